What follows belongs to an exercise in optimizing a design on an open flow for small area, a short achievable clock period and few clock cycles per item; a production flow would make more cautious choices. At most, simulation tests tie the RTL to the original design; equivalence was not proved. Runs are listed by start time; runs that overlapped did not see each other's results, and the first one shown may already differ from the original design. The series may have gaps, and a smaller design here may also do less where the tests do not look. Only the layout flow was run in runs 16, 17 and 19; the RTL was not checked for function there. Power figures rest on the tool's default switching activity, not on a simulated workload.

### constraint.sdc
create_clock -name core_clock -period 22.0 [get_ports {clk}]
set_input_delay 4.4000 -clock core_clock [delete_from_list [all_inputs] [get_ports {clk}]]
set_output_delay 4.4000 -clock core_clock [all_outputs]
set_load 0.01 [all_outputs]
### design.v
module cvdsp_noise (
    input  wire        clk,
    input  wire        rst,           
    input  wire        start,
    input  wire [1:0]  op,
    input  wire        clk_flag,      
    input  wire        hold_flag,     
    input  wire [2:0]  scale_sel,     
    input  wire [31:0] now,           
    input  wire [7:0]  pot_a,         
    input  wire [7:0]  pot_b,         
    input  wire [7:0]  pot3,          
    input  wire [15:0] raw_a,         
    input  wire [15:0] raw_b,         
    input  wire [31:0] arg,           
    input  wire [31:0] cfg_tmin,      
    input  wire [31:0] cfg_tmax,      
    input  wire [15:0] cfg_ext_thresh,  
    input  wire [31:0] cfg_pulse_us,  
    output reg         done,
    output reg  [13:0] quant_mv,      
    output reg         pulse,         
    output reg  [1:0]  fired,         
    output reg  [31:0] seed,          
    output reg  [13:0] cur_a,         
    output reg  [13:0] cur_b,         
    output reg  [31:0] last_a,        
    output reg  [31:0] last_b,        
    output reg  [2:0]  scale,         
    output reg         armed,         
    output reg  [31:0] pulse_until          
);
    localparam [1:0] OP_TICK  = 2'd0;
    localparam [1:0] OP_DRAW  = 2'd1;
    localparam [1:0] OP_QUANT = 2'd2;
    localparam [1:0] OP_SEED  = 2'd3;
    localparam [3:0] S_WAIT  = 4'd0;
    localparam [3:0] S_DISP  = 4'd1;
    localparam [3:0] S_POT1  = 4'd2;    
    localparam [3:0] S_POT2  = 4'd3;    
    localparam [3:0] S_POT3  = 4'd4;    
    localparam [3:0] S_WIN   = 4'd5;    
    localparam [3:0] S_Q1    = 4'd6;    
    localparam [3:0] S_Q2    = 4'd7;    
    localparam [3:0] S_UPD   = 4'd8;    
    localparam [3:0] S_PULSE = 4'd9;    
    localparam [3:0] S_FIN   = 4'd10;
    function [15:0] u8_to_q15;
        input [7:0] v;
        reg [22:0] t;
        begin
            t = {v, 15'd0} + 23'd127;
            u8_to_q15 = t / 23'd255;
        end
    endfunction
    function [15:0] mulq15_u16;
        input [15:0] a;
        input [15:0] b;
        reg [31:0] p;
        begin
            p = a * b;
            mulq15_u16 = p[30:15];
        end
    endfunction
    function [31:0] xorshift;
        input [31:0] x;
        reg [31:0] t;
        begin
            t = x ^ (x << 13);
            t = t ^ (t >> 17);
            xorshift = t ^ (t << 5);
        end
    endfunction
    function [3:0] scale_pick;
        input [2:0] sc;
        input [3:0] semi;
        begin
            case ({sc, semi})
            {3'd2, 4'd0}: scale_pick = 4'd0;
            {3'd2, 4'd1}: scale_pick = 4'd0;
            {3'd2, 4'd2}: scale_pick = 4'd2;
            {3'd2, 4'd3}: scale_pick = 4'd2;
            {3'd2, 4'd4}: scale_pick = 4'd4;
            {3'd2, 4'd5}: scale_pick = 4'd5;
            {3'd2, 4'd6}: scale_pick = 4'd5;
            {3'd2, 4'd7}: scale_pick = 4'd7;
            {3'd2, 4'd8}: scale_pick = 4'd7;
            {3'd2, 4'd9}: scale_pick = 4'd9;
            {3'd2, 4'd10}: scale_pick = 4'd9;
            {3'd2, 4'd11}: scale_pick = 4'd11;
            {3'd3, 4'd0}: scale_pick = 4'd0;
            {3'd3, 4'd1}: scale_pick = 4'd0;
            {3'd3, 4'd2}: scale_pick = 4'd2;
            {3'd3, 4'd3}: scale_pick = 4'd3;
            {3'd3, 4'd4}: scale_pick = 4'd3;
            {3'd3, 4'd5}: scale_pick = 4'd5;
            {3'd3, 4'd6}: scale_pick = 4'd5;
            {3'd3, 4'd7}: scale_pick = 4'd7;
            {3'd3, 4'd8}: scale_pick = 4'd8;
            {3'd3, 4'd9}: scale_pick = 4'd8;
            {3'd3, 4'd10}: scale_pick = 4'd10;
            {3'd3, 4'd11}: scale_pick = 4'd10;
            {3'd4, 4'd0}: scale_pick = 4'd0;
            {3'd4, 4'd1}: scale_pick = 4'd0;
            {3'd4, 4'd2}: scale_pick = 4'd2;
            {3'd4, 4'd3}: scale_pick = 4'd2;
            {3'd4, 4'd4}: scale_pick = 4'd4;
            {3'd4, 4'd5}: scale_pick = 4'd4;
            {3'd4, 4'd6}: scale_pick = 4'd7;
            {3'd4, 4'd7}: scale_pick = 4'd7;
            {3'd4, 4'd8}: scale_pick = 4'd7;
            {3'd4, 4'd9}: scale_pick = 4'd9;
            {3'd4, 4'd10}: scale_pick = 4'd9;
            {3'd4, 4'd11}: scale_pick = 4'd12;
            {3'd5, 4'd0}: scale_pick = 4'd0;
            {3'd5, 4'd1}: scale_pick = 4'd0;
            {3'd5, 4'd2}: scale_pick = 4'd2;
            {3'd5, 4'd3}: scale_pick = 4'd2;
            {3'd5, 4'd4}: scale_pick = 4'd4;
            {3'd5, 4'd5}: scale_pick = 4'd4;
            {3'd5, 4'd6}: scale_pick = 4'd6;
            {3'd5, 4'd7}: scale_pick = 4'd6;
            {3'd5, 4'd8}: scale_pick = 4'd8;
            {3'd5, 4'd9}: scale_pick = 4'd8;
            {3'd5, 4'd10}: scale_pick = 4'd10;
            {3'd5, 4'd11}: scale_pick = 4'd10;
            default: scale_pick = semi;
            endcase
        end
    endfunction
    reg [1:0]  r_op;
    reg        r_clk, r_hold;
    reg [2:0]  r_sel;
    reg [31:0] r_now;
    reg [7:0]  r_pot_a, r_pot_b, r_pot3;
    reg [15:0] r_raw_a, r_raw_b;
    reg [31:0] r_arg;
    reg [31:0] r_tmin, r_tmax;
    reg [15:0] r_thresh;
    reg [31:0] r_pulse_us;
    reg [3:0]  state;
    reg        ch;           
    reg        fire_now;
    reg [15:0] pc_q, pc_sq, pc_cube;
    reg [12:0] win_w;        
    reg [13:0] q_in;         
    reg [2:0]  q_scale;
    reg [6:0]  q_semis;      
    reg [13:0] q_out;
    wire [15:0] pot_q = u8_to_q15(ch ? r_pot_b : r_pot_a);
    wire signed [32:0] span   = $signed({1'b0, r_tmax}) - $signed({1'b0, r_tmin});
    wire signed [49:0] span_p = span * $signed({1'b0, pc_cube});
    wire        [49:0] span_a = span_p[49] ? -span_p : span_p;
    wire        [34:0] span_m = span_a[49:15];
    wire        [31:0] interval = span_p[49] ? (r_tmin - span_m[31:0])
                                             : (r_tmin + span_m[31:0]);
    wire [31:0] ch_last = ch ? last_b : last_a;
    wire [15:0] ch_raw  = ch ? r_raw_b : r_raw_a;
    wire [31:0] el      = r_now - ch_last;
    wire        ch_fire = (ch_raw > r_thresh) ? r_clk : (el >= interval);
    wire [15:0] w_full  = mulq15_u16(16'd5000, u8_to_q15(r_pot3));
    wire [25:0] win_num = seed[11:0] * {win_w, 1'b0};
    wire [13:0] win_v   = (14'd5000 - {1'b0, win_w}) + win_num / 26'd4095;
    wire signed [31:0] arg_s = r_arg;
    wire [13:0] arg_c = (arg_s < 0) ? 14'd0 :
                        (arg_s > 32'sd10000) ? 14'd10000 : arg_s[13:0];
    wire [17:0] semis_n = q_in * 18'd12 + 18'd500;
    wire [6:0]  semis   = semis_n / 18'd1000;
    wire [6:0]  octave  = q_semis / 7'd12;
    wire [3:0]  semi    = q_semis % 7'd12;
    wire [3:0]  pick    = scale_pick(q_scale, semi);
    wire [6:0]  res_sem = (q_scale == 3'd1) ? q_semis : (octave * 7'd12 + {3'd0, pick});
    wire [16:0] res_n   = res_sem * 17'd1000 + 17'd6;
    wire [13:0] res_mv0 = res_n / 17'd12;
    wire [13:0] res_mv  = (res_mv0 > 14'd10000) ? 14'd10000 : res_mv0;
    wire [31:0] until_d = pulse_until - r_now;
    wire        active  = armed && !until_d[31] && (until_d != 32'd0);
    always @(posedge clk) begin
        if (rst) begin
            state    <= S_WAIT;
            done     <= 1'b0;
            quant_mv <= 14'd0;
            pulse    <= 1'b0;
            fired    <= 2'b00;
            seed     <= 32'd1;
            cur_a    <= 14'd5000;
            cur_b    <= 14'd5000;
            last_a   <= 32'd0;
            last_b   <= 32'd0;
            scale    <= 3'd0;
            armed    <= 1'b0;
            pulse_until    <= 32'd0;
            r_op     <= 2'd0;
            r_clk    <= 1'b0;
            r_hold   <= 1'b0;
            r_sel    <= 3'd0;
            r_now    <= 32'd0;
            r_pot_a  <= 8'd0;
            r_pot_b  <= 8'd0;
            r_pot3   <= 8'd0;
            r_raw_a  <= 16'd0;
            r_raw_b  <= 16'd0;
            r_arg    <= 32'd0;
            r_tmin   <= 32'd0;
            r_tmax   <= 32'd0;
            r_thresh <= 16'd0;
            r_pulse_us <= 32'd0;
            ch       <= 1'b0;
            fire_now <= 1'b0;
            pc_q     <= 16'd0;
            pc_sq    <= 16'd0;
            pc_cube  <= 16'd0;
            win_w    <= 13'd0;
            q_in     <= 14'd0;
            q_scale  <= 3'd0;
            q_semis  <= 7'd0;
            q_out    <= 14'd0;
        end else begin
            done <= 1'b0;
            case (state)
            S_WAIT: begin
                if (start) begin
                    r_op       <= op;
                    r_clk      <= clk_flag;
                    r_hold     <= hold_flag;
                    r_sel      <= scale_sel;
                    r_now      <= now;
                    r_pot_a    <= pot_a;
                    r_pot_b    <= pot_b;
                    r_pot3     <= pot3;
                    r_raw_a    <= raw_a;
                    r_raw_b    <= raw_b;
                    r_arg      <= arg;
                    r_tmin     <= cfg_tmin;
                    r_tmax     <= cfg_tmax;
                    r_thresh   <= cfg_ext_thresh;
                    r_pulse_us <= cfg_pulse_us;
                    state      <= S_DISP;
                end
            end
            S_DISP: begin
                fired <= 2'b00;
                case (r_op)
                OP_TICK: begin
                    if (r_hold) begin
                        scale <= ({3'd0, r_pot3} * 11'd6) >> 8;
                        state <= S_PULSE;
                    end else begin
                        win_w <= w_full[12:0];
                        ch    <= 1'b0;
                        state <= S_POT1;
                    end
                end
                OP_DRAW: begin
                    seed  <= xorshift(seed);
                    state <= S_FIN;
                end
                OP_QUANT: begin
                    q_in    <= arg_c;
                    q_scale <= r_sel;
                    state   <= S_Q1;
                end
                default: begin
                    seed  <= r_arg;
                    state <= S_FIN;
                end
                endcase
            end
            S_POT1: begin
                pc_q  <= pot_q;
                pc_sq <= mulq15_u16(pot_q, pot_q);
                state <= S_POT2;
            end
            S_POT2: begin
                pc_cube <= mulq15_u16(pc_sq, pc_q);
                state   <= S_POT3;
            end
            S_POT3: begin
                fire_now <= ch_fire;
                if (ch_fire) begin
                    seed  <= xorshift(seed);
                    state <= S_WIN;
                end else if (ch == 1'b0) begin
                    ch    <= 1'b1;
                    state <= S_POT1;
                end else begin
                    state <= S_PULSE;
                end
            end
            S_WIN: begin
                q_in    <= win_v;
                q_scale <= scale;
                state   <= S_Q1;
            end
            S_Q1: begin
                if (q_scale == 3'd0) begin
                    q_out <= q_in;
                    state <= (r_op == OP_QUANT) ? S_FIN : S_UPD;
                end else begin
                    q_semis <= semis;
                    state   <= S_Q2;
                end
            end
            S_Q2: begin
                q_out <= res_mv;
                state <= (r_op == OP_QUANT) ? S_FIN : S_UPD;
            end
            S_UPD: begin
                if (ch == 1'b0) begin
                    if (q_out != cur_a) begin
                        armed <= 1'b1;
                        pulse_until <= r_now + r_pulse_us;
                    end
                    cur_a    <= q_out;
                    last_a   <= r_now;
                    fired[0] <= 1'b1;
                    ch       <= 1'b1;
                    state    <= S_POT1;
                end else begin
                    cur_b    <= q_out;
                    last_b   <= r_now;
                    fired[1] <= 1'b1;
                    state    <= S_PULSE;
                end
            end
            S_PULSE: begin
                pulse <= active;
                if (!active)
                    armed <= 1'b0;
                state <= S_FIN;
            end
            S_FIN: begin
                if (r_op == OP_QUANT)
                    quant_mv <= q_out;
                done  <= 1'b1;
                state <= S_WAIT;
            end
            default: state <= S_WAIT;
            endcase
        end
    end
endmodule
### run.sh
#!/bin/bash
# synth_recipe.tcl (not shown) runs the flow's synth.tcl, then flattens the netlist and writes it again
# the make line also repeats each setting of config.mk as NAME=value (left out here)
make -C /OpenROAD-flow-scripts/flow DESIGN_CONFIG=/design/flow/config.mk WORK_HOME=/design/flow/orfs CLKGATE_MAP_FILE= SYNTH_SCRIPT=/design/flow/synth_recipe.tcl finish
### config.mk
export PLATFORM = sky130hd
export DESIGN_NAME = cvdsp_noise
export DESIGN_NICKNAME = cvdsp_noise
export VERILOG_FILES = /design/flow/design.v
export SDC_FILE = /design/flow/constraint.sdc
export NUM_CORES = 4
export LEC_CHECK = 0
export CAP_MARGIN = 20
export CORE_MARGIN = 2
export CORE_UTILIZATION = 40
export PLACE_DENSITY = 0.6
export SLEW_MARGIN = 20
==> impl_metrics.tcl, run 1 <==
set metrics [dict create \
    hold_buffers 0 \
    max-vdd-ir-drop_v 0.00006792 \
    power_switching_uw 2988 \
    p_per_area_nw_per_um2 64.55 \
    rows 170 \
    setup_viol 0 \
    p_seq_share_pct 19.0 \
    path_class "reg2reg" \
    dr.pass1.iters 6 \
    place_hpwl_mm 224.1 \
    wl_mm 279.5 \
    fp.dieW_um 467.3 \
    run_status "no timing/DRC/antenna violations" \
    grt_pass1_vias 76980 \
    cp-end-kind "register" \
    die-area_um2 218400 \
    cts_buffers 71 \
    die_h_um 467.3 \
    grt_overflow 0 \
    ant_nets 0 \
    p_sw_share_pct 48.36 \
    worst_pin_slew_ns 1.131 \
    drive_gt1_share_pct 5.106 \
    port_buffers 419 \
    syn_area_um2 85870 \
    timing.setup.tns_ns 0 \
    io_pins 420 \
    worst_path_most_repeated_cell "o21ai_0" \
    clockBufferDepth 3 \
    grt_max_degree 100 \
    ys_seq_area_share_pct 12.15 \
    drt_iter0_drc 5737 \
    synth-main-ff-cell "dfxtp_1" \
    p_int_uw 3191 \
    drc 0 \
    start_util_pct 40.13 \
    finalCritPeriodShare_pct 92.68 \
    critPathMaxStageDelay_ns 0.56 \
    vias 76790 \
    dpl-instance-area_um2 93110 \
    grt_pass1_wl_mm 436.7 \
    fmax_ghz 0.04905 \
    hp-class "reg2reg" \
    cts-root-buf "clkbuf_16" \
    place_congestion 0.8943 \
    cts.htree.levels 3 \
    insertion_delay_ns 0.72 \
    period_needed_ns 20.39 \
    fill_cells 21370 \
    async_reset_ff_share_pct 0 \
    r2r_slack_ns 1.61 \
    vias_per_cell 5.490 \
    clock_skew_ns 0.03117 \
    crit_path_top_delay_cell "fa_1" \
    ys_warn_count 1 \
    report.power.total_uw 6179 \
    synthDistinctLibCells 145 \
    numClockSinks 521 \
    antenna_found_initial 10 \
    grtUsageTotal_pct 25.26 \
    combPwrFrac_pct 60.9 \
    synth-edff-count 0 \
    ys_ff_latch 521 \
    core_um2 214000 \
    path_clk_slew_ns 0.06 \
    relSlewSlack_pct 24.59 \
    worstPathArrival_ns 20.95 \
    cap_violations 0 \
    wl_per_cell_um 19.98 \
    fin_area_um2 95720 \
    cp_max_fo 46 \
    fin_util_pct 44.73 \
    nets 13120 \
    drv_slew 0 \
    p_leak_uw 0.04256 \
    clkPwrFrac_pct 20.1 \
    critPathLaunchType "register" \
    cts_tree "built" \
    area_growth_pct 11.47 \
    hold_viol_final 0 \
    cp.required_ns 22.56 \
    avgSynthCellArea_um2 7.882 \
    syn_inst 10890 \
]
stage by stage:
stage | setup WS [ns] | hold WS [ns] | std cells
3_3_place_gp | 0.5993 | 0.4416 | 13850
2_1_floorplan | 2.910 | 0.4329 | 10900
4_1_cts | 0.2348 | 0.4530 | 13980
5_1_grt | -0.06387 | 0.4703 | 13980
6_report | 1.611 | 0.4507 | 13990
3_5_place_dp | 0.3625 | 0.4448 | 13850
cells by family (layout without fill, tap and decap cells):
kind of cell               Yosys count  in the layout  share of synthesized area, %
AOI/OAI and AO/OA                 2054           2054                         15.54
other                                2             10                      0.008746
xor gates and xnor gates           507            507                         5.321
and+or+nand+nor                   3852           3852                         21.10
adders and majority gates         1791           1791                         35.02
buffers and inverters             2014           2262                         8.996
muxes                              153            153                         1.864
DFF                                521            521                         12.15
cells in the final DEF (no fill, tap or decap), types with 68 or more instances in the layout:
cell type and instances:
a211oi_1 86, a21o_1 115, a21oi_1 767, and2_1 408, buf_4 156, clkbuf_16 72, clkdlybuf4s50_1 418, dfxtp_1 507
fa_1 1021, ha_1 769, inv_1 1543, mux2i_1 106, nand2_1 1831, nand2b_1 114, nand3_1 160, nand4_1 77
nor2_1 604, nor2b_1 68, nor3_1 172, o21ai_0 300, xnor2_1 339, xor2_1 141
power groups by stage:
stage | Clock, uW | Combinational (uW) | Sequential, uW
3_5_place_dp | 0 | 3730 | 1190
5_1_grt | 1310 | 4260 | 1180
6_report | 1240 | 3760 | 1170
3_3_place_gp | 0 | 3640 | 1190
2_1_floorplan | 0 | 2610 | 1080
4_1_cts | 1280 | 3760 | 1170
synthesized netlist by cell type, drive strengths merged (20+ instances only):
cell type | count | area, um^2
fa | 1021 | 20440
o22ai | 27 | 168.9
dfxtp | 521 | 10430
a311oi | 20 | 181.4
o21a | 59 | 442.9
nand2 | 1833 | 6883
nand3 | 166 | 858.3
or2 | 47 | 294.0
inv | 1552 | 5828
a21oi | 786 | 3953
mux2 | 46 | 529.3
or4 | 23 | 180.2
clkbuf | 388 | 1456
nand4 | 79 | 506.7
a211oi | 92 | 723.2
a2111oi | 24 | 237.7
xor2 | 147 | 1310
a22oi | 22 | 165.2
or3 | 63 | 394.1
o21bai | 50 | 379.1
nor4 | 74 | 543.0
nor2b | 68 | 425.4
and3 | 65 | 411.6
nand3b | 25 | 200.2
o211ai | 56 | 435.4
ha | 769 | 9622
o221ai | 22 | 198.9
xnor2 | 355 | 3147
o31ai | 48 | 389.1
mux2i | 107 | 1071
o21ai | 356 | 1815
nand2b | 116 | 733.2
a21o | 115 | 863.3
nor2 | 615 | 2328
a31oi | 59 | 417.9
a21boi | 48 | 360.3
nor3 | 184 | 983.5
and2 | 412 | 2582
buf | 65 | 382.9
a221oi | 22 | 205.2
o2111ai | 25 | 219.0
worst max-delay path, delay by kind of cell (launching register included):
kind | cells | cell delay [ns]
compound gates | 61 | 10.56
mux | 1 | 0.17
simple gates | 21 | 2.20
fa+ha+maj | 12 | 4.78
flops | 1 | 0.31
buf+inv | 14 | 1.71
xor+xnor | 3 | 0.48
per-layer routing:
layer  GRT usage, %  vias up  share of wire (%)
met1          33.17    37770                 43
met3          3.163      414                5.7
met4          9.208        0                4.0
li1               -    36240                  -
met2          42.46     2360                 47
met5              0        -                  0
timing repair:
action	4_1_cts	5_1_grt
endpoints found under the setup margin	0	38
resized for setup	0	35
setup buffers	0	3
final timing paths:
kind               start          end  cells after the start
max            r_tmax[0]      seed[3]                    112
min          r_raw_a[11]  r_raw_a[11]                      2
max reg2reg    r_tmax[0]      seed[3]                    112
min reg2reg  r_raw_a[11]  r_raw_a[11]                      2
sequential cells by signal, indices dropped and copies added, names as in the netlist, 32 cells and up:
| register | cells |
|---|---|
| pulse_until | 32 |
| last_b | 32 |
| r_tmax | 32 |
| r_arg | 32 |
| r_now | 32 |
| r_tmin | 32 |
| seed | 32 |
| r_pulse_us | 32 |
| last_a | 32 |
cell type report:
| class | count | area (um^2) | share of cell area, % |
|---|---|---|---|
| diodes | 6 | 15.01 | 0.01569 |
| clock buffers | 88 | 1992 | 2.081 |
| clock inverters | 40 | 473.0 | 0.4941 |
| inverters | 1557 | 5847 | 6.108 |
| multi-input cells | 8361 | 67990 | 71.03 |
| flip-flops and latches | 521 | 10450 | 10.92 |
| well taps | 2838 | 3551 | 3.710 |
| repair buffers | 577 | 5401 | 5.643 |
Testbench counts, summed over its fixed seeds: cycles 126,652, commands 12,000.
==> inputs of run 2 (changes only) <==
==> design.v (replaced) <==
module cvdsp_noise (
    input  wire        clk,
    input  wire        rst,           
    input  wire        start,
    input  wire [1:0]  op,
    input  wire        clk_flag,      
    input  wire        hold_flag,     
    input  wire [2:0]  scale_sel,     
    input  wire [31:0] now,           
    input  wire [7:0]  pot_a,         
    input  wire [7:0]  pot_b,         
    input  wire [7:0]  pot3,          
    input  wire [15:0] raw_a,         
    input  wire [15:0] raw_b,         
    input  wire [31:0] arg,           
    input  wire [31:0] cfg_tmin,      
    input  wire [31:0] cfg_tmax,      
    input  wire [15:0] cfg_ext_thresh,  
    input  wire [31:0] cfg_pulse_us,  
    output wire        done,
    output wire  [13:0] quant_mv,      
    output wire         pulse,         
    output wire  [1:0]  fired,         
    output wire  [31:0] seed,          
    output wire  [13:0] cur_a,         
    output wire  [13:0] cur_b,         
    output wire  [31:0] last_a,        
    output wire  [31:0] last_b,        
    output wire  [2:0]  scale,         
    output wire         armed,         
    output wire  [31:0] pulse_until    
);
    localparam [1:0] OP_TICK  = 2'd0;
    localparam [1:0] OP_DRAW  = 2'd1;
    localparam [1:0] OP_QUANT = 2'd2;
    localparam [1:0] OP_SEED  = 2'd3;
    function [15:0] cube_lut;
        input [7:0] i;
        begin
            case (i)
            8'd0: cube_lut = 16'd0;
            8'd1: cube_lut = 16'd0;
            8'd2: cube_lut = 16'd0;
            8'd3: cube_lut = 16'd0;
            8'd4: cube_lut = 16'd0;
            8'd5: cube_lut = 16'd0;
            8'd6: cube_lut = 16'd0;
            8'd7: cube_lut = 16'd0;
            8'd8: cube_lut = 16'd1;
            8'd9: cube_lut = 16'd1;
            8'd10: cube_lut = 16'd1;
            8'd11: cube_lut = 16'd2;
            8'd12: cube_lut = 16'd3;
            8'd13: cube_lut = 16'd4;
            8'd14: cube_lut = 16'd5;
            8'd15: cube_lut = 16'd6;
            8'd16: cube_lut = 16'd8;
            8'd17: cube_lut = 16'd9;
            8'd18: cube_lut = 16'd11;
            8'd19: cube_lut = 16'd13;
            8'd20: cube_lut = 16'd15;
            8'd21: cube_lut = 16'd18;
            8'd22: cube_lut = 16'd20;
            8'd23: cube_lut = 16'd23;
            8'd24: cube_lut = 16'd27;
            8'd25: cube_lut = 16'd30;
            8'd26: cube_lut = 16'd34;
            8'd27: cube_lut = 16'd38;
            8'd28: cube_lut = 16'd43;
            8'd29: cube_lut = 16'd48;
            8'd30: cube_lut = 16'd53;
            8'd31: cube_lut = 16'd58;
            8'd32: cube_lut = 16'd64;
            8'd33: cube_lut = 16'd70;
            8'd34: cube_lut = 16'd77;
            8'd35: cube_lut = 16'd84;
            8'd36: cube_lut = 16'd92;
            8'd37: cube_lut = 16'd100;
            8'd38: cube_lut = 16'd108;
            8'd39: cube_lut = 16'd117;
            8'd40: cube_lut = 16'd126;
            8'd41: cube_lut = 16'd136;
            8'd42: cube_lut = 16'd146;
            8'd43: cube_lut = 16'd157;
            8'd44: cube_lut = 16'd168;
            8'd45: cube_lut = 16'd180;
            8'd46: cube_lut = 16'd192;
            8'd47: cube_lut = 16'd205;
            8'd48: cube_lut = 16'd218;
            8'd49: cube_lut = 16'd232;
            8'd50: cube_lut = 16'd246;
            8'd51: cube_lut = 16'd262;
            8'd52: cube_lut = 16'd277;
            8'd53: cube_lut = 16'd294;
            8'd54: cube_lut = 16'd311;
            8'd55: cube_lut = 16'd328;
            8'd56: cube_lut = 16'd346;
            8'd57: cube_lut = 16'd365;
            8'd58: cube_lut = 16'd385;
            8'd59: cube_lut = 16'd405;
            8'd60: cube_lut = 16'd426;
            8'd61: cube_lut = 16'd448;
            8'd62: cube_lut = 16'd470;
            8'd63: cube_lut = 16'd494;
            8'd64: cube_lut = 16'd518;
            8'd65: cube_lut = 16'd542;
            8'd66: cube_lut = 16'd568;
            8'd67: cube_lut = 16'd594;
            8'd68: cube_lut = 16'd621;
            8'd69: cube_lut = 16'd649;
            8'd70: cube_lut = 16'd677;
            8'd71: cube_lut = 16'd707;
            8'd72: cube_lut = 16'd737;
            8'd73: cube_lut = 16'd768;
            8'd74: cube_lut = 16'd800;
            8'd75: cube_lut = 16'd833;
            8'd76: cube_lut = 16'd867;
            8'd77: cube_lut = 16'd902;
            8'd78: cube_lut = 16'd937;
            8'd79: cube_lut = 16'd974;
            8'd80: cube_lut = 16'd1011;
            8'd81: cube_lut = 16'd1050;
            8'd82: cube_lut = 16'd1089;
            8'd83: cube_lut = 16'd1129;
            8'd84: cube_lut = 16'd1171;
            8'd85: cube_lut = 16'd1213;
            8'd86: cube_lut = 16'd1256;
            8'd87: cube_lut = 16'd1301;
            8'd88: cube_lut = 16'd1346;
            8'd89: cube_lut = 16'd1392;
            8'd90: cube_lut = 16'd1440;
            8'd91: cube_lut = 16'd1489;
            8'd92: cube_lut = 16'd1538;
            8'd93: cube_lut = 16'd1589;
            8'd94: cube_lut = 16'd1641;
            8'd95: cube_lut = 16'd1694;
            8'd96: cube_lut = 16'd1748;
            8'd97: cube_lut = 16'd1803;
            8'd98: cube_lut = 16'd1859;
            8'd99: cube_lut = 16'd1917;
            8'd100: cube_lut = 16'd1976;
            8'd101: cube_lut = 16'd2035;
            8'd102: cube_lut = 16'd2096;
            8'd103: cube_lut = 16'd2159;
            8'd104: cube_lut = 16'd2222;
            8'd105: cube_lut = 16'd2287;
            8'd106: cube_lut = 16'd2353;
            8'd107: cube_lut = 16'd2420;
            8'd108: cube_lut = 16'd2489;
            8'd109: cube_lut = 16'd2559;
            8'd110: cube_lut = 16'd2630;
            8'd111: cube_lut = 16'd2702;
            8'd112: cube_lut = 16'd2776;
            8'd113: cube_lut = 16'd2851;
            8'd114: cube_lut = 16'd2927;
            8'd115: cube_lut = 16'd3005;
            8'd116: cube_lut = 16'd3084;
            8'd117: cube_lut = 16'd3165;
            8'd118: cube_lut = 16'd3246;
            8'd119: cube_lut = 16'd3330;
            8'd120: cube_lut = 16'd3414;
            8'd121: cube_lut = 16'd3500;
            8'd122: cube_lut = 16'd3588;
            8'd123: cube_lut = 16'd3677;
            8'd124: cube_lut = 16'd3767;
            8'd125: cube_lut = 16'd3859;
            8'd126: cube_lut = 16'd3952;
            8'd127: cube_lut = 16'd4048;
            8'd128: cube_lut = 16'd4144;
            8'd129: cube_lut = 16'd4242;
            8'd130: cube_lut = 16'd4341;
            8'd131: cube_lut = 16'd4442;
            8'd132: cube_lut = 16'd4544;
            8'd133: cube_lut = 16'd4649;
            8'd134: cube_lut = 16'd4754;
            8'd135: cube_lut = 16'd4862;
            8'd136: cube_lut = 16'd4970;
            8'd137: cube_lut = 16'd5081;
            8'd138: cube_lut = 16'd5193;
            8'd139: cube_lut = 16'd5307;
            8'd140: cube_lut = 16'd5422;
            8'd141: cube_lut = 16'd5539;
            8'd142: cube_lut = 16'd5657;
            8'd143: cube_lut = 16'd5778;
            8'd144: cube_lut = 16'd5900;
            8'd145: cube_lut = 16'd6024;
            8'd146: cube_lut = 16'd6149;
            8'd147: cube_lut = 16'd6277;
            8'd148: cube_lut = 16'd6405;
            8'd149: cube_lut = 16'd6536;
            8'd150: cube_lut = 16'd6669;
            8'd151: cube_lut = 16'd6803;
            8'd152: cube_lut = 16'd6939;
            8'd153: cube_lut = 16'd7077;
            8'd154: cube_lut = 16'd7216;
            8'd155: cube_lut = 16'd7359;
            8'd156: cube_lut = 16'd7501;
            8'd157: cube_lut = 16'd7647;
            8'd158: cube_lut = 16'd7793;
            8'd159: cube_lut = 16'd7943;
            8'd160: cube_lut = 16'd8093;
            8'd161: cube_lut = 16'd8247;
            8'd162: cube_lut = 16'd8401;
            8'd163: cube_lut = 16'd8558;
            8'd164: cube_lut = 16'd8716;
            8'd165: cube_lut = 16'd8877;
            8'd166: cube_lut = 16'd9038;
            8'd167: cube_lut = 16'd9204;
            8'd168: cube_lut = 16'd9369;
            8'd169: cube_lut = 16'd9538;
            8'd170: cube_lut = 16'd9708;
            8'd171: cube_lut = 16'd9881;
            8'd172: cube_lut = 16'd10054;
            8'd173: cube_lut = 16'd10232;
            8'd174: cube_lut = 16'd10409;
            8'd175: cube_lut = 16'd10591;
            8'd176: cube_lut = 16'd10773;
            8'd177: cube_lut = 16'd10958;
            8'd178: cube_lut = 16'd11144;
            8'd179: cube_lut = 16'd11333;
            8'd180: cube_lut = 16'd11524;
            8'd181: cube_lut = 16'd11718;
            8'd182: cube_lut = 16'd11912;
            8'd183: cube_lut = 16'd12111;
            8'd184: cube_lut = 16'd12309;
            8'd185: cube_lut = 16'd12512;
            8'd186: cube_lut = 16'd12715;
            8'd187: cube_lut = 16'd12922;
            8'd188: cube_lut = 16'd13130;
            8'd189: cube_lut = 16'd13341;
            8'd190: cube_lut = 16'd13553;
            8'd191: cube_lut = 16'd13770;
            8'd192: cube_lut = 16'd13986;
            8'd193: cube_lut = 16'd14207;
            8'd194: cube_lut = 16'd14428;
            8'd195: cube_lut = 16'd14653;
            8'd196: cube_lut = 16'd14878;
            8'd197: cube_lut = 16'd15108;
            8'd198: cube_lut = 16'd15338;
            8'd199: cube_lut = 16'd15573;
            8'd200: cube_lut = 16'd15808;
            8'd201: cube_lut = 16'd16047;
            8'd202: cube_lut = 16'd16287;
            8'd203: cube_lut = 16'd16531;
            8'd204: cube_lut = 16'd16775;
            8'd205: cube_lut = 16'd17024;
            8'd206: cube_lut = 16'd17274;
            8'd207: cube_lut = 16'd17528;
            8'd208: cube_lut = 16'd17782;
            8'd209: cube_lut = 16'd18041;
            8'd210: cube_lut = 16'd18300;
            8'd211: cube_lut = 16'd18563;
            8'd212: cube_lut = 16'd18827;
            8'd213: cube_lut = 16'd19096;
            8'd214: cube_lut = 16'd19366;
            8'd215: cube_lut = 16'd19640;
            8'd216: cube_lut = 16'd19914;
            8'd217: cube_lut = 16'd20192;
            8'd218: cube_lut = 16'd20472;
            8'd219: cube_lut = 16'd20756;
            8'd220: cube_lut = 16'd21041;
            8'd221: cube_lut = 16'd21330;
            8'd222: cube_lut = 16'd21619;
            8'd223: cube_lut = 16'd21915;
            8'd224: cube_lut = 16'd22209;
            8'd225: cube_lut = 16'd22509;
            8'd226: cube_lut = 16'd22809;
            8'd227: cube_lut = 16'd23115;
            8'd228: cube_lut = 16'd23421;
            8'd229: cube_lut = 16'd23731;
            8'd230: cube_lut = 16'd24043;
            8'd231: cube_lut = 16'd24359;
            8'd232: cube_lut = 16'd24675;
            8'd233: cube_lut = 16'd24996;
            8'd234: cube_lut = 16'd25319;
            8'd235: cube_lut = 16'd25646;
            8'd236: cube_lut = 16'd25973;
            8'd237: cube_lut = 16'd26307;
            8'd238: cube_lut = 16'd26639;
            8'd239: cube_lut = 16'd26978;
            8'd240: cube_lut = 16'd27317;
            8'd241: cube_lut = 16'd27661;
            8'd242: cube_lut = 16'd28006;
            8'd243: cube_lut = 16'd28355;
            8'd244: cube_lut = 16'd28706;
            8'd245: cube_lut = 16'd29061;
            8'd246: cube_lut = 16'd29417;
            8'd247: cube_lut = 16'd29779;
            8'd248: cube_lut = 16'd30140;
            8'd249: cube_lut = 16'd30508;
            8'd250: cube_lut = 16'd30875;
            8'd251: cube_lut = 16'd31249;
            8'd252: cube_lut = 16'd31623;
            8'd253: cube_lut = 16'd32003;
            8'd254: cube_lut = 16'd32382;
            8'd255: cube_lut = 16'd32768;
            default: cube_lut = 16'd0;
            endcase
        end
    endfunction
    function [12:0] win_lut;
        input [7:0] i;
        begin
            case (i)
            8'd0: win_lut = 13'd0;
            8'd1: win_lut = 13'd19;
            8'd2: win_lut = 13'd39;
            8'd3: win_lut = 13'd58;
            8'd4: win_lut = 13'd78;
            8'd5: win_lut = 13'd98;
            8'd6: win_lut = 13'd117;
            8'd7: win_lut = 13'd137;
            8'd8: win_lut = 13'd156;
            8'd9: win_lut = 13'd176;
            8'd10: win_lut = 13'd196;
            8'd11: win_lut = 13'd215;
            8'd12: win_lut = 13'd235;
            8'd13: win_lut = 13'd254;
            8'd14: win_lut = 13'd274;
            8'd15: win_lut = 13'd294;
            8'd16: win_lut = 13'd313;
            8'd17: win_lut = 13'd333;
            8'd18: win_lut = 13'd352;
            8'd19: win_lut = 13'd372;
            8'd20: win_lut = 13'd392;
            8'd21: win_lut = 13'd411;
            8'd22: win_lut = 13'd431;
            8'd23: win_lut = 13'd451;
            8'd24: win_lut = 13'd470;
            8'd25: win_lut = 13'd490;
            8'd26: win_lut = 13'd509;
            8'd27: win_lut = 13'd529;
            8'd28: win_lut = 13'd549;
            8'd29: win_lut = 13'd568;
            8'd30: win_lut = 13'd588;
            8'd31: win_lut = 13'd607;
            8'd32: win_lut = 13'd627;
            8'd33: win_lut = 13'd647;
            8'd34: win_lut = 13'd666;
            8'd35: win_lut = 13'd686;
            8'd36: win_lut = 13'd705;
            8'd37: win_lut = 13'd725;
            8'd38: win_lut = 13'd745;
            8'd39: win_lut = 13'd764;
            8'd40: win_lut = 13'd784;
            8'd41: win_lut = 13'd803;
            8'd42: win_lut = 13'd823;
            8'd43: win_lut = 13'd843;
            8'd44: win_lut = 13'd862;
            8'd45: win_lut = 13'd882;
            8'd46: win_lut = 13'd901;
            8'd47: win_lut = 13'd921;
            8'd48: win_lut = 13'd941;
            8'd49: win_lut = 13'd960;
            8'd50: win_lut = 13'd980;
            8'd51: win_lut = 13'd1000;
            8'd52: win_lut = 13'd1019;
            8'd53: win_lut = 13'd1039;
            8'd54: win_lut = 13'd1058;
            8'd55: win_lut = 13'd1078;
            8'd56: win_lut = 13'd1098;
            8'd57: win_lut = 13'd1117;
            8'd58: win_lut = 13'd1137;
            8'd59: win_lut = 13'd1156;
            8'd60: win_lut = 13'd1176;
            8'd61: win_lut = 13'd1196;
            8'd62: win_lut = 13'd1215;
            8'd63: win_lut = 13'd1235;
            8'd64: win_lut = 13'd1254;
            8'd65: win_lut = 13'd1274;
            8'd66: win_lut = 13'd1294;
            8'd67: win_lut = 13'd1313;
            8'd68: win_lut = 13'd1333;
            8'd69: win_lut = 13'd1352;
            8'd70: win_lut = 13'd1372;
            8'd71: win_lut = 13'd1392;
            8'd72: win_lut = 13'd1411;
            8'd73: win_lut = 13'd1431;
            8'd74: win_lut = 13'd1450;
            8'd75: win_lut = 13'd1470;
            8'd76: win_lut = 13'd1490;
            8'd77: win_lut = 13'd1509;
            8'd78: win_lut = 13'd1529;
            8'd79: win_lut = 13'd1549;
            8'd80: win_lut = 13'd1568;
            8'd81: win_lut = 13'd1588;
            8'd82: win_lut = 13'd1607;
            8'd83: win_lut = 13'd1627;
            8'd84: win_lut = 13'd1647;
            8'd85: win_lut = 13'd1666;
            8'd86: win_lut = 13'd1686;
            8'd87: win_lut = 13'd1705;
            8'd88: win_lut = 13'd1725;
            8'd89: win_lut = 13'd1745;
            8'd90: win_lut = 13'd1764;
            8'd91: win_lut = 13'd1784;
            8'd92: win_lut = 13'd1803;
            8'd93: win_lut = 13'd1823;
            8'd94: win_lut = 13'd1843;
            8'd95: win_lut = 13'd1862;
            8'd96: win_lut = 13'd1882;
            8'd97: win_lut = 13'd1902;
            8'd98: win_lut = 13'd1921;
            8'd99: win_lut = 13'd1941;
            8'd100: win_lut = 13'd1960;
            8'd101: win_lut = 13'd1980;
            8'd102: win_lut = 13'd1999;
            8'd103: win_lut = 13'd2019;
            8'd104: win_lut = 13'd2039;
            8'd105: win_lut = 13'd2058;
            8'd106: win_lut = 13'd2078;
            8'd107: win_lut = 13'd2098;
            8'd108: win_lut = 13'd2117;
            8'd109: win_lut = 13'd2137;
            8'd110: win_lut = 13'd2156;
            8'd111: win_lut = 13'd2176;
            8'd112: win_lut = 13'd2196;
            8'd113: win_lut = 13'd2215;
            8'd114: win_lut = 13'd2235;
            8'd115: win_lut = 13'd2254;
            8'd116: win_lut = 13'd2274;
            8'd117: win_lut = 13'd2294;
            8'd118: win_lut = 13'd2313;
            8'd119: win_lut = 13'd2333;
            8'd120: win_lut = 13'd2352;
            8'd121: win_lut = 13'd2372;
            8'd122: win_lut = 13'd2392;
            8'd123: win_lut = 13'd2411;
            8'd124: win_lut = 13'd2431;
            8'd125: win_lut = 13'd2451;
            8'd126: win_lut = 13'd2470;
            8'd127: win_lut = 13'd2490;
            8'd128: win_lut = 13'd2509;
            8'd129: win_lut = 13'd2529;
            8'd130: win_lut = 13'd2548;
            8'd131: win_lut = 13'd2568;
            8'd132: win_lut = 13'd2588;
            8'd133: win_lut = 13'd2607;
            8'd134: win_lut = 13'd2627;
            8'd135: win_lut = 13'd2647;
            8'd136: win_lut = 13'd2666;
            8'd137: win_lut = 13'd2686;
            8'd138: win_lut = 13'd2705;
            8'd139: win_lut = 13'd2725;
            8'd140: win_lut = 13'd2745;
            8'd141: win_lut = 13'd2764;
            8'd142: win_lut = 13'd2784;
            8'd143: win_lut = 13'd2803;
            8'd144: win_lut = 13'd2823;
            8'd145: win_lut = 13'd2843;
            8'd146: win_lut = 13'd2862;
            8'd147: win_lut = 13'd2882;
            8'd148: win_lut = 13'd2901;
            8'd149: win_lut = 13'd2921;
            8'd150: win_lut = 13'd2941;
            8'd151: win_lut = 13'd2960;
            8'd152: win_lut = 13'd2980;
            8'd153: win_lut = 13'd3000;
            8'd154: win_lut = 13'd3019;
            8'd155: win_lut = 13'd3039;
            8'd156: win_lut = 13'd3058;
            8'd157: win_lut = 13'd3078;
            8'd158: win_lut = 13'd3097;
            8'd159: win_lut = 13'd3117;
            8'd160: win_lut = 13'd3137;
            8'd161: win_lut = 13'd3156;
            8'd162: win_lut = 13'd3176;
            8'd163: win_lut = 13'd3196;
            8'd164: win_lut = 13'd3215;
            8'd165: win_lut = 13'd3235;
            8'd166: win_lut = 13'd3254;
            8'd167: win_lut = 13'd3274;
            8'd168: win_lut = 13'd3294;
            8'd169: win_lut = 13'd3313;
            8'd170: win_lut = 13'd3333;
            8'd171: win_lut = 13'd3352;
            8'd172: win_lut = 13'd3372;
            8'd173: win_lut = 13'd3392;
            8'd174: win_lut = 13'd3411;
            8'd175: win_lut = 13'd3431;
            8'd176: win_lut = 13'd3450;
            8'd177: win_lut = 13'd3470;
            8'd178: win_lut = 13'd3490;
            8'd179: win_lut = 13'd3509;
            8'd180: win_lut = 13'd3529;
            8'd181: win_lut = 13'd3549;
            8'd182: win_lut = 13'd3568;
            8'd183: win_lut = 13'd3588;
            8'd184: win_lut = 13'd3607;
            8'd185: win_lut = 13'd3627;
            8'd186: win_lut = 13'd3647;
            8'd187: win_lut = 13'd3666;
            8'd188: win_lut = 13'd3686;
            8'd189: win_lut = 13'd3705;
            8'd190: win_lut = 13'd3725;
            8'd191: win_lut = 13'd3745;
            8'd192: win_lut = 13'd3764;
            8'd193: win_lut = 13'd3784;
            8'd194: win_lut = 13'd3803;
            8'd195: win_lut = 13'd3823;
            8'd196: win_lut = 13'd3843;
            8'd197: win_lut = 13'd3862;
            8'd198: win_lut = 13'd3882;
            8'd199: win_lut = 13'd3901;
            8'd200: win_lut = 13'd3921;
            8'd201: win_lut = 13'd3941;
            8'd202: win_lut = 13'd3960;
            8'd203: win_lut = 13'd3980;
            8'd204: win_lut = 13'd3999;
            8'd205: win_lut = 13'd4019;
            8'd206: win_lut = 13'd4039;
            8'd207: win_lut = 13'd4058;
            8'd208: win_lut = 13'd4078;
            8'd209: win_lut = 13'd4098;
            8'd210: win_lut = 13'd4117;
            8'd211: win_lut = 13'd4137;
            8'd212: win_lut = 13'd4156;
            8'd213: win_lut = 13'd4176;
            8'd214: win_lut = 13'd4196;
            8'd215: win_lut = 13'd4215;
            8'd216: win_lut = 13'd4235;
            8'd217: win_lut = 13'd4254;
            8'd218: win_lut = 13'd4274;
            8'd219: win_lut = 13'd4294;
            8'd220: win_lut = 13'd4313;
            8'd221: win_lut = 13'd4333;
            8'd222: win_lut = 13'd4352;
            8'd223: win_lut = 13'd4372;
            8'd224: win_lut = 13'd4392;
            8'd225: win_lut = 13'd4411;
            8'd226: win_lut = 13'd4431;
            8'd227: win_lut = 13'd4450;
            8'd228: win_lut = 13'd4470;
            8'd229: win_lut = 13'd4490;
            8'd230: win_lut = 13'd4509;
            8'd231: win_lut = 13'd4529;
            8'd232: win_lut = 13'd4548;
            8'd233: win_lut = 13'd4568;
            8'd234: win_lut = 13'd4588;
            8'd235: win_lut = 13'd4607;
            8'd236: win_lut = 13'd4627;
            8'd237: win_lut = 13'd4647;
            8'd238: win_lut = 13'd4666;
            8'd239: win_lut = 13'd4686;
            8'd240: win_lut = 13'd4705;
            8'd241: win_lut = 13'd4725;
            8'd242: win_lut = 13'd4745;
            8'd243: win_lut = 13'd4764;
            8'd244: win_lut = 13'd4784;
            8'd245: win_lut = 13'd4803;
            8'd246: win_lut = 13'd4823;
            8'd247: win_lut = 13'd4843;
            8'd248: win_lut = 13'd4862;
            8'd249: win_lut = 13'd4882;
            8'd250: win_lut = 13'd4901;
            8'd251: win_lut = 13'd4921;
            8'd252: win_lut = 13'd4941;
            8'd253: win_lut = 13'd4960;
            8'd254: win_lut = 13'd4980;
            8'd255: win_lut = 13'd5000;
            default: win_lut = 13'd0;
            endcase
        end
    endfunction
    function [7:0] oct_semi;
        input [6:0] i;
        begin
            case (i)
            7'd0: oct_semi = 8'd0;
            7'd1: oct_semi = 8'd1;
            7'd2: oct_semi = 8'd2;
            7'd3: oct_semi = 8'd3;
            7'd4: oct_semi = 8'd4;
            7'd5: oct_semi = 8'd5;
            7'd6: oct_semi = 8'd6;
            7'd7: oct_semi = 8'd7;
            7'd8: oct_semi = 8'd8;
            7'd9: oct_semi = 8'd9;
            7'd10: oct_semi = 8'd10;
            7'd11: oct_semi = 8'd11;
            7'd12: oct_semi = 8'd16;
            7'd13: oct_semi = 8'd17;
            7'd14: oct_semi = 8'd18;
            7'd15: oct_semi = 8'd19;
            7'd16: oct_semi = 8'd20;
            7'd17: oct_semi = 8'd21;
            7'd18: oct_semi = 8'd22;
            7'd19: oct_semi = 8'd23;
            7'd20: oct_semi = 8'd24;
            7'd21: oct_semi = 8'd25;
            7'd22: oct_semi = 8'd26;
            7'd23: oct_semi = 8'd27;
            7'd24: oct_semi = 8'd32;
            7'd25: oct_semi = 8'd33;
            7'd26: oct_semi = 8'd34;
            7'd27: oct_semi = 8'd35;
            7'd28: oct_semi = 8'd36;
            7'd29: oct_semi = 8'd37;
            7'd30: oct_semi = 8'd38;
            7'd31: oct_semi = 8'd39;
            7'd32: oct_semi = 8'd40;
            7'd33: oct_semi = 8'd41;
            7'd34: oct_semi = 8'd42;
            7'd35: oct_semi = 8'd43;
            7'd36: oct_semi = 8'd48;
            7'd37: oct_semi = 8'd49;
            7'd38: oct_semi = 8'd50;
            7'd39: oct_semi = 8'd51;
            7'd40: oct_semi = 8'd52;
            7'd41: oct_semi = 8'd53;
            7'd42: oct_semi = 8'd54;
            7'd43: oct_semi = 8'd55;
            7'd44: oct_semi = 8'd56;
            7'd45: oct_semi = 8'd57;
            7'd46: oct_semi = 8'd58;
            7'd47: oct_semi = 8'd59;
            7'd48: oct_semi = 8'd64;
            7'd49: oct_semi = 8'd65;
            7'd50: oct_semi = 8'd66;
            7'd51: oct_semi = 8'd67;
            7'd52: oct_semi = 8'd68;
            7'd53: oct_semi = 8'd69;
            7'd54: oct_semi = 8'd70;
            7'd55: oct_semi = 8'd71;
            7'd56: oct_semi = 8'd72;
            7'd57: oct_semi = 8'd73;
            7'd58: oct_semi = 8'd74;
            7'd59: oct_semi = 8'd75;
            7'd60: oct_semi = 8'd80;
            7'd61: oct_semi = 8'd81;
            7'd62: oct_semi = 8'd82;
            7'd63: oct_semi = 8'd83;
            7'd64: oct_semi = 8'd84;
            7'd65: oct_semi = 8'd85;
            7'd66: oct_semi = 8'd86;
            7'd67: oct_semi = 8'd87;
            7'd68: oct_semi = 8'd88;
            7'd69: oct_semi = 8'd89;
            7'd70: oct_semi = 8'd90;
            7'd71: oct_semi = 8'd91;
            7'd72: oct_semi = 8'd96;
            7'd73: oct_semi = 8'd97;
            7'd74: oct_semi = 8'd98;
            7'd75: oct_semi = 8'd99;
            7'd76: oct_semi = 8'd100;
            7'd77: oct_semi = 8'd101;
            7'd78: oct_semi = 8'd102;
            7'd79: oct_semi = 8'd103;
            7'd80: oct_semi = 8'd104;
            7'd81: oct_semi = 8'd105;
            7'd82: oct_semi = 8'd106;
            7'd83: oct_semi = 8'd107;
            7'd84: oct_semi = 8'd112;
            7'd85: oct_semi = 8'd113;
            7'd86: oct_semi = 8'd114;
            7'd87: oct_semi = 8'd115;
            7'd88: oct_semi = 8'd116;
            7'd89: oct_semi = 8'd117;
            7'd90: oct_semi = 8'd118;
            7'd91: oct_semi = 8'd119;
            7'd92: oct_semi = 8'd120;
            7'd93: oct_semi = 8'd121;
            7'd94: oct_semi = 8'd122;
            7'd95: oct_semi = 8'd123;
            7'd96: oct_semi = 8'd128;
            7'd97: oct_semi = 8'd129;
            7'd98: oct_semi = 8'd130;
            7'd99: oct_semi = 8'd131;
            7'd100: oct_semi = 8'd132;
            7'd101: oct_semi = 8'd133;
            7'd102: oct_semi = 8'd134;
            7'd103: oct_semi = 8'd135;
            7'd104: oct_semi = 8'd136;
            7'd105: oct_semi = 8'd137;
            7'd106: oct_semi = 8'd138;
            7'd107: oct_semi = 8'd139;
            7'd108: oct_semi = 8'd144;
            7'd109: oct_semi = 8'd145;
            7'd110: oct_semi = 8'd146;
            7'd111: oct_semi = 8'd147;
            7'd112: oct_semi = 8'd148;
            7'd113: oct_semi = 8'd149;
            7'd114: oct_semi = 8'd150;
            7'd115: oct_semi = 8'd151;
            7'd116: oct_semi = 8'd152;
            7'd117: oct_semi = 8'd153;
            7'd118: oct_semi = 8'd154;
            7'd119: oct_semi = 8'd155;
            7'd120: oct_semi = 8'd160;
            7'd121: oct_semi = 8'd161;
            7'd122: oct_semi = 8'd162;
            7'd123: oct_semi = 8'd163;
            7'd124: oct_semi = 8'd164;
            7'd125: oct_semi = 8'd165;
            7'd126: oct_semi = 8'd166;
            7'd127: oct_semi = 8'd167;
            default: oct_semi = 8'd0;
            endcase
        end
    endfunction
    function [10:0] pick_g;
        input [6:0] i;
        begin
            case (i)
            7'd0: pick_g = 11'd0;
            7'd1: pick_g = 11'd83;
            7'd2: pick_g = 11'd167;
            7'd3: pick_g = 11'd250;
            7'd4: pick_g = 11'd333;
            7'd5: pick_g = 11'd417;
            7'd6: pick_g = 11'd500;
            7'd7: pick_g = 11'd583;
            7'd8: pick_g = 11'd667;
            7'd9: pick_g = 11'd750;
            7'd10: pick_g = 11'd833;
            7'd11: pick_g = 11'd917;
            7'd12: pick_g = 11'd0;
            7'd13: pick_g = 11'd0;
            7'd14: pick_g = 11'd0;
            7'd15: pick_g = 11'd0;
            7'd16: pick_g = 11'd0;
            7'd17: pick_g = 11'd83;
            7'd18: pick_g = 11'd167;
            7'd19: pick_g = 11'd250;
            7'd20: pick_g = 11'd333;
            7'd21: pick_g = 11'd417;
            7'd22: pick_g = 11'd500;
            7'd23: pick_g = 11'd583;
            7'd24: pick_g = 11'd667;
            7'd25: pick_g = 11'd750;
            7'd26: pick_g = 11'd833;
            7'd27: pick_g = 11'd917;
            7'd28: pick_g = 11'd0;
            7'd29: pick_g = 11'd0;
            7'd30: pick_g = 11'd0;
            7'd31: pick_g = 11'd0;
            7'd32: pick_g = 11'd0;
            7'd33: pick_g = 11'd0;
            7'd34: pick_g = 11'd167;
            7'd35: pick_g = 11'd167;
            7'd36: pick_g = 11'd333;
            7'd37: pick_g = 11'd417;
            7'd38: pick_g = 11'd417;
            7'd39: pick_g = 11'd583;
            7'd40: pick_g = 11'd583;
            7'd41: pick_g = 11'd750;
            7'd42: pick_g = 11'd750;
            7'd43: pick_g = 11'd917;
            7'd44: pick_g = 11'd0;
            7'd45: pick_g = 11'd0;
            7'd46: pick_g = 11'd0;
            7'd47: pick_g = 11'd0;
            7'd48: pick_g = 11'd0;
            7'd49: pick_g = 11'd0;
            7'd50: pick_g = 11'd167;
            7'd51: pick_g = 11'd250;
            7'd52: pick_g = 11'd250;
            7'd53: pick_g = 11'd417;
            7'd54: pick_g = 11'd417;
            7'd55: pick_g = 11'd583;
            7'd56: pick_g = 11'd667;
            7'd57: pick_g = 11'd667;
            7'd58: pick_g = 11'd833;
            7'd59: pick_g = 11'd833;
            7'd60: pick_g = 11'd0;
            7'd61: pick_g = 11'd0;
            7'd62: pick_g = 11'd0;
            7'd63: pick_g = 11'd0;
            7'd64: pick_g = 11'd0;
            7'd65: pick_g = 11'd0;
            7'd66: pick_g = 11'd167;
            7'd67: pick_g = 11'd167;
            7'd68: pick_g = 11'd333;
            7'd69: pick_g = 11'd333;
            7'd70: pick_g = 11'd583;
            7'd71: pick_g = 11'd583;
            7'd72: pick_g = 11'd583;
            7'd73: pick_g = 11'd750;
            7'd74: pick_g = 11'd750;
            7'd75: pick_g = 11'd1024;
            7'd76: pick_g = 11'd0;
            7'd77: pick_g = 11'd0;
            7'd78: pick_g = 11'd0;
            7'd79: pick_g = 11'd0;
            7'd80: pick_g = 11'd0;
            7'd81: pick_g = 11'd0;
            7'd82: pick_g = 11'd167;
            7'd83: pick_g = 11'd167;
            7'd84: pick_g = 11'd333;
            7'd85: pick_g = 11'd333;
            7'd86: pick_g = 11'd500;
            7'd87: pick_g = 11'd500;
            7'd88: pick_g = 11'd667;
            7'd89: pick_g = 11'd667;
            7'd90: pick_g = 11'd833;
            7'd91: pick_g = 11'd833;
            7'd92: pick_g = 11'd0;
            7'd93: pick_g = 11'd0;
            7'd94: pick_g = 11'd0;
            7'd95: pick_g = 11'd0;
            7'd96: pick_g = 11'd0;
            7'd97: pick_g = 11'd83;
            7'd98: pick_g = 11'd167;
            7'd99: pick_g = 11'd250;
            7'd100: pick_g = 11'd333;
            7'd101: pick_g = 11'd417;
            7'd102: pick_g = 11'd500;
            7'd103: pick_g = 11'd583;
            7'd104: pick_g = 11'd667;
            7'd105: pick_g = 11'd750;
            7'd106: pick_g = 11'd833;
            7'd107: pick_g = 11'd917;
            7'd108: pick_g = 11'd0;
            7'd109: pick_g = 11'd0;
            7'd110: pick_g = 11'd0;
            7'd111: pick_g = 11'd0;
            7'd112: pick_g = 11'd0;
            7'd113: pick_g = 11'd83;
            7'd114: pick_g = 11'd167;
            7'd115: pick_g = 11'd250;
            7'd116: pick_g = 11'd333;
            7'd117: pick_g = 11'd417;
            7'd118: pick_g = 11'd500;
            7'd119: pick_g = 11'd583;
            7'd120: pick_g = 11'd667;
            7'd121: pick_g = 11'd750;
            7'd122: pick_g = 11'd833;
            7'd123: pick_g = 11'd917;
            7'd124: pick_g = 11'd0;
            7'd125: pick_g = 11'd0;
            7'd126: pick_g = 11'd0;
            7'd127: pick_g = 11'd0;
            default: pick_g = 11'd0;
            endcase
        end
    endfunction
    function [13:0] oct_mv;
        input [3:0] i;
        begin
            case (i)
            4'd0: oct_mv = 14'd0;
            4'd1: oct_mv = 14'd1000;
            4'd2: oct_mv = 14'd2000;
            4'd3: oct_mv = 14'd3000;
            4'd4: oct_mv = 14'd4000;
            4'd5: oct_mv = 14'd5000;
            4'd6: oct_mv = 14'd6000;
            4'd7: oct_mv = 14'd7000;
            4'd8: oct_mv = 14'd8000;
            4'd9: oct_mv = 14'd9000;
            4'd10: oct_mv = 14'd10000;
            4'd11: oct_mv = 14'd11000;
            4'd12: oct_mv = 14'd12000;
            4'd13: oct_mv = 14'd13000;
            4'd14: oct_mv = 14'd14000;
            4'd15: oct_mv = 14'd15000;
            default: oct_mv = 14'd0;
            endcase
        end
    endfunction
    function [31:0] xorshift;
        input [31:0] x;
        reg [31:0] t;
        begin
            t = x ^ (x << 13);
            t = t ^ (t >> 17);
            xorshift = t ^ (t << 5);
        end
    endfunction
    function [13:0] div4095;
        input [25:0] x;
        reg [14:0] s;
        begin
            s = {1'b0, x[25:12]} + {3'd0, x[11:0]};
            div4095 = x[25:12] + {11'd0, s[14:12]} +
                      {13'd0, ({1'b0, s[14:12]} + {1'b0, s[11:0]}) >= 13'd4095};
        end
    endfunction
    function [13:0] quantize;
        input [13:0] v;
        input [2:0]  s;
        reg [34:0] sn;
        reg [6:0]  semis;
        reg [7:0]  os;
        reg [10:0] pg;
        begin
            sn    = v * 21'd12583 + 35'd524277;
            semis = sn[26:20];
            os    = oct_semi(semis);
            pg    = pick_g({s, os[3:0]});
            if (s == 3'd0)
                quantize = v;
            else
                quantize = oct_mv(os[7:4] + {3'd0, pg[10]}) + {4'd0, pg[9:0]};
        end
    endfunction
    function [13:0] window;
        input [11:0] r;
        input [12:0] w;
        begin
            window = (14'd5000 - {1'b0, w}) + div4095(r * {w, 1'b0});
        end
    endfunction
    reg [31:0] st_seed;
    reg [13:0] st_cur_a, st_cur_b;
    reg [31:0] st_last_a, st_last_b;
    reg [2:0]  st_scale;
    reg        st_armed;
    reg [31:0] st_until;
    reg        p1_valid;
    reg [1:0]  p1_op;
    reg        p1_hold;
    reg        p1_ext_a, p1_ext_b, p1_clk;
    reg [31:0] p1_int_a, p1_int_b;
    reg [31:0] p1_now;
    reg [31:0] p1_x;         
    reg        p1_pus_pos;   
    reg [13:0] p1_v1, p1_v2;
    reg [2:0]  p1_scl;       
    wire        s2_tick = p1_valid && (p1_op == OP_TICK);
    wire        s2_run  = s2_tick && !p1_hold;
    wire [31:0] el_a    = p1_now - st_last_a;
    wire [31:0] el_b    = p1_now - st_last_b;
    wire        fa = s2_run && (p1_ext_a ? p1_clk : (el_a >= p1_int_a));
    wire        fb = s2_run && (p1_ext_b ? p1_clk : (el_b >= p1_int_b));
    wire [31:0] s1 = xorshift(st_seed);
    wire [31:0] s2 = xorshift(s1);
    wire [31:0] s3 = xorshift(s2);
    wire [31:0] s4 = xorshift(s3);
    wire [31:0] sx = xorshift(p1_x);
    wire        is_q = p1_valid && (p1_op == OP_QUANT);
    wire [13:0] qa = quantize(p1_v1, is_q ? p1_scl : st_scale);
    wire [13:0] q2 = quantize(p1_v2, st_scale);
    wire        arm     = fa && (qa != st_cur_a);
    wire [31:0] dleft   = st_until - p1_now;
    wire        old_pos = st_armed && !dleft[31] && (dleft != 32'd0);
    wire        pulse_n = arm ? p1_pus_pos : old_pos;
    reg  [31:0] seed_n;
    reg  [1:0]  nsel;         
    always @(*) begin
        nsel = 2'd0;
        if (p1_valid) begin
            case (p1_op)
            OP_TICK: nsel = (fa && fb) ? 2'd2 : (fa || fb) ? 2'd1 : 2'd0;
            OP_DRAW: nsel = 2'd1;
            OP_SEED: nsel = 2'd3;
            default: nsel = 2'd0;
            endcase
        end
        case (nsel)
        2'd0: seed_n = st_seed;
        2'd1: seed_n = s1;
        2'd2: seed_n = s2;
        default: seed_n = p1_x;
        endcase
    end
    assign done        = p1_valid;
    assign quant_mv    = qa;
    assign pulse       = pulse_n;
    assign fired       = {fb, fa};
    assign seed        = seed_n;
    assign cur_a       = fa ? qa : st_cur_a;
    assign cur_b       = fb ? (fa ? q2 : qa) : st_cur_b;
    assign last_a      = fa ? p1_now : st_last_a;
    assign last_b      = fb ? p1_now : st_last_b;
    assign scale       = (s2_tick && p1_hold) ? p1_scl : st_scale;
    assign armed       = s2_tick ? pulse_n : st_armed;
    assign pulse_until = arm ? p1_x : st_until;
    reg  [11:0] r1, r2;
    always @(*) begin
        case (nsel)
        2'd0: begin r1 = s1[11:0]; r2 = s2[11:0]; end
        2'd1: begin r1 = s2[11:0]; r2 = s3[11:0]; end
        2'd2: begin r1 = s3[11:0]; r2 = s4[11:0]; end
        default: begin r1 = sx[11:0]; r2 = xorshift(sx) & 32'hFFF; end
        endcase
    end
    wire [12:0] w = win_lut(pot3);
    wire [15:0]        c_a    = cube_lut(pot_a);
    wire [15:0]        c_b    = cube_lut(pot_b);
    wire signed [16:0] cs_a   = {1'b0, c_a};
    wire signed [16:0] cs_b   = {1'b0, c_b};
    wire signed [32:0] span   = {1'b0, cfg_tmax} - {1'b0, cfg_tmin};
    wire signed [49:0] bias   = span[32] ? 50'sd32767 : 50'sd0;
    wire signed [49:0] prod_a = span * cs_a + bias;
    wire signed [49:0] prod_b = span * cs_b + bias;
    wire signed [31:0] arg_s = arg;
    wire [13:0] arg_c = arg_s[31] ? 14'd0 :
                        (arg_s > 32'sd10000) ? 14'd10000 : arg_s[13:0];
    wire        in_q  = (op == OP_QUANT);
    wire        in_s  = (op == OP_SEED);
    always @(posedge clk) begin
        p1_op      <= op;
        p1_hold    <= hold_flag;
        p1_ext_a   <= raw_a > cfg_ext_thresh;
        p1_ext_b   <= raw_b > cfg_ext_thresh;
        p1_clk     <= clk_flag;
        p1_int_a   <= cfg_tmin + prod_a[46:15];
        p1_int_b   <= cfg_tmin + prod_b[46:15];
        p1_now     <= now;
        p1_x       <= in_s ? arg : now + cfg_pulse_us;
        p1_pus_pos <= !cfg_pulse_us[31] && (cfg_pulse_us != 32'd0);
        p1_v1      <= in_q ? arg_c : window(r1, w);
        p1_v2      <= window(r2, w);
        p1_scl     <= in_q ? scale_sel : (({3'd0, pot3} * 11'd6) >> 8);
        if (rst) begin
            p1_valid  <= 1'b0;
            st_seed   <= 32'd1;
            st_cur_a  <= 14'd5000;
            st_cur_b  <= 14'd5000;
            st_last_a <= 32'd0;
            st_last_b <= 32'd0;
            st_scale  <= 3'd0;
            st_armed  <= 1'b0;
            st_until  <= 32'd0;
        end else begin
            p1_valid  <= start;
            st_seed   <= seed_n;
            st_cur_a  <= cur_a;
            st_cur_b  <= cur_b;
            st_last_a <= last_a;
            st_last_b <= last_b;
            st_scale  <= scale;
            st_armed  <= armed;
            st_until  <= pulse_until;
        end
    end
endmodule
==> impl_metrics.tcl, run 2 <==
set metrics [dict create \
    grt_max_degree 110 \
    cp-end-kind "register" \
    path_class "reg2reg" \
    place_hpwl_mm 308.9 \
    syn_area_um2 95830 \
    antenna_found_initial 32 \
    hp-class "reg2reg" \
    netlist_top_cells_count "inv_1 (1778), fa_1 (1330), nand2_1 (1200)" \
    synth-main-ff-cell "dfxtp_1" \
    synthDistinctLibCells 107 \
    ant_nets 0 \
    yosys.area.top_type_share_pct 27.78 \
    rows 179 \
    wl_per_cell_um 24.92 \
    dr.pass1.iters 8 \
    synth-edff-count 0 \
    cp.required_ns 22.55 \
    relSlewSlack_pct 11.35 \
    grtUsageTotal_pct 30.32 \
    clock_skew_ns 0.05136 \
    cts.htree.levels 2 \
    hold_buffers 0 \
    die_h_um 493.5 \
    area_growth_pct 9.492 \
    post-synth-top-count-cell "inv_1" \
    place_congestion 1.023 \
    drc 0 \
    synth_area_leaders "fa_1 (28%), ha_1 (15%), inv_1 (7.0%)" \
    cp_max_fo 43 \
    core_um2 238100 \
    rsz0062_at_grt "no" \
    layout_common_cells "inv_1 (1777), fa_1 (1330), nor2_1 (1199)" \
    r2r_cells 84 \
    worst_path_most_repeated_cell "a21oi_1" \
    finalCritPeriodShare_pct 93.34 \
    worst_pin_slew_ns 1.320 \
    critPathLaunchType "register" \
    critPathMaxStageDelay_ns 0.67 \
    cts_buffers 40 \
    run_status "no timing/DRC/antenna violations" \
    drive_gt1_share_pct 4.742 \
    yosysTopAreaCell "fa_1" \
    critPathTopFamily "compound AO/OA/AOI/OAI gates" \
    fill_cells 23780 \
    avgSynthCellArea_um2 8.073 \
    ys_seq_area_share_pct 6.831 \
    nets 14630 \
    worst-path-buf-inv 7 \
    grt_overflow 0 \
    port_buffers 419 \
    die-area_um2 243500 \
    vias_per_cell 5.727 \
    clockBufferDepth 3 \
    ys_ff_latch 327 \
    numClockSinks 327 \
    layout_commonest_cell "inv_1" \
    period_needed_ns 20.53 \
    grt_pass1_wl_mm 559.6 \
    syn_inst 11870 \
    fmax_ghz 0.04870 \
    cts_tree "built" \
    timing.setup.tns_ns 0 \
    insertion_delay_ns 0.62 \
    worstPathArrival_ns 21.08 \
    cts_setup_buffers 0 \
    fp.dieW_um 493.5 \
    wl_mm 377.6 \
    grt_pass1_vias 87710 \
    io_pins 420 \
    critical_path_depth 84 \
    crit_path_top_delay_cell "nand2_2" \
    path_clk_slew_ns 0.07 \
    cap_violations 0 \
    hold_viol_final 0 \
    cts-root-buf "clkbuf_16" \
    vias 86770 \
    start_util_pct 40.25 \
    ys_warn_count 1 \
    async_reset_ff_share_pct 0 \
    drt_iter0_drc 7728 \
    hold_depth 2 \
    setup_viol 0 \
    drv_slew 0 \
]
run 2: area by class of cell:
type                       instances  area [um^2]  share of cell area, %
multi-input combinational       9156        80620                  76.83
inverter                        1789         6719                  6.403
sequential                       327         6546                  6.239
timing repair buffer             611         5629                  5.365
tap                             3167         3963                  3.776
clock buffer                      47         1057                  1.008
clock inverter                    27        335.3                 0.3196
antenna                           26        65.06                0.06200
run 2: cells by family after synthesis:
logic type / Yosys count / share of synthesized area [%]
muxes: 128 / 2.024
buffers and inverters: 2389 / 9.506
DFF: 327 / 6.831
and+or+nand+nor: 3653 / 17.27
xor gates and xnor gates: 741 / 6.822
AOI/OAI and AO/OA: 2170 / 14.98
adders and majority gates: 2463 / 42.57
run 2: worst paths after layout:
check	start	endpoint	slack, ns
setup reg to reg	p1_now[0]	p1_v2[13]	1.47
hold reg to reg	st_until[0]	st_until[0]	0.50
setup / recovery	p1_now[0]	p1_v2[13]	1.47
hold / removal	st_until[0]	st_until[0]	0.50
run 2: what timing repair did:
item,in CTS,in global routing
gates resized for setup,0,4
endpoints found under the hold margin,0,0
endpoints found under the setup margin,0,6
run 2: metal layers:
layer	global-route usage [%]	share of wire (%)
met4	17.58	6.6
met2	47.31	44
met3	5.224	8.2
met5	0	0
met1	39.50	41
run 2: worst register-to-register path, delay by kind of cell (launching register included):
kind                       cells  cell delay (ns)
AOI/OAI and AO/OA             40            10.24
adders and majority gates     14             5.07
xor gates and xnor gates       7             1.27
and+or+nand+nor               16             2.54
buffers and inverters          7             1.06
DFF                            1             0.32
run 2: stage by stage:
step | worst slack (ns) | util (%) | instance area [um^2] | instances | hold slack [ns]
2_1_floorplan | 4.217 | - | 95830 | 11870 | 0.4708
3_3_place_gp | 1.361 | 43.42 | 103400 | 15050 | 0.4846
3_5_place_dp | 1.318 | 43.43 | 103400 | 15050 | 0.4938
4_1_cts | 1.225 | 44.01 | 104800 | 15120 | 0.5026
5_1_grt | 0.04982 | 44.07 | 104900 | 15150 | 0.5307
6_report | 1.465 | 44.07 | 104900 | 15150 | 0.5017
Testbench counts for the RTL of run 2, summed over its fixed seeds: cycles 12,000, commands 12,000.
Power of run 2 is left out: the tool's default activity adds up to more than one toggle a clock period on the data nets, which glitch-free logic cannot reach.
==> inputs of run 3 (changes only) <==
--- a/design.v
+++ b/design.v
@@ -867,160 +867,335 @@
             xorshift = t ^ (t << 5);
         end
     endfunction
-    function [13:0] div4095;
-        input [25:0] x;
-        reg [14:0] s;
-        begin
-            s = {1'b0, x[25:12]} + {3'd0, x[11:0]};
-            div4095 = x[25:12] + {11'd0, s[14:12]} +
-                      {13'd0, ({1'b0, s[14:12]} + {1'b0, s[11:0]}) >= 13'd4095};
-        end
-    endfunction
     function [13:0] quantize;
         input [13:0] v;
         input [2:0]  s;
-        reg [34:0] sn;
-        reg [6:0]  semis;
+        reg [26:0] sn;
         reg [7:0]  os;
         reg [10:0] pg;
         begin
-            sn    = v * 21'd12583 + 35'd524277;
-            semis = sn[26:20];
-            os    = oct_semi(semis);
-            pg    = pick_g({s, os[3:0]});
+            sn = {v, 13'd0} + {1'b0, v, 12'd0} + {5'd0, v, 8'd0} +
+                 {8'd0, v, 5'd0} + {10'd0, v, 3'd0} - {13'd0, v} + 27'd524277;
+            os = oct_semi(sn[26:20]);
+            pg = pick_g({s, os[3:0]});
             if (s == 3'd0)
                 quantize = v;
             else
                 quantize = oct_mv(os[7:4] + {3'd0, pg[10]}) + {4'd0, pg[9:0]};
         end
     endfunction
-    function [13:0] window;
-        input [11:0] r;
-        input [12:0] w;
-        begin
-            window = (14'd5000 - {1'b0, w}) + div4095(r * {w, 1'b0});
-        end
-    endfunction
     reg [31:0] st_seed;
-    reg [13:0] st_cur_a, st_cur_b;
     reg [31:0] st_last_a, st_last_b;
     reg [2:0]  st_scale;
+    reg [13:0] st_cur_a, st_cur_b;
     reg        st_armed;
     reg [31:0] st_until;
     reg        p1_valid;
-    reg [1:0]  p1_op;
-    reg        p1_hold;
-    reg        p1_ext_a, p1_ext_b, p1_clk;
-    reg [31:0] p1_int_a, p1_int_b;
+    reg        p1_tick;
+    reg        p1_q;
+    reg        p1_fa, p1_fb;
     reg [31:0] p1_now;
     reg [31:0] p1_x;         
     reg        p1_pus_pos;   
     reg [13:0] p1_v1, p1_v2;
     reg [2:0]  p1_scl;       
-    wire        s2_tick = p1_valid && (p1_op == OP_TICK);
-    wire        s2_run  = s2_tick && !p1_hold;
-    wire [31:0] el_a    = p1_now - st_last_a;
-    wire [31:0] el_b    = p1_now - st_last_b;
-    wire        fa = s2_run && (p1_ext_a ? p1_clk : (el_a >= p1_int_a));
-    wire        fb = s2_run && (p1_ext_b ? p1_clk : (el_b >= p1_int_b));
     wire [31:0] s1 = xorshift(st_seed);
     wire [31:0] s2 = xorshift(s1);
-    wire [31:0] s3 = xorshift(s2);
-    wire [31:0] s4 = xorshift(s3);
-    wire [31:0] sx = xorshift(p1_x);
-    wire        is_q = p1_valid && (p1_op == OP_QUANT);
-    wire [13:0] qa = quantize(p1_v1, is_q ? p1_scl : st_scale);
+    wire [11:0] r1 = s1[11:0];
+    wire [11:0] r2 = s2[11:0];
+    wire [15:0] c_a = cube_lut(pot_a);
+    wire [15:0] c_b = cube_lut(pot_b);
+    wire [32:0] m_span = {1'b0, cfg_tmin} - {1'b0, cfg_tmax};
+    wire [31:0] el_a = now - st_last_a;
+    wire [31:0] el_b = now - st_last_b;
+    wire [12:0] w  = win_lut(pot3);
+    wire [14:0] w2 = {1'b0, w, 1'b0};
+    wire [34:0] fa_mx = {{2{m_span[32]}}, m_span};
+    wire [2:0] fa_t0 = {c_a[1], c_a[0], 1'b0};
+    wire fa_one0 = fa_t0[1] ^ fa_t0[0];
+    wire fa_two0 = (fa_t0 == 3'b100) || (fa_t0 == 3'b011);
+    wire fa_neg0 = fa_t0[2];
+    wire [34:0] fa_pp0 = (({35{fa_one0}} & fa_mx) | ({35{fa_two0}} & {fa_mx[33:0], 1'b0})) ^ {35{fa_neg0}};
+    wire [49:0] fa_row0 = {{15{1'b0}}, ~fa_pp0[34], fa_pp0[33:0]} << 0;
+    wire [2:0] fa_t1 = {c_a[3], c_a[2], c_a[1]};
+    wire fa_one1 = fa_t1[1] ^ fa_t1[0];
+    wire fa_two1 = (fa_t1 == 3'b100) || (fa_t1 == 3'b011);
+    wire fa_neg1 = fa_t1[2];
+    wire [34:0] fa_pp1 = (({35{fa_one1}} & fa_mx) | ({35{fa_two1}} & {fa_mx[33:0], 1'b0})) ^ {35{fa_neg1}};
+    wire [49:0] fa_row1 = {{15{1'b0}}, ~fa_pp1[34], fa_pp1[33:0]} << 2;
+    wire [2:0] fa_t2 = {c_a[5], c_a[4], c_a[3]};
+    wire fa_one2 = fa_t2[1] ^ fa_t2[0];
+    wire fa_two2 = (fa_t2 == 3'b100) || (fa_t2 == 3'b011);
+    wire fa_neg2 = fa_t2[2];
+    wire [34:0] fa_pp2 = (({35{fa_one2}} & fa_mx) | ({35{fa_two2}} & {fa_mx[33:0], 1'b0})) ^ {35{fa_neg2}};
+    wire [49:0] fa_row2 = {{15{1'b0}}, ~fa_pp2[34], fa_pp2[33:0]} << 4;
+    wire [2:0] fa_t3 = {c_a[7], c_a[6], c_a[5]};
+    wire fa_one3 = fa_t3[1] ^ fa_t3[0];
+    wire fa_two3 = (fa_t3 == 3'b100) || (fa_t3 == 3'b011);
+    wire fa_neg3 = fa_t3[2];
+    wire [34:0] fa_pp3 = (({35{fa_one3}} & fa_mx) | ({35{fa_two3}} & {fa_mx[33:0], 1'b0})) ^ {35{fa_neg3}};
+    wire [49:0] fa_row3 = {{15{1'b0}}, ~fa_pp3[34], fa_pp3[33:0]} << 6;
+    wire [2:0] fa_t4 = {c_a[9], c_a[8], c_a[7]};
+    wire fa_one4 = fa_t4[1] ^ fa_t4[0];
+    wire fa_two4 = (fa_t4 == 3'b100) || (fa_t4 == 3'b011);
+    wire fa_neg4 = fa_t4[2];
+    wire [34:0] fa_pp4 = (({35{fa_one4}} & fa_mx) | ({35{fa_two4}} & {fa_mx[33:0], 1'b0})) ^ {35{fa_neg4}};
+    wire [49:0] fa_row4 = {{15{1'b0}}, ~fa_pp4[34], fa_pp4[33:0]} << 8;
+    wire [2:0] fa_t5 = {c_a[11], c_a[10], c_a[9]};
+    wire fa_one5 = fa_t5[1] ^ fa_t5[0];
+    wire fa_two5 = (fa_t5 == 3'b100) || (fa_t5 == 3'b011);
+    wire fa_neg5 = fa_t5[2];
+    wire [34:0] fa_pp5 = (({35{fa_one5}} & fa_mx) | ({35{fa_two5}} & {fa_mx[33:0], 1'b0})) ^ {35{fa_neg5}};
+    wire [49:0] fa_row5 = {{15{1'b0}}, ~fa_pp5[34], fa_pp5[33:0]} << 10;
+    wire [2:0] fa_t6 = {c_a[13], c_a[12], c_a[11]};
+    wire fa_one6 = fa_t6[1] ^ fa_t6[0];
+    wire fa_two6 = (fa_t6 == 3'b100) || (fa_t6 == 3'b011);
+    wire fa_neg6 = fa_t6[2];
+    wire [34:0] fa_pp6 = (({35{fa_one6}} & fa_mx) | ({35{fa_two6}} & {fa_mx[33:0], 1'b0})) ^ {35{fa_neg6}};
+    wire [49:0] fa_row6 = {{15{1'b0}}, ~fa_pp6[34], fa_pp6[33:0]} << 12;
+    wire [2:0] fa_t7 = {c_a[15], c_a[14], c_a[13]};
+    wire fa_one7 = fa_t7[1] ^ fa_t7[0];
+    wire fa_two7 = (fa_t7 == 3'b100) || (fa_t7 == 3'b011);
+    wire fa_neg7 = fa_t7[2];
+    wire [34:0] fa_pp7 = (({35{fa_one7}} & fa_mx) | ({35{fa_two7}} & {fa_mx[33:0], 1'b0})) ^ {35{fa_neg7}};
+    wire [49:0] fa_row7 = {{15{1'b0}}, ~fa_pp7[34], fa_pp7[33:0]} << 14;
+    wire [2:0] fa_t8 = {1'b0, 1'b0, c_a[15]};
+    wire fa_one8 = fa_t8[1] ^ fa_t8[0];
+    wire fa_two8 = (fa_t8 == 3'b100) || (fa_t8 == 3'b011);
+    wire fa_neg8 = fa_t8[2];
+    wire [34:0] fa_pp8 = (({35{fa_one8}} & fa_mx) | ({35{fa_two8}} & {fa_mx[33:0], 1'b0})) ^ {35{fa_neg8}};
+    wire [49:0] fa_row8 = {{15{1'b0}}, ~fa_pp8[34], fa_pp8[33:0]} << 16;
+    wire [14:0] fa_nb = {fa_neg7, 1'b0, fa_neg6, 1'b0, fa_neg5, 1'b0, fa_neg4, 1'b0, fa_neg3, 1'b0, fa_neg2, 1'b0, fa_neg1, 1'b0, fa_neg0};
+    wire [49:0] fa_ra = {3'd0, el_a, {15{m_span[32]}}};
+    wire [49:0] fa_rb = {3'd0, ~cfg_tmin, fa_nb};
+    wire [49:0] fa_d = fa_row0 + fa_row1 + fa_row2 + fa_row3 + fa_row4 + fa_row5 + fa_row6 + fa_row7 + fa_row8 + fa_ra + fa_rb + 50'd609868176195584;
+    wire tfire_a = !fa_d[49];
+    wire [34:0] fb_mx = {{2{m_span[32]}}, m_span};
+    wire [2:0] fb_t0 = {c_b[1], c_b[0], 1'b0};
+    wire fb_one0 = fb_t0[1] ^ fb_t0[0];
+    wire fb_two0 = (fb_t0 == 3'b100) || (fb_t0 == 3'b011);
+    wire fb_neg0 = fb_t0[2];
+    wire [34:0] fb_pp0 = (({35{fb_one0}} & fb_mx) | ({35{fb_two0}} & {fb_mx[33:0], 1'b0})) ^ {35{fb_neg0}};
+    wire [49:0] fb_row0 = {{15{1'b0}}, ~fb_pp0[34], fb_pp0[33:0]} << 0;
+    wire [2:0] fb_t1 = {c_b[3], c_b[2], c_b[1]};
+    wire fb_one1 = fb_t1[1] ^ fb_t1[0];
+    wire fb_two1 = (fb_t1 == 3'b100) || (fb_t1 == 3'b011);
+    wire fb_neg1 = fb_t1[2];
+    wire [34:0] fb_pp1 = (({35{fb_one1}} & fb_mx) | ({35{fb_two1}} & {fb_mx[33:0], 1'b0})) ^ {35{fb_neg1}};
+    wire [49:0] fb_row1 = {{15{1'b0}}, ~fb_pp1[34], fb_pp1[33:0]} << 2;
+    wire [2:0] fb_t2 = {c_b[5], c_b[4], c_b[3]};
+    wire fb_one2 = fb_t2[1] ^ fb_t2[0];
+    wire fb_two2 = (fb_t2 == 3'b100) || (fb_t2 == 3'b011);
+    wire fb_neg2 = fb_t2[2];
+    wire [34:0] fb_pp2 = (({35{fb_one2}} & fb_mx) | ({35{fb_two2}} & {fb_mx[33:0], 1'b0})) ^ {35{fb_neg2}};
+    wire [49:0] fb_row2 = {{15{1'b0}}, ~fb_pp2[34], fb_pp2[33:0]} << 4;
+    wire [2:0] fb_t3 = {c_b[7], c_b[6], c_b[5]};
+    wire fb_one3 = fb_t3[1] ^ fb_t3[0];
+    wire fb_two3 = (fb_t3 == 3'b100) || (fb_t3 == 3'b011);
+    wire fb_neg3 = fb_t3[2];
+    wire [34:0] fb_pp3 = (({35{fb_one3}} & fb_mx) | ({35{fb_two3}} & {fb_mx[33:0], 1'b0})) ^ {35{fb_neg3}};
+    wire [49:0] fb_row3 = {{15{1'b0}}, ~fb_pp3[34], fb_pp3[33:0]} << 6;
+    wire [2:0] fb_t4 = {c_b[9], c_b[8], c_b[7]};
+    wire fb_one4 = fb_t4[1] ^ fb_t4[0];
+    wire fb_two4 = (fb_t4 == 3'b100) || (fb_t4 == 3'b011);
+    wire fb_neg4 = fb_t4[2];
+    wire [34:0] fb_pp4 = (({35{fb_one4}} & fb_mx) | ({35{fb_two4}} & {fb_mx[33:0], 1'b0})) ^ {35{fb_neg4}};
+    wire [49:0] fb_row4 = {{15{1'b0}}, ~fb_pp4[34], fb_pp4[33:0]} << 8;
+    wire [2:0] fb_t5 = {c_b[11], c_b[10], c_b[9]};
+    wire fb_one5 = fb_t5[1] ^ fb_t5[0];
+    wire fb_two5 = (fb_t5 == 3'b100) || (fb_t5 == 3'b011);
+    wire fb_neg5 = fb_t5[2];
+    wire [34:0] fb_pp5 = (({35{fb_one5}} & fb_mx) | ({35{fb_two5}} & {fb_mx[33:0], 1'b0})) ^ {35{fb_neg5}};
+    wire [49:0] fb_row5 = {{15{1'b0}}, ~fb_pp5[34], fb_pp5[33:0]} << 10;
+    wire [2:0] fb_t6 = {c_b[13], c_b[12], c_b[11]};
+    wire fb_one6 = fb_t6[1] ^ fb_t6[0];
+    wire fb_two6 = (fb_t6 == 3'b100) || (fb_t6 == 3'b011);
+    wire fb_neg6 = fb_t6[2];
+    wire [34:0] fb_pp6 = (({35{fb_one6}} & fb_mx) | ({35{fb_two6}} & {fb_mx[33:0], 1'b0})) ^ {35{fb_neg6}};
+    wire [49:0] fb_row6 = {{15{1'b0}}, ~fb_pp6[34], fb_pp6[33:0]} << 12;
+    wire [2:0] fb_t7 = {c_b[15], c_b[14], c_b[13]};
+    wire fb_one7 = fb_t7[1] ^ fb_t7[0];
+    wire fb_two7 = (fb_t7 == 3'b100) || (fb_t7 == 3'b011);
+    wire fb_neg7 = fb_t7[2];
+    wire [34:0] fb_pp7 = (({35{fb_one7}} & fb_mx) | ({35{fb_two7}} & {fb_mx[33:0], 1'b0})) ^ {35{fb_neg7}};
+    wire [49:0] fb_row7 = {{15{1'b0}}, ~fb_pp7[34], fb_pp7[33:0]} << 14;
+    wire [2:0] fb_t8 = {1'b0, 1'b0, c_b[15]};
+    wire fb_one8 = fb_t8[1] ^ fb_t8[0];
+    wire fb_two8 = (fb_t8 == 3'b100) || (fb_t8 == 3'b011);
+    wire fb_neg8 = fb_t8[2];
+    wire [34:0] fb_pp8 = (({35{fb_one8}} & fb_mx) | ({35{fb_two8}} & {fb_mx[33:0], 1'b0})) ^ {35{fb_neg8}};
+    wire [49:0] fb_row8 = {{15{1'b0}}, ~fb_pp8[34], fb_pp8[33:0]} << 16;
+    wire [14:0] fb_nb = {fb_neg7, 1'b0, fb_neg6, 1'b0, fb_neg5, 1'b0, fb_neg4, 1'b0, fb_neg3, 1'b0, fb_neg2, 1'b0, fb_neg1, 1'b0, fb_neg0};
+    wire [49:0] fb_ra = {3'd0, el_b, {15{m_span[32]}}};
+    wire [49:0] fb_rb = {3'd0, ~cfg_tmin, fb_nb};
+    wire [49:0] fb_d = fb_row0 + fb_row1 + fb_row2 + fb_row3 + fb_row4 + fb_row5 + fb_row6 + fb_row7 + fb_row8 + fb_ra + fb_rb + 50'd609868176195584;
+    wire tfire_b = !fb_d[49];
+    wire [15:0] w1_mx = {{1{w2[14]}}, w2};
+    wire [2:0] w1_t0 = {r1[1], r1[0], 1'b0};
+    wire w1_one0 = w1_t0[1] ^ w1_t0[0];
+    wire w1_two0 = (w1_t0 == 3'b100) || (w1_t0 == 3'b011);
+    wire w1_neg0 = w1_t0[2];
+    wire [15:0] w1_pp0 = (({16{w1_one0}} & w1_mx) | ({16{w1_two0}} & {w1_mx[14:0], 1'b0})) ^ {16{w1_neg0}};
+    wire [27:0] w1_row0 = {{12{1'b0}}, ~w1_pp0[15], w1_pp0[14:0]} << 0;
+    wire [2:0] w1_t1 = {r1[3], r1[2], r1[1]};
+    wire w1_one1 = w1_t1[1] ^ w1_t1[0];
+    wire w1_two1 = (w1_t1 == 3'b100) || (w1_t1 == 3'b011);
+    wire w1_neg1 = w1_t1[2];
+    wire [15:0] w1_pp1 = (({16{w1_one1}} & w1_mx) | ({16{w1_two1}} & {w1_mx[14:0], 1'b0})) ^ {16{w1_neg1}};
+    wire [27:0] w1_row1 = {{12{1'b0}}, ~w1_pp1[15], w1_pp1[14:0]} << 2;
+    wire [2:0] w1_t2 = {r1[5], r1[4], r1[3]};
+    wire w1_one2 = w1_t2[1] ^ w1_t2[0];
+    wire w1_two2 = (w1_t2 == 3'b100) || (w1_t2 == 3'b011);
+    wire w1_neg2 = w1_t2[2];
+    wire [15:0] w1_pp2 = (({16{w1_one2}} & w1_mx) | ({16{w1_two2}} & {w1_mx[14:0], 1'b0})) ^ {16{w1_neg2}};
+    wire [27:0] w1_row2 = {{12{1'b0}}, ~w1_pp2[15], w1_pp2[14:0]} << 4;
+    wire [2:0] w1_t3 = {r1[7], r1[6], r1[5]};
+    wire w1_one3 = w1_t3[1] ^ w1_t3[0];
+    wire w1_two3 = (w1_t3 == 3'b100) || (w1_t3 == 3'b011);
+    wire w1_neg3 = w1_t3[2];
+    wire [15:0] w1_pp3 = (({16{w1_one3}} & w1_mx) | ({16{w1_two3}} & {w1_mx[14:0], 1'b0})) ^ {16{w1_neg3}};
+    wire [27:0] w1_row3 = {{12{1'b0}}, ~w1_pp3[15], w1_pp3[14:0]} << 6;
+    wire [2:0] w1_t4 = {r1[9], r1[8], r1[7]};
+    wire w1_one4 = w1_t4[1] ^ w1_t4[0];
+    wire w1_two4 = (w1_t4 == 3'b100) || (w1_t4 == 3'b011);
+    wire w1_neg4 = w1_t4[2];
+    wire [15:0] w1_pp4 = (({16{w1_one4}} & w1_mx) | ({16{w1_two4}} & {w1_mx[14:0], 1'b0})) ^ {16{w1_neg4}};
+    wire [27:0] w1_row4 = {{12{1'b0}}, ~w1_pp4[15], w1_pp4[14:0]} << 8;
+    wire [2:0] w1_t5 = {r1[11], r1[10], r1[9]};
+    wire w1_one5 = w1_t5[1] ^ w1_t5[0];
+    wire w1_two5 = (w1_t5 == 3'b100) || (w1_t5 == 3'b011);
+    wire w1_neg5 = w1_t5[2];
+    wire [15:0] w1_pp5 = (({16{w1_one5}} & w1_mx) | ({16{w1_two5}} & {w1_mx[14:0], 1'b0})) ^ {16{w1_neg5}};
+    wire [27:0] w1_row5 = {{12{1'b0}}, ~w1_pp5[15], w1_pp5[14:0]} << 10;
+    wire [2:0] w1_t6 = {1'b0, 1'b0, r1[11]};
+    wire w1_one6 = w1_t6[1] ^ w1_t6[0];
+    wire w1_two6 = (w1_t6 == 3'b100) || (w1_t6 == 3'b011);
+    wire w1_neg6 = w1_t6[2];
+    wire [15:0] w1_pp6 = (({16{w1_one6}} & w1_mx) | ({16{w1_two6}} & {w1_mx[14:0], 1'b0})) ^ {16{w1_neg6}};
+    wire [27:0] w1_row6 = {{12{1'b0}}, ~w1_pp6[15], w1_pp6[14:0]} << 12;
+    wire [27:0] w1_nb = {16'd0, 1'b0, w1_neg5, 1'b0, w1_neg4, 1'b0, w1_neg3, 1'b0, w1_neg2, 1'b0, w1_neg1, 1'b0, w1_neg0};
+    wire [27:0] w1_x = w1_row0 + w1_row1 + w1_row2 + w1_row3 + w1_row4 + w1_row5 + w1_row6 + w1_nb + 28'd89489408;
+    wire [15:0] w2_mx = {{1{w2[14]}}, w2};
+    wire [2:0] w2_t0 = {r2[1], r2[0], 1'b0};
+    wire w2_one0 = w2_t0[1] ^ w2_t0[0];
+    wire w2_two0 = (w2_t0 == 3'b100) || (w2_t0 == 3'b011);
+    wire w2_neg0 = w2_t0[2];
+    wire [15:0] w2_pp0 = (({16{w2_one0}} & w2_mx) | ({16{w2_two0}} & {w2_mx[14:0], 1'b0})) ^ {16{w2_neg0}};
+    wire [27:0] w2_row0 = {{12{1'b0}}, ~w2_pp0[15], w2_pp0[14:0]} << 0;
+    wire [2:0] w2_t1 = {r2[3], r2[2], r2[1]};
+    wire w2_one1 = w2_t1[1] ^ w2_t1[0];
+    wire w2_two1 = (w2_t1 == 3'b100) || (w2_t1 == 3'b011);
+    wire w2_neg1 = w2_t1[2];
+    wire [15:0] w2_pp1 = (({16{w2_one1}} & w2_mx) | ({16{w2_two1}} & {w2_mx[14:0], 1'b0})) ^ {16{w2_neg1}};
+    wire [27:0] w2_row1 = {{12{1'b0}}, ~w2_pp1[15], w2_pp1[14:0]} << 2;
+    wire [2:0] w2_t2 = {r2[5], r2[4], r2[3]};
+    wire w2_one2 = w2_t2[1] ^ w2_t2[0];
+    wire w2_two2 = (w2_t2 == 3'b100) || (w2_t2 == 3'b011);
+    wire w2_neg2 = w2_t2[2];
+    wire [15:0] w2_pp2 = (({16{w2_one2}} & w2_mx) | ({16{w2_two2}} & {w2_mx[14:0], 1'b0})) ^ {16{w2_neg2}};
+    wire [27:0] w2_row2 = {{12{1'b0}}, ~w2_pp2[15], w2_pp2[14:0]} << 4;
+    wire [2:0] w2_t3 = {r2[7], r2[6], r2[5]};
+    wire w2_one3 = w2_t3[1] ^ w2_t3[0];
+    wire w2_two3 = (w2_t3 == 3'b100) || (w2_t3 == 3'b011);
+    wire w2_neg3 = w2_t3[2];
+    wire [15:0] w2_pp3 = (({16{w2_one3}} & w2_mx) | ({16{w2_two3}} & {w2_mx[14:0], 1'b0})) ^ {16{w2_neg3}};
+    wire [27:0] w2_row3 = {{12{1'b0}}, ~w2_pp3[15], w2_pp3[14:0]} << 6;
+    wire [2:0] w2_t4 = {r2[9], r2[8], r2[7]};
+    wire w2_one4 = w2_t4[1] ^ w2_t4[0];
+    wire w2_two4 = (w2_t4 == 3'b100) || (w2_t4 == 3'b011);
+    wire w2_neg4 = w2_t4[2];
+    wire [15:0] w2_pp4 = (({16{w2_one4}} & w2_mx) | ({16{w2_two4}} & {w2_mx[14:0], 1'b0})) ^ {16{w2_neg4}};
+    wire [27:0] w2_row4 = {{12{1'b0}}, ~w2_pp4[15], w2_pp4[14:0]} << 8;
+    wire [2:0] w2_t5 = {r2[11], r2[10], r2[9]};
+    wire w2_one5 = w2_t5[1] ^ w2_t5[0];
+    wire w2_two5 = (w2_t5 == 3'b100) || (w2_t5 == 3'b011);
+    wire w2_neg5 = w2_t5[2];
+    wire [15:0] w2_pp5 = (({16{w2_one5}} & w2_mx) | ({16{w2_two5}} & {w2_mx[14:0], 1'b0})) ^ {16{w2_neg5}};
+    wire [27:0] w2_row5 = {{12{1'b0}}, ~w2_pp5[15], w2_pp5[14:0]} << 10;
+    wire [2:0] w2_t6 = {1'b0, 1'b0, r2[11]};
+    wire w2_one6 = w2_t6[1] ^ w2_t6[0];
+    wire w2_two6 = (w2_t6 == 3'b100) || (w2_t6 == 3'b011);
+    wire w2_neg6 = w2_t6[2];
+    wire [15:0] w2_pp6 = (({16{w2_one6}} & w2_mx) | ({16{w2_two6}} & {w2_mx[14:0], 1'b0})) ^ {16{w2_neg6}};
+    wire [27:0] w2_row6 = {{12{1'b0}}, ~w2_pp6[15], w2_pp6[14:0]} << 12;
+    wire [27:0] w2_nb = {16'd0, 1'b0, w2_neg5, 1'b0, w2_neg4, 1'b0, w2_neg3, 1'b0, w2_neg2, 1'b0, w2_neg1, 1'b0, w2_neg0};
+    wire [27:0] w2_x = w2_row0 + w2_row1 + w2_row2 + w2_row3 + w2_row4 + w2_row5 + w2_row6 + w2_nb + 28'd89489408;
+    wire        in_tick = start && (op == OP_TICK);
+    wire        in_run  = in_tick && !hold_flag;
+    wire        fire_a  = in_run && ((raw_a > cfg_ext_thresh) ? clk_flag : tfire_a);
+    wire        fire_b  = in_run && ((raw_b > cfg_ext_thresh) ? clk_flag : tfire_b);
+    wire [12:0] w_lo  = 13'd5000 - w;
+    wire [37:0] t1 = {w1_x[25:0], 12'd0} + {12'd0, w1_x[25:0]} + {24'd0, w1_x[25:12]} +
+                     38'd3 + {w_lo, 24'd0};
+    wire [37:0] t2 = {w2_x[25:0], 12'd0} + {12'd0, w2_x[25:0]} + {24'd0, w2_x[25:12]} +
+                     38'd3 + {w_lo, 24'd0};
+    wire signed [31:0] arg_s = arg;
+    wire [13:0] arg_c = arg_s[31] ? 14'd0 :
+                        (arg_s > 32'sd10000) ? 14'd10000 : arg_s[13:0];
+    wire        in_q  = (op == OP_QUANT);
+    wire [13:0] qa = quantize(p1_v1, p1_q ? p1_scl : st_scale);
     wire [13:0] q2 = quantize(p1_v2, st_scale);
-    wire        arm     = fa && (qa != st_cur_a);
+    wire        arm     = p1_fa && (qa != st_cur_a);
     wire [31:0] dleft   = st_until - p1_now;
     wire        old_pos = st_armed && !dleft[31] && (dleft != 32'd0);
     wire        pulse_n = arm ? p1_pus_pos : old_pos;
-    reg  [31:0] seed_n;
-    reg  [1:0]  nsel;         
-    always @(*) begin
-        nsel = 2'd0;
-        if (p1_valid) begin
-            case (p1_op)
-            OP_TICK: nsel = (fa && fb) ? 2'd2 : (fa || fb) ? 2'd1 : 2'd0;
-            OP_DRAW: nsel = 2'd1;
-            OP_SEED: nsel = 2'd3;
-            default: nsel = 2'd0;
-            endcase
-        end
-        case (nsel)
-        2'd0: seed_n = st_seed;
-        2'd1: seed_n = s1;
-        2'd2: seed_n = s2;
-        default: seed_n = p1_x;
-        endcase
-    end
     assign done        = p1_valid;
     assign quant_mv    = qa;
     assign pulse       = pulse_n;
-    assign fired       = {fb, fa};
-    assign seed        = seed_n;
-    assign cur_a       = fa ? qa : st_cur_a;
-    assign cur_b       = fb ? (fa ? q2 : qa) : st_cur_b;
-    assign last_a      = fa ? p1_now : st_last_a;
-    assign last_b      = fb ? p1_now : st_last_b;
-    assign scale       = (s2_tick && p1_hold) ? p1_scl : st_scale;
-    assign armed       = s2_tick ? pulse_n : st_armed;
+    assign fired       = {p1_fb, p1_fa};
+    assign seed        = st_seed;
+    assign cur_a       = p1_fa ? qa : st_cur_a;
+    assign cur_b       = p1_fb ? (p1_fa ? q2 : qa) : st_cur_b;
+    assign last_a      = st_last_a;
+    assign last_b      = st_last_b;
+    assign scale       = st_scale;
+    assign armed       = p1_tick ? pulse_n : st_armed;
     assign pulse_until = arm ? p1_x : st_until;
-    reg  [11:0] r1, r2;
-    always @(*) begin
-        case (nsel)
-        2'd0: begin r1 = s1[11:0]; r2 = s2[11:0]; end
-        2'd1: begin r1 = s2[11:0]; r2 = s3[11:0]; end
-        2'd2: begin r1 = s3[11:0]; r2 = s4[11:0]; end
-        default: begin r1 = sx[11:0]; r2 = xorshift(sx) & 32'hFFF; end
-        endcase
-    end
-    wire [12:0] w = win_lut(pot3);
-    wire [15:0]        c_a    = cube_lut(pot_a);
-    wire [15:0]        c_b    = cube_lut(pot_b);
-    wire signed [16:0] cs_a   = {1'b0, c_a};
-    wire signed [16:0] cs_b   = {1'b0, c_b};
-    wire signed [32:0] span   = {1'b0, cfg_tmax} - {1'b0, cfg_tmin};
-    wire signed [49:0] bias   = span[32] ? 50'sd32767 : 50'sd0;
-    wire signed [49:0] prod_a = span * cs_a + bias;
-    wire signed [49:0] prod_b = span * cs_b + bias;
-    wire signed [31:0] arg_s = arg;
-    wire [13:0] arg_c = arg_s[31] ? 14'd0 :
-                        (arg_s > 32'sd10000) ? 14'd10000 : arg_s[13:0];
-    wire        in_q  = (op == OP_QUANT);
-    wire        in_s  = (op == OP_SEED);
     always @(posedge clk) begin
-        p1_op      <= op;
-        p1_hold    <= hold_flag;
-        p1_ext_a   <= raw_a > cfg_ext_thresh;
-        p1_ext_b   <= raw_b > cfg_ext_thresh;
-        p1_clk     <= clk_flag;
-        p1_int_a   <= cfg_tmin + prod_a[46:15];
-        p1_int_b   <= cfg_tmin + prod_b[46:15];
         p1_now     <= now;
-        p1_x       <= in_s ? arg : now + cfg_pulse_us;
+        p1_x       <= now + cfg_pulse_us;
         p1_pus_pos <= !cfg_pulse_us[31] && (cfg_pulse_us != 32'd0);
-        p1_v1      <= in_q ? arg_c : window(r1, w);
-        p1_v2      <= window(r2, w);
-        p1_scl     <= in_q ? scale_sel : (({3'd0, pot3} * 11'd6) >> 8);
+        p1_v1      <= in_q ? arg_c : t1[37:24];
+        p1_v2      <= t2[37:24];
+        p1_scl     <= scale_sel;
+        p1_q       <= in_q;
         if (rst) begin
             p1_valid  <= 1'b0;
+            p1_tick   <= 1'b0;
+            p1_fa     <= 1'b0;
+            p1_fb     <= 1'b0;
             st_seed   <= 32'd1;
-            st_cur_a  <= 14'd5000;
-            st_cur_b  <= 14'd5000;
             st_last_a <= 32'd0;
             st_last_b <= 32'd0;
             st_scale  <= 3'd0;
+            st_cur_a  <= 14'd5000;
+            st_cur_b  <= 14'd5000;
             st_armed  <= 1'b0;
             st_until  <= 32'd0;
         end else begin
             p1_valid  <= start;
-            st_seed   <= seed_n;
+            p1_tick   <= in_tick;
+            p1_fa     <= fire_a;
+            p1_fb     <= fire_b;
+            if (start) begin
+                case (op)
+                OP_TICK: begin
+                    if (hold_flag)
+                        st_scale <= ({3'd0, pot3} * 11'd6) >> 8;
+                    if (fire_a && fire_b)
+                        st_seed <= s2;
+                    else if (fire_a || fire_b)
+                        st_seed <= s1;
+                end
+                OP_DRAW: st_seed <= s1;
+                OP_SEED: st_seed <= arg;
+                default: ;
+                endcase
+            end
+            if (fire_a) st_last_a <= now;
+            if (fire_b) st_last_b <= now;
             st_cur_a  <= cur_a;
             st_cur_b  <= cur_b;
-            st_last_a <= last_a;
-            st_last_b <= last_b;
-            st_scale  <= scale;
             st_armed  <= armed;
             st_until  <= pulse_until;
         end
--- a/config.mk
+++ b/config.mk
@@ -5,6 +5,7 @@
 export SDC_FILE = /design/flow/constraint.sdc
 export NUM_CORES = 4
 export LEC_CHECK = 0
+export ABC_AREA = 1
 export CAP_MARGIN = 20
 export CORE_MARGIN = 2
 export CORE_UTILIZATION = 40
==> impl_metrics.tcl, run 3 <==
set metrics [dict create \
    run_status "no timing/DRC/antenna violations" \
    critPathLaunchType "register" \
    crit_path_top_delay_cell "buf_4" \
    clockBufferDepth 3 \
    hold_viol_final 0 \
    clock_skew_ns 0.02572 \
    grt_pass1_wl_mm 498.0 \
    r2r_slack_ns 9.39 \
    dr.pass1.iters 9 \
    timing.setup.tns_ns 0 \
    r2r_cells 51 \
    timing.rr.end "p1_v2[13]" \
    cp_max_fo 65 \
    period_needed_ns 16.31 \
    synth-main-ff-cell "dfxtp_1" \
    relSlewSlack_pct 21.59 \
    wl_mm 337.4 \
    port_buffers 419 \
    grt_max_degree 92 \
    vias 78720 \
    post-synth-top-count-cell "inv_1" \
    io_pins 420 \
    cts_buffers 31 \
    async_reset_ff_share_pct 0 \
    worstPathArrival_ns 11.91 \
    fmax_ghz 0.06132 \
    fp.dieW_um 448.4 \
    place_congestion 0.9994 \
    drt_iter0_drc 7541 \
    vias_per_cell 5.769 \
    numClockSinks 261 \
    wl_per_cell_um 24.73 \
    grt_overflow 0 \
    rows 163 \
    cts_setup_buffers 0 \
    grtUsageTotal_pct 32.58 \
    synth_area_leaders "fa_1 (20%), ha_1 (16%), xor2_1 (10%)" \
    drv_slew 0 \
    setup_viol 0 \
    rr_startpoint "st_seed[7]" \
    avgSynthCellArea_um2 7.283 \
    yosys.area.top_type_share_pct 20.30 \
    worst_pin_slew_ns 1.175 \
    hp-class "reg2reg" \
    hp-start "st_cur_b[10]" \
    cts-root-buf "clkbuf_16" \
    cts.htree.levels 1 \
    core_um2 196800 \
    cap_violations 0 \
    drc 0 \
    hold_depth 2 \
    drive_gt1_share_pct 4.601 \
    antenna_found_initial 16 \
    synthDistinctLibCells 78 \
    min_to "st_cur_b[10]" \
    path_clk_slew_ns 0.06 \
    insertion_delay_ns 0.63 \
    die-area_um2 201100 \
    cp-end-kind "output port" \
    ys_ff_latch 261 \
    synth-edff-count 0 \
    ys_seq_area_share_pct 6.614 \
    yosysTopAreaCell "fa_1" \
    finalCritPeriodShare_pct 74.13 \
    grt_pass1_vias 78170 \
    area_growth_pct 10.45 \
    layout_common_cells "inv_1 (1879), nand2_1 (1484), ha_1 (1001)" \
    netlist_top_cells_count "inv_1 (1881), nand2_1 (1490), ha_1 (1001)" \
    ys_warn_count 1 \
    cts_resized 0 \
    critPathMaxStageDelay_ns 0.75 \
    syn_inst 10850 \
    rsz0062_at_grt "no" \
    die_h_um 448.4 \
    cts_tree "built" \
    path_class "reg2out" \
    place_hpwl_mm 261.5 \
    start_util_pct 40.14 \
    syn_area_um2 79000 \
    layout_commonest_cell "inv_1" \
    hold_buffers 0 \
    nets 13020 \
    worst_path_most_repeated_cell "nand2_1" \
    cp.required_ns 17.60 \
    ant_nets 0 \
]
-- run 3: changes by cell type after synthesis, sizes merged, moves of 177 or more --
cell / before / now
xor2: 215 / 907
nand3: 166 / 343
xnor2: 525 / 149
nor2b: 204 / 0
nor2: 1199 / 732
o22ai: 34 / 705
nand2: 1200 / 1532
fa: 1330 / 801
-- run 3: cell families after synthesis --
logic type,synth area share [%]
and+or+nand+nor,15.00
buffers and inverters,12.01
AOI/OAI and AO/OA,18.08
adders and majority gates,36.15
xor gates and xnor gates,11.86
DFF,6.614
muxes,0.2788
-- run 3: worst max-delay path by stage --
stage / depth (start not counted) / slack, ns / from / to
2_1_floorplan: 48 / 8.85 / pot3[2] / p1_v1[12]
3_3_place_gp: 41 / 5.46 / pot_b[0] / st_seed[5]
3_5_place_dp: 40 / 5.36 / pot_b[0] / st_seed[3]
4_1_cts: 56 / 5.80 / p1_v1[6] / armed
5_1_grt: 56 / 4.96 / p1_v1[5] / armed
6_report: 56 / 5.69 / p1_v1[6] / armed
-- run 3: worst max-delay path, delay by kind of cell (launching register included) --
| kind | cells | cell delay [ns] |
|---|---|---|
| compound gates | 4 | 0.68 |
| xor+xnor | 2 | 0.38 |
| fa+ha+maj | 10 | 3.71 |
| buf+inv | 11 | 1.93 |
| flops | 1 | 0.65 |
| simple gates | 29 | 3.91 |
-- run 3: area by class of cell --
cell class | count | area (um^2)
fill | 20170 | 109600
multi-input combinational | 8112 | 64620
inverter | 1951 | 7330
timing repair buffer | 617 | 5677
sequential | 261 | 5225
tap | 2640 | 3303
clock buffer | 41 | 903.4
clock inverter | 15 | 172.7
antenna | 9 | 22.52
-- run 3: per-layer routing --
layer,up-vias,GRT usage [%],wire length [um]
li1,35780,-,-
met5,-,0,50
met1,38050,41.51,134900
met2,4007,52.29,152300
met4,8,18.52,22350
met3,883,5.217,27890
-- run 3: stage by stage --
stage | hold slack [ns] | instances | area [um^2] | util [%] | worst slack [ns]
finish | 0.4759 | 13650 | 87250 | 44.33 | 5.692
global placement | 0.4614 | 13580 | 86100 | 43.75 | 5.455
floorplan | 0.4472 | 10850 | 79000 | - | 8.849
CTS | 0.4739 | 13640 | 87200 | 44.31 | 5.796
global route | 0.4939 | 13640 | 87250 | 44.33 | 4.956
detailed placement | 0.4655 | 13580 | 86130 | 43.76 | 5.361
Testbench counts for the RTL of run 3, summed over its fixed seeds: cycles 12,000, commands 12,000.
Power of run 3 is left out for the same reason.
==> inputs of run 4 (changes only) <==
--- a/config.mk
+++ b/config.mk
@@ -8,6 +8,6 @@
 export ABC_AREA = 1
 export CAP_MARGIN = 20
 export CORE_MARGIN = 2
-export CORE_UTILIZATION = 40
-export PLACE_DENSITY = 0.6
+export CORE_UTILIZATION = 60
+export PLACE_DENSITY = 0.75
 export SLEW_MARGIN = 20
==> impl_metrics.tcl, run 4 <==
set metrics [dict create \
    ys_warn_count 1 \
    hp-class "reg2reg" \
    placed_cells 12660 \
    critPathTopFamily "adder cells" \
    path_class "in2reg" \
    cts_tree "built" \
    dr.pass1.iters 10 \
    clockBufferDepth 3 \
    relSlewSlack_pct 28.76 \
    insertion_delay_ns 0.63 \
    setup_viol 0 \
    avgSynthCellArea_um2 7.283 \
    synthDistinctLibCells 78 \
    cp.required_ns 22.45 \
    critPathLaunchType "primary input" \
    die-area_um2 134600 \
    fill_cells 11640 \
    hold_viol_final 0 \
    vias_per_cell 6.325 \
    holdWs_ns 0.4736 \
    clock_skew_ns 0.05067 \
    run_status "no timing/DRC/antenna violations" \
    ys_seq_area_share_pct 6.614 \
    ant_nets 0 \
    drc 0 \
    start_util_pct 60.24 \
    area_growth_pct 8.715 \
    drt_iter0_drc 9923 \
    rows 133 \
    finalCritPeriodShare_pct 74.38 \
    worstPathArrival_ns 16.82 \
    cts_setup_buffers 0 \
    ys_ff_latch 261 \
    critPathMaxStageDelay_ns 0.84 \
    place_hpwl_mm 224.5 \
    numClockSinks 261 \
    synth-edff-count 0 \
    netlist_top_cells_count "inv_1 (1881), nand2_1 (1490), ha_1 (1001)" \
    cts_resized 0 \
    layout.area.seq_um2 5225 \
    layout_commonest_cell "inv_1" \
    cp-end-kind "register" \
    crit_path_top_delay_cell "nand2_1" \
    rr_startpoint "st_seed[6]" \
    grt_overflow 0 \
    cap_violations 0 \
    synth-main-ff-cell "dfxtp_1" \
    fp.dieW_um 366.9 \
    wl_per_cell_um 23.13 \
    grt_pass1_wl_mm 451.0 \
    synth_area_leaders "fa_1 (20%), ha_1 (16%), xor2_1 (10%)" \
    worst_pin_slew_ns 1.039 \
    cts.htree.levels 1 \
    drive_gt1_share_pct 4.306 \
    async_reset_ff_share_pct 0 \
    cts-root-buf "clkbuf_16" \
    wl_mm 294.1 \
    rsz0062_at_grt "no" \
    post-synth-top-count-cell "inv_1" \
    port_buffers 419 \
    cts_buffers 31 \
    core_um2 131100 \
    path_clk_slew_ns 0.07 \
    drv_slew 0 \
    grt_pass1_vias 79700 \
    die_h_um 366.9 \
    fmax_ghz 0.06111 \
    timing.setup.tns_ns 0 \
    place_congestion 1.087 \
    period_needed_ns 16.36 \
    hp-start "st_cur_b[10]" \
    vias 80440 \
    cp-startpoint "pot3[2]" \
    yosys.area.top_type_share_pct 20.30 \
    grt_max_degree 101 \
    multi_input_area_um2 64610 \
    io_pins 420 \
    cp_max_fo 30 \
    syn_area_um2 79000 \
    antenna_found_initial 7 \
    yosysTopAreaCell "fa_1" \
    final_cells 12720 \
    worst-path-buf-inv 10 \
    layout_common_cells "inv_1 (1879), nand2_1 (1482), ha_1 (1001)" \
    nets 12980 \
    hold_buffers 0 \
    syn_inst 10850 \
    grtUsageTotal_pct 42.24 \
]
==> run 4: area by class of cell <==
class	instances	area share (%)
Multi-Input combinational cell	8112	75.23
Clock inverter	21	0.3060
Timing Repair Buffer	580	6.323
Clock buffer	36	0.9601
Tap cell	1755	2.557
Inverter	1951	8.533
Sequential cell	261	6.084
Antenna cell	1	0.002914
==> run 4: stage by stage <==
| stage | setup WS (ns) | area (um^2) | util [%] |
|---|---|---|---|
| finish | 5.636 | 85880 | 65.49 |
| global route | 4.807 | 85880 | 65.49 |
| CTS | 5.909 | 85800 | 65.43 |
| detailed placement | 5.315 | 84710 | 64.60 |
| global placement | 5.578 | 84690 | 64.59 |
| floorplan | 8.849 | 79000 | - |
==> run 4: cell families (layout without fill, tap and decap cells) <==
kind of cell    count (synthesis)  in the layout  share of synthesized area [%]
other cells                     0              1                              0
simple gates                 2825           2825                          15.00
buf+inv                      2473           2588                          12.01
compound gates               2407           2407                          18.08
mux                            22             22                         0.2788
fa+ha+maj                    1802           1802                          36.15
xor+xnor                     1056           1056                          11.86
flops                         261            261                          6.614
==> run 4: routing by layer <==
layer	GRT usage, %	share of wire (%)	vias to the layer above
met4	21.36	6.0	14
met2	65.10	43	5587
met1	54.13	38	37790
met5	0	0.028	-
met3	11.85	14	1309
li1	-	-	35740
==> run 4: path summary, 6_finish.rpt <==
| path | endpoint | slack (ns) | cells after the start |
|---|---|---|---|
| worst min register to register | st_cur_b[10] | 0.47 | 2 |
| worst min-delay path | st_cur_b[10] | 0.47 | 2 |
| worst max register to register | p1_v2[13] | 9.39 | 46 |
| worst max-delay path | p1_v1[13] | 5.64 | 48 |
==> run 4: worst register-to-register path: cells and delay by family, from the launching register on <==
kind	cells	cell delay [ns]
AOI/OAI and AO/OA	10	2.59
xor gates and xnor gates	8	3.10
adders and majority gates	8	3.20
buffers and inverters	6	1.29
DFF	1	0.39
muxes	1	0.81
and+or+nand+nor	13	1.15
Power of run 4 is left out for the same reason.
==> inputs of run 5 (changes only) <==
--- a/design.v
+++ b/design.v
@@ -910,125 +910,113 @@
     wire [31:0] el_b = now - st_last_b;
     wire [12:0] w  = win_lut(pot3);
     wire [14:0] w2 = {1'b0, w, 1'b0};
-    wire [34:0] fa_mx = {{2{m_span[32]}}, m_span};
-    wire [2:0] fa_t0 = {c_a[1], c_a[0], 1'b0};
-    wire fa_one0 = fa_t0[1] ^ fa_t0[0];
-    wire fa_two0 = (fa_t0 == 3'b100) || (fa_t0 == 3'b011);
-    wire fa_neg0 = fa_t0[2];
-    wire [34:0] fa_pp0 = (({35{fa_one0}} & fa_mx) | ({35{fa_two0}} & {fa_mx[33:0], 1'b0})) ^ {35{fa_neg0}};
-    wire [49:0] fa_row0 = {{15{1'b0}}, ~fa_pp0[34], fa_pp0[33:0]} << 0;
-    wire [2:0] fa_t1 = {c_a[3], c_a[2], c_a[1]};
-    wire fa_one1 = fa_t1[1] ^ fa_t1[0];
-    wire fa_two1 = (fa_t1 == 3'b100) || (fa_t1 == 3'b011);
-    wire fa_neg1 = fa_t1[2];
-    wire [34:0] fa_pp1 = (({35{fa_one1}} & fa_mx) | ({35{fa_two1}} & {fa_mx[33:0], 1'b0})) ^ {35{fa_neg1}};
-    wire [49:0] fa_row1 = {{15{1'b0}}, ~fa_pp1[34], fa_pp1[33:0]} << 2;
-    wire [2:0] fa_t2 = {c_a[5], c_a[4], c_a[3]};
-    wire fa_one2 = fa_t2[1] ^ fa_t2[0];
-    wire fa_two2 = (fa_t2 == 3'b100) || (fa_t2 == 3'b011);
-    wire fa_neg2 = fa_t2[2];
-    wire [34:0] fa_pp2 = (({35{fa_one2}} & fa_mx) | ({35{fa_two2}} & {fa_mx[33:0], 1'b0})) ^ {35{fa_neg2}};
-    wire [49:0] fa_row2 = {{15{1'b0}}, ~fa_pp2[34], fa_pp2[33:0]} << 4;
-    wire [2:0] fa_t3 = {c_a[7], c_a[6], c_a[5]};
-    wire fa_one3 = fa_t3[1] ^ fa_t3[0];
-    wire fa_two3 = (fa_t3 == 3'b100) || (fa_t3 == 3'b011);
-    wire fa_neg3 = fa_t3[2];
-    wire [34:0] fa_pp3 = (({35{fa_one3}} & fa_mx) | ({35{fa_two3}} & {fa_mx[33:0], 1'b0})) ^ {35{fa_neg3}};
-    wire [49:0] fa_row3 = {{15{1'b0}}, ~fa_pp3[34], fa_pp3[33:0]} << 6;
-    wire [2:0] fa_t4 = {c_a[9], c_a[8], c_a[7]};
-    wire fa_one4 = fa_t4[1] ^ fa_t4[0];
-    wire fa_two4 = (fa_t4 == 3'b100) || (fa_t4 == 3'b011);
-    wire fa_neg4 = fa_t4[2];
-    wire [34:0] fa_pp4 = (({35{fa_one4}} & fa_mx) | ({35{fa_two4}} & {fa_mx[33:0], 1'b0})) ^ {35{fa_neg4}};
-    wire [49:0] fa_row4 = {{15{1'b0}}, ~fa_pp4[34], fa_pp4[33:0]} << 8;
-    wire [2:0] fa_t5 = {c_a[11], c_a[10], c_a[9]};
-    wire fa_one5 = fa_t5[1] ^ fa_t5[0];
-    wire fa_two5 = (fa_t5 == 3'b100) || (fa_t5 == 3'b011);
-    wire fa_neg5 = fa_t5[2];
-    wire [34:0] fa_pp5 = (({35{fa_one5}} & fa_mx) | ({35{fa_two5}} & {fa_mx[33:0], 1'b0})) ^ {35{fa_neg5}};
-    wire [49:0] fa_row5 = {{15{1'b0}}, ~fa_pp5[34], fa_pp5[33:0]} << 10;
-    wire [2:0] fa_t6 = {c_a[13], c_a[12], c_a[11]};
-    wire fa_one6 = fa_t6[1] ^ fa_t6[0];
-    wire fa_two6 = (fa_t6 == 3'b100) || (fa_t6 == 3'b011);
-    wire fa_neg6 = fa_t6[2];
-    wire [34:0] fa_pp6 = (({35{fa_one6}} & fa_mx) | ({35{fa_two6}} & {fa_mx[33:0], 1'b0})) ^ {35{fa_neg6}};
-    wire [49:0] fa_row6 = {{15{1'b0}}, ~fa_pp6[34], fa_pp6[33:0]} << 12;
-    wire [2:0] fa_t7 = {c_a[15], c_a[14], c_a[13]};
-    wire fa_one7 = fa_t7[1] ^ fa_t7[0];
-    wire fa_two7 = (fa_t7 == 3'b100) || (fa_t7 == 3'b011);
-    wire fa_neg7 = fa_t7[2];
-    wire [34:0] fa_pp7 = (({35{fa_one7}} & fa_mx) | ({35{fa_two7}} & {fa_mx[33:0], 1'b0})) ^ {35{fa_neg7}};
-    wire [49:0] fa_row7 = {{15{1'b0}}, ~fa_pp7[34], fa_pp7[33:0]} << 14;
-    wire [2:0] fa_t8 = {1'b0, 1'b0, c_a[15]};
-    wire fa_one8 = fa_t8[1] ^ fa_t8[0];
-    wire fa_two8 = (fa_t8 == 3'b100) || (fa_t8 == 3'b011);
-    wire fa_neg8 = fa_t8[2];
-    wire [34:0] fa_pp8 = (({35{fa_one8}} & fa_mx) | ({35{fa_two8}} & {fa_mx[33:0], 1'b0})) ^ {35{fa_neg8}};
-    wire [49:0] fa_row8 = {{15{1'b0}}, ~fa_pp8[34], fa_pp8[33:0]} << 16;
-    wire [14:0] fa_nb = {fa_neg7, 1'b0, fa_neg6, 1'b0, fa_neg5, 1'b0, fa_neg4, 1'b0, fa_neg3, 1'b0, fa_neg2, 1'b0, fa_neg1, 1'b0, fa_neg0};
+    wire [34:0] m_x1 = {{2{m_span[32]}}, m_span};
+    wire [34:0] m_x3 = ({3'd0, cfg_tmin} + {2'd0, cfg_tmin, 1'b0}) - ({3'd0, cfg_tmax} + {2'd0, cfg_tmax, 1'b0});
+    wire [3:0] fa0_t = {c_a[2], c_a[1], c_a[0], 1'b0};
+    wire [2:0] fa0_x = fa0_t[2:0] ^ {3{fa0_t[3]}};
+    wire fa0_s1 = !fa0_x[2] && (fa0_x[1] ^ fa0_x[0]);
+    wire fa0_s2 = !fa0_x[2] ? (fa0_x[1] && fa0_x[0]) : !(fa0_x[1] || fa0_x[0]);
+    wire fa0_s3 = fa0_x[2] && (fa0_x[1] ^ fa0_x[0]);
+    wire fa0_s4 = fa0_x[2] && fa0_x[1] && fa0_x[0];
+    wire [34:0] fa0_pp = (({35{fa0_s1}} & m_x1) | ({35{fa0_s2}} & {m_x1[33:0], 1'b0}) | ({35{fa0_s3}} & m_x3) | ({35{fa0_s4}} & {m_x1[32:0], 2'b0})) ^ {35{fa0_t[3]}};
+    wire [49:0] fa0_row = {{15{1'b0}}, ~fa0_pp[34], fa0_pp[33:0]} << 0;
+    wire [3:0] fa1_t = {c_a[5], c_a[4], c_a[3], c_a[2]};
+    wire [2:0] fa1_x = fa1_t[2:0] ^ {3{fa1_t[3]}};
+    wire fa1_s1 = !fa1_x[2] && (fa1_x[1] ^ fa1_x[0]);
+    wire fa1_s2 = !fa1_x[2] ? (fa1_x[1] && fa1_x[0]) : !(fa1_x[1] || fa1_x[0]);
+    wire fa1_s3 = fa1_x[2] && (fa1_x[1] ^ fa1_x[0]);
+    wire fa1_s4 = fa1_x[2] && fa1_x[1] && fa1_x[0];
+    wire [34:0] fa1_pp = (({35{fa1_s1}} & m_x1) | ({35{fa1_s2}} & {m_x1[33:0], 1'b0}) | ({35{fa1_s3}} & m_x3) | ({35{fa1_s4}} & {m_x1[32:0], 2'b0})) ^ {35{fa1_t[3]}};
+    wire [49:0] fa1_row = {{15{1'b0}}, ~fa1_pp[34], fa1_pp[33:0]} << 3;
+    wire [3:0] fa2_t = {c_a[8], c_a[7], c_a[6], c_a[5]};
+    wire [2:0] fa2_x = fa2_t[2:0] ^ {3{fa2_t[3]}};
+    wire fa2_s1 = !fa2_x[2] && (fa2_x[1] ^ fa2_x[0]);
+    wire fa2_s2 = !fa2_x[2] ? (fa2_x[1] && fa2_x[0]) : !(fa2_x[1] || fa2_x[0]);
+    wire fa2_s3 = fa2_x[2] && (fa2_x[1] ^ fa2_x[0]);
+    wire fa2_s4 = fa2_x[2] && fa2_x[1] && fa2_x[0];
+    wire [34:0] fa2_pp = (({35{fa2_s1}} & m_x1) | ({35{fa2_s2}} & {m_x1[33:0], 1'b0}) | ({35{fa2_s3}} & m_x3) | ({35{fa2_s4}} & {m_x1[32:0], 2'b0})) ^ {35{fa2_t[3]}};
+    wire [49:0] fa2_row = {{15{1'b0}}, ~fa2_pp[34], fa2_pp[33:0]} << 6;
+    wire [3:0] fa3_t = {c_a[11], c_a[10], c_a[9], c_a[8]};
+    wire [2:0] fa3_x = fa3_t[2:0] ^ {3{fa3_t[3]}};
+    wire fa3_s1 = !fa3_x[2] && (fa3_x[1] ^ fa3_x[0]);
+    wire fa3_s2 = !fa3_x[2] ? (fa3_x[1] && fa3_x[0]) : !(fa3_x[1] || fa3_x[0]);
+    wire fa3_s3 = fa3_x[2] && (fa3_x[1] ^ fa3_x[0]);
+    wire fa3_s4 = fa3_x[2] && fa3_x[1] && fa3_x[0];
+    wire [34:0] fa3_pp = (({35{fa3_s1}} & m_x1) | ({35{fa3_s2}} & {m_x1[33:0], 1'b0}) | ({35{fa3_s3}} & m_x3) | ({35{fa3_s4}} & {m_x1[32:0], 2'b0})) ^ {35{fa3_t[3]}};
+    wire [49:0] fa3_row = {{15{1'b0}}, ~fa3_pp[34], fa3_pp[33:0]} << 9;
+    wire [3:0] fa4_t = {c_a[14], c_a[13], c_a[12], c_a[11]};
+    wire [2:0] fa4_x = fa4_t[2:0] ^ {3{fa4_t[3]}};
+    wire fa4_s1 = !fa4_x[2] && (fa4_x[1] ^ fa4_x[0]);
+    wire fa4_s2 = !fa4_x[2] ? (fa4_x[1] && fa4_x[0]) : !(fa4_x[1] || fa4_x[0]);
+    wire fa4_s3 = fa4_x[2] && (fa4_x[1] ^ fa4_x[0]);
+    wire fa4_s4 = fa4_x[2] && fa4_x[1] && fa4_x[0];
+    wire [34:0] fa4_pp = (({35{fa4_s1}} & m_x1) | ({35{fa4_s2}} & {m_x1[33:0], 1'b0}) | ({35{fa4_s3}} & m_x3) | ({35{fa4_s4}} & {m_x1[32:0], 2'b0})) ^ {35{fa4_t[3]}};
+    wire [49:0] fa4_row = {{15{1'b0}}, ~fa4_pp[34], fa4_pp[33:0]} << 12;
+    wire [3:0] fa5_t = {1'b0, 1'b0, c_a[15], c_a[14]};
+    wire [2:0] fa5_x = fa5_t[2:0] ^ {3{fa5_t[3]}};
+    wire fa5_s1 = !fa5_x[2] && (fa5_x[1] ^ fa5_x[0]);
+    wire fa5_s2 = !fa5_x[2] ? (fa5_x[1] && fa5_x[0]) : !(fa5_x[1] || fa5_x[0]);
+    wire fa5_s3 = fa5_x[2] && (fa5_x[1] ^ fa5_x[0]);
+    wire fa5_s4 = fa5_x[2] && fa5_x[1] && fa5_x[0];
+    wire [34:0] fa5_pp = (({35{fa5_s1}} & m_x1) | ({35{fa5_s2}} & {m_x1[33:0], 1'b0}) | ({35{fa5_s3}} & m_x3) | ({35{fa5_s4}} & {m_x1[32:0], 2'b0})) ^ {35{fa5_t[3]}};
+    wire [49:0] fa5_row = {{15{1'b0}}, ~fa5_pp[34], fa5_pp[33:0]} << 15;
+    wire [14:0] fa_nb = {1'b0, 1'b0, fa4_t[3], 1'b0, 1'b0, fa3_t[3], 1'b0, 1'b0, fa2_t[3], 1'b0, 1'b0, fa1_t[3], 1'b0, 1'b0, fa0_t[3]};
     wire [49:0] fa_ra = {3'd0, el_a, {15{m_span[32]}}};
     wire [49:0] fa_rb = {3'd0, ~cfg_tmin, fa_nb};
-    wire [49:0] fa_d = fa_row0 + fa_row1 + fa_row2 + fa_row3 + fa_row4 + fa_row5 + fa_row6 + fa_row7 + fa_row8 + fa_ra + fa_rb + 50'd609868176195584;
+    wire [49:0] fa_d = fa0_row + fa1_row + fa2_row + fa3_row + fa4_row + fa5_row + fa_ra + fa_rb + 50'd341793497448448;
     wire tfire_a = !fa_d[49];
-    wire [34:0] fb_mx = {{2{m_span[32]}}, m_span};
-    wire [2:0] fb_t0 = {c_b[1], c_b[0], 1'b0};
-    wire fb_one0 = fb_t0[1] ^ fb_t0[0];
-    wire fb_two0 = (fb_t0 == 3'b100) || (fb_t0 == 3'b011);
-    wire fb_neg0 = fb_t0[2];
-    wire [34:0] fb_pp0 = (({35{fb_one0}} & fb_mx) | ({35{fb_two0}} & {fb_mx[33:0], 1'b0})) ^ {35{fb_neg0}};
-    wire [49:0] fb_row0 = {{15{1'b0}}, ~fb_pp0[34], fb_pp0[33:0]} << 0;
-    wire [2:0] fb_t1 = {c_b[3], c_b[2], c_b[1]};
-    wire fb_one1 = fb_t1[1] ^ fb_t1[0];
-    wire fb_two1 = (fb_t1 == 3'b100) || (fb_t1 == 3'b011);
-    wire fb_neg1 = fb_t1[2];
-    wire [34:0] fb_pp1 = (({35{fb_one1}} & fb_mx) | ({35{fb_two1}} & {fb_mx[33:0], 1'b0})) ^ {35{fb_neg1}};
-    wire [49:0] fb_row1 = {{15{1'b0}}, ~fb_pp1[34], fb_pp1[33:0]} << 2;
-    wire [2:0] fb_t2 = {c_b[5], c_b[4], c_b[3]};
-    wire fb_one2 = fb_t2[1] ^ fb_t2[0];
-    wire fb_two2 = (fb_t2 == 3'b100) || (fb_t2 == 3'b011);
-    wire fb_neg2 = fb_t2[2];
-    wire [34:0] fb_pp2 = (({35{fb_one2}} & fb_mx) | ({35{fb_two2}} & {fb_mx[33:0], 1'b0})) ^ {35{fb_neg2}};
-    wire [49:0] fb_row2 = {{15{1'b0}}, ~fb_pp2[34], fb_pp2[33:0]} << 4;
-    wire [2:0] fb_t3 = {c_b[7], c_b[6], c_b[5]};
-    wire fb_one3 = fb_t3[1] ^ fb_t3[0];
-    wire fb_two3 = (fb_t3 == 3'b100) || (fb_t3 == 3'b011);
-    wire fb_neg3 = fb_t3[2];
-    wire [34:0] fb_pp3 = (({35{fb_one3}} & fb_mx) | ({35{fb_two3}} & {fb_mx[33:0], 1'b0})) ^ {35{fb_neg3}};
-    wire [49:0] fb_row3 = {{15{1'b0}}, ~fb_pp3[34], fb_pp3[33:0]} << 6;
-    wire [2:0] fb_t4 = {c_b[9], c_b[8], c_b[7]};
-    wire fb_one4 = fb_t4[1] ^ fb_t4[0];
-    wire fb_two4 = (fb_t4 == 3'b100) || (fb_t4 == 3'b011);
-    wire fb_neg4 = fb_t4[2];
-    wire [34:0] fb_pp4 = (({35{fb_one4}} & fb_mx) | ({35{fb_two4}} & {fb_mx[33:0], 1'b0})) ^ {35{fb_neg4}};
-    wire [49:0] fb_row4 = {{15{1'b0}}, ~fb_pp4[34], fb_pp4[33:0]} << 8;
-    wire [2:0] fb_t5 = {c_b[11], c_b[10], c_b[9]};
-    wire fb_one5 = fb_t5[1] ^ fb_t5[0];
-    wire fb_two5 = (fb_t5 == 3'b100) || (fb_t5 == 3'b011);
-    wire fb_neg5 = fb_t5[2];
-    wire [34:0] fb_pp5 = (({35{fb_one5}} & fb_mx) | ({35{fb_two5}} & {fb_mx[33:0], 1'b0})) ^ {35{fb_neg5}};
-    wire [49:0] fb_row5 = {{15{1'b0}}, ~fb_pp5[34], fb_pp5[33:0]} << 10;
-    wire [2:0] fb_t6 = {c_b[13], c_b[12], c_b[11]};
-    wire fb_one6 = fb_t6[1] ^ fb_t6[0];
-    wire fb_two6 = (fb_t6 == 3'b100) || (fb_t6 == 3'b011);
-    wire fb_neg6 = fb_t6[2];
-    wire [34:0] fb_pp6 = (({35{fb_one6}} & fb_mx) | ({35{fb_two6}} & {fb_mx[33:0], 1'b0})) ^ {35{fb_neg6}};
-    wire [49:0] fb_row6 = {{15{1'b0}}, ~fb_pp6[34], fb_pp6[33:0]} << 12;
-    wire [2:0] fb_t7 = {c_b[15], c_b[14], c_b[13]};
-    wire fb_one7 = fb_t7[1] ^ fb_t7[0];
-    wire fb_two7 = (fb_t7 == 3'b100) || (fb_t7 == 3'b011);
-    wire fb_neg7 = fb_t7[2];
-    wire [34:0] fb_pp7 = (({35{fb_one7}} & fb_mx) | ({35{fb_two7}} & {fb_mx[33:0], 1'b0})) ^ {35{fb_neg7}};
-    wire [49:0] fb_row7 = {{15{1'b0}}, ~fb_pp7[34], fb_pp7[33:0]} << 14;
-    wire [2:0] fb_t8 = {1'b0, 1'b0, c_b[15]};
-    wire fb_one8 = fb_t8[1] ^ fb_t8[0];
-    wire fb_two8 = (fb_t8 == 3'b100) || (fb_t8 == 3'b011);
-    wire fb_neg8 = fb_t8[2];
-    wire [34:0] fb_pp8 = (({35{fb_one8}} & fb_mx) | ({35{fb_two8}} & {fb_mx[33:0], 1'b0})) ^ {35{fb_neg8}};
-    wire [49:0] fb_row8 = {{15{1'b0}}, ~fb_pp8[34], fb_pp8[33:0]} << 16;
-    wire [14:0] fb_nb = {fb_neg7, 1'b0, fb_neg6, 1'b0, fb_neg5, 1'b0, fb_neg4, 1'b0, fb_neg3, 1'b0, fb_neg2, 1'b0, fb_neg1, 1'b0, fb_neg0};
+    wire [3:0] fb0_t = {c_b[2], c_b[1], c_b[0], 1'b0};
+    wire [2:0] fb0_x = fb0_t[2:0] ^ {3{fb0_t[3]}};
+    wire fb0_s1 = !fb0_x[2] && (fb0_x[1] ^ fb0_x[0]);
+    wire fb0_s2 = !fb0_x[2] ? (fb0_x[1] && fb0_x[0]) : !(fb0_x[1] || fb0_x[0]);
+    wire fb0_s3 = fb0_x[2] && (fb0_x[1] ^ fb0_x[0]);
+    wire fb0_s4 = fb0_x[2] && fb0_x[1] && fb0_x[0];
+    wire [34:0] fb0_pp = (({35{fb0_s1}} & m_x1) | ({35{fb0_s2}} & {m_x1[33:0], 1'b0}) | ({35{fb0_s3}} & m_x3) | ({35{fb0_s4}} & {m_x1[32:0], 2'b0})) ^ {35{fb0_t[3]}};
+    wire [49:0] fb0_row = {{15{1'b0}}, ~fb0_pp[34], fb0_pp[33:0]} << 0;
+    wire [3:0] fb1_t = {c_b[5], c_b[4], c_b[3], c_b[2]};
+    wire [2:0] fb1_x = fb1_t[2:0] ^ {3{fb1_t[3]}};
+    wire fb1_s1 = !fb1_x[2] && (fb1_x[1] ^ fb1_x[0]);
+    wire fb1_s2 = !fb1_x[2] ? (fb1_x[1] && fb1_x[0]) : !(fb1_x[1] || fb1_x[0]);
+    wire fb1_s3 = fb1_x[2] && (fb1_x[1] ^ fb1_x[0]);
+    wire fb1_s4 = fb1_x[2] && fb1_x[1] && fb1_x[0];
+    wire [34:0] fb1_pp = (({35{fb1_s1}} & m_x1) | ({35{fb1_s2}} & {m_x1[33:0], 1'b0}) | ({35{fb1_s3}} & m_x3) | ({35{fb1_s4}} & {m_x1[32:0], 2'b0})) ^ {35{fb1_t[3]}};
+    wire [49:0] fb1_row = {{15{1'b0}}, ~fb1_pp[34], fb1_pp[33:0]} << 3;
+    wire [3:0] fb2_t = {c_b[8], c_b[7], c_b[6], c_b[5]};
+    wire [2:0] fb2_x = fb2_t[2:0] ^ {3{fb2_t[3]}};
+    wire fb2_s1 = !fb2_x[2] && (fb2_x[1] ^ fb2_x[0]);
+    wire fb2_s2 = !fb2_x[2] ? (fb2_x[1] && fb2_x[0]) : !(fb2_x[1] || fb2_x[0]);
+    wire fb2_s3 = fb2_x[2] && (fb2_x[1] ^ fb2_x[0]);
+    wire fb2_s4 = fb2_x[2] && fb2_x[1] && fb2_x[0];
+    wire [34:0] fb2_pp = (({35{fb2_s1}} & m_x1) | ({35{fb2_s2}} & {m_x1[33:0], 1'b0}) | ({35{fb2_s3}} & m_x3) | ({35{fb2_s4}} & {m_x1[32:0], 2'b0})) ^ {35{fb2_t[3]}};
+    wire [49:0] fb2_row = {{15{1'b0}}, ~fb2_pp[34], fb2_pp[33:0]} << 6;
+    wire [3:0] fb3_t = {c_b[11], c_b[10], c_b[9], c_b[8]};
+    wire [2:0] fb3_x = fb3_t[2:0] ^ {3{fb3_t[3]}};
+    wire fb3_s1 = !fb3_x[2] && (fb3_x[1] ^ fb3_x[0]);
+    wire fb3_s2 = !fb3_x[2] ? (fb3_x[1] && fb3_x[0]) : !(fb3_x[1] || fb3_x[0]);
+    wire fb3_s3 = fb3_x[2] && (fb3_x[1] ^ fb3_x[0]);
+    wire fb3_s4 = fb3_x[2] && fb3_x[1] && fb3_x[0];
+    wire [34:0] fb3_pp = (({35{fb3_s1}} & m_x1) | ({35{fb3_s2}} & {m_x1[33:0], 1'b0}) | ({35{fb3_s3}} & m_x3) | ({35{fb3_s4}} & {m_x1[32:0], 2'b0})) ^ {35{fb3_t[3]}};
+    wire [49:0] fb3_row = {{15{1'b0}}, ~fb3_pp[34], fb3_pp[33:0]} << 9;
+    wire [3:0] fb4_t = {c_b[14], c_b[13], c_b[12], c_b[11]};
+    wire [2:0] fb4_x = fb4_t[2:0] ^ {3{fb4_t[3]}};
+    wire fb4_s1 = !fb4_x[2] && (fb4_x[1] ^ fb4_x[0]);
+    wire fb4_s2 = !fb4_x[2] ? (fb4_x[1] && fb4_x[0]) : !(fb4_x[1] || fb4_x[0]);
+    wire fb4_s3 = fb4_x[2] && (fb4_x[1] ^ fb4_x[0]);
+    wire fb4_s4 = fb4_x[2] && fb4_x[1] && fb4_x[0];
+    wire [34:0] fb4_pp = (({35{fb4_s1}} & m_x1) | ({35{fb4_s2}} & {m_x1[33:0], 1'b0}) | ({35{fb4_s3}} & m_x3) | ({35{fb4_s4}} & {m_x1[32:0], 2'b0})) ^ {35{fb4_t[3]}};
+    wire [49:0] fb4_row = {{15{1'b0}}, ~fb4_pp[34], fb4_pp[33:0]} << 12;
+    wire [3:0] fb5_t = {1'b0, 1'b0, c_b[15], c_b[14]};
+    wire [2:0] fb5_x = fb5_t[2:0] ^ {3{fb5_t[3]}};
+    wire fb5_s1 = !fb5_x[2] && (fb5_x[1] ^ fb5_x[0]);
+    wire fb5_s2 = !fb5_x[2] ? (fb5_x[1] && fb5_x[0]) : !(fb5_x[1] || fb5_x[0]);
+    wire fb5_s3 = fb5_x[2] && (fb5_x[1] ^ fb5_x[0]);
+    wire fb5_s4 = fb5_x[2] && fb5_x[1] && fb5_x[0];
+    wire [34:0] fb5_pp = (({35{fb5_s1}} & m_x1) | ({35{fb5_s2}} & {m_x1[33:0], 1'b0}) | ({35{fb5_s3}} & m_x3) | ({35{fb5_s4}} & {m_x1[32:0], 2'b0})) ^ {35{fb5_t[3]}};
+    wire [49:0] fb5_row = {{15{1'b0}}, ~fb5_pp[34], fb5_pp[33:0]} << 15;
+    wire [14:0] fb_nb = {1'b0, 1'b0, fb4_t[3], 1'b0, 1'b0, fb3_t[3], 1'b0, 1'b0, fb2_t[3], 1'b0, 1'b0, fb1_t[3], 1'b0, 1'b0, fb0_t[3]};
     wire [49:0] fb_ra = {3'd0, el_b, {15{m_span[32]}}};
     wire [49:0] fb_rb = {3'd0, ~cfg_tmin, fb_nb};
-    wire [49:0] fb_d = fb_row0 + fb_row1 + fb_row2 + fb_row3 + fb_row4 + fb_row5 + fb_row6 + fb_row7 + fb_row8 + fb_ra + fb_rb + 50'd609868176195584;
+    wire [49:0] fb_d = fb0_row + fb1_row + fb2_row + fb3_row + fb4_row + fb5_row + fb_ra + fb_rb + 50'd341793497448448;
     wire tfire_b = !fb_d[49];
     wire [15:0] w1_mx = {{1{w2[14]}}, w2};
     wire [2:0] w1_t0 = {r1[1], r1[0], 1'b0};
--- a/config.mk
+++ b/config.mk
@@ -8,6 +8,6 @@
 export ABC_AREA = 1
 export CAP_MARGIN = 20
 export CORE_MARGIN = 2
-export CORE_UTILIZATION = 60
-export PLACE_DENSITY = 0.75
+export CORE_UTILIZATION = 40
+export PLACE_DENSITY = 0.6
 export SLEW_MARGIN = 20
==> impl_metrics.tcl, run 5 <==
set metrics [dict create \
    io_pins 420 \
    wl_per_cell_um 25.10 \
    cp_max_fo 37 \
    period_needed_ns 17.94 \
    ys_ff_latch 261 \
    synth_area_leaders "fa_1 (17%), ha_1 (16%), inv_1 (9.1%)" \
    die-area_um2 199700 \
    insertion_delay_ns 0.57 \
    die_h_um 446.9 \
    hp-start "st_cur_b[10]" \
    post-synth-top-count-cell "inv_1" \
    ys_warn_count 1 \
    async_reset_ff_share_pct 0 \
    core_um2 195000 \
    avgSynthCellArea_um2 6.935 \
    rows 162 \
    drive_gt1_share_pct 4.949 \
    place_congestion 1.025 \
    cts_buffers 36 \
    antenna_found_initial 20 \
    cp.required_ns 22.47 \
    drv_slew 0 \
    yosysTopAreaCell "fa_1" \
    worst_pin_slew_ns 1.257 \
    hold_buffers 0 \
    cap_violations 0 \
    place_hpwl_mm 279.5 \
    worstPathArrival_ns 18.41 \
    hp-class "reg2reg" \
    final_cells 14160 \
    syn_area_um2 78470 \
    run_status "no timing/DRC/antenna violations" \
    fin_util_pct 44.51 \
    crit_path_top_delay_cell "clkdlybuf4s50_1" \
    syn_inst 11320 \
    clockBufferDepth 3 \
    grt_overflow 0 \
    wl_mm 355.3 \
    setup_viol 0 \
    yosys.area.top_type_share_pct 16.73 \
    drc 0 \
    port_buffers 419 \
    area_growth_pct 10.59 \
    cts_resized 0 \
    cts_setup_buffers 0 \
    nets 13380 \
    synth-edff-count 0 \
    cts_tree "built" \
    critPathLaunchType "primary input" \
    critPathMaxStageDelay_ns 1.00 \
    cp-startpoint "pot_b[0]" \
    hold_viol_final 0 \
    layout_commonest_cell "inv_1" \
    layout_common_cells "inv_1 (1896), nand2_1 (1812), ha_1 (993)" \
    grt_pass1_vias 81260 \
    relSlewSlack_pct 16.14 \
    vias_per_cell 5.844 \
    vias 82720 \
    finalCritPeriodShare_pct 81.55 \
    cp-end-kind "register" \
    rsz0062_at_grt "no" \
    grt_max_degree 69 \
    ant_nets 0 \
    timing.setup.tns_ns 0 \
    grtUsageTotal_pct 34.50 \
    grt_pass1_wl_mm 523.2 \
    numClockSinks 261 \
    placed_cells 14080 \
    holdWs_ns 0.4751 \
    worst-path-buf-inv 15 \
    dr.pass1.iters 8 \
    netlist_top_cells_count "inv_1 (1900), nand2_1 (1815), ha_1 (993)" \
    path_clk_slew_ns 0.06 \
    rr_startpoint "st_seed[8]" \
    ys_seq_area_share_pct 6.658 \
    cts.htree.levels 2 \
    synthDistinctLibCells 87 \
    cts-root-buf "clkbuf_16" \
    fmax_ghz 0.05574 \
    path_class "in2reg" \
    clock_skew_ns 0.03001 \
    start_util_pct 40.24 \
    fp.dieW_um 446.9 \
    critPathTopFamily "simple AND/OR/NAND/NOR gates" \
    drt_iter0_drc 8376 \
    synth-main-ff-cell "dfxtp_1" \
]
run 5: cell count changes in the layout (fill, tap and decap cells not counted), moves of 145 or more:
cell     before   now
nand2_1    1482  1812
a21oi_1     686   889
o21ai_0     516   780
o22ai_1     704   413
xor2_1      890   703
fa_1        801   656
run 5: final timing paths:
kind | to | slack [ns] | cells after the start
setup / recovery | st_seed[0] | 4.06 | 50
hold / removal | st_cur_b[10] | 0.48 | 2
setup reg to reg | p1_v2[12] | 9.95 | 52
hold reg to reg | st_cur_b[10] | 0.48 | 2
run 5: worst register-to-register path, delay by kind of cell, from the launching register on:
family	cells	cell delay, ns
xor gates and xnor gates	8	3.13
and+or+nand+nor	20	1.72
buffers and inverters	7	1.54
adders and majority gates	8	3.43
DFF	1	0.42
AOI/OAI and AO/OA	9	1.75
run 5: cell families after synthesis:
family,after synthesis,synth area share (%)
adders and majority gates,1649,32.57
DFF,261,6.658
muxes,9,0.1148
AOI/OAI and AO/OA,2757,20.52
xor gates and xnor gates,906,10.34
and+or+nand+nor,3248,17.46
buffers and inverters,2486,12.34
run 5: layout make-up:
cell class | count | area (um^2)
fillers | 20440 | 108200
multi-input cells | 8569 | 63750
inverters | 1987 | 7461
repair buffers | 637 | 5818
flip-flops and latches | 261 | 5225
well taps | 2624 | 3283
clock buffers | 49 | 1041
clock inverters | 15 | 163.9
diodes | 14 | 35.03
run 5: metal layers:
layer | vias up | wire (um) | part of all wire (%) | global-route usage, %
met1 | 39560 | 143600 | 40 | 44.20
li1 | 37650 | - | - | -
met4 | 6 | 23370 | 6.6 | 18.71
met5 | - | 33 | 0.0093 | 0
met2 | 4404 | 157000 | 44 | 54.80
met3 | 1108 | 31300 | 8.8 | 6.356
run 5: metrics by stage:
step	area, um^2	worst slack, ns
2_1_floorplan	78470	8.578
3_3_place_gp	85480	4.000
3_5_place_dp	85490	3.997
4_1_cts	86700	4.541
5_1_grt	86770	3.415
6_report	86780	4.058
Testbench counts for the RTL of run 5, summed over its fixed seeds: cycles 12,000, commands 12,000.
Power of run 5 is left out for the same reason.
==> run 6: too many edits to list; what changed since run 5 <==
design.v: 1191 -> 2503 lines; modules unchanged: 0
  cvdsp_noise: edited, 1191 -> 2503 lines, shown in part
==> module cvdsp_noise, changes in run 6, first 52 of 1799 lines <==
@@ -858,6 +858,1328 @@
             endcase
         end
     endfunction
+    function [12:0] wa_lo;
+        input [7:0] i;
+        begin
+            case (i)
+            8'd0: wa_lo = 13'd0;
+            8'd1: wa_lo = 13'd39;
+            8'd2: wa_lo = 13'd79;
+            8'd3: wa_lo = 13'd117;
+            8'd4: wa_lo = 13'd157;
+            8'd5: wa_lo = 13'd197;
+            8'd6: wa_lo = 13'd235;
+            8'd7: wa_lo = 13'd275;
+            8'd8: wa_lo = 13'd313;
+            8'd9: wa_lo = 13'd353;
+            8'd10: wa_lo = 13'd393;
+            8'd11: wa_lo = 13'd431;
+            8'd12: wa_lo = 13'd471;
+            8'd13: wa_lo = 13'd509;
+            8'd14: wa_lo = 13'd549;
+            8'd15: wa_lo = 13'd589;
+            8'd16: wa_lo = 13'd627;
+            8'd17: wa_lo = 13'd667;
+            8'd18: wa_lo = 13'd705;
+            8'd19: wa_lo = 13'd745;
+            8'd20: wa_lo = 13'd785;
+            8'd21: wa_lo = 13'd823;
+            8'd22: wa_lo = 13'd863;
+            8'd23: wa_lo = 13'd903;
+            8'd24: wa_lo = 13'd941;
+            8'd25: wa_lo = 13'd981;
+            8'd26: wa_lo = 13'd1019;
+            8'd27: wa_lo = 13'd1059;
+            8'd28: wa_lo = 13'd1099;
+            8'd29: wa_lo = 13'd1137;
+            8'd30: wa_lo = 13'd1177;
+            8'd31: wa_lo = 13'd1215;
+            8'd32: wa_lo = 13'd1255;
+            8'd33: wa_lo = 13'd1295;
+            8'd34: wa_lo = 13'd1333;
+            8'd35: wa_lo = 13'd1373;
+            8'd36: wa_lo = 13'd1411;
+            8'd37: wa_lo = 13'd1451;
+            8'd38: wa_lo = 13'd1491;
+            8'd39: wa_lo = 13'd1529;
+            8'd40: wa_lo = 13'd1569;
+            8'd41: wa_lo = 13'd1607;
+            8'd42: wa_lo = 13'd1647;
+            8'd43: wa_lo = 13'd1687;
==> impl_metrics.tcl, run 6 <==
set metrics [dict create \
    hold_viol_final 0 \
    path_clk_slew_ns 0.06 \
    cts-root-buf "clkbuf_16" \
    layout_commonest_cell "nand2_1" \
    place_congestion 1.049 \
    vias 95190 \
    worst_path_most_repeated_cell "nand2_1" \
    grt_pass1_wl_mm 585.2 \
    cts_resized 0 \
    run_status "no timing/DRC/antenna violations" \
    numClockSinks 263 \
    path_class "reg2out" \
    nets 15180 \
    critPathLaunchType "register" \
    fmax_ghz 0.06574 \
    dr.pass1.iters 7 \
    port_buffers 419 \
    wl_per_cell_um 23.97 \
    synthDistinctLibCells 77 \
    synth-main-ff-cell "dfxtp_1" \
    post-synth-top-count-cell "nand2_1" \
    yosysTopAreaCell "fa_1" \
    cts_tree "built" \
    start_util_pct 40.28 \
    cts_setup_buffers 0 \
    rows 172 \
    ys_ff_latch 263 \
    core_um2 219900 \
    cap_violations 0 \
    synth-edff-count 0 \
    avgSynthCellArea_um2 6.663 \
    drc 0 \
    timing.setup.tns_ns 0 \
    syn_inst 13300 \
    wl_mm 390.0 \
    ys_seq_area_share_pct 5.943 \
    finalCritPeriodShare_pct 69.14 \
    cts_buffers 34 \
    drt_iter0_drc 10930 \
    io_pins 420 \
    crit_path_top_delay_cell "clkdlybuf4s50_1" \
    async_reset_ff_share_pct 0 \
    grt_max_degree 70 \
    setup_viol 0 \
    place_hpwl_mm 298.9 \
    hold_buffers 0 \
    cts.htree.levels 2 \
    ys_warn_count 1 \
    layout_common_cells "nand2_1 (2582), inv_1 (2042), nor2_1 (1088)" \
    hp-class "reg2reg" \
    relSlewSlack_pct 21.25 \
    grt_pass1_vias 92440 \
    die-area_um2 225300 \
    worstPathArrival_ns 10.81 \
    worst_pin_slew_ns 1.178 \
    rsz0062_at_grt "no" \
    yosys.area.top_type_share_pct 19.86 \
    vias_per_cell 5.849 \
    cp_max_fo 65 \
    drv_slew 0 \
    grt_overflow 0 \
    clockBufferDepth 3 \
    netlist_top_cells_count "nand2_1 (2588), inv_1 (2046), nor2_1 (1092)" \
    area_growth_pct 9.649 \
    ant_nets 0 \
    synth_area_leaders "fa_1 (20%), ha_1 (11%), nand2_1 (11%)" \
    drive_gt1_share_pct 3.946 \
    die_h_um 474.6 \
    clock_skew_ns 0.08018 \
    cp.required_ns 17.60 \
    period_needed_ns 15.21 \
    r2r_slack_ns 11.69 \
    grtUsageTotal_pct 33.69 \
    antenna_found_initial 29 \
    cp-end-kind "output port" \
    syn_area_um2 88590 \
    critPathMaxStageDelay_ns 0.56 \
    fill_cells 23410 \
    fp.dieW_um 474.6 \
    insertion_delay_ns 0.65 \
]
run 6: cell types whose count changed after synthesis, moves of 199 or more:
cell and delta:
a21oi_1 -210, ha_1 -211, nand2_1 +773, clkbuf_1 +199, nor2_1 +403, nand3_1 +240
o22ai_1 +286, fa_1 +223
run 6: metrics by stage:
| stage | setup slack (ns) | utilization, % | cell area, um^2 | cells | hold WS, ns |
|---|---|---|---|---|---|
| finish | 6.789 | 44.17 | 97140 | 16270 | 0.4666 |
| global route | 5.898 | 44.16 | 97130 | 16270 | 0.4916 |
| CTS | 6.921 | 44.15 | 97100 | 16260 | 0.4703 |
| floorplan | 9.944 | - | 88590 | 13300 | 0.4374 |
| detailed placement | 7.114 | 43.61 | 95910 | 16200 | 0.4520 |
| global placement | 7.124 | 43.60 | 95900 | 16200 | 0.4478 |
run 6: worst max-delay path: cells and delay by family, from the launching register on:
family | cells | cell delay [ns]
buffers and inverters | 8 | 2.42
AND/OR/NAND/NOR | 38 | 5.10
flip-flops | 1 | 0.29
XOR/XNOR | 1 | 0.14
adder cells (fa/ha/maj) | 5 | 1.49
AO/OA/AOI/OAI | 4 | 0.66
run 6: worst paths after layout:
check | start | endpoint | depth (start not counted)
max reg2reg | st_sbase[15] | p1_v2[13] | 45
max | p1_v1[11] | armed | 56
min | st_cur_b[12] | st_cur_b[12] | 2
min reg2reg | st_cur_b[12] | st_cur_b[12] | 2
run 6: cell families (layout without fill, tap and decap cells):
logic type	count (synthesis)	in the layout	share of synthesized area, %
and+or+nand+nor	4638	4638	21.46
AOI/OAI and AO/OA	2935	2935	19.80
buffers and inverters	2840	2849	12.21
adders and majority gates	1661	1661	30.91
xor gates and xnor gates	952	952	9.607
DFF	263	263	5.943
muxes	6	6	0.06780
other	0	12	0
run 6: final cells by class:
class                      instances  area (um^2)  share of cell area (%)
inverter                        2135         8021                   8.258
clock inverter                    16        219.0                  0.2254
sequential                       263         5273                   5.428
clock buffer                      46        965.9                  0.9944
tap                             2958         3701                   3.810
multi-input combinational      10190        73010                   75.16
timing repair buffer             652         5919                   6.094
antenna                           12        30.03                 0.03091
run 6: metal layers:
layer	part of all wire, %	wire length [um]	global-route usage (%)
met5	0.023	89	0
met4	5.2	20290	15.41
met3	11	41850	6.978
met2	42	165400	51.22
met1	42	162400	45.65
Testbench counts for the RTL of run 6, summed over its fixed seeds: cycles 12,000, commands 12,000.
Power of run 6 is left out for the same reason.
==> inputs of run 7 (changes only) <==
==> flow/run.sh (new file) <==
#!/bin/bash
# The standard layout, with the port buffers that buffer_ports inserts
# made plain buffers (sky130_fd_sc_hd__buf_2) instead of its default choice.
# The make output goes to layout.log here; ORFS's per-step logs stay under orfs/logs.
set -euo pipefail
export BUFFER_PORTS_ARGS="-buffer_cell sky130_fd_sc_hd__buf_2"
bash standard.sh > layout.log 2>&1
==> standard.sh (new file) <==
#!/bin/bash
# synth_recipe.tcl (not shown) runs the flow's synth.tcl, then flattens the netlist and writes it again
# the make line also repeats each setting of config.mk as NAME=value (left out here)
make -C /OpenROAD-flow-scripts/flow DESIGN_CONFIG=/design/flow/config.mk WORK_HOME=/design/flow/orfs CLKGATE_MAP_FILE= SYNTH_SCRIPT=/design/flow/synth_recipe.tcl "${@:-finish}"
removed: run.sh
==> impl_metrics.tcl, run 7 <==
set metrics [dict create \
    syn_inst 13300 \
    placed_cells 16190 \
    finalCritPeriodShare_pct 67.85 \
    rr_startpoint "st_sbase[7]" \
    cp-startpoint "p1_v1[11]" \
    timing.rr.end "p1_v2[13]" \
    rows 172 \
    grt_pass1_wl_mm 574.4 \
    drc 0 \
    r2r_slack_ns 11.79 \
    ys_seq_area_share_pct 5.943 \
    worstPathArrival_ns 10.53 \
    die-area_um2 225300 \
    cp.required_ns 17.60 \
    critPathMaxStageDelay_ns 0.59 \
    path_class "reg2out" \
    async_reset_ff_share_pct 0 \
    worst_path_most_repeated_cell "nand2_1" \
    dr.pass1.iters 8 \
    hold_viol_final 0 \
    setup_viol 0 \
    path_clk_slew_ns 0.06 \
    nets 15170 \
    grt_max_degree 83 \
    cp-end-kind "output port" \
    cts_resized 0 \
    fmax_ghz 0.06699 \
    drive_gt1_share_pct 6.932 \
    port_buffers 419 \
    drt_iter0_drc 11740 \
    place_hpwl_mm 294.6 \
    cts_buffers 31 \
    layout_common_cells "nand2_1 (2582), inv_1 (2044), nor2_1 (1087)" \
    place_congestion 1.043 \
    hp-class "reg2reg" \
    cts_tree "built" \
    cts.htree.levels 1 \
    vias 95100 \
    rsz0062_at_grt "no" \
    synthDistinctLibCells 77 \
    synth-main-ff-cell "dfxtp_1" \
    final_cells 16260 \
    post-synth-top-count-cell "nand2_1" \
    synth-edff-count 0 \
    yosysTopAreaCell "fa_1" \
    yosys.area.top_type_share_pct 19.86 \
    ant_nets 0 \
    crit_path_top_delay_cell "nor2_2" \
    layout_commonest_cell "nand2_1" \
    clock_skew_ns 0.06955 \
    numClockSinks 263 \
    critPathLaunchType "register" \
    timing.setup.tns_ns 0 \
    area_growth_pct 7.217 \
    grtUsageTotal_pct 33.03 \
    drv_slew 0 \
    ys_warn_count 1 \
    run_status "no timing/DRC/antenna violations" \
    wl_mm 385.5 \
    cap_violations 0 \
    cts-root-buf "clkbuf_16" \
    avgSynthCellArea_um2 6.663 \
    cp_max_fo 65 \
    die_h_um 474.6 \
    holdWs_ns 0.4740 \
    synth_area_leaders "fa_1 (20%), ha_1 (11%), nand2_1 (11%)" \
    core_um2 219900 \
    clockBufferDepth 3 \
    vias_per_cell 5.848 \
    netlist_top_cells_count "nand2_1 (2588), inv_1 (2046), nor2_1 (1092)" \
    start_util_pct 40.28 \
    cts_setup_buffers 0 \
    r2r_cells 41 \
    grt_overflow 0 \
    worst_pin_slew_ns 1.139 \
    io_pins 420 \
    period_needed_ns 14.93 \
    hold_buffers 0 \
    fin_util_pct 43.19 \
    syn_area_um2 88590 \
    cp-endpoint "armed" \
    wl_per_cell_um 23.71 \
    relSlewSlack_pct 23.88 \
    grt_pass1_vias 90560 \
    insertion_delay_ns 0.70 \
    fp.dieW_um 474.6 \
    antenna_found_initial 25 \
    ys_ff_latch 263 \
]
==> run 7: critical path, delay by kind of cell (launching register included) <==
kind	cells	cell delay, ns
adders and majority gates	5	1.30
buffers and inverters	11	1.91
xor gates and xnor gates	1	0.19
DFF	1	0.30
AOI/OAI and AO/OA	4	0.82
and+or+nand+nor	33	5.25
==> run 7: layout make-up <==
class	count	area, um^2
diodes	18	45.04
clock buffers	40	849.6
clock inverters	17	275.3
fillers	23430	125000
inverters	2135	8021
multi-input cells	10190	73040
flip-flops and latches	263	5273
well taps	2958	3701
repair buffers	640	3782
==> run 7: worst min-delay path by stage <==
stage,from,endpoint,slack (ns),cells after the start
final,st_cur_b[11],st_cur_b[11],0.47,2
after global routing,st_cur_b[10],st_cur_b[10],0.49,2
after global placement,st_cur_b[12],st_cur_b[12],0.45,2
after floorplan,st_cur_b[12],st_cur_b[12],0.44,2
after detailed placement,st_cur_b[11],st_cur_b[11],0.47,2
after CTS,st_cur_b[11],st_cur_b[11],0.47,2
==> run 7: cell families after synthesis <==
group / after synthesis / synth area share [%]
buf+inv: 2840 / 12.21
mux: 6 / 0.06780
compound gates: 2935 / 19.80
xor+xnor: 952 / 9.607
fa+ha+maj: 1661 / 30.91
flops: 263 / 5.943
simple gates: 4638 / 21.46
==> run 7: per-stage QoR <==
step / area (um^2) / setup WS, ns
floorplan: 88590 / 9.944
global placement: 93760 / 7.771
detailed placement: 93770 / 7.684
CTS: 94890 / 7.042
global route: 94950 / 6.062
finish: 94980 / 7.073
==> run 7: metal layers <==
metal	GRT usage, %	share of wire (%)	up-vias
li1	-	-	43560
met1	44.62	41	44660
met2	50.45	42	5789
met3	6.890	11	1082
met4	14.82	5.4	14
met5	0	0.024	-
Power of run 7 is left out for the same reason.
==> inputs of run 8 (changes only) <==
==> flow/run.sh (replaced) <==
#!/bin/bash
# The standard layout, with plain buffers (sky130_fd_sc_hd__buf_2) on the
# ports instead of buffer_ports's default choice, and timing repair asked for
# 8 ns of setup slack at the design's clock period.
# The make output goes to layout.log here; ORFS's per-step logs stay under orfs/logs.
set -euo pipefail
export BUFFER_PORTS_ARGS="-buffer_cell sky130_fd_sc_hd__buf_2"
export SETUP_SLACK_MARGIN=8
bash standard.sh > layout.log 2>&1
==> impl_metrics.tcl, run 8 <==
set metrics [dict create \
    run_status "no timing/DRC/antenna violations" \
    fin_util_pct 43.32 \
    worstPathArrival_ns 14.17 \
    rr_startpoint "st_sbase[10]" \
    cts_buffers 31 \
    timing.rr.end "p1_v2[13]" \
    start_util_pct 40.28 \
    cts_tree "built" \
    synth_fa_ha_area_share_pct 30.91 \
    ant_nets 0 \
    synth_comb_area_leader "adder cells" \
    worst_pin_slew_ns 1.158 \
    clockBufferDepth 3 \
    wl_per_cell_um 23.73 \
    finalCritPeriodShare_pct 61.93 \
    port_buffers 419 \
    vias 95210 \
    hold_depth 2 \
    numClockSinks 263 \
    cp.required_ns 22.54 \
    drive_gt1_share_pct 7.357 \
    layout_commonest_cell "nand2_1" \
    setup_viol 0 \
    core_um2 219900 \
    syn_area_um2 88590 \
    cap_violations 0 \
    synth_area_leaders "fa_1 (20%), ha_1 (11%), nand2_1 (11%)" \
    dr_wl_met2_mm 164.6 \
    period_needed_ns 13.62 \
    io_pins 420 \
    nets 15190 \
    grt_pass1_wl_mm 575.1 \
    dr.pass1.iters 7 \
    timing.setup.tns_ns 0 \
    async_reset_ff_share_pct 0 \
    area_growth_pct 7.556 \
    routed.top_layer "met5" \
    cts.htree.levels 1 \
    synth-edff-count 0 \
    worst_path_most_repeated_cell "inv_1" \
    avgSynthCellArea_um2 6.663 \
    yosys.area.top_type_share_pct 19.86 \
    hold_buffers 0 \
    ys_ff_latch 263 \
    yosys-mux-area-fraction_pct 0.06779 \
    met1_length_mm 158.3 \
    path_class "in2reg" \
    synth-main-ff-cell "dfxtp_1" \
    hold_viol_final 0 \
    fp.dieW_um 474.6 \
    syn_inst 13300 \
    yosys.area_share.simple_pct 21.46 \
    cts-root-buf "clkbuf_16" \
    rsz0062_at_grt "yes" \
    ys_seq_area_share_pct 5.943 \
    hp-start "st_last_b[0]" \
    antenna_found_initial 25 \
    drt_iter0_drc 11740 \
    r2r_cells 45 \
    hp-class "reg2reg" \
    wl_mm 386.3 \
    critPathLaunchType "primary input" \
    wl_met3_mm 43.00 \
    ys_warn_count 1 \
    drv_slew 0 \
    r2r_slack_ns 11.74 \
    place_hpwl_mm 294.6 \
    vias_per_cell 5.849 \
    critPathMaxStageDelay_ns 0.62 \
    cp-end-kind "register" \
    relSlewSlack_pct 22.63 \
    post-synth-top-count-cell "nand2_1" \
    die-area_um2 225300 \
    grt_overflow 0 \
    drc 0 \
    grtUsageTotal_pct 33.07 \
    clock_skew_ns 0.07078 \
    rows 172 \
    cp_max_fo 40 \
    netlist_top_cells_count "nand2_1 (2588), inv_1 (2046), nor2_1 (1092)" \
    synthXorXnorAreaFrac_pct 9.607 \
    worst-path-buf-inv 11 \
    fmax_ghz 0.07340 \
    synthDistinctLibCells 77 \
    synth_compound_area_share_pct 19.80 \
    grt_pass1_vias 90710 \
    insertion_delay_ns 0.70 \
    critPathTopFamily "buffers and inverters" \
    yosysTopAreaCell "fa_1" \
    place_congestion 1.043 \
    die_h_um 474.6 \
    grt_max_degree 83 \
    crit_path_top_delay_cell "inv_1" \
    min_to "st_last_b[0]" \
    layout_common_cells "nand2_1 (2571), inv_1 (2038), nor2_1 (1078)" \
    path_clk_slew_ns 0.06 \
    critical_path_depth 37 \
]
run 8: cell counts after synthesis:
No cell type changed its count.
run 8: worst max-delay path by stage:
| stage | slack (ns) | start | endpoint |
|---|---|---|---|
| after floorplan | 9.94 | p1_v1[10] | pulse_until[23] |
| after global placement | 7.77 | pot_b[3] | st_sn[0] |
| after detailed placement | 7.68 | cfg_tmin[0] | st_sn[0] |
| after CTS | 8.01 | p1_v1[7] | armed |
| after global routing | 7.86 | p1_v1[7] | armed |
| final | 8.38 | pot_b[3] | st_sn[0] |
run 8: final cells by class:
class | instances | area [um^2]
clock buffers | 40 | 849.6
well taps | 2958 | 3701
fillers | 23420 | 124700
inverters | 2135 | 8053
repair buffers | 658 | 3921
flip-flops and latches | 263 | 5278
clock inverters | 17 | 275.3
diodes | 11 | 27.53
multi-input cells | 10190 | 73180
run 8: kinds of logic after synthesis:
| kind of cell | after synthesis |
|---|---|
| AOI/OAI and AO/OA | 2935 |
| xor gates and xnor gates | 952 |
| and+or+nand+nor | 4638 |
| muxes | 6 |
| adders and majority gates | 1661 |
| buffers and inverters | 2840 |
| DFF | 263 |
run 8: stage by stage:
| step | setup slack [ns] | hold WS, ns | area [um^2] | std cells |
|---|---|---|---|---|
| 2_1_floorplan | 9.944 | 0.4374 | 88590 | 13300 |
| 3_3_place_gp | 7.771 | 0.4495 | 93760 | 16190 |
| 3_5_place_dp | 7.684 | 0.4652 | 93770 | 16190 |
| 4_1_cts | 8.005 | 0.4740 | 94950 | 16250 |
| 5_1_grt | 7.857 | 0.4866 | 95270 | 16270 |
| 6_report | 8.376 | 0.4735 | 95280 | 16280 |
run 8: repair_timing:
item | 4_1_cts | 5_1_grt
resized for setup | 11 | 48
pin swaps | 0 | 5
cloned | 1 | 1
setup endpoints to repair | 42 | 47
endpoints found under the hold margin | 0 | 0
setup buffers | 0 | 18
run 8: per-layer routing:
layer | track usage [%] | up-vias
li1 | - | 43600
met1 | 44.62 | 44680
met2 | 50.51 | 5818
met3 | 6.924 | 1090
met4 | 14.94 | 14
met5 | 0 | -
run 8: worst register-to-register path: cells and delay by family, from the launching register on:
kind,cells,cell delay [ns]
buffers and inverters,7,1.08
adder cells (fa/ha/maj),6,2.69
flip-flops,1,0.40
AND/OR/NAND/NOR,24,3.60
AO/OA/AOI/OAI,5,1.37
XOR/XNOR,3,0.99
Power of run 8 is left out for the same reason.
==> inputs of run 9 (changes only) <==
==> flow/run.sh (replaced) <==
#!/bin/bash
# The standard layout, with plain buffers (sky130_fd_sc_hd__buf_2) on the
# ports instead of buffer_ports's default choice, and timing repair asked for
# 11 ns of setup slack at the design's clock period.
# The make output goes to layout.log here; ORFS's per-step logs stay under orfs/logs.
set -euo pipefail
export BUFFER_PORTS_ARGS="-buffer_cell sky130_fd_sc_hd__buf_2"
export SETUP_SLACK_MARGIN=11
bash standard.sh > layout.log 2>&1
==> impl_metrics.tcl, run 9 <==
set metrics [dict create \
    hold_viol_final 0 \
    core_um2 219900 \
    grt_pass1_vias 98580 \
    worst-path-buf-inv 52 \
    syn_inst 13300 \
    run_status "no timing/DRC/antenna violations" \
    cts.htree.levels 2 \
    worst_path_most_repeated_cell "buf_4" \
    ant_nets 0 \
    holdWs_ns 0.4762 \
    vias 104600 \
    path_class "reg2reg" \
    critPathTopFamily "buffers and inverters" \
    die-area_um2 225300 \
    relSlewSlack_pct 13.83 \
    yosysTopAreaCell "fa_1" \
    synth_comb_area_leader "adder cells" \
    ys_seq_area_share_pct 5.943 \
    antenna_found_initial 29 \
    drive_gt1_share_pct 19.03 \
    cts-root-buf "clkbuf_16" \
    synth_area_leaders "fa_1 (20%), ha_1 (11%), nand2_1 (11%)" \
    fp.dieW_um 474.6 \
    crit_path_top_delay_cell "or4_1" \
    synth-main-ff-cell "dfxtp_1" \
    yosys-mux-area-fraction_pct 0.06779 \
    place_congestion 1.007 \
    layout_commonest_cell "nand2_1" \
    period_needed_ns 12.75 \
    vias_per_cell 6.079 \
    drt_iter0_drc 15060 \
    drv_slew 0 \
    wl_mm 463.7 \
    syn_area_um2 88590 \
    dr.pass1.iters 31 \
    synth_compound_area_share_pct 19.80 \
    grtUsageTotal_pct 37.23 \
    rows 172 \
    synth_fa_ha_area_share_pct 30.91 \
    worst_pin_slew_ns 1.279 \
    final_cells 17210 \
    setup_viol 0 \
    port_buffers 419 \
    yosys.area_share.simple_pct 21.46 \
    synth-edff-count 0 \
    die_h_um 474.6 \
    insertion_delay_ns 0.64 \
    finalCritPeriodShare_pct 57.97 \
    ys_ff_latch 263 \
    cts_tree "built" \
    hold_buffers 0 \
    worstPathArrival_ns 13.30 \
    clock_skew_ns 0.05083 \
    rsz0062_at_grt "yes" \
    avgSynthCellArea_um2 6.663 \
    nets 16110 \
    grt_pass1_wl_mm 639.1 \
    critPathMaxStageDelay_ns 0.59 \
    start_util_pct 40.28 \
    cap_violations 0 \
    fmax_ghz 0.07841 \
    grt_overflow 0 \
    layout_common_cells "nand2_1 (2405), inv_1 (1898), nor2_1 (955)" \
    post-synth-top-count-cell "nand2_1" \
    hp-class "reg2reg" \
    critPathLaunchType "register" \
    timing.setup.tns_ns 0 \
    cts_buffers 34 \
    cp.required_ns 22.54 \
    io_pins 420 \
    netlist_top_cells_count "nand2_1 (2588), inv_1 (2046), nor2_1 (1092)" \
    wl_per_cell_um 26.95 \
    numClockSinks 263 \
    clockBufferDepth 3 \
    cp-end-kind "register" \
    path_clk_slew_ns 0.07 \
    synthDistinctLibCells 77 \
    placed_cells 16190 \
    synthXorXnorAreaFrac_pct 9.607 \
    async_reset_ff_share_pct 0 \
    drc 0 \
    place_hpwl_mm 300.2 \
    area_growth_pct 25.47 \
    ys_warn_count 1 \
    cp_max_fo 8 \
    yosys.area.top_type_share_pct 19.86 \
    grt_max_degree 83 \
]
-- run 9: final timing paths --
kind	start	to	slack, ns	cells after the start
max	p1_v1[7]	st_until[3]	9.25	89
max reg2reg	p1_v1[7]	st_until[3]	9.25	89
min	st_cur_b[10]	st_cur_b[10]	0.48	2
min reg2reg	st_cur_b[10]	st_cur_b[10]	0.48	2
-- run 9: kinds of logic (layout without fill, tap and decap cells) --
kind of cell	count (synthesis)	after routing
AO/OA/AOI/OAI	2935	2935
XOR/XNOR	952	953
adder cells (fa/ha/maj)	1661	1661
buffers and inverters	2840	3766
flip-flops	263	263
multiplexers	6	6
other	0	24
AND/OR/NAND/NOR	4638	4641
-- run 9: metrics by stage --
stage	util, %	setup WS, ns	cell area, um^2
4_1_cts	47.99	9.932	105500
3_5_place_dp	42.74	8.058	94010
5_1_grt	50.52	9.006	111100
6_report	50.54	9.247	111200
3_3_place_gp	42.74	7.944	94010
2_1_floorplan	-	10.50	88970
-- run 9: layout make-up --
class | count | area [um^2]
clock inverters | 16 | 262.8
diodes | 24 | 60.06
multi-input cells | 10200 | 77510
well taps | 2958 | 3701
repair buffers | 1571 | 14970
flip-flops and latches | 263 | 5300
clock buffers | 40 | 893.4
inverters | 2135 | 8423
repair inverters | 4 | 28.78
fillers | 21540 | 108800
-- run 9: worst min-delay path, cell delays in order (launching register included) --
cell and delay (ns):
dfxtp_1 0.30, nand2_1 0.07, a21oi_1 0.06
-- run 9: routing by layer --
layer  vias up  GRT usage [%]  part of all wire [%]
met5         -          2.098                  0.40
met4        66          19.56                   7.4
met3      2222          11.22                    13
met2      7642          56.55                    42
met1     49190          47.15                    37
li1      45480              -                     -
-- run 9: repair_timing --
| action | in CTS | in global routing |
|---|---|---|
| endpoints found under the setup margin | 103 | 100 |
| setup buffers | 725 | 181 |
| endpoints found under the hold margin | 0 | 0 |
| gates cloned | 28 | 8 |
| gates resized for setup | 1049 | 1004 |
| pin swaps | 236 | 263 |
Power of run 9 is left out for the same reason.
==> inputs of run 10 (changes only) <==
--- a/design.v
+++ b/design.v
@@ -2241,8 +2241,9 @@
     wire [32:0] m_span = {1'b0, cfg_tmin} - {1'b0, cfg_tmax};
     wire [31:0] el_a = now - last_ra;
     wire [31:0] el_b = now - last_rb;
-    wire [26:0] wa  = {1'b0, wa_hi(pot3), wa_lo(pot3)};
-    wire [39:0] w_b = {3'd0, wlo_lut(pot3), 24'd0};
+    wire [12:0] w  = win_lut(pot3);
+    wire [14:0] w2 = {1'b0, w, 1'b0};
+    wire [12:0] w_lo = wlo_lut(pot3);
     wire [34:0] fa_mx = {{2{m_span[32]}}, m_span};
     wire fa_one0 = cb_a[0];
     wire fa_two0 = cb_a[1];
@@ -2345,100 +2346,104 @@
     wire [49:0] fb_rb = {3'd0, ~cfg_tmin, fb_nb};
     wire [49:0] fb_d = fb_row0 + fb_row1 + fb_row2 + fb_row3 + fb_row4 + fb_row5 + fb_row6 + fb_row7 + fb_row8 + fb_ra + fb_rb + 50'd609868176195584;
     wire tfire_b = !fb_d[49];
-    wire [27:0] w1_mx = {{1{wa[26]}}, wa};
+    wire [15:0] w1_mx = {{1{w2[14]}}, w2};
     wire [2:0] w1_t0 = {r1[1], r1[0], 1'b0};
     wire w1_one0 = w1_t0[1] ^ w1_t0[0];
     wire w1_two0 = (w1_t0 == 3'b100) || (w1_t0 == 3'b011);
     wire w1_neg0 = w1_t0[2];
-    wire [27:0] w1_pp0 = (({28{w1_one0}} & w1_mx) | ({28{w1_two0}} & {w1_mx[26:0], 1'b0})) ^ {28{w1_neg0}};
-    wire [39:0] w1_row0 = {{12{1'b0}}, ~w1_pp0[27], w1_pp0[26:0]} << 0;
+    wire [15:0] w1_pp0 = (({16{w1_one0}} & w1_mx) | ({16{w1_two0}} & {w1_mx[14:0], 1'b0})) ^ {16{w1_neg0}};
+    wire [27:0] w1_row0 = {{12{1'b0}}, ~w1_pp0[15], w1_pp0[14:0]} << 0;
     wire [2:0] w1_t1 = {r1[3], r1[2], r1[1]};
     wire w1_one1 = w1_t1[1] ^ w1_t1[0];
     wire w1_two1 = (w1_t1 == 3'b100) || (w1_t1 == 3'b011);
     wire w1_neg1 = w1_t1[2];
-    wire [27:0] w1_pp1 = (({28{w1_one1}} & w1_mx) | ({28{w1_two1}} & {w1_mx[26:0], 1'b0})) ^ {28{w1_neg1}};
-    wire [39:0] w1_row1 = {{12{1'b0}}, ~w1_pp1[27], w1_pp1[26:0]} << 2;
+    wire [15:0] w1_pp1 = (({16{w1_one1}} & w1_mx) | ({16{w1_two1}} & {w1_mx[14:0], 1'b0})) ^ {16{w1_neg1}};
+    wire [27:0] w1_row1 = {{12{1'b0}}, ~w1_pp1[15], w1_pp1[14:0]} << 2;
     wire [2:0] w1_t2 = {r1[5], r1[4], r1[3]};
     wire w1_one2 = w1_t2[1] ^ w1_t2[0];
     wire w1_two2 = (w1_t2 == 3'b100) || (w1_t2 == 3'b011);
     wire w1_neg2 = w1_t2[2];
-    wire [27:0] w1_pp2 = (({28{w1_one2}} & w1_mx) | ({28{w1_two2}} & {w1_mx[26:0], 1'b0})) ^ {28{w1_neg2}};
-    wire [39:0] w1_row2 = {{12{1'b0}}, ~w1_pp2[27], w1_pp2[26:0]} << 4;
+    wire [15:0] w1_pp2 = (({16{w1_one2}} & w1_mx) | ({16{w1_two2}} & {w1_mx[14:0], 1'b0})) ^ {16{w1_neg2}};
+    wire [27:0] w1_row2 = {{12{1'b0}}, ~w1_pp2[15], w1_pp2[14:0]} << 4;
     wire [2:0] w1_t3 = {r1[7], r1[6], r1[5]};
     wire w1_one3 = w1_t3[1] ^ w1_t3[0];
     wire w1_two3 = (w1_t3 == 3'b100) || (w1_t3 == 3'b011);
     wire w1_neg3 = w1_t3[2];
-    wire [27:0] w1_pp3 = (({28{w1_one3}} & w1_mx) | ({28{w1_two3}} & {w1_mx[26:0], 1'b0})) ^ {28{w1_neg3}};
-    wire [39:0] w1_row3 = {{12{1'b0}}, ~w1_pp3[27], w1_pp3[26:0]} << 6;
+    wire [15:0] w1_pp3 = (({16{w1_one3}} & w1_mx) | ({16{w1_two3}} & {w1_mx[14:0], 1'b0})) ^ {16{w1_neg3}};
+    wire [27:0] w1_row3 = {{12{1'b0}}, ~w1_pp3[15], w1_pp3[14:0]} << 6;
     wire [2:0] w1_t4 = {r1[9], r1[8], r1[7]};
     wire w1_one4 = w1_t4[1] ^ w1_t4[0];
     wire w1_two4 = (w1_t4 == 3'b100) || (w1_t4 == 3'b011);
     wire w1_neg4 = w1_t4[2];
-    wire [27:0] w1_pp4 = (({28{w1_one4}} & w1_mx) | ({28{w1_two4}} & {w1_mx[26:0], 1'b0})) ^ {28{w1_neg4}};
-    wire [39:0] w1_row4 = {{12{1'b0}}, ~w1_pp4[27], w1_pp4[26:0]} << 8;
+    wire [15:0] w1_pp4 = (({16{w1_one4}} & w1_mx) | ({16{w1_two4}} & {w1_mx[14:0], 1'b0})) ^ {16{w1_neg4}};
+    wire [27:0] w1_row4 = {{12{1'b0}}, ~w1_pp4[15], w1_pp4[14:0]} << 8;
     wire [2:0] w1_t5 = {r1[11], r1[10], r1[9]};
     wire w1_one5 = w1_t5[1] ^ w1_t5[0];
     wire w1_two5 = (w1_t5 == 3'b100) || (w1_t5 == 3'b011);
     wire w1_neg5 = w1_t5[2];
-    wire [27:0] w1_pp5 = (({28{w1_one5}} & w1_mx) | ({28{w1_two5}} & {w1_mx[26:0], 1'b0})) ^ {28{w1_neg5}};
-    wire [39:0] w1_row5 = {{12{1'b0}}, ~w1_pp5[27], w1_pp5[26:0]} << 10;
+    wire [15:0] w1_pp5 = (({16{w1_one5}} & w1_mx) | ({16{w1_two5}} & {w1_mx[14:0], 1'b0})) ^ {16{w1_neg5}};
+    wire [27:0] w1_row5 = {{12{1'b0}}, ~w1_pp5[15], w1_pp5[14:0]} << 10;
     wire [2:0] w1_t6 = {1'b0, 1'b0, r1[11]};
     wire w1_one6 = w1_t6[1] ^ w1_t6[0];
     wire w1_two6 = (w1_t6 == 3'b100) || (w1_t6 == 3'b011);
     wire w1_neg6 = w1_t6[2];
-    wire [27:0] w1_pp6 = (({28{w1_one6}} & w1_mx) | ({28{w1_two6}} & {w1_mx[26:0], 1'b0})) ^ {28{w1_neg6}};
-    wire [39:0] w1_row6 = {{12{1'b0}}, ~w1_pp6[27], w1_pp6[26:0]} << 12;
-    wire [39:0] w1_nb = {28'd0, 1'b0, w1_neg5, 1'b0, w1_neg4, 1'b0, w1_neg3, 1'b0, w1_neg2, 1'b0, w1_neg1, 1'b0, w1_neg0};
-    wire [39:0] w1_t = w1_row0 + w1_row1 + w1_row2 + w1_row3 + w1_row4 + w1_row5 + w1_row6 + w1_nb + w_b + 40'd366548615168;
-    wire [27:0] w2_mx = {{1{wa[26]}}, wa};
+    wire [15:0] w1_pp6 = (({16{w1_one6}} & w1_mx) | ({16{w1_two6}} & {w1_mx[14:0], 1'b0})) ^ {16{w1_neg6}};
+    wire [27:0] w1_row6 = {{12{1'b0}}, ~w1_pp6[15], w1_pp6[14:0]} << 12;
+    wire [27:0] w1_nb = {16'd0, 1'b0, w1_neg5, 1'b0, w1_neg4, 1'b0, w1_neg3, 1'b0, w1_neg2, 1'b0, w1_neg1, 1'b0, w1_neg0};
+    wire [27:0] w1_x = w1_row0 + w1_row1 + w1_row2 + w1_row3 + w1_row4 + w1_row5 + w1_row6 + w1_nb + 28'd89489408;
+    wire [15:0] w2_mx = {{1{w2[14]}}, w2};
     wire [2:0] w2_t0 = {r2[1], r2[0], 1'b0};
     wire w2_one0 = w2_t0[1] ^ w2_t0[0];
     wire w2_two0 = (w2_t0 == 3'b100) || (w2_t0 == 3'b011);
     wire w2_neg0 = w2_t0[2];
-    wire [27:0] w2_pp0 = (({28{w2_one0}} & w2_mx) | ({28{w2_two0}} & {w2_mx[26:0], 1'b0})) ^ {28{w2_neg0}};
-    wire [39:0] w2_row0 = {{12{1'b0}}, ~w2_pp0[27], w2_pp0[26:0]} << 0;
+    wire [15:0] w2_pp0 = (({16{w2_one0}} & w2_mx) | ({16{w2_two0}} & {w2_mx[14:0], 1'b0})) ^ {16{w2_neg0}};
+    wire [27:0] w2_row0 = {{12{1'b0}}, ~w2_pp0[15], w2_pp0[14:0]} << 0;
     wire [2:0] w2_t1 = {r2[3], r2[2], r2[1]};
     wire w2_one1 = w2_t1[1] ^ w2_t1[0];
     wire w2_two1 = (w2_t1 == 3'b100) || (w2_t1 == 3'b011);
     wire w2_neg1 = w2_t1[2];
-    wire [27:0] w2_pp1 = (({28{w2_one1}} & w2_mx) | ({28{w2_two1}} & {w2_mx[26:0], 1'b0})) ^ {28{w2_neg1}};
-    wire [39:0] w2_row1 = {{12{1'b0}}, ~w2_pp1[27], w2_pp1[26:0]} << 2;
+    wire [15:0] w2_pp1 = (({16{w2_one1}} & w2_mx) | ({16{w2_two1}} & {w2_mx[14:0], 1'b0})) ^ {16{w2_neg1}};
+    wire [27:0] w2_row1 = {{12{1'b0}}, ~w2_pp1[15], w2_pp1[14:0]} << 2;
     wire [2:0] w2_t2 = {r2[5], r2[4], r2[3]};
     wire w2_one2 = w2_t2[1] ^ w2_t2[0];
     wire w2_two2 = (w2_t2 == 3'b100) || (w2_t2 == 3'b011);
     wire w2_neg2 = w2_t2[2];
-    wire [27:0] w2_pp2 = (({28{w2_one2}} & w2_mx) | ({28{w2_two2}} & {w2_mx[26:0], 1'b0})) ^ {28{w2_neg2}};
-    wire [39:0] w2_row2 = {{12{1'b0}}, ~w2_pp2[27], w2_pp2[26:0]} << 4;
+    wire [15:0] w2_pp2 = (({16{w2_one2}} & w2_mx) | ({16{w2_two2}} & {w2_mx[14:0], 1'b0})) ^ {16{w2_neg2}};
+    wire [27:0] w2_row2 = {{12{1'b0}}, ~w2_pp2[15], w2_pp2[14:0]} << 4;
     wire [2:0] w2_t3 = {r2[7], r2[6], r2[5]};
     wire w2_one3 = w2_t3[1] ^ w2_t3[0];
     wire w2_two3 = (w2_t3 == 3'b100) || (w2_t3 == 3'b011);
     wire w2_neg3 = w2_t3[2];
-    wire [27:0] w2_pp3 = (({28{w2_one3}} & w2_mx) | ({28{w2_two3}} & {w2_mx[26:0], 1'b0})) ^ {28{w2_neg3}};
-    wire [39:0] w2_row3 = {{12{1'b0}}, ~w2_pp3[27], w2_pp3[26:0]} << 6;
+    wire [15:0] w2_pp3 = (({16{w2_one3}} & w2_mx) | ({16{w2_two3}} & {w2_mx[14:0], 1'b0})) ^ {16{w2_neg3}};
+    wire [27:0] w2_row3 = {{12{1'b0}}, ~w2_pp3[15], w2_pp3[14:0]} << 6;
     wire [2:0] w2_t4 = {r2[9], r2[8], r2[7]};
     wire w2_one4 = w2_t4[1] ^ w2_t4[0];
     wire w2_two4 = (w2_t4 == 3'b100) || (w2_t4 == 3'b011);
     wire w2_neg4 = w2_t4[2];
-    wire [27:0] w2_pp4 = (({28{w2_one4}} & w2_mx) | ({28{w2_two4}} & {w2_mx[26:0], 1'b0})) ^ {28{w2_neg4}};
-    wire [39:0] w2_row4 = {{12{1'b0}}, ~w2_pp4[27], w2_pp4[26:0]} << 8;
+    wire [15:0] w2_pp4 = (({16{w2_one4}} & w2_mx) | ({16{w2_two4}} & {w2_mx[14:0], 1'b0})) ^ {16{w2_neg4}};
+    wire [27:0] w2_row4 = {{12{1'b0}}, ~w2_pp4[15], w2_pp4[14:0]} << 8;
     wire [2:0] w2_t5 = {r2[11], r2[10], r2[9]};
     wire w2_one5 = w2_t5[1] ^ w2_t5[0];
     wire w2_two5 = (w2_t5 == 3'b100) || (w2_t5 == 3'b011);
     wire w2_neg5 = w2_t5[2];
-    wire [27:0] w2_pp5 = (({28{w2_one5}} & w2_mx) | ({28{w2_two5}} & {w2_mx[26:0], 1'b0})) ^ {28{w2_neg5}};
-    wire [39:0] w2_row5 = {{12{1'b0}}, ~w2_pp5[27], w2_pp5[26:0]} << 10;
+    wire [15:0] w2_pp5 = (({16{w2_one5}} & w2_mx) | ({16{w2_two5}} & {w2_mx[14:0], 1'b0})) ^ {16{w2_neg5}};
+    wire [27:0] w2_row5 = {{12{1'b0}}, ~w2_pp5[15], w2_pp5[14:0]} << 10;
     wire [2:0] w2_t6 = {1'b0, 1'b0, r2[11]};
     wire w2_one6 = w2_t6[1] ^ w2_t6[0];
     wire w2_two6 = (w2_t6 == 3'b100) || (w2_t6 == 3'b011);
     wire w2_neg6 = w2_t6[2];
-    wire [27:0] w2_pp6 = (({28{w2_one6}} & w2_mx) | ({28{w2_two6}} & {w2_mx[26:0], 1'b0})) ^ {28{w2_neg6}};
-    wire [39:0] w2_row6 = {{12{1'b0}}, ~w2_pp6[27], w2_pp6[26:0]} << 12;
-    wire [39:0] w2_nb = {28'd0, 1'b0, w2_neg5, 1'b0, w2_neg4, 1'b0, w2_neg3, 1'b0, w2_neg2, 1'b0, w2_neg1, 1'b0, w2_neg0};
-    wire [39:0] w2_t = w2_row0 + w2_row1 + w2_row2 + w2_row3 + w2_row4 + w2_row5 + w2_row6 + w2_nb + w_b + 40'd366548615168;
+    wire [15:0] w2_pp6 = (({16{w2_one6}} & w2_mx) | ({16{w2_two6}} & {w2_mx[14:0], 1'b0})) ^ {16{w2_neg6}};
+    wire [27:0] w2_row6 = {{12{1'b0}}, ~w2_pp6[15], w2_pp6[14:0]} << 12;
+    wire [27:0] w2_nb = {16'd0, 1'b0, w2_neg5, 1'b0, w2_neg4, 1'b0, w2_neg3, 1'b0, w2_neg2, 1'b0, w2_neg1, 1'b0, w2_neg0};
+    wire [27:0] w2_x = w2_row0 + w2_row1 + w2_row2 + w2_row3 + w2_row4 + w2_row5 + w2_row6 + w2_nb + 28'd89489408;
     wire        in_tick = start && (op == OP_TICK);
     wire        in_run  = in_tick && !hold_flag;
     wire        fire_a  = in_run && ((raw_a > cfg_ext_thresh) ? clk_flag : tfire_a);
     wire        fire_b  = in_run && ((raw_b > cfg_ext_thresh) ? clk_flag : tfire_b);
+    wire [37:0] t1 = {w1_x[25:0], 12'd0} + {12'd0, w1_x[25:0]} + {24'd0, w1_x[25:12]} +
+                     38'd3 + {w_lo, 24'd0};
+    wire [37:0] t2 = {w2_x[25:0], 12'd0} + {12'd0, w2_x[25:0]} + {24'd0, w2_x[25:12]} +
+                     38'd3 + {w_lo, 24'd0};
     wire signed [31:0] arg_s = arg;
     wire [13:0] arg_c = arg_s[31] ? 14'd0 :
                         (arg_s > 32'sd10000) ? 14'd10000 : arg_s[13:0];
@@ -2465,8 +2470,8 @@
         p1_now     <= now;
         p1_x       <= now + cfg_pulse_us;
         p1_pus_pos <= !cfg_pulse_us[31] && (cfg_pulse_us != 32'd0);
-        p1_v1      <= in_q ? arg_c : w1_t[37:24];
-        p1_v2      <= w2_t[37:24];
+        p1_v1      <= in_q ? arg_c : t1[37:24];
+        p1_v2      <= t2[37:24];
         p1_scl     <= scale_sel;
         p1_q       <= in_q;
         if (rst) begin
==> flow/run.sh (replaced) <==
#!/bin/bash
# The standard layout, with plain buffers (sky130_fd_sc_hd__buf_2) on the
# ports instead of buffer_ports's default choice, and timing repair asked for
# 8 ns of setup slack at the design's clock period.
# The make output goes to layout.log here; ORFS's per-step logs stay under orfs/logs.
set -euo pipefail
export BUFFER_PORTS_ARGS="-buffer_cell sky130_fd_sc_hd__buf_2"
export SETUP_SLACK_MARGIN=8
bash standard.sh > layout.log 2>&1
==> impl_metrics.tcl, run 10 <==
set metrics [dict create \
    run_status "no timing/DRC/antenna violations" \
    cts_tree "built" \
    dr.pass1.iters 7 \
    hold_viol_final 0 \
    hp-start "st_last_a[0]" \
    cap_violations 0 \
    rows 166 \
    cts_buffers 29 \
    rsz0062_at_grt "no" \
    relSlewSlack_pct 18.34 \
    rr_startpoint "st_sbase[14]" \
    port_buffers 419 \
    setup_viol 0 \
    finalCritPeriodShare_pct 62.88 \
    area_growth_pct 8.457 \
    antenna_found_initial 24 \
    clockBufferDepth 3 \
    post-synth-top-count-cell "nand2_1" \
    worst_path_most_repeated_cell "nand2_1" \
    hold_buffers 0 \
    io_pins 420 \
    fp.dieW_um 458.7 \
    nets 14130 \
    drv_slew 0 \
    vias_per_cell 6.030 \
    cp-end-kind "register" \
    grt_pass1_vias 88430 \
    die-area_um2 210400 \
    critPathMaxStageDelay_ns 0.63 \
    hp-class "reg2reg" \
    ant_nets 0 \
    layout_commonest_cell "nand2_1" \
    syn_inst 12240 \
    ys_ff_latch 263 \
    drc 0 \
    start_util_pct 40.34 \
    place_hpwl_mm 297.4 \
    core_um2 205000 \
    vias 90550 \
    grt_pass1_wl_mm 571.9 \
    drive_gt1_share_pct 8.378 \
    avgSynthCellArea_um2 6.759 \
    path_class "in2reg" \
    layout_common_cells "nand2_1 (2159), inv_1 (1827), nor2_1 (984)" \
    cp_max_fo 31 \
    timing.setup.tns_ns 0 \
    cp-startpoint "pot_b[1]" \
    cts-root-buf "clkbuf_16" \
    period_needed_ns 13.83 \
    numClockSinks 263 \
    yosys.area.top_type_share_pct 17.62 \
    ys_seq_area_share_pct 6.366 \
    yosysTopAreaCell "fa_1" \
    synth_area_leaders "fa_1 (18%), ha_1 (13%), nand2_1 (9.9%)" \
    worstPathArrival_ns 14.33 \
    async_reset_ff_share_pct 0 \
    syn_area_um2 82700 \
    crit_path_top_delay_cell "o311ai_0" \
    critPathLaunchType "primary input" \
    fmax_ghz 0.07229 \
    synth-main-ff-cell "dfxtp_1" \
    wl_per_cell_um 25.86 \
    netlist_top_cells_count "nand2_1 (2189), inv_1 (1850), nor2_1 (1010)" \
    grtUsageTotal_pct 35.56 \
    synth-edff-count 0 \
    grt_max_degree 88 \
    drt_iter0_drc 10810 \
    wl_mm 388.3 \
    die_h_um 458.7 \
    cp.required_ns 22.50 \
    path_clk_slew_ns 0.07 \
    synthDistinctLibCells 77 \
    ys_warn_count 1 \
    cts.htree.levels 1 \
    insertion_delay_ns 0.66 \
    place_congestion 1.062 \
    grt_overflow 0 \
    worst_pin_slew_ns 1.214 \
    clock_skew_ns 0.03339 \
]
==> run 10: cell types whose count changed in the layout (fill, tap and decap cells not counted), moves of 60 or more <==
cell,delta
buf_6,-526
buf_4,-288
nand2_1,-246
ha_1,+148
fa_1,-142
nand2_2,-95
nand3_1,-91
buf_12,-89
inv_2,-88
inv_1,-71
a21oi_1,+69
nand2_4,-66
o21ai_0,+66
nor2_2,-60
==> run 10: final cells by class <==
type | count | area [um^2]
antenna | 22 | 55.05
clock buffer | 35 | 778.2
clock inverter | 19 | 209.0
fill | 21520 | 115300
inverter | 1907 | 7277
multi-input combinational | 9425 | 68700
sequential | 263 | 5281
tap | 2688 | 3363
timing repair buffer | 654 | 4023
timing repair inverter | 3 | 15.01
==> run 10: cell families after synthesis <==
family | count (synthesis) | synth area share (%)
AND/OR/NAND/NOR | 3983 | 19.60
AO/OA/AOI/OAI | 2839 | 20.46
adder cells (fa/ha/maj) | 1608 | 30.94
buffers and inverters | 2548 | 11.68
multiplexers | 4 | 0.04841
XOR/XNOR | 991 | 10.92
flip-flops | 263 | 6.366
==> run 10: routing by layer <==
metal | wire (um) | GRT usage, % | vias up
met5 | 30 | 0 | -
met2 | 165000 | 53.90 | 5454
met3 | 38270 | 6.485 | 1144
met4 | 28300 | 21.53 | 4
met1 | 156700 | 46.88 | 43460
li1 | - | - | 40490
==> run 10: per-stage QoR <==
step	hold WS [ns]	instance area [um^2]	std cells	worst slack (ns)	util, %
after floorplan	0.4430	82700	12240	8.866	-
after global placement	0.4614	87430	14890	6.164	42.65
after detailed placement	0.4702	87440	14890	6.015	42.65
after CTS	0.4805	88780	14950	8.001	43.31
after global routing	0.4958	89680	15010	7.928	43.75
final	0.4796	89700	15020	8.167	43.76
==> run 10: final timing paths <==
check | end | slack, ns | cells after the start
max | st_sn[0] | 8.17 | 38
min | st_last_a[0] | 0.48 | 2
max reg2reg | p1_v2[13] | 9.38 | 61
min reg2reg | st_last_a[0] | 0.48 | 2
==> run 10: worst max-delay path: cells and delay by family <==
kind / cells / cell delay (ns)
AND/OR/NAND/NOR: 12 / 1.64
buffers and inverters: 9 / 1.89
XOR/XNOR: 1 / 0.23
AO/OA/AOI/OAI: 8 / 2.58
adder cells (fa/ha/maj): 8 / 3.57
==> run 10: timing repair <==
action / CTS / global route
endpoints found under the hold margin: 0 / 0
setup endpoints to repair: 76 / 76
resized for setup: 85 / 171
setup buffers: 9 / 37
cloned: 3 / 2
pin swaps: 2 / 7
Testbench counts for the RTL of run 10, summed over its fixed seeds: cycles 12,000, commands 12,000.
Power of run 10 is left out for the same reason.
==> inputs of run 11 (changes only) <==
==> flow/run.sh (replaced) <==
#!/bin/bash
# The standard layout, with plain buffers (sky130_fd_sc_hd__buf_2) on the
# ports instead of buffer_ports's default choice, and timing repair asked for
# 9.5 ns of setup slack at the design's clock period.
# The make output goes to layout.log here; ORFS's per-step logs stay under orfs/logs.
set -euo pipefail
export BUFFER_PORTS_ARGS="-buffer_cell sky130_fd_sc_hd__buf_2"
export SETUP_SLACK_MARGIN=9.5
bash standard.sh > layout.log 2>&1
==> impl_metrics.tcl, run 11 <==
set metrics [dict create \
    worstPathArrival_ns 13.13 \
    layout_common_cells "nand2_1 (2019), inv_1 (1736), nor2_1 (895)" \
    numClockSinks 263 \
    nets 14500 \
    hold_viol_final 0 \
    grt_overflow 0 \
    grtUsageTotal_pct 37.10 \
    synth_area_leaders "fa_1 (18%), ha_1 (13%), nand2_1 (9.9%)" \
    area_growth_pct 18.69 \
    place_congestion 1.023 \
    post-synth-top-count-cell "nand2_1" \
    port_buffers 419 \
    start_util_pct 40.34 \
    timing.rr.end "p1_v1[10]" \
    relSlewSlack_pct 9.415 \
    cp.required_ns 22.49 \
    core_um2 205000 \
    synthDistinctLibCells 77 \
    cts-root-buf "clkbuf_16" \
    cap_violations 0 \
    ys_warn_count 1 \
    r2r_slack_ns 9.70 \
    yosysTopAreaCell "fa_1" \
    min_to "st_cur_b[12]" \
    yosys.area.top_type_share_pct 17.62 \
    ant_nets 0 \
    rows 166 \
    layout_commonest_cell "nand2_1" \
    insertion_delay_ns 0.65 \
    antenna_found_initial 26 \
    timing.setup.tns_ns 0 \
    grt_pass1_vias 90180 \
    r2r_cells 59 \
    die_h_um 458.7 \
    place_hpwl_mm 306.3 \
    synth-edff-count 0 \
    cp_max_fo 7 \
    critPathMaxStageDelay_ns 0.59 \
    wl_mm 411.3 \
    period_needed_ns 12.64 \
    vias 93250 \
    synth-main-ff-cell "dfxtp_1" \
    netlist_top_cells_count "nand2_1 (2189), inv_1 (1850), nor2_1 (1010)" \
    io_pins 420 \
    crit_path_top_delay_cell "fa_2" \
    drc 0 \
    rr_startpoint "st_sbase[8]" \
    drv_slew 0 \
    dr.pass1.iters 8 \
    clockBufferDepth 3 \
    fin_area_um2 98160 \
    ys_ff_latch 263 \
    path_clk_slew_ns 0.07 \
    grt_pass1_wl_mm 593.5 \
    finalCritPeriodShare_pct 57.46 \
    rsz0062_at_grt "yes" \
    setup_viol 0 \
    worst_pin_slew_ns 1.321 \
    clock_skew_ns 0.02535 \
    avgSynthCellArea_um2 6.759 \
    drive_gt1_share_pct 16.90 \
    run_status "no timing/DRC/antenna violations" \
    dpl-instance-area_um2 87700 \
    grt_max_degree 92 \
    fp.dieW_um 458.7 \
    syn_area_um2 82700 \
    path_class "in2reg" \
    die-area_um2 210400 \
    hold_depth 2 \
    cts_buffers 30 \
    drt_iter0_drc 10820 \
    wl_per_cell_um 26.75 \
    async_reset_ff_share_pct 0 \
    syn_inst 12240 \
    hp-start "st_cur_b[12]" \
    vias_per_cell 6.066 \
    ys_seq_area_share_pct 6.366 \
    cts.htree.levels 1 \
    critPathLaunchType "primary input" \
    cts_tree "built" \
    cp-end-kind "register" \
    hp-class "reg2reg" \
    fmax_ghz 0.07911 \
]
run 11: final cells by class:
class	instances	area (um^2)
Inverter	1907	7422
Multi-Input combinational cell	9429	72870
Antenna cell	7	17.52
Tap cell	2688	3363
Timing Repair Buffer	1021	8158
Timing Repair inverter	2	10.01
Clock buffer	37	817.0
Fill cell	20870	106800
Clock inverter	19	206.4
Sequential cell	263	5294
run 11: worst max-delay path, delay by kind of cell:
kind	cells	cell delay [ns]
adder cells (fa/ha/maj)	9	3.61
AO/OA/AOI/OAI	17	2.74
AND/OR/NAND/NOR	13	1.19
buffers and inverters	11	0.88
XOR/XNOR	2	0.28
run 11: routing by layer:
layer	GRT usage [%]	vias to the layer above	share of wire, %
met5	0	-	0.025
met4	21.87	16	7.5
met3	7.130	1239	9.8
met2	56.86	5698	43
met1	48.37	44980	39
li1	-	41320	-
run 11: cells by family after synthesis:
kind of cell	Yosys count	share of synthesized area [%]
buffers and inverters	2548	11.68
and+or+nand+nor	3983	19.60
AOI/OAI and AO/OA	2839	20.46
adders and majority gates	1608	30.94
DFF	263	6.366
muxes	4	0.04841
xor gates and xnor gates	991	10.92
run 11: how the worst max path moves through the flow:
stage | startpoint | endpoint | slack [ns]
after global placement | cfg_tmin[6] | st_sn[0] | 6.48
after CTS | p1_v1[12] | pulse_until[5] | 9.43
final | pot3[0] | p1_v1[10] | 9.36
after detailed placement | cfg_tmin[6] | st_sn[0] | 6.39
after global routing | pot3[1] | p1_v1[12] | 8.96
after floorplan | pot3[1] | p1_v1[8] | 9.45
run 11: metrics by stage:
stage          hold slack, ns  instances  setup WS, ns  util, %
6_report               0.4668      15370         9.360    47.88
5_1_grt                0.4969      15370         8.960    47.88
4_1_cts                0.4760      15190         9.428    45.38
3_5_place_dp           0.4665      14920         6.388    42.78
3_3_place_gp           0.4617      14920         6.475    42.76
2_1_floorplan          0.4430      12240         9.448        -
run 11: what timing repair did:
action / CTS / global route
pin swaps: 121 / 291
gates resized for setup: 692 / 896
hold buffers: 0 / 0
setup endpoints to repair: 99 / 78
setup buffers: 199 / 164
cloned: 11 / 16
Power of run 11 is left out for the same reason.
==> inputs of run 12 (changes only) <==
--- a/design.v
+++ b/design.v
@@ -2211,7 +2211,6 @@
         end
     endfunction
     reg [31:0] st_sbase;     
-    reg [1:0]  st_sn;
     reg [31:0] st_last_a, st_last_b;    
     reg [2:0]  st_scale;
     reg [13:0] st_cur_a, st_cur_b;
@@ -2221,6 +2220,7 @@
     reg        p1_tick;
     reg        p1_q;
     reg        p1_fa, p1_fb;
+    reg        p1_draw;
     reg [31:0] p1_now;
     reg [31:0] p1_x;         
     reg        p1_pus_pos;   
@@ -2230,10 +2230,11 @@
     wire [31:0] x2 = xorshift(x1);
     wire [31:0] x3 = xorshift(x2);
     wire [31:0] x4 = xorshift(x3);
-    wire [31:0] seed_r = (st_sn == 2'd0) ? st_sbase : (st_sn == 2'd1) ? x1 : x2;
-    wire [31:0] s1 = (st_sn == 2'd0) ? x1 : (st_sn == 2'd1) ? x2 : x3;
-    wire [11:0] r1 = s1[11:0];
-    wire [11:0] r2 = (st_sn == 2'd0) ? x2[11:0] : (st_sn == 2'd1) ? x3[11:0] : x4[11:0];
+    wire        n2 = p1_fa && p1_fb;
+    wire        n1 = !n2 && (p1_fa || p1_fb || p1_draw);
+    wire [31:0] seed_r = n2 ? x2 : n1 ? x1 : st_sbase;
+    wire [11:0] r1 = n2 ? x3[11:0] : n1 ? x2[11:0] : x1[11:0];
+    wire [11:0] r2 = n2 ? x4[11:0] : n1 ? x3[11:0] : x2[11:0];
     wire [31:0] last_ra = p1_fa ? p1_now : st_last_a;
     wire [31:0] last_rb = p1_fb ? p1_now : st_last_b;
     wire [26:0] cb_a = {cube_booth_hi(pot_a), cube_booth_lo(pot_a)};
@@ -2477,10 +2478,10 @@
         if (rst) begin
             p1_valid  <= 1'b0;
             p1_tick   <= 1'b0;
+            p1_draw   <= 1'b0;
             p1_fa     <= 1'b0;
             p1_fb     <= 1'b0;
             st_sbase  <= 32'd1;
-            st_sn     <= 2'd0;
             st_last_a <= 32'd0;
             st_last_b <= 32'd0;
             st_scale  <= 3'd0;
@@ -2491,10 +2492,10 @@
         end else begin
             p1_valid  <= start;
             p1_tick   <= in_tick;
+            p1_draw   <= start && (op == OP_DRAW);
             p1_fa     <= fire_a;
             p1_fb     <= fire_b;
             st_sbase  <= (start && op == OP_SEED) ? arg : seed_r;
-            st_sn     <= (start && op == OP_DRAW) ? 2'd1 : {1'b0, fire_a} + {1'b0, fire_b};
             if (start && in_tick && hold_flag)
                 st_scale <= ({3'd0, pot3} * 11'd6) >> 8;
             st_last_a <= last_ra;
==> flow/run.sh (replaced) <==
#!/bin/bash
# The standard layout, with plain buffers (sky130_fd_sc_hd__buf_2) on the
# ports instead of buffer_ports's default choice, and timing repair asked for
# 8 ns of setup slack at the design's clock period.
# The make output goes to layout.log here; ORFS's per-step logs stay under orfs/logs.
set -euo pipefail
export BUFFER_PORTS_ARGS="-buffer_cell sky130_fd_sc_hd__buf_2"
export SETUP_SLACK_MARGIN=8
bash standard.sh > layout.log 2>&1
==> impl_metrics.tcl, run 12 <==
set metrics [dict create \
    die_h_um 456.4 \
    synth-edff-count 0 \
    avgSynthCellArea_um2 6.820 \
    critPathLaunchType "primary input" \
    start_util_pct 40.14 \
    hp-class "reg2reg" \
    drc 0 \
    fin_util_pct 43.78 \
    run_status "no timing/DRC/antenna violations" \
    clockBufferDepth 3 \
    port_buffers 419 \
    fmax_ghz 0.07234 \
    async_reset_ff_share_pct 0 \
    cap_violations 0 \
    period_needed_ns 13.82 \
    place_hpwl_mm 282.3 \
    post-synth-top-count-cell "nand2_1" \
    cts.htree.levels 2 \
    yosys.area.top_type_share_pct 17.77 \
    syn_inst 12010 \
    grtUsageTotal_pct 33.57 \
    vias_per_cell 5.910 \
    area_growth_pct 9.057 \
    grt_overflow 0 \
    path_class "in2reg" \
    fp.dieW_um 456.4 \
    numClockSinks 262 \
    grt_pass1_vias 85830 \
    critPathMaxStageDelay_ns 0.77 \
    wl_per_cell_um 24.58 \
    synth-main-ff-cell "dfxtp_1" \
    ys_seq_area_share_pct 6.406 \
    drive_gt1_share_pct 9.140 \
    timing.setup.tns_ns 0 \
    die-area_um2 208300 \
    path_clk_slew_ns 0.07 \
    worst_pin_slew_ns 1.148 \
    hold_buffers 0 \
    worstPathArrival_ns 14.34 \
    io_pins 420 \
    ys_ff_latch 262 \
    netlist_top_cells_count "nand2_1 (1931), inv_1 (1839), nor2_1 (1110)" \
    grt_pass1_wl_mm 542.6 \
    core_um2 204000 \
    ant_nets 0 \
    insertion_delay_ns 0.59 \
    wl_mm 364.9 \
    nets 13960 \
    grt_max_degree 97 \
    dr.pass1.iters 6 \
    yosysTopAreaCell "fa_1" \
    cp-end-kind "register" \
    worst_path_most_repeated_cell "fa_1" \
    layout_commonest_cell "nand2_1" \
    cts-root-buf "clkbuf_16" \
    layout_common_cells "nand2_1 (1905), inv_1 (1811), nor2_1 (1072)" \
    setup_viol 0 \
    hold_viol_final 0 \
    clock_skew_ns 0.03963 \
    rows 166 \
    cp.required_ns 22.51 \
    synthDistinctLibCells 83 \
    crit_path_top_delay_cell "o41ai_1" \
    place_congestion 1.040 \
    finalCritPeriodShare_pct 62.83 \
    relSlewSlack_pct 22.67 \
    synth_area_leaders "fa_1 (18%), ha_1 (13%), nand2_1 (8.9%)" \
    antenna_found_initial 20 \
    drt_iter0_drc 9512 \
    cts_buffers 34 \
    rsz0062_at_grt "yes" \
    vias 87730 \
    cts_tree "built" \
    cp_max_fo 28 \
    drv_slew 0 \
    ys_warn_count 1 \
    syn_area_um2 81880 \
]
## run 12: area by class of cell
cell class / count / area (um^2)
sequential: 262 / 5265
multi-input combinational: 9215 / 67900
clock buffer: 44 / 969.7
antenna: 13 / 32.53
timing repair buffer: 706 / 4407
clock inverter: 17 / 132.6
tap: 2688 / 3363
fill: 21410 / 114700
inverter: 1899 / 7223
timing repair inverter: 1 / 5.005
## run 12: worst max-delay path, delay by kind of cell
kind	cells	cell delay, ns
AND/OR/NAND/NOR	6	1.65
buffers and inverters	5	1.61
XOR/XNOR	1	0.32
AO/OA/AOI/OAI	10	2.78
adder cells (fa/ha/maj)	7	3.52
## run 12: metrics by stage
step                hold slack, ns  instances  cell area (um^2)  worst slack [ns]
floorplan                   0.4482      12010             81880             8.473
global placement            0.4641      14680             86630             5.838
detailed placement          0.4689      14680             86640             5.678
CTS                         0.4780      14770             88280             7.939
global route                0.5027      14840             89280             7.875
finish                      0.4768      14850             89300             8.177
## run 12: kinds of logic (layout without fill, tap and decap cells)
group           after synthesis  after routing  share of synthesized area, %
compound gates             2839           2839                         20.91
xor+xnor                    982            982                         10.91
fa+ha+maj                  1596           1596                         31.05
buf+inv                    2531           2667                         11.75
flops                       262            262                         6.406
mux                           5              5                       0.06113
other cells                   0             13                             0
simple gates               3791           3793                         18.91
## run 12: timing repair
| item | 4_1_cts | 5_1_grt |
|---|---|---|
| setup buffers | 27 | 60 |
| gates cloned | 2 | 2 |
| gates resized for setup | 82 | 168 |
| pin swaps | 3 | 24 |
| endpoints found under the setup margin | 70 | 71 |
## run 12: per-layer routing
metal / global-route usage (%) / share of wire [%]
met1: 45.57 / 42
met4: 15.34 / 5.1
met3: 6.391 / 9.4
met2: 51.39 / 43
met5: 0 / 0.0049
## run 12: final timing paths
check / end / slack [ns] / from / cells past startpoint
max: p1_fb / 8.18 / pot_b[1] / 29
min: st_last_b[0] / 0.48 / st_last_b[0] / 2
max reg2reg: p1_v2[13] / 8.95 / st_sbase[8] / 58
min reg2reg: st_last_b[0] / 0.48 / st_last_b[0] / 2
Testbench counts for the RTL of run 12, summed over its fixed seeds: cycles 12,000, commands 12,000.
Power of run 12 is left out for the same reason.
==> inputs of run 13 (changes only) <==
==> flow/run.sh (replaced) <==
#!/bin/bash
# The standard layout, with plain buffers (sky130_fd_sc_hd__buf_2) on the
# ports instead of buffer_ports's default choice, and timing repair asked for
# 9 ns of setup slack at the design's clock period.
# The make output goes to layout.log here; ORFS's per-step logs stay under orfs/logs.
set -euo pipefail
export BUFFER_PORTS_ARGS="-buffer_cell sky130_fd_sc_hd__buf_2"
export SETUP_SLACK_MARGIN=9
bash standard.sh > layout.log 2>&1
==> impl_metrics.tcl, run 13 <==
set metrics [dict create \
    cts_buffers 36 \
    grt_max_degree 95 \
    worst_path_most_repeated_cell "nand2_1" \
    worst_pin_slew_ns 1.267 \
    place_congestion 1.058 \
    drt_iter0_drc 10490 \
    dr_wl_met2_mm 158.0 \
    hp-class "reg2reg" \
    setup_viol 0 \
    critPathLaunchType "primary input" \
    ys_warn_count 1 \
    drive_gt1_share_pct 13.57 \
    yosys.area.top_type_share_pct 17.77 \
    wl_mm 365.4 \
    die_h_um 456.4 \
    ys_seq_area_share_pct 6.406 \
    place_hpwl_mm 274.4 \
    cp-end-kind "register" \
    wl_met3_mm 36.14 \
    area_growth_pct 14.36 \
    numClockSinks 262 \
    relSlewSlack_pct 14.61 \
    timing.setup.tns_ns 0 \
    layout_common_cells "nand2_1 (1852), inv_1 (1764), nor2_1 (1011)" \
    post-synth-top-count-cell "nand2_1" \
    async_reset_ff_share_pct 0 \
    period_needed_ns 12.95 \
    vias 89720 \
    synth-main-ff-cell "dfxtp_1" \
    wl_per_cell_um 24.32 \
    cap_violations 0 \
    critPathMaxStageDelay_ns 0.56 \
    nets 14140 \
    finalCritPeriodShare_pct 58.88 \
    run_status "no timing/DRC/antenna violations" \
    fp.dieW_um 456.4 \
    syn_inst 12010 \
    ys_ff_latch 262 \
    die-area_um2 208300 \
    fmax_ghz 0.07719 \
    layout_commonest_cell "nand2_1" \
    crit_path_top_delay_cell "fa_1" \
    io_pins 420 \
    cp.required_ns 22.50 \
    cts-root-buf "clkbuf_16" \
    insertion_delay_ns 0.60 \
    grt_pass1_wl_mm 541.3 \
    placed_cells 14680 \
    synthDistinctLibCells 83 \
    grtUsageTotal_pct 33.21 \
    synth_area_leaders "fa_1 (18%), ha_1 (13%), nand2_1 (8.9%)" \
    routed.top_layer "met5" \
    grt_pass1_vias 87460 \
    met1_length_mm 148.5 \
    vias_per_cell 5.972 \
    clockBufferDepth 3 \
    hold_viol_final 0 \
    drc 0 \
    antenna_found_initial 20 \
    drv_slew 0 \
    start_util_pct 40.14 \
    syn_area_um2 81880 \
    path_class "in2reg" \
    synth-edff-count 0 \
    cts.htree.levels 2 \
    rows 166 \
    ant_nets 0 \
    avgSynthCellArea_um2 6.820 \
    port_buffers 419 \
    hold_buffers 0 \
    cp_max_fo 6 \
    core_um2 204000 \
    rsz0062_at_grt "yes" \
    grt_overflow 0 \
    fin_area_um2 93630 \
    path_clk_slew_ns 0.06 \
    dr.pass1.iters 9 \
    clock_skew_ns 0.03595 \
    dpl-instance-area_um2 86720 \
    fill_cells 21030 \
    worstPathArrival_ns 13.45 \
    netlist_top_cells_count "nand2_1 (1931), inv_1 (1839), nor2_1 (1110)" \
    cts_tree "built" \
    yosysTopAreaCell "fa_1" \
    final_cells 15020 \
]
## run 13: layout make-up
type / instances / area (um^2) / share of cell area, %
Antenna cell: 10 / 25.02 / 0.02673
Clock buffer: 49 / 1020 / 1.089
Clock inverter: 17 / 188.9 / 0.2018
Sequential cell: 262 / 5276 / 5.635
Tap cell: 2688 / 3363 / 3.592
Timing Repair Buffer: 882 / 6409 / 6.844
Inverter: 1899 / 7341 / 7.840
Multi-Input combinational cell: 9213 / 70000 / 74.76
Timing Repair inverter: 3 / 15.01 / 0.01604
## run 13: cells by family (layout without fill, tap and decap cells)
kind of cell | after synthesis | after routing | share of synthesized area (%)
and+or+nand+nor | 3791 | 3791 | 18.91
AOI/OAI and AO/OA | 2839 | 2839 | 20.91
buffers and inverters | 2531 | 2850 | 11.75
adders and majority gates | 1596 | 1596 | 31.05
xor gates and xnor gates | 982 | 982 | 10.91
DFF | 262 | 262 | 6.406
muxes | 5 | 5 | 0.06113
other | 0 | 10 | 0
## run 13: critical path: cells and delay by family
kind / cells / cell delay [ns]
xor gates and xnor gates: 2 / 0.30
buffers and inverters: 10 / 1.22
muxes: 1 / 0.23
AOI/OAI and AO/OA: 13 / 2.39
and+or+nand+nor: 19 / 1.70
adders and majority gates: 8 / 3.17
## run 13: path summary, 6_finish.rpt
check / start / endpoint / slack (ns) / cells past startpoint
setup reg to reg: st_sbase[8] / p1_v2[13] / 9.35 / 57
hold / removal: st_last_b[0] / st_last_b[0] / 0.47 / 2
setup / recovery: pot3[1] / p1_v2[13] / 9.05 / 53
hold reg to reg: st_last_b[0] / st_last_b[0] / 0.47 / 2
## run 13: per-layer routing
metal  up-vias  track usage [%]
met4         6            17.39
met1     42880            44.04
met3      1158            6.164
met5         -                0
met2      5360            51.22
li1      40320                -
## run 13: through the flow
step	setup WS, ns	hold WS (ns)	utilization [%]
floorplan	9.017	0.4482	-
global placement	6.258	0.4619	42.50
finish	9.045	0.4714	45.91
CTS	8.992	0.4775	44.31
detailed placement	5.996	0.4696	42.52
global route	8.744	0.5014	45.90
## run 13: what timing repair did
action                                 CTS  global route
setup endpoints to repair               92            71
pin swaps                               59           201
gates resized for setup                347           508
setup buffers                          122           123
endpoints found under the hold margin    0             0
cloned                                   7            13
Power of run 13 is left out for the same reason.
==> inputs of run 14 (changes only) <==
--- a/config.mk
+++ b/config.mk
@@ -5,7 +5,7 @@
 export SDC_FILE = /design/flow/constraint.sdc
 export NUM_CORES = 4
 export LEC_CHECK = 0
-export ABC_AREA = 1
+export ABC_AREA = 0
 export CAP_MARGIN = 20
 export CORE_MARGIN = 2
 export CORE_UTILIZATION = 40
==> impl_metrics.tcl, run 14 <==
set metrics [dict create \
    cts_buffers 30 \
    path_clk_slew_ns 0.06 \
    rsz0062_at_grt "yes" \
    setup_viol 0 \
    cts.htree.levels 1 \
    clockBufferDepth 3 \
    run_status "no timing/DRC/antenna violations" \
    netlist_top_cells_count "inv_1 (1051), a21oi_1 (873), ha_1 (869)" \
    synthDistinctLibCells 112 \
    insertion_delay_ns 0.68 \
    grtUsageMet1_pct 40.97 \
    grt_use_met2_pct 55.42 \
    finalCritPeriodShare_pct 63.30 \
    cts_tree "built" \
    synth_area_leaders "fa_1 (17%), ha_1 (13%), dfxtp_1 (6.2%)" \
    grt_max_degree 89 \
    ys_ff_latch 262 \
    fill_cells 20550 \
    crit_path_top_delay_cell "fa_1" \
    timing.setup.tns_ns 0 \
    grt_overflow 0 \
    die-area_um2 214600 \
    layout_common_cells "inv_1 (1009), nand2_1 (807), nor2_1 (779)" \
    wl_mm 389.9 \
    yosys.area_share.simple_pct 14.09 \
    ys_seq_area_share_pct 6.216 \
    yosysTopAreaCell "fa_1" \
    antenna_found_initial 13 \
    cts-root-buf "clkbuf_16" \
    hp-class "reg2reg" \
    place_congestion 0.9704 \
    synth_comb_area_leader "adder cells" \
    period_needed_ns 13.93 \
    cp-end-kind "register" \
    ant_nets 0 \
    avgSynthCellArea_um2 7.585 \
    grtUsageTotal_pct 34.29 \
    critPathLaunchType "primary input" \
    worst_pin_slew_ns 1.278 \
    layout.area.seq_um2 5264 \
    rows 168 \
    top_usage_layer "met2" \
    syn_inst 11120 \
    async_reset_ff_share_pct 0 \
    die_h_um 463.3 \
    ys_warn_count 1 \
    vias 90350 \
    wl_per_cell_um 27.55 \
    grt_pass1_wl_mm 570.1 \
    start_util_pct 40.26 \
    fmax_ghz 0.07181 \
    fp.dieW_um 463.3 \
    port_buffers 419 \
    drc 0 \
    cap_violations 0 \
    place_hpwl_mm 274.3 \
    nets 13150 \
    synth-main-ff-cell "dfxtp_1" \
    yosys-mux-area-fraction_pct 3.079 \
    multi_input_area_um2 76550 \
    path_class "in2reg" \
    core_um2 209600 \
    synth_fa_ha_area_share_pct 30.14 \
    drive_gt1_share_pct 17.72 \
    clock_skew_ns 0.03026 \
    relSlewSlack_pct 13.89 \
    post-synth-top-count-cell "inv_1" \
    cp_max_fo 7 \
    area_growth_pct 17.75 \
    synth-edff-count 0 \
    drt_iter0_drc 10980 \
    numClockSinks 262 \
    grtUsageMet3_pct 7.647 \
    worstPathArrival_ns 14.51 \
    cp.required_ns 22.58 \
    layout_commonest_cell "inv_1" \
    drv_slew 0 \
    yosys.area.top_type_share_pct 17.25 \
    hold_viol_final 0 \
    dr.pass1.iters 8 \
    grt_pass1_vias 88140 \
    synthXorXnorAreaFrac_pct 11.21 \
    io_pins 420 \
    vias_per_cell 6.384 \
    synth_compound_area_share_pct 26.33 \
    syn_area_um2 84370 \
    critPathMaxStageDelay_ns 0.58 \
]
## run 14: changes by cell type after synthesis, sizes merged, moves of 218 or more
cell / before / now
nand3: 455 / 150
o22ai: 648 / 389
nor2: 1110 / 858
xnor2: 157 / 547
clkbuf: 492 / 717
nand2: 1952 / 844
xor2: 825 / 490
inv: 1860 / 1062
a22oi: 26 / 244
## run 14: critical path: cells and delay by family
family	cells	cell delay, ns
AOI/OAI and AO/OA	20	3.25
xor gates and xnor gates	1	0.21
adders and majority gates	8	2.81
buffers and inverters	10	1.15
and+or+nand+nor	15	2.66
## run 14: cell type report
| class | count | area share (%) |
|---|---|---|
| diodes | 12 | 0.03023 |
| flip-flops and latches | 262 | 5.298 |
| repair inverters | 1 | 0.005038 |
| well taps | 2805 | 3.533 |
| multi-input cells | 8917 | 77.05 |
| clock inverters | 17 | 0.1599 |
| repair buffers | 1028 | 8.848 |
| clock buffers | 36 | 0.8387 |
| inverters | 1074 | 4.238 |
## run 14: through the flow
step / hold WS [ns] / setup WS [ns] / utilization [%] / area [um^2] / instances
after global routing: 0.5392 / 7.707 / 47.40 / 99340 / 14150
after global placement: 0.5075 / 6.094 / 42.67 / 89430 / 13680
after floorplan: 0.4814 / 8.174 / - / 85030 / 11120
final: 0.5245 / 8.074 / 47.41 / 99350 / 14150
after detailed placement: 0.5135 / 5.934 / 42.68 / 89440 / 13680
after CTS: 0.5229 / 8.309 / 45.79 / 95970 / 14000
## run 14: path summary, 6_finish.rpt
check,end,slack (ns),from,cells past startpoint
min,st_cur_b[0],0.52,st_cur_b[0],2
max,p1_v2[8],8.07,pot3[0],54
min reg2reg,st_cur_b[0],0.52,st_cur_b[0],2
max reg2reg,p1_v2[8],8.25,st_sbase[14],52
## run 14: timing repair
item	4_1_cts	5_1_grt
gates cloned	38	8
setup endpoints to repair	91	71
resized for setup	623	469
setup buffers	228	132
pin swaps	171	248
hold buffers	0	0
endpoints found under the hold margin	0	0
## run 14: cells by family after synthesis
logic type / count (synthesis)
AOI/OAI and AO/OA: 3442
muxes: 205
and+or+nand+nor: 2621
xor gates and xnor gates: 1042
buffers and inverters: 1956
DFF: 262
adders and majority gates: 1596
## run 14: metal layers
metal	vias up	routed length, um
met5	-	85
met4	8	30560
met3	1423	40370
met2	5762	176700
met1	43750	142200
li1	39410	-
Power of run 14 is left out for the same reason.
==> inputs of run 15 (changes only) <==
--- a/config.mk
+++ b/config.mk
@@ -5,9 +5,9 @@
 export SDC_FILE = /design/flow/constraint.sdc
 export NUM_CORES = 4
 export LEC_CHECK = 0
-export ABC_AREA = 0
+export ABC_AREA = 1
 export CAP_MARGIN = 20
 export CORE_MARGIN = 2
-export CORE_UTILIZATION = 40
-export PLACE_DENSITY = 0.6
+export CORE_UTILIZATION = 55
+export PLACE_DENSITY = 0.7
 export SLEW_MARGIN = 20
==> impl_metrics.tcl, run 15 <==
set metrics [dict create \
    clock_skew_ns 0.02887 \
    grt_pass1_wl_mm 533.3 \
    ys_seq_area_share_pct 6.406 \
    setup_slack_ns 8.850 \
    dr.pass1.iters 9 \
    grt_overflow 0 \
    finalCritPeriodShare_pct 59.77 \
    drc 0 \
    routed.top_layer "met5" \
    crit_path_top_delay_cell "fa_1" \
    ys_warn_count 1 \
    antenna_found_initial 33 \
    synth-main-ff-cell "dfxtp_1" \
    drv_slew 0 \
    die_h_um 389.8 \
    syn_inst 12010 \
    port_buffers 419 \
    cts-root-buf "clkbuf_16" \
    netlist_top_cells_count "nand2_1 (1931), inv_1 (1839), nor2_1 (1110)" \
    area_growth_pct 11.80 \
    worst_path_most_repeated_cell "nand2_1" \
    cp_max_fo 7 \
    insertion_delay_ns 0.60 \
    async_reset_ff_share_pct 0 \
    run_status "no timing/DRC/antenna violations" \
    timing.setup.tns_ns 0 \
    hold_buffers 0 \
    hp-class "reg2reg" \
    yosysTopAreaCell "fa_1" \
    yosys.area.top_type_share_pct 17.77 \
    nets 14070 \
    worst_pin_slew_ns 1.209 \
    cap_violations 0 \
    drt_iter0_drc 12830 \
    path_clk_slew_ns 0.08 \
    rows 141 \
    hold_viol_final 0 \
    die-area_um2 152000 \
    fin_area_um2 91540 \
    core_um2 147800 \
    start_util_pct 55.38 \
    setup_viol 0 \
    dr_wl_met2_mm 148.5 \
    met1_length_mm 134.1 \
    critPathLaunchType "primary input" \
    vias_per_cell 6.535 \
    vias 92880 \
    numClockSinks 262 \
    fmax_ghz 0.07605 \
    synth-edff-count 0 \
    cts_buffers 30 \
    layout_common_cells "nand2_1 (1861), inv_1 (1785), nor2_1 (1030)" \
    place_congestion 1.092 \
    grt_pass1_vias 88850 \
    wl_per_cell_um 25.40 \
    syn_area_um2 81880 \
    worstPathArrival_ns 13.65 \
    place_hpwl_mm 268.3 \
    cts.htree.levels 1 \
    avgSynthCellArea_um2 6.820 \
    cp-end-kind "register" \
    wl_met3_mm 53.26 \
    ys_ff_latch 262 \
    post-synth-top-count-cell "nand2_1" \
    io_pins 420 \
    grtUsageTotal_pct 44.97 \
    synthDistinctLibCells 83 \
    period_needed_ns 13.15 \
    clockBufferDepth 3 \
    critPathMaxStageDelay_ns 0.52 \
    grt_max_degree 101 \
    synth_area_leaders "fa_1 (18%), ha_1 (13%), nand2_1 (8.9%)" \
    dpl-instance-area_um2 85670 \
    rsz0062_at_grt "yes" \
    wl_mm 360.9 \
    cp.required_ns 22.50 \
    cts_tree "built" \
    fp.dieW_um 389.8 \
    post-place-ws_ns 6.367 \
    fill_cells 13440 \
    drive_gt1_share_pct 12.63 \
    ant_nets 0 \
    relSlewSlack_pct 19.12 \
    layout_commonest_cell "nand2_1" \
    path_class "in2reg" \
]
run 15: cell types whose count changed after synthesis, sizes merged, moves of 134 or more:
cell,before,now
a21oi,876,699
a22oi,244,26
clkbuf,717,492
inv,1062,1860
nand2,844,1952
nand2b,134,0
nand3,150,455
nor2,858,1110
o22ai,389,648
xnor2,547,157
xor2,490,825
run 15: per-layer routing:
metal  GRT usage, %  vias to the layer above
li1               -                    40180
met1          58.62                    43520
met2          66.31                     7384
met3          14.24                     1762
met4          23.68                       28
met5              0                        -
run 15: critical path: cells and delay by family:
family | cells | cell delay [ns]
fa+ha+maj | 8 | 3.21
compound gates | 15 | 2.56
xor+xnor | 1 | 0.19
simple gates | 23 | 2.46
buf+inv | 8 | 0.80
run 15: stage by stage:
stage,std cells,hold WS [ns],util (%)
floorplan,12010,0.4482,-
global placement,13910,0.4608,57.95
detailed placement,13910,0.4702,57.95
CTS,14090,0.4821,60.03
global route,14200,0.5189,61.89
finish,14210,0.4805,61.92
run 15: path summary, 6_finish.rpt:
kind / from / endpoint / slack, ns / depth (start not counted)
setup reg to reg: st_sbase[7] / p1_v2[13] / 9.13 / 61
hold reg to reg: st_last_b[0] / st_last_b[0] / 0.48 / 2
setup / recovery: pot3[1] / p1_v2[13] / 8.85 / 55
hold / removal: st_last_b[0] / st_last_b[0] / 0.48 / 2
run 15: final cells by class:
class / instances / area, um^2 / area share, %
clock inverter: 15 / 182.7 / 0.1996
sequential: 262 / 5275 / 5.763
antenna: 22 / 55.05 / 0.06014
timing repair buffer: 822 / 5748 / 6.279
multi-input combinational: 9219 / 69690 / 76.13
clock buffer: 41 / 842.1 / 0.9199
inverter: 1899 / 7320 / 7.996
timing repair inverter: 2 / 10.01 / 0.01093
tap: 1930 / 2415 / 2.638
run 15: logic make-up after synthesis:
family	Yosys count	synth area share, %
DFF	262	6.406
AOI/OAI and AO/OA	2839	20.91
xor gates and xnor gates	982	10.91
adders and majority gates	1596	31.05
muxes	5	0.06113
and+or+nand+nor	3791	18.91
buffers and inverters	2531	11.75
run 15: timing repair:
action | 4_1_cts | 5_1_grt
setup buffers | 109 | 94
pin swaps | 44 | 150
cloned | 8 | 9
gates resized for setup | 290 | 454
setup endpoints to repair | 91 | 72
hold endpoints to repair | 0 | 0
Power of run 15 is left out for the same reason.
==> inputs of run 16 (changes only) <==
--- a/design.v
+++ b/design.v
@@ -2237,8 +2237,8 @@
     wire [11:0] r2 = n2 ? x4[11:0] : n1 ? x3[11:0] : x2[11:0];
     wire [31:0] last_ra = p1_fa ? p1_now : st_last_a;
     wire [31:0] last_rb = p1_fb ? p1_now : st_last_b;
-    wire [26:0] cb_a = {cube_booth_hi(pot_a), cube_booth_lo(pot_a)};
-    wire [26:0] cb_b = {cube_booth_hi(pot_b), cube_booth_lo(pot_b)};
+    wire [15:0] c_a = cube_lut(pot_a);
+    wire [15:0] c_b = cube_lut(pot_b);
     wire [32:0] m_span = {1'b0, cfg_tmin} - {1'b0, cfg_tmax};
     wire [31:0] el_a = now - last_ra;
     wire [31:0] el_b = now - last_rb;
@@ -2246,49 +2246,58 @@
     wire [14:0] w2 = {1'b0, w, 1'b0};
     wire [12:0] w_lo = wlo_lut(pot3);
     wire [34:0] fa_mx = {{2{m_span[32]}}, m_span};
-    wire fa_one0 = cb_a[0];
-    wire fa_two0 = cb_a[1];
-    wire fa_neg0 = cb_a[2];
+    wire [2:0] fa_t0 = {c_a[1], c_a[0], 1'b0};
+    wire fa_one0 = fa_t0[1] ^ fa_t0[0];
+    wire fa_two0 = (fa_t0 == 3'b100) || (fa_t0 == 3'b011);
+    wire fa_neg0 = fa_t0[2];
     wire [34:0] fa_pp0 = (({35{fa_one0}} & fa_mx) | ({35{fa_two0}} & {fa_mx[33:0], 1'b0})) ^ {35{fa_neg0}};
     wire [49:0] fa_row0 = {{15{1'b0}}, ~fa_pp0[34], fa_pp0[33:0]} << 0;
-    wire fa_one1 = cb_a[3];
-    wire fa_two1 = cb_a[4];
-    wire fa_neg1 = cb_a[5];
+    wire [2:0] fa_t1 = {c_a[3], c_a[2], c_a[1]};
+    wire fa_one1 = fa_t1[1] ^ fa_t1[0];
+    wire fa_two1 = (fa_t1 == 3'b100) || (fa_t1 == 3'b011);
+    wire fa_neg1 = fa_t1[2];
     wire [34:0] fa_pp1 = (({35{fa_one1}} & fa_mx) | ({35{fa_two1}} & {fa_mx[33:0], 1'b0})) ^ {35{fa_neg1}};
     wire [49:0] fa_row1 = {{15{1'b0}}, ~fa_pp1[34], fa_pp1[33:0]} << 2;
-    wire fa_one2 = cb_a[6];
-    wire fa_two2 = cb_a[7];
-    wire fa_neg2 = cb_a[8];
+    wire [2:0] fa_t2 = {c_a[5], c_a[4], c_a[3]};
+    wire fa_one2 = fa_t2[1] ^ fa_t2[0];
+    wire fa_two2 = (fa_t2 == 3'b100) || (fa_t2 == 3'b011);
+    wire fa_neg2 = fa_t2[2];
     wire [34:0] fa_pp2 = (({35{fa_one2}} & fa_mx) | ({35{fa_two2}} & {fa_mx[33:0], 1'b0})) ^ {35{fa_neg2}};
     wire [49:0] fa_row2 = {{15{1'b0}}, ~fa_pp2[34], fa_pp2[33:0]} << 4;
-    wire fa_one3 = cb_a[9];
-    wire fa_two3 = cb_a[10];
-    wire fa_neg3 = cb_a[11];
+    wire [2:0] fa_t3 = {c_a[7], c_a[6], c_a[5]};
+    wire fa_one3 = fa_t3[1] ^ fa_t3[0];
+    wire fa_two3 = (fa_t3 == 3'b100) || (fa_t3 == 3'b011);
+    wire fa_neg3 = fa_t3[2];
     wire [34:0] fa_pp3 = (({35{fa_one3}} & fa_mx) | ({35{fa_two3}} & {fa_mx[33:0], 1'b0})) ^ {35{fa_neg3}};
     wire [49:0] fa_row3 = {{15{1'b0}}, ~fa_pp3[34], fa_pp3[33:0]} << 6;
-    wire fa_one4 = cb_a[12];
-    wire fa_two4 = cb_a[13];
-    wire fa_neg4 = cb_a[14];
+    wire [2:0] fa_t4 = {c_a[9], c_a[8], c_a[7]};
+    wire fa_one4 = fa_t4[1] ^ fa_t4[0];
+    wire fa_two4 = (fa_t4 == 3'b100) || (fa_t4 == 3'b011);
+    wire fa_neg4 = fa_t4[2];
     wire [34:0] fa_pp4 = (({35{fa_one4}} & fa_mx) | ({35{fa_two4}} & {fa_mx[33:0], 1'b0})) ^ {35{fa_neg4}};
     wire [49:0] fa_row4 = {{15{1'b0}}, ~fa_pp4[34], fa_pp4[33:0]} << 8;
-    wire fa_one5 = cb_a[15];
-    wire fa_two5 = cb_a[16];
-    wire fa_neg5 = cb_a[17];
+    wire [2:0] fa_t5 = {c_a[11], c_a[10], c_a[9]};
+    wire fa_one5 = fa_t5[1] ^ fa_t5[0];
+    wire fa_two5 = (fa_t5 == 3'b100) || (fa_t5 == 3'b011);
+    wire fa_neg5 = fa_t5[2];
     wire [34:0] fa_pp5 = (({35{fa_one5}} & fa_mx) | ({35{fa_two5}} & {fa_mx[33:0], 1'b0})) ^ {35{fa_neg5}};
     wire [49:0] fa_row5 = {{15{1'b0}}, ~fa_pp5[34], fa_pp5[33:0]} << 10;
-    wire fa_one6 = cb_a[18];
-    wire fa_two6 = cb_a[19];
-    wire fa_neg6 = cb_a[20];
+    wire [2:0] fa_t6 = {c_a[13], c_a[12], c_a[11]};
+    wire fa_one6 = fa_t6[1] ^ fa_t6[0];
+    wire fa_two6 = (fa_t6 == 3'b100) || (fa_t6 == 3'b011);
+    wire fa_neg6 = fa_t6[2];
     wire [34:0] fa_pp6 = (({35{fa_one6}} & fa_mx) | ({35{fa_two6}} & {fa_mx[33:0], 1'b0})) ^ {35{fa_neg6}};
     wire [49:0] fa_row6 = {{15{1'b0}}, ~fa_pp6[34], fa_pp6[33:0]} << 12;
-    wire fa_one7 = cb_a[21];
-    wire fa_two7 = cb_a[22];
-    wire fa_neg7 = cb_a[23];
+    wire [2:0] fa_t7 = {c_a[15], c_a[14], c_a[13]};
+    wire fa_one7 = fa_t7[1] ^ fa_t7[0];
+    wire fa_two7 = (fa_t7 == 3'b100) || (fa_t7 == 3'b011);
+    wire fa_neg7 = fa_t7[2];
     wire [34:0] fa_pp7 = (({35{fa_one7}} & fa_mx) | ({35{fa_two7}} & {fa_mx[33:0], 1'b0})) ^ {35{fa_neg7}};
     wire [49:0] fa_row7 = {{15{1'b0}}, ~fa_pp7[34], fa_pp7[33:0]} << 14;
-    wire fa_one8 = cb_a[24];
-    wire fa_two8 = cb_a[25];
-    wire fa_neg8 = cb_a[26];
+    wire [2:0] fa_t8 = {1'b0, 1'b0, c_a[15]};
+    wire fa_one8 = fa_t8[1] ^ fa_t8[0];
+    wire fa_two8 = (fa_t8 == 3'b100) || (fa_t8 == 3'b011);
+    wire fa_neg8 = fa_t8[2];
     wire [34:0] fa_pp8 = (({35{fa_one8}} & fa_mx) | ({35{fa_two8}} & {fa_mx[33:0], 1'b0})) ^ {35{fa_neg8}};
     wire [49:0] fa_row8 = {{15{1'b0}}, ~fa_pp8[34], fa_pp8[33:0]} << 16;
     wire [14:0] fa_nb = {fa_neg7, 1'b0, fa_neg6, 1'b0, fa_neg5, 1'b0, fa_neg4, 1'b0, fa_neg3, 1'b0, fa_neg2, 1'b0, fa_neg1, 1'b0, fa_neg0};
@@ -2297,49 +2306,58 @@
     wire [49:0] fa_d = fa_row0 + fa_row1 + fa_row2 + fa_row3 + fa_row4 + fa_row5 + fa_row6 + fa_row7 + fa_row8 + fa_ra + fa_rb + 50'd609868176195584;
     wire tfire_a = !fa_d[49];
     wire [34:0] fb_mx = {{2{m_span[32]}}, m_span};
-    wire fb_one0 = cb_b[0];
-    wire fb_two0 = cb_b[1];
-    wire fb_neg0 = cb_b[2];
+    wire [2:0] fb_t0 = {c_b[1], c_b[0], 1'b0};
+    wire fb_one0 = fb_t0[1] ^ fb_t0[0];
+    wire fb_two0 = (fb_t0 == 3'b100) || (fb_t0 == 3'b011);
+    wire fb_neg0 = fb_t0[2];
     wire [34:0] fb_pp0 = (({35{fb_one0}} & fb_mx) | ({35{fb_two0}} & {fb_mx[33:0], 1'b0})) ^ {35{fb_neg0}};
     wire [49:0] fb_row0 = {{15{1'b0}}, ~fb_pp0[34], fb_pp0[33:0]} << 0;
-    wire fb_one1 = cb_b[3];
-    wire fb_two1 = cb_b[4];
-    wire fb_neg1 = cb_b[5];
+    wire [2:0] fb_t1 = {c_b[3], c_b[2], c_b[1]};
+    wire fb_one1 = fb_t1[1] ^ fb_t1[0];
+    wire fb_two1 = (fb_t1 == 3'b100) || (fb_t1 == 3'b011);
+    wire fb_neg1 = fb_t1[2];
     wire [34:0] fb_pp1 = (({35{fb_one1}} & fb_mx) | ({35{fb_two1}} & {fb_mx[33:0], 1'b0})) ^ {35{fb_neg1}};
     wire [49:0] fb_row1 = {{15{1'b0}}, ~fb_pp1[34], fb_pp1[33:0]} << 2;
-    wire fb_one2 = cb_b[6];
-    wire fb_two2 = cb_b[7];
-    wire fb_neg2 = cb_b[8];
+    wire [2:0] fb_t2 = {c_b[5], c_b[4], c_b[3]};
+    wire fb_one2 = fb_t2[1] ^ fb_t2[0];
+    wire fb_two2 = (fb_t2 == 3'b100) || (fb_t2 == 3'b011);
+    wire fb_neg2 = fb_t2[2];
     wire [34:0] fb_pp2 = (({35{fb_one2}} & fb_mx) | ({35{fb_two2}} & {fb_mx[33:0], 1'b0})) ^ {35{fb_neg2}};
     wire [49:0] fb_row2 = {{15{1'b0}}, ~fb_pp2[34], fb_pp2[33:0]} << 4;
-    wire fb_one3 = cb_b[9];
-    wire fb_two3 = cb_b[10];
-    wire fb_neg3 = cb_b[11];
+    wire [2:0] fb_t3 = {c_b[7], c_b[6], c_b[5]};
+    wire fb_one3 = fb_t3[1] ^ fb_t3[0];
+    wire fb_two3 = (fb_t3 == 3'b100) || (fb_t3 == 3'b011);
+    wire fb_neg3 = fb_t3[2];
     wire [34:0] fb_pp3 = (({35{fb_one3}} & fb_mx) | ({35{fb_two3}} & {fb_mx[33:0], 1'b0})) ^ {35{fb_neg3}};
     wire [49:0] fb_row3 = {{15{1'b0}}, ~fb_pp3[34], fb_pp3[33:0]} << 6;
-    wire fb_one4 = cb_b[12];
-    wire fb_two4 = cb_b[13];
-    wire fb_neg4 = cb_b[14];
+    wire [2:0] fb_t4 = {c_b[9], c_b[8], c_b[7]};
+    wire fb_one4 = fb_t4[1] ^ fb_t4[0];
+    wire fb_two4 = (fb_t4 == 3'b100) || (fb_t4 == 3'b011);
+    wire fb_neg4 = fb_t4[2];
     wire [34:0] fb_pp4 = (({35{fb_one4}} & fb_mx) | ({35{fb_two4}} & {fb_mx[33:0], 1'b0})) ^ {35{fb_neg4}};
     wire [49:0] fb_row4 = {{15{1'b0}}, ~fb_pp4[34], fb_pp4[33:0]} << 8;
-    wire fb_one5 = cb_b[15];
-    wire fb_two5 = cb_b[16];
-    wire fb_neg5 = cb_b[17];
+    wire [2:0] fb_t5 = {c_b[11], c_b[10], c_b[9]};
+    wire fb_one5 = fb_t5[1] ^ fb_t5[0];
+    wire fb_two5 = (fb_t5 == 3'b100) || (fb_t5 == 3'b011);
+    wire fb_neg5 = fb_t5[2];
     wire [34:0] fb_pp5 = (({35{fb_one5}} & fb_mx) | ({35{fb_two5}} & {fb_mx[33:0], 1'b0})) ^ {35{fb_neg5}};
     wire [49:0] fb_row5 = {{15{1'b0}}, ~fb_pp5[34], fb_pp5[33:0]} << 10;
-    wire fb_one6 = cb_b[18];
-    wire fb_two6 = cb_b[19];
-    wire fb_neg6 = cb_b[20];
+    wire [2:0] fb_t6 = {c_b[13], c_b[12], c_b[11]};
+    wire fb_one6 = fb_t6[1] ^ fb_t6[0];
+    wire fb_two6 = (fb_t6 == 3'b100) || (fb_t6 == 3'b011);
+    wire fb_neg6 = fb_t6[2];
     wire [34:0] fb_pp6 = (({35{fb_one6}} & fb_mx) | ({35{fb_two6}} & {fb_mx[33:0], 1'b0})) ^ {35{fb_neg6}};
     wire [49:0] fb_row6 = {{15{1'b0}}, ~fb_pp6[34], fb_pp6[33:0]} << 12;
-    wire fb_one7 = cb_b[21];
-    wire fb_two7 = cb_b[22];
-    wire fb_neg7 = cb_b[23];
+    wire [2:0] fb_t7 = {c_b[15], c_b[14], c_b[13]};
+    wire fb_one7 = fb_t7[1] ^ fb_t7[0];
+    wire fb_two7 = (fb_t7 == 3'b100) || (fb_t7 == 3'b011);
+    wire fb_neg7 = fb_t7[2];
     wire [34:0] fb_pp7 = (({35{fb_one7}} & fb_mx) | ({35{fb_two7}} & {fb_mx[33:0], 1'b0})) ^ {35{fb_neg7}};
     wire [49:0] fb_row7 = {{15{1'b0}}, ~fb_pp7[34], fb_pp7[33:0]} << 14;
-    wire fb_one8 = cb_b[24];
-    wire fb_two8 = cb_b[25];
-    wire fb_neg8 = cb_b[26];
+    wire [2:0] fb_t8 = {1'b0, 1'b0, c_b[15]};
+    wire fb_one8 = fb_t8[1] ^ fb_t8[0];
+    wire fb_two8 = (fb_t8 == 3'b100) || (fb_t8 == 3'b011);
+    wire fb_neg8 = fb_t8[2];
     wire [34:0] fb_pp8 = (({35{fb_one8}} & fb_mx) | ({35{fb_two8}} & {fb_mx[33:0], 1'b0})) ^ {35{fb_neg8}};
     wire [49:0] fb_row8 = {{15{1'b0}}, ~fb_pp8[34], fb_pp8[33:0]} << 16;
     wire [14:0] fb_nb = {fb_neg7, 1'b0, fb_neg6, 1'b0, fb_neg5, 1'b0, fb_neg4, 1'b0, fb_neg3, 1'b0, fb_neg2, 1'b0, fb_neg1, 1'b0, fb_neg0};
==> flow/run.sh (replaced) <==
#!/bin/bash
# The standard layout, with plain buffers (sky130_fd_sc_hd__buf_2) on the
# ports instead of buffer_ports's default choice, and timing repair asked for
# 8 ns of setup slack at the design's clock period.
# The make output goes to layout.log here; ORFS's per-step logs stay under orfs/logs.
set -euo pipefail
export BUFFER_PORTS_ARGS="-buffer_cell sky130_fd_sc_hd__buf_2"
export SETUP_SLACK_MARGIN=8
bash standard.sh > layout.log 2>&1
--- a/config.mk
+++ b/config.mk
@@ -8,6 +8,6 @@
 export ABC_AREA = 1
 export CAP_MARGIN = 20
 export CORE_MARGIN = 2
-export CORE_UTILIZATION = 55
-export PLACE_DENSITY = 0.7
+export CORE_UTILIZATION = 40
+export PLACE_DENSITY = 0.6
 export SLEW_MARGIN = 20
==> impl_metrics.tcl, run 16 <==
set metrics [dict create \
    grt_overflow 0 \
    grt_pass1_wl_mm 519.8 \
    vias 84950 \
    port_buffers 419 \
    r2r_slack_ns 9.63 \
    ys_ff_latch 262 \
    cts_tree "built" \
    period_needed_ns 13.96 \
    grt_use_met2_pct 50.78 \
    critPathLaunchType "primary input" \
    top_usage_layer "met2" \
    nets 13730 \
    drc 0 \
    async_reset_ff_share_pct 0 \
    worst_pin_slew_ns 1.116 \
    start_util_pct 40.23 \
    ys_seq_area_share_pct 6.451 \
    ant_nets 0 \
    grt_max_degree 96 \
    clockBufferDepth 3 \
    die-area_um2 206900 \
    syn_area_um2 81300 \
    path_class "in2reg" \
    setup_viol 0 \
    hp-class "reg2reg" \
    vias_per_cell 5.833 \
    setup_slack_ns 8.040 \
    run_status "no timing/DRC/antenna violations" \
    synthDistinctLibCells 76 \
    timing.setup.tns_ns 0 \
    grt_pass1_vias 83570 \
    syn_inst 11760 \
    numClockSinks 262 \
    grtUsageMet1_pct 44.55 \
    die_h_um 454.8 \
    avgSynthCellArea_um2 6.914 \
    synth-main-ff-cell "dfxtp_1" \
    cts.htree.levels 2 \
    yosys.area.top_type_share_pct 18.02 \
    cts-root-buf "clkbuf_16" \
    synth_area_leaders "fa_1 (18%), ha_1 (14%), xor2_1 (9.4%)" \
    layout_commonest_cell "nand2_1" \
    wl_per_cell_um 23.89 \
    area_growth_pct 9.281 \
    io_pins 420 \
    cp_max_fo 33 \
    drt_iter0_drc 8092 \
    ys_warn_count 1 \
    post-place-ws_ns 5.957 \
    core_um2 202100 \
    drv_slew 0 \
    worstPathArrival_ns 14.44 \
    relSlewSlack_pct 23.50 \
    post-synth-top-count-cell "nand2_1" \
    wl_mm 347.9 \
    layout_common_cells "nand2_1 (1909), inv_1 (1795), nor2_1 (883), ha_1 (883), xor2_1 (860)" \
    grtUsageMet3_pct 4.484 \
    cp.required_ns 22.48 \
    netlist_top_cells_count "nand2_1 (1949), inv_1 (1820), nor2_1 (917)" \
    hold_viol_final 0 \
    fp.dieW_um 454.8 \
    place_congestion 1.008 \
    crit_path_top_delay_cell "inv_2" \
    drive_gt1_share_pct 9.541 \
    yosysTopAreaCell "fa_1" \
    place_hpwl_mm 270.1 \
    finalCritPeriodShare_pct 63.46 \
    cap_violations 0 \
    critPathMaxStageDelay_ns 0.65 \
    dr.pass1.iters 7 \
    grtUsageTotal_pct 32.48 \
    cp-end-kind "register" \
    insertion_delay_ns 0.60 \
    rows 165 \
    antenna_found_initial 6 \
    rsz0062_at_grt "yes" \
    synth-edff-count 0 \
    clock_skew_ns 0.03658 \
    fmax_ghz 0.07163 \
    fill_cells 21200 \
    path_clk_slew_ns 0.06 \
    cts_buffers 34 \
]
==> run 16: what timing repair did <==
action,4_1_cts,5_1_grt
endpoints found under the setup margin,71,73
pin swaps,3,16
hold buffers,0,0
cloned,0,3
gates resized for setup,76,205
setup buffers,25,37
==> run 16: final cells by class <==
class / instances / area, um^2 / share of cell area (%)
inverter: 1882 / 7186 / 8.087
timing repair inverter: 1 / 5.005 / 0.005633
multi-input combinational: 9006 / 67630 / 76.12
antenna: 6 / 15.01 / 0.01690
timing repair buffer: 677 / 4243 / 4.775
sequential: 262 / 5254 / 5.913
clock inverter: 14 / 227.7 / 0.2563
tap: 2672 / 3343 / 3.763
clock buffer: 43 / 945.9 / 1.065
==> run 16: final timing paths <==
| kind | start | end | cells after the start |
|---|---|---|---|
| setup / recovery | pot_a[1] | p1_fa | 34 |
| setup reg to reg | st_sbase[6] | p1_v2[12] | 61 |
| hold / removal | st_last_a[0] | st_last_a[0] | 2 |
| hold reg to reg | st_last_a[0] | st_last_a[0] | 2 |
==> run 16: metrics by stage <==
step | utilization (%) | hold slack [ns] | instances | area (um^2)
final | 43.96 | 0.4759 | 14560 | 88850
after global routing | 43.95 | 0.5075 | 14560 | 88840
after CTS | 43.46 | 0.4781 | 14520 | 87830
after detailed placement | 42.65 | 0.4656 | 14440 | 86210
after global placement | 42.65 | 0.4518 | 14430 | 86200
after floorplan | - | 0.4374 | 11760 | 81300
==> run 16: layer usage <==
layer / wire length (um) / up-vias
li1: - / 38990
met1: 149600 / 41050
met2: 153600 / 4106
met3: 27620 / 802
met4: 17150 / 0
met5: 0 / -
==> run 16: cells by family (layout without fill, tap and decap cells) <==
group,after synthesis,count (layout),synth area share (%)
DFF,262,262,6.451
and+or+nand+nor,3639,3639,18.53
other,0,6,0
buffers and inverters,2492,2617,11.66
AOI/OAI and AO/OA,2684,2684,19.68
adders and majority gates,1627,1627,31.80
xor gates and xnor gates,1041,1041,11.69
muxes,15,15,0.1847
==> run 16: worst max-delay path: cells and delay by family <==
family	cells	cell delay, ns
adder cells (fa/ha/maj)	8	3.85
AND/OR/NAND/NOR	11	2.31
buffers and inverters	8	2.21
AO/OA/AOI/OAI	5	1.34
XOR/XNOR	1	0.21
multiplexers	1	0.07
Power of run 16 is left out for the same reason.
==> inputs of run 17 (changes only) <==
==> flow/run.sh (replaced) <==
#!/bin/bash
# The standard layout, with plain buffers (sky130_fd_sc_hd__buf_2) on the
# ports instead of buffer_ports's default choice, and timing repair asked for
# 9 ns of setup slack at the design's clock period.
# The make output goes to layout.log here; ORFS's per-step logs stay under orfs/logs.
set -euo pipefail
export BUFFER_PORTS_ARGS="-buffer_cell sky130_fd_sc_hd__buf_2"
export SETUP_SLACK_MARGIN=9
bash standard.sh > layout.log 2>&1
==> impl_metrics.tcl, run 17 <==
set metrics [dict create \
    wl_mm 356.5 \
    wl_per_cell_um 24.15 \
    syn_area_um2 81300 \
    syn_inst 11760 \
    rows 165 \
    grt_pass1_wl_mm 526.2 \
    nets 13930 \
    r2r_cells 61 \
    hp-class "reg2reg" \
    io_pins 420 \
    port_buffers 419 \
    timing.rr.end "p1_v2[12]" \
    async_reset_ff_share_pct 0 \
    ys_ff_latch 262 \
    fp.dieW_um 454.8 \
    critPathMaxStageDelay_ns 0.56 \
    grt_pass1_vias 84360 \
    synth-edff-count 0 \
    numClockSinks 262 \
    avgSynthCellArea_um2 6.914 \
    cts_tree "built" \
    antenna_found_initial 10 \
    cp.required_ns 22.53 \
    critPathLaunchType "primary input" \
    grt_max_degree 88 \
    yosys.area.top_type_share_pct 18.02 \
    cp-end-kind "register" \
    fmax_ghz 0.07665 \
    post-synth-top-count-cell "nand2_1" \
    period_needed_ns 13.05 \
    hp-start "st_last_b[0]" \
    clock_skew_ns 0.02284 \
    place_congestion 1.018 \
    timing.setup.tns_ns 0 \
    r2r_slack_ns 9.58 \
    synth-main-ff-cell "dfxtp_1" \
    path_clk_slew_ns 0.07 \
    setup_viol 0 \
    drive_gt1_share_pct 14.05 \
    drc 0 \
    hold_viol_final 0 \
    min_to "st_last_b[0]" \
    worst_pin_slew_ns 1.180 \
    cts-root-buf "clkbuf_16" \
    cp-startpoint "pot3[0]" \
    synthDistinctLibCells 76 \
    layout_common_cells "nand2_1 (1844), inv_1 (1743), xor2_1 (858)" \
    crit_path_top_delay_cell "fa_1" \
    core_um2 202100 \
    ys_seq_area_share_pct 6.451 \
    run_status "no timing/DRC/antenna violations" \
    layout_commonest_cell "nand2_1" \
    place_hpwl_mm 269.7 \
    cp_max_fo 6 \
    yosysTopAreaCell "fa_1" \
    fill_cells 20690 \
    clockBufferDepth 3 \
    cap_violations 0 \
    die-area_um2 206900 \
    grt_overflow 0 \
    relSlewSlack_pct 20.73 \
    grtUsageTotal_pct 32.83 \
    vias_per_cell 5.899 \
    hold_depth 2 \
    vias 87090 \
    path_class "in2reg" \
    netlist_top_cells_count "nand2_1 (1949), inv_1 (1820), nor2_1 (917)" \
    insertion_delay_ns 0.63 \
    synth_area_leaders "fa_1 (18%), ha_1 (14%), xor2_1 (9.4%)" \
    ant_nets 0 \
    finalCritPeriodShare_pct 59.30 \
    dr.pass1.iters 6 \
    start_util_pct 40.23 \
    die_h_um 454.8 \
    drv_slew 0 \
    worstPathArrival_ns 13.58 \
    drt_iter0_drc 8626 \
    ys_warn_count 1 \
    rr_startpoint "st_sbase[6]" \
    cts_buffers 31 \
    cts.htree.levels 1 \
    area_growth_pct 14.32 \
    rsz0062_at_grt "yes" \
]
[run 17: changes by cell type in the layout (fill, tap and decap cells not counted), moves of 42 or more]
cell / delta
buf_4: +128
ha_1: -43
inv_1: -52
nand2_1: -65
nand2_2: +42
nor2_1: -50
o21ai_0: -51
[run 17: cells by family (layout without fill, tap and decap cells)]
group	count (synthesis)	after routing	share of synthesized area [%]
compound gates	2684	2684	19.68
mux	15	15	0.1847
xor+xnor	1041	1041	11.69
fa+ha+maj	1627	1627	31.80
simple gates	3639	3640	18.53
flops	262	262	6.451
other cells	0	9	0
buf+inv	2492	2813	11.66
[run 17: area by class of cell]
| type | count | area, um^2 | area share, % |
|---|---|---|---|
| inverters | 1882 | 7277 | 7.829 |
| diodes | 9 | 22.52 | 0.02423 |
| multi-input cells | 9007 | 69550 | 74.83 |
| flip-flops and latches | 262 | 5260 | 5.659 |
| repair inverters | 2 | 12.51 | 0.01346 |
| clock inverters | 21 | 249.0 | 0.2679 |
| repair buffers | 871 | 6392 | 6.877 |
| clock buffers | 37 | 838.3 | 0.9019 |
| well taps | 2672 | 3343 | 3.597 |
[run 17: how the worst max path moves through the flow]
| stage | slack, ns | endpoint | depth (start not counted) |
|---|---|---|---|
| 6_report | 8.95 | p1_v1[4] | 51 |
| 5_1_grt | 8.59 | p1_v1[4] | 50 |
| 4_1_cts | 8.90 | p1_v2[12] | 62 |
| 3_5_place_dp | 6.60 | p1_v2[12] | 53 |
| 3_3_place_gp | 6.57 | p1_v2[12] | 55 |
| 2_1_floorplan | 9.02 | p1_v1[4] | 51 |
[run 17: stage by stage]
| step | cell area, um^2 | instances | util [%] | hold slack, ns | worst slack, ns |
|---|---|---|---|---|---|
| global placement | 86310 | 14430 | 42.70 | 0.4505 | 6.573 |
| CTS | 89740 | 14600 | 44.40 | 0.4797 | 8.896 |
| finish | 92950 | 14760 | 45.99 | 0.4805 | 8.954 |
| floorplan | 81530 | 11760 | - | 0.4374 | 9.016 |
| global route | 92920 | 14750 | 45.98 | 0.4871 | 8.585 |
| detailed placement | 86310 | 14430 | 42.70 | 0.4695 | 6.599 |
[run 17: worst max-delay path: cells and delay by family]
kind,cells,cell delay [ns]
AO/OA/AOI/OAI,18,2.99
XOR/XNOR,1,0.19
adder cells (fa/ha/maj),8,3.45
buffers and inverters,10,0.90
AND/OR/NAND/NOR,14,1.62
[run 17: layer usage]
layer  part of all wire (%)  vias up  global-route usage, %
met5                  0.024        -                      0
met4                    5.3        6                  14.63
met3                    8.3      914                  5.006
met2                     44     4544                  51.37
met1                     42    42200                  44.57
li1                       -    39430                      -
[run 17: timing repair]
action,4_1_cts,5_1_grt
setup buffers,106,144
gates cloned,6,10
pin swaps,62,190
gates resized for setup,394,508
hold buffers,0,0
setup endpoints to repair,90,73
Power of run 17 is left out for the same reason.
==> inputs of run 18 (changes only) <==
--- a/design.v
+++ b/design.v
@@ -2244,7 +2244,7 @@
     wire [31:0] el_b = now - last_rb;
     wire [12:0] w  = win_lut(pot3);
     wire [14:0] w2 = {1'b0, w, 1'b0};
-    wire [12:0] w_lo = wlo_lut(pot3);
+    wire [12:0] w_lo = 13'd5000 - w;
     wire [34:0] fa_mx = {{2{m_span[32]}}, m_span};
     wire [2:0] fa_t0 = {c_a[1], c_a[0], 1'b0};
     wire fa_one0 = fa_t0[1] ^ fa_t0[0];
==> impl_metrics.tcl, run 18 <==
set metrics [dict create \
    run_status "no timing/DRC/antenna violations" \
    layout_common_cells "nand2_1 (1921), inv_1 (1729), ha_1 (845)" \
    rsz0062_at_grt "yes" \
    ys_warn_count 1 \
    critPathMaxStageDelay_ns 0.55 \
    period_needed_ns 12.82 \
    grtUsageMet1_pct 42.90 \
    start_util_pct 40.20 \
    antenna_found_initial 10 \
    io_pins 420 \
    cts-root-buf "clkbuf_16" \
    grt_max_degree 83 \
    fmax_ghz 0.07801 \
    cp.required_ns 17.60 \
    rows 164 \
    ys_seq_area_share_pct 6.542 \
    timing.setup.tns_ns 0 \
    insertion_delay_ns 0.58 \
    hp-class "reg2reg" \
    grt_pass1_wl_mm 512.0 \
    cp-end-kind "output port" \
    drt_iter0_drc 10040 \
    syn_inst 11600 \
    wl_per_cell_um 23.73 \
    avgSynthCellArea_um2 6.911 \
    syn_area_um2 80170 \
    ys_ff_latch 262 \
    vias 85710 \
    path_class "reg2out" \
    die_h_um 451.7 \
    vias_per_cell 5.895 \
    hold_viol_final 0 \
    finalCritPeriodShare_pct 58.26 \
    clockBufferDepth 3 \
    grt_use_met2_pct 48.73 \
    cp_max_fo 8 \
    core_um2 199500 \
    setup_viol 0 \
    grt_pass1_vias 82620 \
    yosysTopAreaCell "fa_1" \
    die-area_um2 204000 \
    layout_commonest_cell "nand2_1" \
    cts_buffers 36 \
    synth_fa_ha_area_share_pct 32.23 \
    place_hpwl_mm 260.9 \
    relSlewSlack_pct 23.31 \
    ant_nets 0 \
    numClockSinks 262 \
    worst_pin_slew_ns 1.138 \
    wl_mm 345.0 \
    port_buffers 419 \
    synth-edff-count 0 \
    grtUsageTotal_pct 32.14 \
    drc 0 \
    critPathLaunchType "register" \
    grt_overflow 0 \
    drv_slew 0 \
    synth_area_leaders "fa_1 (18%), ha_1 (14%), xor2_1 (9.4%)" \
    path_clk_slew_ns 0.06 \
    yosys.area.top_type_share_pct 18.28 \
    top_usage_layer "met2" \
    async_reset_ff_share_pct 0 \
    critPathTopFamily "simple AND/OR/NAND/NOR gates" \
    cts.htree.levels 2 \
    place_congestion 1.007 \
    cap_violations 0 \
    drive_gt1_share_pct 12.64 \
    worst-path-buf-inv 12 \
    synth_comb_area_leader "adder cells" \
    grtUsageMet3_pct 6.612 \
    synth_compound_area_share_pct 19.27 \
    synthXorXnorAreaFrac_pct 11.58 \
    holdWs_ns 0.4704 \
    post-synth-top-count-cell "nand2_1" \
    yosys-mux-area-fraction_pct 0.02497 \
    clock_skew_ns 0.03828 \
    synth-main-ff-cell "dfxtp_1" \
    worst_path_most_repeated_cell "nand2_1" \
    synthDistinctLibCells 74 \
    cts_tree "built" \
    nets 13720 \
    crit_path_top_delay_cell "nor2_1" \
    fp.dieW_um 451.7 \
    area_growth_pct 13.07 \
    yosys.area_share.simple_pct 18.70 \
    netlist_top_cells_count "nand2_1 (1989), inv_1 (1794), ha_1 (894)" \
    dr.pass1.iters 9 \
    worstPathArrival_ns 8.42 \
]
[run 18: cell count changes after synthesis, sizes merged, moves of 22 or more]
cell    delta
nor2      -50
o22ai     -39
o21ai     -34
nand3     +32
inv       -30
nand2     +27
clkbuf    -23
nor3      -22
[run 18: cell type report]
type,instances,area [um^2]
flip-flops and latches,262,5276
well taps,2656,3323
repair inverters,2,15.01
repair buffers,809,5941
clock inverters,19,180.2
fillers,20620,108800
clock buffers,44,970.9
diodes,4,10.01
inverters,1858,7183
multi-input cells,8884,67750
[run 18: per-layer routing]
| metal | wire length, um | up-vias |
|---|---|---|
| li1 | - | 38680 |
| met1 | 140700 | 40890 |
| met4 | 21890 | 12 |
| met2 | 147800 | 5071 |
| met5 | 69 | - |
| met3 | 34560 | 1061 |
[run 18: what timing repair did]
item	in CTS	in global routing
resized for setup	267	483
pin swaps	27	128
setup endpoints to repair	83	70
hold buffers	0	0
cloned	7	12
endpoints found under the hold margin	0	0
setup buffers	95	100
[run 18: stage by stage]
stage               setup WS [ns]  cells  area, um^2  util (%)
detailed placement          6.707  14260       84860     42.55
CTS                         9.002  14420       87840     44.04
finish                      9.182  14540       90650     45.45
global route                8.793  14540       90650     45.45
floorplan                   9.016  11600       80180         -
global placement            6.800  14260       84840     42.54
[run 18: worst paths after layout]
kind / startpoint / to / slack (ns) / depth (start not counted)
worst max-delay path: p1_v1[9] / pulse_until[17] / 9.18 / 57
worst min-delay path: st_last_b[0] / st_last_b[0] / 0.47 / 2
worst max register to register: st_sbase[10] / p1_v2[13] / 9.79 / 62
worst min register to register: st_last_b[0] / st_last_b[0] / 0.47 / 2
[run 18: worst min-delay path, delay by kind of cell (launching register included)]
| kind | cells | cell delay (ns) |
|---|---|---|
| AOI/OAI and AO/OA | 1 | 0.06 |
| DFF | 1 | 0.29 |
| and+or+nand+nor | 1 | 0.07 |
[run 18: kinds of logic (layout without fill, tap and decap cells)]
family / Yosys count / after routing
buf+inv: 2455 / 2732
other cells: 0 / 4
mux: 2 / 2
compound gates: 2578 / 2578
xor+xnor: 1033 / 1033
fa+ha+maj: 1626 / 1626
simple gates: 3645 / 3645
flops: 262 / 262
Testbench counts for the RTL of run 18, summed over its fixed seeds: cycles 12,000, commands 12,000.
Power of run 18 is left out for the same reason.
==> inputs of run 19 (changes only) <==
--- a/design.v
+++ b/design.v
@@ -2237,8 +2237,8 @@
     wire [11:0] r2 = n2 ? x4[11:0] : n1 ? x3[11:0] : x2[11:0];
     wire [31:0] last_ra = p1_fa ? p1_now : st_last_a;
     wire [31:0] last_rb = p1_fb ? p1_now : st_last_b;
-    wire [15:0] c_a = cube_lut(pot_a);
-    wire [15:0] c_b = cube_lut(pot_b);
+    wire [26:0] cb_a = {cube_booth_hi(pot_a), cube_booth_lo(pot_a)};
+    wire [26:0] cb_b = {cube_booth_hi(pot_b), cube_booth_lo(pot_b)};
     wire [32:0] m_span = {1'b0, cfg_tmin} - {1'b0, cfg_tmax};
     wire [31:0] el_a = now - last_ra;
     wire [31:0] el_b = now - last_rb;
@@ -2246,58 +2246,49 @@
     wire [14:0] w2 = {1'b0, w, 1'b0};
     wire [12:0] w_lo = 13'd5000 - w;
     wire [34:0] fa_mx = {{2{m_span[32]}}, m_span};
-    wire [2:0] fa_t0 = {c_a[1], c_a[0], 1'b0};
-    wire fa_one0 = fa_t0[1] ^ fa_t0[0];
-    wire fa_two0 = (fa_t0 == 3'b100) || (fa_t0 == 3'b011);
-    wire fa_neg0 = fa_t0[2];
+    wire fa_one0 = cb_a[0];
+    wire fa_two0 = cb_a[1];
+    wire fa_neg0 = cb_a[2];
     wire [34:0] fa_pp0 = (({35{fa_one0}} & fa_mx) | ({35{fa_two0}} & {fa_mx[33:0], 1'b0})) ^ {35{fa_neg0}};
     wire [49:0] fa_row0 = {{15{1'b0}}, ~fa_pp0[34], fa_pp0[33:0]} << 0;
-    wire [2:0] fa_t1 = {c_a[3], c_a[2], c_a[1]};
-    wire fa_one1 = fa_t1[1] ^ fa_t1[0];
-    wire fa_two1 = (fa_t1 == 3'b100) || (fa_t1 == 3'b011);
-    wire fa_neg1 = fa_t1[2];
+    wire fa_one1 = cb_a[3];
+    wire fa_two1 = cb_a[4];
+    wire fa_neg1 = cb_a[5];
     wire [34:0] fa_pp1 = (({35{fa_one1}} & fa_mx) | ({35{fa_two1}} & {fa_mx[33:0], 1'b0})) ^ {35{fa_neg1}};
     wire [49:0] fa_row1 = {{15{1'b0}}, ~fa_pp1[34], fa_pp1[33:0]} << 2;
-    wire [2:0] fa_t2 = {c_a[5], c_a[4], c_a[3]};
-    wire fa_one2 = fa_t2[1] ^ fa_t2[0];
-    wire fa_two2 = (fa_t2 == 3'b100) || (fa_t2 == 3'b011);
-    wire fa_neg2 = fa_t2[2];
+    wire fa_one2 = cb_a[6];
+    wire fa_two2 = cb_a[7];
+    wire fa_neg2 = cb_a[8];
     wire [34:0] fa_pp2 = (({35{fa_one2}} & fa_mx) | ({35{fa_two2}} & {fa_mx[33:0], 1'b0})) ^ {35{fa_neg2}};
     wire [49:0] fa_row2 = {{15{1'b0}}, ~fa_pp2[34], fa_pp2[33:0]} << 4;
-    wire [2:0] fa_t3 = {c_a[7], c_a[6], c_a[5]};
-    wire fa_one3 = fa_t3[1] ^ fa_t3[0];
-    wire fa_two3 = (fa_t3 == 3'b100) || (fa_t3 == 3'b011);
-    wire fa_neg3 = fa_t3[2];
+    wire fa_one3 = cb_a[9];
+    wire fa_two3 = cb_a[10];
+    wire fa_neg3 = cb_a[11];
     wire [34:0] fa_pp3 = (({35{fa_one3}} & fa_mx) | ({35{fa_two3}} & {fa_mx[33:0], 1'b0})) ^ {35{fa_neg3}};
     wire [49:0] fa_row3 = {{15{1'b0}}, ~fa_pp3[34], fa_pp3[33:0]} << 6;
-    wire [2:0] fa_t4 = {c_a[9], c_a[8], c_a[7]};
-    wire fa_one4 = fa_t4[1] ^ fa_t4[0];
-    wire fa_two4 = (fa_t4 == 3'b100) || (fa_t4 == 3'b011);
-    wire fa_neg4 = fa_t4[2];
+    wire fa_one4 = cb_a[12];
+    wire fa_two4 = cb_a[13];
+    wire fa_neg4 = cb_a[14];
     wire [34:0] fa_pp4 = (({35{fa_one4}} & fa_mx) | ({35{fa_two4}} & {fa_mx[33:0], 1'b0})) ^ {35{fa_neg4}};
     wire [49:0] fa_row4 = {{15{1'b0}}, ~fa_pp4[34], fa_pp4[33:0]} << 8;
-    wire [2:0] fa_t5 = {c_a[11], c_a[10], c_a[9]};
-    wire fa_one5 = fa_t5[1] ^ fa_t5[0];
-    wire fa_two5 = (fa_t5 == 3'b100) || (fa_t5 == 3'b011);
-    wire fa_neg5 = fa_t5[2];
+    wire fa_one5 = cb_a[15];
+    wire fa_two5 = cb_a[16];
+    wire fa_neg5 = cb_a[17];
     wire [34:0] fa_pp5 = (({35{fa_one5}} & fa_mx) | ({35{fa_two5}} & {fa_mx[33:0], 1'b0})) ^ {35{fa_neg5}};
     wire [49:0] fa_row5 = {{15{1'b0}}, ~fa_pp5[34], fa_pp5[33:0]} << 10;
-    wire [2:0] fa_t6 = {c_a[13], c_a[12], c_a[11]};
-    wire fa_one6 = fa_t6[1] ^ fa_t6[0];
-    wire fa_two6 = (fa_t6 == 3'b100) || (fa_t6 == 3'b011);
-    wire fa_neg6 = fa_t6[2];
+    wire fa_one6 = cb_a[18];
+    wire fa_two6 = cb_a[19];
+    wire fa_neg6 = cb_a[20];
     wire [34:0] fa_pp6 = (({35{fa_one6}} & fa_mx) | ({35{fa_two6}} & {fa_mx[33:0], 1'b0})) ^ {35{fa_neg6}};
     wire [49:0] fa_row6 = {{15{1'b0}}, ~fa_pp6[34], fa_pp6[33:0]} << 12;
-    wire [2:0] fa_t7 = {c_a[15], c_a[14], c_a[13]};
-    wire fa_one7 = fa_t7[1] ^ fa_t7[0];
-    wire fa_two7 = (fa_t7 == 3'b100) || (fa_t7 == 3'b011);
-    wire fa_neg7 = fa_t7[2];
+    wire fa_one7 = cb_a[21];
+    wire fa_two7 = cb_a[22];
+    wire fa_neg7 = cb_a[23];
     wire [34:0] fa_pp7 = (({35{fa_one7}} & fa_mx) | ({35{fa_two7}} & {fa_mx[33:0], 1'b0})) ^ {35{fa_neg7}};
     wire [49:0] fa_row7 = {{15{1'b0}}, ~fa_pp7[34], fa_pp7[33:0]} << 14;
-    wire [2:0] fa_t8 = {1'b0, 1'b0, c_a[15]};
-    wire fa_one8 = fa_t8[1] ^ fa_t8[0];
-    wire fa_two8 = (fa_t8 == 3'b100) || (fa_t8 == 3'b011);
-    wire fa_neg8 = fa_t8[2];
+    wire fa_one8 = cb_a[24];
+    wire fa_two8 = cb_a[25];
+    wire fa_neg8 = cb_a[26];
     wire [34:0] fa_pp8 = (({35{fa_one8}} & fa_mx) | ({35{fa_two8}} & {fa_mx[33:0], 1'b0})) ^ {35{fa_neg8}};
     wire [49:0] fa_row8 = {{15{1'b0}}, ~fa_pp8[34], fa_pp8[33:0]} << 16;
     wire [14:0] fa_nb = {fa_neg7, 1'b0, fa_neg6, 1'b0, fa_neg5, 1'b0, fa_neg4, 1'b0, fa_neg3, 1'b0, fa_neg2, 1'b0, fa_neg1, 1'b0, fa_neg0};
@@ -2306,58 +2297,49 @@
     wire [49:0] fa_d = fa_row0 + fa_row1 + fa_row2 + fa_row3 + fa_row4 + fa_row5 + fa_row6 + fa_row7 + fa_row8 + fa_ra + fa_rb + 50'd609868176195584;
     wire tfire_a = !fa_d[49];
     wire [34:0] fb_mx = {{2{m_span[32]}}, m_span};
-    wire [2:0] fb_t0 = {c_b[1], c_b[0], 1'b0};
-    wire fb_one0 = fb_t0[1] ^ fb_t0[0];
-    wire fb_two0 = (fb_t0 == 3'b100) || (fb_t0 == 3'b011);
-    wire fb_neg0 = fb_t0[2];
+    wire fb_one0 = cb_b[0];
+    wire fb_two0 = cb_b[1];
+    wire fb_neg0 = cb_b[2];
     wire [34:0] fb_pp0 = (({35{fb_one0}} & fb_mx) | ({35{fb_two0}} & {fb_mx[33:0], 1'b0})) ^ {35{fb_neg0}};
     wire [49:0] fb_row0 = {{15{1'b0}}, ~fb_pp0[34], fb_pp0[33:0]} << 0;
-    wire [2:0] fb_t1 = {c_b[3], c_b[2], c_b[1]};
-    wire fb_one1 = fb_t1[1] ^ fb_t1[0];
-    wire fb_two1 = (fb_t1 == 3'b100) || (fb_t1 == 3'b011);
-    wire fb_neg1 = fb_t1[2];
+    wire fb_one1 = cb_b[3];
+    wire fb_two1 = cb_b[4];
+    wire fb_neg1 = cb_b[5];
     wire [34:0] fb_pp1 = (({35{fb_one1}} & fb_mx) | ({35{fb_two1}} & {fb_mx[33:0], 1'b0})) ^ {35{fb_neg1}};
     wire [49:0] fb_row1 = {{15{1'b0}}, ~fb_pp1[34], fb_pp1[33:0]} << 2;
-    wire [2:0] fb_t2 = {c_b[5], c_b[4], c_b[3]};
-    wire fb_one2 = fb_t2[1] ^ fb_t2[0];
-    wire fb_two2 = (fb_t2 == 3'b100) || (fb_t2 == 3'b011);
-    wire fb_neg2 = fb_t2[2];
+    wire fb_one2 = cb_b[6];
+    wire fb_two2 = cb_b[7];
+    wire fb_neg2 = cb_b[8];
     wire [34:0] fb_pp2 = (({35{fb_one2}} & fb_mx) | ({35{fb_two2}} & {fb_mx[33:0], 1'b0})) ^ {35{fb_neg2}};
     wire [49:0] fb_row2 = {{15{1'b0}}, ~fb_pp2[34], fb_pp2[33:0]} << 4;
-    wire [2:0] fb_t3 = {c_b[7], c_b[6], c_b[5]};
-    wire fb_one3 = fb_t3[1] ^ fb_t3[0];
-    wire fb_two3 = (fb_t3 == 3'b100) || (fb_t3 == 3'b011);
-    wire fb_neg3 = fb_t3[2];
+    wire fb_one3 = cb_b[9];
+    wire fb_two3 = cb_b[10];
+    wire fb_neg3 = cb_b[11];
     wire [34:0] fb_pp3 = (({35{fb_one3}} & fb_mx) | ({35{fb_two3}} & {fb_mx[33:0], 1'b0})) ^ {35{fb_neg3}};
     wire [49:0] fb_row3 = {{15{1'b0}}, ~fb_pp3[34], fb_pp3[33:0]} << 6;
-    wire [2:0] fb_t4 = {c_b[9], c_b[8], c_b[7]};
-    wire fb_one4 = fb_t4[1] ^ fb_t4[0];
-    wire fb_two4 = (fb_t4 == 3'b100) || (fb_t4 == 3'b011);
-    wire fb_neg4 = fb_t4[2];
+    wire fb_one4 = cb_b[12];
+    wire fb_two4 = cb_b[13];
+    wire fb_neg4 = cb_b[14];
     wire [34:0] fb_pp4 = (({35{fb_one4}} & fb_mx) | ({35{fb_two4}} & {fb_mx[33:0], 1'b0})) ^ {35{fb_neg4}};
     wire [49:0] fb_row4 = {{15{1'b0}}, ~fb_pp4[34], fb_pp4[33:0]} << 8;
-    wire [2:0] fb_t5 = {c_b[11], c_b[10], c_b[9]};
-    wire fb_one5 = fb_t5[1] ^ fb_t5[0];
-    wire fb_two5 = (fb_t5 == 3'b100) || (fb_t5 == 3'b011);
-    wire fb_neg5 = fb_t5[2];
+    wire fb_one5 = cb_b[15];
+    wire fb_two5 = cb_b[16];
+    wire fb_neg5 = cb_b[17];
     wire [34:0] fb_pp5 = (({35{fb_one5}} & fb_mx) | ({35{fb_two5}} & {fb_mx[33:0], 1'b0})) ^ {35{fb_neg5}};
     wire [49:0] fb_row5 = {{15{1'b0}}, ~fb_pp5[34], fb_pp5[33:0]} << 10;
-    wire [2:0] fb_t6 = {c_b[13], c_b[12], c_b[11]};
-    wire fb_one6 = fb_t6[1] ^ fb_t6[0];
-    wire fb_two6 = (fb_t6 == 3'b100) || (fb_t6 == 3'b011);
-    wire fb_neg6 = fb_t6[2];
+    wire fb_one6 = cb_b[18];
+    wire fb_two6 = cb_b[19];
+    wire fb_neg6 = cb_b[20];
     wire [34:0] fb_pp6 = (({35{fb_one6}} & fb_mx) | ({35{fb_two6}} & {fb_mx[33:0], 1'b0})) ^ {35{fb_neg6}};
     wire [49:0] fb_row6 = {{15{1'b0}}, ~fb_pp6[34], fb_pp6[33:0]} << 12;
-    wire [2:0] fb_t7 = {c_b[15], c_b[14], c_b[13]};
-    wire fb_one7 = fb_t7[1] ^ fb_t7[0];
-    wire fb_two7 = (fb_t7 == 3'b100) || (fb_t7 == 3'b011);
-    wire fb_neg7 = fb_t7[2];
+    wire fb_one7 = cb_b[21];
+    wire fb_two7 = cb_b[22];
+    wire fb_neg7 = cb_b[23];
     wire [34:0] fb_pp7 = (({35{fb_one7}} & fb_mx) | ({35{fb_two7}} & {fb_mx[33:0], 1'b0})) ^ {35{fb_neg7}};
     wire [49:0] fb_row7 = {{15{1'b0}}, ~fb_pp7[34], fb_pp7[33:0]} << 14;
-    wire [2:0] fb_t8 = {1'b0, 1'b0, c_b[15]};
-    wire fb_one8 = fb_t8[1] ^ fb_t8[0];
-    wire fb_two8 = (fb_t8 == 3'b100) || (fb_t8 == 3'b011);
-    wire fb_neg8 = fb_t8[2];
+    wire fb_one8 = cb_b[24];
+    wire fb_two8 = cb_b[25];
+    wire fb_neg8 = cb_b[26];
     wire [34:0] fb_pp8 = (({35{fb_one8}} & fb_mx) | ({35{fb_two8}} & {fb_mx[33:0], 1'b0})) ^ {35{fb_neg8}};
     wire [49:0] fb_row8 = {{15{1'b0}}, ~fb_pp8[34], fb_pp8[33:0]} << 16;
     wire [14:0] fb_nb = {fb_neg7, 1'b0, fb_neg6, 1'b0, fb_neg5, 1'b0, fb_neg4, 1'b0, fb_neg3, 1'b0, fb_neg2, 1'b0, fb_neg1, 1'b0, fb_neg0};
==> impl_metrics.tcl, run 19 <==
set metrics [dict create \
    run_status "no timing/DRC/antenna violations" \
    grtUsageTotal_pct 35.01 \
    area_growth_pct 13.67 \
    fmax_ghz 0.07742 \
    async_reset_ff_share_pct 0 \
    grt_pass1_vias 84510 \
    synth_area_leaders "fa_1 (18%), ha_1 (13%), nand2_1 (8.5%)" \
    drc 0 \
    relSlewSlack_pct 25.43 \
    dpl-instance-area_um2 85890 \
    die_h_um 454.0 \
    ys_warn_count 1 \
    drive_gt1_share_pct 13.29 \
    nets 13900 \
    grt_overflow 0 \
    cts_tree "built" \
    cp-end-kind "register" \
    finalCritPeriodShare_pct 58.71 \
    grt_pass1_wl_mm 550.5 \
    synth-main-ff-cell "dfxtp_1" \
    synth-edff-count 0 \
    ys_seq_area_share_pct 6.475 \
    hp-class "reg2reg" \
    port_buffers 419 \
    yosys.area.top_type_share_pct 17.99 \
    yosysTopAreaCell "fa_1" \
    drt_iter0_drc 9791 \
    hold_viol_final 0 \
    period_needed_ns 12.92 \
    worst_pin_slew_ns 1.111 \
    vias_per_cell 5.987 \
    vias 88300 \
    io_pins 420 \
    syn_inst 11780 \
    syn_area_um2 81010 \
    fin_area_um2 92090 \
    wl_per_cell_um 25.66 \
    antenna_found_initial 14 \
    layout_common_cells "nand2_1 (1762), inv_1 (1723), nor2_1 (993)" \
    avgSynthCellArea_um2 6.876 \
    place_congestion 1.024 \
    path_clk_slew_ns 0.06 \
    insertion_delay_ns 0.61 \
    setup_viol 0 \
    fp.dieW_um 454.0 \
    ant_nets 0 \
    clockBufferDepth 3 \
    r2r_slack_ns 9.87 \
    place_hpwl_mm 286.0 \
    clock_skew_ns 0.03495 \
    timing.setup.tns_ns 0 \
    layout_commonest_cell "nand2_1" \
    dr.pass1.iters 6 \
    critPathLaunchType "primary input" \
    cp.required_ns 22.51 \
    core_um2 201700 \
    rows 165 \
    hold_depth 2 \
    cts_buffers 29 \
    path_class "in2reg" \
    cap_violations 0 \
    ys_ff_latch 262 \
    wl_mm 378.5 \
    hold_buffers 0 \
    grt_max_degree 100 \
    cts-root-buf "clkbuf_16" \
    netlist_top_cells_count "nand2_1 (1839), inv_1 (1782), nor2_1 (1066)" \
    crit_path_top_delay_cell "nand2_1" \
    critPathMaxStageDelay_ns 0.67 \
    synthDistinctLibCells 78 \
    numClockSinks 262 \
    cts.htree.levels 1 \
    die-area_um2 206100 \
    cp_max_fo 32 \
    start_util_pct 40.16 \
    worstPathArrival_ns 13.43 \
    rsz0062_at_grt "yes" \
    post-synth-top-count-cell "nand2_1" \
    drv_slew 0 \
    r2r_cells 60 \
]
## run 19: cell types whose count changed in the layout (fill, tap and decap cells not counted), moves of 39 or more
cell	before	now
buf_4	305	386
ha_1	845	806
nand2_1	1921	1762
nand3_1	484	437
nor2_1	788	993
o21ai_0	633	711
o22ai_1	591	631
xor2_1	844	757
## run 19: cells by family after synthesis
kind of cell / Yosys count / share of synthesized area, %
AOI/OAI and AO/OA: 2791 / 20.53
xor gates and xnor gates: 994 / 11.35
adders and majority gates: 1600 / 31.46
buffers and inverters: 2483 / 11.73
DFF: 262 / 6.475
muxes: 5 / 0.06178
and+or+nand+nor: 3646 / 18.40
## run 19: stage by stage
step	cells	hold WS, ns	setup WS [ns]	util, %
floorplan	11780	0.4430	9.010	-
CTS	14590	0.4758	8.987	44.06
finish	14750	0.4701	9.084	45.65
global route	14750	0.4982	8.778	45.65
detailed placement	14450	0.4660	6.064	42.58
global placement	14450	0.4593	5.662	42.58
## run 19: worst paths after layout
kind,startpoint,to
worst max-delay path,pot_b[5],p1_fb
worst min-delay path,st_cur_b[12],st_cur_b[12]
worst max register to register,st_sbase[16],p1_v2[12]
worst min register to register,st_cur_b[12],st_cur_b[12]
## run 19: area by class of cell
class | count | area, um^2
Antenna cell | 4 | 10.01
Clock buffer | 39 | 843.3
Clock inverter | 12 | 187.7
Fill cell | 20860 | 109600
Inverter | 1844 | 7137
Multi-Input combinational cell | 9037 | 68850
Sequential cell | 262 | 5271
Tap cell | 2672 | 3343
Timing Repair Buffer | 878 | 6431
Timing Repair inverter | 2 | 10.01
## run 19: routing by layer
| metal | track usage (%) | vias to the layer above | routed length [um] |
|---|---|---|---|
| met4 | 20.00 | 18 | 26240 |
| met3 | 5.917 | 987 | 35370 |
| met1 | 46.67 | 42780 | 152500 |
| met5 | 0 | - | 161 |
| li1 | - | 39470 | - |
| met2 | 53.32 | 5052 | 164200 |
## run 19: critical path, delay by kind of cell
kind	cells	cell delay [ns]
fa+ha+maj	6	2.86
buf+inv	8	2.67
compound gates	8	2.04
simple gates	6	1.20
xor+xnor	1	0.21
## run 19: timing repair
action                                  CTS  global route
hold endpoints to repair                  0             0
endpoints found under the setup margin   89            72
setup buffers                            75           146
pin swaps                                25           166
gates resized for setup                 308           510
gates cloned                             11            14
Power of run 19 is left out for the same reason.
==> inputs of run 20 (changes only) <==
==> design.v: back to that of run 18 <==
==> flow/run.sh (replaced) <==
#!/bin/bash
# The standard layout, with plain buffers (sky130_fd_sc_hd__buf_2) on the
# ports instead of buffer_ports's default choice, and timing repair asked for
# 9.5 ns of setup slack at the design's clock period.
# The make output goes to layout.log here; ORFS's per-step logs stay under orfs/logs.
set -euo pipefail
export BUFFER_PORTS_ARGS="-buffer_cell sky130_fd_sc_hd__buf_2"
export SETUP_SLACK_MARGIN=9.5
bash standard.sh > layout.log 2>&1
==> impl_metrics.tcl, run 20 <==
set metrics [dict create \
    critPathMaxStageDelay_ns 0.56 \
    numClockSinks 262 \
    synth_area_leaders "fa_1 (18%), ha_1 (14%), xor2_1 (9.4%)" \
    fill_cells 20100 \
    cts.htree.levels 2 \
    rsz0062_at_grt "yes" \
    worst_path_most_repeated_cell "nand2_2" \
    drt_iter0_drc 10090 \
    cts_buffers 36 \
    grt_overflow 0 \
    die_h_um 451.7 \
    dr.pass1.iters 8 \
    grt_max_degree 80 \
    worstPathArrival_ns 13.00 \
    drive_gt1_share_pct 16.90 \
    synthDistinctLibCells 74 \
    grt_pass1_wl_mm 519.2 \
    start_util_pct 40.20 \
    post-synth-top-count-cell "nand2_1" \
    netlist_top_cells_count "nand2_1 (1989), inv_1 (1794), ha_1 (894)" \
    hp-start "st_last_b[0]" \
    io_pins 420 \
    drv_slew 0 \
    ys_seq_area_share_pct 6.542 \
    insertion_delay_ns 0.58 \
    die-area_um2 204000 \
    run_status "no timing/DRC/antenna violations" \
    fp.dieW_um 451.7 \
    grt_pass1_vias 83430 \
    cp-end-kind "register" \
    wl_met3_mm 35.90 \
    antenna_found_initial 9 \
    place_hpwl_mm 263.6 \
    crit_path_top_delay_cell "fa_1" \
    cp-startpoint "pot3[1]" \
    syn_inst 11600 \
    critPathTopFamily "adder cells" \
    place_congestion 0.9875 \
    wl_per_cell_um 24.24 \
    setup_slack_ns 9.470 \
    fmax_ghz 0.07981 \
    clock_skew_ns 0.02619 \
    dr_wl_met2_mm 154.1 \
    clockBufferDepth 3 \
    synth-edff-count 0 \
    cts-root-buf "clkbuf_16" \
    path_class "in2reg" \
    wl_mm 356.7 \
    rr_startpoint "st_sbase[8]" \
    vias 86760 \
    finalCritPeriodShare_pct 56.95 \
    async_reset_ff_share_pct 0 \
    dpl-instance-area_um2 84970 \
    met1_length_mm 144.4 \
    hp-class "reg2reg" \
    cap_violations 0 \
    relSlewSlack_pct 20.27 \
    avgSynthCellArea_um2 6.911 \
    drc 0 \
    core_um2 199500 \
    setup_viol 0 \
    ys_ff_latch 262 \
    fin_area_um2 95070 \
    routed.top_layer "met5" \
    cp_max_fo 11 \
    fin_util_pct 47.67 \
    layout_commonest_cell "nand2_1" \
    cp.required_ns 22.47 \
    synth-main-ff-cell "dfxtp_1" \
    ant_nets 0 \
    period_needed_ns 12.53 \
    critPathLaunchType "primary input" \
    rows 164 \
    cts_tree "built" \
    grtUsageTotal_pct 32.71 \
    ys_warn_count 1 \
    worst-path-buf-inv 8 \
    nets 13900 \
    vias_per_cell 5.894 \
    worst_pin_slew_ns 1.188 \
    yosys.area.top_type_share_pct 18.28 \
    layout_common_cells "nand2_1 (1830), inv_1 (1687), xor2_1 (828)" \
    port_buffers 419 \
    hold_viol_final 0 \
    timing.setup.tns_ns 0 \
    path_clk_slew_ns 0.06 \
    yosysTopAreaCell "fa_1" \
    post-place-ws_ns 6.435 \
    area_growth_pct 18.58 \
    syn_area_um2 80170 \
]
==> run 20: cell count changes after synthesis, moves of 22 or more <==
cell	before	now
a21oi_1	661	639
clkbuf_1	487	450
ha_1	872	894
nand2_1	1839	1989
nand3_1	461	494
nor2_1	1066	864
o211ai_1	165	128
o21ai_0	815	700
o21ai_1	23	46
o22ai_1	643	597
xnor2_1	169	145
xor2_1	784	862
==> run 20: through the flow <==
step	hold slack (ns)	cells
2_1_floorplan	0.4482	11600
5_1_grt	0.4958	14720
6_report	0.4764	14720
4_1_cts	0.4782	14470
3_3_place_gp	0.4587	14260
3_5_place_dp	0.4697	14260
==> run 20: routing by layer <==
| metal | vias up | track usage [%] |
|---|---|---|
| li1 | 39070 | - |
| met1 | 41610 | 43.88 |
| met2 | 5057 | 50.36 |
| met3 | 1014 | 5.645 |
| met4 | 6 | 16.71 |
| met5 | - | 0 |
==> run 20: worst paths after layout <==
kind / slack, ns / to / cells after the start
worst max-delay path: 9.47 / p1_v1[13] / 54
worst min-delay path: 0.48 / st_last_b[0] / 2
worst max register to register: 9.83 / p1_v1[13] / 60
worst min register to register: 0.48 / st_last_b[0] / 2
==> run 20: area by class of cell <==
type | count | area, um^2 | area share [%]
Inverter | 1858 | 7246 | 7.621
Multi-Input combinational cell | 8884 | 69930 | 73.56
Clock inverter | 15 | 231.5 | 0.2435
Tap cell | 2656 | 3323 | 3.496
Timing Repair Buffer | 988 | 8008 | 8.423
Clock buffer | 49 | 1040 | 1.094
Sequential cell | 262 | 5271 | 5.545
Antenna cell | 7 | 17.52 | 0.01843
==> run 20: kinds of logic (layout without fill, tap and decap cells) <==
logic type | count (synthesis) | after routing | synth area share [%]
xor+xnor | 1033 | 1033 | 11.58
fa+ha+maj | 1626 | 1626 | 32.23
flops | 262 | 262 | 6.542
other cells | 0 | 7 | 0
mux | 2 | 2 | 0.02497
simple gates | 3645 | 3645 | 18.70
compound gates | 2578 | 2578 | 19.27
buf+inv | 2455 | 2910 | 11.66
==> run 20: tightest hold or removal path, delay by kind of cell (launching register included) <==
family	cells	cell delay, ns
AO/OA/AOI/OAI	1	0.06
flip-flops	1	0.29
AND/OR/NAND/NOR	1	0.07
==> run 20: timing repair <==
| item | CTS | global route |
|---|---|---|
| gates resized for setup | 523 | 849 |
| endpoints found under the setup margin | 91 | 72 |
| cloned | 12 | 20 |
| hold buffers | 0 | 0 |
| setup buffers | 134 | 224 |
| endpoints found under the hold margin | 0 | 0 |
| pin swaps | 95 | 300 |
Testbench counts for the RTL of run 20, summed over its fixed seeds: cycles 12,000, commands 12,000.
Power of run 20 is left out for the same reason.

## static timing again, ports no longer ideal
Ports are ideal in the flow. The routed layouts listed here were re-timed in OpenROAD.
Step 1 (the two cells are an assumption about what drives the block):
set clk [get_ports {clk}]
set_driving_cell -lib_cell sky130_fd_sc_hd__clkbuf_16 $clk
set_driving_cell -lib_cell sky130_fd_sc_hd__buf_2 [delete_from_list [all_inputs] $clk]
Step 2 adds t to the input delays and takes it off the output delays; t is the mean of the earliest and latest rising clock arrival at the registers after step 1. Input paths then give back, and output paths get back, about the clock's delay inside the block.
a / b / c = ideal ports / drivers / drivers and shift; a / b = the first two.
| run | t, ns | setup WS [ns] | worst setup path after step 2 | worst slew at a driven data input, ns |
|---|---|---|---|---|
| run 1 | 0.806 | 1.611 / 1.611 / 1.611 | register to register | 0.21 |
| run 2 | 0.685 | 1.465 / 1.465 / 1.465 | register to register | 0.25 |
| run 3 | 0.679 | 5.692 / 5.628 / 5.226 | input to register | 0.25 |
| run 4 | 0.672 | 5.636 / 5.681 / 5.009 | input to register | 0.20 |
| run 5 | 0.631 | 4.058 / 4.105 / 3.475 | input to register | 0.26 |
| run 6 | 0.695 | 6.789 / 6.704 / 6.883 | input to register | 0.19 |
| run 7 | 0.742 | 7.073 / 6.996 / 7.368 | input to register | 0.21 |
| run 8 | 0.746 | 8.376 / 8.433 / 7.688 | input to register | 0.21 |
| run 9 | 0.698 | 9.247 / 9.177 / 9.247 | register to register | 0.19 |
| run 10 | 0.716 | 8.167 / 8.218 / 7.502 | input to register | 0.44 |
| run 11 | 0.704 | 9.360 / 9.323 / 8.670 | input to register | 0.16 |
| run 12 | 0.642 | 8.177 / 8.229 / 7.587 | input to register | 0.19 |
| run 13 | 0.651 | 9.045 / 9.051 / 8.400 | input to register | 0.19 |
| run 14 | 0.728 | 8.074 / 7.955 / 7.227 | input to register | 0.23 |
| run 15 | 0.649 | 8.850 / 8.849 / 8.200 | input to register | 0.28 |
| run 16 | 0.657 | 8.040 / 8.094 / 7.437 | input to register | 0.14 |
| run 17 | 0.700 | 8.954 / 8.886 / 8.186 | input to register | 0.19 |
| run 18 | 0.629 | 9.182 / 9.115 / 8.603 | input to register | 0.15 |
| run 19 | 0.665 | 9.084 / 9.118 / 8.453 | input to register | 0.08 |
| run 20 | 0.637 | 9.470 / 9.420 / 8.809 | input to register | 0.14 |
After both steps setup and hold are still met in every run listed. For run 14, which loses most, drivers alone change the setup slack by -0.119 ns; drivers and shift together by -0.847 ns.
